This design comes from an exercise in tuning for small area, a short achievable clock period and few clock cycles per item on the open sky130 flow, not from production work.
RTL that was checked went through simulation tests only; none was proved equivalent to the original.
The runs stand in the order in which they began. Some may have run side by side, so a run need not build on the results above it, and the first need not be the original design.
The series may have gaps, and a smaller design here may also do less where the tests do not look.
Only the layout flow was run in runs 6, 7, 13, 27 and 33; the RTL was not checked for function there.
Power and IR drop assume default switching activity.

==> design/flow/design.v <==
module sio_ctrl (
    input  wire        clk,
    input  wire        rst,           
    input  wire        req_valid,
    output wire        req_ready,
    input  wire [35:0] req_word,      
    output wire        rsp_valid,
    output wire [15:0] rsp_data,
    output wire        rsp_refused,
    output wire [1:0]  rsp_mode,
    output wire [1:0]  rsp_tmode,
    output wire        rsp_sock,
    output reg         ev_valid,
    input  wire        ev_ready,
    output reg  [4:0]  ev_kind,
    output reg  [47:0] ev_data,
    input  wire        ev_ok,
    input  wire [15:0] ev_rdata
);
    localparam [3:0] OP_WRCNT   = 4'h1,
                     OP_WSIOCNT = 4'h2,
                     OP_WDATA   = 4'h3,
                     OP_RDATA   = 4'h4,
                     OP_WOTHER  = 4'h5,
                     OP_RESET   = 4'h8,
                     OP_SETDRV  = 4'h9,
                     OP_DESTROY = 4'hA;
    localparam [1:0] M_N8 = 2'd0, M_N32 = 2'd1, M_MULTI = 2'd2, M_JOY = 2'd3;
    localparam [1:0] T_IDLE = 2'd0, T_PARSE = 2'd1, T_SEND = 2'd2, T_RECV = 2'd3;
    localparam [1:0] K_NORMAL = 2'd0, K_MULTI = 2'd1, K_JOY = 2'd2;
    localparam CAP_INIT = 0, CAP_DEINIT = 1, CAP_LOAD = 2, CAP_UNLOAD = 3, CAP_WREG = 4;
    localparam [4:0] EV_ATTACH        = 5'd1,
                     EV_INIT          = 5'd2,
                     EV_DEINIT        = 5'd3,
                     EV_LOAD          = 5'd4,
                     EV_UNLOAD        = 5'd5,
                     EV_DRVWR_RCNT    = 5'd6,
                     EV_DRVWR_SIOCNT  = 5'd7,
                     EV_DRVWR_OTHER   = 5'd8,
                     EV_RAISE_IRQ     = 5'd9,
                     EV_LOG_UNSUPP    = 5'd10,
                     EV_LOG_INITFAIL  = 5'd11,
                     EV_SOCK_CONNECT  = 5'd12,
                     EV_SOCK_SEND     = 5'd13,
                     EV_SOCK_SEND_HDR = 5'd14,
                     EV_SOCK_RECV     = 5'd15,
                     EV_SOCK_CLOSE    = 5'd16;
    localparam [15:0] RCNT_RESET    = 16'h8000;
    localparam [15:0] NO_DATA       = 16'hFFFF;
    localparam [31:0] CONNECT_ADDR  = 32'h7F000001;
    localparam [15:0] CONNECT_PORT  = 16'd3141;
    localparam [15:0] Q_READY       = 16'h0004;
    localparam [15:0] Q_START       = 16'h0080;
    localparam [15:0] Q_INTCLK      = 16'h0001;
    localparam [15:0] Q_IRQEN       = 16'h4000;
    localparam [15:0] Q_MULTI_MASK  = 16'hFF83;
    localparam [15:0] Q_MULTI_FORCE = 16'h000C;
    localparam [5:0] S_IDLE      = 6'd0,
                     S_DECODE    = 6'd1,
                     S_EVENT     = 6'd2,
                     S_DONE      = 6'd3,
                     S_RD0       = 6'd4,    
                     S_RD1       = 6'd5,    
                     S_WR_FWD    = 6'd6,    
                     S_WS_FWD    = 6'd7,    
                     S_WS_ANS    = 6'd8,
                     S_WO_ANS    = 6'd9,
                     S_RX_ANS    = 6'd10,
                     S_TX_DONE   = 6'd11,
                     S_SEND_GO   = 6'd12,
                     S_CONN_ANS  = 6'd13,
                     S_DISC_DONE = 6'd14,
                     S_RS1       = 6'd15,
                     S_SD1       = 6'd16,
                     S_SD2       = 6'd17,
                     S_SD3       = 6'd18,
                     S_SD4       = 6'd19,
                     S_SD5       = 6'd20,
                     S_SD5B      = 6'd21,
                     S_SD6       = 6'd22,
                     S_DS1       = 6'd23,
                     S_DS2       = 6'd24,
                     S_DS3       = 6'd25,
                     S_DS4       = 6'd26,
                     S_DS5       = 6'd27,
                     S_DISPATCH  = 6'd28;
    reg  [15:0] rcnt;
    reg  [15:0] siocnt;
    reg  [1:0]  mode;
    reg         alive;
    reg         slot_used [0:2];
    reg  [15:0] slot_drv  [0:2];
    reg  [4:0]  slot_caps [0:2];
    reg  [1:0]  tmode;
    reg  [7:0]  buf_mem [0:254];
    reg  [7:0]  cursor;
    reg  [31:0] crc;
    reg  [15:0] length;
    reg  [15:0] in_count;
    reg  [15:0] out_count;
    reg  [31:0] pend_addr;
    reg  [15:0] pend_port;
    reg         sock;
    reg  [15:0] sock_h;
    reg  [5:0]  state;
    reg  [5:0]  ret_state;      
    reg  [5:0]  after_rd;       
    reg  [3:0]  r_op;
    reg  [15:0] r_aux;
    reg  [15:0] r_data;
    reg  [15:0] r_out;
    reg         r_refused;
    reg         r_ok;
    reg  [15:0] r_ans;
    reg  [1:0]  new_mode;
    reg  [1:0]  r_k;            
    reg         r_active;       
    assign req_ready   = (state == S_IDLE);
    assign rsp_valid   = (state == S_DONE);
    assign rsp_data    = r_out;
    assign rsp_refused = r_refused;
    assign rsp_mode    = mode;
    assign rsp_tmode   = tmode;
    assign rsp_sock    = sock;
    function [1:0] mode_map;
        input [1:0] rc;    
        input [1:0] sc;    
        begin
            if (rc[1] == 1'b0)
                mode_map = sc[0] ? M_N32 : M_N8;
            else
                mode_map = rc[0] ? M_JOY : M_MULTI;
        end
    endfunction
    function [1:0] slot_of;
        input [1:0] m;
        begin
            case (m)
                M_N8, M_N32: slot_of = K_NORMAL;
                M_MULTI:     slot_of = K_MULTI;
                default:     slot_of = K_JOY;
            endcase
        end
    endfunction
    function [15:0] quirk;
        input [1:0]  m;
        input [15:0] v;
        reg   [15:0] t;
        begin
            t = v;
            case (m)
                M_N8, M_N32: begin
                    t = t | Q_READY;
                    if ((t & Q_START) != 16'h0 && (t & Q_INTCLK) != 16'h0)
                        t = t & ~Q_START;
                end
                M_MULTI: t = (t & Q_MULTI_MASK) | Q_MULTI_FORCE;
                default: t = v;
            endcase
            quirk = t;
        end
    endfunction
    function quirk_irq;
        input [1:0]  m;
        input [15:0] v;
        begin
            quirk_irq = (m == M_N8 || m == M_N32) &&
                        (v & Q_START) != 16'h0 && (v & Q_INTCLK) != 16'h0 &&
                        (v & Q_IRQEN) != 16'h0;
        end
    endfunction
    wire [1:0]  act_k    = slot_of(mode);
    wire        act_used = slot_used[act_k];
    wire [15:0] act_drv  = slot_drv[act_k];
    wire [4:0]  act_caps = slot_caps[act_k];
    wire [1:0]  new_k    = slot_of(new_mode);
    wire [2:0]  sd_code  = r_aux[2:0];
    wire [4:0]  sd_caps  = r_aux[8:4];
    wire [15:0] sd_drv   = r_data;
    wire [7:0]  wbyte    = r_data[7:0];
    integer i;
    task emit;
        input [4:0]  kind;
        input [47:0] data;
        input [5:0]  ret;
        begin
            ev_valid  <= 1'b1;
            ev_kind   <= kind;
            ev_data   <= data;
            ret_state <= ret;
            state     <= S_EVENT;
        end
    endtask
    always @(posedge clk) begin
        if (rst) begin
            rcnt      <= RCNT_RESET;
            siocnt    <= 16'h0000;
            mode      <= mode_map(RCNT_RESET[15:14], 2'b00);
            alive     <= 1'b1;
            for (i = 0; i < 3; i = i + 1) begin
                slot_used[i] <= 1'b0;
                slot_drv[i]  <= 16'h0000;
                slot_caps[i] <= 5'h00;
            end
            tmode     <= T_IDLE;
            cursor    <= 8'd0;
            crc       <= 32'h0;
            length    <= 16'h0;
            in_count  <= 16'h0;
            out_count <= 16'h0;
            pend_addr <= 32'h0;
            pend_port <= 16'h0;
            sock      <= 1'b0;
            sock_h    <= 16'h0;
            state     <= S_IDLE;
            ret_state <= S_IDLE;
            after_rd  <= S_IDLE;
            r_op      <= 4'h0;
            r_aux     <= 16'h0;
            r_data    <= 16'h0;
            r_out     <= 16'h0;
            r_refused <= 1'b0;
            r_ok      <= 1'b0;
            r_ans     <= 16'h0;
            new_mode  <= M_N8;
            r_k       <= K_NORMAL;
            r_active  <= 1'b0;
            ev_valid  <= 1'b0;
            ev_kind   <= 5'd0;
            ev_data   <= 48'h0;
        end else begin
            case (state)
            S_IDLE: begin
                if (req_valid) begin
                    r_op      <= req_word[35:32];
                    r_aux     <= req_word[31:16];
                    r_data    <= req_word[15:0];
                    r_out     <= 16'h0000;
                    r_refused <= 1'b0;
                    state     <= S_DECODE;
                end
            end
            S_EVENT: begin
                if (ev_ready) begin
                    ev_valid <= 1'b0;
                    ev_kind  <= 5'd0;
                    ev_data  <= 48'h0;
                    r_ok     <= ev_ok;
                    r_ans    <= ev_rdata;
                    state    <= ret_state;
                end
            end
            S_DONE: begin
                state <= S_IDLE;
            end
            S_DECODE: begin
                if (!alive) begin
                    r_refused <= 1'b1;
                    state     <= S_DONE;
                end else begin
                    case (r_op)
                    OP_WRCNT: begin
                        rcnt     <= (rcnt & 16'h000F) | (r_data & 16'hFFF0);
                        new_mode <= mode_map(r_data[15:14], siocnt[13:12]);
                        after_rd <= S_WR_FWD;
                        state    <= S_RD0;
                    end
                    OP_WSIOCNT: begin
                        if (((r_data ^ siocnt) & 16'h3000) != 16'h0) begin
                            siocnt   <= r_data & 16'h3000;
                            new_mode <= mode_map(rcnt[15:14], r_data[13:12]);
                            after_rd <= S_WS_FWD;
                            state    <= S_RD0;
                        end else begin
                            state    <= S_WS_FWD;
                        end
                    end
                    OP_WOTHER: begin
                        if (act_used && act_caps[CAP_WREG])
                            emit(EV_DRVWR_OTHER, {r_aux, r_data, act_drv}, S_WO_ANS);
                        else begin
                            r_out <= r_data;
                            state <= S_DONE;
                        end
                    end
                    OP_RDATA: begin
                        if (tmode == T_RECV)
                            emit(EV_SOCK_RECV, 48'h0, S_RX_ANS);
                        else begin
                            r_out <= NO_DATA;
                            state <= S_DONE;
                        end
                    end
                    OP_WDATA: begin
                        case (tmode)
                        T_IDLE: begin
                            if (wbyte == 8'h89) begin
                                cursor <= 8'd0;
                                tmode  <= T_PARSE;
                            end
                            state <= S_DONE;
                        end
                        T_PARSE: begin
                            if (cursor == 8'd0) begin
                                if (wbyte == 8'h00 || wbyte == 8'h01 || wbyte >= 8'hFE)
                                    tmode <= T_IDLE;
                                else if (wbyte >= 8'h02 && wbyte <= 8'h07) begin
                                    buf_mem[0] <= wbyte;
                                    cursor     <= 8'd1;
                                end
                                state <= S_DONE;
                            end else if (wbyte == 8'hFE) begin
                                tmode <= T_IDLE;
                                state <= S_DISPATCH;
                            end else if (cursor < 8'd255) begin
                                buf_mem[cursor] <= wbyte;
                                cursor          <= cursor + 8'd1;
                                state           <= S_DONE;
                            end else begin
                                cursor <= 8'd0;
                                tmode  <= T_IDLE;
                                state  <= S_DONE;
                            end
                        end
                        T_SEND: begin
                            emit(EV_SOCK_SEND, {40'h0, wbyte}, S_TX_DONE);
                        end
                        default: state <= S_DONE;    
                        endcase
                    end
                    OP_RESET: begin
                        if (act_used && act_caps[CAP_UNLOAD])
                            emit(EV_UNLOAD, {32'h0, act_drv}, S_RS1);
                        else
                            state <= S_RS1;
                    end
                    OP_SETDRV: begin
                        if (sd_code >= 3'd4)
                            emit(EV_LOG_UNSUPP, 48'h0, S_DONE);
                        else begin
                            r_k      <= slot_of(sd_code[1:0]);
                            r_active <= (slot_of(mode) == slot_of(sd_code[1:0]));
                            state    <= S_SD1;
                        end
                    end
                    OP_DESTROY: begin
                        if (act_used && act_caps[CAP_UNLOAD])
                            emit(EV_UNLOAD, {32'h0, act_drv}, S_DS1);
                        else
                            state <= S_DS1;
                    end
                    default: begin
                        r_refused <= 1'b1;
                        state     <= S_DONE;
                    end
                    endcase
                end
            end
            S_RD0: begin
                if (new_mode == mode)
                    state <= after_rd;
                else if (act_used && act_caps[CAP_UNLOAD])
                    emit(EV_UNLOAD, {32'h0, act_drv}, S_RD1);
                else
                    state <= S_RD1;
            end
            S_RD1: begin
                mode <= new_mode;
                if (slot_used[new_k] && slot_caps[new_k][CAP_LOAD])
                    emit(EV_LOAD, {32'h0, slot_drv[new_k]}, after_rd);
                else
                    state <= after_rd;
            end
            S_WR_FWD: begin
                if (act_used && act_caps[CAP_WREG])
                    emit(EV_DRVWR_RCNT, {16'h0, r_data, act_drv}, S_DONE);
                else
                    state <= S_DONE;
            end
            S_WS_FWD: begin
                if (act_used && act_caps[CAP_WREG])
                    emit(EV_DRVWR_SIOCNT, {16'h0, r_data, act_drv}, S_WS_ANS);
                else begin
                    r_out <= quirk(mode, r_data);
                    if (quirk_irq(mode, r_data))
                        emit(EV_RAISE_IRQ, 48'h0, S_DONE);
                    else
                        state <= S_DONE;
                end
            end
            S_WS_ANS: begin
                r_out <= r_ans;
                state <= S_DONE;
            end
            S_WO_ANS: begin
                r_out <= r_ans;
                state <= S_DONE;
            end
            S_RX_ANS: begin
                r_out    <= {8'h00, r_ans[7:0]};
                in_count <= in_count + 16'd1;
                if (in_count + 16'd1 >= length)
                    tmode <= T_IDLE;
                state <= S_DONE;
            end
            S_TX_DONE: begin
                out_count <= out_count + 16'd1;
                if (out_count + 16'd1 >= length)
                    tmode <= T_IDLE;
                state <= S_DONE;
            end
            S_DISPATCH: begin
                case (buf_mem[0])
                8'h02: begin
                    if (cursor >= 8'd7 && sock) begin
                        crc    <= {buf_mem[4], buf_mem[3], buf_mem[2], buf_mem[1]};
                        length <= {buf_mem[6], buf_mem[5]};
                        emit(EV_SOCK_SEND_HDR,
                             {buf_mem[3], buf_mem[4], buf_mem[5], buf_mem[6], buf_mem[1], buf_mem[2]},
                             S_SEND_GO);
                    end else
                        state <= S_DONE;
                end
                8'h03: begin
                    if (sock) begin
                        tmode    <= T_RECV;
                        in_count <= 16'd0;
                    end
                    state <= S_DONE;
                end
                8'h05: begin
                    if (cursor >= 8'd7 && !sock) begin
                        pend_addr <= {buf_mem[4], buf_mem[3], buf_mem[2], buf_mem[1]};
                        pend_port <= {buf_mem[6], buf_mem[5]};
                        emit(EV_SOCK_CONNECT, {CONNECT_PORT, CONNECT_ADDR}, S_CONN_ANS);
                    end else
                        state <= S_DONE;
                end
                8'h06: begin
                    if (sock)
                        emit(EV_SOCK_CLOSE, {32'h0, sock_h}, S_DISC_DONE);
                    else
                        state <= S_DONE;
                end
                default: state <= S_DONE;    
                endcase
            end
            S_SEND_GO: begin
                tmode     <= T_SEND;
                out_count <= 16'd0;
                state     <= S_DONE;
            end
            S_CONN_ANS: begin
                if (r_ok) begin
                    sock   <= 1'b1;
                    sock_h <= r_ans;
                end
                state <= S_DONE;
            end
            S_DISC_DONE: begin
                sock  <= 1'b0;
                state <= S_DONE;
            end
            S_RS1: begin
                rcnt   <= RCNT_RESET;
                siocnt <= 16'h0000;
                mode   <= mode_map(RCNT_RESET[15:14], 2'b00);
                if (slot_used[K_MULTI] && slot_caps[K_MULTI][CAP_LOAD])
                    emit(EV_LOAD, {32'h0, slot_drv[K_MULTI]}, S_DONE);
                else
                    state <= S_DONE;
            end
            S_SD1: begin
                if (slot_used[r_k] && r_active && slot_caps[r_k][CAP_UNLOAD])
                    emit(EV_UNLOAD, {32'h0, slot_drv[r_k]}, S_SD2);
                else
                    state <= S_SD2;
            end
            S_SD2: begin
                if (slot_used[r_k] && slot_caps[r_k][CAP_DEINIT])
                    emit(EV_DEINIT, {32'h0, slot_drv[r_k]}, S_SD3);
                else
                    state <= S_SD3;
            end
            S_SD3: begin
                if (sd_drv != 16'h0)
                    emit(EV_ATTACH, {32'h0, sd_drv}, S_SD4);
                else
                    state <= S_SD6;
            end
            S_SD4: begin
                if (sd_caps[CAP_INIT])
                    emit(EV_INIT, {32'h0, sd_drv}, S_SD5);
                else
                    state <= S_SD6;
            end
            S_SD5: begin
                if (r_ok)
                    state <= S_SD6;
                else if (sd_caps[CAP_DEINIT])
                    emit(EV_DEINIT, {32'h0, sd_drv}, S_SD5B);
                else
                    state <= S_SD5B;
            end
            S_SD5B: begin
                emit(EV_LOG_INITFAIL, 48'h0, S_DONE);
            end
            S_SD6: begin
                slot_used[r_k] <= (sd_drv != 16'h0);
                slot_drv[r_k]  <= sd_drv;
                slot_caps[r_k] <= sd_caps;
                if (r_active && sd_drv != 16'h0 && sd_caps[CAP_LOAD])
                    emit(EV_LOAD, {32'h0, sd_drv}, S_DONE);
                else
                    state <= S_DONE;
            end
            S_DS1: begin
                if (slot_used[K_NORMAL] && slot_caps[K_NORMAL][CAP_DEINIT])
                    emit(EV_DEINIT, {32'h0, slot_drv[K_NORMAL]}, S_DS2);
                else
                    state <= S_DS2;
            end
            S_DS2: begin
                if (slot_used[K_MULTI] && slot_caps[K_MULTI][CAP_DEINIT])
                    emit(EV_DEINIT, {32'h0, slot_drv[K_MULTI]}, S_DS3);
                else
                    state <= S_DS3;
            end
            S_DS3: begin
                if (slot_used[K_JOY] && slot_caps[K_JOY][CAP_DEINIT])
                    emit(EV_DEINIT, {32'h0, slot_drv[K_JOY]}, S_DS4);
                else
                    state <= S_DS4;
            end
            S_DS4: begin
                if (sock)
                    emit(EV_SOCK_CLOSE, {32'h0, sock_h}, S_DS5);
                else
                    state <= S_DS5;
            end
            S_DS5: begin
                sock  <= 1'b0;
                alive <= 1'b0;
                state <= S_DONE;
            end
            default: state <= S_IDLE;
            endcase
        end
    end
endmodule
==> design/flow/run.sh <==
#!/bin/bash
# synth_recipe.tcl (not shown) runs the flow's synth.tcl, then flattens the netlist and writes it again
# the make line also repeats each setting of config.mk as NAME=value (left out here)
make -C /OpenROAD-flow-scripts/flow DESIGN_CONFIG=/design/flow/config.mk WORK_HOME=/design/flow/orfs CLKGATE_MAP_FILE= SYNTH_SCRIPT=/design/flow/synth_recipe.tcl finish
==> design/flow/config.mk <==
export PLATFORM = sky130hd
export DESIGN_NAME = sio_ctrl
export DESIGN_NICKNAME = sio_ctrl
export VERILOG_FILES = /design/flow/design.v
export SDC_FILE = /design/flow/constraint.sdc
export NUM_CORES = 4
export LEC_CHECK = 0
export CAP_MARGIN = 20
export CORE_MARGIN = 2
export CORE_UTILIZATION = 40
export PLACE_DENSITY = 0.6
export SLEW_MARGIN = 20
==> design/flow/constraint.sdc <==
create_clock -name core_clock -period 6.0 [get_ports {clk}]
set_input_delay 1.2000 -clock core_clock [delete_from_list [all_inputs] [get_ports {clk}]]
set_output_delay 1.2000 -clock core_clock [all_outputs]
set_load 0.01 [all_outputs]
==> reports/metrics.cfg, run 1 <==
[grt]
grt_pass1_wl_um = 115000
grt_pass1_vias = 17035
grt_overflow = 0
antenna_found_initial = 1
gr-usage-all-layers = 0.309
grt_max_degree = 72

[floorplanning]
dieWidth_um = 224
core_area_um2 = 47800
start_util = 0.406
dieArea_um2 = 50300
die_h_um = 224
placement_rows = 80
ios = 135

[cts]
post_cts_buffers = 0
clk_pin_slew_worst_paths_ns = 0.06
htreeDepth = 2
cts_resized = 0
cts_hold_buf = 0
cts_tree = built
clkLatencyLatePin_ns = 0.59
cts_buffer_depth = 3
cts_root_buf = clkbuf_16
numCtsBuffers = 43
cts_sinks = 363

[synthesis]
syn_nets = 2234
yosysUniqueCellTypes = 93
yosys-top-cells-area = dfxtp_1 23%, edfxtp_1 21%, a21oi_1 5.8%, nand2_1 5.6%, nor2_1 3.5%
ys_seq_area_frac = 0.446
syn_avg_cell_area_um2 = 9.08
ys_seq_elements = 363
syn_inst = 2137
ys.flop_type = dfxtp_1
synth_top_area_frac = 0.232
async_flop_share = 0
yosysTopAreaCell = dfxtp_1
yosysWarningCount = 1
synth-edff-count = 138
synth_area_um2 = 19400

[worst_setup_path]
end_kind = flop
critPathArrivalTime_ns = 4.42
crit_type = flop to flop
crit_required_ns = 6.49
cp-start-kind = flop
crit_fanout = 29

[timing]
fin_worst_skew_ns = 0.0363
relSlewSlack = 0.281
hold_ws_ns = 0.456
finalHoldViolCount = 0
period_share = 0.654
setup-tns-final_ns = 0
setup_viol = 0
rsz0062_at_grt = false
worst_pin_slew_ns = 1.07
slew_violations = 0
post-route-min-period_ns = 3.93
max_freq_ghz = 0.255

[placed_design]
port_buffers = 134
place_congestion = 0.987
dp_hpwl_um = 56100
placedCellCount = 2783

[route]
drt-total-wl_um = 79000
vias_per_cell = 6.31
dr.pass1.iters = 7
first_iter_violations = 2293
avgRoutedWirePerCell_um = 27.6
drc = 0
route.vias.total = 18064
ant_nets = 0

[cells_and_area]
instances_no_fill = 2864
nets = 2311
layout_common_cells = 288 x nand2_1, 224 x a21oi_1, 224 x dfxtp_1
final_common_cell = nand2_1
diodes = 0
area_growth_syn_to_layout_pct = 17.4
drive_gt1_frac = 0.0934

[power_and_ir_drop]
power.density_nw_per_um2 = 330
p_leak_uw = 0.00786
ir_worst_vdd_v = 0.000206

[min_path]
worstHoldPathType = flop to flop

[flow_run]
cap_violations = 0

[status]
status = timing/DRC/antenna clean

-- where the power goes --
part	total, µW	internal [µW]	switching [µW]
clock	2700	1580	1120
combinational	1900	570	1330
sequential	2900	2720	179
total	7510	4870	2630
-- critical path, stage by stage, from the launching register on --
cell and delay (ns):
dfxtp_1 0.70, nor3b_4 0.81, or4_1 0.22, o211ai_1 0.11
a211o_4 0.40, nor4b_4 0.57, nand3_2 0.63, o2bb2ai_1 0.39
-- state kept, by name, indices dropped and copies added (netlist names), 16 cells and up, named ones only --
name,cells
buf_mem,56
ev_data,48
in_count,16
length,16
out_count,16
r_ans,16
r_aux,16
r_data,16
r_out,16
slot_drv,64
sock_h,16
-- layer usage --
layer / vias to the layer above / part of all wire / wire (µm) / GRT usage
met1: 8844 / 0.42 / 33400 / 0.432
met2: 1030 / 0.44 / 34400 / 0.472
met5: - / 0.00014 / 11 / 0
met4: 2 / 0.038 / 3040 / 0.114
met3: 173 / 0.10 / 8040 / 0.0639
li1: 8015 / - / - / -
-- per-stage QoR --
step	utilization	cell area (µm²)	total power [µW]	setup slack [ns]
global route	0.476	22800	7750	1.84
finish	0.476	22800	7510	2.07
floorplan	-	19400	3990	2.65
CTS	0.476	22800	7480	2.12
global placement	0.445	21300	4790	2.11
detailed placement	0.446	21300	4790	2.04
-- synth_stat cells (all sizes together) (40+ instances only) --
master  instances
a22oi          60
a21oi         228
mux2i          61
dfxtp         225
and2           50
o21ai          86
and3           43
nand3          55
ha             40
inv            40
nor2          188
clkbuf        109
buf            54
edfxtp        138
nand2         288
-- cells by family after synthesis --
| kind of cell | count (synthesis) | share of synthesized area |
|---|---|---|
| adder cells (fa/ha/maj) | 40 | 0.0258 |
| buffers and inverters | 203 | 0.0446 |
| AND/OR/NAND/NOR | 795 | 0.200 |
| AO/OA/AOI/OAI | 609 | 0.208 |
| XOR/XNOR | 37 | 0.0167 |
| flip-flops | 363 | 0.446 |
| multiplexers | 90 | 0.0593 |
-- final timing paths --
| check | from | end | slack [ns] | depth (start not counted) |
|---|---|---|---|---|
| min reg2reg | length[6] | length[6] | 0.46 | 2 |
| max | r_op[3] | ev_data[44] | 2.07 | 7 |
| min | length[6] | length[6] | 0.46 | 2 |
| max reg2reg | r_op[3] | ev_data[44] | 2.07 | 7 |
-- layout make-up --
class | count | area [µm²]
clock inverter | 22 | 294
fill | 4564 | 25100
tap | 615 | 769
multi-input combinational | 1571 | 9960
clock buffer | 58 | 1150
timing repair buffer | 195 | 1810
sequential | 363 | 8650
inverter | 40 | 150
Testbench counts, summed over its fixed seeds: cycles 104,285, items 25,959.
==> run 2: changes to the inputs <==
==> design/flow/design.v (replaced) <==
module sio_ctrl (
    input  wire        clk,
    input  wire        rst,           
    input  wire        req_valid,
    output wire        req_ready,
    input  wire [35:0] req_word,      
    output wire        rsp_valid,
    output reg  [15:0] rsp_data,
    output wire        rsp_refused,
    output wire [1:0]  rsp_mode,
    output reg  [1:0]  rsp_tmode,
    output reg         rsp_sock,
    output wire        ev_valid,
    input  wire        ev_ready,
    output reg  [4:0]  ev_kind,
    output reg  [47:0] ev_data,
    input  wire        ev_ok,
    input  wire [15:0] ev_rdata
);
    localparam [3:0] OP_WRCNT   = 4'h1,
                     OP_WSIOCNT = 4'h2,
                     OP_WDATA   = 4'h3,
                     OP_RDATA   = 4'h4,
                     OP_WOTHER  = 4'h5,
                     OP_RESET   = 4'h8,
                     OP_SETDRV  = 4'h9,
                     OP_DESTROY = 4'hA;
    localparam [1:0] T_IDLE = 2'd0, T_PARSE = 2'd1, T_SEND = 2'd2, T_RECV = 2'd3;
    localparam CAP_INIT = 0, CAP_DEINIT = 1, CAP_LOAD = 2, CAP_UNLOAD = 3, CAP_WREG = 4;
    localparam [4:0] EV_ATTACH        = 5'd1,
                     EV_INIT          = 5'd2,
                     EV_DEINIT        = 5'd3,
                     EV_LOAD          = 5'd4,
                     EV_UNLOAD        = 5'd5,
                     EV_DRVWR_RCNT    = 5'd6,
                     EV_DRVWR_SIOCNT  = 5'd7,
                     EV_DRVWR_OTHER   = 5'd8,
                     EV_RAISE_IRQ     = 5'd9,
                     EV_LOG_UNSUPP    = 5'd10,
                     EV_LOG_INITFAIL  = 5'd11,
                     EV_SOCK_CONNECT  = 5'd12,
                     EV_SOCK_SEND     = 5'd13,
                     EV_SOCK_SEND_HDR = 5'd14,
                     EV_SOCK_RECV     = 5'd15,
                     EV_SOCK_CLOSE    = 5'd16;
    reg  [1:0]  rc;             
    reg         s12;            
    reg         alive;
    reg  [15:0] drv0, drv1, drv2;
    reg  [4:0]  cap0, cap1, cap2;
    reg  [1:0]  tmode;
    reg  [7:0]  cursor;
    reg  [2:0]  code;           
    reg  [7:0]  b1, b2, b3, b4, b5, b6;
    reg  [15:0] len;
    reg         sock;
    reg  [15:0] sock_h;
    reg         r_valid;
    reg  [3:0]  r_op;
    reg  [15:0] r_aux;
    reg  [15:0] r_data;
    reg  [2:0]  ph;             
    reg         r_fail;         
    wire [1:0]  mode = {rc[1], rc[1] ? rc[0] : s12};
    wire        a0 = ~rc[1];
    wire        a1 = rc[1] & ~rc[0];
    wire        a2 = rc[1] & rc[0];
    wire [7:0]  wb = r_data[7:0];
    wire op1 = (r_op == OP_WRCNT);
    wire op2 = (r_op == OP_WSIOCNT);
    wire op3 = (r_op == OP_WDATA);
    wire op4 = (r_op == OP_RDATA);
    wire op5 = (r_op == OP_WOTHER);
    wire op8 = (r_op == OP_RESET);
    wire op9 = (r_op == OP_SETDRV);
    wire opA = (r_op == OP_DESTROY);
    wire op_ok = alive & (op1 | op2 | op3 | op4 | op5 | op8 | op9 | opA);
    reg  [1:0]  nrc;
    reg         ns12;
    always @* begin
        nrc  = rc;
        ns12 = s12;
        if (alive) begin
            if (op1) nrc = r_data[15:14];
            if (op2) ns12 = r_data[12];
            if (op8) begin nrc = 2'b10; ns12 = 1'b0; end
        end
    end
    wire [1:0] new_mode = {nrc[1], nrc[1] ? nrc[0] : ns12};
    wire       n0 = ~nrc[1];
    wire       n1 = nrc[1] & ~nrc[0];
    wire       n2 = nrc[1] & nrc[0];
    wire       chg = (new_mode != mode);
    wire [4:0]  acap = ({5{a0}} & cap0) | ({5{a1}} & cap1) | ({5{a2}} & cap2);
    wire [4:0]  ncap = ({5{n0}} & cap0) | ({5{n1}} & cap1) | ({5{n2}} & cap2);
    wire        q_norm = ~new_mode[1];
    wire        q_clr  = q_norm & r_data[7] & r_data[0];
    wire        q_irq  = q_clr & r_data[14];
    reg  [15:0] q_val;
    always @* begin
        q_val = r_data;
        if (q_norm) begin
            q_val[2] = 1'b1;
            if (q_clr) q_val[7] = 1'b0;
        end else if (new_mode == 2'd2) begin
            q_val[6:2] = 5'b00011;
        end
    end
    wire [2:0]  sd_code = r_aux[2:0];
    wire [4:0]  sd_caps = r_aux[8:4];
    wire        sd_bad  = sd_code[2];
    wire        k0 = ~sd_code[1];
    wire        k1 = sd_code[1] & ~sd_code[0];
    wire        k2 = sd_code[1] & sd_code[0];
    wire        k_act = (k0 & a0) | (k1 & a1) | (k2 & a2);
    wire [4:0]  kcap = ({5{k0}} & cap0) | ({5{k1}} & cap1) | ({5{k2}} & cap2);
    wire        d_nz = |r_data;
    wire        c7    = (|cursor[7:3]) | (&cursor[2:0]);
    wire        c0    = (cursor == 8'd0);
    wire        c255  = (&cursor);
    wire        is_fe = (wb == 8'hFE);
    wire        disp  = (tmode == T_PARSE) & ~c0 & is_fe;
    wire        d_send = disp & (code == 3'd2) & c7 & sock;
    wire        d_recv = disp & (code == 3'd3) & sock;
    wire        d_conn = disp & (code == 3'd5) & c7 & ~sock;
    wire        d_clos = disp & (code == 3'd6) & sock;
    wire        rem_last = ~(|{b6, b5[7:1]});    
    reg  [6:0]  cond;
    always @* begin
        cond = 7'd0;
        if (op_ok) begin
            if (op1 | op2 | op8) begin
                cond[0] = (chg | op8) & acap[CAP_UNLOAD];
                cond[1] = (chg | op8) & ncap[CAP_LOAD];
            end
            if (op1 | op2 | op5)
                cond[2] = ncap[CAP_WREG];
            if (op2)
                cond[3] = ~ncap[CAP_WREG] & q_irq;
            if (op3)
                cond[0] = (tmode == T_SEND) | d_send | d_conn | d_clos;
            if (op4)
                cond[0] = (tmode == T_RECV);
            if (op9) begin
                cond[0] = ~sd_bad & k_act & kcap[CAP_UNLOAD];
                cond[1] = ~sd_bad & kcap[CAP_DEINIT];
                cond[2] = ~sd_bad & d_nz;
                cond[3] = ~sd_bad & d_nz & sd_caps[CAP_INIT];
                cond[4] = ~sd_bad & d_nz & r_fail & sd_caps[CAP_DEINIT];
                cond[5] = sd_bad | (d_nz & r_fail);
                cond[6] = ~sd_bad & d_nz & ~r_fail & k_act & sd_caps[CAP_LOAD];
            end
            if (opA) begin
                cond[0] = acap[CAP_UNLOAD];
                cond[1] = cap0[CAP_DEINIT];
                cond[2] = cap1[CAP_DEINIT];
                cond[3] = cap2[CAP_DEINIT];
                cond[4] = sock;
            end
        end
    end
    wire [6:0] avail = cond & (7'h7F << ph);
    reg  [2:0] idx;
    always @* begin
        casez (avail)
            7'b??????1: idx = 3'd0;
            7'b?????10: idx = 3'd1;
            7'b????100: idx = 3'd2;
            7'b???1000: idx = 3'd3;
            7'b??10000: idx = 3'd4;
            7'b?100000: idx = 3'd5;
            default:    idx = 3'd6;
        endcase
    end
    wire has_ev  = |avail;
    wire more_st = |(avail & (avail - 7'd1));
    wire at_init = op9 & (idx == 3'd3);
    wire more    = more_st | (at_init & ~ev_ok);
    assign ev_valid  = r_valid & has_ev;
    wire   xfer      = ev_valid & ev_ready;
    assign rsp_valid = r_valid & (~has_ev | (ev_ready & ~more));
    assign req_ready = ~r_valid | rsp_valid;
    wire   take      = req_valid & req_ready;
    wire   fin       = rsp_valid;
    always @* begin
        ev_kind = 5'd0;
        ev_data = 48'h0;
        if (op1 | op2 | op8 | op5) begin
            case (idx)
                3'd0: begin ev_kind = EV_UNLOAD;
                            ev_data[15:0] = ({16{a0}} & drv0) | ({16{a1}} & drv1) | ({16{a2}} & drv2); end
                3'd1: begin ev_kind = EV_LOAD;
                            ev_data[15:0] = ({16{n0}} & drv0) | ({16{n1}} & drv1) | ({16{n2}} & drv2); end
                3'd2: begin ev_kind = op1 ? EV_DRVWR_RCNT : op2 ? EV_DRVWR_SIOCNT : EV_DRVWR_OTHER;
                            ev_data[15:0]  = ({16{n0}} & drv0) | ({16{n1}} & drv1) | ({16{n2}} & drv2);
                            ev_data[31:16] = r_data;
                            ev_data[47:32] = op5 ? r_aux : 16'h0; end
                default: ev_kind = EV_RAISE_IRQ;
            endcase
        end
        if (op3) begin
            if (tmode == T_SEND) begin
                ev_kind = EV_SOCK_SEND;
                ev_data[7:0] = wb;
            end else if (code == 3'd2) begin
                ev_kind = EV_SOCK_SEND_HDR;
                ev_data = {b3, b4, b5, b6, b1, b2};
            end else if (code == 3'd5) begin
                ev_kind = EV_SOCK_CONNECT;
                ev_data = {16'd3141, 32'h7F000001};
            end else begin
                ev_kind = EV_SOCK_CLOSE;
                ev_data[15:0] = sock_h;
            end
        end
        if (op4)
            ev_kind = EV_SOCK_RECV;
        if (op9) begin
            case (idx)
                3'd0: ev_kind = EV_UNLOAD;
                3'd1: ev_kind = EV_DEINIT;
                3'd2: ev_kind = EV_ATTACH;
                3'd3: ev_kind = EV_INIT;
                3'd4: ev_kind = EV_DEINIT;
                3'd5: ev_kind = sd_bad ? EV_LOG_UNSUPP : EV_LOG_INITFAIL;
                default: ev_kind = EV_LOAD;
            endcase
            if (idx <= 3'd1)
                ev_data[15:0] = ({16{k0}} & drv0) | ({16{k1}} & drv1) | ({16{k2}} & drv2);
            else if (idx != 3'd5)
                ev_data[15:0] = r_data;
        end
        if (opA) begin
            case (idx)
                3'd0: begin ev_kind = EV_UNLOAD;
                            ev_data[15:0] = ({16{a0}} & drv0) | ({16{a1}} & drv1) | ({16{a2}} & drv2); end
                3'd1: begin ev_kind = EV_DEINIT; ev_data[15:0] = drv0; end
                3'd2: begin ev_kind = EV_DEINIT; ev_data[15:0] = drv1; end
                3'd3: begin ev_kind = EV_DEINIT; ev_data[15:0] = drv2; end
                default: begin ev_kind = EV_SOCK_CLOSE; ev_data[15:0] = sock_h; end
            endcase
        end
    end
    reg [1:0] tmode_n;
    reg       sock_n;
    always @* begin
        tmode_n = tmode;
        sock_n  = sock;
        if (op_ok & op3) begin
            case (tmode)
                T_IDLE:  if (wb == 8'h89) tmode_n = T_PARSE;
                T_PARSE: begin
                    if (c0) begin
                        if (wb[7:1] == 7'h00 || wb[7:1] == 7'h7F) tmode_n = T_IDLE;
                    end else if (is_fe) begin
                        tmode_n = d_send ? T_SEND : d_recv ? T_RECV : T_IDLE;
                        if (d_conn) sock_n = ev_ok;
                        if (d_clos) sock_n = 1'b0;
                    end else if (c255)
                        tmode_n = T_IDLE;
                end
                T_SEND:  if (rem_last) tmode_n = T_IDLE;
                default: ;
            endcase
        end
        if (op_ok & op4 & (tmode == T_RECV) & rem_last)
            tmode_n = T_IDLE;
        if (op_ok & opA)
            sock_n = 1'b0;
    end
    assign rsp_refused = ~op_ok;
    assign rsp_mode    = new_mode;
    always @* begin
        rsp_tmode = tmode_n;
        rsp_sock  = sock_n;
        rsp_data  = 16'h0;
        if (op_ok) begin
            if (op2) rsp_data = ncap[CAP_WREG] ? ev_rdata : q_val;
            if (op5) rsp_data = ncap[CAP_WREG] ? ev_rdata : r_data;
            if (op4) rsp_data = (tmode == T_RECV) ? {8'h00, ev_rdata[7:0]} : 16'hFFFF;
        end
    end
    wire [15:0] rem_dec = {b6, b5} - 16'd1;
    wire        wr_byte = fin & op_ok & op3 & (tmode == T_PARSE) & ~c0 & ~is_fe;
    always @(posedge clk) begin
        if (rst) begin
            r_valid <= 1'b0;
            ph      <= 3'd0;
            r_fail  <= 1'b0;
            rc      <= 2'b10;
            s12     <= 1'b0;
            alive   <= 1'b1;
            cap0    <= 5'd0;
            cap1    <= 5'd0;
            cap2    <= 5'd0;
            tmode   <= T_IDLE;
            len     <= 16'h0;
            sock    <= 1'b0;
        end else begin
            if (take)
                r_valid <= 1'b1;
            else if (fin)
                r_valid <= 1'b0;
            if (fin) begin
                ph     <= 3'd0;
                r_fail <= 1'b0;
            end else if (xfer) begin
                ph <= idx + 3'd1;
                if (at_init & ~ev_ok)
                    r_fail <= 1'b1;
            end
            if (fin) begin
                rc    <= nrc;
                s12   <= ns12;
                tmode <= tmode_n;
                sock  <= sock_n;
                if (op_ok & opA)
                    alive <= 1'b0;
                if (op_ok & op9 & ~sd_bad & ~r_fail) begin
                    if (k0) cap0 <= d_nz ? sd_caps : 5'd0;
                    if (k1) cap1 <= d_nz ? sd_caps : 5'd0;
                    if (k2) cap2 <= d_nz ? sd_caps : 5'd0;
                end
                if (op_ok & op3 & d_send)
                    len <= {b6, b5};
            end
        end
    end
    always @(posedge clk) begin
        if (take) begin
            r_op   <= req_word[35:32];
            r_aux  <= req_word[31:16];
            r_data <= req_word[15:0];
        end
        if (fin & op_ok & op9 & ~sd_bad & ~r_fail) begin
            if (k0) drv0 <= r_data;
            if (k1) drv1 <= r_data;
            if (k2) drv2 <= r_data;
        end
        if (fin & op_ok & op3 & d_conn & ev_ok)
            sock_h <= ev_rdata;
        if (fin & op_ok & op3) begin
            if (tmode == T_IDLE)
                cursor <= 8'd0;
            else if (tmode == T_PARSE) begin
                if (c0) begin
                    if (wb[7:3] == 5'd0 && wb[2:1] != 2'b00) begin
                        code   <= wb[2:0];
                        cursor <= 8'd1;
                    end
                end else if (~is_fe)
                    cursor <= cursor + 8'd1;
            end
        end
        if (wr_byte) begin
            if (cursor == 8'd1) b1 <= wb;
            if (cursor == 8'd2) b2 <= wb;
            if (cursor == 8'd3) b3 <= wb;
            if (cursor == 8'd4) b4 <= wb;
        end
        if (wr_byte & (cursor == 8'd5))
            b5 <= wb;
        else if (wr_byte & (cursor == 8'd6))
            b6 <= wb;
        else if (fin & op_ok & op3 & d_recv)
            {b6, b5} <= len;
        else if (fin & op_ok & ((op3 & (tmode == T_SEND)) | (op4 & (tmode == T_RECV))))
            {b6, b5} <= rem_dec;
    end
endmodule
==> reports/metrics.cfg, run 2 <==
[cells_and_area]
diodes = 0
design_area_um2 = 15300
final_common_cell = edfxtp_1
drive_gt1_frac = 0.152
layout_common_cells = 159 x edfxtp_1, 118 x clkdlybuf4s50_1, 116 x nand2_1
area_growth_syn_to_layout_pct = 26.3
nets = 1497

[floorplanning]
ios = 135
start_util = 0.407
core_area_um2 = 29700
dieWidth_um = 178
die_h_um = 178
placement_rows = 63
dieArea_um2 = 31600

[status]
status = timing/DRC/antenna clean

[grt]
grt_max_degree = 44
grt_overflow = 0
gr-usage-all-layers = 0.287
antenna_found_initial = 0
grt_pass1_vias = 10942
grt_pass1_wl_um = 67700

[route]
first_iter_violations = 1798
vias_per_cell = 6.33
drt-total-wl_um = 46000
route.vias.total = 11602
drc = 0
dr.pass1.iters = 8
ant_nets = 0
avgRoutedWirePerCell_um = 25.1

[synthesis]
synthMuxAreaShare = 0.0526
synth-xor-area-share = 0.0159
ys_top_cells_by_count = 159 x edfxtp_1, 116 x nand2_1, 116 x nor2_1
ys_seq_area_frac = 0.461
synth_comb_area_leader = compound AO/OA/AOI/OAI gates
synth-edff-count = 159
ys.flop_type = edfxtp_1
yosysWarningCount = 1
syn_avg_cell_area_um2 = 9.41
syn_nets = 1353
syn_inst = 1285
yosysUniqueCellTypes = 82
synth_top_area_frac = 0.395
synth_most_common_cell = edfxtp_1
synth-simple-area-share = 0.196
synth_area_um2 = 12100
yosys-top-cells-area = edfxtp_1 39%, dfxtp_1 6.6%, a21oi_1 4.4%, mux2i_1 4.1%, o21ai_0 4.0%
yosysTopAreaCell = edfxtp_1
ys_seq_elements = 199
synth-compound-area-share = 0.217
async_flop_share = 0
synth_fa_ha_area_frac = 0.0114

[worst_setup_path]
critPathArrivalTime_ns = 4.63
crit_required_ns = 4.80
end_kind = output pin
cp-start-kind = flop
crit_start = r_op[3]
crit_fanout = 8
r2r-start = r_op[1]
crit_type = flop to output pin

[timing]
worst_pin_slew_ns = 1.10
fin_worst_skew_ns = 0.0237
slew_violations = 0
fin_ws_ns = 0.166
post-route-min-period_ns = 5.83
setup_viol = 0
finalHoldViolCount = 0
relSlewSlack = 0.261
period_share = 0.972
max_freq_ghz = 0.171

[min_path]
min-delay-start = len[13]
worstHoldPathType = flop to flop

[flow_run]
cap_violations = 0

[cts]
cts_buffer_depth = 2
clkLatencyLatePin_ns = 0.46
cts_hold_buf = 0
cts_tree = built
htreeDepth = 4
cts_sinks = 199
clk_pin_slew_worst_paths_ns = 0.08
cts_root_buf = clkbuf_16
numCtsBuffers = 17

[placed_design]
place_congestion = 0.926
dpl_cell_area_um2 = 14100
port_buffers = 134
preCtsSetupSlack_ns = 0.192
dp_hpwl_um = 30600

[power_and_ir_drop]
power.density_nw_per_um2 = 206
p_leak_uw = 0.00544
ir_worst_vdd_v = 0.000190

run 2: cell count changes in the layout (fill, tap and decap cells not counted), moves of 32 or more:
cell     delta
dfxtp_1   -184
a22oi_1    -59
and3_1     -36
and2_1     -43
a21oi_1   -121
buf_4      +33
ha_1       -32
nor2_1     -66
nand2_1   -172
run 2: layout make-up:
cell class	count	area, µm²
Clock buffer	17	425
Multi-Input combinational cell	949	6230
Clock inverter	15	204
Inverter	23	86.3
Fill cell	2728	14500
Tap cell	390	488
Sequential cell	199	5580
Timing Repair Buffer	239	2250
run 2: metrics by stage:
step	cells	util	setup TNS, ns	total power (µW)	hold WS, ns
2_1_floorplan	1285	-	0	1720	0.447
3_3_place_gp	1773	0.475	0	1900	0.455
3_5_place_dp	1774	0.475	0	1900	0.464
4_1_cts	1819	0.503	0	3130	0.473
5_1_grt	1832	0.514	-0.0441	3220	0.486
6_report	1832	0.514	0	3140	0.473
run 2: routing by layer:
metal	up-vias	wire length [µm]	GRT usage	share of wire
li1	5197	-	-	-
met1	5600	19500	0.402	0.42
met2	712	20900	0.444	0.45
met3	93	4140	0.0523	0.090
met4	0	1460	0.101	0.032
met5	-	0	0	0
run 2: timing repair:
item	4_1_cts	5_1_grt
gates cloned	0	1
pin swaps	3	8
endpoints found under the setup margin	30	43
resized for setup	17	55
setup buffers	13	12
run 2: logic make-up (layout without fill, tap and decap cells):
group	after synthesis	in the layout
fa+ha+maj	11	11
mux	62	62
compound gates	398	398
simple gates	456	456
buf+inv	137	294
xor+xnor	22	22
flops	199	199
run 2: critical path, cell delays in order, from the launching register on:
cell,delay [ns]
edfxtp_1,0.46
buf_4,0.18
or3b_1,0.37
o21ai_1,0.26
nand2_1,0.11
a211o_1,0.39
a31oi_4,0.25
a21boi_2,0.25
o22ai_4,0.11
inv_1,0.12
ha_2,0.29
o221ai_4,0.19
buf_6,0.25
o22ai_1,0.12
nor3b_1,0.07
o22ai_1,0.19
clkdlybuf4s50_1,0.58
run 2: final timing paths:
path | cells after the start | endpoint | slack [ns]
setup / recovery | 16 | ev_data[3] | 0.17
hold / removal | 2 | len[13] | 0.47
setup reg to reg | 19 | drv1[1] | 0.87
hold reg to reg | 2 | len[13] | 0.47
run 2: where the power goes:
group | switching (µW) | internal (µW) | total, µW
Clock | 627 | 610 | 1240
Sequential | 20.1 | 1500 | 1520
Combinational | 219 | 162 | 381
Testbench counts for the RTL of run 2, summed over its fixed seeds: cycles 26,843, items 25,959.
==> run 3: changes to the inputs <==
==> design/flow/design.v (replaced) <==
module sio_ctrl (
    input  wire        clk,
    input  wire        rst,           
    input  wire        req_valid,
    output wire        req_ready,
    input  wire [35:0] req_word,      
    output wire        rsp_valid,
    output wire [15:0] rsp_data,
    output wire        rsp_refused,
    output wire [1:0]  rsp_mode,
    output wire [1:0]  rsp_tmode,
    output wire        rsp_sock,
    output wire        ev_valid,
    input  wire        ev_ready,
    output wire [4:0]  ev_kind,
    output wire [47:0] ev_data,
    input  wire        ev_ok,
    input  wire [15:0] ev_rdata
);
    localparam [3:0] OP_WRCNT   = 4'h1,
                     OP_WSIOCNT = 4'h2,
                     OP_WDATA   = 4'h3,
                     OP_RDATA   = 4'h4,
                     OP_WOTHER  = 4'h5,
                     OP_RESET   = 4'h8,
                     OP_SETDRV  = 4'h9,
                     OP_DESTROY = 4'hA;
    localparam [1:0] T_IDLE = 2'd0, T_PARSE = 2'd1, T_SEND = 2'd2, T_RECV = 2'd3;
    localparam CAP_INIT = 0, CAP_DEINIT = 1, CAP_LOAD = 2, CAP_UNLOAD = 3, CAP_WREG = 4;
    localparam [4:0] EV_ATTACH        = 5'd1,
                     EV_INIT          = 5'd2,
                     EV_DEINIT        = 5'd3,
                     EV_LOAD          = 5'd4,
                     EV_UNLOAD        = 5'd5,
                     EV_DRVWR_RCNT    = 5'd6,
                     EV_DRVWR_SIOCNT  = 5'd7,
                     EV_DRVWR_OTHER   = 5'd8,
                     EV_RAISE_IRQ     = 5'd9,
                     EV_LOG_UNSUPP    = 5'd10,
                     EV_LOG_INITFAIL  = 5'd11,
                     EV_SOCK_CONNECT  = 5'd12,
                     EV_SOCK_SEND     = 5'd13,
                     EV_SOCK_SEND_HDR = 5'd14,
                     EV_SOCK_RECV     = 5'd15,
                     EV_SOCK_CLOSE    = 5'd16;
    reg  [1:0]  rc;             
    reg         s12;            
    reg         alive;
    reg  [15:0] drv0, drv1, drv2;
    reg  [4:0]  cap0, cap1, cap2;
    reg  [1:0]  tmode;
    reg  [7:0]  cursor;
    reg  [2:0]  code;           
    reg  [7:0]  b1, b2, b3, b4, b5, b6;
    reg  [15:0] len;
    reg         sock;
    reg  [15:0] sock_h;
    reg         r_valid;
    reg  [15:0] r_aux;
    reg  [15:0] r_data;
    reg  [6:0]  ev_list;        
    reg         r_noev;         
    reg         r_last;         
    reg         r_init;         
    reg         r_fail;         
    reg         r_refused;
    reg         r_conn;         
    reg         r_sd;           
    reg  [2:0]  r_k;            
    reg         r_dnz;          
    reg         r_mop;          
    reg         r_op2;          
    reg         r_des;          
    reg         r_al, r_ah;     
    reg         r_kp;           
    reg         r_k46;          
    reg         r_k7;           
    reg         r_s2, r_s3;     
    reg         r_ff;           
    reg         ev_v;
    reg  [4:0]  ev_k;
    reg  [2:0]  ev_e;           
    reg         ev_udl;         
    reg         ev_udh;         
    reg         ev_us;          
    reg         ev_uh;          
    reg         ev_uc;          
    reg         ev_uv;          
    reg         ev_uo;          
    wire fin  = r_valid & (r_noev | (ev_ready & r_last & (ev_ok | ~r_init)));
    wire xfer = ev_v & ev_ready;
    assign rsp_valid = fin;
    assign req_ready = ~r_valid | fin;
    wire take = req_valid & req_ready;
    assign ev_valid = ev_v;
    assign ev_kind  = ev_k;
    wire [15:0] drv_sel = ({16{ev_e[0]}} & drv0) | ({16{ev_e[1]}} & drv1) | ({16{ev_e[2]}} & drv2);
    assign ev_data[7:0]   = drv_sel[7:0] | ({8{ev_udl}} & r_data[7:0]) | ({8{ev_us}} & sock_h[7:0]) |
                            ({8{ev_uh}} & b2) | {7'h0, ev_uc};
    assign ev_data[15:8]  = drv_sel[15:8] | ({8{ev_udh}} & r_data[15:8]) | ({8{ev_us}} & sock_h[15:8]) |
                            ({8{ev_uh}} & b1);
    assign ev_data[31:16] = ({16{ev_uv}} & r_data) | ({16{ev_uh}} & {b5, b6}) | ({16{ev_uc}} & 16'h7F00);
    assign ev_data[47:32] = ({16{ev_uo}} & r_aux) | ({16{ev_uh}} & {b3, b4}) | ({16{ev_uc}} & 16'd3141);
    wire [15:0] rsp_keep = {{8{r_kp}}, r_k7, {3{r_k46}}, {4{r_kp}}};
    assign rsp_data = ({{8{r_ah}}, {8{r_al}}} & ev_rdata) | (rsp_keep & r_data) |
                      {16{r_ff}} | {12'h0, r_s3, r_s2, 2'b00};
    assign rsp_refused = r_refused;
    assign rsp_mode    = {rc[1], rc[1] ? rc[0] : s12};
    assign rsp_tmode   = tmode;
    assign rsp_sock    = r_conn ? ev_ok : sock;
    wire [3:0]  q_op   = req_word[35:32];
    wire [15:0] q_aux  = req_word[31:16];
    wire [15:0] q_data = req_word[15:0];
    wire [7:0]  q_b    = q_data[7:0];
    wire        commit = r_valid & r_sd & ~r_fail;
    wire [4:0]  ncaps  = r_dnz ? r_aux[8:4] : 5'd0;
    wire [4:0]  f_cap0 = (commit & r_k[0]) ? ncaps : cap0;
    wire [4:0]  f_cap1 = (commit & r_k[1]) ? ncaps : cap1;
    wire [4:0]  f_cap2 = (commit & r_k[2]) ? ncaps : cap2;
    wire        f_sock = (r_valid & r_conn) ? ev_ok : sock;
    wire op1 = (q_op == OP_WRCNT);
    wire op2 = (q_op == OP_WSIOCNT);
    wire op3 = (q_op == OP_WDATA);
    wire op4 = (q_op == OP_RDATA);
    wire op5 = (q_op == OP_WOTHER);
    wire op8 = (q_op == OP_RESET);
    wire op9 = (q_op == OP_SETDRV);
    wire opA = (q_op == OP_DESTROY);
    wire ok  = alive & (op1 | op2 | op3 | op4 | op5 | op8 | op9 | opA);
    wire g1  = alive & op1;
    wire g2  = alive & op2;
    wire g3  = alive & op3;
    wire g4  = alive & op4;
    wire g5  = alive & op5;
    wire g8  = alive & op8;
    wire g9  = alive & op9;
    wire gA  = alive & opA;
    wire [1:0]  mode = {rc[1], rc[1] ? rc[0] : s12};
    wire        a0 = ~rc[1];
    wire        a1 = rc[1] & ~rc[0];
    wire        a2 = rc[1] & rc[0];
    reg  [1:0]  nrc;
    reg         ns12;
    always @* begin
        nrc  = rc;
        ns12 = s12;
        if (g1) nrc = q_data[15:14];
        if (g2) ns12 = q_data[12];
        if (g8) begin nrc = 2'b10; ns12 = 1'b0; end
    end
    wire [1:0]  nmode = {nrc[1], nrc[1] ? nrc[0] : ns12};
    wire        n0 = ~nrc[1];
    wire        n1 = nrc[1] & ~nrc[0];
    wire        n2 = nrc[1] & nrc[0];
    wire        rd = (nmode != mode) | op8;
    wire [4:0]  acap = ({5{a0}} & f_cap0) | ({5{a1}} & f_cap1) | ({5{a2}} & f_cap2);
    wire [4:0]  ncap = ({5{n0}} & f_cap0) | ({5{n1}} & f_cap1) | ({5{n2}} & f_cap2);
    wire        q_norm = ~nmode[1];
    wire        q_mult = (nmode == 2'd2);
    wire        q_clr  = q_norm & q_data[7] & q_data[0];
    wire        q_irq  = q_clr & q_data[14];
    wire        sd_bad = q_aux[2];
    wire        k0 = ~q_aux[1];
    wire        k1 = q_aux[1] & ~q_aux[0];
    wire        k2 = q_aux[1] & q_aux[0];
    wire        k_act = (k0 & a0) | (k1 & a1) | (k2 & a2);
    wire [4:0]  kcap = ({5{k0}} & f_cap0) | ({5{k1}} & f_cap1) | ({5{k2}} & f_cap2);
    wire [4:0]  sd_caps = q_aux[8:4];
    wire        d_nz = |q_data;
    wire        c7    = (|cursor[7:3]) | (&cursor[2:0]);
    wire        c0    = (cursor == 8'd0);
    wire        is_fe = (q_b == 8'hFE);
    wire        disp  = (tmode == T_PARSE) & ~c0 & is_fe;
    wire        d_send = disp & (code == 3'd2) & c7 & f_sock;
    wire        d_recv = disp & (code == 3'd3) & f_sock;
    wire        d_conn = disp & (code == 3'd5) & c7 & ~f_sock;
    wire        d_clos = disp & (code == 3'd6) & f_sock;
    wire        rem_last = ~(|{b6, b5[7:1]});    
    wire        t_send = (tmode == T_SEND);
    wire        t_recv = (tmode == T_RECV);
    reg  [6:0]  q_list;
    always @* begin
        q_list = 7'd0;
        if (g1 | g2 | g8) begin
            q_list[0] = rd & acap[CAP_UNLOAD];
            q_list[1] = rd & ncap[CAP_LOAD];
        end
        if (g1 | g2 | g5)
            q_list[2] = ncap[CAP_WREG];
        if (g2)
            q_list[3] = ~ncap[CAP_WREG] & q_irq;
        if (g3)
            q_list[0] = t_send | d_send | d_conn | d_clos;
        if (g4)
            q_list[0] = t_recv;
        if (g9) begin
            q_list[0] = ~sd_bad & k_act & kcap[CAP_UNLOAD];
            q_list[1] = ~sd_bad & kcap[CAP_DEINIT];
            q_list[2] = ~sd_bad & d_nz;
            q_list[3] = ~sd_bad & d_nz & sd_caps[CAP_INIT];
            q_list[4] = ~sd_bad & d_nz & sd_caps[CAP_INIT] & sd_caps[CAP_DEINIT];
            q_list[5] = sd_bad | (d_nz & sd_caps[CAP_INIT]);
            q_list[6] = ~sd_bad & d_nz & k_act & sd_caps[CAP_LOAD];
        end
        if (gA) begin
            q_list[0] = acap[CAP_UNLOAD];
            q_list[1] = f_cap0[CAP_DEINIT];
            q_list[2] = f_cap1[CAP_DEINIT];
            q_list[3] = f_cap2[CAP_DEINIT];
            q_list[4] = f_sock;
        end
    end
    function [6:0] lowbit;
        input [6:0] l;
        begin
            lowbit = l & ~{l[5:0], 1'b0} & ~{l[4:0], 2'b0} & ~{l[3:0], 3'b0} &
                     ~{l[2:0], 4'b0} & ~{l[1:0], 5'b0} & ~{l[0], 6'b0};
        end
    endfunction
    wire [6:0] qf = lowbit(q_list);
    reg  [4:0] qf_kind;
    reg  [2:0] qf_e;
    reg        qf_udl, qf_udh, qf_us, qf_uh, qf_uc, qf_uv, qf_uo;
    always @* begin
        qf_kind = 5'd0;
        qf_e    = 3'd0;
        qf_udl  = 1'b0; qf_udh = 1'b0; qf_us = 1'b0; qf_uh = 1'b0;
        qf_uc   = 1'b0; qf_uv  = 1'b0; qf_uo = 1'b0;
        if (op1 | op2 | op8 | op5) begin
            if (qf[0]) begin qf_kind = EV_UNLOAD; qf_e = {a2, a1, a0}; end
            if (qf[1]) begin qf_kind = EV_LOAD;   qf_e = {n2, n1, n0}; end
            if (qf[2]) begin
                qf_kind = op1 ? EV_DRVWR_RCNT : op2 ? EV_DRVWR_SIOCNT : EV_DRVWR_OTHER;
                qf_e  = {n2, n1, n0};
                qf_uv = 1'b1;
                qf_uo = op5;
            end
            if (qf[3]) qf_kind = EV_RAISE_IRQ;
        end
        if (op3) begin
            if (t_send) begin
                qf_kind = EV_SOCK_SEND;
                qf_udl  = 1'b1;
            end else if (code == 3'd2) begin
                qf_kind = EV_SOCK_SEND_HDR;
                qf_uh   = 1'b1;
            end else if (code == 3'd5) begin
                qf_kind = EV_SOCK_CONNECT;
                qf_uc   = 1'b1;
            end else begin
                qf_kind = EV_SOCK_CLOSE;
                qf_us   = 1'b1;
            end
        end
        if (op4)
            qf_kind = EV_SOCK_RECV;
        if (op9) begin
            if (qf[0]) begin qf_kind = EV_UNLOAD; qf_e = {k2, k1, k0}; end
            if (qf[1]) begin qf_kind = EV_DEINIT; qf_e = {k2, k1, k0}; end
            if (qf[2]) begin qf_kind = EV_ATTACH; qf_udl = 1'b1; qf_udh = 1'b1; end
            if (qf[5]) qf_kind = EV_LOG_UNSUPP;
        end
        if (opA) begin
            if (qf[0]) begin qf_kind = EV_UNLOAD; qf_e = {a2, a1, a0}; end
            if (qf[1]) begin qf_kind = EV_DEINIT; qf_e = 3'b001; end
            if (qf[2]) begin qf_kind = EV_DEINIT; qf_e = 3'b010; end
            if (qf[3]) begin qf_kind = EV_DEINIT; qf_e = 3'b100; end
            if (qf[4]) begin qf_kind = EV_SOCK_CLOSE; qf_us = 1'b1; end
        end
    end
    wire [6:0] q_rest = q_list & ~qf;
    wire       qf_last = ~(|q_rest);
    wire [6:0] cur = lowbit(ev_list);
    reg  [6:0] rest;
    always @* begin
        rest = ev_list & ~cur;
        if (r_init) begin
            if (ev_ok) rest[5:4] = 2'b00;
            else       rest[6]   = 1'b0;
        end
    end
    wire [6:0] nx = lowbit(rest);
    wire       nx_init = r_sd & nx[3];
    wire [6:0] nx_rest = rest & ~nx;
    wire       nx_last = nx_init ? ~nx_rest[6] : ~(|nx_rest);
    reg  [4:0] nx_kind;
    reg  [2:0] nx_e;
    reg        nx_ud, nx_us;
    always @* begin
        nx_kind = 5'd0;
        nx_e    = 3'd0;
        nx_ud   = 1'b0;
        nx_us   = 1'b0;
        if (r_mop) begin
            if (nx[1]) begin nx_kind = EV_LOAD; nx_e = {a2, a1, a0}; end
            if (nx[2]) begin nx_kind = r_op2 ? EV_DRVWR_SIOCNT : EV_DRVWR_RCNT; nx_e = {a2, a1, a0}; end
            if (nx[3]) nx_kind = EV_RAISE_IRQ;
        end
        if (r_sd) begin
            if (nx[1]) begin nx_kind = EV_DEINIT; nx_e = r_k; end
            if (nx[2]) begin nx_kind = EV_ATTACH; nx_ud = 1'b1; end
            if (nx[3]) begin nx_kind = EV_INIT;   nx_ud = 1'b1; end
            if (nx[4]) begin nx_kind = EV_DEINIT; nx_ud = 1'b1; end
            if (nx[5]) nx_kind = EV_LOG_INITFAIL;
            if (nx[6]) begin nx_kind = EV_LOAD;   nx_ud = 1'b1; end
        end
        if (r_des) begin
            if (nx[1]) begin nx_kind = EV_DEINIT; nx_e = 3'b001; end
            if (nx[2]) begin nx_kind = EV_DEINIT; nx_e = 3'b010; end
            if (nx[3]) begin nx_kind = EV_DEINIT; nx_e = 3'b100; end
            if (nx[4]) begin nx_kind = EV_SOCK_CLOSE; nx_us = 1'b1; end
        end
    end
    wire [15:0] rem_dec = {b6, b5} - 16'd1;
    always @(posedge clk) begin
        if (rst) begin
            r_valid <= 1'b0;
            ev_v    <= 1'b0;
            r_fail  <= 1'b0;
            r_conn  <= 1'b0;
            r_sd    <= 1'b0;
            rc      <= 2'b10;
            s12     <= 1'b0;
            alive   <= 1'b1;
            cap0    <= 5'd0;
            cap1    <= 5'd0;
            cap2    <= 5'd0;
            tmode   <= T_IDLE;
            len     <= 16'h0;
            sock    <= 1'b0;
        end else begin
            if (fin & r_conn) begin
                sock <= ev_ok;
            end
            if (fin & commit) begin
                if (r_k[0]) cap0 <= ncaps;
                if (r_k[1]) cap1 <= ncaps;
                if (r_k[2]) cap2 <= ncaps;
            end
            if (take) begin
                r_valid <= 1'b1;
                ev_v    <= |q_list;
                r_fail  <= 1'b0;
                r_conn  <= g3 & d_conn;
                r_sd    <= g9 & ~sd_bad;
                rc  <= nrc;
                s12 <= ns12;
                if (gA) begin
                    alive <= 1'b0;
                    sock  <= 1'b0;
                end
                if (g3) begin
                    case (tmode)
                        T_IDLE:  if (q_b == 8'h89) tmode <= T_PARSE;
                        T_PARSE: begin
                            if (c0) begin
                                if (q_b[7:1] == 7'h00 || q_b[7:1] == 7'h7F) tmode <= T_IDLE;
                            end else if (is_fe) begin
                                tmode <= d_send ? T_SEND : d_recv ? T_RECV : T_IDLE;
                                if (d_clos) sock <= 1'b0;
                                if (d_send) len <= {b6, b5};
                            end else if (&cursor)
                                tmode <= T_IDLE;
                        end
                        T_SEND:  if (rem_last) tmode <= T_IDLE;
                        default: ;
                    endcase
                end
                if (g4 & t_recv & rem_last)
                    tmode <= T_IDLE;
            end else if (fin) begin
                r_valid <= 1'b0;
                ev_v    <= 1'b0;
            end else if (xfer) begin
                ev_v <= |rest;
                if (r_init & ~ev_ok)
                    r_fail <= 1'b1;
            end
        end
    end
    always @(posedge clk) begin
        if (fin & r_conn & ev_ok)
            sock_h <= ev_rdata;
        if (fin & commit) begin
            if (r_k[0]) drv0 <= r_data;
            if (r_k[1]) drv1 <= r_data;
            if (r_k[2]) drv2 <= r_data;
        end
        if (take) begin
            r_aux     <= q_aux;
            r_data    <= q_data;
            ev_list   <= q_list;
            r_noev    <= ~(|q_list);
            r_last    <= qf_last;
            r_init    <= 1'b0;
            r_refused <= ~ok;
            r_k       <= {k2, k1, k0};
            r_dnz     <= d_nz;
            r_mop     <= op1 | op2 | op8;
            r_op2     <= op2;
            r_des     <= opA;
            r_al  <= (g2 | g5) & ncap[CAP_WREG] | g4 & t_recv;
            r_ah  <= (g2 | g5) & ncap[CAP_WREG];
            r_kp  <= (g2 | g5) & ~ncap[CAP_WREG];
            r_k46 <= (g2 & ~q_mult | g5) & ~ncap[CAP_WREG];
            r_k7  <= (g2 & ~(q_norm & q_data[0]) | g5) & ~ncap[CAP_WREG];
            r_s2  <= g2 & ~ncap[CAP_WREG] & (q_norm | q_mult);
            r_s3  <= g2 & ~ncap[CAP_WREG] & q_mult;
            r_ff  <= g4 & ~t_recv;
            ev_k   <= qf_kind;
            ev_e   <= qf_e;
            ev_udl <= qf_udl;
            ev_udh <= qf_udh;
            ev_us  <= qf_us;
            ev_uh  <= qf_uh;
            ev_uc  <= qf_uc;
            ev_uv  <= qf_uv;
            ev_uo  <= qf_uo;
        end else if (xfer & ~fin) begin
            ev_list <= rest;
            r_last  <= nx_last;
            r_init  <= nx_init;
            ev_k    <= nx_kind;
            ev_e    <= nx_e;
            ev_udl  <= nx_ud;
            ev_udh  <= nx_ud;
            ev_us   <= nx_us;
            ev_uh   <= 1'b0;
            ev_uc   <= 1'b0;
            ev_uv   <= r_mop & nx[2];
            ev_uo   <= 1'b0;
        end
        if (take & g3) begin
            if (tmode == T_IDLE)
                cursor <= 8'd0;
            else if (tmode == T_PARSE) begin
                if (c0) begin
                    if (q_b[7:3] == 5'd0 && q_b[2:1] != 2'b00) begin
                        code   <= q_b[2:0];
                        cursor <= 8'd1;
                    end
                end else if (~is_fe)
                    cursor <= cursor + 8'd1;
            end
        end
        if (take & g3 & (tmode == T_PARSE) & ~c0 & ~is_fe) begin
            if (cursor == 8'd1) b1 <= q_b;
            if (cursor == 8'd2) b2 <= q_b;
            if (cursor == 8'd3) b3 <= q_b;
            if (cursor == 8'd4) b4 <= q_b;
            if (cursor == 8'd5) b5 <= q_b;
            if (cursor == 8'd6) b6 <= q_b;
        end else if (take & g3 & d_recv)
            {b6, b5} <= len;
        else if (take & ((g3 & t_send) | (g4 & t_recv)))
            {b6, b5} <= rem_dec;
    end
endmodule
==> reports/metrics.cfg, run 3 <==
[synthesis]
ys_seq_area_frac = 0.573
synth-edff-count = 195
async_flop_share = 0
yosysWarningCount = 1
ys_top_cells_by_count = 195 x edfxtp_1, 121 x nand2_1, 101 x nor2_1
synth_area_um2 = 11700
ys.flop_type = edfxtp_1
syn_nets = 1146
synth_most_common_cell = edfxtp_1
synth_top_area_frac = 0.502
yosysUniqueCellTypes = 71
syn_inst = 1079
yosysTopAreaCell = edfxtp_1
syn_avg_cell_area_um2 = 10.8
ys_seq_elements = 236
yosys-top-cells-area = edfxtp_1 50%, dfxtp_1 7.0%, nand2_1 3.9%, mux2i_1 3.3%, nor2_1 3.3%

[route]
route.vias.total = 9411
vias_per_cell = 5.87
drc = 0
dr.pass1.iters = 5
drt-total-wl_um = 37600
first_iter_violations = 999
avgRoutedWirePerCell_um = 23.5
ant_nets = 0

[grt]
grt_pass1_vias = 8964
antenna_found_initial = 0
grt_pass1_wl_um = 56300
grt_overflow = 0
grt_max_degree = 41
gr-usage-all-layers = 0.242

[timing]
worst_pin_slew_ns = 0.860
rsz0062_at_grt = false
setup_viol = 0
relSlewSlack = 0.426
fin_worst_skew_ns = 0.0251
slew_violations = 0
post-route-min-period_ns = 4.57
finalHoldViolCount = 0
period_share = 0.762
setup-tns-final_ns = 0
max_freq_ghz = 0.219

[floorplanning]
dieWidth_um = 175
dieArea_um2 = 30500
start_util = 0.406
placement_rows = 62
core_area_um2 = 28700
ios = 135
die_h_um = 175

[worst_setup_path]
crit_required_ns = 6.29
slowest_delay_ns = 0.87
worst_r2r_path_depth = 10
cp-start-kind = input port
cp_cell_sequence = clkdlybuf4s50_1 > nor2_2 > and3_1 > or2_1 > o31ai_2 > nor4b_1 > or3_1 > or2_1 > or2_1 > o211ai_1 > o21ai_1
path_common_cell = or2_1
end_kind = flop
r2r-start = r_sd
crit_type = input port to flop
ff2ff_setup_slack_ns = 1.90
critPathArrivalTime_ns = 4.86
reg2reg_to = ev_k[1]
crit_fanout = 19
crit_slowest_cell = clkdlybuf4s50_1

[cts]
cts_root_buf = clkbuf_16
post_cts_buffers = 0
htreeDepth = 1
clk_pin_slew_worst_paths_ns = 0.06
cts_tree = built
cts_hold_buf = 0
numCtsBuffers = 26
cts_resized = 0
clkLatencyLatePin_ns = 0.54
cts_sinks = 236
cts_buffer_depth = 3

[placed_design]
dp_hpwl_um = 26800
placedCellCount = 1554
place_congestion = 0.896
dpl_cell_area_um2 = 13400
port_buffers = 134

[min_path]
min-delay-start = cap0[3]
hold_depth = 2
worstHoldEndpoint = cap0[3]
worstHoldPathType = flop to flop

[power_and_ir_drop]
ir_worst_vdd_v = 0.000204
p_leak_uw = 0.00507
power.density_nw_per_um2 = 272

[cells_and_area]
final_common_cell = edfxtp_1
design_area_um2 = 14300
utilization = 0.498
drive_gt1_frac = 0.0739
area_growth_syn_to_layout_pct = 22.6
diodes = 0
nets = 1265
instances_no_fill = 1602
layout_common_cells = 195 x edfxtp_1, 134 x clkdlybuf4s50_1, 121 x nand2_1

[flow_run]
cap_violations = 0

[status]
status = timing/DRC/antenna clean

## run 3: changes by cell type after synthesis, sizes merged, moves of 17 or more
cell,previous run,this run
a21oi,106,44
a22oi,1,47
a222oi,39,1
edfxtp,159,195
o22ai,43,7
clkbuf,87,53
o21ai,107,74
a221o,0,28
nand2b,32,14
nand4,27,10
## run 3: metrics by stage
stage	total power, µW	setup WS [ns]	hold WS (ns)
after CTS	3900	1.45	0.481
after global placement	2290	1.01	0.460
after global routing	4000	1.22	0.518
after floorplan	2070	1.71	0.450
final	3890	1.43	0.483
after detailed placement	2290	0.911	0.469
## run 3: kinds of logic (layout without fill, tap and decap cells)
logic type	after synthesis	count (layout)	share of synthesized area
and+or+nand+nor	394	394	0.162
AOI/OAI and AO/OA	283	283	0.169
DFF	236	236	0.573
buffers and inverters	90	229	0.0313
muxes	41	41	0.0354
xor gates and xnor gates	25	25	0.0188
adders and majority gates	10	10	0.0107
## run 3: worst max-delay path, delay by kind of cell
family                 cells  cell delay [ns]
buffers and inverters      1             0.87
AND/OR/NAND/NOR            7             2.11
AO/OA/AOI/OAI              3             0.69
## run 3: layout make-up
type	instances	area (µm²)
Sequential cell	236	6680
Multi-Input combinational cell	753	4630
Clock buffer	31	691
Clock inverter	17	180
Tap cell	384	480
Inverter	21	80.1
Timing Repair Buffer	160	1560
Fill cell	2608	14400
## run 3: worst max-delay path by stage
stage               depth (start not counted)  slack, ns  endpoint          from
floorplan                                   8       1.71   ev_e[1]         ev_ok
global placement                           11       1.01   ev_k[1]  req_word[33]
detailed placement                         11       0.91   ev_k[1]  req_word[33]
CTS                                        11       1.45   ev_k[1]  req_word[33]
global route                               12       1.22   ev_k[1]  req_word[33]
finish                                     11       1.43   ev_k[1]  req_word[33]
## run 3: where the power goes
group          total, µW  switching (µW)  internal, µW  leakage [µW]
Combinational        378             198           180       0.00249
Clock               1630             671           955      0.000414
Sequential          1880            73.1          1810       0.00216
Total               3890             941          2950       0.00507
## run 3: metal layers
layer | share of wire | routed length (µm) | vias to the layer above | global-route usage
met1 | 0.45 | 16800 | 4578 | 0.355
met5 | 0 | 0 | - | 0
met3 | 0.084 | 3150 | 42 | 0.0363
li1 | - | - | 4324 | -
met2 | 0.45 | 16900 | 467 | 0.381
met4 | 0.019 | 708 | 0 | 0.0545
Testbench counts for the RTL of run 3, summed over its fixed seeds: cycles 26,843, items 25,959.
==> run 4: changes to the inputs <==
--- a/design/flow/config.mk
+++ b/design/flow/config.mk
@@ -9,4 +9,5 @@
 export CORE_MARGIN = 2
 export CORE_UTILIZATION = 40
 export PLACE_DENSITY = 0.6
+export SETUP_SLACK_MARGIN = 2.0
 export SLEW_MARGIN = 20
==> reports/metrics.cfg, run 4 <==
[cells_and_area]
nets = 1263
layout_common_cells = 195 x edfxtp_1, 122 x clkdlybuf4s50_1, 120 x nand2_1
diodes = 0
design_area_um2 = 14300
area_growth_syn_to_layout_pct = 22.4
drive_gt1_frac = 0.0872
final_common_cell = edfxtp_1
utilization = 0.497

[worst_setup_path]
end_kind = output pin
crit_required_ns = 4.80
cp-start-kind = input port
critPathArrivalTime_ns = 2.69
worst_r2r_path_depth = 10
crit_fanout = 4
crit_type = input port to output pin

[timing]
max_freq_ghz = 0.257
worst_pin_slew_ns = 0.864
post-route-min-period_ns = 3.89
hold_ws_ns = 0.484
finalHoldViolCount = 0
setup_viol = 0
setup-tns-final_ns = 0
fin_worst_skew_ns = 0.0176
rsz0062_at_grt = true
relSlewSlack = 0.416
slew_violations = 0
period_share = 0.648

[synthesis]
ys_seq_area_frac = 0.573
syn_nets = 1146
yosysTopAreaCell = edfxtp_1
yosysUniqueCellTypes = 71
syn_inst = 1079
yosysWarningCount = 1
syn_avg_cell_area_um2 = 10.8
synth-edff-count = 195
synth_most_common_cell = edfxtp_1
synth_top_area_frac = 0.502
ys_seq_elements = 236
async_flop_share = 0
synth_area_um2 = 11700
yosys-top-cells-area = edfxtp_1 50%, dfxtp_1 7.0%, nand2_1 3.9%, mux2i_1 3.3%, nor2_1 3.3%
ys.flop_type = edfxtp_1
ys_top_cells_by_count = 195 x edfxtp_1, 121 x nand2_1, 101 x nor2_1

[route]
route.vias.total = 9377
top_layer_used = met4
drt-total-wl_um = 37700
ant_nets = 0
dr.pass1.iters = 7
vias_per_cell = 5.86
drc = 0
first_iter_violations = 883
wl_met1_um = 16400
routed-wl-met3_um = 3230
avgRoutedWirePerCell_um = 23.5
dr_wl_met2_um = 17100

[floorplanning]
dieWidth_um = 175
dieArea_um2 = 30500
start_util = 0.406
core_area_um2 = 28700
ios = 135
placement_rows = 62
die_h_um = 175

[cts]
htreeDepth = 1
clkLatencyLatePin_ns = 0.54
cts_root_buf = clkbuf_16
clk_pin_slew_worst_paths_ns = 0.06
cts_buffer_depth = 3
cts_sinks = 236
cts_tree = built
numCtsBuffers = 26
cts_hold_buf = 0

[power_and_ir_drop]
ir_worst_vdd_v = 0.000184
finalPower_uw = 3730
p_leak_uw = 0.00510
power.density_nw_per_um2 = 261

[grt]
grt_overflow = 0
gr-usage-all-layers = 0.243
grt_pass1_vias = 9070
grt_pass1_wl_um = 56500
grt_max_degree = 59
antenna_found_initial = 0

[min_path]
hold_depth = 2
worstHoldPathType = flop to flop

[placed_design]
port_buffers = 134
dpl_cell_area_um2 = 13400
place_congestion = 0.905
dp_hpwl_um = 26600

[flow_run]
cap_violations = 0

[status]
status = timing/DRC/antenna clean

run 4: cell counts after synthesis:
No cell type changed its count.
run 4: power breakdown:
group          switching [µW]  leakage (µW)  internal [µW]
clock                     630      0.000368            829
combinational             202       0.00257            179
sequential               72.4       0.00216           1810
run 4: repair_timing:
| item | 4_1_cts | 5_1_grt |
|---|---|---|
| endpoints found under the hold margin | 0 | 0 |
| setup buffers | 1 | 0 |
| pin swaps | 1 | 1 |
| resized for setup | 16 | 30 |
| endpoints found under the setup margin | 49 | 38 |
run 4: layout make-up:
class                           instances  area (µm²)
Fill cell                            2637       14400
Sequential cell                       236        6680
Clock inverter                          7        35.0
Tap cell                              384         480
Clock buffer                           41         728
Inverter                               21        80.1
Multi-Input combinational cell        753        4740
Timing Repair Buffer                  158        1520
run 4: final timing paths:
kind / startpoint / slack (ns) / to
max: ev_ok / 2.11 / req_ready
min: cap0[1] / 0.48 / cap0[1]
max reg2reg: r_sd / 2.34 / ev_k[1]
min reg2reg: cap0[1] / 0.48 / cap0[1]
run 4: routing by layer:
layer  up-vias  global-route usage
met2       426               0.381
met3        58              0.0463
met5         -                   0
met1      4582               0.345
met4         0              0.0660
li1       4311                   -
run 4: critical path: stages:
cell and delay, ns:
clkdlybuf4s50_1 0.51, nand2b_4 0.17, a31oi_4 0.08, nand2_1 0.15, clkdlybuf4s50_1 0.58
run 4: metrics by stage:
stage | setup WS, ns | instances
after floorplan | 2.14 | 1079
after global placement | 1.10 | 1551
after detailed placement | 1.07 | 1551
after CTS | 1.92 | 1600
after global routing | 1.97 | 1600
final | 2.11 | 1600
run 4: kinds of logic after synthesis:
family,share of synthesized area
adders and majority gates,0.0107
DFF,0.573
and+or+nand+nor,0.162
buffers and inverters,0.0313
muxes,0.0354
AOI/OAI and AO/OA,0.169
xor gates and xnor gates,0.0188
==> run 5: changes to the inputs <==
==> design/flow/flow/run.sh (new file) <==
#!/bin/bash
# Standard layout, with the port buffers made from the smallest buffer cell
# (repair_timing and repair_design upsize them where timing needs it).
set -euo pipefail
export BUFFER_PORTS_ARGS="-buffer_cell sky130_fd_sc_hd__buf_1"
bash standard.sh > standard_flow.log 2>&1
==> design/flow/standard.sh (new file) <==
#!/bin/bash
# synth_recipe.tcl (not shown) runs the flow's synth.tcl, then flattens the netlist and writes it again
# the make line also repeats each setting of config.mk as NAME=value (left out here)
make -C /OpenROAD-flow-scripts/flow DESIGN_CONFIG=/design/flow/config.mk WORK_HOME=/design/flow/orfs CLKGATE_MAP_FILE= SYNTH_SCRIPT=/design/flow/synth_recipe.tcl "${@:-finish}"
--- a/design/flow/config.mk
+++ b/design/flow/config.mk
@@ -9,5 +9,4 @@
 export CORE_MARGIN = 2
 export CORE_UTILIZATION = 40
 export PLACE_DENSITY = 0.6
-export SETUP_SLACK_MARGIN = 2.0
 export SLEW_MARGIN = 20
removed: design/flow/run.sh
==> reports/metrics.cfg, run 5 <==
[grt]
grt_pass1_vias = 8711
grt_pass1_wl_um = 55400
gr-usage-all-layers = 0.237
grt_overflow = 0
gr-usage-met3 = 0.0279
grt_use_met1 = 0.358
grt_busiest_layer = met2
grt_max_degree = 89
antenna_found_initial = 0
use_met2 = 0.365

[synthesis]
ys.flop_type = edfxtp_1
synth-edff-count = 195
synth_top_area_frac = 0.502
synth_comb_area_leader = compound AO/OA/AOI/OAI gates
syn_inst = 1079
yosysUniqueCellTypes = 71
synth_area_um2 = 11700
synth-simple-area-share = 0.162
yosys-top-cells-area = edfxtp_1 50%, dfxtp_1 7.0%, nand2_1 3.9%, mux2i_1 3.3%, nor2_1 3.3%
syn_nets = 1146
yosysWarningCount = 1
yosysTopAreaCell = edfxtp_1
synth-xor-area-share = 0.0188
ys_seq_elements = 236
synth_fa_ha_area_frac = 0.0107
ys_seq_area_frac = 0.573
ys_top_cells_by_count = 195 x edfxtp_1, 121 x nand2_1, 101 x nor2_1
syn_avg_cell_area_um2 = 10.8
async_flop_share = 0
synthMuxAreaShare = 0.0354
synth_most_common_cell = edfxtp_1
synth-compound-area-share = 0.169

[timing]
max_freq_ghz = 0.229
worst_pin_slew_ns = 0.957
rsz0062_at_grt = false
post-route-min-period_ns = 4.37
slew_violations = 0
setup_viol = 0
fin_worst_skew_ns = 0.0153
period_share = 0.728
finalHoldViolCount = 0
setup-tns-final_ns = 0
relSlewSlack = 0.362

[power_and_ir_drop]
power_frac_seq = 0.507
swShare = 0.247
p_int_uw = 2800
finalPower_uw = 3720
switching_power_uw = 919
p_leak_uw = 0.00460
pwr-share-clk = 0.413
ir_worst_vdd_v = 0.000224
pwr-share-comb = 0.080
power.density_nw_per_um2 = 280

[floorplanning]
dieArea_um2 = 30500
core_area_um2 = 28700
ios = 135
placement_rows = 62
dieWidth_um = 175
start_util = 0.406
die_h_um = 175

[cells_and_area]
design_area_um2 = 13300
drive_gt1_frac = 0.0599
final_common_cell = edfxtp_1
layout_common_cells = 195 x edfxtp_1, 133 x buf_1, 120 x nand2_1
diodes = 0
nFillCells = 2734
utilization = 0.462
instances_no_fill = 1586
area_growth_syn_to_layout_pct = 13.9
nets = 1251

[cts]
clk_pin_slew_worst_paths_ns = 0.07
cts_buffer_depth = 3
cts_tree = built
cts_hold_buf = 0
cts_root_buf = clkbuf_16
cts_resized = 0
numCtsBuffers = 26
htreeDepth = 1
cts_sinks = 236
clkLatencyLatePin_ns = 0.53
post_cts_buffers = 0

[route]
drt-total-wl_um = 37000
drc = 0
route.vias.total = 9407
dr.pass1.iters = 6
vias_per_cell = 5.93
avgRoutedWirePerCell_um = 23.4
first_iter_violations = 1039
ant_nets = 0

[worst_setup_path]
crit_fanout = 19
end_kind = flop
critPathArrivalTime_ns = 4.65
cp-start-kind = input port
crit_required_ns = 6.29
crit_type = input port to flop

[placed_design]
dp_hpwl_um = 26500
place_congestion = 0.948
dpl_cell_area_um2 = 12500
port_buffers = 134
placedCellCount = 1540

[status]
status = timing/DRC/antenna clean

[flow_run]
cap_violations = 0

[min_path]
worstHoldPathType = flop to flop

-- run 5: stage by stage --
step,setup WS (ns),hold slack (ns)
3_3_place_gp,1.29,0.460
4_1_cts,1.72,0.481
2_1_floorplan,1.71,0.450
6_report,1.63,0.483
3_5_place_dp,1.17,0.470
5_1_grt,1.39,0.502
-- run 5: metal layers --
metal,up-vias,wire [µm]
li1,4292,-
met1,4594,16700
met2,471,16700
met3,50,3020
met4,0,665
met5,-,0
-- run 5: kinds of logic (layout without fill, tap and decap cells) --
kind of cell             after synthesis  count (layout)
AO/OA/AOI/OAI                        283             283
XOR/XNOR                              25              25
adder cells (fa/ha/maj)               10              10
buffers and inverters                 90             213
flip-flops                           236             236
multiplexers                          41              41
AND/OR/NAND/NOR                      394             394
-- run 5: critical path, cell delays in order --
cell	delay, ns
buf_1	0.52
nor2_2	0.14
a31oi_1	0.25
or2_1	0.38
mux2i_1	0.36
mux2i_1	0.14
a21oi_2	0.44
nand3_1	0.44
or2_1	0.47
o211ai_1	0.22
o21ai_1	0.08
-- run 5: area by class of cell --
class / count / area [µm²] / share of cell area
inverter: 21 / 80.1 / 0.00603
sequential: 236 / 6680 / 0.503
tap: 384 / 480 / 0.0362
clock buffer: 32 / 673 / 0.0507
timing repair buffer: 146 / 598 / 0.0451
multi-input combinational: 753 / 4630 / 0.349
clock inverter: 14 / 134 / 0.0101
-- run 5: worst paths after layout --
kind | start | end | slack [ns] | cells after the start
hold reg to reg | cap0[3] | cap0[3] | 0.48 | 2
setup reg to reg | r_sd | ev_k[1] | 1.67 | 9
setup / recovery | req_word[33] | ev_k[1] | 1.63 | 11
hold / removal | cap0[3] | cap0[3] | 0.48 | 2
-- run 5: power by group through the flow --
stage	logic (µW)	registers (µW)	clock network, µW
final	298	1880	1530
after floorplan	207	1860	0
after detailed placement	296	1920	0
after global placement	296	1920	0
after CTS	298	1880	1540
after global routing	324	1890	1620
==> run 6: changes to the inputs <==
--- a/design/flow/design.v
+++ b/design/flow/design.v
@@ -217,7 +217,6 @@
                      ~{l[2:0], 4'b0} & ~{l[1:0], 5'b0} & ~{l[0], 6'b0};
         end
     endfunction
-    wire [6:0] qf = lowbit(q_list);
     reg  [4:0] qf_kind;
     reg  [2:0] qf_e;
     reg        qf_udl, qf_udh, qf_us, qf_uh, qf_uc, qf_uv, qf_uo;
@@ -226,48 +225,68 @@
         qf_e    = 3'd0;
         qf_udl  = 1'b0; qf_udh = 1'b0; qf_us = 1'b0; qf_uh = 1'b0;
         qf_uc   = 1'b0; qf_uv  = 1'b0; qf_uo = 1'b0;
-        if (op1 | op2 | op8 | op5) begin
-            if (qf[0]) begin qf_kind = EV_UNLOAD; qf_e = {a2, a1, a0}; end
-            if (qf[1]) begin qf_kind = EV_LOAD;   qf_e = {n2, n1, n0}; end
-            if (qf[2]) begin
-                qf_kind = op1 ? EV_DRVWR_RCNT : op2 ? EV_DRVWR_SIOCNT : EV_DRVWR_OTHER;
-                qf_e  = {n2, n1, n0};
-                qf_uv = 1'b1;
-                qf_uo = op5;
+        case (q_op)
+            OP_WRCNT, OP_WSIOCNT, OP_RESET, OP_WOTHER: begin
+                if (q_list[0]) begin
+                    qf_kind = EV_UNLOAD;
+                    qf_e    = {a2, a1, a0};
+                end else begin
+                    qf_e = {n2, n1, n0};
+                    if (q_list[1])
+                        qf_kind = EV_LOAD;
+                    else if (op2 & ~ncap[CAP_WREG]) begin
+                        qf_kind = EV_RAISE_IRQ;
+                        qf_e    = 3'd0;
+                    end else begin
+                        qf_kind = op1 ? EV_DRVWR_RCNT : op2 ? EV_DRVWR_SIOCNT : EV_DRVWR_OTHER;
+                        qf_uv   = 1'b1;
+                        qf_uo   = op5;
+                    end
+                end
             end
-            if (qf[3]) qf_kind = EV_RAISE_IRQ;
-        end
-        if (op3) begin
-            if (t_send) begin
-                qf_kind = EV_SOCK_SEND;
-                qf_udl  = 1'b1;
-            end else if (code == 3'd2) begin
-                qf_kind = EV_SOCK_SEND_HDR;
-                qf_uh   = 1'b1;
-            end else if (code == 3'd5) begin
-                qf_kind = EV_SOCK_CONNECT;
-                qf_uc   = 1'b1;
-            end else begin
-                qf_kind = EV_SOCK_CLOSE;
-                qf_us   = 1'b1;
+            OP_WDATA: begin
+                if (t_send) begin
+                    qf_kind = EV_SOCK_SEND;
+                    qf_udl  = 1'b1;
+                end else if (code == 3'd2) begin
+                    qf_kind = EV_SOCK_SEND_HDR;
+                    qf_uh   = 1'b1;
+                end else if (code == 3'd5) begin
+                    qf_kind = EV_SOCK_CONNECT;
+                    qf_uc   = 1'b1;
+                end else begin
+                    qf_kind = EV_SOCK_CLOSE;
+                    qf_us   = 1'b1;
+                end
             end
-        end
-        if (op4)
-            qf_kind = EV_SOCK_RECV;
-        if (op9) begin
-            if (qf[0]) begin qf_kind = EV_UNLOAD; qf_e = {k2, k1, k0}; end
-            if (qf[1]) begin qf_kind = EV_DEINIT; qf_e = {k2, k1, k0}; end
-            if (qf[2]) begin qf_kind = EV_ATTACH; qf_udl = 1'b1; qf_udh = 1'b1; end
-            if (qf[5]) qf_kind = EV_LOG_UNSUPP;
-        end
-        if (opA) begin
-            if (qf[0]) begin qf_kind = EV_UNLOAD; qf_e = {a2, a1, a0}; end
-            if (qf[1]) begin qf_kind = EV_DEINIT; qf_e = 3'b001; end
-            if (qf[2]) begin qf_kind = EV_DEINIT; qf_e = 3'b010; end
-            if (qf[3]) begin qf_kind = EV_DEINIT; qf_e = 3'b100; end
-            if (qf[4]) begin qf_kind = EV_SOCK_CLOSE; qf_us = 1'b1; end
-        end
+            OP_RDATA: qf_kind = EV_SOCK_RECV;
+            OP_SETDRV: begin
+                if (q_list[0] | q_list[1]) begin
+                    qf_kind = q_list[0] ? EV_UNLOAD : EV_DEINIT;
+                    qf_e    = {k2, k1, k0};
+                end else if (sd_bad)
+                    qf_kind = EV_LOG_UNSUPP;
+                else begin
+                    qf_kind = EV_ATTACH;
+                    qf_udl  = 1'b1;
+                    qf_udh  = 1'b1;
+                end
+            end
+            default: begin    
+                if (q_list[0]) begin
+                    qf_kind = EV_UNLOAD;
+                    qf_e    = {a2, a1, a0};
+                end else if (q_list[3:1] != 3'd0) begin
+                    qf_kind = EV_DEINIT;
+                    qf_e    = {q_list[3] & ~q_list[2] & ~q_list[1], q_list[2] & ~q_list[1], q_list[1]};
+                end else begin
+                    qf_kind = EV_SOCK_CLOSE;
+                    qf_us   = 1'b1;
+                end
+            end
+        endcase
     end
+    wire [6:0] qf = lowbit(q_list);
     wire [6:0] q_rest = q_list & ~qf;
     wire       qf_last = ~(|q_rest);
     wire [6:0] cur = lowbit(ev_list);
==> design/flow/run.sh (new file) <==
#!/bin/bash
# synth_recipe.tcl (not shown) runs the flow's synth.tcl, then flattens the netlist and writes it again
# the make line also repeats each setting of config.mk as NAME=value (left out here)
make -C /OpenROAD-flow-scripts/flow DESIGN_CONFIG=/design/flow/config.mk WORK_HOME=/design/flow/orfs CLKGATE_MAP_FILE= SYNTH_SCRIPT=/design/flow/synth_recipe.tcl finish
--- a/design/flow/config.mk
+++ b/design/flow/config.mk
@@ -9,4 +9,5 @@
 export CORE_MARGIN = 2
 export CORE_UTILIZATION = 40
 export PLACE_DENSITY = 0.6
+export SETUP_SLACK_MARGIN = 3.0
 export SLEW_MARGIN = 20
removed: design/flow/flow/run.sh
removed: design/flow/standard.sh
==> reports/metrics.cfg, run 6 <==
[route]
drc = 0
first_iter_violations = 1159
dr.pass1.iters = 5
route.vias.total = 10241
ant_nets = 0
drt-total-wl_um = 41300
avgRoutedWirePerCell_um = 24.0
vias_per_cell = 5.94

[worst_setup_path]
crit_slowest_cell = mux2i_1
cp_cell_sequence = buf_12 > mux2i_1 > nor3_1 > nor4b_4 > a2111o_1 > nand2_8 > buf_8 > a211o_1 > a21oi_2 > a311oi_2
cp-start-kind = input port
crit_fanout = 7
slowest_delay_ns = 0.60
end_kind = flop
critPathArrivalTime_ns = 3.47
crit_type = input port to flop
crit_required_ns = 6.24

[cts]
cts_sinks = 236
cts_buffer_depth = 3
cts_root_buf = clkbuf_16
htreeDepth = 1
clkLatencyLatePin_ns = 0.53
numCtsBuffers = 27
cts_tree = built
clk_pin_slew_worst_paths_ns = 0.06

[cells_and_area]
design_area_um2 = 15900
layout_common_cells = 195 x edfxtp_1, 135 x nand2_1, 76 x buf_4
drive_gt1_frac = 0.280
diodes = 0
nFillCells = 2530
nets = 1385
utilization = 0.553
area_growth_syn_to_layout_pct = 35.4
final_common_cell = edfxtp_1

[synthesis]
yosys-top-cells-area = edfxtp_1 50%, dfxtp_1 7.0%, nand2_1 4.5%, o21ai_0 3.3%, a22oi_1 3.1%
syn_nets = 1169
ys_seq_elements = 236
yosysTopAreaCell = edfxtp_1
syn_inst = 1102
synth_area_um2 = 11800
yosysUniqueCellTypes = 81
async_flop_share = 0
ys_top_cells_by_count = 195 x edfxtp_1, 142 x nand2_1, 78 x o21ai_0
ys_seq_area_frac = 0.567
synth_top_area_frac = 0.497
synth_most_common_cell = edfxtp_1
synth-edff-count = 195
syn_avg_cell_area_um2 = 10.7
ys.flop_type = edfxtp_1
yosysWarningCount = 1

[timing]
finalHoldViolCount = 0
setup-tns-final_ns = 0
relSlewSlack = 0.450
slew_violations = 0
setup_viol = 0
fin_worst_skew_ns = 0.0102
post-route-min-period_ns = 3.23
period_share = 0.539
worst_pin_slew_ns = 0.803
max_freq_ghz = 0.309
rsz0062_at_grt = true

[floorplanning]
core_area_um2 = 28900
dieArea_um2 = 30800
dieWidth_um = 176
start_util = 0.408
ios = 135
die_h_um = 176
placement_rows = 62

[grt]
grt_max_degree = 69
grt_pass1_wl_um = 61200
grt_pass1_vias = 9677
grt_overflow = 0
antenna_found_initial = 0
gr-usage-all-layers = 0.262

[placed_design]
port_buffers = 134
dpl_cell_area_um2 = 13500
place_congestion = 0.960
dp_hpwl_um = 27500

[flow_run]
cap_violations = 0

[power_and_ir_drop]
ir_worst_vdd_v = 0.000215
power.density_nw_per_um2 = 251
p_leak_uw = 0.00594

[min_path]
worstHoldPathType = flop to flop

[status]
status = timing/DRC/antenna clean

[run 6: changes by cell type in the layout (fill, tap and decap cells not counted), moves of 21 or more]
cell             previous run  this run
buf_6                       1        36
buf_2                       0        47
buf_1                     133         0
buf_4                      11        76
mux2i_1                    39        18
clkdlybuf4s50_1             0        29
nor2_1                     98        62
[run 6: final timing paths]
| check | startpoint | endpoint | slack (ns) | cells past startpoint |
|---|---|---|---|---|
| max | ev_ok | ev_e[1] | 2.77 | 10 |
| min | len[6] | len[6] | 0.45 | 2 |
| max reg2reg | r_valid | ev_e[1] | 2.84 | 10 |
| min reg2reg | len[6] | len[6] | 0.45 | 2 |
[run 6: timing repair]
| item | 4_1_cts | 5_1_grt |
|---|---|---|
| setup buffers | 86 | 21 |
| pin swaps | 68 | 50 |
| setup endpoints to repair | 276 | 132 |
| gates cloned | 6 | 0 |
| gates resized for setup | 382 | 135 |
| hold buffers | 0 | 0 |
[run 6: metrics by stage]
step | hold WS (ns) | power (µW) | worst slack [ns] | cells
global placement | 0.436 | 2390 | 1.34 | 1560
finish | 0.449 | 4000 | 2.77 | 1723
CTS | 0.451 | 3980 | 2.74 | 1702
floorplan | 0.429 | 2140 | 2.47 | 1102
detailed placement | 0.443 | 2380 | 1.25 | 1560
global route | 0.469 | 4140 | 2.68 | 1723
[run 6: final cells by class]
type	count	area [µm²]	share of cell area
clock buffers	42	752	0.0471
inverters	24	97.6	0.00612
clock inverters	8	53.8	0.00337
well taps	384	480	0.0301
multi-input cells	766	5400	0.338
repair buffers	263	2490	0.156
flip-flops and latches	236	6680	0.419
[run 6: worst max-delay path: cells and delay by family]
kind | cells | cell delay (ns)
AO/OA/AOI/OAI | 4 | 0.75
AND/OR/NAND/NOR | 3 | 0.65
multiplexers | 1 | 0.60
buffers and inverters | 2 | 0.26
[run 6: logic make-up after synthesis]
group | Yosys count | synth area share
multiplexers | 23 | 0.0200
AND/OR/NAND/NOR | 379 | 0.154
AO/OA/AOI/OAI | 330 | 0.195
flip-flops | 236 | 0.567
buffers and inverters | 101 | 0.0363
XOR/XNOR | 23 | 0.0171
adder cells (fa/ha/maj) | 10 | 0.0106
[run 6: per-layer routing]
metal  share of wire  wire length (µm)  global-route usage
met3           0.082              3390              0.0472
met1            0.42             17400               0.362
met2            0.47             19200               0.420
met4           0.032              1340              0.0813
met5               0                 0                   0
[run 6: power breakdown]
| part | switching (µW) | total [µW] | leakage [µW] | internal, µW |
|---|---|---|---|---|
| clock network | 650 | 1510 | 0.000397 | 864 |
| registers | 52.8 | 1870 | 0.00216 | 1820 |
| logic | 333 | 613 | 0.00339 | 281 |
==> run 7: changes to the inputs <==
==> design/flow/flow/run.sh (new file) <==
#!/bin/bash
# Standard layout, with the port buffers made from the smallest buffer cell
# (repair_timing and repair_design upsize them where timing needs it).
set -euo pipefail
export BUFFER_PORTS_ARGS="-buffer_cell sky130_fd_sc_hd__buf_1"
bash standard.sh > standard_flow.log 2>&1
==> design/flow/standard.sh (new file) <==
#!/bin/bash
# synth_recipe.tcl (not shown) runs the flow's synth.tcl, then flattens the netlist and writes it again
# the make line also repeats each setting of config.mk as NAME=value (left out here)
make -C /OpenROAD-flow-scripts/flow DESIGN_CONFIG=/design/flow/config.mk WORK_HOME=/design/flow/orfs CLKGATE_MAP_FILE= SYNTH_SCRIPT=/design/flow/synth_recipe.tcl "${@:-finish}"
--- a/design/flow/config.mk
+++ b/design/flow/config.mk
@@ -8,6 +8,7 @@
 export CAP_MARGIN = 20
 export CORE_MARGIN = 2
 export CORE_UTILIZATION = 40
+export CTS_BUF_LIST = sky130_fd_sc_hd__clkbuf_4
 export PLACE_DENSITY = 0.6
 export SETUP_SLACK_MARGIN = 3.0
 export SLEW_MARGIN = 20
removed: design/flow/run.sh
==> reports/metrics.cfg, run 7 <==
[worst_setup_path]
cp-start-kind = input port
r2r-start = ev_list[0]
critPathArrivalTime_ns = 3.53
slowest_delay_ns = 0.47
crit_type = input port to flop
crit_fanout = 7
reg2reg_to = ev_udl
crit_required_ns = 6.34
crit_slowest_cell = or3b_4
end_kind = flop
worst_r2r_path_depth = 6
cp_cell_sequence = buf_6 > buf_6 > or3b_4 > o32ai_4 > or2_4 > o211ai_1 > o211ai_1 > buf_4 > nand2_4 > buf_4 > a211o_1 > a21oi_1 > a311oi_2
ff2ff_setup_slack_ns = 2.95

[floorplanning]
ios = 135
dieWidth_um = 176
dieArea_um2 = 30800
core_area_um2 = 28900
placement_rows = 62
die_h_um = 176
start_util = 0.408

[synthesis]
yosysUniqueCellTypes = 81
synth-edff-count = 195
ys_seq_area_frac = 0.567
ys_top_cells_by_count = 195 x edfxtp_1, 142 x nand2_1, 78 x o21ai_0
synth_most_common_cell = edfxtp_1
syn_inst = 1102
synth_top_area_frac = 0.497
syn_avg_cell_area_um2 = 10.7
yosys-top-cells-area = edfxtp_1 50%, dfxtp_1 7.0%, nand2_1 4.5%, o21ai_0 3.3%, a22oi_1 3.1%
yosysWarningCount = 1
async_flop_share = 0
ys_seq_elements = 236
synth_area_um2 = 11800
ys.flop_type = edfxtp_1
syn_nets = 1169
yosysTopAreaCell = edfxtp_1

[cts]
cts_tree = built
numCtsBuffers = 67
cts_root_buf = clkbuf_4
cts_hold_buf = 0
cts_buffer_depth = 3
cts_sinks = 236
clkLatencyLatePin_ns = 0.70
htreeDepth = 3
clk_pin_slew_worst_paths_ns = 0.06

[grt]
grt_overflow = 0
antenna_found_initial = 1
grt_max_degree = 42
grt_pass1_vias = 9941
grt_pass1_wl_um = 59300
gr-usage-all-layers = 0.254

[timing]
setup_viol = 0
period_share = 0.531
slew_violations = 0
rsz0062_at_grt = true
post-route-min-period_ns = 3.19
max_freq_ghz = 0.314
worst_pin_slew_ns = 0.976
finalHoldViolCount = 0
fin_worst_skew_ns = 0.0650
setup-tns-final_ns = 0
relSlewSlack = 0.344

[cells_and_area]
area_growth_syn_to_layout_pct = 29.5
instances_no_fill = 1780
final_common_cell = edfxtp_1
layout_common_cells = 195 x edfxtp_1, 135 x nand2_1, 98 x clkbuf_4
utilization = 0.529
drive_gt1_frac = 0.291
nets = 1408

[min_path]
worstHoldEndpoint = len[15]
hold_depth = 2
min-delay-start = len[15]
worstHoldPathType = flop to flop

[power_and_ir_drop]
power.density_nw_per_um2 = 259
p_leak_uw = 0.00545
ir_worst_vdd_v = 0.000122

[route]
dr.pass1.iters = 5
first_iter_violations = 1153
wl_met1_um = 16400
dr_wl_met2_um = 18500
ant_nets = 0
routed-wl-met3_um = 3420
drc = 0
avgRoutedWirePerCell_um = 22.4
vias_per_cell = 5.86
top_layer_used = met4
drt-total-wl_um = 39900
route.vias.total = 10435

[placed_design]
placedCellCount = 1558
port_buffers = 134
place_congestion = 0.914
dp_hpwl_um = 26200

[flow_run]
cap_violations = 0

[status]
status = timing/DRC/antenna clean

==> run 7: routing by layer <==
metal  vias to the layer above  global-route usage
li1                       4743                   -
met1                      5070               0.338
met2                       535               0.405
met3                        87              0.0524
met4                         0               0.102
met5                         -                   0
==> run 7: area by class of cell <==
type                            count  area [µm²]
Antenna cell                        2        5.00
Clock inverter                     24         129
Clock buffer                       98         736
Inverter                           24         116
Fill cell                        2587       13600
Timing Repair Buffer              245        1760
Multi-Input combinational cell    766        5340
Sequential cell                   236        6690
Tap cell                          384         480
Timing Repair inverter              1        8.76
==> run 7: repair_timing <==
item	in CTS	in global routing
setup buffers	62	27
setup endpoints to repair	199	157
pin swaps	59	68
cloned	8	1
resized for setup	147	77
endpoints found under the hold margin	0	0
==> run 7: logic make-up after synthesis <==
logic type,count (synthesis),share of synthesized area
DFF,236,0.567
AOI/OAI and AO/OA,330,0.195
buffers and inverters,101,0.0363
muxes,23,0.0200
adders and majority gates,10,0.0106
xor gates and xnor gates,23,0.0171
and+or+nand+nor,379,0.154
==> run 7: worst max path at each step <==
stage / startpoint / endpoint
floorplan: req_word[33] / ev_e[0]
global placement: ev_ok / b6[7]
detailed placement: ev_ok / b6[7]
CTS: ev_uh / ev_data[0]
global route: ev_uh / ev_data[0]
finish: req_word[34] / ev_e[1]
==> run 7: per-stage QoR <==
stage | power [µW] | cell area (µm²) | hold WS, ns | setup slack [ns]
2_1_floorplan | 2140 | 11900 | 0.429 | 2.47
4_1_cts | 3930 | 14700 | 0.455 | 2.81
6_report | 3950 | 15300 | 0.454 | 2.81
5_1_grt | 4100 | 15300 | 0.474 | 2.75
3_5_place_dp | 2300 | 12600 | 0.446 | 1.18
3_3_place_gp | 2300 | 12600 | 0.436 | 1.35
==> run 7: critical path: cells and delay by family <==
kind | cells | cell delay, ns
AOI/OAI and AO/OA | 6 | 1.02
and+or+nand+nor | 3 | 0.77
buffers and inverters | 4 | 0.52
==> run 7: power by group <==
part	internal, µW	total [µW]	switching, µW
clock	799	1520	721
combinational	238	565	328
sequential	1820	1870	47.1
==> run 8: changes to the inputs <==
--- a/design/flow/design.v
+++ b/design/flow/design.v
@@ -171,10 +171,10 @@
     wire        c0    = (cursor == 8'd0);
     wire        is_fe = (q_b == 8'hFE);
     wire        disp  = (tmode == T_PARSE) & ~c0 & is_fe;
-    wire        d_send = disp & (code == 3'd2) & c7 & f_sock;
-    wire        d_recv = disp & (code == 3'd3) & f_sock;
-    wire        d_conn = disp & (code == 3'd5) & c7 & ~f_sock;
-    wire        d_clos = disp & (code == 3'd6) & f_sock;
+    wire        d_send = disp & (code == 3'd2) & c7 & sock;
+    wire        d_recv = disp & (code == 3'd3) & sock;
+    wire        d_conn = disp & (code == 3'd5) & c7 & ~sock;
+    wire        d_clos = disp & (code == 3'd6) & sock;
     wire        rem_last = ~(|{b6, b5[7:1]});    
     wire        t_send = (tmode == T_SEND);
     wire        t_recv = (tmode == T_RECV);
--- a/design/flow/config.mk
+++ b/design/flow/config.mk
@@ -8,7 +8,8 @@
 export CAP_MARGIN = 20
 export CORE_MARGIN = 2
 export CORE_UTILIZATION = 40
-export CTS_BUF_LIST = sky130_fd_sc_hd__clkbuf_4
+export CTS_CLUSTER_DIAMETER = 100
+export CTS_CLUSTER_SIZE = 30
 export PLACE_DENSITY = 0.6
 export SETUP_SLACK_MARGIN = 3.0
 export SLEW_MARGIN = 20
==> reports/metrics.cfg, run 8 <==
[grt]
grt_max_degree = 67
grt_pass1_wl_um = 56400
antenna_found_initial = 0
grt_pass1_vias = 9205
gr-usage-all-layers = 0.239
grt_overflow = 0

[synthesis]
syn_inst = 1063
yosysTopAreaCell = edfxtp_1
synth-edff-count = 195
syn_nets = 1130
yosysUniqueCellTypes = 77
synth_top_area_frac = 0.500
ys_seq_area_frac = 0.570
syn_avg_cell_area_um2 = 11.0
ys_seq_elements = 236
async_flop_share = 0
synth_most_common_cell = edfxtp_1
ys_top_cells_by_count = 195 x edfxtp_1, 111 x nor2_1, 75 x nand2_1
yosys-top-cells-area = edfxtp_1 50%, dfxtp_1 7.0%, nor2_1 3.6%, mux2i_1 3.2%, a22oi_1 3.1%
ys.flop_type = edfxtp_1
synth_area_um2 = 11700
yosysWarningCount = 1

[min_path]
hold_depth = 2
worstHoldPathType = flop to flop
min-delay-start = len[1]
worstHoldEndpoint = len[1]

[route]
routed-wl-met3_um = 3330
drc = 0
first_iter_violations = 1197
dr_wl_met2_um = 18000
ant_nets = 0
dr.pass1.iters = 5
top_layer_used = met4
avgRoutedWirePerCell_um = 23.7
route.vias.total = 9990
drt-total-wl_um = 39100
wl_met1_um = 16400
vias_per_cell = 6.05

[timing]
slew_violations = 0
post-route-min-period_ns = 3.41
fin_worst_skew_ns = 0.0199
relSlewSlack = 0.300
period_share = 0.568
finalHoldViolCount = 0
setup-tns-final_ns = 0
max_freq_ghz = 0.294
setup_viol = 0
worst_pin_slew_ns = 1.05
rsz0062_at_grt = true

[placed_design]
port_buffers = 134
place_congestion = 0.923
dp_hpwl_um = 25300
dpl_cell_area_um2 = 12700

[worst_setup_path]
crit_required_ns = 6.35
ff2ff_setup_slack_ns = 2.80
critPathArrivalTime_ns = 3.75
crit_type = input port to flop
cp-start-kind = input port
end_kind = flop
worst_r2r_path_depth = 10
crit_fanout = 7
r2r-start = rc[1]
reg2reg_to = ev_e[2]

[cts]
cts_sinks = 236
clkLatencyLatePin_ns = 0.49
htreeDepth = 1
clk_pin_slew_worst_paths_ns = 0.12
cts_tree = built
cts_root_buf = clkbuf_16
numCtsBuffers = 12
cts_buffer_depth = 3

[floorplanning]
placement_rows = 62
die_h_um = 175
ios = 135
start_util = 0.407
core_area_um2 = 28800
dieArea_um2 = 30700
dieWidth_um = 175

[status]
status = timing/DRC/antenna clean

[cells_and_area]
design_area_um2 = 14600
drive_gt1_frac = 0.212
nets = 1327
final_common_cell = edfxtp_1
diodes = 0
layout_common_cells = 195 x edfxtp_1, 113 x buf_1, 101 x nor2_1
area_growth_syn_to_layout_pct = 24.7

[power_and_ir_drop]
power.density_nw_per_um2 = 224
ir_worst_vdd_v = 0.000155
p_leak_uw = 0.00501

[flow_run]
cap_violations = 0

## run 8: changes by cell type after synthesis, sizes merged, moves of 7 or more
cell and delta:
nand2 -67, nor2 +38, a21oi -21, o21ai -21
mux2i +19, nor2b +7
## run 8: worst max path at each step
stage	from	endpoint	slack [ns]	depth (start not counted)
global route	req_word[34]	ev_us	2.55	10
CTS	req_word[11]	ev_us	2.68	10
floorplan	req_word[33]	ev_k[4]	2.21	10
detailed placement	req_word[33]	ev_e[2]	1.38	11
global placement	req_word[12]	ev_us	1.46	9
finish	req_word[34]	ev_us	2.59	10
## run 8: cell families (layout without fill, tap and decap cells)
kind of cell	Yosys count	in the layout	share of synthesized area
DFF	236	236	0.570
xor gates and xnor gates	20	20	0.0150
and+or+nand+nor	361	363	0.152
adders and majority gates	12	12	0.0124
muxes	43	43	0.0373
AOI/OAI and AO/OA	297	297	0.181
buffers and inverters	94	295	0.0321
## run 8: layout make-up
type / instances / area [µm²]
Sequential cell: 236 / 6680
Inverter: 20 / 80.1
Fill cell: 2590 / 14200
Timing Repair Buffer: 255 / 1770
Clock buffer: 17 / 350
Tap cell: 384 / 480
Clock inverter: 3 / 37.5
Multi-Input combinational cell: 735 / 5210
## run 8: per-stage QoR
| step | utilization | setup slack, ns | power, µW | hold slack (ns) | cells |
|---|---|---|---|---|---|
| 3_5_place_dp | 0.440 | 1.38 | 2240 | 0.487 | 1523 |
| 4_1_cts | 0.484 | 2.68 | 3240 | 0.515 | 1608 |
| 5_1_grt | 0.508 | 2.55 | 3370 | 0.538 | 1650 |
| 3_3_place_gp | 0.440 | 1.46 | 2230 | 0.470 | 1523 |
| 6_report | 0.508 | 2.59 | 3280 | 0.514 | 1650 |
| 2_1_floorplan | - | 2.21 | 2100 | 0.454 | 1063 |
## run 8: routing by layer
metal,vias to the layer above,track usage
li1,4480,-
met1,4880,0.341
met2,542,0.377
met3,88,0.0320
met4,0,0.0778
met5,-,0
## run 8: worst max-delay path, cell delays in order
cell	delay, ns
buf_12	0.11
or3b_4	0.43
buf_6	0.14
o21ai_4	0.17
a211oi_1	0.12
a211o_1	0.38
o22a_4	0.29
or3_4	0.42
or3_4	0.36
a21oi_2	0.11
## run 8: what timing repair did
item / CTS / global route
hold buffers: 0 / 0
hold endpoints to repair: 0 / 0
gates cloned: 3 / 3
setup buffers: 62 / 39
endpoints found under the setup margin: 159 / 81
pin swaps: 34 / 36
resized for setup: 96 / 80
## run 8: power breakdown
group	internal, µW	switching [µW]
logic	186	267
registers	1810	51.2
clock network	427	536
Testbench counts for the RTL of run 8, summed over its fixed seeds: cycles 26,843, items 25,959.
==> run 9: changes to the inputs <==
--- a/design/flow/config.mk
+++ b/design/flow/config.mk
@@ -8,8 +8,7 @@
 export CAP_MARGIN = 20
 export CORE_MARGIN = 2
 export CORE_UTILIZATION = 40
-export CTS_CLUSTER_DIAMETER = 100
-export CTS_CLUSTER_SIZE = 30
+export CTS_BUF_LIST = sky130_fd_sc_hd__clkbuf_4
 export PLACE_DENSITY = 0.6
 export SETUP_SLACK_MARGIN = 3.0
 export SLEW_MARGIN = 20
==> reports/metrics.cfg, run 9 <==
[status]
status = timing/DRC/antenna clean

[worst_setup_path]
cp-start-kind = input port
crit_fanout = 6
critPathArrivalTime_ns = 3.73
end_kind = flop
crit_type = input port to flop
crit_required_ns = 6.47

[synthesis]
yosysUniqueCellTypes = 77
yosysWarningCount = 1
ys.flop_type = edfxtp_1
yosysTopAreaCell = edfxtp_1
async_flop_share = 0
syn_avg_cell_area_um2 = 11.0
ys_seq_elements = 236
syn_inst = 1063
synth-edff-count = 195
ys_top_cells_by_count = 195 x edfxtp_1, 111 x nor2_1, 75 x nand2_1
synth_top_area_frac = 0.500
synth_most_common_cell = edfxtp_1
ys_seq_area_frac = 0.570
synth_area_um2 = 11700
yosys-top-cells-area = edfxtp_1 50%, dfxtp_1 7.0%, nor2_1 3.6%, mux2i_1 3.2%, a22oi_1 3.1%
syn_nets = 1130

[flow_run]
cap_violations = 0

[floorplanning]
die_h_um = 175
placement_rows = 62
core_area_um2 = 28800
ios = 135
start_util = 0.407
dieWidth_um = 175
dieArea_um2 = 30700

[cells_and_area]
area_growth_syn_to_layout_pct = 27.9
multi_input_area_um2 = 5200
layout_common_cells = 195 x edfxtp_1, 104 x nor2_1, 102 x clkbuf_4
nets = 1359
seq_area_um2 = 6680
final_common_cell = edfxtp_1
drive_gt1_frac = 0.278
nFillCells = 2606

[cts]
clkLatencyLatePin_ns = 0.67
clk_pin_slew_worst_paths_ns = 0.06
cts_root_buf = clkbuf_4
cts_buffer_depth = 3
numCtsBuffers = 66
cts_sinks = 236
htreeDepth = 3
cts_tree = built
cts_hold_buf = 0

[grt]
grt_pass1_wl_um = 57100
grt_overflow = 0
gr-usage-all-layers = 0.244
antenna_found_initial = 2
grt_max_degree = 67
grt_pass1_vias = 9661

[timing]
slew_violations = 0
post-route-min-period_ns = 3.26
period_share = 0.543
finalHoldViolCount = 0
relSlewSlack = 0.275
hold_ws_ns = 0.497
setup_viol = 0
worst_pin_slew_ns = 1.09
setup-tns-final_ns = 0
fin_worst_skew_ns = 0.0666
rsz0062_at_grt = true
max_freq_ghz = 0.307

[power_and_ir_drop]
ir_worst_vdd_v = 0.000123
power.density_nw_per_um2 = 259
switching_power_uw = 1010
p_leak_uw = 0.00535
swShare = 0.261
pwr-share-clk = 0.403
power_frac_seq = 0.480
p_int_uw = 2860
pwr-share-comb = 0.117

[route]
vias_per_cell = 5.89
route.vias.total = 10174
drc = 0
avgRoutedWirePerCell_um = 22.6
ant_nets = 0
first_iter_violations = 1235
dr.pass1.iters = 8
drt-total-wl_um = 39100

[min_path]
worstHoldPathType = flop to flop

[placed_design]
dp_hpwl_um = 25300
port_buffers = 134
place_congestion = 0.923

[run 9: changes by cell type in the layout (fill, tap and decap cells not counted), sizes merged]
cell and change:
clkbuf +88, buf -24, clkinv +9, bufinv +2, clkinvlp +2, and3 -1, diode +1, inv +1
o21a +1, or2 -1
[run 9: critical path, stage by stage]
cell and delay (ns):
buf_12 0.11, or3b_4 0.44, o32a_1 0.44, nand3_1 0.10, o211ai_1 0.19, o22a_2 0.33, o21a_4 0.23, buf_4 0.14
or3_4 0.39, a21oi_1 0.14
[run 9: power groups by stage]
stage | registers, µW | clock network (µW) | logic (µW)
after floorplan | 1870 | 0 | 229
after global placement | 1920 | 0 | 316
after detailed placement | 1920 | 0 | 317
after CTS | 1860 | 1590 | 395
after global routing | 1860 | 1670 | 484
final | 1860 | 1560 | 454
[run 9: metal layers]
metal	share of wire	global-route usage	vias to the layer above	wire length, µm
li1	-	-	4613	-
met3	0.086	0.0524	86	3370
met2	0.46	0.378	531	17900
met5	0	0	-	0
met1	0.43	0.333	4944	16700
met4	0.030	0.0972	0	1180
[run 9: cells by family (layout without fill, tap and decap cells)]
| group | after synthesis | after routing | synth area share |
|---|---|---|---|
| simple gates | 361 | 361 | 0.152 |
| fa+ha+maj | 12 | 12 | 0.0124 |
| compound gates | 297 | 298 | 0.181 |
| buf+inv | 94 | 373 | 0.0321 |
| flops | 236 | 236 | 0.570 |
| other cells | 0 | 1 | 0 |
| xor+xnor | 20 | 20 | 0.0150 |
| mux | 43 | 43 | 0.0373 |
[run 9: path summary, 6_finish.rpt]
| path | from | endpoint | slack (ns) | cells after the start |
|---|---|---|---|---|
| max | req_word[34] | ev_k[4] | 2.74 | 10 |
| min | len[1] | len[1] | 0.50 | 2 |
| max reg2reg | cursor[3] | ev_k[4] | 2.80 | 9 |
| min reg2reg | len[1] | len[1] | 0.50 | 2 |
[run 9: what timing repair did]
action,in CTS,in global routing
pin swaps,25,58
cloned,2,6
gates resized for setup,85,120
setup endpoints to repair,194,146
setup buffers,51,26
[run 9: stage by stage]
| step | worst slack [ns] | power, µW | instances | instance area, µm² | utilization |
|---|---|---|---|---|---|
| 3_3_place_gp | 1.46 | 2230 | 1523 | 12700 | 0.440 |
| 5_1_grt | 2.71 | 4020 | 1728 | 15000 | 0.521 |
| 2_1_floorplan | 2.21 | 2100 | 1063 | 12000 | - |
| 3_5_place_dp | 1.38 | 2240 | 1523 | 12700 | 0.440 |
| 6_report | 2.74 | 3870 | 1728 | 15000 | 0.521 |
| 4_1_cts | 2.83 | 3840 | 1695 | 14300 | 0.498 |
[run 9: layout make-up]
class                   count  area share
repair buffers            234       0.109
clock inverters            17     0.00860
flip-flops and latches    236       0.446
diodes                      1    0.000167
multi-input cells         734       0.347
well taps                 384      0.0321
inverters                  20     0.00518
clock buffers             102      0.0511
==> run 10: changes to the inputs <==
--- a/design/flow/config.mk
+++ b/design/flow/config.mk
@@ -8,7 +8,7 @@
 export CAP_MARGIN = 20
 export CORE_MARGIN = 2
 export CORE_UTILIZATION = 40
-export CTS_BUF_LIST = sky130_fd_sc_hd__clkbuf_4
+export CTS_CLUSTER_SIZE = 20
 export PLACE_DENSITY = 0.6
-export SETUP_SLACK_MARGIN = 3.0
+export SETUP_SLACK_MARGIN = 2.5
 export SLEW_MARGIN = 20
==> reports/metrics.cfg, run 10 <==
[timing]
rsz0062_at_grt = true
max_freq_ghz = 0.290
fin_ws_ns = 2.55
slew_violations = 0
worst_pin_slew_ns = 1.09
post-route-min-period_ns = 3.45
relSlewSlack = 0.272
finalHoldViolCount = 0
setup-tns-final_ns = 0
period_share = 0.574
setup_viol = 0
fin_worst_skew_ns = 0.0168

[placed_design]
dp_hpwl_um = 26100
place_congestion = 0.940
port_buffers = 134
preCtsSetupSlack_ns = 1.45

[status]
status = timing/DRC/antenna clean

[worst_setup_path]
crit_fanout = 14
slowest_delay_ns = 0.52
crit_family = compound AO/OA/AOI/OAI gates
crit_slowest_cell = or4_1
crit_required_ns = 6.36
end_kind = flop
crit_start = req_word[34]
r2r-start = rc[1]
cp-start-kind = input port
cp_cell_sequence = buf_4 > or3b_4 > o32a_1 > nand3_1 > o211ai_1 > o22a_2 > o21a_4 > or4_1 > a32oi_1
path_buf_inv = 1
crit_type = input port to flop
critPathArrivalTime_ns = 3.81

[grt]
grt_overflow = 0
grt_max_degree = 49
antenna_found_initial = 0
grt_pass1_vias = 8804
gr-usage-all-layers = 0.235
grt_pass1_wl_um = 55100

[flow_run]
cap_violations = 0

[route]
first_iter_violations = 938
vias_per_cell = 5.94
avgRoutedWirePerCell_um = 23.3
drt-total-wl_um = 37100
ant_nets = 0
drc = 0
dr.pass1.iters = 5
route.vias.total = 9454

[synthesis]
ys_top_cells_by_count = 195 x edfxtp_1, 111 x nor2_1, 75 x nand2_1
ys_seq_elements = 236
yosys-top-cells-area = edfxtp_1 50%, dfxtp_1 7.0%, nor2_1 3.6%, mux2i_1 3.2%, a22oi_1 3.1%
yosysUniqueCellTypes = 77
synth_top_area_frac = 0.500
syn_nets = 1130
async_flop_share = 0
synth_most_common_cell = edfxtp_1
syn_avg_cell_area_um2 = 11.0
ys_seq_area_frac = 0.570
yosysTopAreaCell = edfxtp_1
ys.flop_type = edfxtp_1
synth_area_um2 = 11700
synth-edff-count = 195
yosysWarningCount = 1
syn_inst = 1063

[floorplanning]
ios = 135
start_util = 0.407
core_area_um2 = 28800
die_h_um = 175
placement_rows = 62
dieWidth_um = 175
dieArea_um2 = 30700

[cts]
cts_tree = built
cts_sinks = 236
cts_root_buf = clkbuf_16
clkLatencyLatePin_ns = 0.53
cts_buffer_depth = 3
htreeDepth = 1
clk_pin_slew_worst_paths_ns = 0.06
cts_hold_buf = 0
numCtsBuffers = 26

[power_and_ir_drop]
power.density_nw_per_um2 = 286
p_leak_uw = 0.00463
ir_worst_vdd_v = 0.000198

[cells_and_area]
drive_gt1_frac = 0.116
area_growth_syn_to_layout_pct = 17.8
final_common_cell = edfxtp_1
nets = 1253
layout_common_cells = 195 x edfxtp_1, 126 x buf_1, 104 x nor2_1

[min_path]
min-delay-start = cap0[1]
worstHoldPathType = flop to flop

## run 10: cell counts after synthesis
Identical to the previous run, type by type.
## run 10: per-layer routing
layer	global-route usage	vias up	share of wire	routed length (µm)
met5	0	-	0	0
met4	0.0517	0	0.018	678
met3	0.0372	58	0.074	2750
met2	0.383	410	0.47	17500
met1	0.331	4655	0.44	16200
li1	-	4331	-	-
## run 10: stage by stage
stage	cells	util	hold WS, ns	area, µm²	total power (µW)
after floorplan	1063	-	0.454	11800	2090
after global placement	1526	0.437	0.467	12600	2230
after detailed placement	1526	0.438	0.481	12600	2230
after CTS	1579	0.473	0.496	13600	3950
after global routing	1590	0.479	0.517	13800	4060
final	1591	0.479	0.495	13800	3950
## run 10: worst paths after layout
| check | end | slack [ns] | depth (start not counted) |
|---|---|---|---|
| worst max-delay path | ev_e[2] | 2.55 | 9 |
| worst min-delay path | cap0[1] | 0.50 | 2 |
| worst max register to register | ev_e[1] | 2.77 | 8 |
| worst min register to register | cap0[1] | 0.50 | 2 |
## run 10: area by class of cell
type | count | area, µm²
repair buffers | 169 | 786
well taps | 384 | 480
fillers | 2676 | 15000
flip-flops and latches | 236 | 6680
inverters | 20 | 77.6
multi-input cells | 733 | 4850
clock buffers | 35 | 706
clock inverters | 13 | 214
diodes | 1 | 2.50
## run 10: where the power goes
| part | internal (µW) | switching [µW] | leakage (µW) | total (µW) |
|---|---|---|---|---|
| registers | 1810 | 74.4 | 0.00216 | 1890 |
| logic | 118 | 212 | 0.00202 | 331 |
| clock network | 1080 | 646 | 0.000452 | 1730 |
## run 10: logic make-up (layout without fill, tap and decap cells)
logic type	after synthesis	after routing	synth area share
AND/OR/NAND/NOR	361	361	0.152
AO/OA/AOI/OAI	297	297	0.181
flip-flops	236	236	0.570
buffers and inverters	94	237	0.0321
multiplexers	43	43	0.0373
XOR/XNOR	20	20	0.0150
adder cells (fa/ha/maj)	12	12	0.0124
other	0	1	0
## run 10: what timing repair did
action,in CTS,in global routing
setup buffers,5,11
endpoints found under the setup margin,100,74
gates resized for setup,21,31
pin swaps,3,13
## run 10: tightest hold or removal path: cells and delay by family (launching register included)
family | cells | cell delay [ns]
DFF | 1 | 0.33
muxes | 1 | 0.07
and+or+nand+nor | 1 | 0.07
==> run 11: changes to the inputs <==
--- a/design/flow/config.mk
+++ b/design/flow/config.mk
@@ -8,7 +8,7 @@
 export CAP_MARGIN = 20
 export CORE_MARGIN = 2
 export CORE_UTILIZATION = 40
-export CTS_CLUSTER_SIZE = 20
+export CTS_BUF_LIST = sky130_fd_sc_hd__clkbuf_8
 export PLACE_DENSITY = 0.6
 export SETUP_SLACK_MARGIN = 2.5
 export SLEW_MARGIN = 20
==> reports/metrics.cfg, run 11 <==
[min_path]
worstHoldEndpoint = len[1]
worstHoldPathType = flop to flop
hold_depth = 2
min-delay-start = len[1]

[grt]
grt_pass1_vias = 8891
grt_max_degree = 49
antenna_found_initial = 0
gr-usage-all-layers = 0.237
grt_overflow = 0
grt_pass1_wl_um = 55100

[timing]
relSlewSlack = 0.273
worst_pin_slew_ns = 1.09
fin_ws_ns = 2.49
fin_worst_skew_ns = 0.0294
period_share = 0.586
finalHoldViolCount = 0
post-route-min-period_ns = 3.51
slew_violations = 0
setup-tns-final_ns = 0
max_freq_ghz = 0.285
rsz0062_at_grt = true
setup_viol = 0

[worst_setup_path]
reg2reg_to = ev_e[1]
crit_type = input port to flop
crit_fanout = 21
path_buf_inv = 1
cp_cell_sequence = clkbuf_4 > or3b_2 > a211oi_4 > or4_1 > o211ai_1 > o22a_2 > o21a_2 > or4_1 > a32oi_1
crit_slowest_cell = or4_1
end_kind = flop
r2r-start = rc[1]
ff2ff_setup_slack_ns = 2.70
worst_r2r_path_depth = 8
crit_family = compound AO/OA/AOI/OAI gates
path_common_cell = or4_1
critPathArrivalTime_ns = 3.91
crit_required_ns = 6.39
slowest_delay_ns = 0.54
cp-start-kind = input port

[synthesis]
ys.flop_type = edfxtp_1
async_flop_share = 0
yosysUniqueCellTypes = 77
ys_top_cells_by_count = 195 x edfxtp_1, 111 x nor2_1, 75 x nand2_1
yosysTopAreaCell = edfxtp_1
syn_nets = 1130
ys_seq_elements = 236
yosys-top-cells-area = edfxtp_1 50%, dfxtp_1 7.0%, nor2_1 3.6%, mux2i_1 3.2%, a22oi_1 3.1%
yosysWarningCount = 1
synth_top_area_frac = 0.500
ys_seq_area_frac = 0.570
synth_area_um2 = 11700
synth-edff-count = 195
synth_most_common_cell = edfxtp_1
syn_avg_cell_area_um2 = 11.0
syn_inst = 1063

[cts]
htreeDepth = 2
cts_tree = built
cts_root_buf = clkbuf_8
cts_hold_buf = 0
cts_sinks = 236
cts_buffer_depth = 3
numCtsBuffers = 42
clk_pin_slew_worst_paths_ns = 0.06
clkLatencyLatePin_ns = 0.56

[route]
vias_per_cell = 5.93
ant_nets = 0
avgRoutedWirePerCell_um = 23.0
route.vias.total = 9587
drt-total-wl_um = 37200
first_iter_violations = 941
dr.pass1.iters = 5
drc = 0

[placed_design]
placedCellCount = 1526
port_buffers = 134
place_congestion = 0.940
dp_hpwl_um = 26100
preCtsSetupSlack_ns = 1.45

[floorplanning]
dieWidth_um = 175
ios = 135
start_util = 0.407
dieArea_um2 = 30700
placement_rows = 62
die_h_um = 175
core_area_um2 = 28800

[flow_run]
cap_violations = 0

[status]
status = timing/DRC/antenna clean

[power_and_ir_drop]
ir_worst_vdd_v = 0.000137
p_leak_uw = 0.00463
power.density_nw_per_um2 = 270

[cells_and_area]
area_growth_syn_to_layout_pct = 16.9
nets = 1268
drive_gt1_frac = 0.127
instances_no_fill = 1618
layout_common_cells = 195 x edfxtp_1, 128 x buf_1, 105 x nor2_1
nFillCells = 2686
final_common_cell = edfxtp_1

## run 11: through the flow
step	cell area, µm²	hold WS (ns)	utilization	power (µW)
2_1_floorplan	11800	0.454	-	2090
3_3_place_gp	12600	0.467	0.437	2230
3_5_place_dp	12600	0.481	0.438	2230
4_1_cts	13500	0.494	0.469	3700
5_1_grt	13700	0.515	0.476	3810
6_report	13700	0.494	0.476	3690
## run 11: repair_timing
action | CTS | global route
setup buffers | 6 | 9
cloned | 0 | 0
resized for setup | 16 | 36
pin swaps | 3 | 13
setup endpoints to repair | 82 | 77
## run 11: final cells by class
cell class / instances / area, µm² / area share
clock inverter: 29 / 173 / 0.0126
tap: 384 / 480 / 0.0351
sequential: 236 / 6680 / 0.488
timing repair buffer: 168 / 787 / 0.0575
inverter: 20 / 77.6 / 0.00567
multi-input combinational: 733 / 4850 / 0.354
clock buffer: 47 / 647 / 0.0472
antenna: 1 / 2.50 / 0.000183
## run 11: how the worst max path moves through the flow
stage                  from       to  cells past startpoint
6_report       req_word[35]  ev_e[2]                      9
5_1_grt        req_word[35]  ev_e[2]                      9
4_1_cts        req_word[35]    ev_us                     10
3_5_place_dp   req_word[33]   len[3]                      7
3_3_place_gp   req_word[33]   len[8]                      7
2_1_floorplan  req_word[33]  ev_k[4]                     10
## run 11: cells by family (layout without fill, tap and decap cells)
group / Yosys count / after routing / share of synthesized area
buffers and inverters: 94 / 264 / 0.0321
multiplexers: 43 / 43 / 0.0373
AO/OA/AOI/OAI: 297 / 297 / 0.181
AND/OR/NAND/NOR: 361 / 361 / 0.152
other: 0 / 1 / 0
adder cells (fa/ha/maj): 12 / 12 / 0.0124
flip-flops: 236 / 236 / 0.570
XOR/XNOR: 20 / 20 / 0.0150
## run 11: worst reg2reg max path: stages, from the launching register on
cell	delay, ns
dfxtp_1	0.76
mux2_2	0.45
a31o_2	0.22
or4_1	0.40
o211ai_1	0.20
o22ai_1	0.26
a211oi_2	0.34
a221oi_1	0.16
a221oi_1	0.33
## run 11: metal layers
layer | wire [µm] | global-route usage | vias up
li1 | - | - | 4382
met1 | 16300 | 0.330 | 4728
met2 | 17600 | 0.384 | 420
met3 | 2660 | 0.0407 | 57
met4 | 665 | 0.0608 | 0
met5 | 0 | 0 | -
## run 11: power by group
group	total [µW]	leakage [µW]	switching [µW]	internal [µW]
clock network	1480	0.000458	703	774
logic	330	0.00201	212	118
registers	1890	0.00216	74.4	1810
total	3690	0.00463	989	2710
==> run 12: changes to the inputs <==
--- a/design/flow/config.mk
+++ b/design/flow/config.mk
@@ -7,8 +7,7 @@
 export LEC_CHECK = 0
 export CAP_MARGIN = 20
 export CORE_MARGIN = 2
-export CORE_UTILIZATION = 40
-export CTS_BUF_LIST = sky130_fd_sc_hd__clkbuf_8
-export PLACE_DENSITY = 0.6
+export CORE_UTILIZATION = 60
+export PLACE_DENSITY = 0.75
 export SETUP_SLACK_MARGIN = 2.5
 export SLEW_MARGIN = 20
==> reports/metrics.cfg, run 12 <==
[status]
status = timing/DRC/antenna clean

[synthesis]
yosysTopAreaCell = edfxtp_1
syn_avg_cell_area_um2 = 11.0
syn_inst = 1063
synth_top_area_frac = 0.500
ys.flop_type = edfxtp_1
syn_nets = 1130
synth-edff-count = 195
async_flop_share = 0
yosysUniqueCellTypes = 77
yosysWarningCount = 1
ys_top_cells_by_count = 195 x edfxtp_1, 111 x nor2_1, 75 x nand2_1
synth_area_um2 = 11700
synth_most_common_cell = edfxtp_1
ys_seq_area_frac = 0.570
yosys-top-cells-area = edfxtp_1 50%, dfxtp_1 7.0%, nor2_1 3.6%, mux2i_1 3.2%, a22oi_1 3.1%
ys_seq_elements = 236

[timing]
post-route-min-period_ns = 3.54
setup_viol = 0
period_share = 0.590
finalHoldViolCount = 0
relSlewSlack = 0.287
worst_pin_slew_ns = 1.06
slew_violations = 0
setup-tns-final_ns = 0
max_freq_ghz = 0.283
fin_ws_ns = 2.46
rsz0062_at_grt = true
fin_worst_skew_ns = 0.0145

[min_path]
worstHoldPathType = flop to flop
min-delay-start = len[1]
hold_depth = 2

[power_and_ir_drop]
ir_worst_vdd_v = 0.000204
power.density_nw_per_um2 = 280
p_leak_uw = 0.00461

[cts]
cts_root_buf = clkbuf_16
numCtsBuffers = 25
cts_sinks = 236
clkLatencyLatePin_ns = 0.53
htreeDepth = 1
cts_buffer_depth = 3
cts_tree = built
clk_pin_slew_worst_paths_ns = 0.07

[worst_setup_path]
crit_type = input port to flop
crit_fanout = 21
crit_required_ns = 6.37
crit_family = simple AND/OR/NAND/NOR gates
cp-start-kind = input port
cp_cell_sequence = buf_4 > or3b_4 > buf_12 > nor3_4 > nor2_4 > a222oi_1 > buf_4 > o21ai_2 > or3_4 > or3_4 > a21oi_1
r2r-start = rc[1]
end_kind = flop
crit_slowest_cell = a222oi_1
path_depth = 11
slowest_delay_ns = 0.43
worst_r2r_path_depth = 8
critPathArrivalTime_ns = 3.91
path_buf_inv = 3
crit_start = req_word[33]

[flow_run]
cap_violations = 0

[floorplanning]
placement_rows = 51
core_area_um2 = 19300
dieWidth_um = 144
dieArea_um2 = 20700
ios = 135
die_h_um = 144
start_util = 0.606

[grt]
antenna_found_initial = 0
grt_max_degree = 52
gr-usage-all-layers = 0.329
grt_pass1_vias = 8768
grt_pass1_wl_um = 51300
grt_overflow = 0

[placed_design]
dp_hpwl_um = 23800
preCtsSetupSlack_ns = 1.49
place_congestion = 0.982
dpl_cell_area_um2 = 12400
port_buffers = 134
placedCellCount = 1404

[cells_and_area]
drive_gt1_frac = 0.107
design_area_um2 = 13500
instances_no_fill = 1466
area_growth_syn_to_layout_pct = 15.6
final_common_cell = edfxtp_1
layout_common_cells = 195 x edfxtp_1, 124 x buf_1, 106 x nor2_1
multi_input_area_um2 = 4820
seq_area_um2 = 6680
diodes = 0
nFillCells = 1483
nets = 1251

[route]
dr.pass1.iters = 6
vias_per_cell = 6.61
ant_nets = 0
first_iter_violations = 1156
drt-total-wl_um = 34900
route.vias.total = 9695
avgRoutedWirePerCell_um = 23.8
drc = 0

==> run 12: changes by cell type in the layout (fill, tap and decap cells not counted), moves of 3 or more <==
| cell | previous run | this run |
|---|---|---|
| bufinv_16 | 1 | 4 |
| clkbuf_8 | 47 | 0 |
| clkbuf_16 | 0 | 25 |
| clkbuf_1 | 0 | 3 |
| inv_1 | 27 | 18 |
| buf_2 | 0 | 3 |
| buf_1 | 128 | 124 |
| nand2_2 | 4 | 1 |
==> run 12: through the flow <==
step / utilization / hold slack (ns) / power, µW
2_1_floorplan: - / 0.454 / 2090
3_3_place_gp: 0.642 / 0.473 / 2220
3_5_place_dp: 0.642 / 0.486 / 2220
4_1_cts: 0.688 / 0.501 / 3770
5_1_grt: 0.700 / 0.517 / 3890
6_report: 0.700 / 0.495 / 3790
==> run 12: path summary, 6_finish.rpt <==
check | to | slack (ns)
worst max-delay path | ev_k[4] | 2.46
worst min-delay path | len[1] | 0.49
worst max register to register | ev_uv | 2.69
worst min register to register | len[1] | 0.49
==> run 12: cells by family after synthesis <==
kind of cell             synth area share
buffers and inverters              0.0321
XOR/XNOR                           0.0150
AND/OR/NAND/NOR                     0.152
AO/OA/AOI/OAI                       0.181
flip-flops                          0.570
multiplexers                       0.0373
adder cells (fa/ha/maj)            0.0124
==> run 12: layout make-up <==
cell class / count / share of cell area
clock buffer: 28 / 0.0470
clock inverter: 16 / 0.0142
multi-input combinational: 733 / 0.356
timing repair buffer: 168 / 0.0594
sequential: 236 / 0.493
tap: 265 / 0.0245
inverter: 20 / 0.00554
==> run 12: metal layers <==
layer | vias to the layer above | track usage | share of wire
met5 | - | 0 | 0
met1 | 4696 | 0.469 | 0.40
met4 | 0 | 0.102 | 0.033
li1 | 4321 | - | -
met2 | 594 | 0.534 | 0.48
met3 | 84 | 0.0363 | 0.093
==> run 12: what timing repair did <==
item	CTS	global route
setup buffers	3	15
endpoints found under the setup margin	59	72
pin swaps	2	10
hold buffers	0	0
resized for setup	20	29
==> run 12: tightest hold or removal path, stage by stage (launching register included) <==
cell	delay, ns
dfxtp_1	0.32
mux2i_1	0.06
nor2_1	0.08
==> run 12: report_power, final <==
part,leakage [µW],switching (µW),internal [µW],total [µW]
clock,0.000408,646,938,1580
combinational,0.00204,208,118,326
sequential,0.00216,72.2,1810,1890
==> run 13: changes to the inputs <==
--- a/design/flow/design.v
+++ b/design/flow/design.v
@@ -59,14 +59,14 @@
     reg  [15:0] r_aux;
     reg  [15:0] r_data;
     reg  [6:0]  ev_list;        
-    reg         r_noev;         
-    reg         r_last;         
+    reg         rv_noev;        
+    reg         rv_last;        
+    reg         rv_lasti;       
     reg         r_init;         
     reg         r_fail;         
     reg         r_refused;
     reg         r_conn;         
     reg         r_sd;           
-    reg  [2:0]  r_k;            
     reg         r_dnz;          
     reg         r_mop;          
     reg         r_op2;          
@@ -87,7 +87,7 @@
     reg         ev_uc;          
     reg         ev_uv;          
     reg         ev_uo;          
-    wire fin  = r_valid & (r_noev | (ev_ready & r_last & (ev_ok | ~r_init)));
+    wire fin  = rv_noev | (ev_ready & (rv_last | (rv_lasti & ev_ok)));
     wire xfer = ev_v & ev_ready;
     assign rsp_valid = fin;
     assign req_ready = ~r_valid | fin;
@@ -113,6 +113,7 @@
     wire [15:0] q_data = req_word[15:0];
     wire [7:0]  q_b    = q_data[7:0];
     wire        commit = r_valid & r_sd & ~r_fail;
+    wire [2:0]  r_k    = {r_aux[1] & r_aux[0], r_aux[1] & ~r_aux[0], ~r_aux[1]};
     wire [4:0]  ncaps  = r_dnz ? r_aux[8:4] : 5'd0;
     wire [4:0]  f_cap0 = (commit & r_k[0]) ? ncaps : cap0;
     wire [4:0]  f_cap1 = (commit & r_k[1]) ? ncaps : cap1;
@@ -334,6 +335,9 @@
     always @(posedge clk) begin
         if (rst) begin
             r_valid <= 1'b0;
+            rv_noev <= 1'b0;
+            rv_last <= 1'b0;
+            rv_lasti <= 1'b0;
             ev_v    <= 1'b0;
             r_fail  <= 1'b0;
             r_conn  <= 1'b0;
@@ -358,6 +362,9 @@
             end
             if (take) begin
                 r_valid <= 1'b1;
+                rv_noev <= ~(|q_list);
+                rv_last <= (|q_list) & qf_last;
+                rv_lasti <= 1'b0;
                 ev_v    <= |q_list;
                 r_fail  <= 1'b0;
                 r_conn  <= g3 & d_conn;
@@ -389,9 +396,15 @@
                     tmode <= T_IDLE;
             end else if (fin) begin
                 r_valid <= 1'b0;
+                rv_noev <= 1'b0;
+                rv_last <= 1'b0;
+                rv_lasti <= 1'b0;
                 ev_v    <= 1'b0;
             end else if (xfer) begin
                 ev_v <= |rest;
+                rv_noev <= ~(|rest);
+                rv_last <= (|rest) & nx_last & ~nx_init;
+                rv_lasti <= nx_last & nx_init;
                 if (r_init & ~ev_ok)
                     r_fail <= 1'b1;
             end
@@ -409,11 +422,8 @@
             r_aux     <= q_aux;
             r_data    <= q_data;
             ev_list   <= q_list;
-            r_noev    <= ~(|q_list);
-            r_last    <= qf_last;
             r_init    <= 1'b0;
             r_refused <= ~ok;
-            r_k       <= {k2, k1, k0};
             r_dnz     <= d_nz;
             r_mop     <= op1 | op2 | op8;
             r_op2     <= op2;
@@ -437,7 +447,6 @@
             ev_uo  <= qf_uo;
         end else if (xfer & ~fin) begin
             ev_list <= rest;
-            r_last  <= nx_last;
             r_init  <= nx_init;
             ev_k    <= nx_kind;
             ev_e    <= nx_e;
--- a/design/flow/config.mk
+++ b/design/flow/config.mk
@@ -7,7 +7,8 @@
 export LEC_CHECK = 0
 export CAP_MARGIN = 20
 export CORE_MARGIN = 2
-export CORE_UTILIZATION = 60
-export PLACE_DENSITY = 0.75
+export CORE_UTILIZATION = 40
+export CTS_CLUSTER_SIZE = 20
+export PLACE_DENSITY = 0.6
 export SETUP_SLACK_MARGIN = 2.5
 export SLEW_MARGIN = 20
==> reports/metrics.cfg, run 13 <==
[synthesis]
synth_top_area_frac = 0.487
ys_seq_elements = 234
syn_avg_cell_area_um2 = 10.8
ys_seq_area_frac = 0.563
synth_area_um2 = 11700
ys_top_cells_by_count = 190 x edfxtp_1, 122 x nor2_1, 97 x nand2_1
async_flop_share = 0
syn_inst = 1084
syn_nets = 1151
ys.flop_type = edfxtp_1
yosysTopAreaCell = edfxtp_1
yosys-top-cells-area = edfxtp_1 49%, dfxtp_1 7.5%, nor2_1 3.9%, nand2_1 3.1%, a22oi_1 3.1%
yosysWarningCount = 1
yosysUniqueCellTypes = 81
synth_most_common_cell = edfxtp_1
synth-edff-count = 190

[power_and_ir_drop]
ir_worst_vdd_v = 0.000253
p_leak_uw = 0.00455
power.density_nw_per_um2 = 294
finalPower_uw = 4040

[grt]
grt_overflow = 0
gr-usage-all-layers = 0.236
grt_max_degree = 49
grt_pass1_vias = 9012
antenna_found_initial = 0
grt_pass1_wl_um = 55700

[timing]
rsz0062_at_grt = true
fin_ws_ns = 2.57
max_freq_ghz = 0.291
setup_viol = 0
fin_worst_skew_ns = 0.0229
finalHoldViolCount = 0
setup-tns-final_ns = 0
slew_violations = 0
relSlewSlack = 0.278
period_share = 0.572
worst_pin_slew_ns = 1.08
post-route-min-period_ns = 3.43

[cts]
clkLatencyLatePin_ns = 0.55
htreeDepth = 1
cts_sinks = 234
cts_buffer_depth = 3
cts_tree = built
cts_root_buf = clkbuf_16
cts_hold_buf = 0
numCtsBuffers = 27
clk_pin_slew_worst_paths_ns = 0.06

[worst_setup_path]
critPathArrivalTime_ns = 3.79
cp-start-kind = input port
cp_cell_sequence = buf_4 > or3b_4 > o32ai_4 > o211ai_1 > o2111ai_2 > o2111ai_4 > o211ai_4 > a21oi_4 > or3b_1 > a221oi_2
end_kind = flop
slowest_delay_ns = 0.43
crit_fanout = 20
crit_type = input port to flop
crit_slowest_cell = or3b_4
crit_required_ns = 6.36
path_buf_inv = 1
crit_family = compound AO/OA/AOI/OAI gates

[cells_and_area]
layout_common_cells = 190 x edfxtp_1, 124 x buf_1, 115 x nor2_1
drive_gt1_frac = 0.112
nets = 1275
diodes = 0
area_growth_syn_to_layout_pct = 17.4
final_common_cell = edfxtp_1
utilization = 0.478
instances_no_fill = 1612

[route]
drc = 0
drt-total-wl_um = 36800
avgRoutedWirePerCell_um = 22.8
vias_per_cell = 5.86
route.vias.total = 9451
dr.pass1.iters = 5
first_iter_violations = 860
ant_nets = 0

[placed_design]
placedCellCount = 1545
preCtsSetupSlack_ns = 1.43
port_buffers = 134
dp_hpwl_um = 25700
place_congestion = 0.915

[floorplanning]
dieArea_um2 = 30700
start_util = 0.407
placement_rows = 62
core_area_um2 = 28800
ios = 135
die_h_um = 175
dieWidth_um = 175

[status]
status = timing/DRC/antenna clean

[flow_run]
cap_violations = 0

[min_path]
worstHoldPathType = flop to flop

-- run 13: cell count changes after synthesis, moves of 4 or more --
cell / delta
nor3b_1: +4
edfxtp_1: -5
a21oi_1: +10
o2111ai_1: +4
nor3_1: +5
a31oi_1: +6
and2_1: -4
nand2_1: +22
nor2_1: +11
mux2i_1: -5
nand3b_1: -6
buf_1: -4
o21ai_0: -5
-- run 13: final timing paths --
kind | from | to | slack (ns) | cells after the start
min | rv_lasti | rv_lasti | 0.46 | 2
max | req_word[34] | ev_e[2] | 2.57 | 10
min reg2reg | rv_lasti | rv_lasti | 0.46 | 2
max reg2reg | r_aux[1] | ev_e[2] | 2.67 | 9
-- run 13: kinds of logic (layout without fill, tap and decap cells) --
logic type / count (synthesis) / count (layout) / synth area share
AND/OR/NAND/NOR: 384 / 384 / 0.156
AO/OA/AOI/OAI: 301 / 301 / 0.187
flip-flops: 234 / 234 / 0.563
buffers and inverters: 92 / 236 / 0.0311
multiplexers: 37 / 37 / 0.0321
XOR/XNOR: 24 / 24 / 0.0180
adder cells (fa/ha/maj): 12 / 12 / 0.0124
-- run 13: worst register-to-register path, delay by kind of cell (launching register included) --
family / cells / cell delay [ns]
AO/OA/AOI/OAI: 2 / 0.48
flip-flops: 1 / 0.56
multiplexers: 3 / 1.05
AND/OR/NAND/NOR: 4 / 1.08
-- run 13: cell type report --
| cell class | count | area [µm²] |
|---|---|---|
| timing repair buffer | 164 | 761 |
| inverter | 23 | 86.3 |
| tap | 384 | 480 |
| clock inverter | 18 | 235 |
| clock buffer | 31 | 691 |
| sequential | 234 | 6590 |
| fill | 2691 | 15000 |
| multi-input combinational | 758 | 4910 |
-- run 13: per-stage QoR --
step / area, µm² / hold slack (ns)
global route: 13700 / 0.487
finish: 13700 / 0.457
floorplan: 11800 / 0.429
CTS: 13600 / 0.456
global placement: 12600 / 0.440
detailed placement: 12600 / 0.448
-- run 13: report_power, final --
group	switching [µW]	internal [µW]	total [µW]	leakage (µW)
Combinational	257	147	404	0.00199
Clock	689	1040	1730	0.000443
Sequential	94.0	1800	1900	0.00212
-- run 13: timing repair --
item | CTS | global route
pin swaps | 2 | 5
setup buffers | 5 | 13
gates resized for setup | 27 | 13
setup endpoints to repair | 79 | 65
-- run 13: layer usage --
metal / global-route usage / part of all wire / routed length [µm]
met1: 0.327 / 0.43 / 15900
met2: 0.399 / 0.48 / 17700
met3: 0.0320 / 0.068 / 2490
met4: 0.0465 / 0.019 / 697
met5: 0 / 0 / 0
==> run 14: changes to the inputs <==
--- a/design/flow/design.v
+++ b/design/flow/design.v
@@ -140,6 +140,8 @@
     wire        a0 = ~rc[1];
     wire        a1 = rc[1] & ~rc[0];
     wire        a2 = rc[1] & rc[0];
+    wire [2:0]  act = {a2, a1, a0};
+    wire [4:0]  acap = ({5{a0}} & f_cap0) | ({5{a1}} & f_cap1) | ({5{a2}} & f_cap2);
     reg  [1:0]  nrc;
     reg         ns12;
     always @* begin
@@ -149,68 +151,62 @@
         if (g2) ns12 = q_data[12];
         if (g8) begin nrc = 2'b10; ns12 = 1'b0; end
     end
-    wire [1:0]  nmode = {nrc[1], nrc[1] ? nrc[0] : ns12};
-    wire        n0 = ~nrc[1];
-    wire        n1 = nrc[1] & ~nrc[0];
-    wire        n2 = nrc[1] & nrc[0];
-    wire        rd = (nmode != mode) | op8;
-    wire [4:0]  acap = ({5{a0}} & f_cap0) | ({5{a1}} & f_cap1) | ({5{a2}} & f_cap2);
-    wire [4:0]  ncap = ({5{n0}} & f_cap0) | ({5{n1}} & f_cap1) | ({5{n2}} & f_cap2);
-    wire        q_norm = ~nmode[1];
-    wire        q_mult = (nmode == 2'd2);
-    wire        q_clr  = q_norm & q_data[7] & q_data[0];
-    wire        q_irq  = q_clr & q_data[14];
+    wire        d15 = q_data[15];
+    wire        d14 = q_data[14];
+    wire        u1  = acap[CAP_UNLOAD] & (d15 ? (d14 ? ~a2 : ~a1) : rc[1]);
+    wire        l1  = d15 ? (d14 ? ~a2 & f_cap2[CAP_LOAD] : ~a1 & f_cap1[CAP_LOAD])
+                          : rc[1] & f_cap0[CAP_LOAD];
+    wire        w1  = d15 ? (d14 ? f_cap2[CAP_WREG] : f_cap1[CAP_WREG]) : f_cap0[CAP_WREG];
+    wire [2:0]  ns1 = {d15 & d14, d15 & ~d14, ~d15};
+    wire        chg2 = ~rc[1] & (q_data[12] ^ s12);
+    wire        u2  = chg2 & acap[CAP_UNLOAD];
+    wire        l2  = chg2 & acap[CAP_LOAD];
+    wire        w2  = acap[CAP_WREG];
+    wire        irq2 = ~w2 & ~rc[1] & q_data[7] & q_data[0] & q_data[14];
+    wire        w5  = acap[CAP_WREG];
+    wire        u8  = acap[CAP_UNLOAD];
+    wire        l8  = f_cap1[CAP_LOAD];
     wire        sd_bad = q_aux[2];
     wire        k0 = ~q_aux[1];
     wire        k1 = q_aux[1] & ~q_aux[0];
     wire        k2 = q_aux[1] & q_aux[0];
+    wire        ku = (k0 & a0 & f_cap0[CAP_UNLOAD]) | (k1 & a1 & f_cap1[CAP_UNLOAD]) |
+                     (k2 & a2 & f_cap2[CAP_UNLOAD]);
+    wire        kd = (k0 & f_cap0[CAP_DEINIT]) | (k1 & f_cap1[CAP_DEINIT]) | (k2 & f_cap2[CAP_DEINIT]);
     wire        k_act = (k0 & a0) | (k1 & a1) | (k2 & a2);
-    wire [4:0]  kcap = ({5{k0}} & f_cap0) | ({5{k1}} & f_cap1) | ({5{k2}} & f_cap2);
     wire [4:0]  sd_caps = q_aux[8:4];
     wire        d_nz = |q_data;
+    wire        s0 = ~sd_bad & ku;                        
+    wire        s1 = ~sd_bad & kd;                        
+    wire        s2 = ~sd_bad & d_nz;                      
+    wire        s6 = s2 & k_act & sd_caps[CAP_LOAD];      
     wire        c7    = (|cursor[7:3]) | (&cursor[2:0]);
     wire        c0    = (cursor == 8'd0);
     wire        is_fe = (q_b == 8'hFE);
-    wire        disp  = (tmode == T_PARSE) & ~c0 & is_fe;
-    wire        d_send = disp & (code == 3'd2) & c7 & sock;
-    wire        d_recv = disp & (code == 3'd3) & sock;
-    wire        d_conn = disp & (code == 3'd5) & c7 & ~sock;
-    wire        d_clos = disp & (code == 3'd6) & sock;
-    wire        rem_last = ~(|{b6, b5[7:1]});    
     wire        t_send = (tmode == T_SEND);
     wire        t_recv = (tmode == T_RECV);
-    reg  [6:0]  q_list;
-    always @* begin
-        q_list = 7'd0;
-        if (g1 | g2 | g8) begin
-            q_list[0] = rd & acap[CAP_UNLOAD];
-            q_list[1] = rd & ncap[CAP_LOAD];
-        end
-        if (g1 | g2 | g5)
-            q_list[2] = ncap[CAP_WREG];
-        if (g2)
-            q_list[3] = ~ncap[CAP_WREG] & q_irq;
-        if (g3)
-            q_list[0] = t_send | d_send | d_conn | d_clos;
-        if (g4)
-            q_list[0] = t_recv;
-        if (g9) begin
-            q_list[0] = ~sd_bad & k_act & kcap[CAP_UNLOAD];
-            q_list[1] = ~sd_bad & kcap[CAP_DEINIT];
-            q_list[2] = ~sd_bad & d_nz;
-            q_list[3] = ~sd_bad & d_nz & sd_caps[CAP_INIT];
-            q_list[4] = ~sd_bad & d_nz & sd_caps[CAP_INIT] & sd_caps[CAP_DEINIT];
-            q_list[5] = sd_bad | (d_nz & sd_caps[CAP_INIT]);
-            q_list[6] = ~sd_bad & d_nz & k_act & sd_caps[CAP_LOAD];
-        end
-        if (gA) begin
-            q_list[0] = acap[CAP_UNLOAD];
-            q_list[1] = f_cap0[CAP_DEINIT];
-            q_list[2] = f_cap1[CAP_DEINIT];
-            q_list[3] = f_cap2[CAP_DEINIT];
-            q_list[4] = f_sock;
-        end
-    end
+    wire        t_pend = (tmode == T_PARSE) & ~c0;       
+    wire        ds_s  = (code == 3'd2) & c7 & sock;
+    wire        dr_s  = (code == 3'd3) & sock;
+    wire        dc_s  = (code == 3'd5) & c7 & ~sock;
+    wire        dl_s  = (code == 3'd6) & sock;
+    wire        disp  = t_pend & is_fe;
+    wire        d_send = disp & ds_s;
+    wire        d_recv = disp & dr_s;
+    wire        d_conn = disp & dc_s;
+    wire        d_clos = disp & dl_s;
+    wire        rem_last = ~(|{b6, b5[7:1]});    
+    wire [4:0]  lA = {f_sock, f_cap2[CAP_DEINIT], f_cap1[CAP_DEINIT], f_cap0[CAP_DEINIT], acap[CAP_UNLOAD]};
+    wire [6:0]  q_list =
+        ({7{g1}} & {4'b0, w1, l1, u1}) |
+        ({7{g2}} & {3'b0, irq2, w2, l2, u2}) |
+        ({7{g5}} & {4'b0, w5, 2'b0}) |
+        ({7{g8}} & {5'b0, l8, u8}) |
+        ({7{g3}} & {6'b0, t_send | (t_pend & (ds_s | dc_s | dl_s) & is_fe)}) |
+        ({7{g4}} & {6'b0, t_recv}) |
+        ({7{g9}} & {s6, sd_bad | (d_nz & sd_caps[CAP_INIT]),
+                    s2 & sd_caps[CAP_INIT] & sd_caps[CAP_DEINIT], s2 & sd_caps[CAP_INIT], s2, s1, s0}) |
+        ({7{gA}} & {2'b0, lA});
     function [6:0] lowbit;
         input [6:0] l;
         begin
@@ -218,78 +214,45 @@
                      ~{l[2:0], 4'b0} & ~{l[1:0], 5'b0} & ~{l[0], 6'b0};
         end
     endfunction
-    reg  [4:0] qf_kind;
-    reg  [2:0] qf_e;
-    reg        qf_udl, qf_udh, qf_us, qf_uh, qf_uc, qf_uv, qf_uo;
-    always @* begin
-        qf_kind = 5'd0;
-        qf_e    = 3'd0;
-        qf_udl  = 1'b0; qf_udh = 1'b0; qf_us = 1'b0; qf_uh = 1'b0;
-        qf_uc   = 1'b0; qf_uv  = 1'b0; qf_uo = 1'b0;
-        case (q_op)
-            OP_WRCNT, OP_WSIOCNT, OP_RESET, OP_WOTHER: begin
-                if (q_list[0]) begin
-                    qf_kind = EV_UNLOAD;
-                    qf_e    = {a2, a1, a0};
-                end else begin
-                    qf_e = {n2, n1, n0};
-                    if (q_list[1])
-                        qf_kind = EV_LOAD;
-                    else if (op2 & ~ncap[CAP_WREG]) begin
-                        qf_kind = EV_RAISE_IRQ;
-                        qf_e    = 3'd0;
-                    end else begin
-                        qf_kind = op1 ? EV_DRVWR_RCNT : op2 ? EV_DRVWR_SIOCNT : EV_DRVWR_OTHER;
-                        qf_uv   = 1'b1;
-                        qf_uo   = op5;
-                    end
-                end
-            end
-            OP_WDATA: begin
-                if (t_send) begin
-                    qf_kind = EV_SOCK_SEND;
-                    qf_udl  = 1'b1;
-                end else if (code == 3'd2) begin
-                    qf_kind = EV_SOCK_SEND_HDR;
-                    qf_uh   = 1'b1;
-                end else if (code == 3'd5) begin
-                    qf_kind = EV_SOCK_CONNECT;
-                    qf_uc   = 1'b1;
-                end else begin
-                    qf_kind = EV_SOCK_CLOSE;
-                    qf_us   = 1'b1;
-                end
-            end
-            OP_RDATA: qf_kind = EV_SOCK_RECV;
-            OP_SETDRV: begin
-                if (q_list[0] | q_list[1]) begin
-                    qf_kind = q_list[0] ? EV_UNLOAD : EV_DEINIT;
-                    qf_e    = {k2, k1, k0};
-                end else if (sd_bad)
-                    qf_kind = EV_LOG_UNSUPP;
-                else begin
-                    qf_kind = EV_ATTACH;
-                    qf_udl  = 1'b1;
-                    qf_udh  = 1'b1;
-                end
-            end
-            default: begin    
-                if (q_list[0]) begin
-                    qf_kind = EV_UNLOAD;
-                    qf_e    = {a2, a1, a0};
-                end else if (q_list[3:1] != 3'd0) begin
-                    qf_kind = EV_DEINIT;
-                    qf_e    = {q_list[3] & ~q_list[2] & ~q_list[1], q_list[2] & ~q_list[1], q_list[1]};
-                end else begin
-                    qf_kind = EV_SOCK_CLOSE;
-                    qf_us   = 1'b1;
-                end
-            end
-        endcase
-    end
-    wire [6:0] qf = lowbit(q_list);
-    wire [6:0] q_rest = q_list & ~qf;
-    wire       qf_last = ~(|q_rest);
+    function one_at_most;
+        input [6:0] l;
+        begin
+            one_at_most = ~(|(l & ~lowbit(l)));
+        end
+    endfunction
+    wire [4:0] k_mode1 = u1 ? EV_UNLOAD : l1 ? EV_LOAD : EV_DRVWR_RCNT;
+    wire [4:0] k_mode2 = u2 ? EV_UNLOAD : l2 ? EV_LOAD : w2 ? EV_DRVWR_SIOCNT : EV_RAISE_IRQ;
+    wire [4:0] k_mode8 = u8 ? EV_UNLOAD : EV_LOAD;
+    wire [4:0] k_wdata = t_send ? EV_SOCK_SEND : (code == 3'd2) ? EV_SOCK_SEND_HDR :
+                         (code == 3'd5) ? EV_SOCK_CONNECT : EV_SOCK_CLOSE;
+    wire [4:0] k_sd    = s0 ? EV_UNLOAD : s1 ? EV_DEINIT : sd_bad ? EV_LOG_UNSUPP : EV_ATTACH;
+    wire [4:0] k_des   = lA[0] ? EV_UNLOAD : (lA[3:1] != 3'd0) ? EV_DEINIT : EV_SOCK_CLOSE;
+    wire [6:0] fA      = lowbit({2'b0, lA});
+    wire [4:0] qf_kind =
+        ({5{op1}} & k_mode1) | ({5{op2}} & k_mode2) | ({5{op5}} & EV_DRVWR_OTHER) |
+        ({5{op8}} & k_mode8) | ({5{op3}} & k_wdata) | ({5{op4}} & EV_SOCK_RECV) |
+        ({5{op9}} & k_sd)    | ({5{opA}} & k_des);
+    wire [2:0] qf_e =
+        ({3{op1}} & (u1 ? act : ns1)) |
+        ({3{op2}} & (u2 | l2 | w2 ? act : 3'b000)) |
+        ({3{op5}} & act) |
+        ({3{op8}} & (u8 ? act : 3'b010)) |
+        ({3{op9 & (s0 | s1)}} & {k2, k1, k0}) |
+        ({3{opA}} & (lA[0] ? act : fA[3:1]));
+    wire       qf_udl = (op3 & t_send) | (op9 & ~s0 & ~s1 & ~sd_bad);
+    wire       qf_udh = op9 & ~s0 & ~s1 & ~sd_bad;
+    wire       qf_us  = (op3 & ~t_send & (code != 3'd2) & (code != 3'd5)) | (opA & ~(|lA[3:0]));
+    wire       qf_uh  = op3 & ~t_send & (code == 3'd2);
+    wire       qf_uc  = op3 & ~t_send & (code == 3'd5);
+    wire       qf_uv  = (op1 & ~u1 & ~l1) | (op2 & ~u2 & ~l2 & w2) | op5;
+    wire       qf_uo  = op5;
+    wire       last1 = one_at_most({4'b0, w1, l1, u1});
+    wire       last2 = one_at_most({3'b0, irq2, w2, l2, u2});
+    wire       last8 = ~(u8 & l8);
+    wire       last9 = sd_bad | (s0 ? ~s1 & ~d_nz : s1 ? ~d_nz : ~sd_caps[CAP_INIT] & ~s6);
+    wire       lastA = one_at_most({2'b0, lA});
+    wire       qf_last = (op1 & last1) | (op2 & last2) | op3 | op4 | op5 | (op8 & last8) |
+                         (op9 & last9) | (opA & lastA);
     wire [6:0] cur = lowbit(ev_list);
     reg  [6:0] rest;
     always @* begin
@@ -428,13 +391,13 @@
             r_mop     <= op1 | op2 | op8;
             r_op2     <= op2;
             r_des     <= opA;
-            r_al  <= (g2 | g5) & ncap[CAP_WREG] | g4 & t_recv;
-            r_ah  <= (g2 | g5) & ncap[CAP_WREG];
-            r_kp  <= (g2 | g5) & ~ncap[CAP_WREG];
-            r_k46 <= (g2 & ~q_mult | g5) & ~ncap[CAP_WREG];
-            r_k7  <= (g2 & ~(q_norm & q_data[0]) | g5) & ~ncap[CAP_WREG];
-            r_s2  <= g2 & ~ncap[CAP_WREG] & (q_norm | q_mult);
-            r_s3  <= g2 & ~ncap[CAP_WREG] & q_mult;
+            r_al  <= (g2 & w2) | (g5 & w5) | (g4 & t_recv);
+            r_ah  <= (g2 & w2) | (g5 & w5);
+            r_kp  <= (g2 & ~w2) | (g5 & ~w5);
+            r_k46 <= (g2 & ~w2 & ~a1) | (g5 & ~w5);
+            r_k7  <= (g2 & ~w2 & ~(~rc[1] & q_data[0])) | (g5 & ~w5);
+            r_s2  <= g2 & ~w2 & ~a2;
+            r_s3  <= g2 & ~w2 & a1;
             r_ff  <= g4 & ~t_recv;
             ev_k   <= qf_kind;
             ev_e   <= qf_e;
==> reports/metrics.cfg, run 14 <==
[floorplanning]
core_area_um2 = 29500
dieArea_um2 = 31100
start_util = 0.403
die_h_um = 176
ios = 135
placement_rows = 63
dieWidth_um = 176

[cells_and_area]
utilization = 0.463
drive_gt1_frac = 0.0860
diodes = 0
nFillCells = 2853
nets = 1315
area_growth_syn_to_layout_pct = 14.8
design_area_um2 = 13600
final_common_cell = edfxtp_1
layout_common_cells = 190 x edfxtp_1, 127 x buf_1, 118 x nand2_1

[grt]
gr-usage-all-layers = 0.249
grt_overflow = 0
grt_pass1_wl_um = 59100
antenna_found_initial = 1
grt_max_degree = 49
grt_use_met1 = 0.368
gr-usage-met3 = 0.0353
grt_pass1_vias = 9493
use_met2 = 0.385
grt_busiest_layer = met2

[cts]
htreeDepth = 1
cts_sinks = 234
numCtsBuffers = 26
cts_buffer_depth = 3
clkLatencyLatePin_ns = 0.53
cts_tree = built
clk_pin_slew_worst_paths_ns = 0.06
cts_hold_buf = 0
cts_root_buf = clkbuf_16

[flow_run]
cap_violations = 0

[synthesis]
synth_top_area_frac = 0.480
synth-edff-count = 190
yosysTopAreaCell = edfxtp_1
synthMuxAreaShare = 0.0122
yosys-top-cells-area = edfxtp_1 48%, dfxtp_1 7.4%, nand2_1 3.8%, a21oi_1 3.7%, a22oi_1 3.1%
synth-simple-area-share = 0.166
ys_seq_area_frac = 0.554
synth-xor-area-share = 0.0177
syn_inst = 1136
async_flop_share = 0
yosysWarningCount = 1
ys_top_cells_by_count = 190 x edfxtp_1, 119 x nand2_1, 92 x nor2_1
ys_seq_elements = 234
ys.flop_type = edfxtp_1
syn_nets = 1204
synth_most_common_cell = edfxtp_1
yosysUniqueCellTypes = 79
synth_area_um2 = 11900
synth_comb_area_leader = compound AO/OA/AOI/OAI gates
synth_fa_ha_area_frac = 0.0124
synth-compound-area-share = 0.202
syn_avg_cell_area_um2 = 10.5

[route]
dr.pass1.iters = 5
route.vias.total = 10158
avgRoutedWirePerCell_um = 23.8
first_iter_violations = 1129
drt-total-wl_um = 39500
vias_per_cell = 6.13
drc = 0
ant_nets = 0

[timing]
relSlewSlack = 0.307
fin_worst_skew_ns = 0.0105
period_share = 0.574
hold_ws_ns = 0.452
slew_violations = 0
worst_pin_slew_ns = 1.01
setup-tns-final_ns = 0
finalHoldViolCount = 0
setup_viol = 0
rsz0062_at_grt = true
max_freq_ghz = 0.290
post-route-min-period_ns = 3.44

[placed_design]
dp_hpwl_um = 28100
dpl_cell_area_um2 = 12700
place_congestion = 0.953
port_buffers = 134

[power_and_ir_drop]
power.density_nw_per_um2 = 282
ir_worst_vdd_v = 0.000196
p_leak_uw = 0.00447
finalPower_uw = 3840

[worst_setup_path]
path_buf_inv = 4
crit_required_ns = 4.80
cp_cell_sequence = buf_1 > a21o_1 > a21oi_1 > buf_4 > inv_1 > buf_1
crit_type = input port to output pin
end_kind = output pin
crit_fanout = 15
slowest_delay_ns = 0.24
path_common_cell = buf_1
crit_slowest_cell = buf_4
critPathArrivalTime_ns = 2.24
crit_family = buffers and inverters
cp-start-kind = input port

[min_path]
worstHoldPathType = flop to flop

[status]
status = timing/DRC/antenna clean

run 14: cells by family (layout without fill, tap and decap cells):
group | count (synthesis) | after routing
compound gates | 351 | 351
fa+ha+maj | 12 | 12
simple gates | 399 | 399
flops | 234 | 234
buf+inv | 102 | 233
xor+xnor | 24 | 24
mux | 14 | 14
run 14: tightest hold or removal path, stage by stage, from the launching register on:
cell,delay [ns]
dfxtp_1,0.31
nand2_1,0.05
a21oi_1,0.05
run 14: per-stage QoR:
stage | cells | setup slack (ns)
final | 1657 | 2.56
after global routing | 1657 | 2.48
after CTS | 1654 | 2.54
after detailed placement | 1604 | 1.62
after global placement | 1604 | 1.72
after floorplan | 1136 | 2.54
run 14: path summary, 6_finish.rpt:
path | slack [ns] | start | endpoint | cells after the start
setup / recovery | 2.56 | ev_ok | rsp_valid | 6
hold / removal | 0.45 | len[8] | len[8] | 2
setup reg to reg | 2.66 | r_sd | ev_k[0] | 7
hold reg to reg | 0.45 | len[8] | len[8] | 2
run 14: repair_timing:
action / in CTS / in global routing
resized for setup: 6 / 21
pin swaps: 1 / 3
setup buffers: 2 / 3
endpoints found under the setup margin: 101 / 93
run 14: final cells by class:
cell class / instances / area, µm² / share of cell area
clock buffer: 33 / 708 / 0.0519
sequential: 234 / 6590 / 0.483
multi-input combinational: 800 / 4980 / 0.365
tap: 390 / 488 / 0.0358
inverter: 33 / 131 / 0.00963
timing repair buffer: 152 / 647 / 0.0474
clock inverter: 15 / 101 / 0.00743
run 14: metal layers:
| layer | part of all wire | vias to the layer above |
|---|---|---|
| met5 | 0.00033 | - |
| met4 | 0.025 | 2 |
| met3 | 0.081 | 67 |
| met2 | 0.45 | 487 |
| met1 | 0.45 | 5033 |
| li1 | - | 4569 |
run 14: report_power, final:
group          internal, µW  total, µW  switching [µW]
combinational           145        415             270
sequential             1810       1900            95.3
clock                   876       1530             649
Testbench counts for the RTL of run 14, summed over its fixed seeds: cycles 26,843, items 25,959.
==> run 15: changes to the inputs <==
--- a/design/flow/config.mk
+++ b/design/flow/config.mk
@@ -10,5 +10,5 @@
 export CORE_UTILIZATION = 40
 export CTS_CLUSTER_SIZE = 20
 export PLACE_DENSITY = 0.6
-export SETUP_SLACK_MARGIN = 2.5
+export SETUP_SLACK_MARGIN = 3.0
 export SLEW_MARGIN = 20
==> reports/metrics.cfg, run 15 <==
[status]
status = timing/DRC/antenna clean

[grt]
grt_overflow = 0
grt_pass1_vias = 9731
antenna_found_initial = 0
gr-usage-all-layers = 0.258
grt_max_degree = 40
grt_pass1_wl_um = 61100

[worst_setup_path]
crit_slowest_cell = a21oi_4
crit_family = compound AO/OA/AOI/OAI gates
cp-start-kind = input port
path_buf_inv = 3
crit_fanout = 3
crit_type = input port to output pin
critPathArrivalTime_ns = 1.87
cp_cell_sequence = buf_8 > a21o_1 > a21oi_4 > inv_2 > buf_6
slowest_delay_ns = 0.18
r2r-start = r_aux[1]
crit_required_ns = 4.80
end_kind = output pin
ff2ff_setup_slack_ns = 3.02
reg2reg_to = ev_k[1]
worst_r2r_path_depth = 9

[route]
drt-total-wl_um = 41800
first_iter_violations = 1132
vias_per_cell = 6.11
avgRoutedWirePerCell_um = 24.4
route.vias.total = 10476
ant_nets = 0
dr.pass1.iters = 7
drc = 0

[min_path]
worstHoldEndpoint = len[3]
min-delay-start = len[3]
worstHoldPathType = flop to flop
hold_depth = 2

[placed_design]
dp_hpwl_um = 28000
place_congestion = 0.967
preCtsSetupSlack_ns = 1.61
port_buffers = 134

[synthesis]
ys_seq_elements = 234
synth-compound-area-share = 0.202
synth-edff-count = 190
yosysWarningCount = 1
syn_inst = 1136
ys.flop_type = edfxtp_1
synthMuxAreaShare = 0.0122
synth_comb_area_leader = compound AO/OA/AOI/OAI gates
yosysUniqueCellTypes = 79
synth_top_area_frac = 0.480
yosys-top-cells-area = edfxtp_1 48%, dfxtp_1 7.4%, nand2_1 3.8%, a21oi_1 3.7%, a22oi_1 3.1%
synth_fa_ha_area_frac = 0.0124
synth_most_common_cell = edfxtp_1
syn_nets = 1204
synth_area_um2 = 11900
ys_seq_area_frac = 0.554
synth-simple-area-share = 0.166
ys_top_cells_by_count = 190 x edfxtp_1, 119 x nand2_1, 92 x nor2_1
synth-xor-area-share = 0.0177
async_flop_share = 0
syn_avg_cell_area_um2 = 10.5
yosysTopAreaCell = edfxtp_1

[floorplanning]
core_area_um2 = 29500
ios = 135
dieArea_um2 = 31100
die_h_um = 176
dieWidth_um = 176
start_util = 0.403
placement_rows = 63

[cells_and_area]
nets = 1373
diodes = 0
nFillCells = 2737
layout_common_cells = 190 x edfxtp_1, 111 x nand2_1, 103 x buf_1
final_common_cell = edfxtp_1
utilization = 0.499
area_growth_syn_to_layout_pct = 23.9
drive_gt1_frac = 0.180

[timing]
setup_viol = 0
max_freq_ghz = 0.326
fin_worst_skew_ns = 0.0135
fin_ws_ns = 2.93
worst_pin_slew_ns = 0.983
hold_ws_ns = 0.452
slew_violations = 0
setup-tns-final_ns = 0
post-route-min-period_ns = 3.07
relSlewSlack = 0.345
period_share = 0.512
rsz0062_at_grt = true
finalHoldViolCount = 0

[cts]
cts_sinks = 234
numCtsBuffers = 26
cts_root_buf = clkbuf_16
clk_pin_slew_worst_paths_ns = 0.06
cts_buffer_depth = 3
cts_tree = built
htreeDepth = 1
clkLatencyLatePin_ns = 0.54

[flow_run]
cap_violations = 0

[power_and_ir_drop]
ir_worst_vdd_v = 0.000199
power.density_nw_per_um2 = 271
p_leak_uw = 0.00497

==> run 15: tightest hold or removal path: stages (launching register included) <==
cell	delay, ns
dfxtp_1	0.31
nand2_1	0.05
a21oi_1	0.05
==> run 15: cell type report <==
| class | count | area (µm²) | area share |
|---|---|---|---|
| sequential | 234 | 6600 | 0.448 |
| multi-input combinational | 801 | 5300 | 0.360 |
| timing repair buffer | 209 | 1390 | 0.0941 |
| clock buffer | 33 | 677 | 0.0460 |
| tap | 390 | 488 | 0.0331 |
| clock inverter | 15 | 143 | 0.00969 |
| inverter | 33 | 131 | 0.00892 |
==> run 15: how the worst max path moves through the flow <==
stage | startpoint | to | slack, ns | depth (start not counted)
2_1_floorplan | ev_ok | b4[0] | 2.94 | 10
3_3_place_gp | req_word[4] | ev_v | 1.59 | 9
3_5_place_dp | req_word[4] | ev_v | 1.61 | 9
4_1_cts | ev_ok | rsp_valid | 2.90 | 5
5_1_grt | ev_ok | rsp_valid | 2.90 | 5
6_report | ev_ok | rsp_valid | 2.93 | 5
==> run 15: per-stage QoR <==
stage | instances | area, µm² | total power (µW)
2_1_floorplan | 1136 | 12000 | 2160
3_3_place_gp | 1602 | 12800 | 2340
3_5_place_dp | 1602 | 12800 | 2340
4_1_cts | 1689 | 14200 | 3950
5_1_grt | 1715 | 14700 | 4110
6_report | 1715 | 14700 | 4000
==> run 15: logic make-up (layout without fill, tap and decap cells) <==
family / after synthesis / count (layout)
compound gates: 351 / 351
mux: 14 / 14
simple gates: 399 / 400
flops: 234 / 234
xor+xnor: 24 / 24
buf+inv: 102 / 290
fa+ha+maj: 12 / 12
==> run 15: report_power, final <==
part           switching (µW)  internal, µW  leakage (µW)
Clock                     672           888      0.000390
Sequential               59.3          1810       0.00212
Combinational             341           227       0.00246
==> run 15: timing repair <==
action | CTS | global route
gates resized for setup | 67 | 90
setup buffers | 37 | 22
pin swaps | 15 | 27
endpoints found under the setup margin | 169 | 130
hold buffers | 0 | 0
gates cloned | 2 | 4
==> run 15: per-layer routing <==
layer | up-vias | GRT usage | part of all wire | routed length [µm]
met3 | 83 | 0.0379 | 0.085 | 3540
met4 | 0 | 0.0696 | 0.029 | 1230
li1 | 4693 | - | - | -
met2 | 578 | 0.421 | 0.47 | 19500
met5 | - | 0 | 0 | 0
met1 | 5122 | 0.360 | 0.42 | 17600
==> run 16: changes to the inputs <==
--- a/design/flow/config.mk
+++ b/design/flow/config.mk
@@ -10,5 +10,5 @@
 export CORE_UTILIZATION = 40
 export CTS_CLUSTER_SIZE = 20
 export PLACE_DENSITY = 0.6
-export SETUP_SLACK_MARGIN = 3.0
+export SETUP_SLACK_MARGIN = 3.5
 export SLEW_MARGIN = 20
==> reports/metrics.cfg, run 16 <==
[status]
status = timing/DRC/antenna clean

[placed_design]
port_buffers = 134
dpl_cell_area_um2 = 13100
place_congestion = 0.988
placedCellCount = 1598
dp_hpwl_um = 27800

[cts]
cts_root_buf = clkbuf_16
cts_tree = built
numCtsBuffers = 26
cts_sinks = 234
clkLatencyLatePin_ns = 0.56
cts_buffer_depth = 3
cts_hold_buf = 0
clk_pin_slew_worst_paths_ns = 0.07
htreeDepth = 1

[route]
route.vias.total = 11494
vias_per_cell = 6.28
drc = 0
ant_nets = 0
drt-total-wl_um = 47700
first_iter_violations = 1443
avgRoutedWirePerCell_um = 26.1
dr.pass1.iters = 6

[floorplanning]
dieWidth_um = 176
core_area_um2 = 29500
die_h_um = 176
dieArea_um2 = 31100
placement_rows = 63
start_util = 0.403
ios = 135

[power_and_ir_drop]
ir_worst_vdd_v = 0.000210
power_frac_seq = 0.428
power.density_nw_per_um2 = 245
pwr-share-clk = 0.397
swShare = 0.273
finalPower_uw = 4350
switching_power_uw = 1190
p_leak_uw = 0.00632
pwr-share-comb = 0.175
p_int_uw = 3160

[min_path]
worstHoldPathType = flop to flop
hold_depth = 2

[timing]
period_share = 0.513
rsz0062_at_grt = true
relSlewSlack = 0.197
fin_worst_skew_ns = 0.0171
setup-tns-final_ns = 0
post-route-min-period_ns = 3.08
setup_viol = 0
max_freq_ghz = 0.325
slew_violations = 0
finalHoldViolCount = 0
worst_pin_slew_ns = 1.20

[synthesis]
syn_inst = 1136
synth-xor-area-share = 0.0177
synth-edff-count = 190
synth-compound-area-share = 0.202
synth_comb_area_leader = compound AO/OA/AOI/OAI gates
ys_top_cells_by_count = 190 x edfxtp_1, 119 x nand2_1, 92 x nor2_1
yosysUniqueCellTypes = 79
ys.flop_type = edfxtp_1
synth_fa_ha_area_frac = 0.0124
async_flop_share = 0
synthMuxAreaShare = 0.0122
ys_seq_elements = 234
syn_nets = 1204
synth_top_area_frac = 0.480
synth_area_um2 = 11900
yosys-top-cells-area = edfxtp_1 48%, dfxtp_1 7.4%, nand2_1 3.8%, a21oi_1 3.7%, a22oi_1 3.1%
ys_seq_area_frac = 0.554
synth_most_common_cell = edfxtp_1
synth-simple-area-share = 0.166
syn_avg_cell_area_um2 = 10.5
yosysWarningCount = 1
yosysTopAreaCell = edfxtp_1

[cells_and_area]
layout_common_cells = 190 x edfxtp_1, 121 x buf_4, 67 x nand2_1
nets = 1487
utilization = 0.601
drive_gt1_frac = 0.437
final_common_cell = edfxtp_1
diodes = 0
nFillCells = 2396
design_area_um2 = 17700
area_growth_syn_to_layout_pct = 49.1
instances_no_fill = 1829

[grt]
grt_pass1_wl_um = 66300
grt_overflow = 0
grt_max_degree = 69
gr-usage-all-layers = 0.282
antenna_found_initial = 0
grt_pass1_vias = 10613

[worst_setup_path]
critPathArrivalTime_ns = 1.88
end_kind = output pin
cp-start-kind = input port
ff2ff_setup_slack_ns = 3.12
crit_fanout = 4
worst_r2r_path_depth = 8
crit_type = input port to output pin
crit_required_ns = 4.80

[flow_run]
cap_violations = 0

## run 16: path summary, 6_finish.rpt
check / endpoint / start
min: len[10] / len[10]
max: rsp_valid / ev_ok
max reg2reg: tmode[0] / b5[6]
min reg2reg: len[10] / len[10]
## run 16: what timing repair did
item,CTS,global route
setup buffers,111,57
pin swaps,94,158
gates resized for setup,308,253
cloned,9,6
endpoints found under the setup margin,271,178
## run 16: power by group through the flow
stage / Clock (µW) / Combinational [µW] / Sequential (µW)
finish: 1730 / 762 / 1860
global route: 1780 / 802 / 1870
CTS: 1720 / 668 / 1860
detailed placement: 0 / 426 / 1940
global placement: 0 / 427 / 1940
floorplan: 0 / 332 / 1870
## run 16: worst max-delay path, cell delays in order
cell,delay [ns]
buf_12,0.10
a21o_1,0.18
a21oi_4,0.20
inv_2,0.07
buf_6,0.12
## run 16: routing by layer
metal	part of all wire	track usage	vias up	wire, µm
li1	-	-	4950	-
met1	0.40	0.386	5680	19100
met2	0.47	0.458	705	22300
met3	0.083	0.0364	159	3970
met4	0.049	0.106	0	2320
met5	0	0	-	0
## run 16: layout make-up
class,instances,area [µm²],share of cell area
clock inverter,16,210,0.0119
tap,390,488,0.0275
sequential,234,6600,0.373
inverter,33,153,0.00861
timing repair buffer,320,2820,0.159
timing repair inverter,1,11.3,0.000636
multi-input combinational,803,6740,0.380
clock buffer,32,703,0.0397
## run 16: logic make-up (layout without fill, tap and decap cells)
logic type,Yosys count,in the layout
mux,14,14
compound gates,351,351
flops,234,234
simple gates,399,402
fa+ha+maj,12,12
xor+xnor,24,24
buf+inv,102,402
## run 16: per-stage QoR
step | hold WS (ns) | setup WS [ns]
2_1_floorplan | 0.430 | 3.00
3_3_place_gp | 0.438 | 1.88
3_5_place_dp | 0.446 | 1.80
4_1_cts | 0.462 | 2.90
5_1_grt | 0.495 | 2.90
6_report | 0.480 | 2.92
==> run 17: changes to the inputs <==
--- a/design/flow/config.mk
+++ b/design/flow/config.mk
@@ -5,10 +5,11 @@
 export SDC_FILE = /design/flow/constraint.sdc
 export NUM_CORES = 4
 export LEC_CHECK = 0
+export ABC_AREA = 1
 export CAP_MARGIN = 20
 export CORE_MARGIN = 2
 export CORE_UTILIZATION = 40
 export CTS_CLUSTER_SIZE = 20
 export PLACE_DENSITY = 0.6
-export SETUP_SLACK_MARGIN = 3.5
+export SETUP_SLACK_MARGIN = 3.0
 export SLEW_MARGIN = 20
==> reports/metrics.cfg, run 17 <==
[status]
status = timing/DRC/antenna clean

[synthesis]
synth_top_area_frac = 0.480
ys_seq_elements = 234
synth_most_common_cell = nand2_1
synth-edff-count = 190
syn_avg_cell_area_um2 = 9.02
yosysWarningCount = 1
yosys-top-cells-area = edfxtp_1 48%, nand2_1 9.3%, dfxtp_1 7.4%, o21ai_0 4.6%, inv_1 4.3%
synth_area_um2 = 11900
yosysTopAreaCell = edfxtp_1
async_flop_share = 0
syn_inst = 1317
ys.flop_type = edfxtp_1
yosysUniqueCellTypes = 51
syn_nets = 1385
ys_seq_area_frac = 0.555
ys_top_cells_by_count = 293 x nand2_1, 190 x edfxtp_1, 137 x inv_1

[cells_and_area]
design_area_um2 = 14400
drive_gt1_frac = 0.135
seq_area_um2 = 6590
multi_input_area_um2 = 4690
instances_no_fill = 1895
nFillCells = 2797
final_common_cell = nand2_1
diodes = 0
nets = 1552
layout_common_cells = 291 x nand2_1, 190 x edfxtp_1, 134 x inv_1
area_growth_syn_to_layout_pct = 20.9

[cts]
clk_pin_slew_worst_paths_ns = 0.06
htreeDepth = 1
cts_root_buf = clkbuf_16
numCtsBuffers = 27
cts_sinks = 234
cts_buffer_depth = 3
clkLatencyLatePin_ns = 0.55
cts_tree = built

[placed_design]
dp_hpwl_um = 28000
place_congestion = 0.974
preCtsSetupSlack_ns = 1.65
dpl_cell_area_um2 = 12700
port_buffers = 134
placedCellCount = 1805

[route]
avgRoutedWirePerCell_um = 20.8
route.vias.total = 10467
drt-total-wl_um = 39300
first_iter_violations = 1167
vias_per_cell = 5.52
dr.pass1.iters = 6
drc = 0
ant_nets = 0

[worst_setup_path]
crit_required_ns = 4.80
crit_start = ev_ok
cp-endpoint = req_ready
ff2ff_setup_slack_ns = 3.24
critPathArrivalTime_ns = 1.87
cp-start-kind = input port
crit_type = input port to output pin
reg2reg_to = ev_e[2]
r2r-start = r_sd
worst_r2r_path_depth = 14
end_kind = output pin
crit_fanout = 3

[power_and_ir_drop]
pwr-share-clk = 0.415
swShare = 0.277
p_int_uw = 3170
p_leak_uw = 0.00566
switching_power_uw = 1220
power.density_nw_per_um2 = 306
power_frac_seq = 0.431
ir_worst_vdd_v = 0.000225
pwr-share-comb = 0.154

[timing]
worst_pin_slew_ns = 0.969
fin_worst_skew_ns = 0.0122
setup-tns-final_ns = 0
relSlewSlack = 0.354
hold_ws_ns = 0.474
max_freq_ghz = 0.326
setup_viol = 0
post-route-min-period_ns = 3.07
finalHoldViolCount = 0
fin_ws_ns = 2.93
period_share = 0.512
slew_violations = 0
rsz0062_at_grt = true

[grt]
gr-usage-all-layers = 0.249
grt_overflow = 0
grt_pass1_wl_um = 58900
antenna_found_initial = 0
grt_max_degree = 38
grt_pass1_vias = 9704

[min_path]
worstHoldPathType = flop to flop

[floorplanning]
dieArea_um2 = 31100
dieWidth_um = 176
start_util = 0.404
placement_rows = 63
core_area_um2 = 29400
die_h_um = 176
ios = 135

[flow_run]
cap_violations = 0

==> run 17: cell types whose count changed in the layout (fill, tap and decap cells not counted), sizes merged, moves of 16 or more <==
| cell | previous run | this run |
|---|---|---|
| buf | 305 | 176 |
| inv | 35 | 147 |
| nand2b | 16 | 0 |
| a22oi | 49 | 1 |
| o21ai | 67 | 112 |
| nor2 | 92 | 145 |
| nand2 | 120 | 305 |
| and2 | 19 | 1 |
| nand3 | 39 | 98 |
==> run 17: power groups by stage <==
stage	Clock [µW]	Sequential, µW	Combinational [µW]
4_1_cts	1840	1900	623
3_5_place_dp	0	1980	507
6_report	1820	1890	675
3_3_place_gp	0	1970	505
5_1_grt	1910	1900	732
2_1_floorplan	0	1900	349
==> run 17: final cells by class <==
type	instances	area share
sequential	234	0.459
multi-input combinational	889	0.326
timing repair buffer	183	0.0730
clock buffer	30	0.0485
inverter	148	0.0394
tap	390	0.0340
clock inverter	20	0.0197
timing repair inverter	1	0.000523
==> run 17: through the flow <==
step / total power (µW) / util
floorplan: 2250 / -
global placement: 2480 / 0.433
detailed placement: 2480 / 0.433
CTS: 4360 / 0.479
global route: 4540 / 0.489
finish: 4390 / 0.489
==> run 17: layer usage <==
metal / track usage / part of all wire
met3: 0.0405 / 0.083
met2: 0.390 / 0.44
met1: 0.363 / 0.45
met5: 0 / 0
met4: 0.0575 / 0.023
==> run 17: logic make-up (layout without fill, tap and decap cells) <==
kind of cell | count (synthesis) | in the layout | synth area share
buffers and inverters | 195 | 382 | 0.0667
AOI/OAI and AO/OA | 278 | 278 | 0.145
adders and majority gates | 11 | 11 | 0.0116
DFF | 234 | 234 | 0.555
xor gates and xnor gates | 9 | 9 | 0.00664
and+or+nand+nor | 590 | 591 | 0.216
==> run 17: how the worst min path moves through the flow <==
stage | start | end | slack, ns | cells past startpoint
2_1_floorplan | cap0[4] | cap0[4] | 0.43 | 2
3_3_place_gp | cap2[2] | cap2[2] | 0.45 | 2
3_5_place_dp | r_init | r_init | 0.47 | 2
4_1_cts | r_init | r_init | 0.48 | 2
5_1_grt | rc[0] | rc[0] | 0.50 | 2
6_report | cap1[2] | cap1[2] | 0.47 | 2
==> run 17: repair_timing <==
action,CTS,global route
setup buffers,23,13
resized for setup,44,40
hold buffers,0,0
pin swaps,6,12
endpoints found under the setup margin,141,128
gates cloned,1,2
==> run 17: critical path, stage by stage <==
cell,delay (ns)
buf_8,0.09
a21o_1,0.17
a21oi_4,0.17
nand2_2,0.09
buf_1,0.14
==> run 18: changes to the inputs <==
==> design/flow/config.mk (replaced) <==
export PLATFORM = sky130hd
export DESIGN_NAME = sio_ctrl
export DESIGN_NICKNAME = sio_ctrl
export VERILOG_FILES = /design/flow/design.v
export SDC_FILE = /design/flow/constraint.sdc
export NUM_CORES = 4
export LEC_CHECK = 0
export CAP_MARGIN = 20
export CORE_MARGIN = 2
export CORE_UTILIZATION = 40
export CTS_CLUSTER_SIZE = 20
export PLACE_DENSITY = 0.6
export SETUP_SLACK_MARGIN = 3.2
export SLEW_MARGIN = 20
==> reports/metrics.cfg, run 18 <==
[cts]
cts_sinks = 234
clk_pin_slew_worst_paths_ns = 0.06
clkLatencyLatePin_ns = 0.55
cts_tree = built
cts_buffer_depth = 3
numCtsBuffers = 26
htreeDepth = 1
cts_root_buf = clkbuf_16

[power_and_ir_drop]
power.density_nw_per_um2 = 263
p_leak_uw = 0.00573
ir_worst_vdd_v = 0.000216

[timing]
rsz0062_at_grt = true
setup_viol = 0
slew_violations = 0
relSlewSlack = 0.330
setup-tns-final_ns = 0
post-route-min-period_ns = 3.15
fin_worst_skew_ns = 0.0242
hold_ws_ns = 0.455
max_freq_ghz = 0.318
period_share = 0.524
finalHoldViolCount = 0
worst_pin_slew_ns = 1.00

[synthesis]
yosysTopAreaCell = edfxtp_1
ys_top_cells_by_count = 190 x edfxtp_1, 119 x nand2_1, 92 x nor2_1
synth_top_area_frac = 0.480
syn_avg_cell_area_um2 = 10.5
ys_seq_area_frac = 0.554
async_flop_share = 0
yosysWarningCount = 1
ys.flop_type = edfxtp_1
yosys-top-cells-area = edfxtp_1 48%, dfxtp_1 7.4%, nand2_1 3.8%, a21oi_1 3.7%, a22oi_1 3.1%
ys_seq_elements = 234
syn_nets = 1204
yosysUniqueCellTypes = 79
syn_inst = 1136
synth-edff-count = 190
synth_most_common_cell = edfxtp_1
synth_area_um2 = 11900

[grt]
antenna_found_initial = 0
gr-usage-all-layers = 0.268
grt_pass1_vias = 10424
grt_pass1_wl_um = 63900
grt_overflow = 0
grt_max_degree = 53

[worst_setup_path]
end_kind = output pin
crit_required_ns = 4.80
reg2reg_to = tmode[0]
crit_start = ev_ok
ff2ff_setup_slack_ns = 3.12
worst_r2r_path_depth = 8
r2r-start = b5[5]
crit_type = input port to output pin
cp-start-kind = input port
crit_fanout = 3
cp-endpoint = req_ready
critPathArrivalTime_ns = 1.95

[status]
status = timing/DRC/antenna clean

[floorplanning]
die_h_um = 176
start_util = 0.403
core_area_um2 = 29500
dieArea_um2 = 31100
dieWidth_um = 176
placement_rows = 63
ios = 135

[cells_and_area]
layout_common_cells = 190 x edfxtp_1, 119 x buf_4, 105 x nand2_1
drive_gt1_frac = 0.320
nets = 1452
area_growth_syn_to_layout_pct = 35.6
nFillCells = 2595
diodes = 0
instances_no_fill = 1794
final_common_cell = edfxtp_1

[route]
ant_nets = 0
route.vias.total = 10876
avgRoutedWirePerCell_um = 23.7
first_iter_violations = 1228
drt-total-wl_um = 42500
drc = 0
dr.pass1.iters = 5
vias_per_cell = 6.06

[flow_run]
cap_violations = 0

[placed_design]
placedCellCount = 1601
dp_hpwl_um = 28000
place_congestion = 0.970
port_buffers = 134

[min_path]
worstHoldPathType = flop to flop

-- run 18: cell count changes after synthesis, sizes merged, moves of 45 or more --
cell	delta
nand2	-184
inv	-114
nand3	-59
nor2	-53
a22oi	+48
o21ai	-45
-- run 18: worst min-delay path by stage --
stage                  from  endpoint  slack (ns)  cells past startpoint
floorplan           len[15]   len[15]        0.43                      2
global placement     len[3]    len[3]        0.44                      2
detailed placement  len[15]   len[15]        0.44                      2
CTS                 len[15]   len[15]        0.45                      2
global route         len[7]    len[7]        0.47                      2
finish              len[15]   len[15]        0.45                      2
-- run 18: power by group --
part	switching, µW	leakage (µW)	total (µW)	internal [µW]
clock network	689	0.000449	1700	1010
logic	375	0.00316	671	295
registers	56.4	0.00212	1860	1810
-- run 18: cell families after synthesis --
group / after synthesis / share of synthesized area
buffers and inverters: 102 / 0.0354
muxes: 14 / 0.0122
adders and majority gates: 12 / 0.0124
xor gates and xnor gates: 24 / 0.0177
AOI/OAI and AO/OA: 351 / 0.202
DFF: 234 / 0.554
and+or+nand+nor: 399 / 0.166
-- run 18: repair_timing --
item,in CTS,in global routing
pin swaps,88,37
hold buffers,0,0
resized for setup,213,76
setup buffers,112,27
setup endpoints to repair,266,159
cloned,6,0
-- run 18: per-layer routing --
layer,GRT usage,part of all wire,vias up
li1,-,-,4858
met1,0.381,0.43,5359
met2,0.430,0.46,585
met3,0.0345,0.077,74
met4,0.0816,0.033,0
met5,0,0,-
-- run 18: layout make-up --
| type | instances | area [µm²] | area share |
|---|---|---|---|
| clock buffer | 31 | 699 | 0.0434 |
| clock inverter | 17 | 213 | 0.0132 |
| inverter | 33 | 131 | 0.00815 |
| multi-input combinational | 802 | 5710 | 0.355 |
| sequential | 234 | 6600 | 0.409 |
| tap | 390 | 488 | 0.0303 |
| timing repair buffer | 287 | 2270 | 0.141 |
-- run 18: critical path, stage by stage --
cell,delay [ns]
buf_12,0.10
a21o_1,0.17
a21oi_4,0.19
buf_12,0.13
nand2_4,0.04
buf_6,0.12
-- run 18: per-stage QoR --
stage	utilization	cell area [µm²]	total power (µW)	worst slack (ns)
6_report	0.546	16100	4230	2.85
4_1_cts	0.529	15600	4210	2.83
2_1_floorplan	-	12200	2180	2.98
3_5_place_dp	0.438	12900	2350	1.68
3_3_place_gp	0.438	12900	2350	1.66
5_1_grt	0.546	16100	4360	2.83
==> run 19: changes to the inputs <==
--- a/design/flow/design.v
+++ b/design/flow/design.v
@@ -295,6 +295,16 @@
         end
     end
     wire [15:0] rem_dec = {b6, b5} - 16'd1;
+    wire        t_parse = (tmode == T_PARSE);
+    wire [6:1]  w_b;                  
+    genvar gi;
+    generate for (gi = 1; gi <= 6; gi = gi + 1) begin : g_wb
+        assign w_b[gi] = t_parse & (cursor == gi);
+    end endgenerate
+    wire        b_take = take & g3;
+    wire        cnt56  = (g3 & t_send) | (g4 & t_recv);
+    wire [1:0]  en56   = {2{cnt56}} |
+                         ({2{g3}} & (is_fe ? {2{t_pend & dr_s}} : w_b[6:5]));
     always @(posedge clk) begin
         if (rst) begin
             r_valid <= 1'b0;
@@ -434,16 +444,11 @@
                     cursor <= cursor + 8'd1;
             end
         end
-        if (take & g3 & (tmode == T_PARSE) & ~c0 & ~is_fe) begin
-            if (cursor == 8'd1) b1 <= q_b;
-            if (cursor == 8'd2) b2 <= q_b;
-            if (cursor == 8'd3) b3 <= q_b;
-            if (cursor == 8'd4) b4 <= q_b;
-            if (cursor == 8'd5) b5 <= q_b;
-            if (cursor == 8'd6) b6 <= q_b;
-        end else if (take & g3 & d_recv)
-            {b6, b5} <= len;
-        else if (take & ((g3 & t_send) | (g4 & t_recv)))
-            {b6, b5} <= rem_dec;
+        if (b_take & ~is_fe & w_b[1]) b1 <= q_b;
+        if (b_take & ~is_fe & w_b[2]) b2 <= q_b;
+        if (b_take & ~is_fe & w_b[3]) b3 <= q_b;
+        if (b_take & ~is_fe & w_b[4]) b4 <= q_b;
+        if (take & en56[0]) b5 <= t_parse ? (is_fe ? len[7:0]  : q_b) : rem_dec[7:0];
+        if (take & en56[1]) b6 <= t_parse ? (is_fe ? len[15:8] : q_b) : rem_dec[15:8];
     end
 endmodule
==> design/flow/config.mk (replaced) <==
export PLATFORM = sky130hd
export DESIGN_NAME = sio_ctrl
export DESIGN_NICKNAME = sio_ctrl
export VERILOG_FILES = /design/flow/design.v
export SDC_FILE = /design/flow/constraint.sdc
export NUM_CORES = 4
export LEC_CHECK = 0
export ABC_AREA = 1
export CAP_MARGIN = 20
export CORE_MARGIN = 2
export CORE_UTILIZATION = 40
export CTS_CLUSTER_DIAMETER = 80
export CTS_CLUSTER_SIZE = 25
export PLACE_DENSITY = 0.6
export SETUP_SLACK_MARGIN = 3.0
export SLEW_MARGIN = 20
==> reports/metrics.cfg, run 19 <==
[status]
status = timing/DRC/antenna clean

[cts]
htreeDepth = 1
numCtsBuffers = 17
cts_sinks = 234
cts_buffer_depth = 3
clk_pin_slew_worst_paths_ns = 0.07
clkLatencyLatePin_ns = 0.52
cts_tree = built
cts_root_buf = clkbuf_16

[worst_setup_path]
reg2reg_to = b6[2]
cp-start-kind = input port
end_kind = output pin
crit_required_ns = 4.80
crit_fanout = 3
crit_slowest_cell = a21o_1
ff2ff_setup_slack_ns = 3.21
cp_cell_sequence = buf_8 > a21o_1 > a21oi_4 > nand2_2 > buf_6
crit_family = compound AO/OA/AOI/OAI gates
path_buf_inv = 2
r2r-start = tmode[1]
slowest_delay_ns = 0.17
worst_r2r_path_depth = 8
crit_type = input port to output pin
critPathArrivalTime_ns = 1.85

[timing]
rsz0062_at_grt = true
finalHoldViolCount = 0
max_freq_ghz = 0.328
slew_violations = 0
fin_worst_skew_ns = 0.0300
worst_pin_slew_ns = 1.03
hold_ws_ns = 0.466
period_share = 0.508
post-route-min-period_ns = 3.05
setup-tns-final_ns = 0
relSlewSlack = 0.315
setup_viol = 0

[route]
first_iter_violations = 1037
avgRoutedWirePerCell_um = 20.3
drt-total-wl_um = 37300
dr.pass1.iters = 6
ant_nets = 0
drc = 0
route.vias.total = 10143
vias_per_cell = 5.52

[floorplanning]
placement_rows = 62
start_util = 0.408
ios = 135
dieWidth_um = 175
die_h_um = 175
dieArea_um2 = 30700
core_area_um2 = 28800

[synthesis]
yosysTopAreaCell = edfxtp_1
syn_inst = 1298
synth_top_area_frac = 0.486
synth_area_um2 = 11700
syn_nets = 1366
ys_seq_elements = 234
yosys-top-cells-area = edfxtp_1 49%, nand2_1 10%, dfxtp_1 7.5%, nor2_1 4.3%, inv_1 4.0%
ys_seq_area_frac = 0.561
ys_top_cells_by_count = 321 x nand2_1, 190 x edfxtp_1, 134 x nor2_1
ys.flop_type = edfxtp_1
syn_avg_cell_area_um2 = 9.04
async_flop_share = 0
synth-edff-count = 190
yosysWarningCount = 1
synth_most_common_cell = nand2_1
yosysUniqueCellTypes = 51

[grt]
grt_pass1_vias = 9591
grt_max_degree = 41
grt_pass1_wl_um = 57000
grt_overflow = 0
antenna_found_initial = 0
gr-usage-all-layers = 0.240

[min_path]
worstHoldPathType = flop to flop
worstHoldEndpoint = cap1[4]
min-delay-start = cap1[4]
hold_depth = 2

[power_and_ir_drop]
power.density_nw_per_um2 = 272
finalPower_uw = 3680
p_leak_uw = 0.00520
ir_worst_vdd_v = 0.000167

[cells_and_area]
drive_gt1_frac = 0.0937
nets = 1509
area_growth_syn_to_layout_pct = 15.5
layout_common_cells = 317 x nand2_1, 190 x edfxtp_1, 129 x nor2_1
nFillCells = 2813
final_common_cell = nand2_1
diodes = 0

[flow_run]
cap_violations = 0

[placed_design]
port_buffers = 134
place_congestion = 0.983
dp_hpwl_um = 27700

## run 19: repair_timing
item | CTS | global route
setup buffers | 15 | 3
endpoints found under the setup margin | 137 | 86
hold buffers | 0 | 0
gates resized for setup | 26 | 31
pin swaps | 3 | 7
## run 19: cell type report
class	instances	area, µm²	area share
Sequential cell	234	6590	0.486
Timing Repair Buffer	166	840	0.0620
Clock inverter	10	98.8	0.00729
Tap cell	384	480	0.0355
Multi-Input combinational cell	883	4580	0.338
Clock buffer	20	437	0.0322
Inverter	139	528	0.0390
## run 19: stage by stage
stage,instance area (µm²),std cells,setup slack [ns],utilization
detailed placement,12600,1788,1.99,0.440
floorplan,11700,1298,3.07,-
finish,13600,1836,2.95,0.471
global route,13600,1836,2.91,0.471
CTS,13400,1833,2.93,0.466
global placement,12600,1788,2.12,0.440
## run 19: worst reg2reg max path, stage by stage, from the launching register on
cell,delay [ns]
dfxtp_1,0.35
inv_1,0.13
ha_2,0.45
inv_1,0.39
nor2_1,0.31
nand2_1,0.17
o21ai_0,0.18
nand3_1,0.15
a21oi_4,0.36
## run 19: cells by family (layout without fill, tap and decap cells)
group | count (synthesis) | after routing | synth area share
XOR/XNOR | 6 | 6 | 0.00448
AO/OA/AOI/OAI | 267 | 267 | 0.145
flip-flops | 234 | 234 | 0.561
AND/OR/NAND/NOR | 599 | 599 | 0.217
buffers and inverters | 181 | 335 | 0.0607
adder cells (fa/ha/maj) | 11 | 11 | 0.0117
## run 19: report_power, final
group | switching [µW] | total [µW] | internal [µW]
sequential | 69.4 | 1900 | 1830
combinational | 397 | 599 | 202
clock | 628 | 1180 | 556
total | 1100 | 3680 | 2590
## run 19: worst max path at each step
stage               cells after the start  slack [ns]         to          from
floorplan                               3        3.07  req_ready         ev_ok
global placement                        9        2.12      b6[4]   req_word[0]
detailed placement                      9        1.99      b6[2]   req_word[0]
CTS                                    15        2.93    rv_last   req_word[4]
global route                           15        2.91    rv_last  req_word[35]
finish                                  5        2.95  req_ready         ev_ok
## run 19: metal layers
metal / share of wire / track usage / up-vias / wire length [µm]
met5: 0 / 0 / - / 0
met4: 0.021 / 0.0587 / 0 / 801
met3: 0.070 / 0.0301 / 46 / 2600
met2: 0.45 / 0.379 / 422 / 16800
met1: 0.46 / 0.352 / 4877 / 17100
li1: - / - / 4798 / -
Testbench counts for the RTL of run 19, summed over its fixed seeds: cycles 26,843, items 25,959.
==> run 20: changes to the inputs <==
--- a/design/flow/config.mk
+++ b/design/flow/config.mk
@@ -9,8 +9,7 @@
 export CAP_MARGIN = 20
 export CORE_MARGIN = 2
 export CORE_UTILIZATION = 40
-export CTS_CLUSTER_DIAMETER = 80
-export CTS_CLUSTER_SIZE = 25
+export CTS_CLUSTER_SIZE = 20
 export PLACE_DENSITY = 0.6
 export SETUP_SLACK_MARGIN = 3.0
 export SLEW_MARGIN = 20
==> reports/metrics.cfg, run 20 <==
[timing]
rsz0062_at_grt = true
setup_viol = 0
finalHoldViolCount = 0
slew_violations = 0
setup-tns-final_ns = 0
period_share = 0.512
max_freq_ghz = 0.326
fin_worst_skew_ns = 0.0212
fin_ws_ns = 2.93
post-route-min-period_ns = 3.07
relSlewSlack = 0.322
worst_pin_slew_ns = 1.02

[cells_and_area]
layout_common_cells = 317 x nand2_1, 190 x edfxtp_1, 129 x nor2_1
diodes = 0
utilization = 0.490
drive_gt1_frac = 0.117
final_common_cell = nand2_1
nets = 1529
area_growth_syn_to_layout_pct = 20.1

[floorplanning]
dieWidth_um = 175
start_util = 0.408
dieArea_um2 = 30700
die_h_um = 175
ios = 135
core_area_um2 = 28800
placement_rows = 62

[synthesis]
synth_most_common_cell = nand2_1
ys.flop_type = edfxtp_1
yosysTopAreaCell = edfxtp_1
syn_nets = 1366
yosysUniqueCellTypes = 51
syn_avg_cell_area_um2 = 9.04
async_flop_share = 0
synth_top_area_frac = 0.486
yosys-top-cells-area = edfxtp_1 49%, nand2_1 10%, dfxtp_1 7.5%, nor2_1 4.3%, inv_1 4.0%
synth_area_um2 = 11700
ys_seq_area_frac = 0.561
yosysWarningCount = 1
syn_inst = 1298
ys_top_cells_by_count = 321 x nand2_1, 190 x edfxtp_1, 134 x nor2_1
ys_seq_elements = 234
synth-edff-count = 190

[power_and_ir_drop]
swShare = 0.286
p_int_uw = 3030
power.density_nw_per_um2 = 301
pwr-share-clk = 0.403
power_frac_seq = 0.446
switching_power_uw = 1220
ir_worst_vdd_v = 0.000227
pwr-share-comb = 0.152
p_leak_uw = 0.00548

[min_path]
worstHoldEndpoint = cap1[4]
hold_depth = 2
worstHoldPathType = flop to flop
min-delay-start = cap1[4]

[grt]
grt_max_degree = 41
antenna_found_initial = 0
grt_pass1_wl_um = 57300
grt_overflow = 0
grt_pass1_vias = 9710
gr-usage-all-layers = 0.242

[cts]
cts_tree = built
clkLatencyLatePin_ns = 0.57
numCtsBuffers = 27
cts_buffer_depth = 3
cts_sinks = 234
htreeDepth = 1
cts_hold_buf = 0
clk_pin_slew_worst_paths_ns = 0.06
cts_root_buf = clkbuf_16

[worst_setup_path]
worst_r2r_path_depth = 11
end_kind = output pin
crit_type = input port to output pin
crit_fanout = 3
crit_required_ns = 4.80
r2r-start = r_sd
critPathArrivalTime_ns = 1.87
crit_start = ev_ok
reg2reg_to = ev_k[2]
cp-start-kind = input port
ff2ff_setup_slack_ns = 3.43

[route]
avgRoutedWirePerCell_um = 20.3
drc = 0
route.vias.total = 10332
drt-total-wl_um = 37900
first_iter_violations = 1070
dr.pass1.iters = 7
ant_nets = 0
vias_per_cell = 5.54

[placed_design]
port_buffers = 134
dp_hpwl_um = 27700
place_congestion = 0.983
preCtsSetupSlack_ns = 1.99

[status]
status = timing/DRC/antenna clean

[flow_run]
cap_violations = 0

-- run 20: logic make-up (layout without fill, tap and decap cells) --
family / after synthesis / count (layout) / share of synthesized area
adder cells (fa/ha/maj): 11 / 11 / 0.0117
buffers and inverters: 181 / 365 / 0.0607
XOR/XNOR: 6 / 6 / 0.00448
AO/OA/AOI/OAI: 267 / 267 / 0.145
AND/OR/NAND/NOR: 599 / 599 / 0.217
flip-flops: 234 / 234 / 0.561
-- run 20: layer usage --
metal	track usage	routed length, µm	vias to the layer above	part of all wire
met5	0	0	-	0
met4	0.0753	1050	0	0.028
met3	0.0379	3020	68	0.080
met2	0.373	16900	446	0.45
met1	0.350	17000	4960	0.45
li1	-	-	4858	-
-- run 20: worst max-delay path, cell delays in order --
cell and delay, ns:
buf_8 0.10, a21o_1 0.17, a21oi_4 0.18, nand2_4 0.09
buf_6 0.13
-- run 20: what timing repair did --
action	4_1_cts	5_1_grt
setup buffers	17	9
pin swaps	5	10
resized for setup	29	35
setup endpoints to repair	123	71
gates cloned	0	2
-- run 20: layout make-up --
cell class,instances,area (µm²)
Clock buffer,27,676
Clock inverter,23,248
Fill cell,2754,14700
Inverter,139,531
Multi-Input combinational cell,883,4590
Sequential cell,234,6590
Tap cell,384,480
Timing Repair Buffer,176,993
-- run 20: power by group through the flow --
stage / Clock (µW) / Sequential (µW) / Combinational, µW
after floorplan: 0 / 1900 / 338
after global placement: 0 / 1970 / 492
after detailed placement: 0 / 1970 / 495
after CTS: 1730 / 1900 / 595
after global routing: 1800 / 1900 / 699
final: 1710 / 1890 / 644
-- run 20: stage by stage --
| stage | power [µW] | hold slack (ns) | instances | area [µm²] |
|---|---|---|---|---|
| after floorplan | 2240 | 0.430 | 1298 | 11700 |
| after global placement | 2460 | 0.447 | 1788 | 12600 |
| after detailed placement | 2470 | 0.452 | 1788 | 12600 |
| after CTS | 4220 | 0.462 | 1855 | 13900 |
| after global routing | 4400 | 0.483 | 1866 | 14100 |
| final | 4250 | 0.463 | 1866 | 14100 |
-- run 20: worst max path at each step --
stage / end / cells past startpoint
floorplan: req_ready / 3
global placement: b6[4] / 9
detailed placement: b6[2] / 9
CTS: req_ready / 5
global route: req_ready / 5
finish: req_ready / 5
==> run 21: changes to the inputs <==
==> design/flow/flow/run.sh (replaced) <==
#!/bin/bash
# Standard layout, with the port buffers made from the smallest buffer cell
# (repair_timing and repair_design upsize them where timing needs it), and
# power recovery (downsizing of gates off the critical paths) after the
# global-route timing repair.
set -euo pipefail
export BUFFER_PORTS_ARGS="-buffer_cell sky130_fd_sc_hd__buf_1"
export RECOVER_POWER=100
bash standard.sh > standard_flow.log 2>&1
--- a/design/flow/config.mk
+++ b/design/flow/config.mk
@@ -9,7 +9,8 @@
 export CAP_MARGIN = 20
 export CORE_MARGIN = 2
 export CORE_UTILIZATION = 40
-export CTS_CLUSTER_SIZE = 20
+export CTS_CLUSTER_DIAMETER = 80
+export CTS_CLUSTER_SIZE = 25
 export PLACE_DENSITY = 0.6
 export SETUP_SLACK_MARGIN = 3.0
 export SLEW_MARGIN = 20
==> reports/metrics.cfg, run 21 <==
[power_and_ir_drop]
power.density_nw_per_um2 = 275
switching_power_uw = 1080
swShare = 0.296
power_frac_seq = 0.521
pwr-share-clk = 0.324
p_leak_uw = 0.00505
ir_worst_vdd_v = 0.000167
pwr-share-comb = 0.156
p_int_uw = 2570

[cts]
cts_hold_buf = 0
htreeDepth = 1
clk_pin_slew_worst_paths_ns = 0.07
cts_root_buf = clkbuf_16
cts_sinks = 234
numCtsBuffers = 17
cts_tree = built
clkLatencyLatePin_ns = 0.52
cts_buffer_depth = 3

[synthesis]
yosysTopAreaCell = edfxtp_1
yosysUniqueCellTypes = 51
async_flop_share = 0
ys.flop_type = edfxtp_1
ys_seq_elements = 234
ys_seq_area_frac = 0.561
syn_nets = 1366
ys_top_cells_by_count = 321 x nand2_1, 190 x edfxtp_1, 134 x nor2_1
synth_top_area_frac = 0.486
syn_avg_cell_area_um2 = 9.04
synth-edff-count = 190
yosysWarningCount = 1
synth_area_um2 = 11700
syn_inst = 1298
yosys-top-cells-area = edfxtp_1 49%, nand2_1 10%, dfxtp_1 7.5%, nor2_1 4.3%, inv_1 4.0%
synth_most_common_cell = nand2_1

[grt]
grt_pass1_wl_um = 57000
grt_pass1_vias = 9591
grt_max_degree = 41
grt_overflow = 0
gr-usage-all-layers = 0.240
antenna_found_initial = 0

[route]
dr.pass1.iters = 5
first_iter_violations = 1002
avgRoutedWirePerCell_um = 20.3
vias_per_cell = 5.56
drc = 0
drt-total-wl_um = 37300
route.vias.total = 10209
ant_nets = 0

[placed_design]
dpl_cell_area_um2 = 12600
place_congestion = 0.983
dp_hpwl_um = 27700
port_buffers = 134

[status]
status = timing/DRC/antenna clean

[floorplanning]
dieArea_um2 = 30700
die_h_um = 175
start_util = 0.408
placement_rows = 62
core_area_um2 = 28800
ios = 135
dieWidth_um = 175

[worst_setup_path]
ff2ff_setup_slack_ns = 2.41
crit_type = input port to flop
end_kind = flop
r2r-start = rv_lasti
crit_required_ns = 6.11
worst_r2r_path_depth = 10
crit_fanout = 17
cp-start-kind = input port
cp_cell_sequence = clkbuf_1 > inv_1 > nand2_1 > nor2_1 > nand2_1 > clkinvlp_2 > nor3_1
critPathArrivalTime_ns = 4.31
slowest_delay_ns = 1.23
crit_family = simple AND/OR/NAND/NOR gates
reg2reg_to = len[2]
path_common_cell = nand2_1
crit_slowest_cell = nor3_1
path_buf_inv = 3

[timing]
fin_worst_skew_ns = 0.0305
post-route-min-period_ns = 4.20
setup_viol = 0
slew_violations = 0
rsz0062_at_grt = true
setup-tns-final_ns = 0
relSlewSlack = 0.0649
period_share = 0.699
worst_pin_slew_ns = 1.40
max_freq_ghz = 0.238
finalHoldViolCount = 0

[min_path]
hold_depth = 2
worstHoldEndpoint = cap1[4]
worstHoldPathType = flop to flop
min-delay-start = cap1[4]

[cells_and_area]
nFillCells = 2851
area_growth_syn_to_layout_pct = 13.0
drive_gt1_frac = 0.0551
nets = 1509
layout_common_cells = 322 x nand2_1, 190 x edfxtp_1, 135 x nor2_1
design_area_um2 = 13300
final_common_cell = nand2_1
diodes = 0

[flow_run]
cap_violations = 0

[run 21: cell counts after synthesis]
No cell type changed its count.
[run 21: power by group through the flow]
stage | sequential, µW | clock [µW] | combinational [µW]
global route | 1910 | 1260 | 623
detailed placement | 1970 | 0 | 495
finish | 1900 | 1180 | 567
global placement | 1970 | 0 | 492
CTS | 1900 | 1200 | 575
floorplan | 1900 | 0 | 338
[run 21: what timing repair did]
item,4_1_cts,5_1_grt
setup buffers,15,3
pin swaps,3,7
cloned,0,0
setup endpoints to repair,137,86
gates resized for setup,26,31
[run 21: cell families after synthesis]
group / after synthesis / share of synthesized area
AOI/OAI and AO/OA: 267 / 0.145
xor gates and xnor gates: 6 / 0.00448
adders and majority gates: 11 / 0.0117
buffers and inverters: 181 / 0.0607
DFF: 234 / 0.561
and+or+nand+nor: 599 / 0.217
[run 21: final cells by class]
type	count	area, µm²	area share
clock inverter	10	98.8	0.00745
tap	384	480	0.0362
clock buffer	20	437	0.0329
multi-input combinational	883	4410	0.332
sequential	234	6590	0.496
inverter	139	527	0.0397
timing repair buffer	166	728	0.0549
[run 21: worst reg2reg max path, cell delays in order (launching register included)]
cell and delay (ns):
dfxtp_1 0.33, a21o_1 0.18, a21oi_1 0.25, nand2_2 0.09
clkbuf_4 0.15, nand2_1 0.69, nor2_1 0.22, nand2_1 0.31
clkinvlp_2 0.75, o21ai_0 0.45, a21oi_1 0.07
[run 21: worst max-delay path by stage]
stage | depth (start not counted) | start | slack (ns) | to
after detailed placement | 9 | req_word[0] | 1.99 | b6[2]
after global placement | 9 | req_word[0] | 2.12 | b6[4]
after floorplan | 3 | ev_ok | 3.07 | req_ready
after CTS | 15 | req_word[4] | 2.93 | rv_last
after global routing | 11 | ev_ok | 1.64 | len[1]
final | 7 | req_word[0] | 1.80 | b4[2]
[run 21: per-stage QoR]
step | utilization | hold WS (ns) | worst slack (ns) | instances | total power, µW
2_1_floorplan | - | 0.430 | 3.07 | 1298 | 2240
3_3_place_gp | 0.440 | 0.447 | 2.12 | 1788 | 2460
3_5_place_dp | 0.440 | 0.452 | 1.99 | 1788 | 2470
4_1_cts | 0.466 | 0.463 | 2.93 | 1833 | 3680
5_1_grt | 0.461 | 0.484 | 1.64 | 1836 | 3790
6_report | 0.461 | 0.466 | 1.80 | 1836 | 3650
[run 21: layer usage]
layer	vias to the layer above	track usage	wire length, µm
met1	4933	0.352	17000
met4	0	0.0587	872
met5	-	0	0
li1	4800	-	-
met2	418	0.379	16700
met3	58	0.0301	2640
==> run 22: changes to the inputs <==
==> design/flow/flow/run.sh (replaced) <==
#!/bin/bash
# Standard layout, with the port buffers made from the smallest buffer cell
# (repair_timing and repair_design upsize them where timing needs it).
set -euo pipefail
export BUFFER_PORTS_ARGS="-buffer_cell sky130_fd_sc_hd__buf_1"
bash standard.sh > standard_flow.log 2>&1
--- a/design/flow/config.mk
+++ b/design/flow/config.mk
@@ -14,3 +14,4 @@
 export PLACE_DENSITY = 0.6
 export SETUP_SLACK_MARGIN = 3.0
 export SLEW_MARGIN = 20
+export TNS_END_PERCENT = 0
==> reports/metrics.cfg, run 22 <==
[synthesis]
synth_comb_area_leader = simple AND/OR/NAND/NOR gates
synth_area_um2 = 11700
async_flop_share = 0
synth-xor-area-share = 0.00448
synth-simple-area-share = 0.217
ys_top_cells_by_count = 321 x nand2_1, 190 x edfxtp_1, 134 x nor2_1
yosysTopAreaCell = edfxtp_1
yosysUniqueCellTypes = 51
ys_seq_area_frac = 0.561
synth_top_area_frac = 0.486
yosysWarningCount = 1
synth-compound-area-share = 0.145
syn_avg_cell_area_um2 = 9.04
syn_nets = 1366
syn_inst = 1298
synthMuxAreaShare = 0
ys.flop_type = edfxtp_1
yosys-top-cells-area = edfxtp_1 49%, nand2_1 10%, dfxtp_1 7.5%, nor2_1 4.3%, inv_1 4.0%
synth_most_common_cell = nand2_1
synth_fa_ha_area_frac = 0.0117
ys_seq_elements = 234
synth-edff-count = 190

[min_path]
min-delay-start = cap1[2]
hold_depth = 2
worstHoldPathType = flop to flop
worstHoldEndpoint = cap1[2]

[route]
avgRoutedWirePerCell_um = 20.2
ant_nets = 0
first_iter_violations = 1045
drt-total-wl_um = 36800
drc = 0
vias_per_cell = 5.54
dr.pass1.iters = 6
route.vias.total = 10092

[grt]
grt_max_degree = 41
grt_busiest_layer = met2
gr-usage-all-layers = 0.233
use_met2 = 0.365
grt_use_met1 = 0.342
gr-usage-met3 = 0.0277
antenna_found_initial = 0
grt_pass1_wl_um = 54900
grt_overflow = 0
grt_pass1_vias = 9198

[floorplanning]
ios = 135
core_area_um2 = 28800
placement_rows = 62
start_util = 0.408
dieWidth_um = 175
die_h_um = 175
dieArea_um2 = 30700

[cells_and_area]
nets = 1495
area_growth_syn_to_layout_pct = 13.5
instances_no_fill = 1821
final_common_cell = nand2_1
multi_input_area_um2 = 4490
drive_gt1_frac = 0.0745
nFillCells = 2841
diodes = 0
layout_common_cells = 319 x nand2_1, 190 x edfxtp_1, 129 x nor2_1
seq_area_um2 = 6590

[cts]
cts_root_buf = clkbuf_16
cts_buffer_depth = 3
cts_hold_buf = 0
clkLatencyLatePin_ns = 0.51
htreeDepth = 1
clk_pin_slew_worst_paths_ns = 0.08
cts_tree = built
numCtsBuffers = 16
cts_sinks = 234

[placed_design]
placedCellCount = 1785
dp_hpwl_um = 27600
place_congestion = 0.975
port_buffers = 134

[worst_setup_path]
crit_fanout = 5
reg2reg_to = b6[7]
ff2ff_setup_slack_ns = 3.15
crit_required_ns = 4.80
crit_type = input port to output pin
cp-start-kind = input port
worst_r2r_path_depth = 8
critPathArrivalTime_ns = 1.88
end_kind = output pin
crit_start = ev_ok
r2r-start = tmode[1]

[power_and_ir_drop]
pwr-share-comb = 0.148
power_frac_seq = 0.522
pwr-share-clk = 0.330
swShare = 0.299
ir_worst_vdd_v = 0.000148
power.density_nw_per_um2 = 275
p_leak_uw = 0.00510
p_int_uw = 2570
switching_power_uw = 1100

[timing]
setup-tns-final_ns = 0
relSlewSlack = 0.376
slew_violations = 0
post-route-min-period_ns = 3.08
rsz0062_at_grt = true
setup_viol = 0
period_share = 0.514
max_freq_ghz = 0.324
fin_worst_skew_ns = 0.0152
finalHoldViolCount = 0
worst_pin_slew_ns = 0.934

[flow_run]
cap_violations = 0

[status]
status = timing/DRC/antenna clean

[run 22: cell counts after synthesis]
Identical to the previous run, type by type.
[run 22: layout make-up]
class                   instances  area share
clock buffers                  21      0.0331
clock inverters                 7     0.00808
inverters                     139      0.0395
multi-input cells             883       0.337
flip-flops and latches        234       0.494
well taps                     384      0.0361
repair buffers                153      0.0517
[run 22: kinds of logic (layout without fill, tap and decap cells)]
| kind of cell | Yosys count | after routing |
|---|---|---|
| simple gates | 599 | 599 |
| compound gates | 267 | 267 |
| flops | 234 | 234 |
| fa+ha+maj | 11 | 11 |
| buf+inv | 181 | 320 |
| xor+xnor | 6 | 6 |
[run 22: timing repair]
action / in CTS / in global routing
endpoints found under the hold margin: 0 / 0
endpoints found under the setup margin: 140 / 147
resized for setup: 11 / 12
setup buffers: 6 / 2
pin swaps: 2 / 1
[run 22: worst max-delay path: stages]
cell     delay, ns
buf_2         0.13
a21o_1        0.18
a21oi_4       0.16
nand2_2       0.08
buf_6         0.13
[run 22: routing by layer]
| metal | wire length (µm) | part of all wire |
|---|---|---|
| met1 | 17000 | 0.46 |
| met2 | 16500 | 0.45 |
| met3 | 2380 | 0.065 |
| met4 | 911 | 0.025 |
| met5 | 0 | 0 |
[run 22: how the worst max path moves through the flow]
stage | end | slack (ns) | cells past startpoint
3_3_place_gp | b4[4] | 2.21 | 8
2_1_floorplan | ev_list[2] | 2.92 | 8
4_1_cts | req_ready | 2.89 | 5
5_1_grt | ev_data[2] | 2.88 | 3
6_report | req_ready | 2.92 | 5
3_5_place_dp | b6[6] | 2.14 | 9
[run 22: metrics by stage]
stage               utilization  hold WS, ns  setup WS (ns)  cell area (µm²)  total power, µW
finish                    0.463        0.471           2.92            13300             3670
global route              0.463        0.500           2.88            13300             3800
CTS                       0.461        0.475           2.89            13300             3680
detailed placement        0.439        0.462           2.14            12600             2460
global placement          0.439        0.447           2.21            12600             2460
floorplan                     -        0.430           2.92            11700             2240
[run 22: power groups by stage]
stage	registers, µW	logic, µW	clock network [µW]
2_1_floorplan	1900	337	0
3_3_place_gp	1970	489	0
3_5_place_dp	1970	490	0
4_1_cts	1910	532	1230
5_1_grt	1920	598	1280
6_report	1910	542	1210
==> run 23: changes to the inputs <==
--- a/design/flow/config.mk
+++ b/design/flow/config.mk
@@ -12,6 +12,6 @@
 export CTS_CLUSTER_DIAMETER = 80
 export CTS_CLUSTER_SIZE = 25
 export PLACE_DENSITY = 0.6
-export SETUP_SLACK_MARGIN = 3.0
+export SETUP_SLACK_MARGIN = 2.8
 export SLEW_MARGIN = 20
 export TNS_END_PERCENT = 0
==> reports/metrics.cfg, run 23 <==
[timing]
post-route-min-period_ns = 3.23
slew_violations = 0
period_share = 0.539
finalHoldViolCount = 0
fin_worst_skew_ns = 0.0170
relSlewSlack = 0.327
worst_pin_slew_ns = 1.01
setup-tns-final_ns = 0
rsz0062_at_grt = true
max_freq_ghz = 0.309
setup_viol = 0

[placed_design]
port_buffers = 134
place_congestion = 0.914
dpl_cell_area_um2 = 12600
dp_hpwl_um = 27500
placedCellCount = 1785

[floorplanning]
die_h_um = 175
placement_rows = 62
ios = 135
start_util = 0.408
dieArea_um2 = 30700
core_area_um2 = 28800
dieWidth_um = 175

[route]
ant_nets = 0
dr.pass1.iters = 5
first_iter_violations = 1059
vias_per_cell = 5.58
avgRoutedWirePerCell_um = 20.2
drt-total-wl_um = 36700
drc = 0
route.vias.total = 10119

[grt]
grt_pass1_vias = 9365
grt_max_degree = 41
gr-usage-all-layers = 0.233
antenna_found_initial = 0
grt_overflow = 0
grt_pass1_wl_um = 55000

[cells_and_area]
diodes = 0
layout_common_cells = 320 x nand2_1, 190 x edfxtp_1, 132 x nor2_1, 132 x buf_1, 126 x inv_1
nets = 1488
drive_gt1_frac = 0.0637
area_growth_syn_to_layout_pct = 12.3
final_common_cell = nand2_1
instances_no_fill = 1813
design_area_um2 = 13200
nFillCells = 2811

[synthesis]
yosysWarningCount = 1
ys_seq_elements = 234
ys_seq_area_frac = 0.561
syn_inst = 1298
yosysUniqueCellTypes = 51
yosysTopAreaCell = edfxtp_1
async_flop_share = 0
yosys-top-cells-area = edfxtp_1 49%, nand2_1 10%, dfxtp_1 7.5%, nor2_1 4.3%, inv_1 4.0%
synth_top_area_frac = 0.486
synth_area_um2 = 11700
ys_top_cells_by_count = 321 x nand2_1, 190 x edfxtp_1, 134 x nor2_1
synth_most_common_cell = nand2_1
synth-edff-count = 190
syn_nets = 1366
syn_avg_cell_area_um2 = 9.04
ys.flop_type = edfxtp_1

[cts]
clk_pin_slew_worst_paths_ns = 0.09
numCtsBuffers = 16
clkLatencyLatePin_ns = 0.50
cts_tree = built
cts_sinks = 234
cts_buffer_depth = 3
cts_root_buf = clkbuf_16
cts_hold_buf = 0
htreeDepth = 1

[worst_setup_path]
worst_r2r_path_depth = 6
slowest_delay_ns = 0.76
reg2reg_to = b2[0]
r2r-start = tmode[1]
ff2ff_setup_slack_ns = 3.18
critPathArrivalTime_ns = 3.36
crit_slowest_cell = nor2_1
crit_required_ns = 6.13
cp-start-kind = input port
crit_type = input port to flop
path_buf_inv = 1
cp_cell_sequence = buf_1 > a21o_1 > a21oi_4 > nand2_1 > nand2_2 > nor2_4 > nand3_1 > nor2_1
path_depth = 8
crit_fanout = 24
end_kind = flop
crit_family = simple AND/OR/NAND/NOR gates

[power_and_ir_drop]
power.density_nw_per_um2 = 271
finalPower_uw = 3570
p_leak_uw = 0.00502
ir_worst_vdd_v = 0.000161

[min_path]
hold_depth = 2
min-delay-start = cap1[4]
worstHoldEndpoint = cap1[4]
worstHoldPathType = flop to flop

[status]
status = timing/DRC/antenna clean

[flow_run]
cap_violations = 0

[run 23: routing by layer]
layer / up-vias / global-route usage / wire length [µm] / part of all wire
met4: 0 / 0.0684 / 933 / 0.025
met3: 60 / 0.0333 / 2800 / 0.076
met5: - / 0 / 0 / 0
met1: 4863 / 0.336 / 16400 / 0.45
met2: 437 / 0.366 / 16600 / 0.45
li1: 4759 / - / - / -
[run 23: final cells by class]
| cell class | instances | area [µm²] | share of cell area |
|---|---|---|---|
| clock buffer | 19 | 443 | 0.0336 |
| multi-input combinational | 883 | 4480 | 0.340 |
| timing repair buffer | 146 | 599 | 0.0455 |
| inverter | 139 | 526 | 0.0399 |
| sequential | 234 | 6590 | 0.499 |
| tap | 384 | 480 | 0.0364 |
| clock inverter | 8 | 71.3 | 0.00541 |
[run 23: where the power goes]
group / internal (µW) / switching (µW) / leakage, µW
Clock: 547 / 586 / 0.000252
Combinational: 157 / 345 / 0.00265
Sequential: 1830 / 105 / 0.00212
Total: 2530 / 1040 / 0.00502
[run 23: through the flow]
| step | utilization | setup WS, ns | hold slack [ns] |
|---|---|---|---|
| 2_1_floorplan | - | 2.82 | 0.430 |
| 3_3_place_gp | 0.439 | 2.12 | 0.454 |
| 3_5_place_dp | 0.439 | 2.02 | 0.462 |
| 4_1_cts | 0.457 | 2.63 | 0.475 |
| 5_1_grt | 0.458 | 2.64 | 0.505 |
| 6_report | 0.458 | 2.77 | 0.472 |
[run 23: logic make-up (layout without fill, tap and decap cells)]
kind of cell               Yosys count  count (layout)  synth area share
xor gates and xnor gates             6               6           0.00448
buffers and inverters              181             312            0.0607
adders and majority gates           11              11            0.0117
DFF                                234             234             0.561
and+or+nand+nor                    599             599             0.217
AOI/OAI and AO/OA                  267             267             0.145
[run 23: worst max-delay path by stage]
stage	endpoint	startpoint
after floorplan	ev_e[0]	ev_ok
after global placement	ev_uv	ev_ok
after detailed placement	ev_uv	ev_ok
after CTS	rsp_valid	ev_ok
after global routing	ev_uv	ev_ok
final	b2[0]	ev_ok
[run 23: tightest hold or removal path, cell delays in order (launching register included)]
cell and delay, ns:
dfxtp_1 0.30, inv_1 0.07, a21oi_1 0.06
[run 23: repair_timing]
item / CTS / global route
endpoints found under the hold margin: 0 / 0
gates resized for setup: 2 / 10
pin swaps: 0 / 1
setup endpoints to repair: 67 / 119
setup buffers: 0 / 1
==> run 24: changes to the inputs <==
==> design/flow/flow/run.sh (replaced) <==
#!/bin/bash
# The standard layout flow, with two changes:
#  1. Port buffers are made from the smallest buffer cell (repair_timing and
#     repair_design upsize them where timing needs it).
#  2. Synthesis runs the standard flow's own script through flow/synth_wrap.tcl, which
#     only swaps the ABC script used to map the logic between flip-flops.
# The whole flow's output goes to standard_flow.log in this folder.
set -euo pipefail
WORK=$(pwd)
export BUFFER_PORTS_ARGS="-buffer_cell sky130_fd_sc_hd__buf_1"
ORIG_SYNTH_SCRIPT=$(grep -o 'SYNTH_SCRIPT=[^ ]*' standard.sh | head -1 | cut -d= -f2- | tr -d "'")
export ORIG_SYNTH_SCRIPT
sed "s#SYNTH_SCRIPT=[^ ]*#SYNTH_SCRIPT=$WORK/flow/synth_wrap.tcl#" standard.sh > standard_wrap.sh
bash standard_wrap.sh > standard_flow.log 2>&1
==> design/flow/flow/synth_wrap.tcl (new file) <==
# Wraps the standard flow's synthesis script (ORIG_SYNTH_SCRIPT) and changes one thing:
# the logic between the flip-flops is mapped with Yosys's default ABC script
# (an area-oriented mapping) instead of ORFS's. The -script, -D and -constr
# arguments of ORFS's abc call are dropped; -liberty and -dont_use are kept.
# Everything before the mapping, the flip-flops included, is unchanged.
proc abc {args} {
  set kept {}
  set skip 0
  foreach x $args {
    if {$skip} { set skip 0; continue }
    if {$x eq "-script" || $x eq "-D" || $x eq "-constr"} { set skip 1; continue }
    lappend kept $x
  }
  yosys abc {*}$kept
}
source $::env(ORIG_SYNTH_SCRIPT)
--- a/design/flow/config.mk
+++ b/design/flow/config.mk
@@ -12,6 +12,6 @@
 export CTS_CLUSTER_DIAMETER = 80
 export CTS_CLUSTER_SIZE = 25
 export PLACE_DENSITY = 0.6
-export SETUP_SLACK_MARGIN = 2.8
+export SETUP_SLACK_MARGIN = 3.0
 export SLEW_MARGIN = 20
 export TNS_END_PERCENT = 0
==> reports/metrics.cfg, run 24 <==
[status]
status = timing/DRC/antenna clean

[grt]
grt_pass1_vias = 8897
gr-usage-all-layers = 0.255
grt_max_degree = 76
grt_pass1_wl_um = 55800
grt_overflow = 0
antenna_found_initial = 0

[worst_setup_path]
ff2ff_setup_slack_ns = 2.92
crit_type = input port to flop
crit_required_ns = 6.39
crit_fanout = 7
critPathArrivalTime_ns = 3.55
cp-start-kind = input port
end_kind = flop

[power_and_ir_drop]
p_leak_uw = 0.00416
ir_worst_vdd_v = 0.000132
power.density_nw_per_um2 = 263

[flow_run]
cap_violations = 0

[timing]
max_freq_ghz = 0.316
rsz0062_at_grt = true
setup_viol = 0
post-route-min-period_ns = 3.16
setup-tns-final_ns = 0
slew_violations = 0
worst_pin_slew_ns = 0.768
finalHoldViolCount = 0
fin_worst_skew_ns = 0.0121
relSlewSlack = 0.483
fin_ws_ns = 2.84
period_share = 0.527

[floorplanning]
start_util = 0.408
placement_rows = 60
die_h_um = 170
dieArea_um2 = 28800
ios = 135
dieWidth_um = 170
core_area_um2 = 27000

[synthesis]
yosys-top-cells-area = edfxtp_1 52%, dfxtp_1 8.0%, nand2_1 4.5%, a21oi_1 4.0%, a222oi_1 2.8%
yosysWarningCount = 1
yosysUniqueCellTypes = 61
async_flop_share = 0
ys.flop_type = edfxtp_1
syn_avg_cell_area_um2 = 11.2
syn_inst = 977
syn_nets = 1045
synth-edff-count = 190
ys_top_cells_by_count = 190 x edfxtp_1, 132 x nand2_1, 87 x a21oi_1
ys_seq_elements = 234
synth_top_area_frac = 0.519
synth_area_um2 = 11000
ys_seq_area_frac = 0.599
synth_most_common_cell = edfxtp_1
yosysTopAreaCell = edfxtp_1

[cts]
htreeDepth = 1
cts_sinks = 234
cts_buffer_depth = 3
clk_pin_slew_worst_paths_ns = 0.09
numCtsBuffers = 16
cts_root_buf = clkbuf_16
clkLatencyLatePin_ns = 0.50
cts_tree = built

[cells_and_area]
design_area_um2 = 13100
utilization = 0.487
layout_common_cells = 190 x edfxtp_1, 130 x nand2_1, 123 x buf_1
area_growth_syn_to_layout_pct = 19.4
nets = 1236
final_common_cell = edfxtp_1
drive_gt1_frac = 0.105

[placed_design]
preCtsSetupSlack_ns = 1.80
place_congestion = 0.967
dpl_cell_area_um2 = 12100
dp_hpwl_um = 26400
port_buffers = 134

[route]
vias_per_cell = 6.24
first_iter_violations = 1426
drc = 0
drt-total-wl_um = 37400
ant_nets = 0
dr.pass1.iters = 6
route.vias.total = 9488
avgRoutedWirePerCell_um = 24.6

[min_path]
worstHoldPathType = flop to flop

-- run 24: per-layer routing --
metal / global-route usage / up-vias / wire (µm)
met5: 0 / - / 0
met4: 0.0517 / 0 / 663
met3: 0.0359 / 48 / 3180
met2: 0.390 / 493 / 16700
met1: 0.388 / 4631 / 16900
li1: - / 4316 / -
-- run 24: cells by family after synthesis --
logic type      count (synthesis)  synth area share
fa+ha+maj                      11            0.0125
buf+inv                        24           0.00854
compound gates                307             0.198
simple gates                  384             0.167
xor+xnor                       11           0.00877
mux                             6           0.00569
flops                         234             0.599
-- run 24: cell type report --
type                            instances  area, µm²
Antenna cell                            2       5.00
Clock buffer                           17        425
Clock inverter                         10        133
Fill cell                            2515      13800
Inverter                               23        123
Multi-Input combinational cell        719       4540
Sequential cell                       234       6590
Tap cell                              341        427
Timing Repair Buffer                  174        872
-- run 24: path summary, 6_finish.rpt --
path               start       to  depth (start not counted)
max          req_word[5]  rv_last                         10
min               len[5]   len[5]                          2
min reg2reg       len[5]   len[5]                          2
max reg2reg     r_aux[1]  rv_last                         10
-- run 24: what timing repair did --
action	CTS	global route
pin swaps	5	8
endpoints found under the setup margin	141	131
hold buffers	0	0
resized for setup	47	24
setup buffers	17	9
-- run 24: power by group --
| part | switching, µW | internal (µW) | total [µW] |
|---|---|---|---|
| registers | 60.0 | 1800 | 1860 |
| logic | 236 | 127 | 363 |
| clock network | 627 | 594 | 1220 |
-- run 24: metrics by stage --
stage	hold WS (ns)	total power, µW	cells
after floorplan	0.431	2050	977
after global placement	0.444	2220	1465
after detailed placement	0.447	2220	1465
after CTS	0.460	3460	1509
after global routing	0.478	3560	1518
final	0.458	3440	1520
-- run 24: worst max-delay path, stage by stage --
cell and delay (ns):
buf_12 0.11, or3_4 0.38, or3_4 0.40, or2_4 0.30, a2bb2oi_2 0.14, o221a_1 0.26, a31oi_1 0.12, a211oi_2 0.26
a31oi_2 0.08, o31a_1 0.30
==> run 25: changes to the inputs <==
==> design/flow/flow/run.sh (replaced) <==
#!/bin/bash
# Standard layout, with the port buffers made from the smallest buffer cell
# (repair_timing and repair_design upsize them where timing needs it).
set -euo pipefail
export BUFFER_PORTS_ARGS="-buffer_cell sky130_fd_sc_hd__buf_1"
bash standard.sh > standard_flow.log 2>&1
--- a/design/flow/config.mk
+++ b/design/flow/config.mk
@@ -9,8 +9,8 @@
 export CAP_MARGIN = 20
 export CORE_MARGIN = 2
 export CORE_UTILIZATION = 40
-export CTS_CLUSTER_DIAMETER = 80
-export CTS_CLUSTER_SIZE = 25
+export CTS_CLUSTER_DIAMETER = 60
+export CTS_CLUSTER_SIZE = 30
 export PLACE_DENSITY = 0.6
 export SETUP_SLACK_MARGIN = 3.0
 export SLEW_MARGIN = 20
removed: design/flow/flow/synth_wrap.tcl
==> reports/metrics.cfg, run 25 <==
[status]
status = timing/DRC/antenna clean

[min_path]
worstHoldPathType = flop to flop
worstHoldEndpoint = cap1[2]
min-delay-start = cap1[2]
hold_depth = 2

[route]
drt-total-wl_um = 36800
ant_nets = 0
avgRoutedWirePerCell_um = 20.0
first_iter_violations = 972
vias_per_cell = 5.47
drc = 0
route.vias.total = 10054
dr.pass1.iters = 5

[floorplanning]
placement_rows = 62
core_area_um2 = 28800
start_util = 0.408
die_h_um = 175
dieArea_um2 = 30700
ios = 135
dieWidth_um = 175

[cts]
cts_root_buf = clkbuf_16
cts_buffer_depth = 3
cts_tree = built
clk_pin_slew_worst_paths_ns = 0.06
clkLatencyLatePin_ns = 0.53
cts_sinks = 234
numCtsBuffers = 23
htreeDepth = 1

[power_and_ir_drop]
swShare = 0.290
p_leak_uw = 0.00526
power.density_nw_per_um2 = 293
p_int_uw = 2840
switching_power_uw = 1160
power_frac_seq = 0.476
pwr-share-comb = 0.141
ir_worst_vdd_v = 0.000230
finalPower_uw = 4000
pwr-share-clk = 0.383

[timing]
fin_worst_skew_ns = 0.0229
setup-tns-final_ns = 0
post-route-min-period_ns = 3.07
relSlewSlack = 0.369
setup_viol = 0
worst_pin_slew_ns = 0.946
rsz0062_at_grt = true
max_freq_ghz = 0.326
slew_violations = 0
period_share = 0.511
finalHoldViolCount = 0

[worst_setup_path]
crit_slowest_cell = a21o_1
ff2ff_setup_slack_ns = 3.16
cp_cell_sequence = buf_6 > a21o_1 > a21oi_4 > nand2_2 > buf_6
r2r-start = tmode[1]
path_common_cell = buf_6
worst_r2r_path_depth = 8
crit_type = input port to output pin
end_kind = output pin
crit_family = compound AO/OA/AOI/OAI gates
crit_required_ns = 4.80
slowest_delay_ns = 0.19
crit_fanout = 5
cp-start-kind = input port
reg2reg_to = b6[0]
path_buf_inv = 2
critPathArrivalTime_ns = 1.87

[grt]
grt_pass1_vias = 9347
grt_max_degree = 41
antenna_found_initial = 0
gr-usage-all-layers = 0.233
grt_overflow = 0
grt_pass1_wl_um = 55100

[synthesis]
syn_avg_cell_area_um2 = 9.04
synth_top_area_frac = 0.486
ys_top_cells_by_count = 321 x nand2_1, 190 x edfxtp_1, 134 x nor2_1
yosysUniqueCellTypes = 51
synth_area_um2 = 11700
yosysWarningCount = 1
synth-edff-count = 190
syn_inst = 1298
yosys-top-cells-area = edfxtp_1 49%, nand2_1 10%, dfxtp_1 7.5%, nor2_1 4.3%, inv_1 4.0%
yosysTopAreaCell = edfxtp_1
ys_seq_area_frac = 0.561
syn_nets = 1366
synth_most_common_cell = nand2_1
ys.flop_type = edfxtp_1
async_flop_share = 0
ys_seq_elements = 234

[flow_run]
cap_violations = 0

[cells_and_area]
drive_gt1_frac = 0.0893
area_growth_syn_to_layout_pct = 16.2
layout_common_cells = 319 x nand2_1, 190 x edfxtp_1, 129 x nor2_1
design_area_um2 = 13600
diodes = 0
nFillCells = 2802
nets = 1506
final_common_cell = nand2_1

[placed_design]
place_congestion = 0.975
port_buffers = 134
dpl_cell_area_um2 = 12600
dp_hpwl_um = 27600

-- run 25: how the worst max path moves through the flow --
stage	slack, ns	cells past startpoint	end	startpoint
after floorplan	2.92	8	ev_list[2]	ev_ok
after global placement	2.21	8	b4[4]	ev_ok
after detailed placement	2.14	9	b6[6]	req_word[0]
after CTS	2.89	5	req_ready	ev_ok
after global routing	2.91	5	req_ready	ev_ok
final	2.93	5	req_ready	ev_ok
-- run 25: timing repair --
item,4_1_cts,5_1_grt
pin swaps,2,2
gates resized for setup,10,18
setup buffers,10,2
hold buffers,0,0
setup endpoints to repair,134,141
-- run 25: layout make-up --
type,count,area [µm²],area share
clock buffers,24,579,0.0425
clock inverters,18,216,0.0159
inverters,139,527,0.0386
multi-input cells,883,4510,0.330
flip-flops and latches,234,6590,0.483
well taps,384,480,0.0352
repair buffers,157,742,0.0544
-- run 25: metrics by stage --
stage | hold slack, ns | utilization | setup slack [ns] | instances
3_5_place_dp | 0.462 | 0.439 | 2.14 | 1785
2_1_floorplan | 0.430 | - | 2.92 | 1298
4_1_cts | 0.473 | 0.471 | 2.89 | 1837
3_3_place_gp | 0.447 | 0.439 | 2.21 | 1785
5_1_grt | 0.495 | 0.474 | 2.91 | 1839
6_report | 0.468 | 0.474 | 2.93 | 1839
-- run 25: cells by family after synthesis --
group / Yosys count / share of synthesized area
AOI/OAI and AO/OA: 267 / 0.145
adders and majority gates: 11 / 0.0117
DFF: 234 / 0.561
buffers and inverters: 181 / 0.0607
xor gates and xnor gates: 6 / 0.00448
and+or+nand+nor: 599 / 0.217
-- run 25: tightest hold or removal path, cell delays in order (launching register included) --
cell     delay, ns
dfxtp_1       0.30
inv_1         0.07
a21oi_1       0.06
-- run 25: metal layers --
layer | vias up | GRT usage | part of all wire
li1 | 4808 | - | -
met1 | 4784 | 0.339 | 0.45
met2 | 399 | 0.360 | 0.45
met3 | 63 | 0.0351 | 0.077
met4 | 0 | 0.0712 | 0.027
met5 | - | 0 | 0
-- run 25: power groups by stage --
stage	registers (µW)	logic, µW	clock network [µW]
after floorplan	1900	337	0
after global placement	1970	489	0
after detailed placement	1970	490	0
after CTS	1910	544	1560
after global routing	1910	623	1610
final	1900	565	1530
==> run 26: changes to the inputs <==
--- a/design/flow/config.mk
+++ b/design/flow/config.mk
@@ -9,9 +9,9 @@
 export CAP_MARGIN = 20
 export CORE_MARGIN = 2
 export CORE_UTILIZATION = 40
-export CTS_CLUSTER_DIAMETER = 60
-export CTS_CLUSTER_SIZE = 30
-export PLACE_DENSITY = 0.6
+export CTS_CLUSTER_DIAMETER = 80
+export CTS_CLUSTER_SIZE = 25
+export PLACE_DENSITY = 0.7
 export SETUP_SLACK_MARGIN = 3.0
 export SLEW_MARGIN = 20
 export TNS_END_PERCENT = 0
==> reports/metrics.cfg, run 26 <==
[timing]
finalHoldViolCount = 0
rsz0062_at_grt = true
relSlewSlack = 0.319
fin_worst_skew_ns = 0.0283
worst_pin_slew_ns = 1.02
slew_violations = 0
period_share = 0.527
setup_viol = 0
max_freq_ghz = 0.316
post-route-min-period_ns = 3.16
fin_ws_ns = 2.84
setup-tns-final_ns = 0

[placed_design]
dp_hpwl_um = 28000
preCtsSetupSlack_ns = 2.02
port_buffers = 134
place_congestion = 0.984

[worst_setup_path]
critPathArrivalTime_ns = 1.96
cp_cell_sequence = buf_4 > inv_1 > o21ai_0 > buf_1
crit_type = flop to output pin
cp-start-kind = flop
slowest_delay_ns = 0.40
crit_required_ns = 4.80
end_kind = output pin
crit_slowest_cell = buf_4
crit_fanout = 40

[cells_and_area]
layout_common_cells = 319 x nand2_1, 190 x edfxtp_1, 131 x nor2_1, 131 x buf_1, 125 x inv_1
area_growth_syn_to_layout_pct = 12.8
diodes = 0
nets = 1495
drive_gt1_frac = 0.0689
final_common_cell = nand2_1

[grt]
grt_overflow = 0
grt_max_degree = 43
grt_pass1_vias = 9263
grt_pass1_wl_um = 55500
antenna_found_initial = 0
gr-usage-all-layers = 0.237

[cts]
clk_pin_slew_worst_paths_ns = 0.09
clkLatencyLatePin_ns = 0.51
cts_sinks = 234
cts_root_buf = clkbuf_16
cts_hold_buf = 0
cts_tree = built
htreeDepth = 1
numCtsBuffers = 15
cts_buffer_depth = 3

[synthesis]
synth_most_common_cell = nand2_1
syn_inst = 1298
yosysWarningCount = 1
yosysUniqueCellTypes = 51
yosysTopAreaCell = edfxtp_1
ys_seq_elements = 234
synth-edff-count = 190
ys.flop_type = edfxtp_1
synth_area_um2 = 11700
ys_top_cells_by_count = 321 x nand2_1, 190 x edfxtp_1, 134 x nor2_1
syn_avg_cell_area_um2 = 9.04
synth_top_area_frac = 0.486
syn_nets = 1366
yosys-top-cells-area = edfxtp_1 49%, nand2_1 10%, dfxtp_1 7.5%, nor2_1 4.3%, inv_1 4.0%
ys_seq_area_frac = 0.561
async_flop_share = 0

[floorplanning]
core_area_um2 = 28800
start_util = 0.408
dieWidth_um = 175
ios = 135
die_h_um = 175
dieArea_um2 = 30700
placement_rows = 62

[route]
route.vias.total = 10202
first_iter_violations = 1172
avgRoutedWirePerCell_um = 20.7
dr.pass1.iters = 6
drc = 0
drt-total-wl_um = 37600
ant_nets = 0
vias_per_cell = 5.61

[status]
status = timing/DRC/antenna clean

[min_path]
worstHoldPathType = flop to flop

[power_and_ir_drop]
ir_worst_vdd_v = 0.000165
power.density_nw_per_um2 = 269
p_leak_uw = 0.00505

[flow_run]
cap_violations = 0

-- run 26: layout make-up --
type	count	area, µm²
Clock inverter	7	90.1
Inverter	139	526
Tap cell	384	480
Timing Repair Buffer	154	682
Fill cell	2777	15500
Sequential cell	234	6590
Clock buffer	19	390
Multi-Input combinational cell	883	4490
-- run 26: routing by layer --
metal / part of all wire / GRT usage
met2: 0.45 / 0.367
met4: 0.038 / 0.0920
met5: 0 / 0
met1: 0.42 / 0.340
met3: 0.090 / 0.0284
-- run 26: worst paths after layout --
| path | startpoint | end | slack, ns | depth (start not counted) |
|---|---|---|---|---|
| setup / recovery | ev_uh | ev_data[25] | 2.84 | 4 |
| hold / removal | cap1[2] | cap1[2] | 0.47 | 2 |
| setup reg to reg | tmode[1] | b1[7] | 3.23 | 6 |
| hold reg to reg | cap1[2] | cap1[2] | 0.47 | 2 |
-- run 26: logic make-up after synthesis --
| kind of cell | share of synthesized area |
|---|---|
| and+or+nand+nor | 0.217 |
| DFF | 0.561 |
| xor gates and xnor gates | 0.00448 |
| buffers and inverters | 0.0607 |
| adders and majority gates | 0.0117 |
| AOI/OAI and AO/OA | 0.145 |
-- run 26: timing repair --
| item | CTS | global route |
|---|---|---|
| pin swaps | 2 | 0 |
| setup buffers | 9 | 0 |
| gates resized for setup | 9 | 8 |
| endpoints found under the setup margin | 106 | 112 |
-- run 26: stage by stage --
step,utilization,power (µW),area (µm²),hold slack (ns),instances
6_report,0.460,3570,13200,0.468,1820
5_1_grt,0.460,3690,13200,0.483,1820
4_1_cts,0.459,3570,13200,0.468,1820
3_5_place_dp,0.439,2460,12600,0.455,1785
3_3_place_gp,0.439,2460,12600,0.448,1785
2_1_floorplan,-,2240,11700,0.430,1298
-- run 26: report_power, final --
group,switching (µW),internal [µW]
Clock,609,499
Sequential,87.1,1830
Combinational,369,173
-- run 26: critical path: cells and delay by family (launching register included) --
family | cells | cell delay [ns]
DFF | 1 | 0.33
buffers and inverters | 3 | 0.82
AOI/OAI and AO/OA | 1 | 0.31
==> run 27: changes to the inputs <==
--- a/design/flow/design.v
+++ b/design/flow/design.v
@@ -60,6 +60,7 @@
     reg  [15:0] r_data;
     reg  [6:0]  ev_list;        
     reg         rv_noev;        
+    reg         rdy_base;       
     reg         rv_last;        
     reg         rv_lasti;       
     reg         r_init;         
@@ -90,7 +91,7 @@
     wire fin  = rv_noev | (ev_ready & (rv_last | (rv_lasti & ev_ok)));
     wire xfer = ev_v & ev_ready;
     assign rsp_valid = fin;
-    assign req_ready = ~r_valid | fin;
+    assign req_ready = rdy_base | (ev_ready & (rv_last | (rv_lasti & ev_ok)));
     wire take = req_valid & req_ready;
     assign ev_valid = ev_v;
     assign ev_kind  = ev_k;
@@ -309,6 +310,7 @@
         if (rst) begin
             r_valid <= 1'b0;
             rv_noev <= 1'b0;
+            rdy_base <= 1'b1;
             rv_last <= 1'b0;
             rv_lasti <= 1'b0;
             ev_v    <= 1'b0;
@@ -336,6 +338,7 @@
             if (take) begin
                 r_valid <= 1'b1;
                 rv_noev <= ~(|q_list);
+                rdy_base <= ~(|q_list);
                 rv_last <= (|q_list) & qf_last;
                 rv_lasti <= 1'b0;
                 ev_v    <= |q_list;
@@ -370,12 +373,14 @@
             end else if (fin) begin
                 r_valid <= 1'b0;
                 rv_noev <= 1'b0;
+                rdy_base <= 1'b1;
                 rv_last <= 1'b0;
                 rv_lasti <= 1'b0;
                 ev_v    <= 1'b0;
             end else if (xfer) begin
                 ev_v <= |rest;
                 rv_noev <= ~(|rest);
+                rdy_base <= ~(|rest);
                 rv_last <= (|rest) & nx_last & ~nx_init;
                 rv_lasti <= nx_last & nx_init;
                 if (r_init & ~ev_ok)
--- a/design/flow/config.mk
+++ b/design/flow/config.mk
@@ -11,7 +11,7 @@
 export CORE_UTILIZATION = 40
 export CTS_CLUSTER_DIAMETER = 80
 export CTS_CLUSTER_SIZE = 25
-export PLACE_DENSITY = 0.7
+export PLACE_DENSITY = 0.6
 export SETUP_SLACK_MARGIN = 3.0
 export SLEW_MARGIN = 20
 export TNS_END_PERCENT = 0
==> reports/metrics.cfg, run 27 <==
[status]
status = timing/DRC/antenna clean

[synthesis]
synth-edff-count = 190
synth_area_um2 = 11900
synth_most_common_cell = nand2_1
ys_seq_area_frac = 0.553
ys_top_cells_by_count = 306 x nand2_1, 190 x edfxtp_1, 153 x inv_1
synth_top_area_frac = 0.478
yosys-top-cells-area = edfxtp_1 48%, nand2_1 9.6%, dfxtp_1 7.5%, inv_1 4.8%, nand3_1 3.9%
ys_seq_elements = 235
syn_inst = 1328
yosysWarningCount = 1
async_flop_share = 0
syn_nets = 1396
yosysTopAreaCell = edfxtp_1
ys.flop_type = edfxtp_1
yosysUniqueCellTypes = 54
syn_avg_cell_area_um2 = 8.99

[power_and_ir_drop]
power_frac_seq = 0.532
p_int_uw = 2560
power.density_nw_per_um2 = 271
swShare = 0.297
pwr-share-comb = 0.144
pwr-share-clk = 0.323
switching_power_uw = 1080
ir_worst_vdd_v = 0.000173
p_leak_uw = 0.00521
finalPower_uw = 3630

[route]
vias_per_cell = 5.54
drt-total-wl_um = 37300
ant_nets = 0
dr.pass1.iters = 6
drc = 0
avgRoutedWirePerCell_um = 20.2
first_iter_violations = 1260
route.vias.total = 10221

[timing]
max_freq_ghz = 0.317
fin_worst_skew_ns = 0.0203
setup-tns-final_ns = 0
worst_pin_slew_ns = 1.02
finalHoldViolCount = 0
slew_violations = 0
setup_viol = 0
rsz0062_at_grt = true
period_share = 0.525
relSlewSlack = 0.319
post-route-min-period_ns = 3.15

[placed_design]
dp_hpwl_um = 28200
dpl_cell_area_um2 = 12800
place_congestion = 0.964
port_buffers = 134

[grt]
grt_max_degree = 51
grt_overflow = 0
antenna_found_initial = 0
gr-usage-all-layers = 0.234
grt_pass1_wl_um = 55600
grt_pass1_vias = 9277

[min_path]
hold_depth = 2
min-delay-start = cap2[2]
worstHoldPathType = flop to flop
worstHoldEndpoint = cap2[2]

[cells_and_area]
nFillCells = 2897
nets = 1516
final_common_cell = nand2_1
drive_gt1_frac = 0.0660
utilization = 0.456
layout_common_cells = 306 x nand2_1, 190 x edfxtp_1, 150 x inv_1
diodes = 0
design_area_um2 = 13400
area_growth_syn_to_layout_pct = 12.6

[cts]
cts_sinks = 235
cts_root_buf = clkbuf_16
numCtsBuffers = 16
clkLatencyLatePin_ns = 0.51
cts_buffer_depth = 3
htreeDepth = 1
clk_pin_slew_worst_paths_ns = 0.09
cts_tree = built
cts_hold_buf = 0

[worst_setup_path]
crit_slowest_cell = edfxtp_1
reg2reg_to = b6[3]
cp_cell_sequence = buf_6 > clkinvlp_4 > buf_4 > o21ai_0 > buf_1
crit_required_ns = 4.80
critPathArrivalTime_ns = 1.95
worst_r2r_path_depth = 8
crit_fanout = 34
ff2ff_setup_slack_ns = 3.09
slowest_delay_ns = 0.36
cp-start-kind = flop
r2r-start = tmode[1]
end_kind = output pin
crit_type = flop to output pin

[floorplanning]
placement_rows = 63
ios = 135
core_area_um2 = 29500
dieWidth_um = 177
dieArea_um2 = 31200
start_util = 0.405
die_h_um = 177

[flow_run]
cap_violations = 0

-- run 27: worst max-delay path, delay by kind of cell, from the launching register on --
family | cells | cell delay, ns
compound gates | 1 | 0.32
buf+inv | 4 | 0.75
flops | 1 | 0.36
-- run 27: metal layers --
metal | routed length, µm | track usage | vias to the layer above
met5 | 0 | 0 | -
met4 | 931 | 0.0644 | 0
met3 | 2590 | 0.0335 | 50
met2 | 17000 | 0.367 | 423
met1 | 16800 | 0.339 | 4916
li1 | - | - | 4832
-- run 27: final cells by class --
type	instances	area, µm²	area share
clock inverter	8	106	0.00792
clock buffer	17	425	0.0317
tap	390	488	0.0363
timing repair buffer	150	668	0.0497
inverter	158	598	0.0445
sequential	235	6610	0.492
multi-input combinational	887	4540	0.338
-- run 27: logic make-up after synthesis --
family                   count (synthesis)  synth area share
flip-flops                             235             0.553
AO/OA/AOI/OAI                          265             0.137
XOR/XNOR                                 7           0.00514
AND/OR/NAND/NOR                        604             0.224
adder cells (fa/ha/maj)                 11            0.0115
buffers and inverters                  206            0.0687
-- run 27: through the flow --
step | hold slack (ns) | instances | setup slack (ns)
after floorplan | 0.430 | 1328 | 2.88
after global placement | 0.448 | 1814 | 1.97
after detailed placement | 0.450 | 1814 | 1.96
after CTS | 0.464 | 1840 | 2.64
after global routing | 0.480 | 1845 | 2.81
final | 0.463 | 1845 | 2.85
-- run 27: how the worst max path moves through the flow --
stage | from | endpoint | depth (start not counted)
2_1_floorplan | req_word[35] | b4[0] | 7
3_3_place_gp | req_word[7] | b6[4] | 7
6_report | ev_uh | ev_data[30] | 5
5_1_grt | ev_e[2] | ev_data[14] | 3
4_1_cts | req_word[7] | len[7] | 9
3_5_place_dp | req_word[7] | b5[2] | 7
-- run 27: what timing repair did --
action	4_1_cts	5_1_grt
gates resized for setup	4	12
pin swaps	1	2
setup endpoints to repair	125	157
hold endpoints to repair	0	0
setup buffers	1	5
-- run 27: power by group through the flow --
stage | logic, µW | registers, µW | clock network [µW]
detailed placement | 492 | 1980 | 0
floorplan | 340 | 1910 | 0
finish | 525 | 1930 | 1180
global placement | 491 | 1980 | 0
global route | 576 | 1940 | 1240
CTS | 499 | 1950 | 1190
==> run 28: changes to the inputs <==
--- a/design/flow/design.v
+++ b/design/flow/design.v
@@ -60,7 +60,6 @@
     reg  [15:0] r_data;
     reg  [6:0]  ev_list;        
     reg         rv_noev;        
-    reg         rdy_base;       
     reg         rv_last;        
     reg         rv_lasti;       
     reg         r_init;         
@@ -91,7 +90,7 @@
     wire fin  = rv_noev | (ev_ready & (rv_last | (rv_lasti & ev_ok)));
     wire xfer = ev_v & ev_ready;
     assign rsp_valid = fin;
-    assign req_ready = rdy_base | (ev_ready & (rv_last | (rv_lasti & ev_ok)));
+    assign req_ready = ~r_valid | fin;
     wire take = req_valid & req_ready;
     assign ev_valid = ev_v;
     assign ev_kind  = ev_k;
@@ -310,7 +309,6 @@
         if (rst) begin
             r_valid <= 1'b0;
             rv_noev <= 1'b0;
-            rdy_base <= 1'b1;
             rv_last <= 1'b0;
             rv_lasti <= 1'b0;
             ev_v    <= 1'b0;
@@ -338,7 +336,6 @@
             if (take) begin
                 r_valid <= 1'b1;
                 rv_noev <= ~(|q_list);
-                rdy_base <= ~(|q_list);
                 rv_last <= (|q_list) & qf_last;
                 rv_lasti <= 1'b0;
                 ev_v    <= |q_list;
@@ -373,14 +370,12 @@
             end else if (fin) begin
                 r_valid <= 1'b0;
                 rv_noev <= 1'b0;
-                rdy_base <= 1'b1;
                 rv_last <= 1'b0;
                 rv_lasti <= 1'b0;
                 ev_v    <= 1'b0;
             end else if (xfer) begin
                 ev_v <= |rest;
                 rv_noev <= ~(|rest);
-                rdy_base <= ~(|rest);
                 rv_last <= (|rest) & nx_last & ~nx_init;
                 rv_lasti <= nx_last & nx_init;
                 if (r_init & ~ev_ok)
--- a/design/flow/config.mk
+++ b/design/flow/config.mk
@@ -12,6 +12,6 @@
 export CTS_CLUSTER_DIAMETER = 80
 export CTS_CLUSTER_SIZE = 25
 export PLACE_DENSITY = 0.6
-export SETUP_SLACK_MARGIN = 3.0
+export SETUP_SLACK_MARGIN = 3.1
 export SLEW_MARGIN = 20
 export TNS_END_PERCENT = 0
==> reports/metrics.cfg, run 28 <==
[status]
status = timing/DRC/antenna clean

[synthesis]
synth-xor-area-share = 0.00448
synth-edff-count = 190
yosysTopAreaCell = edfxtp_1
ys_top_cells_by_count = 321 x nand2_1, 190 x edfxtp_1, 134 x nor2_1
synthMuxAreaShare = 0
yosysUniqueCellTypes = 51
ys_seq_elements = 234
synth_fa_ha_area_frac = 0.0117
syn_inst = 1298
syn_nets = 1366
synth-simple-area-share = 0.217
synth_top_area_frac = 0.486
synth_comb_area_leader = simple AND/OR/NAND/NOR gates
yosys-top-cells-area = edfxtp_1 49%, nand2_1 10%, dfxtp_1 7.5%, nor2_1 4.3%, inv_1 4.0%
ys.flop_type = edfxtp_1
syn_avg_cell_area_um2 = 9.04
ys_seq_area_frac = 0.561
synth_area_um2 = 11700
yosysWarningCount = 1
synth-compound-area-share = 0.145
async_flop_share = 0
synth_most_common_cell = nand2_1

[placed_design]
place_congestion = 0.975
dp_hpwl_um = 27600
dpl_cell_area_um2 = 12600
port_buffers = 134

[floorplanning]
start_util = 0.408
core_area_um2 = 28800
die_h_um = 175
ios = 135
dieArea_um2 = 30700
placement_rows = 62
dieWidth_um = 175

[worst_setup_path]
r2r-start = tmode[1]
critPathArrivalTime_ns = 1.85
crit_required_ns = 4.80
path_common_cell = buf_6
cp-start-kind = input port
cp_cell_sequence = buf_6 > a21o_1 > a21oi_4 > nand2_2 > buf_6
end_kind = output pin
crit_slowest_cell = a21o_1
crit_family = compound AO/OA/AOI/OAI gates
slowest_delay_ns = 0.17
crit_fanout = 5
crit_start = ev_ok
crit_type = input port to output pin
path_buf_inv = 2

[route]
drt-total-wl_um = 36700
route.vias.total = 10093
avgRoutedWirePerCell_um = 20.1
vias_per_cell = 5.52
dr.pass1.iters = 6
ant_nets = 0
drc = 0
first_iter_violations = 963

[cells_and_area]
nets = 1501
design_area_um2 = 13400
multi_input_area_um2 = 4510
nFillCells = 2826
area_growth_syn_to_layout_pct = 14.3
drive_gt1_frac = 0.0804
layout_common_cells = 319 x nand2_1, 190 x edfxtp_1, 129 x nor2_1
seq_area_um2 = 6590
final_common_cell = nand2_1

[power_and_ir_drop]
power_frac_seq = 0.516
power.density_nw_per_um2 = 275
swShare = 0.299
ir_worst_vdd_v = 0.000148
pwr-share-comb = 0.155
switching_power_uw = 1100
p_leak_uw = 0.00514
finalPower_uw = 3680
p_int_uw = 2580
pwr-share-clk = 0.329

[cts]
clkLatencyLatePin_ns = 0.51
numCtsBuffers = 16
cts_root_buf = clkbuf_16
cts_tree = built
cts_buffer_depth = 3
htreeDepth = 1
clk_pin_slew_worst_paths_ns = 0.08
cts_hold_buf = 0
cts_sinks = 234

[min_path]
worstHoldPathType = flop to flop
min-delay-start = cap1[2]

[timing]
finalHoldViolCount = 0
post-route-min-period_ns = 3.05
worst_pin_slew_ns = 0.992
setup_viol = 0
fin_worst_skew_ns = 0.0170
max_freq_ghz = 0.328
period_share = 0.508
relSlewSlack = 0.338
setup-tns-final_ns = 0
slew_violations = 0
rsz0062_at_grt = true

[grt]
antenna_found_initial = 0
grt_max_degree = 41
grt_pass1_vias = 9205
gr-usage-all-layers = 0.233
grt_pass1_wl_um = 54900
grt_overflow = 0

[flow_run]
cap_violations = 0

[run 28: cell type report]
cell class / count / area share
antenna: 1 / 0.000187
clock buffer: 21 / 0.0328
clock inverter: 7 / 0.00802
inverter: 139 / 0.0394
multi-input combinational: 883 / 0.336
sequential: 234 / 0.491
tap: 384 / 0.0358
timing repair buffer: 159 / 0.0564
[run 28: final timing paths]
check               to  slack, ns  cells past startpoint
max          req_ready       2.95                      5
min            cap1[2]       0.47                      2
max reg2reg      b6[7]       3.14                      8
min reg2reg    cap1[2]       0.47                      2
[run 28: worst register-to-register path: stages, from the launching register on]
cell and delay (ns):
dfxtp_1 0.35, inv_1 0.12, ha_2 0.45, inv_1 0.37, nor2_1 0.30, nand2_1 0.13
o21ai_0 0.18, nand3_1 0.11, a21oi_2 0.47
[run 28: kinds of logic (layout without fill, tap and decap cells)]
kind of cell               Yosys count  after routing
other                                0              1
AOI/OAI and AO/OA                  267            267
DFF                                234            234
xor gates and xnor gates             6              6
buffers and inverters              181            326
and+or+nand+nor                    599            599
adders and majority gates           11             11
[run 28: repair_timing]
action,4_1_cts,5_1_grt
endpoints found under the hold margin,0,0
pin swaps,2,1
setup endpoints to repair,181,176
gates resized for setup,13,18
setup buffers,10,4
[run 28: per-stage QoR]
step / utilization / hold WS [ns] / std cells / setup slack [ns]
after floorplan: - / 0.430 / 1298 / 2.92
after global placement: 0.439 / 0.447 / 1785 / 2.21
after detailed placement: 0.439 / 0.462 / 1785 / 2.14
after CTS: 0.462 / 0.475 / 1823 / 2.91
after global routing: 0.466 / 0.500 / 1827 / 2.93
final: 0.466 / 0.472 / 1828 / 2.95
[run 28: metal layers]
metal / global-route usage / vias up / routed length, µm
met5: 0 / - / 0
met4: 0.0635 / 0 / 872
met3: 0.0277 / 56 / 2680
li1: - / 4790 / -
met1: 0.342 / 4807 / 16700
met2: 0.365 / 440 / 16500
[run 28: power by group through the flow]
stage	logic, µW	registers [µW]	clock network (µW)
4_1_cts	544	1910	1230
3_5_place_dp	490	1970	0
3_3_place_gp	489	1970	0
6_report	571	1900	1210
2_1_floorplan	337	1900	0
5_1_grt	628	1910	1280
Testbench counts for the RTL of run 28, summed over its fixed seeds: cycles 26,843, items 25,959.
==> run 29: changes to the inputs <==
--- a/design/flow/config.mk
+++ b/design/flow/config.mk
@@ -6,12 +6,12 @@
 export NUM_CORES = 4
 export LEC_CHECK = 0
 export ABC_AREA = 1
-export CAP_MARGIN = 20
+export CAP_MARGIN = 5
 export CORE_MARGIN = 2
 export CORE_UTILIZATION = 40
 export CTS_CLUSTER_DIAMETER = 80
 export CTS_CLUSTER_SIZE = 25
 export PLACE_DENSITY = 0.6
-export SETUP_SLACK_MARGIN = 3.1
-export SLEW_MARGIN = 20
+export SETUP_SLACK_MARGIN = 3.0
+export SLEW_MARGIN = 5
 export TNS_END_PERCENT = 0
==> reports/metrics.cfg, run 29 <==
[power_and_ir_drop]
finalPower_uw = 3670
swShare = 0.297
p_int_uw = 2580
pwr-share-clk = 0.326
power_frac_seq = 0.519
p_leak_uw = 0.00514
pwr-share-comb = 0.155
power.density_nw_per_um2 = 273
switching_power_uw = 1090
ir_worst_vdd_v = 0.000148

[status]
status = timing/DRC/antenna clean

[synthesis]
ys_seq_elements = 234
async_flop_share = 0
synth_top_area_frac = 0.486
ys_seq_area_frac = 0.561
yosys-top-cells-area = edfxtp_1 49%, nand2_1 10%, dfxtp_1 7.5%, nor2_1 4.3%, inv_1 4.0%
syn_avg_cell_area_um2 = 9.04
synth_area_um2 = 11700
ys_top_cells_by_count = 321 x nand2_1, 190 x edfxtp_1, 134 x nor2_1
yosysTopAreaCell = edfxtp_1
yosysWarningCount = 1
synth_most_common_cell = nand2_1
syn_nets = 1366
synth-edff-count = 190
yosysUniqueCellTypes = 51
ys.flop_type = edfxtp_1
syn_inst = 1298

[timing]
post-route-min-period_ns = 3.06
max_freq_ghz = 0.326
period_share = 0.510
setup_viol = 0
hold_ws_ns = 0.470
fin_worst_skew_ns = 0.0214
setup-tns-final_ns = 0
worst_pin_slew_ns = 0.995
slew_violations = 0
finalHoldViolCount = 0
rsz0062_at_grt = true
relSlewSlack = 0.336

[worst_setup_path]
critPathArrivalTime_ns = 1.86
cp-start-kind = input port
crit_required_ns = 4.80
slowest_delay_ns = 0.19
crit_type = input port to output pin
crit_fanout = 3
end_kind = output pin
crit_slowest_cell = a21o_1
cp_cell_sequence = buf_8 > a21o_1 > a21oi_4 > nand2_2 > buf_6

[route]
vias_per_cell = 5.52
ant_nets = 0
dr.pass1.iters = 5
route.vias.total = 10086
avgRoutedWirePerCell_um = 20.1
drc = 0
drt-total-wl_um = 36800
first_iter_violations = 821

[cells_and_area]
diodes = 0
seq_area_um2 = 6590
area_growth_syn_to_layout_pct = 14.2
layout_common_cells = 319 x nand2_1, 190 x edfxtp_1, 129 x nor2_1
nFillCells = 2820
utilization = 0.466
final_common_cell = nand2_1
multi_input_area_um2 = 4510
drive_gt1_frac = 0.0797
design_area_um2 = 13400
nets = 1501

[placed_design]
dpl_cell_area_um2 = 12600
dp_hpwl_um = 27700
port_buffers = 134
place_congestion = 0.975

[flow_run]
cap_violations = 0

[floorplanning]
ios = 135
dieWidth_um = 175
start_util = 0.408
dieArea_um2 = 30700
core_area_um2 = 28800
die_h_um = 175
placement_rows = 62

[grt]
gr-usage-all-layers = 0.233
antenna_found_initial = 0
grt_pass1_wl_um = 54800
grt_max_degree = 41
grt_pass1_vias = 9121
grt_overflow = 0

[cts]
clkLatencyLatePin_ns = 0.51
cts_buffer_depth = 3
cts_root_buf = clkbuf_16
numCtsBuffers = 16
cts_tree = built
htreeDepth = 1
clk_pin_slew_worst_paths_ns = 0.08
cts_sinks = 234

[min_path]
worstHoldPathType = flop to flop

## run 29: changes by cell type in the layout (fill, tap and decap cells not counted), moves of 2 or more
cell,change
inv_12,+2
a221oi_2,-2
a221oi_1,+2
inv_16,-2
## run 29: cell type report
type	count	share of cell area
sequential	234	0.491
multi-input combinational	883	0.336
timing repair buffer	159	0.0568
inverter	139	0.0394
tap	384	0.0358
clock buffer	21	0.0328
clock inverter	7	0.00784
## run 29: cells by family (layout without fill, tap and decap cells)
family / count (synthesis) / after routing / synth area share
xor+xnor: 6 / 6 / 0.00448
buf+inv: 181 / 326 / 0.0607
flops: 234 / 234 / 0.561
simple gates: 599 / 599 / 0.217
fa+ha+maj: 11 / 11 / 0.0117
compound gates: 267 / 267 / 0.145
## run 29: repair_timing
| item | 4_1_cts | 5_1_grt |
|---|---|---|
| setup buffers | 9 | 5 |
| setup endpoints to repair | 143 | 140 |
| gates resized for setup | 13 | 21 |
| pin swaps | 2 | 2 |
| hold buffers | 0 | 0 |
## run 29: final timing paths
check              end      from  slack [ns]  cells past startpoint
max          req_ready     ev_ok        2.94                      5
min            cap1[2]   cap1[2]        0.47                      2
max reg2reg      b5[7]  tmode[1]        3.14                      8
min reg2reg    cap1[2]   cap1[2]        0.47                      2
## run 29: power by group through the flow
| stage | clock, µW | sequential, µW | combinational, µW |
|---|---|---|---|
| after floorplan | 0 | 1900 | 337 |
| after global placement | 0 | 1970 | 489 |
| after detailed placement | 0 | 1970 | 491 |
| after CTS | 1220 | 1920 | 533 |
| after global routing | 1260 | 1910 | 624 |
| final | 1200 | 1900 | 569 |
## run 29: metal layers
| metal | vias to the layer above | track usage | routed length [µm] |
|---|---|---|---|
| met5 | - | 0 | 0 |
| met4 | 0 | 0.0663 | 993 |
| met3 | 60 | 0.0357 | 2800 |
| met2 | 382 | 0.358 | 16300 |
| met1 | 4853 | 0.342 | 16700 |
| li1 | 4791 | - | - |
## run 29: critical path: cells and delay by family
family / cells / cell delay (ns)
compound gates: 2 / 0.36
buf+inv: 2 / 0.23
simple gates: 1 / 0.08
## run 29: metrics by stage
step           std cells  setup WS, ns
3_3_place_gp        1785          2.21
5_1_grt             1827          2.90
3_5_place_dp        1785          2.07
6_report            1827          2.94
4_1_cts             1822          2.89
2_1_floorplan       1298          2.92
==> run 30: changes to the inputs <==
==> design/flow/flow/run.sh (replaced) <==
#!/bin/bash
# The standard layout flow, with two changes:
#  1. Port buffers are made from the smallest buffer cell (repair_timing and
#     repair_design upsize them where timing needs it).
#  2. Synthesis runs the standard flow's own script through flow/synth_wrap.tcl, which
#     only swaps the ABC script (flow/map.abc) used to map the logic between
#     the flip-flops.
# The whole flow's output goes to standard_flow.log in this folder.
set -euo pipefail
WORK=$(pwd)
export BUFFER_PORTS_ARGS="-buffer_cell sky130_fd_sc_hd__buf_1"
export MAP_ABC="$WORK/flow/map.abc"
ORIG_SYNTH_SCRIPT=$(grep -o 'SYNTH_SCRIPT=[^ ]*' standard.sh | head -1 | cut -d= -f2- | tr -d "'")
export ORIG_SYNTH_SCRIPT
sed "s#SYNTH_SCRIPT=[^ ]*#SYNTH_SCRIPT=$WORK/flow/synth_wrap.tcl#" standard.sh > standard_wrap.sh
bash standard_wrap.sh > standard_flow.log 2>&1
==> design/flow/flow/map.abc (new file) <==
strash
&get -n
&dch
&nf
&put
topo
==> design/flow/flow/synth_wrap.tcl (new file) <==
# Wraps the standard flow's synthesis script (ORIG_SYNTH_SCRIPT) and changes one thing:
# the ABC script that maps the logic between the flip-flops is flow/map.abc
# instead of ORFS's (the other abc arguments are kept). Everything before the
# mapping, the flip-flops included, is unchanged.
proc abc {args} {
  set kept {}
  set skip 0
  foreach x $args {
    if {$skip} { set skip 0; continue }
    if {$x eq "-script"} { set skip 1; continue }
    lappend kept $x
  }
  yosys abc -script $::env(MAP_ABC) {*}$kept
}
source $::env(ORIG_SYNTH_SCRIPT)
--- a/design/flow/config.mk
+++ b/design/flow/config.mk
@@ -6,12 +6,12 @@
 export NUM_CORES = 4
 export LEC_CHECK = 0
 export ABC_AREA = 1
-export CAP_MARGIN = 5
+export CAP_MARGIN = 20
 export CORE_MARGIN = 2
 export CORE_UTILIZATION = 40
 export CTS_CLUSTER_DIAMETER = 80
 export CTS_CLUSTER_SIZE = 25
 export PLACE_DENSITY = 0.6
 export SETUP_SLACK_MARGIN = 3.0
-export SLEW_MARGIN = 5
+export SLEW_MARGIN = 20
 export TNS_END_PERCENT = 0
==> reports/metrics.cfg, run 30 <==
[status]
status = timing/DRC/antenna clean

[cts]
htreeDepth = 1
cts_hold_buf = 0
cts_root_buf = clkbuf_16
numCtsBuffers = 16
cts_buffer_depth = 3
cts_tree = built
cts_sinks = 234
clkLatencyLatePin_ns = 0.51
clk_pin_slew_worst_paths_ns = 0.09

[cells_and_area]
drive_gt1_frac = 0.112
layout_common_cells = 190 x edfxtp_1, 125 x nor2_1, 121 x nand2_1
design_area_um2 = 13400
final_common_cell = edfxtp_1
nets = 1256
diodes = 0
area_growth_syn_to_layout_pct = 20.5

[synthesis]
yosysUniqueCellTypes = 64
ys_top_cells_by_count = 190 x edfxtp_1, 128 x nor2_1, 125 x nand2_1
syn_inst = 996
yosysWarningCount = 1
ys_seq_elements = 234
ys.flop_type = edfxtp_1
async_flop_share = 0
synth_area_um2 = 11100
synth-edff-count = 190
synth_top_area_frac = 0.513
synth_most_common_cell = edfxtp_1
syn_nets = 1064
ys_seq_area_frac = 0.592
yosys-top-cells-area = edfxtp_1 51%, dfxtp_1 7.9%, nor2_1 4.3%, nand2_1 4.2%, a222oi_1 2.8%
syn_avg_cell_area_um2 = 11.2
yosysTopAreaCell = edfxtp_1

[timing]
worst_pin_slew_ns = 0.741
fin_ws_ns = 2.97
post-route-min-period_ns = 3.03
finalHoldViolCount = 0
max_freq_ghz = 0.330
rsz0062_at_grt = true
period_share = 0.505
setup_viol = 0
relSlewSlack = 0.506
slew_violations = 0
setup-tns-final_ns = 0
fin_worst_skew_ns = 0.0255

[flow_run]
cap_violations = 0

[floorplanning]
core_area_um2 = 27600
dieArea_um2 = 29200
placement_rows = 61
ios = 135
start_util = 0.404
die_h_um = 171
dieWidth_um = 171

[placed_design]
dpl_cell_area_um2 = 12200
port_buffers = 134
place_congestion = 0.974
preCtsSetupSlack_ns = 1.85
dp_hpwl_um = 25800

[power_and_ir_drop]
power.density_nw_per_um2 = 269
p_leak_uw = 0.00439
finalPower_uw = 3610
ir_worst_vdd_v = 0.000162

[route]
route.vias.total = 9530
ant_nets = 0
first_iter_violations = 1341
avgRoutedWirePerCell_um = 23.6
dr.pass1.iters = 8
drt-total-wl_um = 37200
vias_per_cell = 6.05
drc = 0

[worst_setup_path]
end_kind = output pin
crit_slowest_cell = a21oi_2
cp-start-kind = input port
path_common_cell = nand2_2
crit_type = input port to output pin
crit_fanout = 7
cp_cell_sequence = buf_12 > nand2_4 > nand2_2 > a21oi_2 > nand2_2 > buf_6
crit_family = buffers and inverters
path_buf_inv = 2
slowest_delay_ns = 0.15
crit_required_ns = 4.80
critPathArrivalTime_ns = 1.83

[grt]
grt_overflow = 0
grt_pass1_vias = 8862
antenna_found_initial = 0
grt_max_degree = 72
gr-usage-all-layers = 0.249
grt_pass1_wl_um = 55100

[min_path]
worstHoldPathType = flop to flop

[run 30: cell count changes in the layout (fill, tap and decap cells not counted), moves of 16 or more]
cell,delta
nor3_1,+21
nand3_1,-54
a211oi_1,+16
inv_1,-125
a21oi_1,-25
a222oi_1,+31
nand2_1,-198
o21ai_0,-57
clkinv_1,+18
[run 30: layer usage]
metal  GRT usage  wire length, µm  vias up  part of all wire
met4      0.0661              893        0             0.024
met5           0                0        -                 0
li1            -                -     4348                 -
met3      0.0356             3440       60             0.092
met2       0.378            16300      500              0.44
met1       0.375            16600     4622              0.45
[run 30: final timing paths]
check / startpoint / to / slack, ns / cells after the start
setup reg to reg: r_aux[1] / ev_k[1] / 2.98 / 9
setup / recovery: ev_ok / req_ready / 2.97 / 6
hold / removal: rv_last / rv_last / 0.49 / 2
hold reg to reg: rv_last / rv_last / 0.49 / 2
[run 30: through the flow]
stage / std cells / hold WS, ns / util
final: 1574 / 0.486 / 0.487
after CTS: 1548 / 0.470 / 0.468
after detailed placement: 1519 / 0.457 / 0.444
after global placement: 1519 / 0.452 / 0.444
after floorplan: 996 / 0.432 / -
after global routing: 1574 / 0.513 / 0.487
[run 30: cells by family after synthesis]
| logic type | share of synthesized area |
|---|---|
| compound gates | 0.184 |
| xor+xnor | 0.0118 |
| fa+ha+maj | 0.0133 |
| buf+inv | 0.00844 |
| flops | 0.592 |
| mux | 0.00742 |
| simple gates | 0.183 |
[run 30: repair_timing]
action | CTS | global route
pin swaps | 2 | 13
setup buffers | 3 | 23
gates resized for setup | 29 | 65
gates cloned | 0 | 2
setup endpoints to repair | 149 | 147
[run 30: layout make-up]
class	count	area (µm²)
inverters	23	116
repair buffers	175	978
fillers	2565	14100
flip-flops and latches	234	6590
well taps	378	473
multi-input cells	738	4730
clock buffers	17	425
clock inverters	9	85.1
[run 30: worst min-delay path, stage by stage (launching register included)]
cell      delay [ns]
dfxtp_1         0.31
clkinv_1        0.06
a221oi_1        0.07
[run 30: power by group]
group	leakage, µW	internal (µW)	switching, µW
Combinational	0.00201	200	358
Clock	0.000255	539	602
Sequential	0.00213	1830	79.2
==> run 31: changes to the inputs <==
==> design/flow/flow/map.abc (replaced) <==
strash
dch
map -B 0.9
topo
stime -c
dnsize -c
==> reports/metrics.cfg, run 31 <==
[status]
status = timing/DRC/antenna clean

[min_path]
hold_depth = 2
worstHoldEndpoint = cap1[4]
worstHoldPathType = flop to flop
min-delay-start = cap1[4]

[timing]
fin_worst_skew_ns = 0.0324
max_freq_ghz = 0.315
rsz0062_at_grt = true
worst_pin_slew_ns = 1.09
setup_viol = 0
period_share = 0.530
post-route-min-period_ns = 3.18
setup-tns-final_ns = 0
finalHoldViolCount = 0
slew_violations = 0
relSlewSlack = 0.275

[route]
ant_nets = 0
vias_per_cell = 5.55
drc = 0
drt-total-wl_um = 38100
avgRoutedWirePerCell_um = 21.0
route.vias.total = 10096
dr.pass1.iters = 6
first_iter_violations = 994

[synthesis]
ys_seq_area_frac = 0.576
async_flop_share = 0
synth_top_area_frac = 0.499
yosysUniqueCellTypes = 37
syn_nets = 1325
synth_most_common_cell = nand2_1
syn_inst = 1257
ys.flop_type = edfxtp_1
synth_area_um2 = 11400
yosysWarningCount = 1
yosysTopAreaCell = edfxtp_1
synth-edff-count = 190
syn_avg_cell_area_um2 = 9.10
ys_top_cells_by_count = 328 x nand2_1, 190 x edfxtp_1, 144 x nor2_1
yosys-top-cells-area = edfxtp_1 50%, nand2_1 11%, dfxtp_1 7.7%, nor2_1 4.7%, clkinv_1 4.6%
ys_seq_elements = 234

[power_and_ir_drop]
pwr-share-comb = 0.153
power.density_nw_per_um2 = 276
power_frac_seq = 0.523
ir_worst_vdd_v = 0.000279
pwr-share-clk = 0.325
switching_power_uw = 1110
swShare = 0.300
p_int_uw = 2580
p_leak_uw = 0.00469

[worst_setup_path]
cp_cell_sequence = buf_8 > a21o_4 > a21oi_4 > buf_4 > nand2_4 > buf_2
worst_r2r_path_depth = 12
crit_type = input port to output pin
ff2ff_setup_slack_ns = 2.96
crit_family = buffers and inverters
r2r-start = rc[1]
cp-start-kind = input port
path_buf_inv = 3
crit_fanout = 3
crit_slowest_cell = a21o_4
reg2reg_to = ev_e[0]
slowest_delay_ns = 0.19
critPathArrivalTime_ns = 1.98
crit_required_ns = 4.80
end_kind = output pin

[cells_and_area]
nets = 1498
layout_common_cells = 324 x nand2_1, 190 x edfxtp_1, 134 x nor2_1
design_area_um2 = 13400
final_common_cell = nand2_1
drive_gt1_frac = 0.0646
diodes = 0
area_growth_syn_to_layout_pct = 16.8

[grt]
grt_pass1_vias = 9401
gr-usage-all-layers = 0.248
grt_max_degree = 76
grt_overflow = 0
antenna_found_initial = 0
grt_pass1_wl_um = 57300

[cts]
cts_sinks = 234
cts_buffer_depth = 3
clk_pin_slew_worst_paths_ns = 0.08
cts_hold_buf = 0
cts_root_buf = clkbuf_16
clkLatencyLatePin_ns = 0.52
numCtsBuffers = 16
cts_tree = built
htreeDepth = 1

[floorplanning]
dieWidth_um = 173
ios = 135
start_util = 0.408
core_area_um2 = 28000
dieArea_um2 = 30000
placement_rows = 61
die_h_um = 173

[flow_run]
cap_violations = 0

[placed_design]
dpl_cell_area_um2 = 12600
dp_hpwl_um = 27800
port_buffers = 134
place_congestion = 0.925

==> run 31: changes by cell type after synthesis, sizes merged, moves of 15 or more <==
cell / before / now
nand3: 27 / 84
nor3: 37 / 13
nand2: 125 / 328
nand2b: 15 / 0
o21ai: 29 / 93
a21oi: 48 / 72
nor2: 128 / 144
a211oi: 27 / 10
clkinv: 23 / 139
a222oi: 31 / 0
==> run 31: worst max path at each step <==
stage	slack [ns]	end	depth (start not counted)	startpoint
finish	2.82	req_ready	6	ev_ok
floorplan	2.98	b5[0]	9	req_word[35]
detailed placement	1.88	b6[1]	9	req_word[0]
global route	2.73	b5[4]	10	req_word[35]
CTS	2.83	rsp_valid	5	ev_ok
global placement	2.06	b6[1]	9	req_word[0]
==> run 31: through the flow <==
stage / std cells / total power (µW) / hold WS (ns) / setup slack (ns) / utilization
after floorplan: 1257 / 2230 / 0.420 / 2.98 / -
final: 1818 / 3680 / 0.450 / 2.82 / 0.477
after global routing: 1818 / 3810 / 0.469 / 2.73 / 0.477
after CTS: 1816 / 3700 / 0.453 / 2.83 / 0.475
after detailed placement: 1774 / 2470 / 0.439 / 1.88 / 0.449
after global placement: 1774 / 2470 / 0.431 / 2.06 / 0.449
==> run 31: repair_timing <==
action | in CTS | in global routing
resized for setup | 18 | 14
gates cloned | 0 | 0
pin swaps | 2 | 1
endpoints found under the setup margin | 125 | 169
setup buffers | 14 | 2
==> run 31: cell families after synthesis <==
kind of cell               share of synthesized area
AOI/OAI and AO/OA                              0.147
xor gates and xnor gates                     0.00459
adders and majority gates                     0.0120
buffers and inverters                         0.0463
DFF                                            0.576
and+or+nand+nor                                0.214
==> run 31: power groups by stage <==
stage	clock network, µW	logic (µW)	registers [µW]
final	1200	562	1930
after global routing	1260	615	1940
after CTS	1220	549	1930
after detailed placement	0	493	1980
after global placement	0	490	1980
after floorplan	0	296	1930
==> run 31: worst register-to-register path: cells and delay by family (launching register included) <==
family / cells / cell delay [ns]
compound gates: 3 / 0.47
flops: 1 / 0.72
buf+inv: 4 / 0.82
simple gates: 5 / 0.85
==> run 31: final cells by class <==
| class | count | area (µm²) |
|---|---|---|
| Clock buffer | 20 | 437 |
| Clock inverter | 8 | 111 |
| Fill cell | 2736 | 14600 |
| Inverter | 139 | 568 |
| Multi-Input combinational cell | 883 | 4480 |
| Sequential cell | 234 | 6590 |
| Tap cell | 378 | 473 |
| Timing Repair Buffer | 156 | 708 |
==> run 31: per-layer routing <==
layer	vias up	GRT usage	wire, µm
met5	-	0	0
met4	0	0.0636	960
met3	53	0.0365	2900
met2	422	0.383	16800
met1	4813	0.366	17500
li1	4808	-	-
==> run 32: changes to the inputs <==
==> design/flow/flow/run.sh (replaced) <==
#!/bin/bash
# The standard layout flow, with two changes:
#  1. Port buffers are made from the smallest buffer cell (repair_timing and
#     repair_design upsize them where timing needs it).
#  2. Clock tree synthesis inserts no dummy loads (the sink clustering is as
#     set in config.mk).
# The whole flow's output goes to standard_flow.log in this folder.
set -euo pipefail
export BUFFER_PORTS_ARGS="-buffer_cell sky130_fd_sc_hd__buf_1"
export CTS_ARGS="-sink_clustering_enable -repair_clock_nets -sink_clustering_size 25 -sink_clustering_max_diameter 80 -dont_use_dummy_load"
bash standard.sh > standard_flow.log 2>&1
removed: design/flow/flow/map.abc
removed: design/flow/flow/synth_wrap.tcl
==> reports/metrics.cfg, run 32 <==
[route]
wl_met1_um = 16200
vias_per_cell = 5.56
dr_wl_met2_um = 16400
route.vias.total = 10050
top_layer_used = met4
routed-wl-met3_um = 2960
ant_nets = 0
avgRoutedWirePerCell_um = 20.2
drc = 0
first_iter_violations = 1026
dr.pass1.iters = 7
drt-total-wl_um = 36500

[timing]
worst_pin_slew_ns = 0.941
setup-tns-final_ns = 0
hold_ws_ns = 0.466
rsz0062_at_grt = true
finalHoldViolCount = 0
fin_worst_skew_ns = 0.0490
max_freq_ghz = 0.322
slew_violations = 0
post-route-min-period_ns = 3.11
relSlewSlack = 0.372
setup_viol = 0
period_share = 0.518

[power_and_ir_drop]
power.density_nw_per_um2 = 263
ir_worst_vdd_v = 0.000139
p_leak_uw = 0.00503

[synthesis]
ys_top_cells_by_count = 321 x nand2_1, 190 x edfxtp_1, 134 x nor2_1
synth-edff-count = 190
syn_nets = 1366
async_flop_share = 0
yosysWarningCount = 1
syn_inst = 1298
yosysUniqueCellTypes = 51
yosysTopAreaCell = edfxtp_1
synth_most_common_cell = nand2_1
synth_area_um2 = 11700
ys_seq_elements = 234
synth_top_area_frac = 0.486
syn_avg_cell_area_um2 = 9.04
ys.flop_type = edfxtp_1
yosys-top-cells-area = edfxtp_1 49%, nand2_1 10%, dfxtp_1 7.5%, nor2_1 4.3%, inv_1 4.0%
ys_seq_area_frac = 0.561

[floorplanning]
placement_rows = 62
die_h_um = 175
ios = 135
dieWidth_um = 175
core_area_um2 = 28800
start_util = 0.408
dieArea_um2 = 30700

[worst_setup_path]
reg2reg_to = b6[5]
crit_required_ns = 4.80
r2r-start = tmode[1]
critPathArrivalTime_ns = 1.91
cp-start-kind = input port
crit_slowest_cell = a21oi_4
path_buf_inv = 2
cp_cell_sequence = buf_4 > a21o_1 > a21oi_4 > nand2_2 > buf_6
end_kind = output pin
ff2ff_setup_slack_ns = 3.16
crit_type = input port to output pin
slowest_delay_ns = 0.19
crit_fanout = 5
worst_r2r_path_depth = 8
crit_family = compound AO/OA/AOI/OAI gates
path_depth = 5

[placed_design]
place_congestion = 0.975
port_buffers = 134
placedCellCount = 1785
dp_hpwl_um = 27600

[cts]
clk_pin_slew_worst_paths_ns = 0.05
cts_sinks = 234
cts_tree = built
cts_hold_buf = 0
htreeDepth = 1
numCtsBuffers = 16
cts_root_buf = clkbuf_16
cts_buffer_depth = 3
clkLatencyLatePin_ns = 0.51

[grt]
grt_pass1_vias = 9205
grt_overflow = 0
antenna_found_initial = 0
gr-usage-all-layers = 0.233
grt_pass1_wl_um = 54800
grt_max_degree = 41

[cells_and_area]
nets = 1495
final_common_cell = nand2_1
diodes = 0
instances_no_fill = 1809
drive_gt1_frac = 0.0688
layout_common_cells = 319 x nand2_1, 190 x edfxtp_1, 129 x nor2_1
area_growth_syn_to_layout_pct = 12.2

[min_path]
hold_depth = 2
worstHoldPathType = flop to flop
worstHoldEndpoint = cap1[2]
min-delay-start = cap1[2]

[status]
status = timing/DRC/antenna clean

[flow_run]
cap_violations = 0

-- run 32: cell type report --
type / instances / area [µm²]
Fill cell: 2850 / 15600
Tap cell: 384 / 480
Multi-Input combinational cell: 883 / 4490
Inverter: 139 / 527
Clock buffer: 16 / 400
Sequential cell: 234 / 6590
Timing Repair Buffer: 153 / 692
-- run 32: timing repair --
| item | in CTS | in global routing |
|---|---|---|
| endpoints found under the setup margin | 144 | 142 |
| setup buffers | 6 | 2 |
| hold endpoints to repair | 0 | 0 |
| gates resized for setup | 13 | 10 |
| pin swaps | 2 | 0 |
-- run 32: kinds of logic after synthesis --
group,count (synthesis),share of synthesized area
AO/OA/AOI/OAI,267,0.145
flip-flops,234,0.561
buffers and inverters,181,0.0607
AND/OR/NAND/NOR,599,0.217
adder cells (fa/ha/maj),11,0.0117
XOR/XNOR,6,0.00448
-- run 32: worst max-delay path by stage --
stage	startpoint	endpoint
floorplan	ev_ok	ev_list[2]
global placement	ev_ok	b4[4]
detailed placement	req_word[0]	b6[6]
CTS	ev_ok	req_ready
global route	ev_ok	req_ready
finish	ev_ok	req_ready
-- run 32: stage by stage --
step	area, µm²	util	power [µW]	worst slack [ns]
finish	13200	0.458	3470	2.89
global route	13200	0.458	3600	2.87
CTS	13100	0.456	3480	2.90
detailed placement	12600	0.439	2460	2.14
global placement	12600	0.439	2460	2.21
floorplan	11700	-	2240	2.92
-- run 32: worst reg2reg max path, stage by stage (launching register included) --
cell,delay [ns]
dfxtp_1,0.35
inv_1,0.12
ha_2,0.45
inv_1,0.36
nor2_1,0.30
nand2_1,0.13
o21ai_0,0.19
nand3_1,0.12
a21oi_2,0.46
-- run 32: layer usage --
layer | global-route usage | vias to the layer above
met4 | 0.0694 | 0
met1 | 0.341 | 4759
met5 | 0 | -
li1 | - | 4763
met2 | 0.362 | 461
met3 | 0.0292 | 67
-- run 32: power breakdown --
part | leakage (µW) | switching (µW) | internal (µW) | total (µW)
sequential | 0.00212 | 83.9 | 1830 | 1910
combinational | 0.00271 | 367 | 175 | 542
clock | 0.000197 | 535 | 476 | 1010
total | 0.00503 | 985 | 2480 | 3470
==> run 33: changes to the inputs <==
--- a/design/flow/design.v
+++ b/design/flow/design.v
@@ -60,6 +60,7 @@
     reg  [15:0] r_data;
     reg  [6:0]  ev_list;        
     reg         rv_noev;        
+    reg         rdy_base;       
     reg         rv_last;        
     reg         rv_lasti;       
     reg         r_init;         
@@ -90,7 +91,7 @@
     wire fin  = rv_noev | (ev_ready & (rv_last | (rv_lasti & ev_ok)));
     wire xfer = ev_v & ev_ready;
     assign rsp_valid = fin;
-    assign req_ready = ~r_valid | fin;
+    assign req_ready = rdy_base | (ev_ready & (rv_last | (rv_lasti & ev_ok)));
     wire take = req_valid & req_ready;
     assign ev_valid = ev_v;
     assign ev_kind  = ev_k;
@@ -309,6 +310,7 @@
         if (rst) begin
             r_valid <= 1'b0;
             rv_noev <= 1'b0;
+            rdy_base <= 1'b1;
             rv_last <= 1'b0;
             rv_lasti <= 1'b0;
             ev_v    <= 1'b0;
@@ -336,6 +338,7 @@
             if (take) begin
                 r_valid <= 1'b1;
                 rv_noev <= ~(|q_list);
+                rdy_base <= ~(|q_list);
                 rv_last <= (|q_list) & qf_last;
                 rv_lasti <= 1'b0;
                 ev_v    <= |q_list;
@@ -370,12 +373,14 @@
             end else if (fin) begin
                 r_valid <= 1'b0;
                 rv_noev <= 1'b0;
+                rdy_base <= 1'b1;
                 rv_last <= 1'b0;
                 rv_lasti <= 1'b0;
                 ev_v    <= 1'b0;
             end else if (xfer) begin
                 ev_v <= |rest;
                 rv_noev <= ~(|rest);
+                rdy_base <= ~(|rest);
                 rv_last <= (|rest) & nx_last & ~nx_init;
                 rv_lasti <= nx_last & nx_init;
                 if (r_init & ~ev_ok)
--- a/design/flow/config.mk
+++ b/design/flow/config.mk
@@ -12,6 +12,6 @@
 export CTS_CLUSTER_DIAMETER = 80
 export CTS_CLUSTER_SIZE = 25
 export PLACE_DENSITY = 0.6
-export SETUP_SLACK_MARGIN = 3.0
+export SETUP_SLACK_MARGIN = 3.1
 export SLEW_MARGIN = 20
 export TNS_END_PERCENT = 0
==> reports/metrics.cfg, run 33 <==
[status]
status = timing/DRC/antenna clean

[grt]
grt_pass1_wl_um = 56500
grt_pass1_vias = 9696
grt_overflow = 0
gr-usage-all-layers = 0.238
grt_max_degree = 49
antenna_found_initial = 0

[timing]
relSlewSlack = 0.421
setup-tns-final_ns = 0
max_freq_ghz = 0.313
rsz0062_at_grt = true
period_share = 0.533
slew_violations = 0
worst_pin_slew_ns = 0.868
fin_worst_skew_ns = 0.0422
finalHoldViolCount = 0
setup_viol = 0
post-route-min-period_ns = 3.20

[route]
ant_nets = 0
vias_per_cell = 5.61
route.vias.total = 10274
drc = 0
first_iter_violations = 944
dr.pass1.iters = 6
avgRoutedWirePerCell_um = 20.5
drt-total-wl_um = 37600

[cells_and_area]
area_growth_syn_to_layout_pct = 11.0
nFillCells = 2965
multi_input_area_um2 = 4540
nets = 1512
seq_area_um2 = 6610
final_common_cell = nand2_1
layout_common_cells = 305 x nand2_1, 190 x edfxtp_1, 152 x inv_1
drive_gt1_frac = 0.0562

[floorplanning]
start_util = 0.405
dieArea_um2 = 31200
die_h_um = 177
dieWidth_um = 177
placement_rows = 63
ios = 135
core_area_um2 = 29500

[cts]
numCtsBuffers = 16
cts_sinks = 235
htreeDepth = 1
clk_pin_slew_worst_paths_ns = 0.05
cts_buffer_depth = 3
cts_root_buf = clkbuf_16
clkLatencyLatePin_ns = 0.50
cts_tree = built
cts_hold_buf = 0

[worst_setup_path]
cp-start-kind = input port
crit_start = ev_ok
crit_slowest_cell = a21o_1
critPathArrivalTime_ns = 2.00
slowest_delay_ns = 0.23
cp_cell_sequence = clkbuf_2 > a21o_1 > a21oi_4 > inv_1 > buf_1
crit_required_ns = 4.80
end_kind = output pin
r2r-start = tmode[1]
crit_type = input port to output pin
crit_fanout = 6

[synthesis]
yosys-top-cells-area = edfxtp_1 48%, nand2_1 9.6%, dfxtp_1 7.5%, inv_1 4.8%, nand3_1 3.9%
synth-edff-count = 190
ys_top_cells_by_count = 306 x nand2_1, 190 x edfxtp_1, 153 x inv_1
yosysUniqueCellTypes = 54
syn_inst = 1328
yosysTopAreaCell = edfxtp_1
ys_seq_elements = 235
synth_area_um2 = 11900
syn_avg_cell_area_um2 = 8.99
async_flop_share = 0
ys.flop_type = edfxtp_1
synth_top_area_frac = 0.478
syn_nets = 1396
yosysWarningCount = 1
synth_most_common_cell = nand2_1
ys_seq_area_frac = 0.553

[flow_run]
cap_violations = 0

[power_and_ir_drop]
p_leak_uw = 0.00512
power.density_nw_per_um2 = 262
finalPower_uw = 3470
ir_worst_vdd_v = 0.000152

[min_path]
worstHoldPathType = flop to flop
min-delay-start = cap2[2]

[placed_design]
port_buffers = 134
dp_hpwl_um = 28200
place_congestion = 0.958

## run 33: changes by cell type in the layout (fill, tap and decap cells not counted), moves of 4 or more
cell / before / now
buf_1: 127 / 132
o21ai_0: 85 / 89
buf_4: 17 / 11
nor3_1: 9 / 18
inv_2: 11 / 5
inv_1: 125 / 152
a211oi_1: 10 / 6
nor2_1: 129 / 121
a21oi_1: 69 / 82
nand3_1: 80 / 94
nand2_1: 319 / 305
nand3_2: 4 / 11
## run 33: critical path, delay by kind of cell
family                 cells  cell delay [ns]
AO/OA/AOI/OAI              2             0.39
buffers and inverters      3             0.39
## run 33: worst paths after layout
kind | end | cells past startpoint | slack, ns
setup reg to reg | b5[0] | 8 | 3.17
hold / removal | cap2[2] | 2 | 0.46
setup / recovery | rsp_valid | 5 | 2.80
hold reg to reg | cap2[2] | 2 | 0.46
## run 33: report_power, final
group          total, µW  leakage, µW  internal, µW  switching (µW)
logic                514      0.00279           158             356
clock network       1010     0.000197           476             536
registers           1940      0.00213          1840             103
total               3470      0.00512          2470             995
## run 33: cell families after synthesis
group / Yosys count / synth area share
AO/OA/AOI/OAI: 265 / 0.137
XOR/XNOR: 7 / 0.00514
adder cells (fa/ha/maj): 11 / 0.0115
buffers and inverters: 206 / 0.0687
flip-flops: 235 / 0.553
AND/OR/NAND/NOR: 604 / 0.224
## run 33: stage by stage
stage | hold slack [ns] | setup slack, ns | util | area, µm² | cells
detailed placement | 0.455 | 1.97 | 0.433 | 12800 | 1813
global placement | 0.447 | 2.06 | 0.433 | 12800 | 1813
global route | 0.484 | 2.71 | 0.449 | 13200 | 1832
finish | 0.462 | 2.80 | 0.449 | 13200 | 1833
CTS | 0.464 | 2.76 | 0.448 | 13200 | 1831
floorplan | 0.430 | 3.01 | - | 11900 | 1328
## run 33: layer usage
metal  up-vias  GRT usage  wire length, µm
li1       4816          -                -
met1      4917      0.334            16600
met2       463      0.369            16800
met3        78     0.0421             2920
met4         0     0.0833             1240
met5         -          0                0
## run 33: final cells by class
cell class              count  share of cell area
inverters                 158              0.0450
flip-flops and latches    235               0.499
repair buffers            146              0.0459
clock buffers              16              0.0302
diodes                      1            0.000189
multi-input cells         887               0.343
well taps                 390              0.0368
## run 33: timing repair
action / 4_1_cts / 5_1_grt
endpoints found under the setup margin: 181 / 226
pin swaps: 2 / 0
resized for setup: 4 / 7
setup buffers: 2 / 1

-- afterwards: timing with drivers on the ports --
The results above use ideal ports. As a check the final layouts listed here were re-extracted and re-timed, cells and wires unchanged. Step 1 (the two cells are an assumption about what drives the block):
set clk [get_ports {clk}]
set_driving_cell -lib_cell sky130_fd_sc_hd__clkbuf_16 $clk
set_driving_cell -lib_cell sky130_fd_sc_hd__buf_2 [delete_from_list [all_inputs] $clk]
Step 2 adds t to the input delays and takes it off the output delays; t is the mean of the earliest and latest rising clock arrival at the registers after step 1. Input paths then give back, and output paths get back, about the clock's delay inside the block. Three values: ideal, step 1, step 2; two values: the first two.
| run | shift t [ns] | setup slack, ns | worst hold slack (ns) | latest minus earliest clock arrival (ns) | pins driven straight from the clock port |
|---|---|---|---|---|---|
| run 1 | 0.639 | 2.075 / 2.023 / 1.933 | 0.456 / 0.456 / 0.456 | 0.037 / 0.037 | 1 |
| run 2 | 0.500 | 0.166 / 0.116 / 0.616 | 0.473 / 0.473 / 0.473 | 0.023 / 0.024 | 1 |
| run 3 | 0.579 | 1.430 / 1.461 / 0.882 | 0.483 / 0.483 / 0.483 | 0.025 / 0.025 | 1 |
| run 4 | 0.579 | 2.111 / 2.088 / 1.643 | 0.484 / 0.484 / 0.484 | 0.018 / 0.018 | 1 |
| run 5 | 0.575 | 1.634 / 1.664 / 1.088 | 0.483 / 0.483 / 0.483 | 0.016 / 0.015 | 1 |
| run 6 | 0.576 | 2.765 / 2.769 / 2.193 | 0.449 / 0.449 / 0.449 | 0.012 / 0.012 | 1 |
| run 7 | 0.710 | 2.814 / 2.797 / 2.118 | 0.454 / 0.454 / 0.454 | 0.067 / 0.067 | 1 |
| run 8 | 0.530 | 2.595 / 2.600 / 2.070 | 0.514 / 0.514 / 0.514 | 0.020 / 0.020 | 1 |
| run 9 | 0.679 | 2.745 / 2.742 / 2.063 | 0.497 / 0.497 / 0.497 | 0.067 / 0.067 | 1 |
| run 10 | 0.573 | 2.554 / 2.545 / 2.010 | 0.495 / 0.495 / 0.495 | 0.017 / 0.017 | 1 |
| run 11 | 0.592 | 2.486 / 2.513 / 1.921 | 0.494 / 0.494 / 0.494 | 0.030 / 0.030 | 1 |
| run 12 | 0.571 | 2.460 / 2.487 / 1.916 | 0.495 / 0.495 / 0.495 | 0.015 / 0.016 | 1 |
| run 13 | 0.587 | 2.568 / 2.584 / 2.006 | 0.457 / 0.457 / 0.457 | 0.023 / 0.023 | 1 |
| run 14 | 0.579 | 2.557 / 2.534 / 2.104 | 0.452 / 0.452 / 0.452 | 0.012 / 0.011 | 1 |
| run 15 | 0.591 | 2.929 / 2.889 / 2.481 | 0.452 / 0.452 / 0.452 | 0.016 / 0.016 | 1 |
| run 16 | 0.603 | 2.921 / 2.873 / 2.540 | 0.480 / 0.480 / 0.480 | 0.017 / 0.017 | 1 |
| run 17 | 0.595 | 2.929 / 2.890 / 2.494 | 0.474 / 0.474 / 0.474 | 0.015 / 0.015 | 1 |
| run 18 | 0.587 | 2.854 / 2.808 / 2.543 | 0.455 / 0.455 / 0.455 | 0.031 / 0.030 | 1 |
| run 19 | 0.556 | 2.951 / 2.910 / 2.624 | 0.466 / 0.466 / 0.466 | 0.032 / 0.032 | 1 |
| run 20 | 0.609 | 2.929 / 2.888 / 2.533 | 0.463 / 0.463 / 0.463 | 0.022 / 0.021 | 1 |
| run 21 | 0.554 | 1.804 / 1.832 / 1.277 | 0.466 / 0.466 / 0.466 | 0.032 / 0.033 | 1 |
| run 22 | 0.554 | 2.915 / 2.897 / 2.573 | 0.471 / 0.471 / 0.471 | 0.018 / 0.017 | 1 |
| run 23 | 0.544 | 2.768 / 2.751 / 2.257 | 0.472 / 0.472 / 0.472 | 0.026 / 0.026 | 1 |
| run 24 | 0.548 | 2.837 / 2.804 / 2.291 | 0.458 / 0.458 / 0.458 | 0.013 / 0.013 | 1 |
| run 25 | 0.569 | 2.932 / 2.902 / 2.574 | 0.468 / 0.468 / 0.468 | 0.026 / 0.026 | 1 |
| run 26 | 0.546 | 2.837 / 2.791 / 2.398 | 0.468 / 0.468 / 0.468 | 0.029 / 0.029 | 1 |
| run 27 | 0.549 | 2.849 / 2.800 / 2.458 | 0.463 / 0.463 / 0.463 | 0.025 / 0.026 | 1 |
| run 28 | 0.559 | 2.951 / 2.921 / 2.576 | 0.472 / 0.472 / 0.472 | 0.017 / 0.017 | 1 |
| run 29 | 0.548 | 2.937 / 2.899 / 2.544 | 0.470 / 0.470 / 0.470 | 0.024 / 0.024 | 1 |
| run 30 | 0.542 | 2.969 / 2.923 / 2.481 | 0.486 / 0.486 / 0.486 | 0.026 / 0.027 | 1 |
| run 31 | 0.548 | 2.821 / 2.784 / 2.376 | 0.450 / 0.450 / 0.450 | 0.039 / 0.039 | 1 |
| run 32 | 0.532 | 2.891 / 2.871 / 2.569 | 0.466 / 0.466 / 0.466 | 0.049 / 0.049 | 1 |
| run 33 | 0.529 | 2.804 / 2.759 / 2.457 | 0.462 / 0.462 / 0.462 | 0.044 / 0.044 | 1 |
After both steps setup and hold are still met in every run listed. The setup slack of run 7, which loses most, moves by -0.017 ns with the drivers and by -0.696 ns with both steps.
